This design comes from an exercise in tuning for a short achievable clock period and few clock cycles per item on the open sky130 flow, not from production work. Where RTL was checked, it was by simulation tests only, not by an equivalence proof against the original. Order is by start time. A run may have started before the one above it ended, and the first run may already hold edits. The series may have gaps, and a smaller design here may also do less where the tests do not look. Only the layout flow was run in runs 1 to 5, 9 to 12, 20 and 22; the RTL was not checked for function there. The clock cells of runs 15 to 25 come from the design's own scripts or RTL, not from TritonCTS. The flow treats the clock pin as an ideal source. Dropping or thinning the clock tree relies on that and would not hold on a real chip. No activity file was given, so power comes from the tool's default toggle rates.

==> flow/design.v <==
module ook_encoder (
  input  wire        clk,
  input  wire        rst,
  input  wire        in_valid,
  output wire        in_ready,
  input  wire [47:0] in_msg,       
  output reg         out_valid,
  input  wire        out_ready,
  output reg  [7:0]  out_byte,
  output reg         out_last
);
  localparam S_IDLE = 2'd0, S_PRE = 2'd1, S_BODY = 2'd2;
  localparam SEG_SYNC = 2'd0, SEG_DATA = 2'd1, SEG_TRAIL = 2'd2, SEG_DONE = 2'd3;
  reg [1:0]  state;
  reg [47:0] msg;        
  reg [2:0]  pre_cnt;    
  reg [1:0]  seg;
  reg [3:0]  seg_cnt;    
  reg [2:0]  byte_idx;   
  reg [13:0] acc;        
  reg [3:0]  cnt;
  assign in_ready = (state == S_IDLE);
  wire out_free = !out_valid || out_ready;
  wire [7:0] cur_byte = msg[47:40];
  reg        sym_bit;
  always @(*) begin
    case (seg)
      SEG_SYNC: sym_bit = (seg_cnt == 4'd12);
      SEG_DATA: sym_bit = (seg_cnt == 4'd8) ? ^cur_byte : cur_byte[3'd7 - seg_cnt[2:0]];
      default:  sym_bit = 1'b0;
    endcase
  end
  wire [3:0] sym_len  = sym_bit ? 4'd6 : 4'd4;
  wire [5:0] sym_bits = sym_bit ? 6'b111000 : 6'b001100;
  wire       take   = (cnt >= 4'd8) && out_free;
  wire [3:0] cnt1   = take ? (cnt - 4'd8) : cnt;
  wire       more   = (seg != SEG_DONE);
  wire       add    = more && (cnt1 < 4'd8);
  wire       flush  = !more && !take && (cnt != 4'd0) && out_free;
  wire [13:0] acc_sh     = acc >> (cnt - 4'd8);
  wire [13:0] acc_pad    = acc << (4'd8 - cnt);
  wire [7:0]  take_byte  = acc_sh[7:0];
  wire [7:0]  flush_byte = acc_pad[7:0];
  always @(posedge clk) begin
    if (rst) begin
      state     <= S_IDLE;
      out_valid <= 1'b0;
      out_last  <= 1'b0;
      out_byte  <= 8'd0;
      pre_cnt   <= 3'd0;
      seg       <= SEG_SYNC;
      seg_cnt   <= 4'd0;
      byte_idx  <= 3'd0;
      cnt       <= 4'd0;
      acc       <= 14'd0;
      msg       <= 48'd0;
    end else begin
      if (out_valid && out_ready)
        out_valid <= 1'b0;
      case (state)
        S_IDLE: begin
          if (in_valid) begin
            msg      <= in_msg;
            state    <= S_PRE;
            pre_cnt  <= 3'd0;
            seg      <= SEG_SYNC;
            seg_cnt  <= 4'd0;
            byte_idx <= 3'd0;
            cnt      <= 4'd0;
          end
        end
        S_PRE: begin
          if (out_free) begin
            out_valid <= 1'b1;
            out_byte  <= 8'hAA;
            out_last  <= 1'b0;
            pre_cnt   <= pre_cnt + 3'd1;
            if (pre_cnt == 3'd3)
              state <= S_BODY;
          end
        end
        S_BODY: begin
          if (take) begin
            out_valid <= 1'b1;
            out_byte  <= take_byte;
            out_last  <= !more && (cnt1 == 4'd0);
            if (!more && cnt1 == 4'd0)
              state <= S_IDLE;
          end else if (flush) begin
            out_valid <= 1'b1;
            out_byte  <= flush_byte;
            out_last  <= 1'b1;
            state     <= S_IDLE;
          end
          if (add) begin
            acc <= (acc << sym_len) | {8'd0, sym_bits};
            cnt <= cnt1 + sym_len;
            case (seg)
              SEG_SYNC: begin
                if (seg_cnt == 4'd12) begin
                  seg     <= SEG_DATA;
                  seg_cnt <= 4'd0;
                end else
                  seg_cnt <= seg_cnt + 4'd1;
              end
              SEG_DATA: begin
                if (seg_cnt == 4'd8) begin
                  seg_cnt  <= 4'd0;
                  msg      <= {msg[39:0], 8'd0};
                  byte_idx <= byte_idx + 3'd1;
                  if (byte_idx == 3'd5)
                    seg <= SEG_TRAIL;
                end else
                  seg_cnt <= seg_cnt + 4'd1;
              end
              SEG_TRAIL: begin
                if (seg_cnt == 4'd1) begin
                  seg     <= SEG_DONE;
                  seg_cnt <= 4'd0;
                end else
                  seg_cnt <= seg_cnt + 4'd1;
              end
              default: ;
            endcase
          end else if (flush) begin
            cnt <= 4'd0;
          end else begin
            cnt <= cnt1;
          end
        end
        default: state <= S_IDLE;
      endcase
    end
  end
endmodule
module ook_decoder (
  input  wire        clk,
  input  wire        rst,
  input  wire        in_valid,
  output wire        in_ready,
  input  wire [7:0]  in_byte,      
  input  wire        in_last,
  input  wire        in_strict,
  output wire        res_valid,
  input  wire        res_ready,
  output wire [47:0] res_msg,      
  output wire [1:0]  res_err       
);
  localparam S_DEC = 2'd0, S_DRAIN = 2'd1, S_RES = 2'd2;
  localparam E_OK = 2'd0, E_FRAMING = 2'd1, E_TRUNC = 2'd2, E_PARITY = 2'd3;
  reg [1:0]  state;
  reg [15:0] chips;      
  reg [4:0]  cnt;        
  reg        ended;      
  reg        strict;
  reg        synced;
  reg [3:0]  nbit;       
  reg [7:0]  acc;
  reg [2:0]  nbyte;
  reg [47:0] msg;
  reg [1:0]  err;
  assign in_ready  = ((state == S_DEC) && !ended && (cnt <= 5'd8)) || (state == S_DRAIN);
  assign res_valid = (state == S_RES);
  assign res_msg   = msg;
  assign res_err   = err;
  wire load = in_valid && in_ready;
  wire is0   = (cnt >= 5'd4) && (chips[15:12] == 4'b1100);
  wire is1   = !is0 && (cnt >= 5'd6) && (chips[15:10] == 6'b111000);
  wire bad   = !is0 && !is1 && ((cnt >= 5'd6) || (ended && cnt >= 5'd4));
  wire trunc = !is0 && ended && (cnt < 5'd4);
  wire step  = (state == S_DEC) && (is0 || is1);
  wire bit_v = is1;
  wire [4:0]  used     = is0 ? 5'd4 : (is1 ? 5'd6 : 5'd0);
  wire [15:0] chips_c  = step ? (chips << used) : chips;
  wire [4:0]  cnt_c    = step ? (cnt - used) : cnt;
  wire [15:0] chips_in = {in_byte, 8'd0} >> cnt_c;
  wire parity_ok  = (bit_v == ^acc);
  wire byte_done  = step && synced && (nbit == 4'd8);
  wire par_fail   = byte_done && strict && !parity_ok;
  wire msg_done   = byte_done && !par_fail && (nbyte == 3'd5);
  wire finish     = (state == S_DEC) && (bad || trunc || par_fail || msg_done);
  wire ended_n    = ended || (load && in_last);
  always @(posedge clk) begin
    if (rst) begin
      state  <= S_DEC;
      chips  <= 16'd0;
      cnt    <= 5'd0;
      ended  <= 1'b0;
      strict <= 1'b0;
      synced <= 1'b0;
      nbit   <= 4'd0;
      acc    <= 8'd0;
      nbyte  <= 3'd0;
      msg    <= 48'd0;
      err    <= E_OK;
    end else begin
      case (state)
        S_DEC: begin
          if (load) begin
            chips  <= chips_c | chips_in;
            cnt    <= cnt_c + 5'd8;
            strict <= in_strict;
            if (in_last)
              ended <= 1'b1;
          end else begin
            chips <= chips_c;
            cnt   <= cnt_c;
          end
          if (step) begin
            if (!synced) begin
              if (bit_v)
                synced <= 1'b1;
            end else if (nbit != 4'd8) begin
              acc  <= {acc[6:0], bit_v};
              nbit <= nbit + 4'd1;
            end else if (!par_fail) begin
              msg   <= {msg[39:0], acc};
              nbyte <= nbyte + 3'd1;
              nbit  <= 4'd0;
            end
          end
          if (finish) begin
            if (bad)           err <= E_FRAMING;
            else if (trunc)    err <= E_TRUNC;
            else if (par_fail) err <= E_PARITY;
            else               err <= E_OK;
            state <= ended_n ? S_RES : S_DRAIN;
          end
        end
        S_DRAIN: begin
          if (load && in_last)
            state <= S_RES;
        end
        S_RES: begin
          if (res_ready) begin
            state  <= S_DEC;
            chips  <= 16'd0;
            cnt    <= 5'd0;
            ended  <= 1'b0;
            synced <= 1'b0;
            nbit   <= 4'd0;
            acc    <= 8'd0;
            nbyte  <= 3'd0;
          end
        end
        default: state <= S_DEC;
      endcase
    end
  end
endmodule
module fht8v_ook_codec (
  input  wire        clk,
  input  wire        rst,
  input  wire        enc_in_valid,
  output wire        enc_in_ready,
  input  wire [47:0] enc_in_msg,
  output wire        enc_out_valid,
  input  wire        enc_out_ready,
  output wire [7:0]  enc_out_byte,
  output wire        enc_out_last,
  input  wire        dec_in_valid,
  output wire        dec_in_ready,
  input  wire [7:0]  dec_in_byte,
  input  wire        dec_in_last,
  input  wire        dec_in_strict,
  output wire        dec_out_valid,
  input  wire        dec_out_ready,
  output wire [47:0] dec_out_msg,
  output wire [1:0]  dec_out_err
);
  ook_encoder u_enc (
    .clk(clk), .rst(rst),
    .in_valid(enc_in_valid), .in_ready(enc_in_ready), .in_msg(enc_in_msg),
    .out_valid(enc_out_valid), .out_ready(enc_out_ready),
    .out_byte(enc_out_byte), .out_last(enc_out_last)
  );
  ook_decoder u_dec (
    .clk(clk), .rst(rst),
    .in_valid(dec_in_valid), .in_ready(dec_in_ready), .in_byte(dec_in_byte),
    .in_last(dec_in_last), .in_strict(dec_in_strict),
    .res_valid(dec_out_valid), .res_ready(dec_out_ready),
    .res_msg(dec_out_msg), .res_err(dec_out_err)
  );
endmodule
==> flow/run.sh <==
#!/bin/bash
# synth_recipe.tcl (not shown) runs the flow's synth.tcl, then flattens the netlist and writes it again
# the make line also repeats each setting of config.mk as NAME=value (left out here)
make -C /OpenROAD-flow-scripts/flow DESIGN_CONFIG=/design/flow/config.mk WORK_HOME=/design/flow/orfs CLKGATE_MAP_FILE= SYNTH_SCRIPT=/design/flow/synth_recipe.tcl finish
==> flow/config.mk <==
export PLATFORM = sky130hd
export DESIGN_NAME = fht8v_ook_codec
export DESIGN_NICKNAME = fht8v_ook_codec
export VERILOG_FILES = /design/flow/design.v
export SDC_FILE = /design/flow/constraint.sdc
export NUM_CORES = 4
export LEC_CHECK = 0
export CAP_MARGIN = 20
export CORE_MARGIN = 2
export CORE_UTILIZATION = 40
export SLEW_MARGIN = 20
==> flow/constraint.sdc <==
create_clock -name core_clock -period 5.0 [get_ports {clk}]
set_input_delay 1.0000 -clock core_clock [delete_from_list [all_inputs] [get_ports {clk}]]
set_output_delay 1.0000 -clock core_clock [all_outputs]
set_load 0.01 [all_outputs]
==> results.json, run 1 <==
{
  "run_status": "finished clean",
  "cp_slowest_stage_delay_ns": 0.53,
  "syn_to_final_growth_pct": 21.9,
  "worst_slew_pin_slew_ns": 0.871,
  "overflow": 0,
  "grt_max_degree": 112,
  "slew-limit-headroom": 0.419,
  "ff2ff_setup_slack_ns": 1.41,
  "cp_cell_sequence": "or3b_1 -> or3_4 -> clkinv_1 -> ha_1 -> fa_1 -> a32oi_1 -> buf_4 -> mux2_2 -> a221oi_1 -> o32ai_1",
  "p_leak_nw": 3.76,
  "timing.final.crit_share": 0.717,
  "start_util": 0.407,
  "skew_ns": 0.0179,
  "die-area_um2": 24200,
  "ff2ff_path_depth": 10,
  "ant_nets": 0,
  "remaining_drc_errors": 0,
  "hold_path_class": "reg2reg",
  "synth_area_leaders": "dfxtp_1 38%, mux2i_1 7.3%, nand2_1 7.2%",
  "dp_hpwl_um": 16600,
  "setup-violations-final": 0,
  "min_from": "u_enc.msg[4]",
  "regArea_um2": 3520,
  "synth_edf_count": 0,
  "multi_input_area_um2": 5230,
  "num_vias": 8222,
  "cts_buffer_depth": 2,
  "synth_nets": 1211,
  "cts_tree": "done",
  "place_ws_ns": 1.42,
  "numCtsBuffers": 17,
  "wl_um": 24100,
  "timing.rr.start": "u_dec.chips[13]",
  "portBuffers": 126,
  "min_delay_path_depth": 2,
  "fin_crit_ns": 3.59,
  "reg2reg_to": "u_dec.chips[7]",
  "h-tree-depth": 4,
  "synth_top_area_frac": 0.384,
  "grtUsageTotal": 0.197,
  "max-vdd-ir-drop_uv": 211,
  "clockRootBuffer": "clkbuf_16",
  "final_area_um2": 11200,
  "ys_seq_area_frac": 0.384,
  "path_class": "reg2reg",
  "post_drt_via_cell_ratio": 5.47,
  "fmax_mhz": 279,
  "async_flop_share": 0,
  "yosys.area.top_type": "dfxtp_1",
  "cp_max_fo": 14,
  "holdPathEnd": "u_enc.msg[4]",
  "drtPass1Iterations": 7,
  "synth_common_cells": "176 x dfxtp_1, 176 x nand2_1, 124 x a21oi_1",
  "layout.nets": 1292,
  "placedCellCount": 1470,
  "slew_violations": 0,
  "num_io_pins": 127,
  "worstSkewPairLatency_ns": 0.44,
  "cpMaxStageDelayCell": "dfxtp_1",
  "critPathCaptureType": "flip-flop",
  "drt_iter0_drc": 512,
  "yosysWarnings": 2,
  "fp.dieW_um": 155,
  "drive_gt1_frac": 0.0633,
  "p_total_mw": 4.82,
  "holdWs_ns": 0.454,
  "max_cap_viol_count": 0,
  "netlist_area_um2": 9180,
  "synthFlopType": "dfxtp_1",
  "post_cts_buffers": 0,
  "synth.distinct_cells": 85,
  "rows": 55,
  "p_per_area_nw_per_um2": 431,
  "grt_setup_unrepaired": "false",
  "syn-instance-count": 1123,
  "grt_pass1_wl_um": 39000,
  "core_area_um2": 22600,
  "cts_hold_buf": 0,
  "cts.sinks": 176,
  "start_kind": "flip-flop",
  "clkTransAtPathRegs_ns": 0.09,
  "fin_util": 0.496,
  "finalHoldViolations": 0,
  "final_cells": 1502,
  "place_congestion": 0.911,
  "setup_ws_ns": 1.41,
  "setup_tns_ns": 0,
  "antenna_found_initial": 0,
  "syn_avg_cell_area_um2": 8.17,
  "grt_pass1_vias": 7627,
  "n_antenna_cell": 0,
  "cts_resized": 0,
  "routedWlPerCell_um": 16.0,
  "dpl_cell_area_um2": 10600,
  "fillers": 2176,
  "synth_seq_cells": 176,
  "cp.arrival_ns": 3.88,
  "crit_required_ns": 5.29,
  "fp.dieH_um": 155
}
layer usage:
layer  up-vias  share of wire  global-route usage
met5         -              0                   0
met1      3822           0.47               0.268
met4         0          0.012              0.0542
met2       204           0.46               0.315
met3        18          0.058              0.0437
li1       4178              -                   -
logic make-up after synthesis:
| group | share of synthesized area |
|---|---|
| buffers and inverters | 0.0477 |
| adders and majority gates | 0.0335 |
| DFF | 0.384 |
| and+or+nand+nor | 0.202 |
| AOI/OAI and AO/OA | 0.225 |
| muxes | 0.0890 |
| xor gates and xnor gates | 0.0188 |
area by class of cell:
cell class,count,area share
sequential,176,0.315
clock buffer,18,0.0392
multi-input combinational,842,0.468
timing repair buffer,136,0.121
clock inverter,14,0.0144
inverter,31,0.0104
tap,285,0.0319
worst max-delay path by stage:
stage,start,to,slack (ns)
global route,u_dec.cnt[3],u_dec.chips[3],1.21
finish,u_dec.chips[13],u_dec.chips[7],1.41
CTS,u_dec.chips[13],u_dec.chips[7],1.42
floorplan,u_dec.chips[13],u_dec.chips[9],1.82
detailed placement,u_dec.chips[13],u_dec.chips[7],1.42
global placement,u_dec.chips[13],u_dec.chips[7],1.55
worst max-delay path, delay by kind of cell (launching register included):
family,cells,cell delay [ns]
AO/OA/AOI/OAI,3,0.56
adder cells (fa/ha/maj),2,0.70
buffers and inverters,2,0.43
flip-flops,1,0.53
multiplexers,1,0.35
AND/OR/NAND/NOR,2,0.87
sequential cells by signal, indices dropped and copies added, names as in the netlist, 3 cells and up:
register and cells:
u_dec.msg 48, u_enc.msg 48, u_dec.chips 16, u_enc.acc 11, u_dec.acc 8, u_enc.out_byte 8, u_dec.cnt 4, u_dec.nbit 4
u_enc.seg_cnt 4, u_dec.nbyte 3, u_enc.byte_idx 3, u_enc.cnt 3, u_enc.pre_cnt 3
cell usage in the layout, fill, tap and decap left out, drive strengths merged, types with 10 or more instances in the layout:
| cell | synthesis | final |
|---|---|---|
| ha | 23 | 23 |
| nor2 | 110 | 110 |
| nand4 | 10 | 10 |
| o211ai | 10 | 10 |
| a31oi | 11 | 11 |
| nand2 | 176 | 176 |
| buf | 19 | 11 |
| inv | 30 | 38 |
| clkdlybuf4s50 | 0 | 125 |
| a211oi | 45 | 45 |
| nand3 | 33 | 33 |
| clkbuf | 55 | 18 |
| and2 | 11 | 11 |
| mux2i | 67 | 67 |
| dfxtp | 176 | 176 |
| o21ai | 36 | 36 |
| xnor2 | 15 | 15 |
| nor3 | 16 | 16 |
| a21oi | 125 | 125 |
power breakdown:
part	switching [mW]	internal (mW)
Combinational	0.951	0.670
Sequential	0.219	1.64
Clock	0.658	0.689
Total	1.83	3.00
==> run 2, diff against run 1 <==
==> flow/design.v (replaced) <==
module ook_encoder (
  input  wire        clk,
  input  wire        rst,
  input  wire        in_valid,
  output wire        in_ready,
  input  wire [47:0] in_msg,       
  output reg         out_valid,
  input  wire        out_ready,
  output reg  [7:0]  out_byte,
  output reg         out_last
);
  localparam NB = 69;              
  reg        in_rdy;               
  reg [47:0] nmsg;
  assign in_ready = in_rdy;
  reg          act;                
  reg  [1:0]   prem;               
  reg  [NB-1:0] bits;              
  reg  [NB-1:0] vb;                
  reg  [2:0]   r;                  
  reg          t;                  
  reg        sv;
  reg  [7:0] sb;
  reg        sl;
  wire space = !sv;
  wire start = space && !act && !in_rdy;
  wire run   = space && act;
  wire inpre = (prem != 2'd0);
  function [NB-1:0] frame_bits(input [47:0] m);
    integer i;
    begin
      frame_bits = {NB{1'b0}};
      frame_bits[NB-13] = 1'b1;
      for (i = 0; i < 6; i = i + 1)
        frame_bits[NB-14-9*i -: 9] = {m[47-8*i -: 8], ^m[47-8*i -: 8]};
    end
  endfunction
  wire       b1 = bits[NB-1], b2 = bits[NB-2];
  wire       v1 = vb[NB-1],   v2 = vb[NB-2],  v3 = vb[NB-3];
  wire [3:0] l1 = b1 ? 4'd6 : 4'd4;
  wire [3:0] l2 = b2 ? 4'd6 : 4'd4;
  wire [19:0] tail = {14'd0, t ? 6'b111000 : 6'b001100} << (5'd20 - {2'd0, r});
  wire [19:0] s1   = v1 ? ((b1 ? 20'hE0000 : 20'hC0000) >> r) : 20'd0;
  wire [19:0] s2   = v2 ? ((b2 ? 20'hE0000 : 20'hC0000) >> ({1'b0, r} + l1)) : 20'd0;
  wire [19:0] chips = tail | s1 | s2;
  wire [7:0]  ebyte = chips[19:12];
  wire [3:0] rl1  = {1'b0, r} + l1;
  wire       one  = rl1[3];                  
  wire [3:0] rl2  = rl1 + l2 - 4'd8;
  wire [2:0] r_n  = !v1 ? 3'd0 : one ? rl1[2:0] : (v2 ? rl2[2:0] : 3'd0);
  wire       t_n  = one ? b1 : b2;
  wire       elast = !v1 || (one ? (rl1[2:0] == 3'd0 && !v2)
                                 : (!v2 || (rl2[2:0] == 3'd0 && !v3)));
  wire       push  = start || run;
  wire [7:0] pbyte = (start || inpre) ? 8'hAA : ebyte;
  wire       plast = !start && !inpre && elast;
  always @(posedge clk) begin
    if (in_rdy)
      nmsg <= in_msg;
    if (rst) begin
      in_rdy <= 1'b1;
      act    <= 1'b0;
    end else begin
      if (start)
        in_rdy <= 1'b1;
      else if (in_valid && in_rdy)
        in_rdy <= 1'b0;
      if (start) begin
        act  <= 1'b1;
        prem <= 2'd3;
        bits <= frame_bits(nmsg);
        vb   <= {NB{1'b1}};
        r    <= 3'd0;
        t    <= 1'b0;
      end else if (run) begin
        if (inpre)
          prem <= prem - 2'd1;
        else begin
          r <= r_n;
          t <= t_n;
          if (one) begin
            bits <= {bits[NB-2:0], 1'b0};
            vb   <= {vb[NB-2:0], 1'b0};
          end else begin
            bits <= {bits[NB-3:0], 2'b0};
            vb   <= {vb[NB-3:0], 2'b0};
          end
          if (elast)
            act <= 1'b0;
        end
      end
    end
  end
  always @(posedge clk) begin
    if (rst) begin
      out_valid <= 1'b0;
      sv        <= 1'b0;
    end else if (!out_valid || out_ready) begin
      if (sv) begin
        out_valid <= 1'b1;
        out_byte  <= sb;
        out_last  <= sl;
        sv        <= 1'b0;
      end else begin
        out_valid <= push;
        out_byte  <= pbyte;
        out_last  <= plast;
      end
    end else if (push) begin
      sv <= 1'b1;
      sb <= pbyte;
      sl <= plast;
    end
  end
endmodule
module ook_decoder (
  input  wire        clk,
  input  wire        rst,
  input  wire        in_valid,
  output wire        in_ready,
  input  wire [7:0]  in_byte,      
  input  wire        in_last,
  input  wire        in_strict,
  output wire        res_valid,
  input  wire        res_ready,
  output wire [47:0] res_msg,      
  output wire [1:0]  res_err       
);
  localparam E_OK = 2'd0, E_FRAMING = 2'd1, E_TRUNC = 2'd2, E_PARITY = 2'd3;
  localparam QN = 5;               
  function [8:0] chip_step(input [2:0] s0, input [7:0] b, input last);
    integer i;
    reg [2:0] s;
    reg [1:0] n, e;
    reg       y1, y2, dead, c;
    begin
      s = s0; n = 2'd0; e = E_OK; y1 = 1'b0; y2 = 1'b0; dead = 1'b0;
      for (i = 7; i >= 0; i = i - 1) begin
        c = b[i];
        if (!dead) begin
          case (s)
            3'd0: if (c) s = 3'd1;
                  else begin dead = 1'b1; e = (!last || i >= 3) ? E_FRAMING : E_TRUNC; end
            3'd1: if (c) s = 3'd2;
                  else begin dead = 1'b1; e = (!last || i >= 2) ? E_FRAMING : E_TRUNC; end
            3'd2: s = c ? 3'd4 : 3'd3;
            3'd3: if (!c) begin
                    s = 3'd0;
                    if (n == 2'd0) y1 = 1'b0; else y2 = 1'b0;
                    n = n + 2'd1;
                  end else begin dead = 1'b1; e = E_FRAMING; end
            3'd4: if (!c) s = 3'd5; else begin dead = 1'b1; e = E_FRAMING; end
            3'd5: if (!c) s = 3'd6; else begin dead = 1'b1; e = E_FRAMING; end
            default: if (!c) begin
                    s = 3'd0;
                    if (n == 2'd0) y1 = 1'b1; else y2 = 1'b1;
                    n = n + 2'd1;
                  end else begin dead = 1'b1; e = E_FRAMING; end
          endcase
        end
      end
      if (!dead && last)
        e = (s == 3'd5 || s == 3'd6) ? E_FRAMING : E_TRUNC;
      chip_step = {s, n, y1, y2, e};
    end
  endfunction
  reg       in_rdy;
  reg       d0v, d0l, d0s;
  reg [7:0] d0b;
  assign in_ready = in_rdy;
  reg        d1v, d1l, d1s;
  reg [62:0] c1;                   
  reg [2:0]  cs;
  reg        d2v, d2l, d2s;
  reg [1:0]  d2n, d2e;
  reg        d2y1, d2y2;
  wire [8:0] csel = c1[9*cs +: 9];
  reg        sync, par, done;
  reg [3:0]  nbit;
  reg [2:0]  nbyte;
  reg [47:0] msg;
  reg        rv;
  reg [47:0] rmsg;
  reg [1:0]  rerr;
  reg [47:0] qmsg [0:QN-1];
  reg [1:0]  qerr [0:QN-1];
  reg [2:0]  qcnt, wp, rp;
  assign res_valid = rv;
  assign res_msg   = rmsg;
  assign res_err   = rerr;
  reg        sy, q1v, q2v, q1, q2;
  reg        res, pp;
  reg [1:0]  rcode;
  reg [3:0]  k;
  reg [2:0]  nb;
  reg [47:0] m;
  reg        qb;
  integer    j;
  always @(*) begin
    sy = sync; q1v = 1'b0; q2v = 1'b0; q1 = d2y1; q2 = d2y2;
    if (sync) begin
      q1v = (d2n != 2'd0);
      q2v = (d2n == 2'd2);
    end else if (d2n != 2'd0 && d2y1) begin
      sy  = 1'b1;
      q1v = (d2n == 2'd2);
      q1  = d2y2;
    end else if (d2n == 2'd2 && d2y2) begin
      sy  = 1'b1;
    end
    k = nbit; pp = par; m = msg; nb = nbyte; res = 1'b0; rcode = E_OK;
    for (j = 0; j < 2; j = j + 1) begin
      qb = (j == 0) ? q1 : q2;
      if (((j == 0) ? q1v : q2v) && !res) begin
        if (k == 4'd8) begin
          if (d2s && (qb != pp)) begin
            res = 1'b1; rcode = E_PARITY;
          end else begin
            k = 4'd0; pp = 1'b0;
            if (nb == 3'd5) begin res = 1'b1; rcode = E_OK; end
            nb = nb + 3'd1;
          end
        end else begin
          m  = {m[46:0], qb};
          pp = pp ^ qb;
          k  = k + 4'd1;
        end
      end
    end
    if (!res && d2e != E_OK) begin
      res = 1'b1; rcode = d2e;
    end
  end
  wire push = d2v && !done && res;
  wire [3:0] occ = {3'd0, rv} + {1'b0, qcnt} + {3'd0, d0v} + {3'd0, d1v} + {3'd0, d2v} + {3'd0, in_rdy};
  always @(posedge clk) begin
    if (in_rdy) begin
      d0b <= in_byte;
      d0l <= in_last;
      d0s <= in_strict;
    end
    d1l <= d0l;
    d1s <= d0s;
    c1  <= {chip_step(3'd6, d0b, d0l), chip_step(3'd5, d0b, d0l), chip_step(3'd4, d0b, d0l),
            chip_step(3'd3, d0b, d0l), chip_step(3'd2, d0b, d0l), chip_step(3'd1, d0b, d0l),
            chip_step(3'd0, d0b, d0l)};
    d2l  <= d1l;
    d2s  <= d1s;
    d2n  <= csel[5:4];
    d2y1 <= csel[3];
    d2y2 <= csel[2];
    d2e  <= csel[1:0];
    if (rst) begin
      in_rdy <= 1'b1;
      d0v <= 1'b0; d1v <= 1'b0; d2v <= 1'b0;
      cs  <= 3'd0;
      sync <= 1'b0; par <= 1'b0; done <= 1'b0; nbit <= 4'd0; nbyte <= 3'd0;
    end else begin
      in_rdy <= (occ < 4'd6);
      d0v <= in_valid && in_rdy;
      d1v <= d0v;
      d2v <= d1v;
      if (d1v)
        cs <= d1l ? 3'd0 : csel[8:6];
      if (d2v) begin
        if (d2l) begin
          sync <= 1'b0; par <= 1'b0; done <= 1'b0; nbit <= 4'd0; nbyte <= 3'd0;
        end else if (!done) begin
          if (res)
            done <= 1'b1;
          sync  <= sy;
          par   <= pp;
          nbit  <= k;
          nbyte <= nb;
          msg   <= m;
        end
      end
    end
  end
  always @(posedge clk) begin
    if (push) begin
      qmsg[wp] <= m;
      qerr[wp] <= rcode;
    end
    if (rst) begin
      rv <= 1'b0; qcnt <= 3'd0; wp <= 3'd0; rp <= 3'd0;
    end else if (!rv || res_ready) begin
      if (qcnt != 3'd0) begin
        rv   <= 1'b1;
        rmsg <= qmsg[rp];
        rerr <= qerr[rp];
        rp   <= (rp == QN - 1) ? 3'd0 : rp + 3'd1;
        if (push)
          wp <= (wp == QN - 1) ? 3'd0 : wp + 3'd1;
        else
          qcnt <= qcnt - 3'd1;
      end else begin
        rv   <= push;
        rmsg <= m;
        rerr <= rcode;
      end
    end else if (push) begin
      wp   <= (wp == QN - 1) ? 3'd0 : wp + 3'd1;
      qcnt <= qcnt + 3'd1;
    end
  end
endmodule
module fht8v_ook_codec (
  input  wire        clk,
  input  wire        rst,
  input  wire        enc_in_valid,
  output wire        enc_in_ready,
  input  wire [47:0] enc_in_msg,
  output wire        enc_out_valid,
  input  wire        enc_out_ready,
  output wire [7:0]  enc_out_byte,
  output wire        enc_out_last,
  input  wire        dec_in_valid,
  output wire        dec_in_ready,
  input  wire [7:0]  dec_in_byte,
  input  wire        dec_in_last,
  input  wire        dec_in_strict,
  output wire        dec_out_valid,
  input  wire        dec_out_ready,
  output wire [47:0] dec_out_msg,
  output wire [1:0]  dec_out_err
);
  ook_encoder u_enc (
    .clk(clk), .rst(rst),
    .in_valid(enc_in_valid), .in_ready(enc_in_ready), .in_msg(enc_in_msg),
    .out_valid(enc_out_valid), .out_ready(enc_out_ready),
    .out_byte(enc_out_byte), .out_last(enc_out_last)
  );
  ook_decoder u_dec (
    .clk(clk), .rst(rst),
    .in_valid(dec_in_valid), .in_ready(dec_in_ready), .in_byte(dec_in_byte),
    .in_last(dec_in_last), .in_strict(dec_in_strict),
    .res_valid(dec_out_valid), .res_ready(dec_out_ready),
    .res_msg(dec_out_msg), .res_err(dec_out_err)
  );
endmodule
==> run 2 against run 1 <==
Effect of this change:
- now fails the layout checks on negative setup slack
- sequential power rose to 3.9 times the previous value
- maximum frequency decreased by 29%
- clock power rose to 3.9 times the previous value
- die area rose to 3.9 times the previous value
- final cell count rose to 3.3 times the previous value
- largest power group is now combinational logic
==> results.json, run 2 <==
{
  "cp_max_fo": 11,
  "synth_area_leaders": "edfxtp_1 46%, dfxtp_1 5.9%, mux2i_1 5.8%",
  "dpl_cell_area_um2": 41100,
  "critPathCaptureType": "flip-flop",
  "remaining_drc_errors": 0,
  "crit_top_cell": "buf_4",
  "grt_pass1_wl_um": 144000,
  "drive_gt1_frac": 0.218,
  "cp_slowest_stage_delay_ns": 0.48,
  "die-area_um2": 93900,
  "slew_violations": 0,
  "async_flop_share": 0,
  "core_area_um2": 90300,
  "routedWlPerCell_um": 18.8,
  "crit_required_ns": 5.54,
  "drtPass1Iterations": 6,
  "synth_common_cells": "566 x edfxtp_1, 363 x nand2_1, 317 x nor2_1",
  "layout.nets": 3825,
  "ant_nets": 0,
  "p_leak_nw": 16.0,
  "cpMaxStageDelayCell": "edfxtp_1",
  "p_per_area_nw_per_um2": 503,
  "regArea_um2": 19100,
  "synth_mux_area_frac": 0.0990,
  "num_io_pins": 127,
  "synth_nets": 3473,
  "cp.arrival_ns": 5.56,
  "layout_common_cells": "566 x edfxtp_1, 356 x nand2_1, 338 x buf_4",
  "synth_top_area_frac": 0.465,
  "run_status": "failed layout checks",
  "fp.dieH_um": 306,
  "cp_cell_sequence": "buf_6 -> ha_4 -> buf_12 -> nor2b_4 -> o31a_1 -> buf_4 -> o311a_4 -> nand4_1 -> a31o_4 -> nand4_1 -> o32ai_2 -> a222oi_1 -> buf_4 -> or3_4 -> and4_4 -> a2bb2oi_2 -> buf_4 -> nor3b_2 -> a32oi_2 -> and3_1 -> mux2i_1 -> o2bb2ai_1",
  "syn-instance-count": 3335,
  "final_cells": 4923,
  "wl_um": 92800,
  "critPathTopFamily": "compound AO/OA/AOI/OAI gates",
  "max-vdd-ir-drop_uv": 315,
  "syn_avg_cell_area_um2": 11.0,
  "rows": 110,
  "timing.final.crit_share": 1.01,
  "skew_ns": 0.0363,
  "overflow": 0,
  "setup_ws_ns": -0.0271,
  "dp_hpwl_um": 61400,
  "cp.buffers_inverters": 5,
  "setup-violations-final": 3,
  "start_kind": "flip-flop",
  "largestRegisters": "u_dec.qmsg (240), u_enc.vb (69), u_enc.bits (67)",
  "ys_seq_area_frac": 0.523,
  "synth_comb_area_leader": "compound AO/OA/AOI/OAI gates",
  "largest_reg_flops": 240,
  "setup_tns_ns": -0.0625,
  "portBuffers": 126,
  "hold_path_class": "reg2reg",
  "placedCellCount": 4711,
  "yosysWarnings": 2,
  "antenna_found_initial": 2,
  "cts_tree": "done",
  "synthXorXnorAreaFrac": 0.0244,
  "start_util": 0.405,
  "max_cap_viol_count": 0,
  "regMostFlops": "u_dec.qmsg",
  "synth_seq_cells": 673,
  "slew-limit-headroom": 0.285,
  "grt_pass1_vias": 26000,
  "clockRootBuffer": "clkbuf_16",
  "fin_crit_ns": 5.03,
  "fillers": 8034,
  "worstSkewPairLatency_ns": 0.64,
  "holdWs_ns": 0.333,
  "final_common_cell": "edfxtp_1",
  "yosys.area.top_type": "edfxtp_1",
  "synthAdderAreaFrac": 0.0261,
  "final_area_um2": 44800,
  "numCtsBuffers": 74,
  "post_drt_via_cell_ratio": 5.59,
  "synthFlopType": "edfxtp_1",
  "synth_edf_count": 566,
  "worst_slew_pin_slew_ns": 1.07,
  "cts.sinks": 673,
  "netlist_area_um2": 36600,
  "grt_setup_unrepaired": "true",
  "syn_to_final_growth_pct": 22.6,
  "num_vias": 27500,
  "cts_hold_buf": 0,
  "finalHoldViolations": 0,
  "grtUsageTotal": 0.190,
  "h-tree-depth": 3,
  "so_faults": "negative setup slack",
  "yosysMostFrequentCell": "edfxtp_1",
  "synth-compound-area-share": 0.160,
  "fmax_mhz": 199,
  "synth.distinct_cells": 123,
  "drt_iter0_drc": 2378,
  "path_class": "reg2reg",
  "yosys.area_share.simple": 0.134,
  "multi_input_area_um2": 17300,
  "place_congestion": 0.899,
  "clkTransAtPathRegs_ns": 0.06,
  "grt_max_degree": 101,
  "fp.dieW_um": 306,
  "cts_buffer_depth": 3
}
-- run 2: cell types whose count changed in the layout (fill, tap and decap cells not counted), sizes merged, moves of 58 or more --
| cell | change |
|---|---|
| buf | +358 |
| mux2i | +146 |
| clkbuf | +79 |
| dfxtp | -69 |
| nor2 | +211 |
| nand2 | +188 |
| xnor2 | +61 |
| o21ai | +204 |
| edfxtp | +566 |
| o22ai | +58 |
-- run 2: path summary, 6_finish.rpt --
path	cells after the start	startpoint	endpoint	slack, ns
min reg2reg	0	u_dec.d1s	u_dec.d2s	0.33
max	22	u_dec.d0b[6]	u_dec.c1[19]	-0.03
min	0	u_dec.d1s	u_dec.d2s	0.33
max reg2reg	22	u_dec.d0b[6]	u_dec.c1[19]	-0.03
-- run 2: cell families (layout without fill, tap and decap cells) --
family          Yosys count  in the layout
compound gates          852            853
xor+xnor                102            102
fa+ha+maj                74             74
buf+inv                 295            705
flops                   673            673
mux                     286            286
other cells               1              2
simple gates           1052           1052
-- run 2: through the flow --
step | util | total power, mW | setup slack [ns]
CTS | 0.482 | 21.8 | 0.00123
detailed placement | 0.455 | 16.5 | -0.172
floorplan | - | 13.2 | -1.02
global route | 0.496 | 23.8 | -0.209
global placement | 0.455 | 16.4 | -0.0805
finish | 0.496 | 22.5 | -0.0271
-- run 2: metal layers --
metal | up-vias | GRT usage | routed length [um]
met3 | 133 | 0.0256 | 4280
met5 | - | 0 | 13
met1 | 13300 | 0.267 | 42800
met4 | 2 | 0.0499 | 2160
li1 | 13300 | - | -
met2 | 701 | 0.308 | 43500
-- run 2: worst reg2reg max path, cell delays in order, from the launching register on --
cell       delay [ns]
edfxtp_1         0.48
buf_6            0.17
ha_4             0.17
buf_12           0.15
nor2b_4          0.14
o31a_1           0.34
buf_4            0.18
o311a_4          0.34
nand4_1          0.17
a31o_4           0.20
nand4_1          0.18
o32ai_2          0.35
a222oi_1         0.14
buf_4            0.18
or3_4            0.38
and4_4           0.20
a2bb2oi_2        0.14
buf_4            0.19
nor3b_2          0.21
a32oi_2          0.10
and3_1           0.21
mux2i_1          0.18
o2bb2ai_1        0.14
-- run 2: report_power, final --
group / switching (mW) / internal, mW
combinational: 5.52 / 4.63
sequential: 0.454 / 6.72
clock: 2.27 / 2.94
total: 8.24 / 14.3
-- run 2: area by class of cell --
type / instances / share of cell area
sequential: 673 / 0.427
multi-input combinational: 2368 / 0.387
timing repair buffer: 496 / 0.0952
clock buffer: 95 / 0.0452
tap: 1176 / 0.0328
inverter: 74 / 0.00650
clock inverter: 40 / 0.00622
antenna: 1 / 0.0000558
-- run 2: what timing repair did --
item,in CTS,in global routing
endpoints found under the setup margin,9,44
cloned,1,2
gates resized for setup,17,172
setup buffers,6,67
endpoints found under the hold margin,0,0
pin swaps,8,68
==> run 3, diff against run 2 <==
==> flow/design.v (replaced) <==
module ook_encoder (
  input  wire        clk,
  input  wire        rst,
  input  wire        in_valid,
  output wire        in_ready,
  input  wire [47:0] in_msg,       
  output reg         out_valid,
  input  wire        out_ready,
  output reg  [7:0]  out_byte,
  output reg         out_last
);
  localparam NB = 56;              
  reg        in_rdy;               
  reg [47:0] nmsg;
  assign in_ready = in_rdy;
  reg          act;                
  reg  [3:0]   prem;               
  reg  [NB-1:0] bits;              
  reg  [5:0]   nrem;               
  reg  [2:0]   r;                  
  reg          t;                  
  reg        sv;
  reg  [7:0] sb;
  reg        sl;
  wire space = !sv;
  wire start = space && !act && !in_rdy;
  wire run   = space && act;
  wire inpre = (prem != 4'd0);
  function [NB-1:0] frame_bits(input [47:0] m);
    integer i;
    begin
      frame_bits = {NB{1'b0}};
      for (i = 0; i < 6; i = i + 1)
        frame_bits[NB-1-9*i -: 9] = {m[47-8*i -: 8], ^m[47-8*i -: 8]};
    end
  endfunction
  wire       b1 = bits[NB-1], b2 = bits[NB-2];
  wire       v1 = (nrem != 6'd0);
  wire       v2 = (nrem[5:1] != 5'd0);
  wire       v3 = (nrem[5:2] != 4'd0) || (nrem[1] && nrem[0]);
  wire [3:0] l1 = b1 ? 4'd6 : 4'd4;
  wire [3:0] l2 = b2 ? 4'd6 : 4'd4;
  wire [19:0] tail = {14'd0, t ? 6'b111000 : 6'b001100} << (5'd20 - {2'd0, r});
  wire [19:0] s1   = v1 ? ((b1 ? 20'hE0000 : 20'hC0000) >> r) : 20'd0;
  wire [19:0] s2   = v2 ? ((b2 ? 20'hE0000 : 20'hC0000) >> ({1'b0, r} + l1)) : 20'd0;
  wire [19:0] chips = tail | s1 | s2;
  wire [7:0]  ebyte = chips[19:12];
  wire [3:0] rl1  = {1'b0, r} + l1;
  wire       one  = rl1[3];                  
  wire [3:0] rl2  = rl1 + l2 - 4'd8;
  wire [2:0] r_n  = !v1 ? 3'd0 : one ? rl1[2:0] : (v2 ? rl2[2:0] : 3'd0);
  wire       t_n  = one ? b1 : b2;
  wire       elast = !v1 || (one ? (rl1[2:0] == 3'd0 && !v2)
                                 : (!v2 || (rl2[2:0] == 3'd0 && !v3)));
  wire       push  = start || run;
  wire [7:0] pbyte = start ? 8'hAA : inpre ? (prem[3] || prem == 4'd7 ? 8'hAA : 8'hCC) : ebyte;
  wire       plast = !start && !inpre && elast;
  always @(posedge clk) begin
    if (in_rdy)
      nmsg <= in_msg;
    if (rst) begin
      in_rdy <= 1'b1;
      act    <= 1'b0;
    end else begin
      if (start)
        in_rdy <= 1'b1;
      else if (in_valid && in_rdy)
        in_rdy <= 1'b0;
      if (start) begin
        act  <= 1'b1;
        prem <= 4'd9;
        bits <= frame_bits(nmsg);
        nrem <= NB;
        r    <= 3'd6;
        t    <= 1'b1;
      end else if (run) begin
        if (inpre)
          prem <= prem - 4'd1;
        else begin
          r <= r_n;
          t <= t_n;
          if (one) begin
            bits <= {bits[NB-2:0], 1'b0};
            nrem <= nrem - 6'd1;
          end else begin
            bits <= {bits[NB-3:0], 2'b0};
            nrem <= nrem - 6'd2;
          end
          if (elast)
            act <= 1'b0;
        end
      end
    end
  end
  always @(posedge clk) begin
    if (rst) begin
      out_valid <= 1'b0;
      sv        <= 1'b0;
    end else if (!out_valid || out_ready) begin
      if (sv) begin
        out_valid <= 1'b1;
        out_byte  <= sb;
        out_last  <= sl;
        sv        <= 1'b0;
      end else begin
        out_valid <= push;
        out_byte  <= pbyte;
        out_last  <= plast;
      end
    end else if (push) begin
      sv <= 1'b1;
      sb <= pbyte;
      sl <= plast;
    end
  end
endmodule
module ook_decoder (
  input  wire        clk,
  input  wire        rst,
  input  wire        in_valid,
  output wire        in_ready,
  input  wire [7:0]  in_byte,      
  input  wire        in_last,
  input  wire        in_strict,
  output wire        res_valid,
  input  wire        res_ready,
  output wire [47:0] res_msg,      
  output wire [1:0]  res_err       
);
  localparam E_OK = 2'd0, E_FRAMING = 2'd1, E_TRUNC = 2'd2, E_PARITY = 2'd3;
  localparam QN = 3;               
  localparam RCAP = QN + 1;
  function [7:0] nib_step(input [2:0] s0, input [3:0] c, input last, input [2:0] rem);
    integer i;
    reg [2:0] s;
    reg       n, y, dead;
    reg [1:0] e;
    begin
      s = s0; n = 1'b0; y = 1'b0; e = E_OK; dead = 1'b0;
      for (i = 3; i >= 0; i = i - 1) begin
        if (!dead) begin
          case (s)
            3'd0: if (c[i]) s = 3'd1;
                  else begin dead = 1'b1; e = (!last || i + rem >= 3) ? E_FRAMING : E_TRUNC; end
            3'd1: if (c[i]) s = 3'd2;
                  else begin dead = 1'b1; e = (!last || i + rem >= 2) ? E_FRAMING : E_TRUNC; end
            3'd2: s = c[i] ? 3'd4 : 3'd3;
            3'd3: if (!c[i]) begin s = 3'd0; n = 1'b1; y = 1'b0; end
                  else begin dead = 1'b1; e = E_FRAMING; end
            3'd4: if (!c[i]) s = 3'd5; else begin dead = 1'b1; e = E_FRAMING; end
            3'd5: if (!c[i]) s = 3'd6; else begin dead = 1'b1; e = E_FRAMING; end
            default: if (!c[i]) begin s = 3'd0; n = 1'b1; y = 1'b1; end
                  else begin dead = 1'b1; e = E_FRAMING; end
          endcase
        end
      end
      nib_step = {dead, s, n, y, e};
    end
  endfunction
  function [8:0] chip_step(input [2:0] s0, input [7:0] b, input last);
    reg [7:0] h, l;
    reg [1:0] n, e;
    reg       y1, y2;
    begin
      h = nib_step(s0, b[7:4], last, 3'd4);
      l = nib_step(h[6:4], b[3:0], last, 3'd0);
      if (h[7]) begin
        n = {1'b0, h[3]}; y1 = h[2]; y2 = 1'b0; e = h[1:0];
      end else begin
        n  = {1'b0, h[3]} + {1'b0, l[3]};
        y1 = h[3] ? h[2] : l[2];
        y2 = l[2];
        e  = l[1:0];
        if (!l[7] && last)
          e = (l[6:4] == 3'd5 || l[6:4] == 3'd6) ? E_FRAMING : E_TRUNC;
      end
      chip_step = {l[6:4], n, y1, y2, e};
    end
  endfunction
  reg       in_rdy, first;
  reg       d0v, d0l, d0s;
  reg [7:0] d0b;
  assign in_ready = in_rdy;
  reg        d1v, d1l, d1s;
  reg [62:0] c1;                   
  reg [2:0]  cs;
  reg        d2v, d2l, d2s;
  reg [1:0]  d2n, d2e;
  reg        d2y1, d2y2;
  wire [8:0] csel = c1[9*cs +: 9];
  reg        sync;
  reg        d3v, d3l, d3s, d3a, d3b, d3q1, d3q2;
  reg [1:0]  d3e;
  reg [8:0]  pos;                  
  reg [5:0]  nby;                  
  reg        par;
  reg        d4v, d4l, d4q1, d4q2, d4d1, d4d2, d4f1, d4k1, d4f2, d4k2;
  reg [1:0]  d4e;
  reg        done;
  reg [47:0] msg;
  reg        r6v;
  reg [1:0]  r6e;
  reg [47:0] r6m;
  reg        rv;
  reg [47:0] rmsg;
  reg [1:0]  rerr;
  reg [47:0] qmsg [0:QN-1];
  reg [1:0]  qerr [0:QN-1];
  reg [1:0]  qcnt, wp, rp;
  reg [2:0]  fopen;                
  assign res_valid = rv;
  assign res_msg   = rmsg;
  assign res_err   = rerr;
  reg s3sy, s3a, s3b, s3q1;
  always @(*) begin
    s3sy = sync; s3a = 1'b0; s3b = 1'b0; s3q1 = d2y1;
    if (sync) begin
      s3a = (d2n != 2'd0);
      s3b = (d2n == 2'd2);
    end else if (d2n != 2'd0 && d2y1) begin
      s3sy = 1'b1;
      s3a  = (d2n == 2'd2);
      s3q1 = d2y2;
    end else if (d2n == 2'd2 && d2y2) begin
      s3sy = 1'b1;
    end
  end
  wire p1   = d3a && pos[8];               
  wire p2   = d3b && pos[7];               
  wire par2 = pos[8] ? 1'b0 : (par ^ d3q1);
  wire f1   = d3s && p1 && (d3q1 != par);
  wire f2   = d3s && p2 && (d3q2 != par2);
  wire k1   = p1 && nby[5];
  wire k2   = p2 && nby[5];
  wire [8:0] pos1 = {pos[7:0], pos[8]};
  wire [8:0] pos2 = {pos[6:0], pos[8:7]};
  wire [5:0] nby1 = {nby[4:0], nby[5]};
  wire s5ev = d4f1 || d4k1 || d4f2 || d4k2 || (d4e != E_OK);
  wire [1:0] s5code = d4f1 ? E_PARITY : d4k1 ? E_OK : d4f2 ? E_PARITY : d4k2 ? E_OK : d4e;
  reg [47:0] s5msg;
  always @(*) begin
    case ({d4d1, d4d2})
      2'b11:   s5msg = {msg[45:0], d4q1, d4q2};
      2'b10:   s5msg = {msg[46:0], d4q1};
      2'b01:   s5msg = {msg[46:0], d4q2};
      default: s5msg = msg;
    endcase
  end
  wire [3:0] occ = {3'd0, rv} + {2'd0, qcnt} + {3'd0, r6v} + {1'b0, fopen} + {3'd0, in_rdy && first};
  always @(posedge clk) begin
    if (in_rdy) begin
      d0b <= in_byte;
      d0l <= in_last;
      d0s <= in_strict;
    end
    d1l <= d0l;
    d1s <= d0s;
    c1  <= {chip_step(3'd6, d0b, d0l), chip_step(3'd5, d0b, d0l), chip_step(3'd4, d0b, d0l),
            chip_step(3'd3, d0b, d0l), chip_step(3'd2, d0b, d0l), chip_step(3'd1, d0b, d0l),
            chip_step(3'd0, d0b, d0l)};
    d2l  <= d1l;
    d2s  <= d1s;
    d2n  <= csel[5:4];
    d2y1 <= csel[3];
    d2y2 <= csel[2];
    d2e  <= csel[1:0];
    d3l  <= d2l;
    d3s  <= d2s;
    d3a  <= s3a;
    d3b  <= s3b;
    d3q1 <= s3q1;
    d3q2 <= d2y2;
    d3e  <= d2e;
    d4l  <= d3l;
    d4q1 <= d3q1;
    d4q2 <= d3q2;
    d4d1 <= d3a && !pos[8];
    d4d2 <= d3b && !pos[7];
    d4f1 <= f1;
    d4k1 <= k1;
    d4f2 <= f2;
    d4k2 <= k2;
    d4e  <= d3e;
    r6e <= s5code;
    r6m <= d4k1 ? msg : s5msg;
    if (rst) begin
      in_rdy <= 1'b1;
      first  <= 1'b1;
      fopen  <= 3'd0;
      d0v <= 1'b0; d1v <= 1'b0; d2v <= 1'b0; d3v <= 1'b0; d4v <= 1'b0; r6v <= 1'b0;
      cs   <= 3'd0;
      sync <= 1'b0;
      pos  <= 9'd1; nby <= 6'd1; par <= 1'b0;
      done <= 1'b0;
    end else begin
      in_rdy <= (occ < RCAP);
      d0v <= in_valid && in_rdy;
      if (in_valid && in_rdy)
        first <= in_last;
      fopen <= fopen + {2'd0, in_valid && in_rdy && first} - {2'd0, d4v && !done && s5ev};
      d1v <= d0v;
      d2v <= d1v;
      d3v <= d2v;
      d4v <= d3v;
      r6v <= d4v && !done && s5ev;
      if (d1v)
        cs <= d1l ? 3'd0 : csel[8:6];
      if (d2v)
        sync <= d2l ? 1'b0 : s3sy;
      if (d3v) begin
        if (d3l) begin
          pos <= 9'd1; nby <= 6'd1; par <= 1'b0;
        end else begin
          if (d3b) begin
            pos <= pos2;
            par <= p2 ? 1'b0 : par2 ^ d3q2;
          end else if (d3a) begin
            pos <= pos1;
            par <= p1 ? 1'b0 : par ^ d3q1;
          end
          if (p1 || p2)
            nby <= nby1;
        end
      end
      if (d4v) begin
        if (d4l)
          done <= 1'b0;
        else if (s5ev)
          done <= 1'b1;
      end
    end
    if (d4v)
      msg <= s5msg;
  end
  always @(posedge clk) begin
    if (r6v) begin
      qmsg[wp] <= r6m;
      qerr[wp] <= r6e;
    end
    if (rst) begin
      rv <= 1'b0; qcnt <= 2'd0; wp <= 2'd0; rp <= 2'd0;
    end else if (!rv || res_ready) begin
      if (qcnt != 2'd0) begin
        rv   <= 1'b1;
        rmsg <= qmsg[rp];
        rerr <= qerr[rp];
        rp   <= (rp == QN - 1) ? 2'd0 : rp + 2'd1;
        if (r6v)
          wp <= (wp == QN - 1) ? 2'd0 : wp + 2'd1;
        else
          qcnt <= qcnt - 2'd1;
      end else begin
        rv   <= r6v;
        rmsg <= r6m;
        rerr <= r6e;
      end
    end else if (r6v) begin
      wp   <= (wp == QN - 1) ? 2'd0 : wp + 2'd1;
      qcnt <= qcnt + 2'd1;
    end
  end
endmodule
module fht8v_ook_codec (
  input  wire        clk,
  input  wire        rst,
  input  wire        enc_in_valid,
  output wire        enc_in_ready,
  input  wire [47:0] enc_in_msg,
  output wire        enc_out_valid,
  input  wire        enc_out_ready,
  output wire [7:0]  enc_out_byte,
  output wire        enc_out_last,
  input  wire        dec_in_valid,
  output wire        dec_in_ready,
  input  wire [7:0]  dec_in_byte,
  input  wire        dec_in_last,
  input  wire        dec_in_strict,
  output wire        dec_out_valid,
  input  wire        dec_out_ready,
  output wire [47:0] dec_out_msg,
  output wire [1:0]  dec_out_err
);
  ook_encoder u_enc (
    .clk(clk), .rst(rst),
    .in_valid(enc_in_valid), .in_ready(enc_in_ready), .in_msg(enc_in_msg),
    .out_valid(enc_out_valid), .out_ready(enc_out_ready),
    .out_byte(enc_out_byte), .out_last(enc_out_last)
  );
  ook_decoder u_dec (
    .clk(clk), .rst(rst),
    .in_valid(dec_in_valid), .in_ready(dec_in_ready), .in_byte(dec_in_byte),
    .in_last(dec_in_last), .in_strict(dec_in_strict),
    .res_valid(dec_out_valid), .res_ready(dec_out_ready),
    .res_msg(dec_out_msg), .res_err(dec_out_err)
  );
endmodule
--- a/flow/config.mk
+++ b/flow/config.mk
@@ -7,2 +7,3 @@
 export LEC_CHECK = 0
+export ABC_CLOCK_PERIOD_IN_PS = 2000
 export CAP_MARGIN = 20
@@ -10,2 +11,3 @@
 export CORE_UTILIZATION = 40
+export SETUP_SLACK_MARGIN = 3.0
 export SLEW_MARGIN = 20
==> run 3 against run 2 <==
Effect of this change:
- the run now finishes clean
- area after synthesis is 16% lower
- critical path type unchanged
- synthesized cell count is 11% lower
- register-to-register slack better by 1.1 ns
- combinational power is about 40% lower
- sequential power is 23% lower
- first-iteration DRC count is 11% lower
- die area is 16% lower
- power is 27% lower
==> results.json, run 3 <==
{
  "run_status": "finished clean",
  "numCtsBuffers": 60,
  "slew_violations": 0,
  "fp.dieW_um": 282,
  "num_vias": 25900,
  "fmax_mhz": 252,
  "regArea_um2": 15600,
  "dpl_cell_area_um2": 33400,
  "fin_crit_ns": 3.96,
  "final_common_cell": "edfxtp_1",
  "path_class": "reg2reg",
  "cts_hold_buf": 0,
  "worst_slew_pin_slew_ns": 1.10,
  "timing.final.crit_share": 0.792,
  "place_congestion": 0.937,
  "antenna_found_initial": 0,
  "drtPass1Iterations": 6,
  "largestRegisters": "u_dec.qmsg (144), u_dec.c1 (63), u_enc.bits (54)",
  "finalHoldViolations": 0,
  "seq_power_share": 0.338,
  "syn-instance-count": 2964,
  "grt_setup_unrepaired": "true",
  "worstSkewPairLatency_ns": 0.64,
  "start_kind": "flip-flop",
  "dp_hpwl_um": 57000,
  "wl_um": 96300,
  "timing.rr.start": "u_dec.d0b[7]",
  "multi_input_area_um2": 17200,
  "netlist_area_um2": 30800,
  "synth_edf_count": 392,
  "grt_pass1_wl_um": 142000,
  "grtUsageTotal": 0.227,
  "hold_path_class": "reg2reg",
  "p_per_area_nw_per_um2": 394,
  "rows": 101,
  "setup_ws_ns": 1.04,
  "pwr-share-comb": 0.373,
  "core_area_um2": 76100,
  "reg2reg_to": "u_dec.c1[22]",
  "p_leak_nw": 14.1,
  "h-tree-depth": 2,
  "syn_avg_cell_area_um2": 10.4,
  "yosysWarnings": 2,
  "switchingPower_mw": 5.54,
  "place_ws_ns": 0.528,
  "routedWlPerCell_um": 21.7,
  "drt_iter0_drc": 2121,
  "n_antenna_cell": 0,
  "ys_seq_area_frac": 0.504,
  "fp.dieH_um": 282,
  "clockRootBuffer": "clkbuf_16",
  "synth_seq_cells": 579,
  "die-area_um2": 79300,
  "yosys.area_share.simple": 0.128,
  "synthXorXnorAreaFrac": 0.0207,
  "critPathCaptureType": "flip-flop",
  "yosys.area.top_type": "edfxtp_1",
  "synth_top_area_frac": 0.382,
  "intPower_mw": 10.8,
  "synth_area_leaders": "edfxtp_1 38%, dfxtp_1 12%, mux2i_1 7.2%",
  "max-vdd-ir-drop_uv": 272,
  "max_cap_viol_count": 0,
  "cp_max_fo": 8,
  "yosysMostFrequentCell": "edfxtp_1",
  "layout.nets": 3466,
  "final_area_um2": 41600,
  "async_flop_share": 0,
  "cp.arrival_ns": 4.49,
  "largest_reg_flops": 144,
  "synth_comb_area_leader": "compound AO/OA/AOI/OAI gates",
  "cts_tree": "done",
  "slew-limit-headroom": 0.264,
  "crit_required_ns": 5.53,
  "cts.sinks": 579,
  "cts_buffer_depth": 3,
  "num_io_pins": 127,
  "grt_pass1_vias": 25000,
  "fillers": 6479,
  "clkTransAtPathRegs_ns": 0.07,
  "ff2ff_setup_slack_ns": 1.04,
  "post_drt_via_cell_ratio": 5.84,
  "ant_nets": 0,
  "grt_max_degree": 113,
  "start_util": 0.405,
  "ff2ff_path_depth": 18,
  "overflow": 0,
  "portBuffers": 126,
  "crit_end": "u_dec.c1[22]",
  "synth.distinct_cells": 126,
  "remaining_drc_errors": 0,
  "startpoint": "u_dec.d0b[7]",
  "synth_mux_area_frac": 0.103,
  "switching_share": 0.338,
  "p_clk_frac": 0.289,
  "skew_ns": 0.0303,
  "synth_nets": 3071,
  "synth-compound-area-share": 0.188,
  "syn_to_final_growth_pct": 35.0,
  "synthFlopType": "edfxtp_1",
  "layout_common_cells": "392 x edfxtp_1, 273 x buf_4, 250 x nand2_1",
  "synth_common_cells": "392 x edfxtp_1, 278 x nand2_1, 256 x nor2_1",
  "setup-violations-final": 0,
  "setup_tns_ns": 0,
  "drive_gt1_frac": 0.347,
  "synthAdderAreaFrac": 0.0179,
  "regMostFlops": "u_dec.qmsg"
}
run 3: cell types whose count changed after synthesis, sizes merged, moves of 40 or more:
cell    change
dfxtp      +80
o22ai      -40
edfxtp    -174
a21oi      +76
mux4       -50
mux2       +50
nor2       -60
nand2      -82
run 3: worst max-delay path, stage by stage (launching register included):
cell,delay (ns)
edfxtp_1,0.43
buf_6,0.16
inv_12,0.05
ha_4,0.17
buf_8,0.15
or3b_1,0.40
a31oi_1,0.26
o211ai_1,0.17
and2_4,0.21
a32oi_2,0.23
buf_6,0.18
buf_6,0.13
and3_4,0.19
nor3_4,0.05
o22ai_2,0.22
nand2_2,0.09
o31ai_2,0.24
ha_1,0.26
mux2_4,0.25
run 3: cell families after synthesis:
| family | after synthesis |
|---|---|
| flops | 579 |
| compound gates | 857 |
| simple gates | 842 |
| xor+xnor | 73 |
| buf+inv | 274 |
| mux | 296 |
| fa+ha+maj | 43 |
run 3: worst min-delay path by stage:
stage,from,end,slack [ns],cells after the start
4_1_cts,u_dec.d2e[1],u_dec.d3e[1],0.33,0
6_report,u_dec.d3e[0],u_dec.d4e[0],0.33,0
2_1_floorplan,u_dec.d1s,u_dec.d2s,0.31,0
3_3_place_gp,u_dec.d3e[1],u_dec.d4e[1],0.31,0
3_5_place_dp,u_dec.d2e[1],u_dec.d3e[1],0.31,0
5_1_grt,u_dec.d2e[1],u_dec.d3e[1],0.33,0
run 3: layout make-up:
cell class,instances,area share
Timing Repair inverter,1,0.000211
Sequential cell,579,0.374
Timing Repair Buffer,549,0.124
Clock inverter,39,0.0106
Tap cell,1030,0.0310
Inverter,52,0.00587
Clock buffer,75,0.0400
Multi-Input combinational cell,2116,0.415
run 3: power groups by stage:
stage	sequential [mW]	combinational, mW	clock, mW
2_1_floorplan	5.58	2.89	0
3_3_place_gp	5.65	3.80	0
3_5_place_dp	5.65	3.82	0
4_1_cts	5.53	5.14	4.83
5_1_grt	5.55	6.47	5.01
6_report	5.54	6.11	4.72
run 3: timing repair:
action                     CTS  global route
setup endpoints to repair  479           356
resized for setup          725           330
pin swaps                  174           158
gates cloned                14             7
setup buffers              204           115
run 3: through the flow:
step           total power [mW]  instances  hold slack, ns  utilization
2_1_floorplan              8.47       2964           0.310            -
3_3_place_gp               9.44       3987           0.312        0.439
3_5_place_dp               9.47       3987           0.313        0.439
4_1_cts                    15.5       4319           0.328        0.516
5_1_grt                    17.0       4441           0.334        0.547
6_report                   16.4       4441           0.328        0.547
run 3: routing by layer:
metal  vias to the layer above  routed length, um  global-route usage
li1                      12000                  -                   -
met1                     12700              40400               0.300
met2                       994              46300               0.380
met3                       256               5550              0.0280
met4                         0               4040              0.0861
met5                         -                  0                   0
--- run 4: outline of the changes from run 3 ---
flow/design.v: 396 -> 4371 lines; modules unchanged: 1
  ook_encoder: edited, 116 -> 504 lines
  ook_decoder: edited, 246 -> 3833 lines, shown in part
==> module ook_encoder as of run 4 <==
module ook_encoder (
  input  wire        clk,
  input  wire        rst,
  input  wire        in_valid,
  output wire        in_ready,
  input  wire [47:0] in_msg,       
  output reg         out_valid,
  input  wire        out_ready,
  output reg  [7:0]  out_byte,
  output reg         out_last
);
  localparam NB = 56;              
  reg        in_rdy;               
  reg [47:0] nmsg;
  assign in_ready = in_rdy;
  reg          act;                
  reg  [3:0]   prem;               
  reg  [NB-1:0] bits;              
  reg  [5:0]   nrem;               
  reg          v1, v2, v3;         
  reg  [2:0]   r;                  
  reg          t;                  
  reg        sv;
  reg  [7:0] sb;
  reg        sl;
  wire space = !sv;
  wire start = space && !act && !in_rdy;
  wire run   = space && act;
  wire inpre = (prem != 4'd0);
  function [NB-1:0] frame_bits(input [47:0] m);
    integer i;
    begin
      frame_bits = {NB{1'b0}};
      for (i = 0; i < 6; i = i + 1)
        frame_bits[NB-1-9*i -: 9] = {m[47-8*i -: 8], ^m[47-8*i -: 8]};
    end
  endfunction
function [13:0] enc_tab(input [8:0] x);
  case (x)
    9'h000: enc_tab = 14'h0003;
    9'h001: enc_tab = 14'h0003;
    9'h002: enc_tab = 14'h0003;
    9'h003: enc_tab = 14'h0003;
    9'h004: enc_tab = 14'h3003;
    9'h005: enc_tab = 14'h3003;
    9'h006: enc_tab = 14'h3301;
    9'h007: enc_tab = 14'h3300;
    9'h008: enc_tab = 14'h0003;
    9'h009: enc_tab = 14'h0003;
    9'h00a: enc_tab = 14'h0003;
    9'h00b: enc_tab = 14'h0003;
    9'h00c: enc_tab = 14'h3003;
    9'h00d: enc_tab = 14'h3003;
    9'h00e: enc_tab = 14'h3394;
    9'h00f: enc_tab = 14'h3394;
    9'h010: enc_tab = 14'h0003;
    9'h011: enc_tab = 14'h0003;
    9'h012: enc_tab = 14'h0003;
    9'h013: enc_tab = 14'h0003;
    9'h014: enc_tab = 14'h3807;
    9'h015: enc_tab = 14'h3807;
    9'h016: enc_tab = 14'h38d0;
    9'h017: enc_tab = 14'h38d0;
    9'h018: enc_tab = 14'h0003;
    9'h019: enc_tab = 14'h0003;
    9'h01a: enc_tab = 14'h0003;
    9'h01b: enc_tab = 14'h0003;
    9'h01c: enc_tab = 14'h3807;
    9'h01d: enc_tab = 14'h3807;
    9'h01e: enc_tab = 14'h38e4;
    9'h01f: enc_tab = 14'h38e4;
    9'h020: enc_tab = 14'h0007;
    9'h021: enc_tab = 14'h0007;
    9'h022: enc_tab = 14'h0007;
    9'h023: enc_tab = 14'h0007;
    9'h024: enc_tab = 14'h3003;
    9'h025: enc_tab = 14'h3003;
    9'h026: enc_tab = 14'h3301;
    9'h027: enc_tab = 14'h3300;
    9'h028: enc_tab = 14'h0007;
    9'h029: enc_tab = 14'h0007;
    9'h02a: enc_tab = 14'h0007;
    9'h02b: enc_tab = 14'h0007;
    9'h02c: enc_tab = 14'h3003;
    9'h02d: enc_tab = 14'h3003;
    9'h02e: enc_tab = 14'h3394;
    9'h02f: enc_tab = 14'h3394;
    9'h030: enc_tab = 14'h0007;
    9'h031: enc_tab = 14'h0007;
    9'h032: enc_tab = 14'h0007;
    9'h033: enc_tab = 14'h0007;
    9'h034: enc_tab = 14'h3807;
    9'h035: enc_tab = 14'h3807;
    9'h036: enc_tab = 14'h38d0;
    9'h037: enc_tab = 14'h38d0;
    9'h038: enc_tab = 14'h0007;
    9'h039: enc_tab = 14'h0007;
    9'h03a: enc_tab = 14'h0007;
    9'h03b: enc_tab = 14'h0007;
    9'h03c: enc_tab = 14'h3807;
    9'h03d: enc_tab = 14'h3807;
    9'h03e: enc_tab = 14'h38e4;
    9'h03f: enc_tab = 14'h38e4;
    9'h040: enc_tab = 14'h0003;
    9'h041: enc_tab = 14'h0003;
    9'h042: enc_tab = 14'h0003;
    9'h043: enc_tab = 14'h0003;
    9'h044: enc_tab = 14'h1803;
    9'h045: enc_tab = 14'h1803;
    9'h046: enc_tab = 14'h1988;
    9'h047: enc_tab = 14'h1988;
    9'h048: enc_tab = 14'h0003;
    9'h049: enc_tab = 14'h0003;
    9'h04a: enc_tab = 14'h0003;
    9'h04b: enc_tab = 14'h0003;
    9'h04c: enc_tab = 14'h1803;
    9'h04d: enc_tab = 14'h1803;
    9'h04e: enc_tab = 14'h19dc;
    9'h04f: enc_tab = 14'h19dc;
    9'h050: enc_tab = 14'h0003;
    9'h051: enc_tab = 14'h0003;
    9'h052: enc_tab = 14'h0003;
    9'h053: enc_tab = 14'h0003;
    9'h054: enc_tab = 14'h1c07;
    9'h055: enc_tab = 14'h1c07;
    9'h056: enc_tab = 14'h1c58;
    9'h057: enc_tab = 14'h1c58;
    9'h058: enc_tab = 14'h0003;
    9'h059: enc_tab = 14'h0003;
    9'h05a: enc_tab = 14'h0003;
    9'h05b: enc_tab = 14'h0003;
    9'h05c: enc_tab = 14'h1c07;
    9'h05d: enc_tab = 14'h1c07;
    9'h05e: enc_tab = 14'h1c6c;
    9'h05f: enc_tab = 14'h1c6c;
    9'h060: enc_tab = 14'h0007;
    9'h061: enc_tab = 14'h0007;
    9'h062: enc_tab = 14'h0007;
    9'h063: enc_tab = 14'h0007;
    9'h064: enc_tab = 14'h1803;
    9'h065: enc_tab = 14'h1803;
    9'h066: enc_tab = 14'h1988;
    9'h067: enc_tab = 14'h1988;
    9'h068: enc_tab = 14'h0007;
    9'h069: enc_tab = 14'h0007;
    9'h06a: enc_tab = 14'h0007;
    9'h06b: enc_tab = 14'h0007;
    9'h06c: enc_tab = 14'h1803;
    9'h06d: enc_tab = 14'h1803;
    9'h06e: enc_tab = 14'h19dc;
    9'h06f: enc_tab = 14'h19dc;
    9'h070: enc_tab = 14'h0007;
    9'h071: enc_tab = 14'h0007;
    9'h072: enc_tab = 14'h0007;
    9'h073: enc_tab = 14'h0007;
    9'h074: enc_tab = 14'h1c07;
    9'h075: enc_tab = 14'h1c07;
    9'h076: enc_tab = 14'h1c58;
    9'h077: enc_tab = 14'h1c58;
    9'h078: enc_tab = 14'h0007;
    9'h079: enc_tab = 14'h0007;
    9'h07a: enc_tab = 14'h0007;
    9'h07b: enc_tab = 14'h0007;
    9'h07c: enc_tab = 14'h1c07;
    9'h07d: enc_tab = 14'h1c07;
    9'h07e: enc_tab = 14'h1c6c;
    9'h07f: enc_tab = 14'h1c6c;
    9'h080: enc_tab = 14'h0003;
    9'h081: enc_tab = 14'h0003;
    9'h082: enc_tab = 14'h0003;
    9'h083: enc_tab = 14'h0003;
    9'h084: enc_tab = 14'h0c03;
    9'h085: enc_tab = 14'h0c03;
    9'h086: enc_tab = 14'h0cd0;
    9'h087: enc_tab = 14'h0cd0;
    9'h088: enc_tab = 14'h0003;
    9'h089: enc_tab = 14'h0003;
    9'h08a: enc_tab = 14'h0003;
    9'h08b: enc_tab = 14'h0003;
    9'h08c: enc_tab = 14'h0c03;
    9'h08d: enc_tab = 14'h0c03;
    9'h08e: enc_tab = 14'h0ce4;
    9'h08f: enc_tab = 14'h0ce4;
    9'h090: enc_tab = 14'h0003;
    9'h091: enc_tab = 14'h0003;
    9'h092: enc_tab = 14'h0003;
    9'h093: enc_tab = 14'h0003;
    9'h094: enc_tab = 14'h0e07;
    9'h095: enc_tab = 14'h0e07;
    9'h096: enc_tab = 14'h0e06;
    9'h097: enc_tab = 14'h0e06;
    9'h098: enc_tab = 14'h0003;
    9'h099: enc_tab = 14'h0003;
    9'h09a: enc_tab = 14'h0003;
    9'h09b: enc_tab = 14'h0003;
    9'h09c: enc_tab = 14'h0e07;
    9'h09d: enc_tab = 14'h0e07;
    9'h09e: enc_tab = 14'h0e06;
    9'h09f: enc_tab = 14'h0e06;
    9'h0a0: enc_tab = 14'h0007;
    9'h0a1: enc_tab = 14'h0007;
    9'h0a2: enc_tab = 14'h0007;
    9'h0a3: enc_tab = 14'h0007;
    9'h0a4: enc_tab = 14'h0c03;
    9'h0a5: enc_tab = 14'h0c03;
    9'h0a6: enc_tab = 14'h0cd0;
    9'h0a7: enc_tab = 14'h0cd0;
    9'h0a8: enc_tab = 14'h0007;
    9'h0a9: enc_tab = 14'h0007;
    9'h0aa: enc_tab = 14'h0007;
    9'h0ab: enc_tab = 14'h0007;
    9'h0ac: enc_tab = 14'h0c03;
    9'h0ad: enc_tab = 14'h0c03;
    9'h0ae: enc_tab = 14'h0ce4;
    9'h0af: enc_tab = 14'h0ce4;
    9'h0b0: enc_tab = 14'h0007;
    9'h0b1: enc_tab = 14'h0007;
    9'h0b2: enc_tab = 14'h0007;
    9'h0b3: enc_tab = 14'h0007;
    9'h0b4: enc_tab = 14'h0e07;
    9'h0b5: enc_tab = 14'h0e07;
    9'h0b6: enc_tab = 14'h0e06;
    9'h0b7: enc_tab = 14'h0e06;
    9'h0b8: enc_tab = 14'h0007;
    9'h0b9: enc_tab = 14'h0007;
    9'h0ba: enc_tab = 14'h0007;
    9'h0bb: enc_tab = 14'h0007;
    9'h0bc: enc_tab = 14'h0e07;
    9'h0bd: enc_tab = 14'h0e07;
    9'h0be: enc_tab = 14'h0e06;
    9'h0bf: enc_tab = 14'h0e06;
    9'h0c0: enc_tab = 14'h2003;
    9'h0c1: enc_tab = 14'h2003;
    9'h0c2: enc_tab = 14'h2003;
    9'h0c3: enc_tab = 14'h2003;
    9'h0c4: enc_tab = 14'h2603;
    9'h0c5: enc_tab = 14'h2603;
    9'h0c6: enc_tab = 14'h2658;
    9'h0c7: enc_tab = 14'h2658;
    9'h0c8: enc_tab = 14'h2003;
    9'h0c9: enc_tab = 14'h2003;
    9'h0ca: enc_tab = 14'h2003;
    9'h0cb: enc_tab = 14'h2003;
    9'h0cc: enc_tab = 14'h2603;
    9'h0cd: enc_tab = 14'h2603;
    9'h0ce: enc_tab = 14'h266c;
    9'h0cf: enc_tab = 14'h266c;
    9'h0d0: enc_tab = 14'h2003;
    9'h0d1: enc_tab = 14'h2003;
    9'h0d2: enc_tab = 14'h2003;
    9'h0d3: enc_tab = 14'h2003;
    9'h0d4: enc_tab = 14'h270e;
    9'h0d5: enc_tab = 14'h270e;
    9'h0d6: enc_tab = 14'h270e;
    9'h0d7: enc_tab = 14'h270e;
    9'h0d8: enc_tab = 14'h2003;
    9'h0d9: enc_tab = 14'h2003;
    9'h0da: enc_tab = 14'h2003;
    9'h0db: enc_tab = 14'h2003;
    9'h0dc: enc_tab = 14'h270e;
    9'h0dd: enc_tab = 14'h270e;
    9'h0de: enc_tab = 14'h270e;
    9'h0df: enc_tab = 14'h270e;
    9'h0e0: enc_tab = 14'h0007;
    9'h0e1: enc_tab = 14'h0007;
    9'h0e2: enc_tab = 14'h0007;
    9'h0e3: enc_tab = 14'h0007;
    9'h0e4: enc_tab = 14'h0603;
    9'h0e5: enc_tab = 14'h0603;
    9'h0e6: enc_tab = 14'h0658;
    9'h0e7: enc_tab = 14'h0658;
    9'h0e8: enc_tab = 14'h0007;
    9'h0e9: enc_tab = 14'h0007;
    9'h0ea: enc_tab = 14'h0007;
    9'h0eb: enc_tab = 14'h0007;
    9'h0ec: enc_tab = 14'h0603;
    9'h0ed: enc_tab = 14'h0603;
    9'h0ee: enc_tab = 14'h066c;
    9'h0ef: enc_tab = 14'h066c;
    9'h0f0: enc_tab = 14'h0007;
    9'h0f1: enc_tab = 14'h0007;
    9'h0f2: enc_tab = 14'h0007;
    9'h0f3: enc_tab = 14'h0007;
    9'h0f4: enc_tab = 14'h070e;
    9'h0f5: enc_tab = 14'h070e;
    9'h0f6: enc_tab = 14'h070e;
    9'h0f7: enc_tab = 14'h070e;
    9'h0f8: enc_tab = 14'h0007;
    9'h0f9: enc_tab = 14'h0007;
    9'h0fa: enc_tab = 14'h0007;
    9'h0fb: enc_tab = 14'h0007;
    9'h0fc: enc_tab = 14'h070e;
    9'h0fd: enc_tab = 14'h070e;
    9'h0fe: enc_tab = 14'h070e;
    9'h0ff: enc_tab = 14'h070e;
    9'h100: enc_tab = 14'h3003;
    9'h101: enc_tab = 14'h3003;
    9'h102: enc_tab = 14'h3003;
    9'h103: enc_tab = 14'h3003;
    9'h104: enc_tab = 14'h3303;
    9'h105: enc_tab = 14'h3303;
    9'h106: enc_tab = 14'h3302;
    9'h107: enc_tab = 14'h3302;
    9'h108: enc_tab = 14'h3003;
    9'h109: enc_tab = 14'h3003;
    9'h10a: enc_tab = 14'h3003;
    9'h10b: enc_tab = 14'h3003;
    9'h10c: enc_tab = 14'h3303;
    9'h10d: enc_tab = 14'h3303;
    9'h10e: enc_tab = 14'h3302;
    9'h10f: enc_tab = 14'h3302;
    9'h110: enc_tab = 14'h3003;
    9'h111: enc_tab = 14'h3003;
    9'h112: enc_tab = 14'h3003;
    9'h113: enc_tab = 14'h3003;
    9'h114: enc_tab = 14'h3396;
    9'h115: enc_tab = 14'h3396;
    9'h116: enc_tab = 14'h3396;
    9'h117: enc_tab = 14'h3396;
    9'h118: enc_tab = 14'h3003;
    9'h119: enc_tab = 14'h3003;
    9'h11a: enc_tab = 14'h3003;
    9'h11b: enc_tab = 14'h3003;
    9'h11c: enc_tab = 14'h3396;
    9'h11d: enc_tab = 14'h3396;
    9'h11e: enc_tab = 14'h3396;
    9'h11f: enc_tab = 14'h3396;
    9'h120: enc_tab = 14'h2007;
    9'h121: enc_tab = 14'h2007;
    9'h122: enc_tab = 14'h2007;
    9'h123: enc_tab = 14'h2007;
    9'h124: enc_tab = 14'h2303;
    9'h125: enc_tab = 14'h2303;
    9'h126: enc_tab = 14'h2302;
    9'h127: enc_tab = 14'h2302;
    9'h128: enc_tab = 14'h2007;
    9'h129: enc_tab = 14'h2007;
    9'h12a: enc_tab = 14'h2007;
    9'h12b: enc_tab = 14'h2007;
    9'h12c: enc_tab = 14'h2303;
    9'h12d: enc_tab = 14'h2303;
    9'h12e: enc_tab = 14'h2302;
    9'h12f: enc_tab = 14'h2302;
    9'h130: enc_tab = 14'h2007;
    9'h131: enc_tab = 14'h2007;
    9'h132: enc_tab = 14'h2007;
    9'h133: enc_tab = 14'h2007;
    9'h134: enc_tab = 14'h2396;
    9'h135: enc_tab = 14'h2396;
    9'h136: enc_tab = 14'h2396;
    9'h137: enc_tab = 14'h2396;
    9'h138: enc_tab = 14'h2007;
    9'h139: enc_tab = 14'h2007;
    9'h13a: enc_tab = 14'h2007;
    9'h13b: enc_tab = 14'h2007;
    9'h13c: enc_tab = 14'h2396;
    9'h13d: enc_tab = 14'h2396;
    9'h13e: enc_tab = 14'h2396;
    9'h13f: enc_tab = 14'h2396;
    9'h160: enc_tab = 14'h3007;
    9'h161: enc_tab = 14'h3007;
    9'h162: enc_tab = 14'h3007;
    9'h163: enc_tab = 14'h3007;
    9'h164: enc_tab = 14'h318a;
    9'h165: enc_tab = 14'h318a;
    9'h166: enc_tab = 14'h318a;
    9'h167: enc_tab = 14'h318a;
    9'h168: enc_tab = 14'h3007;
    9'h169: enc_tab = 14'h3007;
    9'h16a: enc_tab = 14'h3007;
    9'h16b: enc_tab = 14'h3007;
    9'h16c: enc_tab = 14'h318a;
    9'h16d: enc_tab = 14'h318a;
    9'h16e: enc_tab = 14'h318a;
    9'h16f: enc_tab = 14'h318a;
    9'h170: enc_tab = 14'h3007;
    9'h171: enc_tab = 14'h3007;
    9'h172: enc_tab = 14'h3007;
    9'h173: enc_tab = 14'h3007;
    9'h174: enc_tab = 14'h31de;
    9'h175: enc_tab = 14'h31de;
    9'h176: enc_tab = 14'h31de;
    9'h177: enc_tab = 14'h31de;
    9'h178: enc_tab = 14'h3007;
    9'h179: enc_tab = 14'h3007;
    9'h17a: enc_tab = 14'h3007;
    9'h17b: enc_tab = 14'h3007;
    9'h17c: enc_tab = 14'h31de;
    9'h17d: enc_tab = 14'h31de;
    9'h17e: enc_tab = 14'h31de;
    9'h17f: enc_tab = 14'h31de;
    9'h1a0: enc_tab = 14'h3807;
    9'h1a1: enc_tab = 14'h3807;
    9'h1a2: enc_tab = 14'h3807;
    9'h1a3: enc_tab = 14'h3807;
    9'h1a4: enc_tab = 14'h38d2;
    9'h1a5: enc_tab = 14'h38d2;
    9'h1a6: enc_tab = 14'h38d2;
    9'h1a7: enc_tab = 14'h38d2;
    9'h1a8: enc_tab = 14'h3807;
    9'h1a9: enc_tab = 14'h3807;
    9'h1aa: enc_tab = 14'h3807;
    9'h1ab: enc_tab = 14'h3807;
    9'h1ac: enc_tab = 14'h38d2;
    9'h1ad: enc_tab = 14'h38d2;
    9'h1ae: enc_tab = 14'h38d2;
    9'h1af: enc_tab = 14'h38d2;
    9'h1b0: enc_tab = 14'h3807;
    9'h1b1: enc_tab = 14'h3807;
    9'h1b2: enc_tab = 14'h3807;
    9'h1b3: enc_tab = 14'h3807;
    9'h1b4: enc_tab = 14'h38e6;
    9'h1b5: enc_tab = 14'h38e6;
    9'h1b6: enc_tab = 14'h38e6;
    9'h1b7: enc_tab = 14'h38e6;
    9'h1b8: enc_tab = 14'h3807;
    9'h1b9: enc_tab = 14'h3807;
    9'h1ba: enc_tab = 14'h3807;
    9'h1bb: enc_tab = 14'h3807;
    9'h1bc: enc_tab = 14'h38e6;
    9'h1bd: enc_tab = 14'h38e6;
    9'h1be: enc_tab = 14'h38e6;
    9'h1bf: enc_tab = 14'h38e6;
    default: enc_tab = 14'h0000;
  endcase
endfunction
  wire       b1 = bits[NB-1], b2 = bits[NB-2];
  wire [13:0] et = enc_tab({r, t, b1, b2, v1, v2, v3});
  wire [7:0] ebyte = et[13:6];
  wire [2:0] r_n   = et[5:3];
  wire       t_n   = et[2];
  wire       one   = et[1];
  wire       elast = et[0];
  wire       push  = start || run;
  wire [7:0] pbyte = start ? 8'hAA : inpre ? (prem[3] || prem == 4'd7 ? 8'hAA : 8'hCC) : ebyte;
  wire       plast = !start && !inpre && elast;
  always @(posedge clk) begin
    if (in_rdy)
      nmsg <= in_msg;
    if (rst) begin
      in_rdy <= 1'b1;
      act    <= 1'b0;
    end else begin
      if (start)
        in_rdy <= 1'b1;
      else if (in_valid && in_rdy)
        in_rdy <= 1'b0;
      if (start) begin
        act  <= 1'b1;
        prem <= 4'd9;
        bits <= frame_bits(nmsg);
        nrem <= NB;
        v1   <= 1'b1;
        v2   <= 1'b1;
        v3   <= 1'b1;
        r    <= 3'd6;
        t    <= 1'b1;
      end else if (run) begin
        if (inpre)
          prem <= prem - 4'd1;
        else begin
          r <= r_n;
          t <= t_n;
          if (one) begin
            bits <= {bits[NB-2:0], 1'b0};
            nrem <= nrem - 6'd1;
            v1   <= (nrem >= 6'd2);
            v2   <= (nrem >= 6'd3);
            v3   <= (nrem >= 6'd4);
          end else begin
            bits <= {bits[NB-3:0], 2'b0};
            nrem <= nrem - 6'd2;
            v1   <= (nrem >= 6'd3);
            v2   <= (nrem >= 6'd4);
            v3   <= (nrem >= 6'd5);
          end
          if (elast)
            act <= 1'b0;
        end
      end
    end
  end
  always @(posedge clk) begin
    if (rst) begin
      out_valid <= 1'b0;
      sv        <= 1'b0;
    end else if (!out_valid || out_ready) begin
      if (sv) begin
        out_valid <= 1'b1;
        out_byte  <= sb;
        out_last  <= sl;
        sv        <= 1'b0;
      end else begin
        out_valid <= push;
        out_byte  <= pbyte;
        out_last  <= plast;
      end
    end else if (push) begin
      sv <= 1'b1;
      sb <= pbyte;
      sl <= plast;
    end
  end
endmodule
==> module ook_decoder as of run 4, first 57 of 3833 lines <==
module ook_decoder (
  input  wire        clk,
  input  wire        rst,
  input  wire        in_valid,
  output wire        in_ready,
  input  wire [7:0]  in_byte,      
  input  wire        in_last,
  input  wire        in_strict,
  output wire        res_valid,
  input  wire        res_ready,
  output wire [47:0] res_msg,      
  output wire [1:0]  res_err       
);
  localparam E_OK = 2'd0, E_FRAMING = 2'd1, E_TRUNC = 2'd2, E_PARITY = 2'd3;
  localparam QN = 3;               
  localparam RCAP = QN + 1;
function [8:0] dec_tab0(input [8:0] x);
  case (x)
    9'h000: dec_tab0 = 9'h001;
    9'h001: dec_tab0 = 9'h001;
    9'h002: dec_tab0 = 9'h001;
    9'h003: dec_tab0 = 9'h001;
    9'h004: dec_tab0 = 9'h001;
    9'h005: dec_tab0 = 9'h001;
    9'h006: dec_tab0 = 9'h001;
    9'h007: dec_tab0 = 9'h001;
    9'h008: dec_tab0 = 9'h001;
    9'h009: dec_tab0 = 9'h001;
    9'h00a: dec_tab0 = 9'h001;
    9'h00b: dec_tab0 = 9'h001;
    9'h00c: dec_tab0 = 9'h001;
    9'h00d: dec_tab0 = 9'h001;
    9'h00e: dec_tab0 = 9'h001;
    9'h00f: dec_tab0 = 9'h001;
    9'h010: dec_tab0 = 9'h001;
    9'h011: dec_tab0 = 9'h001;
    9'h012: dec_tab0 = 9'h001;
    9'h013: dec_tab0 = 9'h001;
    9'h014: dec_tab0 = 9'h001;
    9'h015: dec_tab0 = 9'h001;
    9'h016: dec_tab0 = 9'h001;
    9'h017: dec_tab0 = 9'h001;
    9'h018: dec_tab0 = 9'h001;
    9'h019: dec_tab0 = 9'h001;
    9'h01a: dec_tab0 = 9'h001;
    9'h01b: dec_tab0 = 9'h001;
    9'h01c: dec_tab0 = 9'h001;
    9'h01d: dec_tab0 = 9'h001;
    9'h01e: dec_tab0 = 9'h001;
    9'h01f: dec_tab0 = 9'h001;
    9'h020: dec_tab0 = 9'h001;
    9'h021: dec_tab0 = 9'h001;
    9'h022: dec_tab0 = 9'h001;
    9'h023: dec_tab0 = 9'h001;
    9'h024: dec_tab0 = 9'h001;
    9'h025: dec_tab0 = 9'h001;
    9'h026: dec_tab0 = 9'h001;
==> run 4 against run 3 <==
Effect of this change:
- the flow now stops in synthesis
==> results.json, run 4 <==
{
  "error": "ERROR: TCL interpreter returned an error: Source files actually used in the design:",
  "yosysWarnings": 2,
  "run_status": "stopped before the end",
  "stop_stage": "synthesis"
}
==> run 5, diff against run 4 <==
--- a/flow/config.mk
+++ b/flow/config.mk
@@ -13 +13,2 @@
 export SLEW_MARGIN = 20
+export SYNTH_MEMORY_MAX_BITS = 65536
==> run 5 against run 4 <==
Effect of this change:
- now clean on timing, DRC and antenna
==> results.json, run 5 <==
{
  "place_ws_ns": 2.09,
  "synth_common_cells": "395 x edfxtp_1, 209 x nand2_1, 181 x nor2_1",
  "synth-compound-area-share": 0.0833,
  "routedWlPerCell_um": 18.4,
  "grt_max_degree": 59,
  "max_cap_viol_count": 0,
  "netlist_area_um2": 23000,
  "largestRegisters": "u_dec.qmsg (144), u_enc.bits (54)",
  "synth_area_leaders": "edfxtp_1 52%, dfxtp_1 15%, mux2i_1 6.8%",
  "synth_edf_count": 395,
  "critPathCaptureType": "output pin",
  "numCtsBuffers": 58,
  "synth_mux_area_frac": 0.0992,
  "regMostFlops": "u_dec.qmsg",
  "max-vdd-ir-drop_uv": 301,
  "cp_cell_sequence": "buf_6",
  "ys_seq_area_frac": 0.662,
  "drt_iter0_drc": 1056,
  "seq_power_share": 0.492,
  "grt_setup_unrepaired": "true",
  "fillers": 5008,
  "cts_buffer_depth": 3,
  "drtPass1Iterations": 5,
  "cp.buffers_inverters": 1,
  "clkTransAtPathRegs_ns": 0.06,
  "final_common_cell": "edfxtp_1",
  "cp.arrival_ns": 1.25,
  "drive_gt1_frac": 0.189,
  "synth_nets": 1907,
  "grt_pass1_vias": 14400,
  "path_class": "reg2out",
  "setup_tns_ns": 0,
  "synthFlopType": "edfxtp_1",
  "switching_share": 0.242,
  "run_status": "finished clean",
  "yosysWarnings": 2,
  "cp_max_fo": 1,
  "intPower_mw": 8.28,
  "async_flop_share": 0,
  "yosys.area_share.simple": 0.0992,
  "post_drt_via_cell_ratio": 5.25,
  "largest_reg_flops": 144,
  "crit_required_ns": 4.00,
  "syn_avg_cell_area_um2": 12.6,
  "final_area_um2": 27800,
  "yosysMostFrequentCell": "edfxtp_1",
  "wl_um": 51700,
  "skew_ns": 0.0399,
  "antenna_found_initial": 1,
  "worst_slew_pin_slew_ns": 0.890,
  "cpMaxStageDelayCell": "edfxtp_1",
  "overflow": 0,
  "fin_crit_ns": 2.25,
  "setup-violations-final": 0,
  "p_leak_nw": 9.14,
  "syn_to_final_growth_pct": 21.0,
  "fp.dieW_um": 244,
  "finalHoldViolations": 0,
  "remaining_drc_errors": 0,
  "start_kind": "flip-flop",
  "worstSkewPairLatency_ns": 0.64,
  "ant_nets": 0,
  "synthXorXnorAreaFrac": 0.0209,
  "layout_common_cells": "395 x edfxtp_1, 200 x nand2_1, 175 x nor2_1",
  "grt_pass1_wl_um": 77900,
  "p_clk_frac": 0.405,
  "cts.sinks": 563,
  "core_area_um2": 56600,
  "pwr-share-comb": 0.103,
  "hold_path_class": "reg2reg",
  "rows": 87,
  "synthAdderAreaFrac": 0.00838,
  "place_congestion": 0.840,
  "holdWs_ns": 0.330,
  "switchingPower_mw": 2.65,
  "dp_hpwl_um": 27200,
  "slew_violations": 0,
  "synth.distinct_cells": 77,
  "num_io_pins": 127,
  "cts_tree": "done",
  "p_per_area_nw_per_um2": 393,
  "grtUsageTotal": 0.163,
  "n_antenna_cell": 0,
  "p_total_mw": 10.9,
  "synth_top_area_frac": 0.516,
  "syn-instance-count": 1829,
  "slew-limit-headroom": 0.406,
  "cts_hold_buf": 0,
  "timing.final.crit_share": 0.450,
  "num_vias": 14700,
  "fmax_mhz": 444,
  "clockRootBuffer": "clkbuf_16",
  "yosys.area.top_type": "edfxtp_1",
  "dpl_cell_area_um2": 24900,
  "start_util": 0.406,
  "die-area_um2": 59500,
  "portBuffers": 126,
  "layout.nets": 2084,
  "h-tree-depth": 2,
  "synth_comb_area_leader": "simple AND/OR/NAND/NOR gates",
  "setup_ws_ns": 2.75,
  "cp_slowest_stage_delay_ns": 0.45,
  "synth_seq_cells": 563,
  "fp.dieH_um": 244,
  "critPathTopFamily": "flip-flops"
}
[run 5: routing by layer]
layer | global-route usage | vias to the layer above | part of all wire
li1 | - | 7017 | -
met1 | 0.220 | 7215 | 0.45
met2 | 0.269 | 445 | 0.48
met3 | 0.0318 | 72 | 0.056
met4 | 0.0447 | 0 | 0.017
met5 | 0 | - | 0
[run 5: kinds of logic (layout without fill, tap and decap cells)]
family                   Yosys count  in the layout
flip-flops                       563            563
AND/OR/NAND/NOR                  519            531
adder cells (fa/ha/maj)           15             15
AO/OA/AOI/OAI                    320            320
buffers and inverters            139            353
multiplexers                     218            218
XOR/XNOR                          55             55
[run 5: cell type report]
cell class	count	area, um^2	share of cell area
tap	756	946	0.0340
clock buffer	84	1650	0.0592
sequential	563	15300	0.548
inverter	27	104	0.00373
clock inverter	25	338	0.0121
timing repair buffer	217	2040	0.0733
multi-input combinational	1139	7510	0.270
[run 5: power by group through the flow]
stage          Clock [mW]  Sequential, mW  Combinational [mW]
2_1_floorplan           0            5.43               0.684
3_3_place_gp            0            5.50               0.961
3_5_place_dp            0            5.50               0.979
4_1_cts              4.53            5.38                1.04
5_1_grt              4.73            5.40                1.24
6_report             4.43            5.38                1.12
[run 5: final timing paths]
path / from / end / slack [ns] / cells past startpoint
worst max-delay path: u_enc.out_byte[7] / enc_out_byte[7] / 2.75 / 1
worst min-delay path: u_dec.d3e[0] / u_dec.d4e[0] / 0.33 / 0
worst max register to register: u_enc.r[0] / u_enc.out_byte[7] / 2.96 / 6
worst min register to register: u_dec.d3e[0] / u_dec.d4e[0] / 0.33 / 0
[run 5: through the flow]
stage,cells,utilization
after global routing,2811,0.492
after detailed placement,2616,0.440
after floorplan,1829,-
final,2811,0.492
after global placement,2616,0.440
after CTS,2770,0.479
[run 5: timing repair]
action / CTS / global route
resized for setup: 291 / 64
pin swaps: 9 / 19
setup buffers: 36 / 25
setup endpoints to repair: 373 / 287
hold endpoints to repair: 0 / 0
gates cloned: 9 / 16
==> run 6, diff against run 5 <==
--- a/flow/design.v
+++ b/flow/design.v
@@ -485,2 +485,4 @@
       out_valid <= 1'b0;
+      out_byte  <= 8'd0;
+      out_last  <= 1'b0;
       sv        <= 1'b0;
@@ -518,3 +520,3 @@
   localparam E_OK = 2'd0, E_FRAMING = 2'd1, E_TRUNC = 2'd2, E_PARITY = 2'd3;
-  localparam QN = 3;               
+  localparam QN = 2;               
   localparam RCAP = QN + 1;
@@ -4171,5 +4173,2 @@
   reg [47:0] msg;
-  reg        r6v;
-  reg [1:0]  r6e;
-  reg [47:0] r6m;
   reg        rv;
@@ -4179,3 +4178,4 @@
   reg [1:0]  qerr [0:QN-1];
-  reg [1:0]  qcnt, wp, rp;
+  reg [1:0]  qcnt;
+  reg        wp, rp;
   reg [2:0]  pend;                 
@@ -4219,2 +4219,5 @@
   end
+  wire        r6v = d4v && !done && s5ev;
+  wire [1:0]  r6e = s5code;
+  wire [47:0] r6m = d4k1 ? msg : s5msg;
   wire take_first = in_valid && in_rdy && first;
@@ -4255,4 +4258,2 @@
     d4e  <= d3e;
-    r6e <= s5code;
-    r6m <= d4k1 ? msg : s5msg;
     if (rst) begin
@@ -4261,3 +4262,3 @@
       pend   <= 3'd0;
-      d0v <= 1'b0; d1v <= 1'b0; d2v <= 1'b0; d3v <= 1'b0; d4v <= 1'b0; r6v <= 1'b0;
+      d0v <= 1'b0; d1v <= 1'b0; d2v <= 1'b0; d3v <= 1'b0; d4v <= 1'b0;
       cs   <= 3'd0;
@@ -4279,3 +4280,2 @@
       d4v <= d3v;
-      r6v <= d4v && !done && s5ev;
       if (d1v)
@@ -4315,3 +4315,4 @@
     if (rst) begin
-      rv <= 1'b0; qcnt <= 2'd0; wp <= 2'd0; rp <= 2'd0;
+      rv <= 1'b0; qcnt <= 2'd0; wp <= 1'b0; rp <= 1'b0;
+      rmsg <= 48'd0; rerr <= E_OK;
     end else if (!rv || res_ready) begin
@@ -4321,5 +4322,5 @@
         rerr <= qerr[rp];
-        rp   <= (rp == QN - 1) ? 2'd0 : rp + 2'd1;
+        rp   <= !rp;
         if (r6v)
-          wp <= (wp == QN - 1) ? 2'd0 : wp + 2'd1;
+          wp <= !wp;
         else
@@ -4332,3 +4333,3 @@
     end else if (r6v) begin
-      wp   <= (wp == QN - 1) ? 2'd0 : wp + 2'd1;
+      wp   <= !wp;
       qcnt <= qcnt + 2'd1;
--- a/flow/config.mk
+++ b/flow/config.mk
@@ -10,3 +10,3 @@
 export CORE_MARGIN = 2
-export CORE_UTILIZATION = 40
+export CORE_UTILIZATION = 65
 export SETUP_SLACK_MARGIN = 3.0
==> run 6 against run 5 <==
Effect of this change:
- still clean on timing, DRC and antenna
- utilization is 31 points higher
- worst hold slack worse by 0.0045 ns
- critical path type is now reg2reg
- clock power is 24% lower
- cell area is 12% lower
- first-iteration DRC count is 17% higher
- global-route usage is 11 points higher
- power is 22% lower
- area after synthesis is 12% lower
- routed wire length is 7.1% lower
- setup slack better by 0.11 ns
==> results.json, run 6 <==
{
  "run_status": "finished clean",
  "max-vdd-ir-drop_uv": 294,
  "largestRegisters": "u_dec.qmsg (96), u_enc.bits (54)",
  "yosys.area.top_type": "edfxtp_1",
  "post_drt_via_cell_ratio": 6.17,
  "syn-instance-count": 1827,
  "h-tree-depth": 2,
  "max_cap_viol_count": 0,
  "grt_pass1_vias": 14100,
  "worst_slew_pin_slew_ns": 0.933,
  "grt_pass1_wl_um": 72800,
  "synth.distinct_cells": 74,
  "fmax_mhz": 468,
  "switching_share": 0.231,
  "fp.dieW_um": 180,
  "synth_common_cells": "286 x edfxtp_1, 236 x nand2_1, 173 x dfxtp_1",
  "largest_reg_flops": 96,
  "cts_buffer_depth": 3,
  "ff2ff_setup_slack_ns": 2.86,
  "core_area_um2": 30600,
  "die-area_um2": 32600,
  "num_vias": 14900,
  "crit_top_cell": "buf_4",
  "fin_crit_ns": 2.14,
  "async_flop_share": 0,
  "drt_iter0_drc": 1231,
  "num_io_pins": 127,
  "timing.final.crit_share": 0.428,
  "cts.sinks": 459,
  "wl_um": 48100,
  "switchingPower_mw": 1.98,
  "yosysMostFrequentCell": "edfxtp_1",
  "min_from": "u_dec.d2e[0]",
  "ff2ff_path_depth": 7,
  "ant_nets": 0,
  "dp_hpwl_um": 24900,
  "hold_path_class": "reg2reg",
  "synth_area_leaders": "edfxtp_1 42%, dfxtp_1 17%, nand2_1 4.4%",
  "layout_common_cells": "286 x edfxtp_1, 232 x nand2_1, 139 x nor2_1",
  "critPathCaptureType": "flip-flop",
  "synthFlopType": "edfxtp_1",
  "holdPathEnd": "u_dec.d3e[0]",
  "cp_cell_sequence": "nand3b_1 -> a21oi_4 -> buf_4 -> or2_4 -> buf_4 -> nand2_1 -> a31oi_1",
  "worstSkewPairLatency_ns": 0.55,
  "cpMaxStageDelayCell": "edfxtp_1",
  "critPathTopFamily": "compound AO/OA/AOI/OAI gates",
  "synth_edf_count": 286,
  "ys_seq_area_frac": 0.595,
  "slew-limit-headroom": 0.378,
  "layout.nets": 2057,
  "final_common_cell": "edfxtp_1",
  "cts_tree": "done",
  "portBuffers": 126,
  "slew_violations": 0,
  "clkTransAtPathRegs_ns": 0.06,
  "drtPass1Iterations": 5,
  "grt_max_degree": 98,
  "crit_required_ns": 5.38,
  "antenna_found_initial": 0,
  "drive_gt1_frac": 0.221,
  "fp.dieH_um": 180,
  "numCtsBuffers": 46,
  "syn_to_final_growth_pct": 20.7,
  "pwr-share-comb": 0.097,
  "p_leak_nw": 7.93,
  "start_util": 0.662,
  "min_delay_path_depth": 0,
  "p_per_area_nw_per_um2": 351,
  "rows": 64,
  "seq_power_share": 0.508,
  "skew_ns": 0.0168,
  "grt_setup_unrepaired": "true",
  "cp_slowest_stage_delay_ns": 0.48,
  "place_congestion": 0.827,
  "intPower_mw": 6.59,
  "grtUsageTotal": 0.275,
  "reg2reg_to": "u_enc.bits[50]",
  "synth_seq_cells": 459,
  "yosysWarnings": 2,
  "start_kind": "flip-flop",
  "cp.arrival_ns": 2.51,
  "finalHoldViolations": 0,
  "cp.buffers_inverters": 2,
  "fin_util": 0.799,
  "synth_nets": 1905,
  "p_clk_frac": 0.395,
  "syn_avg_cell_area_um2": 11.1,
  "overflow": 0,
  "remaining_drc_errors": 0,
  "setup_tns_ns": 0,
  "clockRootBuffer": "clkbuf_16",
  "path_class": "reg2reg",
  "timing.rr.start": "u_enc.r[2]",
  "n_antenna_cell": 0,
  "synth_top_area_frac": 0.424,
  "cp_max_fo": 8,
  "regMostFlops": "u_dec.qmsg",
  "setup-violations-final": 0,
  "routedWlPerCell_um": 19.9,
  "netlist_area_um2": 20200
}
run 6: cell count changes in the layout (fill, tap and decap cells not counted), sizes merged, moves of 12 or more:
cell / change
a21oi: -36
buf: +12
nor3: +76
o22ai: +47
nor2: -42
nand2: +27
inv: +38
clkbuf: -25
mux2i: -89
edfxtp: -109
mux2: +22
run 6: area by class of cell:
class                           count  area, um^2
Sequential cell                   459       12200
Multi-Input combinational cell   1185        7660
Fill cell                        1864        6160
Timing Repair Buffer              223        2370
Clock buffer                       65        1320
Tap cell                          396         495
Inverter                           64         240
Clock inverter                     19         175
run 6: worst reg2reg max path, delay by kind of cell (launching register included):
kind / cells / cell delay, ns
simple gates: 3 / 0.56
compound gates: 2 / 0.59
buf+inv: 2 / 0.32
flops: 1 / 0.48
run 6: through the flow:
| stage | setup slack [ns] | std cells | total power [mW] | cell area (um^2) | hold slack (ns) |
|---|---|---|---|---|---|
| 2_1_floorplan | 1.72 | 1827 | 4.86 | 20300 | 0.310 |
| 3_3_place_gp | 1.85 | 2232 | 5.06 | 21500 | 0.310 |
| 3_5_place_dp | 1.82 | 2233 | 5.09 | 21600 | 0.312 |
| 4_1_cts | 2.83 | 2362 | 8.51 | 23700 | 0.326 |
| 5_1_grt | 2.80 | 2411 | 8.85 | 24400 | 0.329 |
| 6_report | 2.86 | 2411 | 8.57 | 24400 | 0.326 |
run 6: logic make-up (layout without fill, tap and decap cells):
family	Yosys count	in the layout	synth area share
xor gates and xnor gates	57	57	0.0256
DFF	459	459	0.595
muxes	150	150	0.0806
buffers and inverters	195	371	0.0439
adders and majority gates	15	15	0.00952
AOI/OAI and AO/OA	355	356	0.111
and+or+nand+nor	596	607	0.134
run 6: power groups by stage:
| stage | logic (mW) | registers [mW] | clock network (mW) |
|---|---|---|---|
| final | 0.834 | 4.35 | 3.38 |
| after CTS | 0.738 | 4.35 | 3.42 |
| after detailed placement | 0.635 | 4.45 | 0 |
| after global placement | 0.618 | 4.45 | 0 |
| after global routing | 0.904 | 4.37 | 3.58 |
| after floorplan | 0.478 | 4.38 | 0 |
run 6: timing repair:
| action | in CTS | in global routing |
|---|---|---|
| cloned | 12 | 6 |
| gates resized for setup | 417 | 59 |
| hold buffers | 0 | 0 |
| setup buffers | 33 | 43 |
| pin swaps | 6 | 13 |
| endpoints found under the setup margin | 517 | 254 |
run 6: worst max path at each step:
stage | start | endpoint | slack (ns) | depth (start not counted)
4_1_cts | u_enc.out_valid | enc_out_valid | 2.83 | 1
2_1_floorplan | rst | u_enc.bits[10] | 1.72 | 3
5_1_grt | u_enc.r[2] | u_enc.bits[50] | 2.80 | 7
3_5_place_dp | dec_out_ready | u_dec.rmsg[13] | 1.82 | 6
6_report | u_enc.r[2] | u_enc.bits[50] | 2.86 | 7
3_3_place_gp | dec_out_ready | u_dec.rmsg[16] | 1.85 | 6
run 6: layer usage:
metal	up-vias	part of all wire	track usage
met5	-	0	0
met4	0	0.035	0.101
met3	109	0.065	0.0410
met2	614	0.51	0.483
met1	7216	0.39	0.345
li1	6930	-	-
Testbench counts for the RTL of run 6, summed over its fixed seeds: cycles 33,878, items 768.
==> run 7, diff against run 6 <==
--- a/flow/config.mk
+++ b/flow/config.mk
@@ -11,2 +11,5 @@
 export CORE_UTILIZATION = 65
+export CTS_BUF_LIST = sky130_fd_sc_hd__clkbuf_16 sky130_fd_sc_hd__clkbuf_8
+export CTS_CLUSTER_DIAMETER = 60
+export CTS_CLUSTER_SIZE = 24
 export SETUP_SLACK_MARGIN = 3.0
==> run 7 against run 6 <==
Effect of this change:
- die area unchanged
- register-to-register slack improved by 0.09 ns
- critical path depth unchanged
- non-clock buffer count decreased by 11
- clock skew decreased by 0.0056 ns
- flip-flop and latch count unchanged
- sequential share of layout area increased by 0.84 points
- via count decreased by 2.9%
- highest routed layer is now met5
- global-route usage decreased by 0.62 points
==> results.json, run 7 <==
{
  "run_status": "finished clean",
  "yosysWarnings": 2,
  "drive_gt1_frac": 0.212,
  "grt_setup_unrepaired": "true",
  "crit_required_ns": 5.25,
  "place_congestion": 0.827,
  "fmax_mhz": 489,
  "skew_ns": 0.0112,
  "ff2ff_setup_slack_ns": 2.96,
  "post_drt_via_cell_ratio": 6.07,
  "critPathCaptureType": "flip-flop",
  "synthFlopType": "edfxtp_1",
  "numCtsBuffers": 35,
  "syn_avg_cell_area_um2": 11.1,
  "finalHoldViolations": 0,
  "reg2reg_to": "u_enc.v3",
  "yosysMostFrequentCell": "edfxtp_1",
  "ys_seq_area_frac": 0.595,
  "layout.nets": 2034,
  "synth_seq_cells": 459,
  "remaining_drc_errors": 0,
  "netlist_area_um2": 20200,
  "intPower_mw": 6.22,
  "path_class": "reg2reg",
  "holdWs_ns": 0.330,
  "worst_slew_pin_slew_ns": 0.929,
  "core_area_um2": 30600,
  "regMostFlops": "u_dec.qmsg",
  "cts.sinks": 459,
  "slew_violations": 0,
  "min_from": "u_dec.d2e[0]",
  "cpMaxStageDelayCell": "edfxtp_1",
  "fp.dieH_um": 180,
  "num_io_pins": 127,
  "synth_common_cells": "286 x edfxtp_1, 236 x nand2_1, 173 x dfxtp_1",
  "synth_nets": 1905,
  "start_util": 0.662,
  "slew-limit-headroom": 0.380,
  "switchingPower_mw": 1.94,
  "min_delay_path_depth": 0,
  "largest_reg_flops": 96,
  "max_cap_viol_count": 0,
  "routedWlPerCell_um": 19.1,
  "dp_hpwl_um": 24900,
  "cp_slowest_stage_delay_ns": 0.47,
  "ant_nets": 0,
  "pwr-share-comb": 0.098,
  "async_flop_share": 0,
  "max-vdd-ir-drop_uv": 340,
  "drtPass1Iterations": 5,
  "setup_ws_ns": 2.96,
  "synth.distinct_cells": 74,
  "setup-violations-final": 0,
  "fin_crit_ns": 2.04,
  "grt_pass1_vias": 13900,
  "fp.dieW_um": 180,
  "setup_tns_ns": 0,
  "cts_buffer_depth": 3,
  "holdPathEnd": "u_dec.d3e[0]",
  "grt_pass1_wl_um": 71300,
  "syn-instance-count": 1827,
  "largestRegisters": "u_dec.qmsg (96), u_enc.bits (54)",
  "ff2ff_path_depth": 7,
  "synth_top_area_frac": 0.424,
  "yosys.area.top_type": "edfxtp_1",
  "syn_to_final_growth_pct": 18.7,
  "grtUsageTotal": 0.268,
  "final_common_cell": "edfxtp_1",
  "start_kind": "flip-flop",
  "grt_max_degree": 98,
  "p_clk_frac": 0.370,
  "clockRootBuffer": "clkbuf_16",
  "worstSkewPairLatency_ns": 0.53,
  "cp.arrival_ns": 2.29,
  "die-area_um2": 32600,
  "antenna_found_initial": 1,
  "cts_hold_buf": 0,
  "cts_tree": "done",
  "fillers": 1941,
  "cp_max_fo": 15,
  "portBuffers": 126,
  "cp_cell_sequence": "buf_4 -> nand4bb_1 -> o21ai_4 -> nor2_4 -> buf_12 -> nor3b_2 -> o211ai_1",
  "timing.final.crit_share": 0.409,
  "layout_common_cells": "286 x edfxtp_1, 233 x nand2_1, 139 x nor2_1",
  "seq_power_share": 0.533,
  "drt_iter0_drc": 1016,
  "p_leak_nw": 7.75,
  "rows": 64,
  "num_vias": 14400,
  "clkTransAtPathRegs_ns": 0.08,
  "place_ws_ns": 1.82,
  "timing.rr.start": "u_enc.r[2]",
  "p_per_area_nw_per_um2": 340,
  "synth_edf_count": 286,
  "wl_um": 45500,
  "hold_path_class": "reg2reg",
  "n_antenna_cell": 0,
  "overflow": 0,
  "switching_share": 0.237,
  "synth_area_leaders": "edfxtp_1 42%, dfxtp_1 17%, nand2_1 4.4%",
  "h-tree-depth": 2
}
run 7: changes by cell type in the layout (fill, tap and decap cells not counted), moves of 3 or more:
| cell | change |
|---|---|
| clkinv_1 | -3 |
| clkinv_2 | -8 |
| clkbuf_16 | -9 |
| clkbuf_1 | -13 |
| clkinv_8 | +3 |
| inv_1 | +3 |
| inv_8 | +3 |
| buf_4 | -8 |
| inv_6 | +4 |
run 7: how the worst max path moves through the flow:
stage | start | to | slack [ns] | depth (start not counted)
finish | u_enc.r[2] | u_enc.v3 | 2.96 | 7
global route | u_enc.t | u_enc.v3 | 2.86 | 8
CTS | u_enc.in_rdy | enc_in_ready | 2.82 | 1
detailed placement | dec_out_ready | u_dec.rmsg[13] | 1.82 | 6
global placement | dec_out_ready | u_dec.rmsg[16] | 1.85 | 6
floorplan | rst | u_enc.bits[10] | 1.72 | 3
run 7: area by class of cell:
| class | instances | area [um^2] | share of cell area |
|---|---|---|---|
| Multi-Input combinational cell | 1184 | 7600 | 0.317 |
| Clock inverter | 23 | 263 | 0.0109 |
| Tap cell | 396 | 495 | 0.0206 |
| Inverter | 64 | 240 | 0.0100 |
| Sequential cell | 459 | 12200 | 0.506 |
| Timing Repair Buffer | 212 | 2250 | 0.0935 |
| Clock buffer | 41 | 1000 | 0.0418 |
run 7: what timing repair did:
item                                    in CTS  in global routing
endpoints found under the setup margin     523                319
setup buffers                               32                 32
cloned                                       9                  9
hold endpoints to repair                     0                  0
pin swaps                                    6                  9
resized for setup                          397                 70
run 7: critical path, delay by kind of cell, from the launching register on:
family / cells / cell delay (ns)
compound gates: 2 / 0.36
flops: 1 / 0.47
buf+inv: 2 / 0.37
simple gates: 3 / 0.54
run 7: power groups by stage:
stage                     clock network [mW]  logic (mW)  registers, mW
after floorplan                            0       0.478           4.38
after global placement                     0       0.618           4.45
after detailed placement                   0       0.635           4.45
after CTS                               3.06       0.717           4.34
after global routing                    3.21       0.873           4.36
final                                   3.02       0.796           4.35
run 7: through the flow:
| stage | instance area (um^2) | utilization | power, mW | instances |
|---|---|---|---|---|
| floorplan | 20300 | - | 4.86 | 1827 |
| global placement | 21500 | 0.704 | 5.06 | 2232 |
| detailed placement | 21600 | 0.705 | 5.09 | 2233 |
| CTS | 23300 | 0.762 | 8.12 | 2338 |
| global route | 24000 | 0.785 | 8.45 | 2379 |
| finish | 24000 | 0.785 | 8.16 | 2379 |
run 7: kinds of logic after synthesis:
| kind of cell | synth area share |
|---|---|
| and+or+nand+nor | 0.134 |
| AOI/OAI and AO/OA | 0.111 |
| DFF | 0.595 |
| xor gates and xnor gates | 0.0256 |
| buffers and inverters | 0.0439 |
| muxes | 0.0806 |
| adders and majority gates | 0.00952 |
run 7: routing by layer:
metal / vias up / GRT usage / share of wire
li1: 6873 / - / -
met1: 6983 / 0.340 / 0.40
met2: 497 / 0.481 / 0.51
met3: 86 / 0.0378 / 0.063
met4: 2 / 0.0761 / 0.026
met5: - / 0 / 0.00029
==> run 8, diff against run 7 <==
--- a/flow/config.mk
+++ b/flow/config.mk
@@ -14,3 +14,3 @@
 export CTS_CLUSTER_SIZE = 24
-export SETUP_SLACK_MARGIN = 3.0
+export SETUP_SLACK_MARGIN = 3.6
 export SLEW_MARGIN = 20
==> run 8 against run 7 <==
Effect of this change:
- area after synthesis did not move
- synthesized cell count is the same
- the flow now stops in global routing
==> results.json, run 8 <==
{
  "run_status": "stopped before the end",
  "stop_stage": "global routing",
  "error": "[ERROR DPL-0038] Utilization greater than 100%, impossible to legalize",
  "synth-compound-area-share": 0.111,
  "dpl_cell_area_um2": 22000,
  "yosysMostFrequentCell": "edfxtp_1",
  "synth_top_area_frac": 0.424,
  "numCtsBuffers": 37,
  "portBuffers": 126,
  "cts_buffer_depth": 3,
  "netlist_area_um2": 20200,
  "fp.dieH_um": 180,
  "synth_comb_area_leader": "simple AND/OR/NAND/NOR gates",
  "h-tree-depth": 2,
  "synth_edf_count": 286,
  "rows": 64,
  "synthXorXnorAreaFrac": 0.0256,
  "yosys.area_share.simple": 0.134,
  "yosysWarnings": 2,
  "cts_hold_buf": 0,
  "synth_seq_cells": 459,
  "place_congestion": 0.859,
  "dp_hpwl_um": 25400,
  "ys_seq_area_frac": 0.595,
  "grt_max_degree": 50,
  "yosys.area.top_type": "edfxtp_1",
  "synth_mux_area_frac": 0.0806,
  "synth.distinct_cells": 74,
  "syn-instance-count": 1827,
  "async_flop_share": 0,
  "synth_common_cells": "286 x edfxtp_1, 236 x nand2_1, 173 x dfxtp_1",
  "cts.sinks": 459,
  "syn_avg_cell_area_um2": 11.1,
  "synthFlopType": "edfxtp_1",
  "start_util": 0.662,
  "synthAdderAreaFrac": 0.00952,
  "grt-worst-endpoint": "u_enc.v3$_SDFFCE_PP1P_/D",
  "synth_nets": 1905,
  "num_io_pins": 127,
  "synth_area_leaders": "edfxtp_1 42%, dfxtp_1 17%, nand2_1 4.4%",
  "clockRootBuffer": "clkbuf_16",
  "worstEndpointType": "sequential cell input",
  "fp.dieW_um": 180
}
-- run 8: metrics by stage --
stage                     utilization  instances  setup slack, ns  power [mW]  hold WS [ns]
after floorplan                     -       1827             1.72        4.91         0.310
after global placement          0.719       2229             1.92        5.09         0.310
after detailed placement        0.719       2229             1.84        5.11         0.317
after CTS                       0.956       2653             2.96        8.59         0.334
-- run 8: repair_timing --
item / in CTS
pin swaps: 212
setup buffers: 291
cloned: 68
endpoints found under the hold margin: 0
endpoints found under the setup margin: 601
gates resized for setup: 897
-- run 8: worst max path at each step --
stage	end	slack, ns
4_1_cts	dec_in_ready	2.96
3_5_place_dp	u_dec.rmsg[45]	1.84
3_3_place_gp	u_dec.rmsg[45]	1.92
2_1_floorplan	u_enc.bits[10]	1.72
-- run 8: power groups by stage --
stage	sequential (mW)	combinational [mW]	clock [mW]
global placement	4.45	0.638	0
floorplan	4.38	0.527	0
detailed placement	4.46	0.653	0
CTS	4.33	1.17	3.09
-- run 8: kinds of logic after synthesis --
logic type               count (synthesis)
AO/OA/AOI/OAI                          355
XOR/XNOR                                57
adder cells (fa/ha/maj)                 15
buffers and inverters                  195
flip-flops                             459
multiplexers                           150
AND/OR/NAND/NOR                        596
==> run 9, diff against run 8 <==
--- a/flow/design.v
+++ b/flow/design.v
@@ -21,2 +21,3 @@
   reg  [2:0]   r;                  
+  reg          rge2, rge4;         
   reg          t;                  
@@ -37,389 +38,389 @@
   endfunction
-function [13:0] enc_tab(input [8:0] x);
+function [14:0] enc_tab(input [8:0] x);
   case (x)
-    9'h000: enc_tab = 14'h0003;
-    9'h001: enc_tab = 14'h0003;
-    9'h002: enc_tab = 14'h0003;
-    9'h003: enc_tab = 14'h0003;
-    9'h004: enc_tab = 14'h3003;
-    9'h005: enc_tab = 14'h3003;
-    9'h006: enc_tab = 14'h3301;
-    9'h007: enc_tab = 14'h3300;
-    9'h008: enc_tab = 14'h0003;
-    9'h009: enc_tab = 14'h0003;
-    9'h00a: enc_tab = 14'h0003;
-    9'h00b: enc_tab = 14'h0003;
-    9'h00c: enc_tab = 14'h3003;
-    9'h00d: enc_tab = 14'h3003;
-    9'h00e: enc_tab = 14'h3394;
-    9'h00f: enc_tab = 14'h3394;
-    9'h010: enc_tab = 14'h0003;
-    9'h011: enc_tab = 14'h0003;
-    9'h012: enc_tab = 14'h0003;
-    9'h013: enc_tab = 14'h0003;
-    9'h014: enc_tab = 14'h3807;
-    9'h015: enc_tab = 14'h3807;
-    9'h016: enc_tab = 14'h38d0;
-    9'h017: enc_tab = 14'h38d0;
-    9'h018: enc_tab = 14'h0003;
-    9'h019: enc_tab = 14'h0003;
-    9'h01a: enc_tab = 14'h0003;
-    9'h01b: enc_tab = 14'h0003;
-    9'h01c: enc_tab = 14'h3807;
-    9'h01d: enc_tab = 14'h3807;
-    9'h01e: enc_tab = 14'h38e4;
-    9'h01f: enc_tab = 14'h38e4;
-    9'h020: enc_tab = 14'h0007;
-    9'h021: enc_tab = 14'h0007;
-    9'h022: enc_tab = 14'h0007;
-    9'h023: enc_tab = 14'h0007;
-    9'h024: enc_tab = 14'h3003;
-    9'h025: enc_tab = 14'h3003;
-    9'h026: enc_tab = 14'h3301;
-    9'h027: enc_tab = 14'h3300;
-    9'h028: enc_tab = 14'h0007;
-    9'h029: enc_tab = 14'h0007;
-    9'h02a: enc_tab = 14'h0007;
-    9'h02b: enc_tab = 14'h0007;
-    9'h02c: enc_tab = 14'h3003;
-    9'h02d: enc_tab = 14'h3003;
-    9'h02e: enc_tab = 14'h3394;
-    9'h02f: enc_tab = 14'h3394;
-    9'h030: enc_tab = 14'h0007;
-    9'h031: enc_tab = 14'h0007;
-    9'h032: enc_tab = 14'h0007;
-    9'h033: enc_tab = 14'h0007;
-    9'h034: enc_tab = 14'h3807;
-    9'h035: enc_tab = 14'h3807;
-    9'h036: enc_tab = 14'h38d0;
-    9'h037: enc_tab = 14'h38d0;
-    9'h038: enc_tab = 14'h0007;
-    9'h039: enc_tab = 14'h0007;
-    9'h03a: enc_tab = 14'h0007;
-    9'h03b: enc_tab = 14'h0007;
-    9'h03c: enc_tab = 14'h3807;
-    9'h03d: enc_tab = 14'h3807;
-    9'h03e: enc_tab = 14'h38e4;
-    9'h03f: enc_tab = 14'h38e4;
-    9'h040: enc_tab = 14'h0003;
-    9'h041: enc_tab = 14'h0003;
-    9'h042: enc_tab = 14'h0003;
-    9'h043: enc_tab = 14'h0003;
-    9'h044: enc_tab = 14'h1803;
-    9'h045: enc_tab = 14'h1803;
-    9'h046: enc_tab = 14'h1988;
-    9'h047: enc_tab = 14'h1988;
-    9'h048: enc_tab = 14'h0003;
-    9'h049: enc_tab = 14'h0003;
-    9'h04a: enc_tab = 14'h0003;
-    9'h04b: enc_tab = 14'h0003;
-    9'h04c: enc_tab = 14'h1803;
-    9'h04d: enc_tab = 14'h1803;
-    9'h04e: enc_tab = 14'h19dc;
-    9'h04f: enc_tab = 14'h19dc;
-    9'h050: enc_tab = 14'h0003;
-    9'h051: enc_tab = 14'h0003;
-    9'h052: enc_tab = 14'h0003;
-    9'h053: enc_tab = 14'h0003;
-    9'h054: enc_tab = 14'h1c07;
-    9'h055: enc_tab = 14'h1c07;
-    9'h056: enc_tab = 14'h1c58;
-    9'h057: enc_tab = 14'h1c58;
-    9'h058: enc_tab = 14'h0003;
-    9'h059: enc_tab = 14'h0003;
-    9'h05a: enc_tab = 14'h0003;
-    9'h05b: enc_tab = 14'h0003;
-    9'h05c: enc_tab = 14'h1c07;
-    9'h05d: enc_tab = 14'h1c07;
-    9'h05e: enc_tab = 14'h1c6c;
-    9'h05f: enc_tab = 14'h1c6c;
-    9'h060: enc_tab = 14'h0007;
-    9'h061: enc_tab = 14'h0007;
-    9'h062: enc_tab = 14'h0007;
-    9'h063: enc_tab = 14'h0007;
-    9'h064: enc_tab = 14'h1803;
-    9'h065: enc_tab = 14'h1803;
-    9'h066: enc_tab = 14'h1988;
-    9'h067: enc_tab = 14'h1988;
-    9'h068: enc_tab = 14'h0007;
-    9'h069: enc_tab = 14'h0007;
-    9'h06a: enc_tab = 14'h0007;
-    9'h06b: enc_tab = 14'h0007;
-    9'h06c: enc_tab = 14'h1803;
-    9'h06d: enc_tab = 14'h1803;
-    9'h06e: enc_tab = 14'h19dc;
-    9'h06f: enc_tab = 14'h19dc;
-    9'h070: enc_tab = 14'h0007;
-    9'h071: enc_tab = 14'h0007;
-    9'h072: enc_tab = 14'h0007;
-    9'h073: enc_tab = 14'h0007;
-    9'h074: enc_tab = 14'h1c07;
-    9'h075: enc_tab = 14'h1c07;
-    9'h076: enc_tab = 14'h1c58;
-    9'h077: enc_tab = 14'h1c58;
-    9'h078: enc_tab = 14'h0007;
-    9'h079: enc_tab = 14'h0007;
-    9'h07a: enc_tab = 14'h0007;
-    9'h07b: enc_tab = 14'h0007;
-    9'h07c: enc_tab = 14'h1c07;
-    9'h07d: enc_tab = 14'h1c07;
-    9'h07e: enc_tab = 14'h1c6c;
-    9'h07f: enc_tab = 14'h1c6c;
-    9'h080: enc_tab = 14'h0003;
-    9'h081: enc_tab = 14'h0003;
-    9'h082: enc_tab = 14'h0003;
-    9'h083: enc_tab = 14'h0003;
-    9'h084: enc_tab = 14'h0c03;
-    9'h085: enc_tab = 14'h0c03;
-    9'h086: enc_tab = 14'h0cd0;
-    9'h087: enc_tab = 14'h0cd0;
-    9'h088: enc_tab = 14'h0003;
-    9'h089: enc_tab = 14'h0003;
-    9'h08a: enc_tab = 14'h0003;
-    9'h08b: enc_tab = 14'h0003;
-    9'h08c: enc_tab = 14'h0c03;
-    9'h08d: enc_tab = 14'h0c03;
-    9'h08e: enc_tab = 14'h0ce4;
-    9'h08f: enc_tab = 14'h0ce4;
-    9'h090: enc_tab = 14'h0003;
-    9'h091: enc_tab = 14'h0003;
-    9'h092: enc_tab = 14'h0003;
-    9'h093: enc_tab = 14'h0003;
-    9'h094: enc_tab = 14'h0e07;
-    9'h095: enc_tab = 14'h0e07;
-    9'h096: enc_tab = 14'h0e06;
-    9'h097: enc_tab = 14'h0e06;
-    9'h098: enc_tab = 14'h0003;
-    9'h099: enc_tab = 14'h0003;
-    9'h09a: enc_tab = 14'h0003;
-    9'h09b: enc_tab = 14'h0003;
-    9'h09c: enc_tab = 14'h0e07;
-    9'h09d: enc_tab = 14'h0e07;
-    9'h09e: enc_tab = 14'h0e06;
-    9'h09f: enc_tab = 14'h0e06;
-    9'h0a0: enc_tab = 14'h0007;
-    9'h0a1: enc_tab = 14'h0007;
-    9'h0a2: enc_tab = 14'h0007;
-    9'h0a3: enc_tab = 14'h0007;
-    9'h0a4: enc_tab = 14'h0c03;
-    9'h0a5: enc_tab = 14'h0c03;
-    9'h0a6: enc_tab = 14'h0cd0;
-    9'h0a7: enc_tab = 14'h0cd0;
-    9'h0a8: enc_tab = 14'h0007;
-    9'h0a9: enc_tab = 14'h0007;
-    9'h0aa: enc_tab = 14'h0007;
-    9'h0ab: enc_tab = 14'h0007;
-    9'h0ac: enc_tab = 14'h0c03;
-    9'h0ad: enc_tab = 14'h0c03;
-    9'h0ae: enc_tab = 14'h0ce4;
-    9'h0af: enc_tab = 14'h0ce4;
-    9'h0b0: enc_tab = 14'h0007;
-    9'h0b1: enc_tab = 14'h0007;
-    9'h0b2: enc_tab = 14'h0007;
-    9'h0b3: enc_tab = 14'h0007;
-    9'h0b4: enc_tab = 14'h0e07;
-    9'h0b5: enc_tab = 14'h0e07;
-    9'h0b6: enc_tab = 14'h0e06;
-    9'h0b7: enc_tab = 14'h0e06;
-    9'h0b8: enc_tab = 14'h0007;
-    9'h0b9: enc_tab = 14'h0007;
-    9'h0ba: enc_tab = 14'h0007;
-    9'h0bb: enc_tab = 14'h0007;
-    9'h0bc: enc_tab = 14'h0e07;
-    9'h0bd: enc_tab = 14'h0e07;
-    9'h0be: enc_tab = 14'h0e06;
-    9'h0bf: enc_tab = 14'h0e06;
-    9'h0c0: enc_tab = 14'h2003;
-    9'h0c1: enc_tab = 14'h2003;
-    9'h0c2: enc_tab = 14'h2003;
-    9'h0c3: enc_tab = 14'h2003;
-    9'h0c4: enc_tab = 14'h2603;
-    9'h0c5: enc_tab = 14'h2603;
-    9'h0c6: enc_tab = 14'h2658;
-    9'h0c7: enc_tab = 14'h2658;
-    9'h0c8: enc_tab = 14'h2003;
-    9'h0c9: enc_tab = 14'h2003;
-    9'h0ca: enc_tab = 14'h2003;
-    9'h0cb: enc_tab = 14'h2003;
-    9'h0cc: enc_tab = 14'h2603;
-    9'h0cd: enc_tab = 14'h2603;
-    9'h0ce: enc_tab = 14'h266c;
-    9'h0cf: enc_tab = 14'h266c;
-    9'h0d0: enc_tab = 14'h2003;
-    9'h0d1: enc_tab = 14'h2003;
-    9'h0d2: enc_tab = 14'h2003;
-    9'h0d3: enc_tab = 14'h2003;
-    9'h0d4: enc_tab = 14'h270e;
-    9'h0d5: enc_tab = 14'h270e;
-    9'h0d6: enc_tab = 14'h270e;
-    9'h0d7: enc_tab = 14'h270e;
-    9'h0d8: enc_tab = 14'h2003;
-    9'h0d9: enc_tab = 14'h2003;
-    9'h0da: enc_tab = 14'h2003;
-    9'h0db: enc_tab = 14'h2003;
-    9'h0dc: enc_tab = 14'h270e;
-    9'h0dd: enc_tab = 14'h270e;
-    9'h0de: enc_tab = 14'h270e;
-    9'h0df: enc_tab = 14'h270e;
-    9'h0e0: enc_tab = 14'h0007;
-    9'h0e1: enc_tab = 14'h0007;
-    9'h0e2: enc_tab = 14'h0007;
-    9'h0e3: enc_tab = 14'h0007;
-    9'h0e4: enc_tab = 14'h0603;
-    9'h0e5: enc_tab = 14'h0603;
-    9'h0e6: enc_tab = 14'h0658;
-    9'h0e7: enc_tab = 14'h0658;
-    9'h0e8: enc_tab = 14'h0007;
-    9'h0e9: enc_tab = 14'h0007;
-    9'h0ea: enc_tab = 14'h0007;
-    9'h0eb: enc_tab = 14'h0007;
-    9'h0ec: enc_tab = 14'h0603;
-    9'h0ed: enc_tab = 14'h0603;
-    9'h0ee: enc_tab = 14'h066c;
-    9'h0ef: enc_tab = 14'h066c;
-    9'h0f0: enc_tab = 14'h0007;
-    9'h0f1: enc_tab = 14'h0007;
-    9'h0f2: enc_tab = 14'h0007;
-    9'h0f3: enc_tab = 14'h0007;
-    9'h0f4: enc_tab = 14'h070e;
-    9'h0f5: enc_tab = 14'h070e;
-    9'h0f6: enc_tab = 14'h070e;
-    9'h0f7: enc_tab = 14'h070e;
-    9'h0f8: enc_tab = 14'h0007;
-    9'h0f9: enc_tab = 14'h0007;
-    9'h0fa: enc_tab = 14'h0007;
-    9'h0fb: enc_tab = 14'h0007;
-    9'h0fc: enc_tab = 14'h070e;
-    9'h0fd: enc_tab = 14'h070e;
-    9'h0fe: enc_tab = 14'h070e;
-    9'h0ff: enc_tab = 14'h070e;
-    9'h100: enc_tab = 14'h3003;
-    9'h101: enc_tab = 14'h3003;
-    9'h102: enc_tab = 14'h3003;
-    9'h103: enc_tab = 14'h3003;
-    9'h104: enc_tab = 14'h3303;
-    9'h105: enc_tab = 14'h3303;
-    9'h106: enc_tab = 14'h3302;
-    9'h107: enc_tab = 14'h3302;
-    9'h108: enc_tab = 14'h3003;
-    9'h109: enc_tab = 14'h3003;
-    9'h10a: enc_tab = 14'h3003;
-    9'h10b: enc_tab = 14'h3003;
-    9'h10c: enc_tab = 14'h3303;
-    9'h10d: enc_tab = 14'h3303;
-    9'h10e: enc_tab = 14'h3302;
-    9'h10f: enc_tab = 14'h3302;
-    9'h110: enc_tab = 14'h3003;
-    9'h111: enc_tab = 14'h3003;
-    9'h112: enc_tab = 14'h3003;
-    9'h113: enc_tab = 14'h3003;
-    9'h114: enc_tab = 14'h3396;
-    9'h115: enc_tab = 14'h3396;
-    9'h116: enc_tab = 14'h3396;
-    9'h117: enc_tab = 14'h3396;
-    9'h118: enc_tab = 14'h3003;
-    9'h119: enc_tab = 14'h3003;
-    9'h11a: enc_tab = 14'h3003;
-    9'h11b: enc_tab = 14'h3003;
-    9'h11c: enc_tab = 14'h3396;
-    9'h11d: enc_tab = 14'h3396;
-    9'h11e: enc_tab = 14'h3396;
-    9'h11f: enc_tab = 14'h3396;
-    9'h120: enc_tab = 14'h2007;
-    9'h121: enc_tab = 14'h2007;
-    9'h122: enc_tab = 14'h2007;
-    9'h123: enc_tab = 14'h2007;
-    9'h124: enc_tab = 14'h2303;
-    9'h125: enc_tab = 14'h2303;
-    9'h126: enc_tab = 14'h2302;
-    9'h127: enc_tab = 14'h2302;
-    9'h128: enc_tab = 14'h2007;
-    9'h129: enc_tab = 14'h2007;
-    9'h12a: enc_tab = 14'h2007;
-    9'h12b: enc_tab = 14'h2007;
-    9'h12c: enc_tab = 14'h2303;
-    9'h12d: enc_tab = 14'h2303;
-    9'h12e: enc_tab = 14'h2302;
-    9'h12f: enc_tab = 14'h2302;
-    9'h130: enc_tab = 14'h2007;
-    9'h131: enc_tab = 14'h2007;
-    9'h132: enc_tab = 14'h2007;
-    9'h133: enc_tab = 14'h2007;
-    9'h134: enc_tab = 14'h2396;
-    9'h135: enc_tab = 14'h2396;
-    9'h136: enc_tab = 14'h2396;
-    9'h137: enc_tab = 14'h2396;
-    9'h138: enc_tab = 14'h2007;
-    9'h139: enc_tab = 14'h2007;
-    9'h13a: enc_tab = 14'h2007;
-    9'h13b: enc_tab = 14'h2007;
-    9'h13c: enc_tab = 14'h2396;
-    9'h13d: enc_tab = 14'h2396;
-    9'h13e: enc_tab = 14'h2396;
-    9'h13f: enc_tab = 14'h2396;
-    9'h160: enc_tab = 14'h3007;
-    9'h161: enc_tab = 14'h3007;
-    9'h162: enc_tab = 14'h3007;
-    9'h163: enc_tab = 14'h3007;
-    9'h164: enc_tab = 14'h318a;
-    9'h165: enc_tab = 14'h318a;
-    9'h166: enc_tab = 14'h318a;
-    9'h167: enc_tab = 14'h318a;
-    9'h168: enc_tab = 14'h3007;
-    9'h169: enc_tab = 14'h3007;
-    9'h16a: enc_tab = 14'h3007;
-    9'h16b: enc_tab = 14'h3007;
-    9'h16c: enc_tab = 14'h318a;
-    9'h16d: enc_tab = 14'h318a;
-    9'h16e: enc_tab = 14'h318a;
-    9'h16f: enc_tab = 14'h318a;
-    9'h170: enc_tab = 14'h3007;
-    9'h171: enc_tab = 14'h3007;
-    9'h172: enc_tab = 14'h3007;
-    9'h173: enc_tab = 14'h3007;
-    9'h174: enc_tab = 14'h31de;
-    9'h175: enc_tab = 14'h31de;
-    9'h176: enc_tab = 14'h31de;
-    9'h177: enc_tab = 14'h31de;
-    9'h178: enc_tab = 14'h3007;
-    9'h179: enc_tab = 14'h3007;
-    9'h17a: enc_tab = 14'h3007;
-    9'h17b: enc_tab = 14'h3007;
-    9'h17c: enc_tab = 14'h31de;
-    9'h17d: enc_tab = 14'h31de;
-    9'h17e: enc_tab = 14'h31de;
-    9'h17f: enc_tab = 14'h31de;
-    9'h1a0: enc_tab = 14'h3807;
-    9'h1a1: enc_tab = 14'h3807;
-    9'h1a2: enc_tab = 14'h3807;
-    9'h1a3: enc_tab = 14'h3807;
-    9'h1a4: enc_tab = 14'h38d2;
-    9'h1a5: enc_tab = 14'h38d2;
-    9'h1a6: enc_tab = 14'h38d2;
-    9'h1a7: enc_tab = 14'h38d2;
-    9'h1a8: enc_tab = 14'h3807;
-    9'h1a9: enc_tab = 14'h3807;
-    9'h1aa: enc_tab = 14'h3807;
-    9'h1ab: enc_tab = 14'h3807;
-    9'h1ac: enc_tab = 14'h38d2;
-    9'h1ad: enc_tab = 14'h38d2;
-    9'h1ae: enc_tab = 14'h38d2;
-    9'h1af: enc_tab = 14'h38d2;
-    9'h1b0: enc_tab = 14'h3807;
-    9'h1b1: enc_tab = 14'h3807;
-    9'h1b2: enc_tab = 14'h3807;
-    9'h1b3: enc_tab = 14'h3807;
-    9'h1b4: enc_tab = 14'h38e6;
-    9'h1b5: enc_tab = 14'h38e6;
-    9'h1b6: enc_tab = 14'h38e6;
-    9'h1b7: enc_tab = 14'h38e6;
-    9'h1b8: enc_tab = 14'h3807;
-    9'h1b9: enc_tab = 14'h3807;
-    9'h1ba: enc_tab = 14'h3807;
-    9'h1bb: enc_tab = 14'h3807;
-    9'h1bc: enc_tab = 14'h38e6;
-    9'h1bd: enc_tab = 14'h38e6;
-    9'h1be: enc_tab = 14'h38e6;
-    9'h1bf: enc_tab = 14'h38e6;
-    default: enc_tab = 14'h0000;
+    9'h000: enc_tab = 15'h0001;
+    9'h001: enc_tab = 15'h0001;
+    9'h002: enc_tab = 15'h0001;
+    9'h003: enc_tab = 15'h0001;
+    9'h004: enc_tab = 15'h6001;
+    9'h005: enc_tab = 15'h6001;
+    9'h006: enc_tab = 15'h6601;
+    9'h007: enc_tab = 15'h6600;
+    9'h008: enc_tab = 15'h0001;
+    9'h009: enc_tab = 15'h0001;
+    9'h00a: enc_tab = 15'h0001;
+    9'h00b: enc_tab = 15'h0001;
+    9'h00c: enc_tab = 15'h6001;
+    9'h00d: enc_tab = 15'h6001;
+    9'h00e: enc_tab = 15'h672c;
+    9'h00f: enc_tab = 15'h672c;
+    9'h010: enc_tab = 15'h0001;
+    9'h011: enc_tab = 15'h0001;
+    9'h012: enc_tab = 15'h0001;
+    9'h013: enc_tab = 15'h0001;
+    9'h014: enc_tab = 15'h7009;
+    9'h015: enc_tab = 15'h7009;
+    9'h016: enc_tab = 15'h71a4;
+    9'h017: enc_tab = 15'h71a4;
+    9'h018: enc_tab = 15'h0001;
+    9'h019: enc_tab = 15'h0001;
+    9'h01a: enc_tab = 15'h0001;
+    9'h01b: enc_tab = 15'h0001;
+    9'h01c: enc_tab = 15'h7009;
+    9'h01d: enc_tab = 15'h7009;
+    9'h01e: enc_tab = 15'h71ce;
+    9'h01f: enc_tab = 15'h71ce;
+    9'h020: enc_tab = 15'h0009;
+    9'h021: enc_tab = 15'h0009;
+    9'h022: enc_tab = 15'h0009;
+    9'h023: enc_tab = 15'h0009;
+    9'h024: enc_tab = 15'h6001;
+    9'h025: enc_tab = 15'h6001;
+    9'h026: enc_tab = 15'h6601;
+    9'h027: enc_tab = 15'h6600;
+    9'h028: enc_tab = 15'h0009;
+    9'h029: enc_tab = 15'h0009;
+    9'h02a: enc_tab = 15'h0009;
+    9'h02b: enc_tab = 15'h0009;
+    9'h02c: enc_tab = 15'h6001;
+    9'h02d: enc_tab = 15'h6001;
+    9'h02e: enc_tab = 15'h672c;
+    9'h02f: enc_tab = 15'h672c;
+    9'h030: enc_tab = 15'h0009;
+    9'h031: enc_tab = 15'h0009;
+    9'h032: enc_tab = 15'h0009;
+    9'h033: enc_tab = 15'h0009;
+    9'h034: enc_tab = 15'h7009;
+    9'h035: enc_tab = 15'h7009;
+    9'h036: enc_tab = 15'h71a4;
+    9'h037: enc_tab = 15'h71a4;
+    9'h038: enc_tab = 15'h0009;
+    9'h039: enc_tab = 15'h0009;
+    9'h03a: enc_tab = 15'h0009;
+    9'h03b: enc_tab = 15'h0009;
+    9'h03c: enc_tab = 15'h7009;
+    9'h03d: enc_tab = 15'h7009;
+    9'h03e: enc_tab = 15'h71ce;
+    9'h03f: enc_tab = 15'h71ce;
+    9'h040: enc_tab = 15'h0001;
+    9'h041: enc_tab = 15'h0001;
+    9'h042: enc_tab = 15'h0001;
+    9'h043: enc_tab = 15'h0001;
+    9'h044: enc_tab = 15'h3001;
+    9'h045: enc_tab = 15'h3001;
+    9'h046: enc_tab = 15'h3310;
+    9'h047: enc_tab = 15'h3310;
+    9'h048: enc_tab = 15'h0001;
+    9'h049: enc_tab = 15'h0001;
+    9'h04a: enc_tab = 15'h0001;
+    9'h04b: enc_tab = 15'h0001;
+    9'h04c: enc_tab = 15'h3001;
+    9'h04d: enc_tab = 15'h3001;
+    9'h04e: enc_tab = 15'h33bc;
+    9'h04f: enc_tab = 15'h33bc;
+    9'h050: enc_tab = 15'h0001;
+    9'h051: enc_tab = 15'h0001;
+    9'h052: enc_tab = 15'h0001;
+    9'h053: enc_tab = 15'h0001;
+    9'h054: enc_tab = 15'h3809;
+    9'h055: enc_tab = 15'h3809;
+    9'h056: enc_tab = 15'h38b4;
+    9'h057: enc_tab = 15'h38b4;
+    9'h058: enc_tab = 15'h0001;
+    9'h059: enc_tab = 15'h0001;
+    9'h05a: enc_tab = 15'h0001;
+    9'h05b: enc_tab = 15'h0001;
+    9'h05c: enc_tab = 15'h3809;
+    9'h05d: enc_tab = 15'h3809;
+    9'h05e: enc_tab = 15'h38de;
+    9'h05f: enc_tab = 15'h38de;
+    9'h060: enc_tab = 15'h0009;
+    9'h061: enc_tab = 15'h0009;
+    9'h062: enc_tab = 15'h0009;
+    9'h063: enc_tab = 15'h0009;
+    9'h064: enc_tab = 15'h3001;
+    9'h065: enc_tab = 15'h3001;
+    9'h066: enc_tab = 15'h3310;
+    9'h067: enc_tab = 15'h3310;
+    9'h068: enc_tab = 15'h0009;
+    9'h069: enc_tab = 15'h0009;
+    9'h06a: enc_tab = 15'h0009;
+    9'h06b: enc_tab = 15'h0009;
+    9'h06c: enc_tab = 15'h3001;
+    9'h06d: enc_tab = 15'h3001;
+    9'h06e: enc_tab = 15'h33bc;
+    9'h06f: enc_tab = 15'h33bc;
+    9'h070: enc_tab = 15'h0009;
+    9'h071: enc_tab = 15'h0009;
+    9'h072: enc_tab = 15'h0009;
+    9'h073: enc_tab = 15'h0009;
+    9'h074: enc_tab = 15'h3809;
+    9'h075: enc_tab = 15'h3809;
+    9'h076: enc_tab = 15'h38b4;
+    9'h077: enc_tab = 15'h38b4;
+    9'h078: enc_tab = 15'h0009;
+    9'h079: enc_tab = 15'h0009;
+    9'h07a: enc_tab = 15'h0009;
+    9'h07b: enc_tab = 15'h0009;
+    9'h07c: enc_tab = 15'h3809;
+    9'h07d: enc_tab = 15'h3809;
+    9'h07e: enc_tab = 15'h38de;
+    9'h07f: enc_tab = 15'h38de;
+    9'h080: enc_tab = 15'h0001;
+    9'h081: enc_tab = 15'h0001;
+    9'h082: enc_tab = 15'h0001;
+    9'h083: enc_tab = 15'h0001;
+    9'h084: enc_tab = 15'h1801;
+    9'h085: enc_tab = 15'h1801;
+    9'h086: enc_tab = 15'h19a4;
+    9'h087: enc_tab = 15'h19a4;
+    9'h088: enc_tab = 15'h0001;
+    9'h089: enc_tab = 15'h0001;
+    9'h08a: enc_tab = 15'h0001;
+    9'h08b: enc_tab = 15'h0001;
+    9'h08c: enc_tab = 15'h1801;
+    9'h08d: enc_tab = 15'h1801;
+    9'h08e: enc_tab = 15'h19ce;
+    9'h08f: enc_tab = 15'h19ce;
+    9'h090: enc_tab = 15'h0001;
+    9'h091: enc_tab = 15'h0001;
+    9'h092: enc_tab = 15'h0001;
+    9'h093: enc_tab = 15'h0001;
+    9'h094: enc_tab = 15'h1c09;
+    9'h095: enc_tab = 15'h1c09;
+    9'h096: enc_tab = 15'h1c08;
+    9'h097: enc_tab = 15'h1c08;
+    9'h098: enc_tab = 15'h0001;
+    9'h099: enc_tab = 15'h0001;
+    9'h09a: enc_tab = 15'h0001;
+    9'h09b: enc_tab = 15'h0001;
+    9'h09c: enc_tab = 15'h1c09;
+    9'h09d: enc_tab = 15'h1c09;
+    9'h09e: enc_tab = 15'h1c08;
+    9'h09f: enc_tab = 15'h1c08;
+    9'h0a0: enc_tab = 15'h0009;
+    9'h0a1: enc_tab = 15'h0009;
+    9'h0a2: enc_tab = 15'h0009;
+    9'h0a3: enc_tab = 15'h0009;
+    9'h0a4: enc_tab = 15'h1801;
+    9'h0a5: enc_tab = 15'h1801;
+    9'h0a6: enc_tab = 15'h19a4;
+    9'h0a7: enc_tab = 15'h19a4;
+    9'h0a8: enc_tab = 15'h0009;
+    9'h0a9: enc_tab = 15'h0009;
+    9'h0aa: enc_tab = 15'h0009;
+    9'h0ab: enc_tab = 15'h0009;
+    9'h0ac: enc_tab = 15'h1801;
+    9'h0ad: enc_tab = 15'h1801;
+    9'h0ae: enc_tab = 15'h19ce;
+    9'h0af: enc_tab = 15'h19ce;
+    9'h0b0: enc_tab = 15'h0009;
+    9'h0b1: enc_tab = 15'h0009;
+    9'h0b2: enc_tab = 15'h0009;
+    9'h0b3: enc_tab = 15'h0009;
+    9'h0b4: enc_tab = 15'h1c09;
+    9'h0b5: enc_tab = 15'h1c09;
+    9'h0b6: enc_tab = 15'h1c08;
+    9'h0b7: enc_tab = 15'h1c08;
+    9'h0b8: enc_tab = 15'h0009;
+    9'h0b9: enc_tab = 15'h0009;
+    9'h0ba: enc_tab = 15'h0009;
+    9'h0bb: enc_tab = 15'h0009;
+    9'h0bc: enc_tab = 15'h1c09;
+    9'h0bd: enc_tab = 15'h1c09;
+    9'h0be: enc_tab = 15'h1c08;
+    9'h0bf: enc_tab = 15'h1c08;
+    9'h0c0: enc_tab = 15'h4001;
+    9'h0c1: enc_tab = 15'h4001;
+    9'h0c2: enc_tab = 15'h4001;
+    9'h0c3: enc_tab = 15'h4001;
+    9'h0c4: enc_tab = 15'h4c01;
+    9'h0c5: enc_tab = 15'h4c01;
+    9'h0c6: enc_tab = 15'h4cb4;
+    9'h0c7: enc_tab = 15'h4cb4;
+    9'h0c8: enc_tab = 15'h4001;
+    9'h0c9: enc_tab = 15'h4001;
+    9'h0ca: enc_tab = 15'h4001;
+    9'h0cb: enc_tab = 15'h4001;
+    9'h0cc: enc_tab = 15'h4c01;
+    9'h0cd: enc_tab = 15'h4c01;
+    9'h0ce: enc_tab = 15'h4cde;
+    9'h0cf: enc_tab = 15'h4cde;
+    9'h0d0: enc_tab = 15'h4001;
+    9'h0d1: enc_tab = 15'h4001;
+    9'h0d2: enc_tab = 15'h4001;
+    9'h0d3: enc_tab = 15'h4001;
+    9'h0d4: enc_tab = 15'h4e18;
+    9'h0d5: enc_tab = 15'h4e18;
+    9'h0d6: enc_tab = 15'h4e18;
+    9'h0d7: enc_tab = 15'h4e18;
+    9'h0d8: enc_tab = 15'h4001;
+    9'h0d9: enc_tab = 15'h4001;
+    9'h0da: enc_tab = 15'h4001;
+    9'h0db: enc_tab = 15'h4001;
+    9'h0dc: enc_tab = 15'h4e18;
+    9'h0dd: enc_tab = 15'h4e18;
+    9'h0de: enc_tab = 15'h4e18;
+    9'h0df: enc_tab = 15'h4e18;
+    9'h0e0: enc_tab = 15'h0009;
+    9'h0e1: enc_tab = 15'h0009;
+    9'h0e2: enc_tab = 15'h0009;
+    9'h0e3: enc_tab = 15'h0009;
+    9'h0e4: enc_tab = 15'h0c01;
+    9'h0e5: enc_tab = 15'h0c01;
+    9'h0e6: enc_tab = 15'h0cb4;
+    9'h0e7: enc_tab = 15'h0cb4;
+    9'h0e8: enc_tab = 15'h0009;
+    9'h0e9: enc_tab = 15'h0009;
+    9'h0ea: enc_tab = 15'h0009;
+    9'h0eb: enc_tab = 15'h0009;
+    9'h0ec: enc_tab = 15'h0c01;
+    9'h0ed: enc_tab = 15'h0c01;
+    9'h0ee: enc_tab = 15'h0cde;
+    9'h0ef: enc_tab = 15'h0cde;
+    9'h0f0: enc_tab = 15'h0009;
+    9'h0f1: enc_tab = 15'h0009;
+    9'h0f2: enc_tab = 15'h0009;
+    9'h0f3: enc_tab = 15'h0009;
+    9'h0f4: enc_tab = 15'h0e18;
+    9'h0f5: enc_tab = 15'h0e18;
+    9'h0f6: enc_tab = 15'h0e18;
+    9'h0f7: enc_tab = 15'h0e18;
+    9'h0f8: enc_tab = 15'h0009;
+    9'h0f9: enc_tab = 15'h0009;
+    9'h0fa: enc_tab = 15'h0009;
+    9'h0fb: enc_tab = 15'h0009;
+    9'h0fc: enc_tab = 15'h0e18;
+    9'h0fd: enc_tab = 15'h0e18;
+    9'h0fe: enc_tab = 15'h0e18;
+    9'h0ff: enc_tab = 15'h0e18;
+    9'h100: enc_tab = 15'h6001;
+    9'h101: enc_tab = 15'h6001;
+    9'h102: enc_tab = 15'h6001;
+    9'h103: enc_tab = 15'h6001;
+    9'h104: enc_tab = 15'h6601;
+    9'h105: enc_tab = 15'h6601;
+    9'h106: enc_tab = 15'h6600;
+    9'h107: enc_tab = 15'h6600;
+    9'h108: enc_tab = 15'h6001;
+    9'h109: enc_tab = 15'h6001;
+    9'h10a: enc_tab = 15'h6001;
+    9'h10b: enc_tab = 15'h6001;
+    9'h10c: enc_tab = 15'h6601;
+    9'h10d: enc_tab = 15'h6601;
+    9'h10e: enc_tab = 15'h6600;
+    9'h10f: enc_tab = 15'h6600;
+    9'h110: enc_tab = 15'h6001;
+    9'h111: enc_tab = 15'h6001;
+    9'h112: enc_tab = 15'h6001;
+    9'h113: enc_tab = 15'h6001;
+    9'h114: enc_tab = 15'h672c;
+    9'h115: enc_tab = 15'h672c;
+    9'h116: enc_tab = 15'h672c;
+    9'h117: enc_tab = 15'h672c;
+    9'h118: enc_tab = 15'h6001;
+    9'h119: enc_tab = 15'h6001;
+    9'h11a: enc_tab = 15'h6001;
+    9'h11b: enc_tab = 15'h6001;
+    9'h11c: enc_tab = 15'h672c;
+    9'h11d: enc_tab = 15'h672c;
+    9'h11e: enc_tab = 15'h672c;
+    9'h11f: enc_tab = 15'h672c;
+    9'h120: enc_tab = 15'h4009;
+    9'h121: enc_tab = 15'h4009;
+    9'h122: enc_tab = 15'h4009;
+    9'h123: enc_tab = 15'h4009;
+    9'h124: enc_tab = 15'h4601;
+    9'h125: enc_tab = 15'h4601;
+    9'h126: enc_tab = 15'h4600;
+    9'h127: enc_tab = 15'h4600;
+    9'h128: enc_tab = 15'h4009;
+    9'h129: enc_tab = 15'h4009;
+    9'h12a: enc_tab = 15'h4009;
+    9'h12b: enc_tab = 15'h4009;
+    9'h12c: enc_tab = 15'h4601;
+    9'h12d: enc_tab = 15'h4601;
+    9'h12e: enc_tab = 15'h4600;
+    9'h12f: enc_tab = 15'h4600;
+    9'h130: enc_tab = 15'h4009;
+    9'h131: enc_tab = 15'h4009;
+    9'h132: enc_tab = 15'h4009;
+    9'h133: enc_tab = 15'h4009;
+    9'h134: enc_tab = 15'h472c;
+    9'h135: enc_tab = 15'h472c;
+    9'h136: enc_tab = 15'h472c;
+    9'h137: enc_tab = 15'h472c;
+    9'h138: enc_tab = 15'h4009;
+    9'h139: enc_tab = 15'h4009;
+    9'h13a: enc_tab = 15'h4009;
+    9'h13b: enc_tab = 15'h4009;
+    9'h13c: enc_tab = 15'h472c;
+    9'h13d: enc_tab = 15'h472c;
+    9'h13e: enc_tab = 15'h472c;
+    9'h13f: enc_tab = 15'h472c;
+    9'h160: enc_tab = 15'h6009;
+    9'h161: enc_tab = 15'h6009;
+    9'h162: enc_tab = 15'h6009;
+    9'h163: enc_tab = 15'h6009;
+    9'h164: enc_tab = 15'h6310;
+    9'h165: enc_tab = 15'h6310;
+    9'h166: enc_tab = 15'h6310;
+    9'h167: enc_tab = 15'h6310;
+    9'h168: enc_tab = 15'h6009;
+    9'h169: enc_tab = 15'h6009;
+    9'h16a: enc_tab = 15'h6009;
+    9'h16b: enc_tab = 15'h6009;
+    9'h16c: enc_tab = 15'h6310;
+    9'h16d: enc_tab = 15'h6310;
+    9'h16e: enc_tab = 15'h6310;
+    9'h16f: enc_tab = 15'h6310;
+    9'h170: enc_tab = 15'h6009;
+    9'h171: enc_tab = 15'h6009;
+    9'h172: enc_tab = 15'h6009;
+    9'h173: enc_tab = 15'h6009;
+    9'h174: enc_tab = 15'h63bc;
+    9'h175: enc_tab = 15'h63bc;
+    9'h176: enc_tab = 15'h63bc;
+    9'h177: enc_tab = 15'h63bc;
+    9'h178: enc_tab = 15'h6009;
+    9'h179: enc_tab = 15'h6009;
+    9'h17a: enc_tab = 15'h6009;
+    9'h17b: enc_tab = 15'h6009;
+    9'h17c: enc_tab = 15'h63bc;
+    9'h17d: enc_tab = 15'h63bc;
+    9'h17e: enc_tab = 15'h63bc;
+    9'h17f: enc_tab = 15'h63bc;
+    9'h1a0: enc_tab = 15'h7009;
+    9'h1a1: enc_tab = 15'h7009;
+    9'h1a2: enc_tab = 15'h7009;
+    9'h1a3: enc_tab = 15'h7009;
+    9'h1a4: enc_tab = 15'h71a4;
+    9'h1a5: enc_tab = 15'h71a4;
+    9'h1a6: enc_tab = 15'h71a4;
+    9'h1a7: enc_tab = 15'h71a4;
+    9'h1a8: enc_tab = 15'h7009;
+    9'h1a9: enc_tab = 15'h7009;
+    9'h1aa: enc_tab = 15'h7009;
+    9'h1ab: enc_tab = 15'h7009;
+    9'h1ac: enc_tab = 15'h71a4;
+    9'h1ad: enc_tab = 15'h71a4;
+    9'h1ae: enc_tab = 15'h71a4;
+    9'h1af: enc_tab = 15'h71a4;
+    9'h1b0: enc_tab = 15'h7009;
+    9'h1b1: enc_tab = 15'h7009;
+    9'h1b2: enc_tab = 15'h7009;
+    9'h1b3: enc_tab = 15'h7009;
+    9'h1b4: enc_tab = 15'h71ce;
+    9'h1b5: enc_tab = 15'h71ce;
+    9'h1b6: enc_tab = 15'h71ce;
+    9'h1b7: enc_tab = 15'h71ce;
+    9'h1b8: enc_tab = 15'h7009;
+    9'h1b9: enc_tab = 15'h7009;
+    9'h1ba: enc_tab = 15'h7009;
+    9'h1bb: enc_tab = 15'h7009;
+    9'h1bc: enc_tab = 15'h71ce;
+    9'h1bd: enc_tab = 15'h71ce;
+    9'h1be: enc_tab = 15'h71ce;
+    9'h1bf: enc_tab = 15'h71ce;
+    default: enc_tab = 15'h0000;
   endcase
@@ -427,8 +428,8 @@
   wire       b1 = bits[NB-1], b2 = bits[NB-2];
-  wire [13:0] et = enc_tab({r, t, b1, b2, v1, v2, v3});
-  wire [7:0] ebyte = et[13:6];
-  wire [2:0] r_n   = et[5:3];
-  wire       t_n   = et[2];
-  wire       one   = et[1];
+  wire [14:0] et = enc_tab({r, t, b1, b2, v1, v2, v3});
+  wire [7:0] ebyte = et[14:7];
+  wire [2:0] r_n   = et[6:4];
+  wire       t_n   = et[3];
   wire       elast = et[0];
+  wire       one   = b1 ? rge2 : rge4;
   wire       push  = start || run;
@@ -456,2 +457,4 @@
         r    <= 3'd6;
+        rge2 <= 1'b1;
+        rge4 <= 1'b1;
         t    <= 1'b1;
@@ -461,4 +464,6 @@
         else begin
-          r <= r_n;
-          t <= t_n;
+          r    <= r_n;
+          t    <= t_n;
+          rge2 <= et[2];
+          rge4 <= et[1];
           if (one) begin
--- a/flow/config.mk
+++ b/flow/config.mk
@@ -7,6 +7,6 @@
 export LEC_CHECK = 0
-export ABC_CLOCK_PERIOD_IN_PS = 2000
+export ABC_CLOCK_PERIOD_IN_PS = 1500
 export CAP_MARGIN = 20
 export CORE_MARGIN = 2
-export CORE_UTILIZATION = 65
+export CORE_UTILIZATION = 45
 export CTS_BUF_LIST = sky130_fd_sc_hd__clkbuf_16 sky130_fd_sc_hd__clkbuf_8
@@ -14,3 +14,3 @@
 export CTS_CLUSTER_SIZE = 24
-export SETUP_SLACK_MARGIN = 3.6
+export SETUP_SLACK_MARGIN = 3.5
 export SLEW_MARGIN = 20
==> run 9 against run 8 <==
Effect of this change:
- the run now finishes clean
- area after synthesis grew 1.3%
- synthesized cell count is 5.3% lower
==> results.json, run 9 <==
{
  "layout.nets": 2230,
  "portBuffers": 126,
  "grt_pass1_vias": 15400,
  "ant_nets": 0,
  "yosysWarnings": 2,
  "remaining_drc_errors": 0,
  "critPathCaptureType": "output pin",
  "cp.buffers_inverters": 1,
  "skew_ns": 0.0239,
  "core_area_um2": 45200,
  "yosysMostFrequentCell": "edfxtp_1",
  "largest_reg_flops": 96,
  "fp.dieH_um": 217,
  "synthFlopType": "edfxtp_1",
  "path_class": "reg2out",
  "finalHoldViolations": 0,
  "synth.distinct_cells": 80,
  "async_flop_share": 0,
  "netlist_area_um2": 20500,
  "place_ws_ns": 1.58,
  "rows": 78,
  "start_util": 0.454,
  "hold_path_class": "reg2reg",
  "worstSkewPairLatency_ns": 0.58,
  "grt_setup_unrepaired": "true",
  "syn-instance-count": 1730,
  "cp.arrival_ns": 1.07,
  "ys_seq_area_frac": 0.589,
  "layout_common_cells": "287 x edfxtp_1, 175 x buf_4, 166 x nand2_1",
  "fin_crit_ns": 2.07,
  "drt_iter0_drc": 1108,
  "final_common_cell": "edfxtp_1",
  "fp.dieW_um": 217,
  "dp_hpwl_um": 26800,
  "cts_tree": "done",
  "crit_required_ns": 4.00,
  "grt_max_degree": 99,
  "slew_violations": 0,
  "cts_hold_buf": 0,
  "max_cap_viol_count": 0,
  "post_drt_via_cell_ratio": 5.69,
  "antenna_found_initial": 0,
  "numCtsBuffers": 37,
  "synth_top_area_frac": 0.420,
  "place_congestion": 0.820,
  "wl_um": 62100,
  "overflow": 0,
  "num_io_pins": 127,
  "setup_ws_ns": 2.93,
  "clockRootBuffer": "clkbuf_16",
  "synth_common_cells": "287 x edfxtp_1, 184 x nand2_1, 173 x dfxtp_1",
  "worst_slew_pin_slew_ns": 0.514,
  "synth_area_leaders": "edfxtp_1 42%, dfxtp_1 17%, mux2i_1 8.0%",
  "drtPass1Iterations": 7,
  "die-area_um2": 47300,
  "cts.sinks": 460,
  "p_per_area_nw_per_um2": 284,
  "n_antenna_cell": 0,
  "largestRegisters": "u_dec.qmsg (96), u_enc.bits (54)",
  "cp_cell_sequence": "buf_6",
  "syn_to_final_growth_pct": 51.0,
  "grtUsageTotal": 0.241,
  "cp_slowest_stage_delay_ns": 0.38,
  "grt_pass1_wl_um": 88600,
  "start_kind": "flip-flop",
  "timing.final.crit_share": 0.414,
  "routedWlPerCell_um": 22.3,
  "yosys.area.top_type": "edfxtp_1",
  "drive_gt1_frac": 0.456,
  "synth_seq_cells": 460,
  "cp_max_fo": 2,
  "cpMaxStageDelayCell": "dfxtp_4",
  "fillers": 3030,
  "slew-limit-headroom": 0.657,
  "setup_tns_ns": 0,
  "fmax_mhz": 483,
  "run_status": "finished clean",
  "synth_edf_count": 287,
  "critPathTopFamily": "flip-flops",
  "cts_buffer_depth": 3,
  "setup-violations-final": 0,
  "syn_avg_cell_area_um2": 11.8,
  "h-tree-depth": 2,
  "p_leak_nw": 10.6,
  "max-vdd-ir-drop_uv": 323,
  "regMostFlops": "u_dec.qmsg",
  "num_vias": 15800,
  "synth_nets": 1808,
  "clkTransAtPathRegs_ns": 0.09
}
-- run 9: metrics by stage --
| stage | hold slack (ns) | util | cell area, um^2 | power [mW] | instances |
|---|---|---|---|---|---|
| 3_3_place_gp | 0.312 | 0.500 | 22600 | 5.08 | 2350 |
| 6_report | 0.321 | 0.685 | 30900 | 8.78 | 2781 |
| 5_1_grt | 0.324 | 0.685 | 30900 | 9.07 | 2781 |
| 3_5_place_dp | 0.312 | 0.500 | 22600 | 5.10 | 2350 |
| 2_1_floorplan | 0.310 | - | 21300 | 4.88 | 1730 |
| 4_1_cts | 0.325 | 0.635 | 28700 | 8.58 | 2694 |
-- run 9: worst register-to-register path, delay by kind of cell (launching register included) --
family                     cells  cell delay (ns)
and+or+nand+nor                2             0.46
DFF                            1             0.40
adders and majority gates      1             0.19
buffers and inverters          5             0.63
AOI/OAI and AO/OA              1             0.10
-- run 9: worst paths after layout --
path                  start              end  slack, ns  depth (start not counted)
max          u_dec.rmsg[23]  dec_out_msg[23]       2.93                          1
min            u_dec.d3e[1]     u_dec.d4e[1]       0.32                          0
max reg2reg   u_enc.prem[1]   u_enc.bits[50]       2.95                          9
min reg2reg    u_dec.d3e[1]     u_dec.d4e[1]       0.32                          0
-- run 9: per-layer routing --
metal	track usage	routed length, um
met1	0.321	26100
met2	0.401	30800
met3	0.0340	3160
met4	0.0904	2040
met5	0	0
-- run 9: what timing repair did --
item,CTS,global route
pin swaps,63,90
gates resized for setup,704,275
setup endpoints to repair,591,535
cloned,58,12
setup buffers,218,75
-- run 9: power by group --
group          switching, mW  internal (mW)  total (mW)
sequential             0.146           4.19        4.34
combinational          0.582          0.720        1.30
clock                   1.54           1.60        3.14
-- run 9: cell families (layout without fill, tap and decap cells) --
| logic type | Yosys count | in the layout | synth area share |
|---|---|---|---|
| xor+xnor | 56 | 56 | 0.0239 |
| fa+ha+maj | 15 | 15 | 0.00940 |
| buf+inv | 155 | 592 | 0.0363 |
| flops | 460 | 460 | 0.589 |
| simple gates | 491 | 504 | 0.123 |
| compound gates | 332 | 333 | 0.104 |
| mux | 221 | 221 | 0.113 |
-- run 9: layout make-up --
cell class	count	area [um^2]	area share
clock buffers	44	1070	0.0345
clock inverters	24	233	0.00752
inverters	31	116	0.00376
multi-input cells	1129	10200	0.328
flip-flops and latches	460	12200	0.396
well taps	600	751	0.0243
repair buffers	493	6380	0.206
==> run 10, diff against run 9 <==
--- a/flow/design.v
+++ b/flow/design.v
@@ -16,3 +16,4 @@
   reg          act;                
-  reg  [3:0]   prem;               
+  reg  [8:0]   prem;               
+  reg          eng;                
   reg  [NB-1:0] bits;              
@@ -29,3 +30,3 @@
   wire run   = space && act;
-  wire inpre = (prem != 4'd0);
+  wire inpre = act && !eng;
   function [NB-1:0] frame_bits(input [47:0] m);
@@ -435,3 +436,3 @@
   wire       push  = start || run;
-  wire [7:0] pbyte = start ? 8'hAA : inpre ? (prem[3] || prem == 4'd7 ? 8'hAA : 8'hCC) : ebyte;
+  wire [7:0] pbyte = start ? 8'hAA : inpre ? (prem[6] ? 8'hAA : 8'hCC) : ebyte;
   wire       plast = !start && !inpre && elast;
@@ -443,2 +444,3 @@
       act    <= 1'b0;
+      eng    <= 1'b0;
     end else begin
@@ -450,3 +452,3 @@
         act  <= 1'b1;
-        prem <= 4'd9;
+        prem <= 9'h1ff;
         bits <= frame_bits(nmsg);
@@ -461,5 +463,7 @@
       end else if (run) begin
-        if (inpre)
-          prem <= prem - 4'd1;
-        else begin
+        if (inpre) begin
+          prem <= {1'b0, prem[8:1]};
+          if (!prem[1])
+            eng <= 1'b1;
+        end else begin
           r    <= r_n;
@@ -481,4 +485,6 @@
           end
-          if (elast)
+          if (elast) begin
             act <= 1'b0;
+            eng <= 1'b0;
+          end
         end
@@ -4266,3 +4272,3 @@
       first  <= 1'b1;
-      pend   <= 3'd0;
+      pend   <= 3'b000;
       d0v <= 1'b0; d1v <= 1'b0; d2v <= 1'b0; d3v <= 1'b0; d4v <= 1'b0;
@@ -4273,3 +4279,3 @@
     end else begin
-      in_rdy <= (in_rdy && first) ? (pend < RCAP - 1) : (pend < RCAP);
+      in_rdy <= (in_rdy && first) ? !pend[RCAP-2] : !pend[RCAP-1];
       d0v <= in_valid && in_rdy;
@@ -4278,5 +4284,5 @@
       if (take_first && !pop)
-        pend <= pend + 3'd1;
+        pend <= {pend[1:0], 1'b1};
       else if (!take_first && pop)
-        pend <= pend - 3'd1;
+        pend <= {1'b0, pend[2:1]};
       d1v <= d0v;
--- a/flow/config.mk
+++ b/flow/config.mk
@@ -10,3 +10,3 @@
 export CORE_MARGIN = 2
-export CORE_UTILIZATION = 45
+export CORE_UTILIZATION = 55
 export CTS_BUF_LIST = sky130_fd_sc_hd__clkbuf_16 sky130_fd_sc_hd__clkbuf_8
@@ -14,3 +14,3 @@
 export CTS_CLUSTER_SIZE = 24
-export SETUP_SLACK_MARGIN = 3.5
+export SETUP_SLACK_MARGIN = 3.3
 export SLEW_MARGIN = 20
==> run 10 against run 9 <==
Effect of this change:
- maximum frequency down 2.3%
- flip-flop and latch count rose by 5
- global-route usage up 1.8 points
- count of clock-buffer cells in the layout decreased by 5
- utilization grew 4.1 points
- setup slack worse by 0.049 ns
- via count shrank 5.5%
- synthesized cell count up 1.8%
- routed wire length fell by 14%
- die area down 17%
- worst hold slack gained 0.0089 ns
==> results.json, run 10 <==
{
  "max-vdd-ir-drop_uv": 263,
  "place_ws_ns": 1.58,
  "place_congestion": 0.856,
  "portBuffers": 126,
  "grt_setup_unrepaired": "true",
  "remaining_drc_errors": 0,
  "path_class": "reg2out",
  "netlist_area_um2": 20800,
  "grtUsageTotal": 0.259,
  "routedWlPerCell_um": 20.9,
  "dpl_cell_area_um2": 22700,
  "synthFlopType": "edfxtp_1",
  "grt_pass1_vias": 14600,
  "drt_iter0_drc": 1106,
  "yosysMostFrequentCell": "edfxtp_1",
  "final_common_cell": "edfxtp_1",
  "finalHoldViolations": 0,
  "num_vias": 14900,
  "synth_area_leaders": "edfxtp_1 42%, dfxtp_1 17%, mux2i_1 7.8%",
  "cts_buffer_depth": 3,
  "clkTransAtPathRegs_ns": 0.08,
  "clockRootBuffer": "clkbuf_16",
  "dp_hpwl_um": 25900,
  "setup-violations-final": 0,
  "ys_seq_area_frac": 0.588,
  "cp_max_fo": 2,
  "ant_nets": 0,
  "rows": 71,
  "final_cells": 2564,
  "timing.final.crit_share": 0.424,
  "max_cap_viol_count": 0,
  "fp.dieW_um": 198,
  "p_leak_nw": 9.13,
  "synth.distinct_cells": 80,
  "syn_avg_cell_area_um2": 11.8,
  "critPathCaptureType": "output pin",
  "post_drt_via_cell_ratio": 5.83,
  "synth_nets": 1836,
  "largest_reg_flops": 96,
  "final_area_um2": 27200,
  "cts_tree": "done",
  "synth_top_area_frac": 0.421,
  "drive_gt1_frac": 0.338,
  "num_io_pins": 127,
  "skew_ns": 0.0189,
  "slew_violations": 0,
  "yosysWarnings": 2,
  "setup_tns_ns": 0,
  "hold_path_class": "reg2reg",
  "drtPass1Iterations": 6,
  "grt_max_degree": 98,
  "wl_um": 53500,
  "synth_common_cells": "291 x edfxtp_1, 188 x nand2_1, 174 x dfxtp_1",
  "syn-instance-count": 1761,
  "numCtsBuffers": 37,
  "n_antenna_cell": 0,
  "placedCellCount": 2287,
  "syn_to_final_growth_pct": 30.7,
  "fmax_mhz": 472,
  "setup_ws_ns": 2.88,
  "layout.nets": 2102,
  "async_flop_share": 0,
  "fillers": 2628,
  "worstSkewPairLatency_ns": 0.56,
  "start_kind": "flip-flop",
  "fin_crit_ns": 2.12,
  "worst_slew_pin_slew_ns": 0.709,
  "grt_pass1_wl_um": 79600,
  "fp.dieH_um": 198,
  "antenna_found_initial": 0,
  "h-tree-depth": 2,
  "regMostFlops": "u_dec.qmsg",
  "start_util": 0.555,
  "synth_seq_cells": 465,
  "yosys.area.top_type": "edfxtp_1",
  "cts.sinks": 465,
  "die-area_um2": 39300,
  "overflow": 0,
  "p_per_area_nw_per_um2": 306,
  "synth_edf_count": 291,
  "cp.arrival_ns": 1.12,
  "slew-limit-headroom": 0.524,
  "largestRegisters": "u_dec.qmsg (96), u_enc.bits (54)",
  "crit_required_ns": 4.00,
  "layout_common_cells": "291 x edfxtp_1, 186 x nand2_1, 150 x mux2i_1",
  "run_status": "finished clean",
  "core_area_um2": 37400
}
run 10: changes by cell type after synthesis, sizes merged, moves of 5 or more:
cell	before	now
nor2	59	80
nand2b	62	73
a22oi	3	9
nor3	32	27
run 10: kinds of logic (layout without fill, tap and decap cells):
family,count (synthesis),in the layout,synth area share
and+or+nand+nor,527,533,0.129
DFF,465,465,0.588
AOI/OAI and AO/OA,337,338,0.106
muxes,217,217,0.110
buffers and inverters,153,438,0.0380
xor gates and xnor gates,50,50,0.0211
adders and majority gates,12,12,0.00717
run 10: worst paths after layout:
path | from | end | slack, ns | cells after the start
hold / removal | u_dec.d1s | u_dec.d2s | 0.33 | 0
setup reg to reg | u_enc.bits[55] | u_enc.bits[50] | 3.03 | 7
setup / recovery | u_dec.in_rdy | dec_in_ready | 2.88 | 2
hold reg to reg | u_dec.d1s | u_dec.d2s | 0.33 | 0
run 10: power breakdown:
group	internal [mW]	total, mW	switching (mW)
clock network	1.62	3.11	1.49
registers	4.20	4.30	0.0995
logic	0.467	0.897	0.430
run 10: layout make-up:
type                            instances  area [um^2]  area share
Sequential cell                       465        12400       0.456
Multi-Input combinational cell       1150         8920       0.328
Timing Repair Buffer                  339         3750       0.138
Clock buffer                           39          965      0.0355
Tap cell                              511          639      0.0235
Clock inverter                         26          293      0.0108
Inverter                               29          129     0.00475
Timing Repair inverter                  5         82.6     0.00304
run 10: worst max-delay path: stages (launching register included):
cell and delay [ns]:
dfxtp_2 0.33, buf_8 0.12, buf_6 0.11
run 10: stage by stage:
stage	utilization	hold slack, ns	power (mW)
finish	0.726	0.330	8.31
global route	0.726	0.335	8.56
CTS	0.694	0.333	8.25
detailed placement	0.606	0.312	4.98
global placement	0.606	0.315	4.97
floorplan	-	0.310	4.78
run 10: per-layer routing:
layer  share of wire  up-vias  track usage
met5               0        -            0
met1            0.43     7388        0.342
li1                -     7013            -
met4           0.027        0       0.0858
met2            0.49      450        0.442
met3           0.050       94       0.0341
run 10: repair_timing:
item / 4_1_cts / 5_1_grt
setup buffers: 117 / 60
endpoints found under the setup margin: 563 / 367
gates cloned: 23 / 12
hold buffers: 0 / 0
pin swaps: 16 / 37
resized for setup: 539 / 132
==> run 11, diff against run 10 <==
--- a/flow/design.v
+++ b/flow/design.v
@@ -13,2 +13,3 @@
   reg        in_rdy;               
+  reg        nfull;                
   reg [47:0] nmsg;
@@ -27,4 +28,5 @@
   reg        sl;
+  reg        oempty;               
   wire space = !sv;
-  wire start = space && !act && !in_rdy;
+  wire start = space && !act && nfull;
   wire run   = space && act;
@@ -439,3 +441,3 @@
   always @(posedge clk) begin
-    if (in_rdy)
+    if (!nfull)
       nmsg <= in_msg;
@@ -443,2 +445,3 @@
       in_rdy <= 1'b1;
+      nfull  <= 1'b0;
       act    <= 1'b0;
@@ -446,6 +449,9 @@
     end else begin
-      if (start)
+      if (start) begin
         in_rdy <= 1'b1;
-      else if (in_valid && in_rdy)
+        nfull  <= 1'b0;
+      end else if (in_valid && !nfull) begin
         in_rdy <= 1'b0;
+        nfull  <= 1'b1;
+      end
       if (start) begin
@@ -496,2 +502,3 @@
       out_valid <= 1'b0;
+      oempty    <= 1'b1;
       out_byte  <= 8'd0;
@@ -499,5 +506,6 @@
       sv        <= 1'b0;
-    end else if (!out_valid || out_ready) begin
+    end else if (oempty || out_ready) begin
       if (sv) begin
         out_valid <= 1'b1;
+        oempty    <= 1'b0;
         out_byte  <= sb;
@@ -507,2 +515,3 @@
         out_valid <= push;
+        oempty    <= !push;
         out_byte  <= pbyte;
@@ -4153,2 +4162,3 @@
   reg       in_rdy, first;
+  reg       in_blk;                
   reg       d0v, d0l, d0s;
@@ -4184,3 +4194,4 @@
   reg [47:0] msg;
-  reg        rv;
+  reg        rv;                   
+  reg        rempty;               
   reg [47:0] rmsg;
@@ -4233,10 +4244,8 @@
   wire [47:0] r6m = d4k1 ? msg : s5msg;
-  wire take_first = in_valid && in_rdy && first;
-  wire pop        = rv && res_ready;
+  wire take_first = in_valid && !in_blk && first;
+  wire pop        = !rempty && res_ready;
   always @(posedge clk) begin
-    if (in_rdy) begin
-      d0b <= in_byte;
-      d0l <= in_last;
-      d0s <= in_strict;
-    end
+    d0b <= in_byte;
+    d0l <= in_last;
+    d0s <= in_strict;
     d1l <= d0l;
@@ -4271,2 +4280,3 @@
       in_rdy <= 1'b1;
+      in_blk <= 1'b0;
       first  <= 1'b1;
@@ -4279,5 +4289,6 @@
     end else begin
-      in_rdy <= (in_rdy && first) ? !pend[RCAP-2] : !pend[RCAP-1];
-      d0v <= in_valid && in_rdy;
-      if (in_valid && in_rdy)
+      in_rdy <= (!in_blk && first) ? !pend[RCAP-2] : !pend[RCAP-1];
+      in_blk <= (!in_blk && first) ? pend[RCAP-2] : pend[RCAP-1];
+      d0v <= in_valid && !in_blk;
+      if (in_valid && !in_blk)
         first <= in_last;
@@ -4326,7 +4337,8 @@
     if (rst) begin
-      rv <= 1'b0; qcnt <= 2'd0; wp <= 1'b0; rp <= 1'b0;
+      rv <= 1'b0; rempty <= 1'b1; qcnt <= 2'd0; wp <= 1'b0; rp <= 1'b0;
       rmsg <= 48'd0; rerr <= E_OK;
-    end else if (!rv || res_ready) begin
+    end else if (rempty || res_ready) begin
       if (qcnt != 2'd0) begin
         rv   <= 1'b1;
+        rempty <= 1'b0;
         rmsg <= qmsg[rp];
@@ -4340,2 +4352,3 @@
         rv   <= r6v;
+        rempty <= !r6v;
         rmsg <= r6m;
==> run 11 against run 10 <==
Effect of this change:
- area after synthesis is essentially flat
- worst hold slack gained 0.0015 ns
- largest power group unchanged
- via count grew 0.14%
- die area is essentially flat
- clock skew shrank 0.0033 ns
- setup slack gained 0.068 ns
- sequential share of layout area shrank 0.31 points
==> results.json, run 11 <==
{
  "remaining_drc_errors": 0,
  "dpl_cell_area_um2": 22600,
  "synth_mux_area_frac": 0.109,
  "cp_max_fo": 2,
  "numCtsBuffers": 37,
  "syn_avg_cell_area_um2": 11.5,
  "synth_edf_count": 281,
  "max_cap_viol_count": 0,
  "hold_path_class": "reg2reg",
  "setup-violations-final": 0,
  "run_status": "finished clean",
  "antenna_found_initial": 1,
  "yosys.area_share.simple": 0.135,
  "regMostFlops": "u_dec.qmsg",
  "multi_input_area_um2": 8840,
  "ys_seq_area_frac": 0.587,
  "syn_to_final_growth_pct": 31.5,
  "critPathCaptureType": "output pin",
  "yosysWarnings": 2,
  "num_io_pins": 127,
  "overflow": 0,
  "ant_nets": 0,
  "clockRootBuffer": "clkbuf_16",
  "grt_max_degree": 98,
  "worst_slew_pin_slew_ns": 0.637,
  "holdWs_ns": 0.331,
  "rows": 71,
  "crit_cells": 1,
  "layout_common_cells": "281 x edfxtp_1, 229 x nand2_1, 156 x mux2i_1",
  "cts_hold_buf": 0,
  "yosysMostFrequentCell": "edfxtp_1",
  "fmax_mhz": 487,
  "clkTransAtPathRegs_ns": 0.09,
  "layout.nets": 2145,
  "synth_common_cells": "281 x edfxtp_1, 233 x nand2_1, 188 x dfxtp_1",
  "largest_reg_flops": 96,
  "synth_area_leaders": "edfxtp_1 41%, dfxtp_1 18%, mux2i_1 7.9%",
  "post_drt_via_cell_ratio": 5.74,
  "synthFlopType": "edfxtp_1",
  "path_class": "reg2out",
  "skew_ns": 0.0156,
  "portBuffers": 126,
  "cp_slowest_stage_delay_ns": 0.37,
  "fillers": 2557,
  "synth_comb_area_leader": "simple AND/OR/NAND/NOR gates",
  "drt_iter0_drc": 1202,
  "routedWlPerCell_um": 20.5,
  "cp.buffers_inverters": 1,
  "cts_buffer_depth": 3,
  "setup_tns_ns": 0,
  "largestRegisters": "u_dec.qmsg (96), u_enc.bits (54)",
  "die-area_um2": 39400,
  "yosys.area.top_type": "edfxtp_1",
  "synth_nets": 1888,
  "place_ws_ns": 1.75,
  "core_area_um2": 37400,
  "finalHoldViolations": 0,
  "synth.distinct_cells": 79,
  "crit_required_ns": 4.00,
  "drtPass1Iterations": 6,
  "dp_hpwl_um": 25700,
  "grt_pass1_wl_um": 78200,
  "final_common_cell": "edfxtp_1",
  "synth-compound-area-share": 0.104,
  "synth_seq_cells": 469,
  "netlist_area_um2": 20800,
  "cts_tree": "done",
  "start_kind": "flip-flop",
  "synthAdderAreaFrac": 0.00711,
  "syn-instance-count": 1813,
  "final_cells": 2608,
  "grt_setup_unrepaired": "true",
  "place_congestion": 0.849,
  "cp.arrival_ns": 1.05,
  "fin_util": 0.731,
  "synth_top_area_frac": 0.406,
  "fp.dieH_um": 198,
  "critPathTopFamily": "flip-flops",
  "max-vdd-ir-drop_uv": 342,
  "num_vias": 15000,
  "fp.dieW_um": 198,
  "worstSkewPairLatency_ns": 0.56,
  "fin_crit_ns": 2.05,
  "slew-limit-headroom": 0.574,
  "ff2ff_path_depth": 7,
  "grtUsageTotal": 0.253,
  "p_total_mw": 8.30,
  "start_util": 0.556,
  "drive_gt1_frac": 0.304,
  "regArea_um2": 12400,
  "p_leak_nw": 9.43,
  "wl_um": 53400,
  "cts.sinks": 469,
  "cp_cell_sequence": "buf_6",
  "slew_violations": 0,
  "timing.final.crit_share": 0.411,
  "setup_ws_ns": 2.95,
  "min_delay_path_depth": 0,
  "async_flop_share": 0,
  "final_area_um2": 27300,
  "grt_pass1_vias": 14600,
  "synthXorXnorAreaFrac": 0.0215,
  "p_per_area_nw_per_um2": 304,
  "placedCellCount": 2344,
  "cpMaxStageDelayCell": "dfxtp_4",
  "h-tree-depth": 2
}
run 11: layer usage:
layer,vias to the layer above,wire length (um),global-route usage
met3,104,2720,0.0378
met5,-,0,0
li1,7109,-,-
met4,0,1560,0.0785
met2,441,27100,0.448
met1,7312,22000,0.319
run 11: cells by family (layout without fill, tap and decap cells):
| group | Yosys count | in the layout |
|---|---|---|
| other cells | 0 | 1 |
| compound gates | 331 | 331 |
| fa+ha+maj | 12 | 12 |
| simple gates | 583 | 589 |
| mux | 219 | 220 |
| buf+inv | 148 | 424 |
| flops | 469 | 469 |
| xor+xnor | 51 | 51 |
run 11: worst paths after layout:
check / start / end / slack, ns
worst max-delay path: u_enc.out_byte[3] / enc_out_byte[3] / 2.95
worst min-delay path: u_dec.d3e[1] / u_dec.d4e[1] / 0.33
worst min register to register: u_dec.d3e[1] / u_dec.d4e[1] / 0.33
worst max register to register: u_enc.bits[55] / u_enc.bits[7] / 3.06
run 11: final cells by class:
class / instances / share of cell area
Tap cell: 511 / 0.0234
Sequential cell: 469 / 0.453
Inverter: 26 / 0.00421
Timing Repair inverter: 2 / 0.000916
Timing Repair Buffer: 331 / 0.150
Clock buffer: 37 / 0.0339
Clock inverter: 28 / 0.0117
Multi-Input combinational cell: 1203 / 0.323
Antenna cell: 1 / 0.0000916
run 11: repair_timing:
action,4_1_cts,5_1_grt
endpoints found under the setup margin,581,392
gates cloned,28,12
pin swaps,52,37
hold endpoints to repair,0,0
gates resized for setup,574,131
setup buffers,123,35
run 11: where the power goes:
part / leakage, nW / switching (mW) / internal, mW / total (mW)
logic: 5.06 / 0.410 / 0.468 / 0.879
clock network: 0.613 / 1.54 / 1.54 / 3.08
registers: 3.75 / 0.111 / 4.23 / 4.34
==> run 12: too many edits to list; what changed since run 11 <==
flow/design.v: 4396 -> 8421 lines; modules unchanged: 1
  ook_encoder: edited, 526 -> 921 lines, not shown
  ook_decoder: edited, 3836 -> 7466 lines, shown in part
==> module ook_decoder as of run 12, first 59 of 7466 lines <==
module ook_decoder (
  input  wire        clk,
  input  wire        rst,
  input  wire        in_valid,
  output wire        in_ready,
  input  wire [7:0]  in_byte,      
  input  wire        in_last,
  input  wire        in_strict,
  output wire        res_valid,
  input  wire        res_ready,
  output wire [47:0] res_msg,      
  output wire [1:0]  res_err       
);
  localparam E_OK = 2'd0, E_FRAMING = 2'd1, E_TRUNC = 2'd2, E_PARITY = 2'd3;
  localparam QN = 2;               
  localparam RCAP = QN + 1;
function [4:0] dec_tab0a(input [8:0] x);
  case (x)
    9'h000: dec_tab0a = 5'h0;
    9'h001: dec_tab0a = 5'h0;
    9'h002: dec_tab0a = 5'h0;
    9'h003: dec_tab0a = 5'h0;
    9'h004: dec_tab0a = 5'h0;
    9'h005: dec_tab0a = 5'h0;
    9'h006: dec_tab0a = 5'h0;
    9'h007: dec_tab0a = 5'h0;
    9'h008: dec_tab0a = 5'h0;
    9'h009: dec_tab0a = 5'h0;
    9'h00a: dec_tab0a = 5'h0;
    9'h00b: dec_tab0a = 5'h0;
    9'h00c: dec_tab0a = 5'h0;
    9'h00d: dec_tab0a = 5'h0;
    9'h00e: dec_tab0a = 5'h0;
    9'h00f: dec_tab0a = 5'h0;
    9'h010: dec_tab0a = 5'h0;
    9'h011: dec_tab0a = 5'h0;
    9'h012: dec_tab0a = 5'h0;
    9'h013: dec_tab0a = 5'h0;
    9'h014: dec_tab0a = 5'h0;
    9'h015: dec_tab0a = 5'h0;
    9'h016: dec_tab0a = 5'h0;
    9'h017: dec_tab0a = 5'h0;
    9'h018: dec_tab0a = 5'h0;
    9'h019: dec_tab0a = 5'h0;
    9'h01a: dec_tab0a = 5'h0;
    9'h01b: dec_tab0a = 5'h0;
    9'h01c: dec_tab0a = 5'h0;
    9'h01d: dec_tab0a = 5'h0;
    9'h01e: dec_tab0a = 5'h0;
    9'h01f: dec_tab0a = 5'h0;
    9'h020: dec_tab0a = 5'h0;
    9'h021: dec_tab0a = 5'h0;
    9'h022: dec_tab0a = 5'h0;
    9'h023: dec_tab0a = 5'h0;
    9'h024: dec_tab0a = 5'h0;
    9'h025: dec_tab0a = 5'h0;
    9'h026: dec_tab0a = 5'h0;
    9'h027: dec_tab0a = 5'h0;
    9'h028: dec_tab0a = 5'h0;
--- a/flow/config.mk
+++ b/flow/config.mk
@@ -10,3 +10,3 @@
 export CORE_MARGIN = 2
-export CORE_UTILIZATION = 55
+export CORE_UTILIZATION = 62
 export CTS_BUF_LIST = sky130_fd_sc_hd__clkbuf_16 sky130_fd_sc_hd__clkbuf_8
@@ -16,2 +16 @@
 export SLEW_MARGIN = 20
-export SYNTH_MEMORY_MAX_BITS = 65536
==> run 12 against run 11 <==
Effect of this change:
- flip-flop and latch count up 59
- die area down 5.3%
- global-route usage up 4.3 points
- setup slack worse by 0.020 ns
- count of clock-buffer cells in the layout up 3
- first-iteration DRC count up 14%
- routed wire length up 15%
- area after synthesis up 6.7%
- final cell count up 2.0%
- critical endpoint is now dec_out_msg[42]
- largest cell class unchanged
- highest routed layer unchanged
==> results.json, run 12 <==
{
  "final_area_um2": 29300,
  "layout_common_cells": "281 x edfxtp_1, 182 x dfxtp_1, 148 x nand2_1",
  "cts_tree": "done",
  "slew_violations": 0,
  "synth_area_leaders": "edfxtp_1 38%, dfxtp_1 22%, mux2i_1 5.4%",
  "numCtsBuffers": 38,
  "syn_to_final_growth_pct": 32.2,
  "ys_seq_area_frac": 0.604,
  "post_drt_via_cell_ratio": 6.27,
  "ant_nets": 0,
  "num_vias": 16700,
  "netlist_area_um2": 22200,
  "hold_path_class": "reg2reg",
  "synthFlopType": "edfxtp_1",
  "n_antenna_cell": 0,
  "p_leak_nw": 10.8,
  "start_kind": "flip-flop",
  "overflow": 0,
  "yosysMostFrequentCell": "edfxtp_1",
  "portBuffers": 126,
  "skew_ns": 0.0308,
  "grtUsageTotal": 0.296,
  "grt_pass1_wl_um": 85900,
  "wl_um": 61300,
  "synth_edf_count": 281,
  "finalHoldViolations": 0,
  "p_total_mw": 9.00,
  "max-vdd-ir-drop_uv": 387,
  "worst_slew_pin_slew_ns": 0.697,
  "grt_pass1_vias": 15800,
  "routedWlPerCell_um": 23.0,
  "drt_iter0_drc": 1375,
  "max_cap_viol_count": 0,
  "placedCellCount": 2403,
  "yosys.area.top_type": "edfxtp_1",
  "largest_reg_flops": 96,
  "fp.dieH_um": 193,
  "crit_required_ns": 4.00,
  "fp.dieW_um": 193,
  "die-area_um2": 37300,
  "fin_crit_ns": 2.07,
  "final_cells": 2661,
  "setup-violations-final": 0,
  "final_common_cell": "edfxtp_1",
  "cp_cell_sequence": "buf_6",
  "cp_max_fo": 1,
  "core_area_um2": 35400,
  "cts_hold_buf": 0,
  "critPathTopFamily": "flip-flops",
  "start_util": 0.626,
  "path_class": "reg2out",
  "async_flop_share": 0,
  "ff2ff_setup_slack_ns": 3.06,
  "clockRootBuffer": "clkbuf_16",
  "ff2ff_path_depth": 8,
  "drtPass1Iterations": 5,
  "place_congestion": 0.898,
  "synth_seq_cells": 528,
  "synth_common_cells": "281 x edfxtp_1, 247 x dfxtp_1, 211 x nand2_1",
  "dpl_cell_area_um2": 23900,
  "yosysWarnings": 2,
  "remaining_drc_errors": 0,
  "setup_tns_ns": 0,
  "cp_slowest_stage_delay_ns": 0.38,
  "fmax_mhz": 483,
  "synth_nets": 2011,
  "h-tree-depth": 2,
  "cts.sinks": 528,
  "min_delay_path_depth": 0,
  "synth_top_area_frac": 0.381,
  "clkTransAtPathRegs_ns": 0.09,
  "timing.final.crit_share": 0.414,
  "crit_cells": 1,
  "run_status": "finished clean",
  "layout.nets": 2246,
  "grt_setup_unrepaired": "true",
  "dp_hpwl_um": 27400,
  "synth.distinct_cells": 76,
  "num_io_pins": 127,
  "grt_max_degree": 84,
  "p_per_area_nw_per_um2": 307,
  "rows": 69,
  "drive_gt1_frac": 0.347,
  "cp.buffers_inverters": 1,
  "critPathCaptureType": "output pin",
  "largestRegisters": "u_dec.qmsg (96), u_enc.bits (54), u_dec.nhold (50)",
  "cp.arrival_ns": 1.07,
  "worstSkewPairLatency_ns": 0.57,
  "cts_buffer_depth": 3,
  "syn-instance-count": 1936,
  "slew-limit-headroom": 0.533,
  "antenna_found_initial": 0,
  "regMostFlops": "u_dec.qmsg",
  "syn_avg_cell_area_um2": 11.5,
  "cpMaxStageDelayCell": "dfxtp_4"
}
## run 12: final timing paths
| path | from | endpoint |
|---|---|---|
| setup reg to reg | u_dec.d4d1 | u_dec.nhold[47] |
| setup / recovery | u_dec.rmsg[42] | dec_out_msg[42] |
| hold / removal | u_dec.d3e[1] | u_dec.d4e[1] |
| hold reg to reg | u_dec.d3e[1] | u_dec.d4e[1] |
## run 12: power by group
group / switching [mW] / total [mW] / leakage (nW) / internal [mW]
registers: 0.110 / 4.84 / 4.26 / 4.73
logic: 0.438 / 0.861 / 5.85 / 0.423
clock network: 1.69 / 3.30 / 0.664 / 1.61
total: 2.24 / 9.00 / 10.8 / 6.76
## run 12: area by class of cell
type                            count  area (um^2)
Inverter                           55          258
Timing Repair Buffer              306         3640
Tap cell                          461          577
Clock inverter                     29          328
Fill cell                        1890         6090
Clock buffer                       40         1000
Timing Repair inverter              8          104
Multi-Input combinational cell   1234         9900
Sequential cell                   528        13500
## run 12: cell families after synthesis
logic type      Yosys count  share of synthesized area
compound gates          360                      0.110
xor+xnor                 53                     0.0213
fa+ha+maj                12                    0.00672
buf+inv                 189                     0.0379
flops                   528                      0.604
mux                     196                     0.0933
simple gates            598                      0.127
## run 12: metal layers
layer  GRT usage  vias up  share of wire
li1            -     7511              -
met1       0.373     8165           0.37
met2       0.514      803           0.51
met3      0.0402      196          0.068
met4       0.125        0          0.052
met5           0        -              0
## run 12: through the flow
step            util  hold WS [ns]  worst slack (ns)
3_5_place_dp   0.675         0.314              1.76
3_3_place_gp   0.675         0.311              1.81
5_1_grt        0.828         0.335              2.92
6_report       0.828         0.332              2.93
2_1_floorplan      -         0.310              1.36
4_1_cts        0.784         0.334              2.93
## run 12: repair_timing
action | in CTS | in global routing
cloned | 32 | 11
setup buffers | 100 | 46
gates resized for setup | 609 | 275
setup endpoints to repair | 687 | 505
pin swaps | 103 | 81
==> run 13, diff against run 12 <==
--- a/flow/design.v
+++ b/flow/design.v
@@ -892,2 +892,4 @@
       oempty    <= 1'b1;
+      out_byte  <= 8'd0;
+      out_last  <= 1'b0;
       sv        <= 1'b0;
@@ -897,2 +899,4 @@
         oempty    <= 1'b0;
+        out_byte  <= sb;
+        out_last  <= sl;
         sv        <= 1'b0;
@@ -901,2 +905,4 @@
         oempty    <= !push;
+        out_byte  <= pbyte;
+        out_last  <= plast;
       end
@@ -908,14 +914,2 @@
   end
-  reg  [8:0] nhold;
-  wire [8:0] onext = sv ? {sb, sl} : {pbyte, plast};
-  always @(posedge clk) begin
-    if (rst) begin
-      {out_byte, out_last} <= 9'd0;
-      nhold                <= 9'h1ff;
-    end else if (oempty || out_ready) begin
-      {out_byte, out_last} <= onext;
-      nhold                <= ~onext;
-    end else
-      {out_byte, out_last} <= ~nhold;
-  end
 endmodule
@@ -8356,2 +8350,3 @@
       rv <= 1'b0; rempty <= 1'b1; qcnt <= 2'd0; wp <= 1'b0; rp <= 1'b0;
+      rmsg <= 48'd0; rerr <= E_OK;
     end else if (rempty || res_ready) begin
@@ -8360,2 +8355,4 @@
         rempty <= 1'b0;
+        rmsg <= qmsg[rp];
+        rerr <= qerr[rp];
         rp   <= !rp;
@@ -8368,2 +8365,4 @@
         rempty <= !r6v;
+        rmsg <= r6m;
+        rerr <= r6e;
       end
@@ -8374,14 +8373,2 @@
   end
-  reg  [49:0] nhold;
-  wire [49:0] rnext = (qcnt != 2'd0) ? {qmsg[rp], qerr[rp]} : {r6m, r6e};
-  always @(posedge clk) begin
-    if (rst) begin
-      {rmsg, rerr} <= 50'd0;
-      nhold        <= {50{1'b1}};
-    end else if (rempty || res_ready) begin
-      {rmsg, rerr} <= rnext;
-      nhold        <= ~rnext;
-    end else
-      {rmsg, rerr} <= ~nhold;
-  end
 endmodule
--- a/flow/config.mk
+++ b/flow/config.mk
@@ -10,3 +10,3 @@
 export CORE_MARGIN = 2
-export CORE_UTILIZATION = 62
+export CORE_UTILIZATION = 55
 export CTS_BUF_LIST = sky130_fd_sc_hd__clkbuf_16 sky130_fd_sc_hd__clkbuf_8
==> run 13 against run 12 <==
Effect of this change:
- final cell count down 4.0%
- setup slack better by 0.022 ns
- clock skew down 0.014 ns
- critical path depth unchanged
- critical endpoint is now enc_out_byte[6]
- die area up 3.5%
- highest routed layer unchanged
==> results.json, run 13 <==
{
  "grt_setup_unrepaired": "true",
  "largest_reg_flops": 96,
  "drtPass1Iterations": 5,
  "num_io_pins": 127,
  "clkTransAtPathRegs_ns": 0.08,
  "netlist_area_um2": 20400,
  "slew_violations": 0,
  "cp_cell_sequence": "buf_6",
  "n_antenna_cell": 0,
  "cp_slowest_stage_delay_ns": 0.37,
  "synth_common_cells": "281 x edfxtp_1, 188 x dfxtp_1, 150 x nor2_1",
  "start_kind": "flip-flop",
  "fmax_mhz": 488,
  "portBuffers": 126,
  "async_flop_share": 0,
  "ff2ff_path_depth": 6,
  "min_delay_path_depth": 0,
  "timing.final.crit_share": 0.410,
  "hold_path_class": "reg2reg",
  "cts_tree": "done",
  "h-tree-depth": 2,
  "layout_common_cells": "281 x edfxtp_1, 141 x nor2_1, 135 x buf_4",
  "num_vias": 15000,
  "layout.nets": 2133,
  "grt_pass1_vias": 14400,
  "cts_hold_buf": 0,
  "overflow": 0,
  "worst_slew_pin_slew_ns": 0.753,
  "timing.rr.start": "u_enc.r[0]",
  "placedCellCount": 2264,
  "skew_ns": 0.0170,
  "intPower_mw": 6.27,
  "syn_avg_cell_area_um2": 11.4,
  "grt_max_degree": 98,
  "largestRegisters": "u_dec.qmsg (96), u_enc.bits (54)",
  "synth_seq_cells": 469,
  "yosysMostFrequentCell": "edfxtp_1",
  "p_leak_nw": 9.38,
  "max_cap_viol_count": 0,
  "crit_required_ns": 4.00,
  "cp.arrival_ns": 1.05,
  "die-area_um2": 38600,
  "fin_crit_ns": 2.05,
  "grt_pass1_wl_um": 76100,
  "synth_top_area_frac": 0.414,
  "rows": 70,
  "holdWs_ns": 0.333,
  "critPathCaptureType": "output pin",
  "fp.dieW_um": 196,
  "switching_share": 0.236,
  "dp_hpwl_um": 25200,
  "worstSkewPairLatency_ns": 0.56,
  "min_from": "u_dec.d3e[1]",
  "holdPathEnd": "u_dec.d4e[1]",
  "setup_tns_ns": 0,
  "fillers": 2407,
  "slew-limit-headroom": 0.497,
  "switchingPower_mw": 1.94,
  "syn_to_final_growth_pct": 34.5,
  "grtUsageTotal": 0.248,
  "path_class": "reg2out",
  "yosys.area.top_type": "edfxtp_1",
  "drt_iter0_drc": 966,
  "core_area_um2": 36500,
  "clockRootBuffer": "clkbuf_16",
  "fp.dieH_um": 196,
  "cpMaxStageDelayCell": "dfxtp_4",
  "p_per_area_nw_per_um2": 300,
  "fin_util": 0.750,
  "final_cells": 2555,
  "setup-violations-final": 0,
  "yosysWarnings": 2,
  "remaining_drc_errors": 0,
  "p_clk_frac": 0.370,
  "regMostFlops": "u_dec.qmsg",
  "ff2ff_setup_slack_ns": 3.03,
  "antenna_found_initial": 0,
  "cp.buffers_inverters": 1,
  "cts.sinks": 469,
  "synth_area_leaders": "edfxtp_1 41%, dfxtp_1 18%, mux2i_1 6.3%",
  "synthFlopType": "edfxtp_1",
  "cp_max_fo": 2,
  "synth_nets": 1857,
  "reg2reg_to": "u_enc.eng",
  "synth.distinct_cells": 78,
  "seq_power_share": 0.528,
  "ant_nets": 0,
  "cts_buffer_depth": 3,
  "drive_gt1_frac": 0.371,
  "wl_um": 52700,
  "post_drt_via_cell_ratio": 5.87,
  "crit_cells": 1,
  "place_congestion": 0.862,
  "numCtsBuffers": 37,
  "ys_seq_area_frac": 0.599,
  "run_status": "finished clean",
  "finalHoldViolations": 0,
  "max-vdd-ir-drop_uv": 326,
  "final_common_cell": "edfxtp_1",
  "routedWlPerCell_um": 20.6,
  "syn-instance-count": 1782,
  "pwr-share-comb": 0.102,
  "critPathTopFamily": "flip-flops",
  "start_util": 0.558,
  "synth_edf_count": 281
}
==> run 13: cell type report <==
class	instances	area (um^2)	area share
well taps	468	586	0.0214
multi-input cells	1136	9110	0.333
repair buffers	348	3820	0.139
clock buffers	42	1020	0.0371
repair inverters	1	8.76	0.000320
inverters	65	262	0.00955
clock inverters	26	229	0.00836
flip-flops and latches	469	12400	0.451
==> run 13: cell families (layout without fill, tap and decap cells) <==
kind of cell               Yosys count  in the layout  synth area share
adders and majority gates           12             12           0.00725
muxes                              203            203             0.104
DFF                                469            469             0.599
and+or+nand+nor                    514            526             0.120
buffers and inverters              190            482            0.0394
xor gates and xnor gates            55             55            0.0240
AOI/OAI and AO/OA                  339            340             0.106
==> run 13: per-stage QoR <==
step                      setup slack, ns  power [mW]  area (um^2)
after floorplan                      1.49        4.81        20900
after global placement               1.78        5.01        22000
after detailed placement             1.72        5.02        22000
after CTS                            2.92        8.17        25400
after global routing                 2.91        8.48        27400
final                                2.95        8.21        27400
==> run 13: power by group through the flow <==
| stage | Clock, mW | Sequential (mW) | Combinational, mW |
|---|---|---|---|
| floorplan | 0 | 4.39 | 0.420 |
| global placement | 0 | 4.43 | 0.584 |
| detailed placement | 0 | 4.43 | 0.595 |
| CTS | 3.09 | 4.34 | 0.739 |
| global route | 3.23 | 4.35 | 0.904 |
| finish | 3.04 | 4.33 | 0.839 |
==> run 13: worst max-delay path by stage <==
stage                      start         endpoint  slack [ns]
4_1_cts        u_enc.out_byte[6]  enc_out_byte[6]        2.92
6_report       u_enc.out_byte[6]  enc_out_byte[6]        2.95
3_5_place_dp       enc_out_ready      u_enc.sb[2]        1.72
3_3_place_gp       enc_out_ready      u_enc.sb[4]        1.78
2_1_floorplan                rst   u_enc.bits[10]        1.49
5_1_grt        u_enc.out_byte[6]  enc_out_byte[6]        2.91
==> run 13: per-layer routing <==
layer	vias to the layer above	track usage	part of all wire
met1	7409	0.327	0.42
met2	446	0.425	0.50
met4	0	0.0833	0.027
met5	-	0	0
met3	93	0.0332	0.045
li1	7042	-	-
==> run 13: repair_timing <==
| item | CTS | global route |
|---|---|---|
| setup endpoints to repair | 584 | 455 |
| setup buffers | 113 | 76 |
| gates resized for setup | 566 | 250 |
| pin swaps | 79 | 129 |
| cloned | 20 | 14 |
Testbench counts for the RTL of run 13, summed over its fixed seeds: cycles 33,878, items 768.
==> run 14, diff against run 13 <==
--- a/flow/config.mk
+++ b/flow/config.mk
@@ -10,3 +10,3 @@
 export CORE_MARGIN = 2
-export CORE_UTILIZATION = 55
+export CORE_UTILIZATION = 50
 export CTS_BUF_LIST = sky130_fd_sc_hd__clkbuf_16 sky130_fd_sc_hd__clkbuf_8
@@ -14,2 +14,3 @@
 export CTS_CLUSTER_SIZE = 24
+export PLACE_DENSITY = 0.85
 export SETUP_SLACK_MARGIN = 3.3
==> run 14 against run 13 <==
Effect of this change:
- register-to-register slack worse by 0.21 ns
- largest cell class unchanged
- critical path type is now reg2reg
- die area up 9.8%
- count of clock-buffer cells in the layout down 8
- global-route usage up 1.4 points
- maximum frequency down 5.9%
- utilization down 3.5 points
- combinational power up 11%
==> results.json, run 14 <==
{
  "h-tree-depth": 1,
  "drive_gt1_frac": 0.420,
  "async_flop_share": 0,
  "start_kind": "flip-flop",
  "setup_ws_ns": 2.82,
  "dp_hpwl_um": 25900,
  "fillers": 2184,
  "layout.nets": 2158,
  "cts_tree": "done",
  "wl_um": 76000,
  "p_leak_nw": 9.70,
  "die-area_um2": 42400,
  "synth_edf_count": 281,
  "max-vdd-ir-drop_uv": 346,
  "num_io_pins": 127,
  "num_vias": 17600,
  "pwr-share-comb": 0.114,
  "largest_reg_flops": 96,
  "yosys.area.top_type": "edfxtp_1",
  "path_class": "reg2reg",
  "multi_input_area_um2": 9880,
  "routedWlPerCell_um": 28.9,
  "worst_slew_pin_slew_ns": 0.827,
  "finalHoldViolations": 0,
  "hold_path_class": "reg2reg",
  "syn_avg_cell_area_um2": 11.4,
  "synth_area_leaders": "edfxtp_1 41%, dfxtp_1 18%, mux2i_1 6.3%",
  "grt_pass1_vias": 15700,
  "cp_max_fo": 5,
  "p_per_area_nw_per_um2": 285,
  "final_cells": 2633,
  "slew_violations": 0,
  "place_ws_ns": 1.73,
  "largestRegisters": "u_dec.qmsg (96), u_enc.bits (54)",
  "cts_hold_buf": 0,
  "clockRootBuffer": "clkbuf_16",
  "ys_seq_area_frac": 0.599,
  "antenna_found_initial": 2,
  "place_congestion": 0.852,
  "start_util": 0.509,
  "overflow": 0,
  "timing.final.crit_share": 0.436,
  "drt_iter0_drc": 2466,
  "core_area_um2": 40000,
  "synth_nets": 1857,
  "yosysMostFrequentCell": "edfxtp_1",
  "fp.dieH_um": 206,
  "fmax_mhz": 459,
  "synth_common_cells": "281 x edfxtp_1, 188 x dfxtp_1, 150 x nor2_1",
  "seq_power_share": 0.534,
  "synthFlopType": "edfxtp_1",
  "cts.sinks": 469,
  "syn-instance-count": 1782,
  "yosysWarnings": 2,
  "intPower_mw": 6.01,
  "syn_to_final_growth_pct": 40.5,
  "drtPass1Iterations": 6,
  "setup_tns_ns": 0,
  "cts_buffer_depth": 3,
  "grt_setup_unrepaired": "true",
  "placedCellCount": 2321,
  "synth_top_area_frac": 0.414,
  "remaining_drc_errors": 0,
  "setup-violations-final": 0,
  "worstSkewPairLatency_ns": 0.66,
  "synth_seq_cells": 469,
  "synth.distinct_cells": 78,
  "regMostFlops": "u_dec.qmsg",
  "ant_nets": 0,
  "cp.arrival_ns": 2.64,
  "portBuffers": 126,
  "netlist_area_um2": 20400,
  "final_common_cell": "edfxtp_1",
  "slew-limit-headroom": 0.447,
  "post_drt_via_cell_ratio": 6.69,
  "switching_share": 0.264,
  "fp.dieW_um": 206,
  "rows": 73,
  "grt_pass1_wl_um": 86800,
  "fin_crit_ns": 2.18,
  "layout_common_cells": "281 x edfxtp_1, 144 x buf_6, 139 x nor2_1",
  "max_cap_viol_count": 0,
  "skew_ns": 0.0530,
  "clkTransAtPathRegs_ns": 0.09,
  "switchingPower_mw": 2.15,
  "critPathCaptureType": "flip-flop",
  "crit_required_ns": 5.46,
  "run_status": "finished clean",
  "grtUsageTotal": 0.262,
  "p_clk_frac": 0.352,
  "numCtsBuffers": 30,
  "regArea_um2": 12400,
  "grt_max_degree": 100
}
[run 14: cells by family after synthesis]
group,Yosys count,share of synthesized area
AO/OA/AOI/OAI,339,0.106
XOR/XNOR,55,0.0240
adder cells (fa/ha/maj),12,0.00725
buffers and inverters,190,0.0394
flip-flops,469,0.599
multiplexers,203,0.104
AND/OR/NAND/NOR,514,0.120
[run 14: worst max-delay path, stage by stage (launching register included)]
cell and delay [ns]:
dfxtp_4 0.40, buf_6 0.14, buf_16 0.13, buf_6 0.11, buf_6 0.11, mux2_4 0.23
mux2i_4 0.09, o21ai_2 0.26, nor3_2 0.09, nor3_2 0.45
[run 14: final timing paths]
check | start | cells after the start | endpoint | slack [ns]
worst min-delay path | u_dec.d3e[1] | 0 | u_dec.d4e[1] | 0.33
worst max register to register | u_dec.d4d1 | 9 | u_dec.rmsg[44] | 2.82
worst min register to register | u_dec.d3e[1] | 0 | u_dec.d4e[1] | 0.33
worst max-delay path | u_dec.d4d1 | 9 | u_dec.rmsg[44] | 2.82
[run 14: what timing repair did]
item	in CTS	in global routing
cloned	21	12
setup buffers	142	80
gates resized for setup	644	371
setup endpoints to repair	573	457
pin swaps	121	146
[run 14: per-stage QoR]
step	power [mW]	instance area (um^2)	hold slack, ns	utilization
global placement	4.99	22100	0.314	0.553
global route	8.35	28600	0.339	0.715
detailed placement	5.02	22100	0.319	0.553
floorplan	4.81	20900	0.310	-
finish	8.16	28600	0.333	0.715
CTS	7.85	26000	0.339	0.651
[run 14: cell type report]
class                      instances  area share
clock inverter                    22     0.00866
tap                              525      0.0230
multi-input combinational       1133       0.346
antenna                            1   0.0000875
timing repair buffer             383       0.151
timing repair inverter             1    0.000306
sequential                       469       0.432
clock buffer                      34      0.0297
inverter                          65     0.00897
[run 14: power groups by stage]
stage	Clock, mW	Combinational (mW)	Sequential [mW]
floorplan	0	0.420	4.39
global placement	0	0.571	4.42
detailed placement	0	0.588	4.43
CTS	2.79	0.731	4.33
global route	3.01	0.977	4.36
finish	2.87	0.932	4.36
[run 14: metal layers]
layer / vias up / share of wire / GRT usage
met5: - / 0.00024 / 0
met4: 2 / 0.084 / 0.129
met3: 541 / 0.12 / 0.0483
met2: 1577 / 0.47 / 0.447
met1: 8388 / 0.33 / 0.318
li1: 7112 / - / -
==> run 15, diff against run 14 <==
==> flow/flow/run.sh (new file) <==
#!/bin/bash
set -euo pipefail
export PRE_CTS_TCL="$PWD/flow/mytree.tcl"
export MT_GROUP=24
export MT_ROOTS=4
bash standard.sh > standard_flow.log 2>&1
==> flow/flow/mytree.tcl (new file) <==
rename clock_tree_synthesis __triton_cts
proc mt_split {items ngroups} {
  # split items ({iterm x y}) into ngroups groups of about equal size by
  # cutting at the median of the longer side, recursively
  if {$ngroups <= 1} { return [list $items] }
  set xs [lmap i $items {lindex $i 1}]
  set ys [lmap i $items {lindex $i 2}]
  set dx [expr {[tcl::mathfunc::max {*}$xs] - [tcl::mathfunc::min {*}$xs]}]
  set dy [expr {[tcl::mathfunc::max {*}$ys] - [tcl::mathfunc::min {*}$ys]}]
  set idx [expr {$dx >= $dy ? 1 : 2}]
  set sorted [lsort -integer -index $idx $items]
  set n [llength $sorted]
  set left [expr {$ngroups / 2}]
  set cut [expr {int(round(double($n) * $left / $ngroups))}]
  return [concat [mt_split [lrange $sorted 0 [expr {$cut - 1}]] $left] \
                 [mt_split [lrange $sorted $cut end] [expr {$ngroups - $left}]]]
}
proc mt_center {items} {
  set sx 0; set sy 0
  foreach s $items { set sx [expr {$sx + [lindex $s 1]}]; set sy [expr {$sy + [lindex $s 2]}] }
  set n [llength $items]
  return [list [expr {int($sx / $n)}] [expr {int($sy / $n)}]]
}
proc mt_buf {block master name innet outnet x y} {
  set inst [odb::dbInst_create $block $master $name]
  [$inst findITerm A] connect $innet
  [$inst findITerm X] connect $outnet
  $inst setLocation $x $y
  $inst setPlacementStatus PLACED
  return $inst
}
proc clock_tree_synthesis {args} {
  set gmax $::env(MT_GROUP)
  set nroots $::env(MT_ROOTS)
  set block [ord::get_db_block]
  set db [ord::get_db]
  set master [$db findMaster sky130_fd_sc_hd__clkbuf_16]
  set clk [$block findNet clk]
  set items {}
  foreach it [$clk getITerms] {
    set bb [[$it getInst] getBBox]
    lappend items [list $it [expr {([$bb xMin] + [$bb xMax]) / 2}] [expr {([$bb yMin] + [$bb yMax]) / 2}]]
  }
  set n [llength $items]
  set nleaves [expr {int(ceil(double($n) / $gmax))}]
  # leaves per root, rounded up to a whole number per root
  set per [expr {int(ceil(double($nleaves) / $nroots))}]
  set nleaves [expr {$per * $nroots}]
  set regions [mt_split $items $nroots]
  puts "mytree: $n sinks, $nroots roots, $per leaves per root"
  set li 0
  set ri 0
  foreach reg $regions {
    set rnet [odb::dbNet_create $block clknet_root_$ri]
    $rnet setSigType CLOCK
    set groups [mt_split $reg $per]
    set leafpos {}
    foreach g $groups {
      set net [odb::dbNet_create $block clknet_leaf_$li]
      $net setSigType CLOCK
      foreach s $g {
        set it [lindex $s 0]
        $it disconnect
        $it connect $net
      }
      lassign [mt_center $g] gx gy
      mt_buf $block $master cts_leaf_$li $rnet $net $gx $gy
      lappend leafpos [list {} $gx $gy]
      puts "mytree: root $ri leaf $li: [llength $g] sinks at [expr {$gx / 1000.0}] [expr {$gy / 1000.0}]"
      incr li
    }
    lassign [mt_center $leafpos] rx ry
    mt_buf $block $master cts_root_$ri $clk $rnet $rx $ry
    incr ri
  }
  $clk setSigType CLOCK
  set_propagated_clock [all_clocks]
}
==> flow/standard.sh (new file) <==
#!/bin/bash
# synth_recipe.tcl (not shown) runs the flow's synth.tcl, then flattens the netlist and writes it again
# the make line also repeats each setting of config.mk as NAME=value (left out here)
make -C /OpenROAD-flow-scripts/flow DESIGN_CONFIG=/design/flow/config.mk WORK_HOME=/design/flow/orfs CLKGATE_MAP_FILE= SYNTH_SCRIPT=/design/flow/synth_recipe.tcl "${@:-finish}"
--- a/flow/config.mk
+++ b/flow/config.mk
@@ -10,3 +10,3 @@
 export CORE_MARGIN = 2
-export CORE_UTILIZATION = 50
+export CORE_UTILIZATION = 55
 export CTS_BUF_LIST = sky130_fd_sc_hd__clkbuf_16 sky130_fd_sc_hd__clkbuf_8
@@ -14,3 +14,2 @@
 export CTS_CLUSTER_SIZE = 24
-export PLACE_DENSITY = 0.85
 export SETUP_SLACK_MARGIN = 3.3
removed: flow/run.sh
==> run 15 against run 14 <==
Effect of this change:
- clock power fell by 31%
- register-to-register slack improved by 0.24 ns
- combinational power fell by 5.5%
- worst hold slack got worse by 0.013 ns
- final cell count fell by 3.8%
- sequential power barely moved
- routed wire length fell by 30%
- utilization rose by 3.4 points
- critical path type unchanged
- largest cell class unchanged
==> results.json, run 15 <==
{
  "hold_path_class": "reg2reg",
  "routedWlPerCell_um": 21.0,
  "synth_seq_cells": 469,
  "netlist_area_um2": 20400,
  "wl_um": 53100,
  "core_area_um2": 36500,
  "yosysWarnings": 2,
  "place_ws_ns": 1.72,
  "fin_crit_ns": 1.93,
  "drtPass1Iterations": 5,
  "ant_nets": 0,
  "synth_nets": 1857,
  "p_per_area_nw_per_um2": 263,
  "setup_tns_ns": 0,
  "grt_max_degree": 98,
  "cp.arrival_ns": 2.16,
  "layout.nets": 2143,
  "worst_slew_pin_slew_ns": 0.667,
  "yosys.area_share.simple": 0.120,
  "post_drt_via_cell_ratio": 5.89,
  "final_common_cell": "edfxtp_1",
  "cts_hold_buf": 0,
  "largestRegisters": "u_dec.qmsg (96), u_enc.bits (54)",
  "p_leak_nw": 9.14,
  "drt_iter0_drc": 1237,
  "fp.dieW_um": 196,
  "syn_avg_cell_area_um2": 11.4,
  "syn_to_final_growth_pct": 34.3,
  "dp_hpwl_um": 25200,
  "regMostFlops": "u_dec.qmsg",
  "max_cap_viol_count": 0,
  "ff2ff_path_depth": 7,
  "start_util": 0.558,
  "ff2ff_setup_slack_ns": 3.07,
  "grt_pass1_wl_um": 75900,
  "place_congestion": 0.862,
  "grt_pass1_vias": 14300,
  "synth_mux_area_frac": 0.104,
  "min_from": "u_dec.d3e[0]",
  "run_status": "finished clean",
  "num_io_pins": 127,
  "synth_common_cells": "281 x edfxtp_1, 188 x dfxtp_1, 150 x nor2_1",
  "ys_seq_area_frac": 0.599,
  "overflow": 0,
  "async_flop_share": 0,
  "synthFlopType": "edfxtp_1",
  "holdPathEnd": "u_dec.d4e[0]",
  "largest_reg_flops": 96,
  "max-vdd-ir-drop_uv": 254,
  "synth.distinct_cells": 78,
  "synth_comb_area_leader": "simple AND/OR/NAND/NOR gates",
  "slew-limit-headroom": 0.553,
  "syn-instance-count": 1782,
  "num_vias": 14900,
  "synth_area_leaders": "edfxtp_1 41%, dfxtp_1 18%, mux2i_1 6.3%",
  "skew_ns": 0.0286,
  "portBuffers": 126,
  "yosysMostFrequentCell": "edfxtp_1",
  "slew_violations": 0,
  "crit_required_ns": 5.22,
  "synth_top_area_frac": 0.414,
  "min_delay_path_depth": 0,
  "grt_setup_unrepaired": "true",
  "fp.dieH_um": 196,
  "setup_ws_ns": 3.07,
  "remaining_drc_errors": 0,
  "timing.rr.start": "u_enc.r[0]",
  "setup-violations-final": 0,
  "cp_max_fo": 6,
  "layout_common_cells": "281 x edfxtp_1, 151 x buf_4, 145 x nor2_1",
  "clkTransAtPathRegs_ns": 0.10,
  "worstSkewPairLatency_ns": 0.35,
  "synth-compound-area-share": 0.106,
  "n_antenna_cell": 0,
  "antenna_found_initial": 0,
  "yosys.area.top_type": "edfxtp_1",
  "synth_edf_count": 281,
  "critPathCaptureType": "flip-flop",
  "path_class": "reg2reg",
  "die-area_um2": 38600,
  "synthXorXnorAreaFrac": 0.0240,
  "fmax_mhz": 517,
  "timing.final.crit_share": 0.387,
  "startpoint": "u_enc.r[0]",
  "drive_gt1_frac": 0.368,
  "start_kind": "flip-flop",
  "synthAdderAreaFrac": 0.00725,
  "reg2reg_to": "u_enc.out_byte[7]",
  "rows": 70,
  "grtUsageTotal": 0.244,
  "finalHoldViolations": 0
}
## run 15: cell type report
type                    count  area, um^2
flip-flops and latches    469       12400
multi-input cells        1138        9330
fillers                  2405        9180
repair buffers            369        4200
plain buffers              24         601
well taps                 468         586
inverters                  65         262
repair inverters            1        8.76
## run 15: report_power, final
part	leakage [nW]	internal [mW]	total (mW)	switching, mW
combinational	5.07	0.467	0.881	0.414
sequential	3.77	4.23	4.33	0.103
clock	0.296	0.868	1.99	1.12
total	9.14	5.56	7.20	1.64
## run 15: logic make-up (layout without fill, tap and decap cells)
family	after synthesis	after routing
simple gates	514	528
fa+ha+maj	12	12
xor+xnor	55	55
buf+inv	190	459
mux	203	203
compound gates	339	340
flops	469	469
## run 15: timing repair
action,4_1_cts,5_1_grt
hold endpoints to repair,0,0
pin swaps,57,133
gates resized for setup,537,301
gates cloned,24,16
endpoints found under the setup margin,586,361
setup buffers,126,80
## run 15: critical path, cell delays in order (launching register included)
cell and delay, ns:
edfxtp_1 0.53, buf_6 0.20, buf_12 0.12, buf_4 0.13
ha_4 0.15, a22oi_2 0.19, o211ai_1 0.17, o311a_1 0.32
## run 15: layer usage
layer | share of wire | GRT usage | routed length [um]
met2 | 0.50 | 0.435 | 26700
met1 | 0.42 | 0.327 | 22300
met3 | 0.049 | 0.0222 | 2610
met4 | 0.029 | 0.0497 | 1540
met5 | 0 | 0 | 0
## run 15: through the flow
stage / power (mW) / area [um^2] / utilization / cells / hold slack (ns)
2_1_floorplan: 4.81 / 20900 / - / 1782 / 0.310
3_3_place_gp: 5.01 / 22000 / 0.604 / 2264 / 0.315
3_5_place_dp: 5.02 / 22000 / 0.604 / 2264 / 0.312
4_1_cts: 7.12 / 25000 / 0.683 / 2438 / 0.321
5_1_grt: 7.46 / 27300 / 0.749 / 2534 / 0.326
6_report: 7.20 / 27300 / 0.749 / 2534 / 0.319
## run 15: worst max path at each step
stage,to,slack (ns),cells past startpoint
finish,u_enc.out_byte[7],3.07,7
global route,u_enc.out_byte[6],3.01,8
CTS,u_enc.act,3.14,5
detailed placement,u_enc.sb[2],1.72,4
global placement,u_enc.sb[4],1.78,4
floorplan,u_enc.bits[10],1.49,3
==> run 16, diff against run 15 <==
--- a/flow/design.v
+++ b/flow/design.v
@@ -25,2 +25,5 @@
   reg          t;                  
+  reg        qv;
+  reg  [7:0] qb;
+  reg        ql;
   reg        sv;
@@ -832,2 +835,17 @@
       nmsg <= in_msg;
+    if (start) begin
+      prem <= 9'h1ff;
+      bits <= frame_bits(nmsg);
+      nrem <= NB;
+    end else if (run) begin
+      if (inpre)
+        prem <= {1'b0, prem[8:1]};
+      else if (one) begin
+        bits <= {bits[NB-2:0], 1'b0};
+        nrem <= nrem - 6'd1;
+      end else begin
+        bits <= {bits[NB-3:0], 2'b0};
+        nrem <= nrem - 6'd2;
+      end
+    end
     if (rst) begin
@@ -837,2 +855,9 @@
       eng    <= 1'b0;
+      r      <= 3'd0;
+      t      <= 1'b0;
+      rge2   <= 1'b0;
+      rge4   <= 1'b0;
+      v1     <= 1'b0;
+      v2     <= 1'b0;
+      v3     <= 1'b0;
     end else begin
@@ -847,5 +872,2 @@
         act  <= 1'b1;
-        prem <= 9'h1ff;
-        bits <= frame_bits(nmsg);
-        nrem <= NB;
         v1   <= 1'b1;
@@ -859,3 +881,2 @@
         if (inpre) begin
-          prem <= {1'b0, prem[8:1]};
           if (!prem[1])
@@ -868,4 +889,2 @@
           if (one) begin
-            bits <= {bits[NB-2:0], 1'b0};
-            nrem <= nrem - 6'd1;
             v1   <= (nrem >= 6'd2);
@@ -874,4 +893,2 @@
           end else begin
-            bits <= {bits[NB-3:0], 2'b0};
-            nrem <= nrem - 6'd2;
             v1   <= (nrem >= 6'd3);
@@ -889,3 +906,8 @@
   always @(posedge clk) begin
+    if (!sv) begin
+      qb <= pbyte;
+      ql <= plast;
+    end
     if (rst) begin
+      qv        <= 1'b0;
       out_valid <= 1'b0;
@@ -895,19 +917,23 @@
       sv        <= 1'b0;
-    end else if (oempty || out_ready) begin
-      if (sv) begin
-        out_valid <= 1'b1;
-        oempty    <= 1'b0;
-        out_byte  <= sb;
-        out_last  <= sl;
-        sv        <= 1'b0;
-      end else begin
-        out_valid <= push;
-        oempty    <= !push;
-        out_byte  <= pbyte;
-        out_last  <= plast;
+    end else begin
+      if (!sv)
+        qv <= push;
+      if (oempty || out_ready) begin
+        if (sv) begin
+          out_valid <= 1'b1;
+          oempty    <= 1'b0;
+          out_byte  <= sb;
+          out_last  <= sl;
+          sv        <= 1'b0;
+        end else begin
+          out_valid <= qv;
+          oempty    <= !qv;
+          out_byte  <= qb;
+          out_last  <= ql;
+        end
+      end else if (!sv) begin
+        sv <= qv;
+        sb <= qb;
+        sl <= ql;
       end
-    end else if (push) begin
-      sv <= 1'b1;
-      sb <= pbyte;
-      sl <= plast;
     end
@@ -8343,4 +8369,6 @@
   end
+  wire qfree = !qcnt[1];
+  wire qpop  = (rempty || res_ready) && (qcnt != 2'd0);
   always @(posedge clk) begin
-    if (r6v) begin
+    if (qfree) begin
       qmsg[wp] <= r6m;
@@ -8351,22 +8379,17 @@
       rmsg <= 48'd0; rerr <= E_OK;
-    end else if (rempty || res_ready) begin
-      if (qcnt != 2'd0) begin
-        rv   <= 1'b1;
-        rempty <= 1'b0;
-        rmsg <= qmsg[rp];
-        rerr <= qerr[rp];
-        rp   <= !rp;
-        if (r6v)
-          wp <= !wp;
-        else
-          qcnt <= qcnt - 2'd1;
-      end else begin
-        rv   <= r6v;
-        rempty <= !r6v;
-        rmsg <= r6m;
-        rerr <= r6e;
+    end else begin
+      if (rempty || res_ready) begin
+        rv     <= qcnt != 2'd0;
+        rempty <= qcnt == 2'd0;
+        rmsg   <= qmsg[rp];
+        rerr   <= qerr[rp];
       end
-    end else if (r6v) begin
-      wp   <= !wp;
-      qcnt <= qcnt + 2'd1;
+      if (qpop)
+        rp <= !rp;
+      if (r6v)
+        wp <= !wp;
+      if (r6v && !qpop)
+        qcnt <= qcnt + 2'd1;
+      else if (!r6v && qpop)
+        qcnt <= qcnt - 2'd1;
     end
==> run 16 against run 15 <==
Effect of this change:
- worst hold slack better by 0.014 ns
- setup slack improved by 0.039 ns
- clock power is essentially flat
- sequential share of layout area increased by 3.8 points
- sequential power grew 11%
- final cell count is 5.9% lower
- area after synthesis fell by 1.9%
- combinational power increased by 130%
- cell area decreased by 7.3%
- critical path depth is 1 lower
- flip-flop and latch count rose by 10
- highest routed layer unchanged
==> results.json, run 16 <==
{
  "run_status": "finished clean",
  "n_antenna_cell": 0,
  "dp_hpwl_um": 23800,
  "place_congestion": 0.860,
  "slew-limit-headroom": 0.511,
  "timing.final.crit_share": 0.379,
  "yosysMostFrequentCell": "edfxtp_1",
  "regMostFlops": "u_dec.qmsg",
  "drive_gt1_frac": 0.316,
  "fin_crit_ns": 1.90,
  "drt_iter0_drc": 1046,
  "p_total_mw": 8.87,
  "p_leak_nw": 8.81,
  "cpMaxStageDelayCell": "or3_1",
  "syn-instance-count": 1741,
  "crit_end": "u_dec.qcnt[1]",
  "startpoint": "dec_out_ready",
  "synthFlopType": "edfxtp_1",
  "grt_pass1_wl_um": 70300,
  "post_drt_via_cell_ratio": 5.91,
  "worst_slew_pin_slew_ns": 0.729,
  "num_io_pins": 127,
  "core_area_um2": 35700,
  "netlist_area_um2": 20000,
  "synth_seq_cells": 479,
  "p_per_area_nw_per_um2": 350,
  "skew_ns": 0.0241,
  "ff2ff_path_depth": 7,
  "rows": 69,
  "remaining_drc_errors": 0,
  "clkTransAtPathRegs_ns": 0.09,
  "synth_nets": 1818,
  "slew_violations": 0,
  "timing.rr.start": "u_enc.bits[55]",
  "synth_edf_count": 268,
  "critPathCaptureType": "flip-flop",
  "yosysWarnings": 2,
  "synth_top_area_frac": 0.403,
  "final_area_um2": 25300,
  "routedWlPerCell_um": 19.3,
  "cts_hold_buf": 0,
  "reg2reg_to": "u_enc.nrem[5]",
  "fmax_mhz": 528,
  "worstSkewPairLatency_ns": 0.34,
  "syn_to_final_growth_pct": 26.8,
  "final_cells": 2385,
  "layout_common_cells": "268 x edfxtp_1, 184 x nor2_1, 137 x nand2_1",
  "synth_common_cells": "268 x edfxtp_1, 232 x nor2_1, 211 x dfxtp_1",
  "setup_tns_ns": 0,
  "syn_avg_cell_area_um2": 11.5,
  "yosys.area.top_type": "edfxtp_1",
  "start_kind": "primary input",
  "grt_max_degree": 51,
  "ant_nets": 0,
  "setup_ws_ns": 3.10,
  "largestRegisters": "u_dec.qmsg (96), u_enc.bits (54)",
  "cp_max_fo": 3,
  "dpl_cell_area_um2": 21800,
  "cp_slowest_stage_delay_ns": 0.33,
  "hold_path_class": "reg2reg",
  "max-vdd-ir-drop_uv": 253,
  "finalHoldViolations": 0,
  "layout.nets": 2003,
  "final_common_cell": "edfxtp_1",
  "grt_setup_unrepaired": "true",
  "place_ws_ns": 2.09,
  "async_flop_share": 0,
  "drtPass1Iterations": 5,
  "portBuffers": 126,
  "synth.distinct_cells": 82,
  "setup-violations-final": 0,
  "num_vias": 14100,
  "crit_required_ns": 5.26,
  "die-area_um2": 37900,
  "placedCellCount": 2223,
  "ys_seq_area_frac": 0.614,
  "fin_util": 0.711,
  "holdWs_ns": 0.333,
  "fp.dieW_um": 195,
  "fp.dieH_um": 195,
  "cp_cell_sequence": "buf_8 -> or2_4 -> o21ai_4 -> ha_4 -> or3_1 -> a21oi_1",
  "cp.arrival_ns": 2.15,
  "antenna_found_initial": 0,
  "grt_pass1_vias": 13400,
  "ff2ff_setup_slack_ns": 3.16,
  "overflow": 0,
  "wl_um": 46000,
  "path_class": "in2reg",
  "largest_reg_flops": 96,
  "synth_area_leaders": "edfxtp_1 40%, dfxtp_1 21%, mux2i_1 5.7%",
  "start_util": 0.560,
  "grtUsageTotal": 0.224,
  "max_cap_viol_count": 0
}
-- run 16: changes by cell type after synthesis, sizes merged, moves of 25 or more --
| cell | delta |
|---|---|
| o21ai | -31 |
| a31oi | +42 |
| mux2 | -39 |
| a211oi | +44 |
| inv | -38 |
| a21oi | -51 |
| nor2 | +82 |
| o22ai | -25 |
| nor3 | -90 |
| nand2 | +65 |
-- run 16: how the worst min path moves through the flow --
stage / to / slack, ns / cells past startpoint / start
finish: u_dec.d1s / 0.33 / 0 / u_dec.d0s
global route: u_dec.d1s / 0.34 / 0 / u_dec.d0s
CTS: u_dec.d1s / 0.33 / 0 / u_dec.d0s
detailed placement: u_dec.d1s / 0.31 / 0 / u_dec.d0s
global placement: u_dec.d3e[1] / 0.31 / 0 / u_dec.d2e[1]
floorplan: u_dec.d1s / 0.31 / 0 / u_dec.d0s
-- run 16: report_power, final --
part	switching [mW]	internal [mW]	total [mW]
combinational	1.01	1.06	2.07
clock	1.11	0.868	1.98
sequential	0.266	4.55	4.82
total	2.39	6.48	8.87
-- run 16: what timing repair did --
item	4_1_cts	5_1_grt
endpoints found under the hold margin	0	0
gates cloned	25	11
pin swaps	88	79
setup endpoints to repair	411	293
resized for setup	547	173
setup buffers	70	32
-- run 16: final cells by class --
type | instances | area [um^2]
fillers | 2513 | 10300
plain buffers | 24 | 601
multi-input cells | 1124 | 8370
flip-flops and latches | 479 | 12400
inverters | 28 | 114
well taps | 461 | 577
repair buffers | 269 | 3270
-- run 16: cell families after synthesis --
logic type,synth area share
AND/OR/NAND/NOR,0.128
flip-flops,0.614
AO/OA/AOI/OAI,0.110
multiplexers,0.0810
buffers and inverters,0.0363
XOR/XNOR,0.0227
adder cells (fa/ha/maj),0.00864
-- run 16: per-layer routing --
layer / wire length [um] / track usage / vias up
li1: - / - / 6675
met1: 20300 / 0.315 / 6909
met2: 22400 / 0.378 / 439
met3: 2270 / 0.0231 / 74
met5: 0 / 0 / -
met4: 1100 / 0.0490 / 0
-- run 16: critical path, delay by kind of cell --
kind	cells	cell delay, ns
AND/OR/NAND/NOR	2	0.60
AO/OA/AOI/OAI	2	0.23
adder cells (fa/ha/maj)	1	0.23
buffers and inverters	1	0.10
Testbench counts for the RTL of run 16, summed over its fixed seeds: cycles 33,894, items 768.
==> run 17, diff against run 16 <==
--- a/flow/design.v
+++ b/flow/design.v
@@ -19,5 +19,6 @@
   reg          eng;                
-  reg  [NB-1:0] bits;              
-  reg  [5:0]   nrem;               
-  reg          v1, v2, v3;         
+  reg  [2:0]   w;                  
+  reg  [2:0]   vw;                 
+  reg  [NB-4:0] body;              
+  reg  [NB-4:0] vbody;             
   reg  [2:0]   r;                  
@@ -36,8 +37,22 @@
   wire inpre = act && !eng;
-  function [NB-1:0] frame_bits(input [47:0] m);
+  function [NB-1:0] frame_all(input [47:0] m);
     integer i;
     begin
-      frame_bits = {NB{1'b0}};
+      frame_all = {NB{1'b0}};
       for (i = 0; i < 6; i = i + 1)
-        frame_bits[NB-1-9*i -: 9] = {m[47-8*i -: 8], ^m[47-8*i -: 8]};
+        frame_all[NB-1-9*i -: 9] = {m[47-8*i -: 8], ^m[47-8*i -: 8]};
+    end
+  endfunction
+  function [2:0] frame_bits_top(input [47:0] m);
+    reg [NB-1:0] a;
+    begin
+      a = frame_all(m);
+      frame_bits_top = a[NB-1:NB-3];
+    end
+  endfunction
+  function [NB-4:0] frame_bits(input [47:0] m);
+    reg [NB-1:0] a;
+    begin
+      a = frame_all(m);
+      frame_bits = a[NB-4:0];
     end
@@ -822,3 +837,4 @@
 endfunction
-  wire       b1 = bits[NB-1], b2 = bits[NB-2];
+  wire       b1 = w[2], b2 = w[1];
+  wire       v1 = vw[2], v2 = vw[1], v3 = vw[0];
   wire [14:0] et = {enc_tab_byte({r, t, b1, b2, v1, v2, v3}), enc_tab_st({r, t, b1, b2, v1, v2, v3})};
@@ -837,4 +853,4 @@
       prem <= 9'h1ff;
-      bits <= frame_bits(nmsg);
-      nrem <= NB;
+      body  <= frame_bits(nmsg);
+      vbody <= {(NB-3){1'b1}};
     end else if (run) begin
@@ -843,7 +859,7 @@
       else if (one) begin
-        bits <= {bits[NB-2:0], 1'b0};
-        nrem <= nrem - 6'd1;
+        body  <= {body[NB-5:0], 1'b0};
+        vbody <= {vbody[NB-5:0], 1'b0};
       end else begin
-        bits <= {bits[NB-3:0], 2'b0};
-        nrem <= nrem - 6'd2;
+        body  <= {body[NB-6:0], 2'b0};
+        vbody <= {vbody[NB-6:0], 2'b0};
       end
@@ -859,5 +875,4 @@
       rge4   <= 1'b0;
-      v1     <= 1'b0;
-      v2     <= 1'b0;
-      v3     <= 1'b0;
+      w      <= 3'd0;
+      vw     <= 3'd0;
     end else begin
@@ -872,5 +887,4 @@
         act  <= 1'b1;
-        v1   <= 1'b1;
-        v2   <= 1'b1;
-        v3   <= 1'b1;
+        w    <= frame_bits_top(nmsg);
+        vw   <= 3'b111;
         r    <= 3'd6;
@@ -889,9 +903,7 @@
           if (one) begin
-            v1   <= (nrem >= 6'd2);
-            v2   <= (nrem >= 6'd3);
-            v3   <= (nrem >= 6'd4);
+            w  <= {w[1:0], body[NB-4]};
+            vw <= {vw[1:0], vbody[NB-4]};
           end else begin
-            v1   <= (nrem >= 6'd3);
-            v2   <= (nrem >= 6'd4);
-            v3   <= (nrem >= 6'd5);
+            w  <= {w[0], body[NB-4:NB-5]};
+            vw <= {vw[0], vbody[NB-4:NB-5]};
           end
@@ -8234,3 +8246,3 @@
   reg [1:0]  qerr [0:QN-1];
-  reg [1:0]  qcnt;
+  reg [1:0]  qcnt;                 
   reg        wp, rp;
@@ -8370,3 +8382,3 @@
   wire qfree = !qcnt[1];
-  wire qpop  = (rempty || res_ready) && (qcnt != 2'd0);
+  wire qpop  = (rempty || res_ready) && qcnt[0];
   always @(posedge clk) begin
@@ -8381,4 +8393,4 @@
       if (rempty || res_ready) begin
-        rv     <= qcnt != 2'd0;
-        rempty <= qcnt == 2'd0;
+        rv     <= qcnt[0];
+        rempty <= !qcnt[0];
         rmsg   <= qmsg[rp];
@@ -8391,5 +8403,5 @@
       if (r6v && !qpop)
-        qcnt <= qcnt + 2'd1;
+        qcnt <= {qcnt[0], 1'b1};
       else if (!r6v && qpop)
-        qcnt <= qcnt - 2'd1;
+        qcnt <= {1'b0, qcnt[1]};
     end
==> run 17 against run 16 <==
Effect of this change:
- sequential power up 2%
- first-iteration DRC count fell by 13%
- cell area is 1.6% higher
- maximum frequency increased by 3.4%
- synthesized cell count rose by 13%
- register-to-register slack improved by 0.17 ns
- clock skew down 0.012 ns
- power down 9.7%
==> results.json, run 17 <==
{
  "wl_met3_um": 1740,
  "syn_to_final_growth_pct": 18.4,
  "worstSkewPairLatency_ns": 0.35,
  "fp.dieH_um": 203,
  "p_per_area_nw_per_um2": 311,
  "crit_required_ns": 4.00,
  "layout.nets": 2158,
  "remaining_drc_errors": 0,
  "run_status": "finished clean",
  "critPathTopFamily": "flip-flops",
  "netlist_area_um2": 21700,
  "syn_avg_cell_area_um2": 11.1,
  "synth_seq_cells": 526,
  "async_flop_share": 0,
  "hold_path_class": "reg2reg",
  "intPower_mw": 6.16,
  "switchingPower_mw": 1.85,
  "maxUsedRoutingLayer": "met4",
  "cp_slowest_stage_delay_ns": 0.37,
  "switching_share": 0.231,
  "cp.arrival_ns": 0.83,
  "fp.dieW_um": 203,
  "critPathCaptureType": "output pin",
  "place_congestion": 0.853,
  "holdWs_ns": 0.332,
  "wl_met1_um": 20900,
  "max-vdd-ir-drop_uv": 253,
  "cp_max_fo": 2,
  "cpMaxStageDelayCell": "dfxtp_4",
  "drt_iter0_drc": 909,
  "grt_max_degree": 79,
  "n_antenna_cell": 0,
  "skew_ns": 0.0120,
  "synth_area_leaders": "edfxtp_1 37%, dfxtp_1 24%, mux2i_1 6.7%",
  "cp_cell_sequence": "buf_6",
  "syn-instance-count": 1960,
  "final_common_cell": "nand2_1",
  "max_cap_viol_count": 0,
  "seq_power_share": 0.612,
  "finalHoldViolations": 0,
  "rows": 72,
  "dp_hpwl_um": 26400,
  "synth_top_area_frac": 0.366,
  "cp.buffers_inverters": 1,
  "yosysMostFrequentCell": "nand2_1",
  "synth.distinct_cells": 73,
  "fmax_mhz": 546,
  "drive_gt1_frac": 0.236,
  "overflow": 0,
  "fin_crit_ns": 1.83,
  "synthFlopType": "edfxtp_1",
  "p_leak_nw": 8.98,
  "p_total_mw": 8.00,
  "routedWlPerCell_um": 17.7,
  "start_util": 0.560,
  "wl_um": 46000,
  "grt_setup_unrepaired": "true",
  "num_io_pins": 127,
  "p_clk_frac": 0.280,
  "timing.final.crit_share": 0.367,
  "slew-limit-headroom": 0.313,
  "post_drt_via_cell_ratio": 5.68,
  "yosysWarnings": 2,
  "portBuffers": 126,
  "layout_common_cells": "279 x nand2_1, 265 x edfxtp_1, 203 x nor2_1",
  "setup-violations-final": 0,
  "clkTransAtPathRegs_ns": 0.09,
  "path_class": "reg2out",
  "synth_edf_count": 265,
  "worst_slew_pin_slew_ns": 1.03,
  "synth_common_cells": "282 x nand2_1, 265 x edfxtp_1, 261 x dfxtp_1",
  "antenna_found_initial": 0,
  "grt_pass1_wl_um": 74200,
  "synth_nets": 2030,
  "grtUsageTotal": 0.218,
  "start_kind": "flip-flop",
  "drtPass1Iterations": 5,
  "pwr-share-comb": 0.108,
  "grt_pass1_vias": 14300,
  "ant_nets": 0,
  "slew_violations": 0,
  "wl_met2_um": 22500,
  "regMostFlops": "u_dec.qmsg",
  "setup_tns_ns": 0,
  "ff2ff_setup_slack_ns": 3.33,
  "ys_seq_area_frac": 0.606,
  "die-area_um2": 41100,
  "num_vias": 14800,
  "yosys.area.top_type": "edfxtp_1",
  "largestRegisters": "u_dec.qmsg (96), u_enc.vbody (53), u_enc.body (51)",
  "cts_hold_buf": 0,
  "largest_reg_flops": 96,
  "core_area_um2": 38800
}
-- run 17: final cells by class --
type	instances	area [um^2]
Multi-Input combinational cell	1279	8520
Sequential cell	526	13300
Timing Repair inverter	1	8.76
Timing Repair Buffer	229	2440
Fill cell	3009	13100
Tap cell	518	648
Inverter	23	103
Buffer	28	701
-- run 17: path summary, 6_finish.rpt --
check	start	to	cells after the start
max	u_dec.rmsg[0]	dec_out_msg[0]	1
max reg2reg	u_dec.d4d1	u_dec.qmsg[1][39]	5
min reg2reg	u_dec.d2s	u_dec.d3s	0
min	u_dec.d2s	u_dec.d3s	0
-- run 17: timing repair --
action	in CTS	in global routing
hold endpoints to repair	0	0
setup buffers	67	14
gates cloned	13	2
pin swaps	9	9
gates resized for setup	462	40
endpoints found under the setup margin	487	158
-- run 17: metrics by stage --
step | cell area (um^2) | setup WS (ns) | util | std cells
CTS | 25400 | 3.15 | 0.655 | 2588
detailed placement | 23600 | 2.20 | 0.608 | 2480
finish | 25800 | 3.17 | 0.663 | 2604
floorplan | 22400 | 2.98 | - | 1960
global route | 25800 | 3.14 | 0.663 | 2604
global placement | 23600 | 2.26 | 0.608 | 2480
-- run 17: metal layers --
layer,GRT usage,up-vias
li1,-,7230
met1,0.303,7218
met2,0.380,297
met3,0.0165,43
met4,0.0362,0
met5,0,-
-- run 17: cell families (layout without fill, tap and decap cells) --
group | Yosys count | after routing | synth area share
buffers and inverters | 162 | 281 | 0.0360
XOR/XNOR | 48 | 48 | 0.0197
multiplexers | 203 | 206 | 0.0978
adder cells (fa/ha/maj) | 6 | 6 | 0.00345
AND/OR/NAND/NOR | 678 | 682 | 0.136
flip-flops | 526 | 526 | 0.606
AO/OA/AOI/OAI | 337 | 337 | 0.101
-- run 17: power by group through the flow --
stage	clock network, mW	registers [mW]	logic (mW)
CTS	2.30	4.89	0.854
global route	2.45	4.92	0.965
detailed placement	0	4.98	0.783
global placement	0	4.98	0.764
floorplan	0	4.93	0.592
finish	2.24	4.90	0.868
Testbench counts for the RTL of run 17, summed over its fixed seeds: cycles 33,894, items 768.
==> run 18, diff against run 17 <==
--- a/flow/config.mk
+++ b/flow/config.mk
@@ -10,3 +10,3 @@
 export CORE_MARGIN = 2
-export CORE_UTILIZATION = 55
+export CORE_UTILIZATION = 65
 export CTS_BUF_LIST = sky130_fd_sc_hd__clkbuf_16 sky130_fd_sc_hd__clkbuf_8
==> run 18 against run 17 <==
Effect of this change:
- critical path depth rose by 6
- largest cell class unchanged
- highest routed layer unchanged
- sequential power about the same
- still clean on timing, DRC and antenna
- critical path type is now in2reg
- final cell count shrank 2.1%
- routed wire length grew 9.3%
- cell area rose by 1.3%
- register-to-register slack got worse by 0.11 ns
- power is 0.32% higher
- flip-flop and latch count did not move
- area after synthesis unchanged
==> results.json, run 18 <==
{
  "dp_hpwl_um": 26300,
  "timing.final.crit_share": 0.378,
  "regMostFlops": "u_dec.qmsg",
  "yosysMostFrequentCell": "nand2_1",
  "layout_common_cells": "281 x nand2_1, 265 x edfxtp_1, 202 x nor2_1",
  "grt_max_degree": 107,
  "grtUsageTotal": 0.265,
  "yosysWarnings": 2,
  "skew_ns": 0.00984,
  "num_io_pins": 127,
  "synth_seq_cells": 526,
  "layout.nets": 2179,
  "cp.arrival_ns": 2.15,
  "final_common_cell": "nand2_1",
  "synthFlopType": "edfxtp_1",
  "p_leak_nw": 9.21,
  "grt_pass1_wl_um": 76900,
  "wl_um": 50300,
  "portBuffers": 126,
  "start_util": 0.665,
  "synth_common_cells": "282 x nand2_1, 265 x edfxtp_1, 261 x dfxtp_1",
  "drive_gt1_frac": 0.252,
  "path_class": "in2reg",
  "max-vdd-ir-drop_uv": 229,
  "overflow": 0,
  "synth_edf_count": 265,
  "post_drt_via_cell_ratio": 6.04,
  "worstSkewPairLatency_ns": 0.34,
  "hold_path_class": "reg2reg",
  "ant_nets": 0,
  "cpMaxStageDelayCell": "or2_4",
  "syn_to_final_growth_pct": 20.0,
  "crit_top_cell": "buf_12",
  "worst_slew_pin_slew_ns": 0.825,
  "netlist_area_um2": 21700,
  "setup-violations-final": 0,
  "start_kind": "primary input",
  "holdWs_ns": 0.326,
  "synth_top_area_frac": 0.366,
  "syn_avg_cell_area_um2": 11.1,
  "synth_nets": 2030,
  "slew-limit-headroom": 0.446,
  "yosys.area.top_type": "edfxtp_1",
  "clkTransAtPathRegs_ns": 0.09,
  "finalHoldViolations": 0,
  "core_area_um2": 32700,
  "place_ws_ns": 2.04,
  "setup_tns_ns": 0,
  "critPathCaptureType": "flip-flop",
  "fp.dieW_um": 187,
  "p_per_area_nw_per_um2": 308,
  "largestRegisters": "u_dec.qmsg (96), u_enc.vbody (53), u_enc.body (51)",
  "grt_pass1_vias": 15000,
  "cp_cell_sequence": "buf_8 -> or2_4 -> buf_12 -> buf_6 -> buf_12 -> buf_16 -> a211oi_4",
  "crit_required_ns": 5.26,
  "setup_ws_ns": 3.11,
  "grt_setup_unrepaired": "true",
  "cp_slowest_stage_delay_ns": 0.27,
  "routedWlPerCell_um": 19.7,
  "die-area_um2": 34900,
  "synth_area_leaders": "edfxtp_1 37%, dfxtp_1 24%, mux2i_1 6.7%",
  "synth.distinct_cells": 73,
  "remaining_drc_errors": 0,
  "largest_reg_flops": 96,
  "async_flop_share": 0,
  "fp.dieH_um": 187,
  "run_status": "finished clean",
  "ys_seq_area_frac": 0.606,
  "fmax_mhz": 530,
  "drt_iter0_drc": 1332,
  "fin_crit_ns": 1.89,
  "max_cap_viol_count": 0,
  "cp_max_fo": 5,
  "slew_violations": 0,
  "antenna_found_initial": 0,
  "syn-instance-count": 1960,
  "rows": 66,
  "n_antenna_cell": 0,
  "place_congestion": 0.843,
  "drtPass1Iterations": 6,
  "num_vias": 15400
}
==> run 18: worst paths after layout <==
path | slack (ns) | cells after the start | to | start
hold reg to reg | 0.33 | 0 | u_dec.d3e[0] | u_dec.d2e[0]
hold / removal | 0.33 | 0 | u_dec.d3e[0] | u_dec.d2e[0]
setup / recovery | 3.11 | 7 | u_dec.rmsg[43] | dec_out_ready
setup reg to reg | 3.22 | 5 | u_dec.qmsg[0][25] | u_dec.d4d1
==> run 18: area by class of cell <==
class                   instances  area [um^2]
fillers                      1962         6600
flip-flops and latches        526        13300
inverters                      23         91.3
plain buffers                  28          701
repair buffers                249         2780
well taps                     442          553
multi-input cells            1281         8630
==> run 18: routing by layer <==
| metal | wire, um | track usage | part of all wire |
|---|---|---|---|
| met3 | 2670 | 0.0246 | 0.053 |
| met1 | 20800 | 0.349 | 0.41 |
| met5 | 0 | 0 | 0 |
| met2 | 25100 | 0.467 | 0.50 |
| met4 | 1760 | 0.0846 | 0.035 |
==> run 18: where the power goes <==
part | switching, mW | internal [mW]
sequential | 0.162 | 4.74
combinational | 0.466 | 0.417
clock | 1.24 | 1.01
==> run 18: worst max-delay path, delay by kind of cell <==
| family | cells | cell delay (ns) |
|---|---|---|
| AOI/OAI and AO/OA | 1 | 0.24 |
| buffers and inverters | 5 | 0.63 |
| and+or+nand+nor | 1 | 0.27 |
==> run 18: stage by stage <==
stage               area [um^2]  power, mW  utilization  std cells
global placement          23500       5.73        0.717       2404
global route              26100       8.32        0.798       2549
finish                    26100       8.03        0.798       2549
detailed placement        23500       5.76        0.717       2404
CTS                       25400       8.00        0.777       2509
floorplan                 22400       5.52            -       1960
==> run 18: what timing repair did <==
action                                  4_1_cts  5_1_grt
pin swaps                                    13       15
gates cloned                                 16        7
setup buffers                                61       33
endpoints found under the setup margin      548      250
gates resized for setup                     481       71
hold buffers                                  0        0
==> run 18: kinds of logic (layout without fill, tap and decap cells) <==
family	after synthesis	count (layout)	synth area share
flops	526	526	0.606
fa+ha+maj	6	6	0.00345
buf+inv	162	300	0.0360
compound gates	337	337	0.101
mux	203	204	0.0978
simple gates	678	686	0.136
xor+xnor	48	48	0.0197
==> run 19, diff against run 18 <==
--- a/flow/config.mk
+++ b/flow/config.mk
@@ -10,3 +10,3 @@
 export CORE_MARGIN = 2
-export CORE_UTILIZATION = 65
+export CORE_UTILIZATION = 72
 export CTS_BUF_LIST = sky130_fd_sc_hd__clkbuf_16 sky130_fd_sc_hd__clkbuf_8
==> run 19 against run 18 <==
Effect of this change:
- still clean on timing, DRC and antenna
- sequential power about the same
- cell area increased by 0.32%
- via count increased by 7.2%
- clock power increased by 2%
- utilization increased by 8.3 points
- maximum frequency about the same
- critical endpoint is now dec_out_msg[10]
- largest power group unchanged
==> results.json, run 19 <==
{
  "synthFlopType": "edfxtp_1",
  "wl_met1_um": 21600,
  "slew_violations": 0,
  "fp.dieW_um": 178,
  "run_status": "finished clean",
  "cts_hold_buf": 0,
  "rows": 63,
  "final_common_cell": "nand2_1",
  "critPathCaptureType": "output pin",
  "layout.nets": 2178,
  "synth_area_leaders": "edfxtp_1 37%, dfxtp_1 24%, mux2i_1 6.7%",
  "ys_seq_area_frac": 0.606,
  "synth_top_area_frac": 0.366,
  "wl_um": 58300,
  "layout_common_cells": "280 x nand2_1, 265 x edfxtp_1, 204 x nor2_1",
  "fin_util": 0.881,
  "synth_nets": 2030,
  "setup_ws_ns": 3.11,
  "dp_hpwl_um": 26300,
  "holdWs_ns": 0.334,
  "crit_required_ns": 4.00,
  "grt_pass1_vias": 15400,
  "routedWlPerCell_um": 23.3,
  "cpMaxStageDelayCell": "dfxtp_2",
  "startpoint": "u_dec.rmsg[10]",
  "antenna_found_initial": 0,
  "num_io_pins": 127,
  "start_kind": "flip-flop",
  "p_per_area_nw_per_um2": 311,
  "portBuffers": 126,
  "place_congestion": 0.876,
  "critPathTopFamily": "flip-flops",
  "cp_max_fo": 2,
  "yosysWarnings": 2,
  "largestRegisters": "u_dec.qmsg (96), u_enc.vbody (53), u_enc.body (51)",
  "die-area_um2": 31600,
  "p_leak_nw": 9.22,
  "cp_slowest_stage_delay_ns": 0.37,
  "setup_tns_ns": 0,
  "n_antenna_cell": 0,
  "synth_edf_count": 265,
  "ant_nets": 0,
  "setup-violations-final": 0,
  "fp.dieH_um": 178,
  "yosysMostFrequentCell": "nand2_1",
  "syn-instance-count": 1960,
  "synth_seq_cells": 526,
  "synth.distinct_cells": 73,
  "grt_max_degree": 60,
  "final_cells": 2496,
  "start_util": 0.732,
  "syn_to_final_growth_pct": 20.4,
  "drt_iter0_drc": 1890,
  "grt_setup_unrepaired": "true",
  "fin_crit_ns": 1.89,
  "largest_reg_flops": 96,
  "max_cap_viol_count": 0,
  "cp.arrival_ns": 0.89,
  "timing.rr.start": "u_dec.d4d1",
  "p_total_mw": 8.13,
  "placedCellCount": 2352,
  "remaining_drc_errors": 0,
  "core_area_um2": 29700,
  "wl_met3_um": 4700,
  "path_class": "reg2out",
  "cp.buffers_inverters": 1,
  "async_flop_share": 0,
  "min_from": "u_dec.d3e[1]",
  "overflow": 0,
  "grtUsageTotal": 0.317,
  "fmax_mhz": 529,
  "cp_cell_sequence": "buf_6",
  "hold_path_class": "reg2reg",
  "skew_ns": 0.0429,
  "yosys.area.top_type": "edfxtp_1",
  "num_vias": 16500,
  "clkTransAtPathRegs_ns": 0.10,
  "syn_avg_cell_area_um2": 11.1,
  "max-vdd-ir-drop_uv": 267,
  "final_area_um2": 26200,
  "grt_pass1_wl_um": 80400,
  "dpl_cell_area_um2": 23400,
  "slew-limit-headroom": 0.305,
  "post_drt_via_cell_ratio": 6.61,
  "finalHoldViolations": 0,
  "maxUsedRoutingLayer": "met4",
  "place_ws_ns": 2.25,
  "worstSkewPairLatency_ns": 0.37,
  "fillers": 1328,
  "regMostFlops": "u_dec.qmsg",
  "timing.final.crit_share": 0.378,
  "drtPass1Iterations": 9,
  "netlist_area_um2": 21700,
  "wl_met2_um": 29100,
  "drive_gt1_frac": 0.248,
  "synth_common_cells": "282 x nand2_1, 265 x edfxtp_1, 261 x dfxtp_1",
  "worst_slew_pin_slew_ns": 1.04
}
run 19: logic make-up after synthesis:
| kind of cell | share of synthesized area |
|---|---|
| simple gates | 0.136 |
| flops | 0.606 |
| compound gates | 0.101 |
| mux | 0.0978 |
| buf+inv | 0.0360 |
| xor+xnor | 0.0197 |
| fa+ha+maj | 0.00345 |
run 19: final cells by class:
cell class	instances	area, um^2	area share
Sequential cell	526	13300	0.510
Tap cell	390	488	0.0186
Multi-Input combinational cell	1280	8700	0.332
Buffer	28	701	0.0268
Timing Repair Buffer	248	2830	0.108
Timing Repair inverter	1	8.76	0.000335
Inverter	23	103	0.00392
run 19: per-layer routing:
layer | up-vias | GRT usage
met5 | - | 0
met4 | 0 | 0.0946
met3 | 223 | 0.0319
met2 | 1033 | 0.569
met1 | 7973 | 0.408
li1 | 7273 | -
run 19: power breakdown:
part	switching [mW]	internal (mW)
Clock	1.28	1.01
Sequential	0.164	4.74
Combinational	0.517	0.421
run 19: worst paths after layout:
| path | to | slack [ns] | cells after the start |
|---|---|---|---|
| setup / recovery | dec_out_msg[10] | 3.11 | 1 |
| hold / removal | u_dec.d4e[1] | 0.33 | 0 |
| setup reg to reg | u_dec.qmsg[1][25] | 3.15 | 4 |
| hold reg to reg | u_dec.d4e[1] | 0.33 | 0 |
run 19: repair_timing:
action / CTS / global route
cloned: 19 / 6
pin swaps: 13 / 21
gates resized for setup: 477 / 88
setup endpoints to repair: 493 / 284
setup buffers: 55 / 36
hold endpoints to repair: 0 / 0
==> run 20, diff against run 19 <==
--- a/flow/design.v
+++ b/flow/design.v
@@ -8215,5 +8215,2 @@
   reg [2:0]  cs;
-  reg        d2v, d2l, d2s;
-  reg [1:0]  d2n, d2e;
-  reg        d2y1, d2y2;
   reg  [8:0] csel;
@@ -8252,2 +8249,5 @@
   assign res_err   = rerr;
+  wire [1:0] d2n  = csel[5:4];
+  wire       d2y1 = csel[3];
+  wire       d2y2 = csel[2];
   reg s3sy, s3a, s3b, s3q1;
@@ -8305,10 +8305,4 @@
             dec_tab0a({d0l, d0b}), dec_tab0b({d0l, d0b})};
-    d2l  <= d1l;
-    d2s  <= d1s;
-    d2n  <= csel[5:4];
-    d2y1 <= csel[3];
-    d2y2 <= csel[2];
-    d2e  <= csel[1:0];
-    d3l  <= d2l;
-    d3s  <= d2s;
+    d3l  <= d1l;
+    d3s  <= d1s;
     d3a  <= s3a;
@@ -8317,3 +8311,3 @@
     d3q2 <= d2y2;
-    d3e  <= d2e;
+    d3e  <= csel[1:0];
     d4l  <= d3l;
@@ -8333,3 +8327,3 @@
       pend   <= 3'b000;
-      d0v <= 1'b0; d1v <= 1'b0; d2v <= 1'b0; d3v <= 1'b0; d4v <= 1'b0;
+      d0v <= 1'b0; d1v <= 1'b0; d3v <= 1'b0; d4v <= 1'b0;
       cs   <= 3'd0;
@@ -8349,4 +8343,3 @@
       d1v <= d0v;
-      d2v <= d1v;
-      d3v <= d2v;
+      d3v <= d1v;
       d4v <= d3v;
@@ -8354,4 +8347,4 @@
         cs <= d1l ? 3'd0 : csel[8:6];
-      if (d2v)
-        sync <= d2l ? 1'b0 : s3sy;
+      if (d1v)
+        sync <= d1l ? 1'b0 : s3sy;
       if (d3v) begin
--- a/flow/config.mk
+++ b/flow/config.mk
@@ -10,3 +10,3 @@
 export CORE_MARGIN = 2
-export CORE_UTILIZATION = 72
+export CORE_UTILIZATION = 55
 export CTS_BUF_LIST = sky130_fd_sc_hd__clkbuf_16 sky130_fd_sc_hd__clkbuf_8
==> run 20 against run 19 <==
Effect of this change:
- still clean on timing, DRC and antenna
- via count shrank 9.1%
- die area up 29%
- routed wire length down 17%
- synthesized cell count increased by 0.61%
- maximum frequency increased by 3.2%
- clock skew shrank 0.026 ns
- cell area fell by 1.3%
- power rose by 4.6%
- sequential power is 2% higher
- sequential share of layout area decreased by 0.063 points
- utilization down 21 points
- largest power group unchanged
==> results.json, run 20 <==
{
  "critPathTopFamily": "flip-flops",
  "syn_to_final_growth_pct": 19.5,
  "synthFlopType": "edfxtp_1",
  "final_common_cell": "nand2_1",
  "remaining_drc_errors": 0,
  "largest_reg_flops": 96,
  "antenna_found_initial": 0,
  "num_vias": 15000,
  "rows": 72,
  "regMostFlops": "u_dec.qmsg",
  "top_usage_layer": "met2",
  "fmax_mhz": 546,
  "p_leak_nw": 9.09,
  "netlist_area_um2": 21600,
  "ys_seq_area_frac": 0.601,
  "start_util": 0.558,
  "grtUsageTotal": 0.227,
  "largestRegisters": "u_dec.qmsg (96), u_enc.vbody (53), u_enc.body (51)",
  "layout_common_cells": "289 x nand2_1, 265 x edfxtp_1, 224 x nor2_1",
  "fp.dieH_um": 202,
  "path_class": "reg2out",
  "overflow": 0,
  "yosysWarnings": 2,
  "post_drt_via_cell_ratio": 5.72,
  "slew_violations": 0,
  "drt_iter0_drc": 818,
  "synth_nets": 2042,
  "drive_gt1_frac": 0.231,
  "yosysMostFrequentCell": "nand2_1",
  "timing.final.crit_share": 0.366,
  "cts_hold_buf": 0,
  "synth_seq_cells": 517,
  "async_flop_share": 0,
  "final_area_um2": 25900,
  "slew-limit-headroom": 0.489,
  "dp_hpwl_um": 26800,
  "grtUsageMet2": 0.376,
  "max-vdd-ir-drop_uv": 263,
  "worst_slew_pin_slew_ns": 0.766,
  "run_status": "finished clean",
  "p_total_mw": 8.50,
  "cpMaxStageDelayCell": "dfxtp_2",
  "grt_pass1_wl_um": 76800,
  "synth_area_leaders": "edfxtp_1 37%, dfxtp_1 23%, mux2i_1 6.4%",
  "synth_common_cells": "291 x nand2_1, 265 x edfxtp_1, 252 x dfxtp_1",
  "cp_max_fo": 2,
  "layout.nets": 2176,
  "worstSkewPairLatency_ns": 0.35,
  "syn-instance-count": 1972,
  "cp.arrival_ns": 0.83,
  "fp.dieW_um": 202,
  "p_per_area_nw_per_um2": 329,
  "finalHoldViolations": 0,
  "syn_avg_cell_area_um2": 11.0,
  "die-area_um2": 40900,
  "cp.buffers_inverters": 1,
  "grt_pass1_vias": 14300,
  "gr-usage-met3": 0.0169,
  "ant_nets": 0,
  "routedWlPerCell_um": 18.5,
  "grt_setup_unrepaired": "true",
  "fin_crit_ns": 1.83,
  "place_congestion": 0.841,
  "hold_path_class": "reg2reg",
  "wl_um": 48600,
  "yosys.area.top_type": "edfxtp_1",
  "skew_ns": 0.0166,
  "portBuffers": 126,
  "clkTransAtPathRegs_ns": 0.09,
  "num_io_pins": 127,
  "crit_required_ns": 4.00,
  "cp_cell_sequence": "buf_6",
  "core_area_um2": 38700,
  "synth_top_area_frac": 0.368,
  "max_cap_viol_count": 0,
  "grt_max_degree": 67,
  "drtPass1Iterations": 5,
  "dpl_cell_area_um2": 23500,
  "n_antenna_cell": 0,
  "use_met1": 0.336,
  "synth.distinct_cells": 74,
  "synth_edf_count": 265,
  "setup-violations-final": 0,
  "setup_tns_ns": 0,
  "start_kind": "flip-flop",
  "critPathCaptureType": "output pin",
  "cp_slowest_stage_delay_ns": 0.37
}
==> run 20: changes by cell type in the layout (fill, tap and decap cells not counted), sizes merged, moves of 6 or more <==
cell	delta
nor2	+6
nand2	+8
o22ai	+11
mux2i	-7
buf	-15
o31ai	+6
a21oi	-21
dfxtp	-9
==> run 20: per-stage QoR <==
step | utilization | instances | setup WS, ns | hold slack (ns)
after global placement | 0.605 | 2489 | 1.93 | 0.311
after CTS | 0.654 | 2592 | 3.17 | 0.333
after global routing | 0.667 | 2622 | 3.15 | 0.352
final | 0.667 | 2622 | 3.17 | 0.331
after detailed placement | 0.605 | 2489 | 1.78 | 0.314
after floorplan | - | 1972 | 2.90 | 0.310
==> run 20: logic make-up after synthesis <==
| logic type | share of synthesized area |
|---|---|
| buf+inv | 0.0347 |
| xor+xnor | 0.0198 |
| flops | 0.601 |
| fa+ha+maj | 0.00347 |
| mux | 0.0925 |
| simple gates | 0.142 |
| compound gates | 0.106 |
==> run 20: layout make-up <==
cell class / count / area [um^2]
Timing Repair inverter: 2 / 12.5
Sequential cell: 517 / 13200
Inverter: 21 / 87.6
Buffer: 28 / 701
Timing Repair Buffer: 231 / 2570
Tap cell: 518 / 648
Fill cell: 2977 / 12900
Multi-Input combinational cell: 1305 / 8670
==> run 20: timing repair <==
action | in CTS | in global routing
pin swaps | 14 | 8
gates cloned | 20 | 4
setup buffers | 55 | 26
endpoints found under the setup margin | 572 | 252
resized for setup | 470 | 51
==> run 20: layer usage <==
layer,wire length (um),vias to the layer above
met5,0,-
met4,684,0
met3,2040,36
met2,23100,345
met1,22800,7291
li1,-,7332
==> run 20: final timing paths <==
check / end / start / slack [ns] / depth (start not counted)
setup / recovery: dec_out_msg[34] / u_dec.rmsg[34] / 3.17 / 1
hold reg to reg: u_dec.d1s / u_dec.d0s / 0.33 / 0
setup reg to reg: u_enc.body[28] / u_enc.sv / 3.30 / 4
hold / removal: u_dec.d1s / u_dec.d0s / 0.33 / 0
==> run 20: report_power, final <==
part,switching [mW],internal [mW]
Clock,1.22,1.01
Combinational,0.663,0.612
Sequential,0.240,4.76
==> run 21, diff against run 20 <==
--- a/flow/design.v
+++ b/flow/design.v
@@ -8215,2 +8215,5 @@
   reg [2:0]  cs;
+  reg        d2v, d2l, d2s;
+  reg [1:0]  d2n, d2e;
+  reg        d2y1, d2y2;
   reg  [8:0] csel;
@@ -8249,5 +8252,2 @@
   assign res_err   = rerr;
-  wire [1:0] d2n  = csel[5:4];
-  wire       d2y1 = csel[3];
-  wire       d2y2 = csel[2];
   reg s3sy, s3a, s3b, s3q1;
@@ -8305,4 +8305,10 @@
             dec_tab0a({d0l, d0b}), dec_tab0b({d0l, d0b})};
-    d3l  <= d1l;
-    d3s  <= d1s;
+    d2l  <= d1l;
+    d2s  <= d1s;
+    d2n  <= csel[5:4];
+    d2y1 <= csel[3];
+    d2y2 <= csel[2];
+    d2e  <= csel[1:0];
+    d3l  <= d2l;
+    d3s  <= d2s;
     d3a  <= s3a;
@@ -8311,3 +8317,3 @@
     d3q2 <= d2y2;
-    d3e  <= csel[1:0];
+    d3e  <= d2e;
     d4l  <= d3l;
@@ -8327,3 +8333,3 @@
       pend   <= 3'b000;
-      d0v <= 1'b0; d1v <= 1'b0; d3v <= 1'b0; d4v <= 1'b0;
+      d0v <= 1'b0; d1v <= 1'b0; d2v <= 1'b0; d3v <= 1'b0; d4v <= 1'b0;
       cs   <= 3'd0;
@@ -8343,3 +8349,4 @@
       d1v <= d0v;
-      d3v <= d1v;
+      d2v <= d1v;
+      d3v <= d2v;
       d4v <= d3v;
@@ -8347,4 +8354,4 @@
         cs <= d1l ? 3'd0 : csel[8:6];
-      if (d1v)
-        sync <= d1l ? 1'b0 : s3sy;
+      if (d2v)
+        sync <= d2l ? 1'b0 : s3sy;
       if (d3v) begin
--- a/flow/flow/run.sh
+++ b/flow/flow/run.sh
@@ -5,2 +5,3 @@
 export MT_ROOTS=4
+export MT_BUF=sky130_fd_sc_hd__buf_12
 bash standard.sh > standard_flow.log 2>&1
--- a/flow/flow/mytree.tcl
+++ b/flow/flow/mytree.tcl
@@ -36,3 +36,3 @@
   set db [ord::get_db]
-  set master [$db findMaster sky130_fd_sc_hd__clkbuf_16]
+  set master [$db findMaster $::env(MT_BUF)]
   set clk [$block findNet clk]
==> run 21 against run 20 <==
Effect of this change:
- still clean
- largest cell class unchanged
- combinational power decreased by 31%
- maximum frequency up 0.58%
- first-iteration DRC count increased by 6.1%
- largest power group unchanged
- routed wire length down 2.8%
==> results.json, run 21 <==
{
  "run_status": "finished clean",
  "synth_seq_cells": 526,
  "grt_pass1_wl_um": 75700,
  "synth_nets": 2030,
  "worst_slew_pin_slew_ns": 1.04,
  "synth_common_cells": "282 x nand2_1, 265 x edfxtp_1, 261 x dfxtp_1",
  "critPathCaptureType": "flip-flop",
  "netlist_area_um2": 21700,
  "place_congestion": 0.853,
  "grtUsageTotal": 0.223,
  "rows": 72,
  "ff2ff_setup_slack_ns": 3.29,
  "async_flop_share": 0,
  "num_io_pins": 127,
  "die-area_um2": 41100,
  "post_drt_via_cell_ratio": 5.66,
  "drt_iter0_drc": 868,
  "fillers": 2986,
  "path_class": "in2reg",
  "finalHoldViolations": 0,
  "synthFlopType": "edfxtp_1",
  "regMostFlops": "u_dec.qmsg",
  "cp_max_fo": 5,
  "startpoint": "dec_out_ready",
  "p_total_mw": 7.92,
  "placedCellCount": 2480,
  "worstSkewPairLatency_ns": 0.31,
  "final_cells": 2613,
  "cpMaxStageDelayCell": "or2_4",
  "place_ws_ns": 2.20,
  "grt_setup_unrepaired": "true",
  "timing.rr.start": "u_dec.d4d1",
  "p_per_area_nw_per_um2": 305,
  "synth_top_area_frac": 0.366,
  "drtPass1Iterations": 5,
  "max_cap_viol_count": 0,
  "fin_crit_ns": 1.82,
  "wl_met1_um": 21300,
  "syn-instance-count": 1960,
  "setup-violations-final": 0,
  "crit_top_cell": "buf_12",
  "start_kind": "primary input",
  "antenna_found_initial": 0,
  "core_area_um2": 38800,
  "largest_reg_flops": 96,
  "final_common_cell": "nand2_1",
  "grt_pass1_vias": 14300,
  "fin_util": 0.669,
  "synth.distinct_cells": 73,
  "reg2reg_to": "u_dec.qmsg[0][39]",
  "skew_ns": 0.0163,
  "overflow": 0,
  "n_antenna_cell": 0,
  "cp.arrival_ns": 2.04,
  "wl_um": 47200,
  "ff2ff_path_depth": 5,
  "final_area_um2": 26000,
  "clkTransAtPathRegs_ns": 0.09,
  "wl_met2_um": 23100,
  "slew_violations": 0,
  "crit_required_ns": 5.22,
  "fp.dieH_um": 203,
  "cts_hold_buf": 0,
  "syn_avg_cell_area_um2": 11.1,
  "num_vias": 14800,
  "wl_met3_um": 1840,
  "cp_cell_sequence": "buf_8 -> or2_4 -> buf_12 -> buf_12 -> buf_16 -> a211oi_4",
  "maxUsedRoutingLayer": "met4",
  "yosys.area.top_type": "edfxtp_1",
  "layout.nets": 2167,
  "holdWs_ns": 0.332,
  "yosysWarnings": 2,
  "drive_gt1_frac": 0.240,
  "hold_path_class": "reg2reg",
  "dp_hpwl_um": 26400,
  "synth_area_leaders": "edfxtp_1 37%, dfxtp_1 24%, mux2i_1 6.7%",
  "min_from": "u_dec.d2s",
  "p_leak_nw": 9.05,
  "min_delay_path_depth": 0,
  "remaining_drc_errors": 0,
  "holdPathEnd": "u_dec.d3s",
  "slew-limit-headroom": 0.310,
  "grt_max_degree": 79,
  "start_util": 0.560,
  "fp.dieW_um": 203,
  "cp_slowest_stage_delay_ns": 0.26,
  "setup_ws_ns": 3.18,
  "yosysMostFrequentCell": "nand2_1",
  "dpl_cell_area_um2": 23600,
  "ys_seq_area_frac": 0.606,
  "fmax_mhz": 549,
  "syn_to_final_growth_pct": 19.4,
  "largestRegisters": "u_dec.qmsg (96), u_enc.vbody (53), u_enc.body (51)",
  "routedWlPerCell_um": 18.1,
  "portBuffers": 126,
  "timing.final.crit_share": 0.364,
  "max-vdd-ir-drop_uv": 265,
  "layout_common_cells": "281 x nand2_1, 265 x edfxtp_1, 202 x nor2_1",
  "ant_nets": 0,
  "synth_edf_count": 265,
  "setup_tns_ns": 0
}
## run 21: cell count changes after synthesis, moves of 6 or more
cell      before  now
a21oi_1       51   72
o31ai_1       18   11
dfxtp_1      252  261
o22ai_1       22   11
nand2_1      291  282
nor2_1       250  244
mux2i_1      138  145
buf_4          4   12
clkbuf_1      72   58
## run 21: worst max-delay path, delay by kind of cell
| kind | cells | cell delay (ns) |
|---|---|---|
| buf+inv | 4 | 0.55 |
| simple gates | 1 | 0.26 |
| compound gates | 1 | 0.20 |
## run 21: cells by family after synthesis
group,count (synthesis),synth area share
AND/OR/NAND/NOR,678,0.136
buffers and inverters,162,0.0360
AO/OA/AOI/OAI,337,0.101
flip-flops,526,0.606
XOR/XNOR,48,0.0197
multiplexers,203,0.0978
adder cells (fa/ha/maj),6,0.00345
## run 21: metal layers
metal | vias to the layer above | GRT usage
met1 | 7169 | 0.310
met5 | - | 0
met2 | 322 | 0.391
met3 | 62 | 0.0178
li1 | 7246 | -
met4 | 0 | 0.0386
## run 21: power by group
part	switching, mW	internal, mW
Clock	1.26	0.885
Combinational	0.461	0.412
Sequential	0.158	4.75
Total	1.88	6.04
## run 21: area by class of cell
class | count | area [um^2] | area share
Buffer | 28 | 561 | 0.0216
Timing Repair Buffer | 238 | 2730 | 0.105
Sequential cell | 526 | 13300 | 0.513
Timing Repair inverter | 1 | 8.76 | 0.000337
Tap cell | 518 | 648 | 0.0250
Inverter | 23 | 103 | 0.00395
Multi-Input combinational cell | 1279 | 8590 | 0.331
## run 21: worst max-delay path by stage
stage | end | slack (ns) | cells after the start
2_1_floorplan | u_enc.sb[0] | 2.98 | 4
3_3_place_gp | u_dec.rmsg[9] | 2.26 | 5
3_5_place_dp | u_dec.rmsg[46] | 2.20 | 5
4_1_cts | u_dec.rmsg[28] | 3.19 | 7
5_1_grt | enc_in_ready | 3.18 | 1
6_report | u_dec.rmsg[21] | 3.18 | 6
## run 21: timing repair
action | 4_1_cts | 5_1_grt
pin swaps | 8 | 8
gates cloned | 20 | 3
setup buffers | 67 | 15
setup endpoints to repair | 487 | 194
gates resized for setup | 483 | 48
Testbench counts for the RTL of run 21, summed over its fixed seeds: cycles 33,894, items 768.
==> run 22, diff against run 21 <==
--- a/flow/design.v
+++ b/flow/design.v
@@ -8390,3 +8390,2 @@
       rv <= 1'b0; rempty <= 1'b1; qcnt <= 2'd0; wp <= 1'b0; rp <= 1'b0;
-      rmsg <= 48'd0; rerr <= E_OK;
     end else begin
@@ -8395,4 +8394,2 @@
         rempty <= !qcnt[0];
-        rmsg   <= qmsg[rp];
-        rerr   <= qerr[rp];
       end
@@ -8407,2 +8404,14 @@
     end
+  end
+  reg  [49:0] nhold;
+  wire [49:0] rhead = {qmsg[rp], qerr[rp]};
+  wire [49:0] rkeep = rempty ? rhead : ~nhold;
+  always @(posedge clk) begin
+    if (rst) begin
+      {rmsg, rerr} <= 50'd0;
+      nhold        <= {50{1'b1}};
+    end else begin
+      {rmsg, rerr} <= res_ready ? rhead : rkeep;
+      nhold        <= ~(res_ready ? rhead : rkeep);
+    end
   end
==> run 22 against run 21 <==
Effect of this change:
- clock skew grew 0.0076 ns
- still clean on timing, DRC and antenna
- first-iteration DRC count grew 14%
- largest cell class unchanged
- die area grew 5.8%
- clock power grew 13%
- routed wire length grew 10%
- utilization grew 1.3 points
- critical path type unchanged
==> results.json, run 22 <==
{
  "run_status": "finished clean",
  "num_vias": 14900,
  "rows": 74,
  "fin_crit_ns": 1.88,
  "num_io_pins": 127,
  "syn_to_final_growth_pct": 21.7,
  "grt_pass1_vias": 14600,
  "wl_um": 52100,
  "regMostFlops": "u_dec.qmsg",
  "synth_top_area_frac": 0.345,
  "crit_required_ns": 5.22,
  "remaining_drc_errors": 0,
  "drt_iter0_drc": 993,
  "clkTransAtPathRegs_ns": 0.09,
  "synth_seq_cells": 577,
  "grt_pass1_wl_um": 81000,
  "placedCellCount": 2476,
  "path_class": "in2reg",
  "largestRegisters": "u_dec.qmsg (96), u_enc.vbody (53), u_enc.body (51)",
  "grt_setup_unrepaired": "true",
  "skew_ns": 0.0239,
  "p_per_area_nw_per_um2": 311,
  "final_cells": 2607,
  "hold_path_class": "reg2reg",
  "grt_max_degree": 63,
  "yosysMostFrequentCell": "dfxtp_1",
  "timing.final.crit_share": 0.375,
  "cp.arrival_ns": 2.09,
  "worst_slew_pin_slew_ns": 0.754,
  "yosysWarnings": 2,
  "yosys.area.top_type": "edfxtp_1",
  "async_flop_share": 0,
  "die-area_um2": 43500,
  "place_congestion": 0.830,
  "syn-instance-count": 1942,
  "max-vdd-ir-drop_uv": 205,
  "synth_area_leaders": "edfxtp_1 35%, dfxtp_1 27%, mux2i_1 8.7%",
  "setup-violations-final": 0,
  "layout_common_cells": "265 x edfxtp_1, 246 x dfxtp_1, 182 x mux2i_1",
  "p_leak_nw": 10.2,
  "fp.dieH_um": 209,
  "fillers": 3057,
  "dp_hpwl_um": 27300,
  "antenna_found_initial": 0,
  "setup_tns_ns": 0,
  "synth_common_cells": "312 x dfxtp_1, 265 x edfxtp_1, 200 x mux2i_1",
  "ys_seq_area_frac": 0.616,
  "routedWlPerCell_um": 20.0,
  "synth_nets": 2012,
  "fin_util": 0.682,
  "final_common_cell": "edfxtp_1",
  "cp_max_fo": 7,
  "synth.distinct_cells": 67,
  "fmax_mhz": 533,
  "overflow": 0,
  "core_area_um2": 41100,
  "grtUsageTotal": 0.230,
  "drive_gt1_frac": 0.243,
  "layout.nets": 2147,
  "ff2ff_path_depth": 7,
  "syn_avg_cell_area_um2": 11.9,
  "finalHoldViolations": 0,
  "synth_edf_count": 265,
  "slew_violations": 0,
  "min_delay_path_depth": 0,
  "start_kind": "primary input",
  "synthFlopType": "dfxtp_1",
  "portBuffers": 126,
  "worstSkewPairLatency_ns": 0.32,
  "largest_reg_flops": 96,
  "ant_nets": 0,
  "n_antenna_cell": 0,
  "slew-limit-headroom": 0.494,
  "post_drt_via_cell_ratio": 5.73,
  "drtPass1Iterations": 7,
  "fp.dieW_um": 209,
  "max_cap_viol_count": 0,
  "start_util": 0.560,
  "critPathCaptureType": "flip-flop",
  "netlist_area_um2": 23000
}
==> run 22: metal layers <==
metal  share of wire  GRT usage  wire length (um)
met2            0.47      0.378             24700
met3           0.042     0.0234              2180
met1            0.47      0.336             24300
met4           0.019     0.0399               999
met5               0          0                 0
==> run 22: path summary, 6_finish.rpt <==
kind / from / end / slack [ns]
setup reg to reg: u_dec.d4k2 / u_dec.qcnt[1] / 3.20
setup / recovery: dec_out_ready / u_dec.nhold[49] / 3.12
hold / removal: u_dec.d2s / u_dec.d3s / 0.33
hold reg to reg: u_dec.d2s / u_dec.d3s / 0.33
==> run 22: area by class of cell <==
type | count | area, um^2 | share of cell area
repair buffers | 229 | 2870 | 0.102
plain buffers | 32 | 641 | 0.0229
inverters | 74 | 293 | 0.0104
repair inverters | 4 | 30.0 | 0.00107
well taps | 532 | 666 | 0.0237
multi-input cells | 1159 | 9210 | 0.328
flip-flops and latches | 577 | 14300 | 0.511
==> run 22: logic make-up after synthesis <==
| kind of cell | after synthesis | share of synthesized area |
|---|---|---|
| fa+ha+maj | 6 | 0.00326 |
| compound gates | 381 | 0.111 |
| flops | 577 | 0.616 |
| xor+xnor | 48 | 0.0182 |
| buf+inv | 210 | 0.0397 |
| mux | 263 | 0.118 |
| simple gates | 457 | 0.0931 |
==> run 22: what timing repair did <==
item / 4_1_cts / 5_1_grt
setup endpoints to repair: 603 / 361
hold buffers: 0 / 0
gates cloned: 28 / 6
setup buffers: 39 / 26
pin swaps: 40 / 25
gates resized for setup: 505 / 103
==> run 22: critical path, cell delays in order <==
cell      delay, ns
buf_8          0.10
nor2_4         0.11
buf_12         0.14
buf_6          0.11
buf_12         0.09
buf_16         0.15
a211oi_4       0.05
a211oi_4       0.25
inv_1          0.08
==> run 22: where the power goes <==
group / total, mW / internal [mW] / switching (mW)
Combinational: 0.929 / 0.457 / 0.472
Sequential: 5.37 / 5.19 / 0.175
Clock: 2.42 / 1.01 / 1.41
Total: 8.72 / 6.66 / 2.06
==> run 22: metrics by stage <==
stage	setup WS, ns	hold slack, ns	cell area, um^2	power, mW
final	3.12	0.330	28000	8.72
after detailed placement	2.05	0.312	24900	6.24
after global placement	2.13	0.310	24800	6.22
after global routing	3.08	0.349	28000	9.06
after floorplan	2.98	0.310	23600	6.00
after CTS	3.14	0.332	27200	8.73
==> run 23, diff against run 22 <==
--- a/flow/design.v
+++ b/flow/design.v
@@ -8390,2 +8390,3 @@
       rv <= 1'b0; rempty <= 1'b1; qcnt <= 2'd0; wp <= 1'b0; rp <= 1'b0;
+      rmsg <= 48'd0; rerr <= E_OK;
     end else begin
@@ -8394,2 +8395,4 @@
         rempty <= !qcnt[0];
+        rmsg   <= qmsg[rp];
+        rerr   <= qerr[rp];
       end
@@ -8404,14 +8407,2 @@
     end
-  end
-  reg  [49:0] nhold;
-  wire [49:0] rhead = {qmsg[rp], qerr[rp]};
-  wire [49:0] rkeep = rempty ? rhead : ~nhold;
-  always @(posedge clk) begin
-    if (rst) begin
-      {rmsg, rerr} <= 50'd0;
-      nhold        <= {50{1'b1}};
-    end else begin
-      {rmsg, rerr} <= res_ready ? rhead : rkeep;
-      nhold        <= ~(res_ready ? rhead : rkeep);
-    end
   end
--- a/flow/config.mk
+++ b/flow/config.mk
@@ -14,3 +14,3 @@
 export CTS_CLUSTER_SIZE = 24
-export SETUP_SLACK_MARGIN = 3.3
+export SETUP_SLACK_MARGIN = 3.5
 export SLEW_MARGIN = 20
==> run 23 against run 22 <==
Effect of this change:
- still clean on timing, DRC and antenna
- power fell by 2.7%
- combinational power rose by 51%
- critical path depth fell by 8
- area after synthesis fell by 5.6%
- die area fell by 5.5%
- via count rose by 12%
- sequential share of layout area fell by 7.5 points
- synthesized cell count rose by 0.93%
- final cell count rose by 7.6%
- critical path type is now reg2out
==> results.json, run 23 <==
{
  "fin_crit_ns": 1.80,
  "syn-instance-count": 1960,
  "num_vias": 16800,
  "synth_top_area_frac": 0.366,
  "remaining_drc_errors": 0,
  "cp_slowest_stage_delay_ns": 0.38,
  "final_area_um2": 30700,
  "fp.dieW_um": 203,
  "overflow": 0,
  "clkTransAtPathRegs_ns": 0.10,
  "layout.nets": 2360,
  "start_kind": "flip-flop",
  "seq_power_share": 0.580,
  "yosys.area_share.simple": 0.136,
  "synth_edf_count": 265,
  "fmax_mhz": 557,
  "switching_share": 0.256,
  "switchingPower_mw": 2.17,
  "min_from": "u_dec.d2e[0]",
  "dpl_cell_area_um2": 23700,
  "regMostFlops": "u_dec.qmsg",
  "n_antenna_cell": 0,
  "yosysWarnings": 2,
  "die-area_um2": 41100,
  "fp.dieH_um": 203,
  "start_util": 0.560,
  "cpMaxStageDelayCell": "dfxtp_2",
  "synth_area_leaders": "edfxtp_1 37%, dfxtp_1 24%, mux2i_1 6.7%",
  "worst_slew_pin_slew_ns": 0.722,
  "holdWs_ns": 0.334,
  "drt_iter0_drc": 1534,
  "synthFlopType": "edfxtp_1",
  "largestRegisters": "u_dec.qmsg (96), u_enc.vbody (53), u_enc.body (51)",
  "multi_input_area_um2": 10900,
  "yosysMostFrequentCell": "nand2_1",
  "cp.arrival_ns": 0.80,
  "netlist_area_um2": 21700,
  "dp_hpwl_um": 25400,
  "wl_um": 61300,
  "setup-violations-final": 0,
  "portBuffers": 126,
  "place_congestion": 0.826,
  "critPathCaptureType": "output pin",
  "critPathTopFamily": "flip-flops",
  "synth_nets": 2030,
  "cp_max_fo": 2,
  "fillers": 2267,
  "drive_gt1_frac": 0.427,
  "syn_avg_cell_area_um2": 11.1,
  "rows": 72,
  "p_clk_frac": 0.255,
  "slew-limit-headroom": 0.519,
  "grt_setup_unrepaired": "true",
  "cts_hold_buf": 0,
  "synth_comb_area_leader": "simple AND/OR/NAND/NOR gates",
  "hold_path_class": "reg2reg",
  "grt_pass1_wl_um": 87000,
  "cp.buffers_inverters": 1,
  "ant_nets": 0,
  "routedWlPerCell_um": 21.9,
  "cp_cell_sequence": "buf_6",
  "slew_violations": 0,
  "pwr-share-comb": 0.165,
  "path_class": "reg2out",
  "layout_common_cells": "265 x edfxtp_1, 228 x nand2_1, 163 x dfxtp_1",
  "timing.rr.start": "u_dec.d4d1",
  "setup_tns_ns": 0,
  "max-vdd-ir-drop_uv": 248,
  "synth.distinct_cells": 73,
  "p_per_area_nw_per_um2": 276,
  "timing.final.crit_share": 0.359,
  "run_status": "finished clean",
  "antenna_found_initial": 0,
  "num_io_pins": 127,
  "max_cap_viol_count": 0,
  "async_flop_share": 0,
  "post_drt_via_cell_ratio": 5.99,
  "drtPass1Iterations": 7,
  "grtUsageTotal": 0.262,
  "skew_ns": 0.0217,
  "final_common_cell": "edfxtp_1",
  "synthAdderAreaFrac": 0.00345,
  "grt_pass1_vias": 16000,
  "grt_max_degree": 58,
  "crit_required_ns": 4.00,
  "ys_seq_area_frac": 0.606,
  "synth_common_cells": "282 x nand2_1, 265 x edfxtp_1, 261 x dfxtp_1",
  "syn_to_final_growth_pct": 41.1,
  "synthXorXnorAreaFrac": 0.0197,
  "worstSkewPairLatency_ns": 0.32,
  "regArea_um2": 13400,
  "yosys.area.top_type": "edfxtp_1",
  "core_area_um2": 38800,
  "synth-compound-area-share": 0.101,
  "largest_reg_flops": 96,
  "p_leak_nw": 10.8,
  "intPower_mw": 6.32,
  "startpoint": "u_dec.rmsg[43]",
  "synth_mux_area_frac": 0.0978,
  "finalHoldViolations": 0,
  "synth_seq_cells": 526
}
run 23: worst paths after layout:
| check | slack (ns) | end | depth (start not counted) |
|---|---|---|---|
| min | 0.33 | u_dec.d3e[0] | 0 |
| min reg2reg | 0.33 | u_dec.d3e[0] | 0 |
| max | 3.20 | dec_out_msg[43] | 1 |
| max reg2reg | 3.21 | u_dec.qmsg[1][11] | 5 |
run 23: metal layers:
layer	up-vias	share of wire	wire length (um)	GRT usage
met2	660	0.52	32200	0.478
met1	8265	0.39	24100	0.343
met3	157	0.051	3110	0.0186
met5	-	0	0	0
met4	0	0.032	1990	0.0537
li1	7715	-	-	-
run 23: cells by family after synthesis:
group,count (synthesis)
AO/OA/AOI/OAI,337
AND/OR/NAND/NOR,678
XOR/XNOR,48
flip-flops,526
adder cells (fa/ha/maj),6
multiplexers,203
buffers and inverters,162
run 23: per-stage QoR:
step | cells | util | total power, mW | setup WS (ns)
6_report | 2806 | 0.790 | 8.49 | 3.20
5_1_grt | 2806 | 0.790 | 8.77 | 3.18
4_1_cts | 2717 | 0.732 | 8.23 | 3.21
3_5_place_dp | 2479 | 0.609 | 5.77 | 1.84
3_3_place_gp | 2479 | 0.609 | 5.75 | 1.96
2_1_floorplan | 1960 | - | 5.55 | 2.98
run 23: power groups by stage:
stage,clock network (mW),logic (mW),registers (mW)
2_1_floorplan,0,0.618,4.93
3_3_place_gp,0,0.771,4.98
3_5_place_dp,0,0.787,4.99
4_1_cts,2.19,1.14,4.90
5_1_grt,2.35,1.48,4.94
6_report,2.16,1.40,4.92
run 23: cell type report:
| class | instances | share of cell area |
|---|---|---|
| well taps | 518 | 0.0211 |
| multi-input cells | 1300 | 0.355 |
| plain buffers | 28 | 0.0183 |
| inverters | 23 | 0.00375 |
| repair buffers | 404 | 0.162 |
| flip-flops and latches | 526 | 0.436 |
| repair inverters | 7 | 0.00387 |
run 23: repair_timing:
item / 4_1_cts / 5_1_grt
setup endpoints to repair: 581 / 512
pin swaps: 33 / 139
gates cloned: 54 / 15
resized for setup: 833 / 319
setup buffers: 156 / 74
Testbench counts for the RTL of run 23, summed over its fixed seeds: cycles 33,894, items 768.
==> run 24, diff against run 23 <==
--- a/flow/design.v
+++ b/flow/design.v
@@ -8242,2 +8242,3 @@
   reg        rempty;               
+  reg        rfull;                
   reg [47:0] rmsg;
@@ -8389,3 +8390,3 @@
     if (rst) begin
-      rv <= 1'b0; rempty <= 1'b1; qcnt <= 2'd0; wp <= 1'b0; rp <= 1'b0;
+      rv <= 1'b0; rempty <= 1'b1; rfull <= 1'b0; qcnt <= 2'd0; wp <= 1'b0; rp <= 1'b0;
       rmsg <= 48'd0; rerr <= E_OK;
@@ -8395,4 +8396,8 @@
         rempty <= !qcnt[0];
-        rmsg   <= qmsg[rp];
-        rerr   <= qerr[rp];
+        rmsg[47:24] <= qmsg[rp][47:24];
+      end
+      if (!rfull || res_ready) begin
+        rfull       <= qcnt[0];
+        rmsg[23:0]  <= qmsg[rp][23:0];
+        rerr        <= qerr[rp];
       end
--- a/flow/config.mk
+++ b/flow/config.mk
@@ -14,3 +14,3 @@
 export CTS_CLUSTER_SIZE = 24
-export SETUP_SLACK_MARGIN = 3.5
+export SETUP_SLACK_MARGIN = 3.3
 export SLEW_MARGIN = 20
==> run 24 against run 23 <==
Effect of this change:
- area after synthesis down 0.36%
- combinational power is 23% lower
- final cell count is 7.5% lower
- highest routed layer unchanged
- critical path type unchanged
- sequential power rose by 1%
- sequential share of layout area increased by 9.8 points
- clock power hardly changed
- flip-flop and latch count increased by 2
==> results.json, run 24 <==
{
  "run_status": "finished clean",
  "setup_tns_ns": 0,
  "synth.distinct_cells": 70,
  "largestRegisters": "u_dec.qmsg (96), u_enc.vbody (53), u_enc.body (51)",
  "synth_area_leaders": "edfxtp_1 37%, dfxtp_1 24%, mux2i_1 5.9%",
  "place_congestion": 0.839,
  "core_area_um2": 38700,
  "grt_setup_unrepaired": "true",
  "dpl_cell_area_um2": 23200,
  "dp_hpwl_um": 26200,
  "skew_ns": 0.0130,
  "max_cap_viol_count": 0,
  "slew-limit-headroom": 0.488,
  "worstSkewPairLatency_ns": 0.30,
  "ff2ff_setup_slack_ns": 3.34,
  "syn-instance-count": 1974,
  "fmax_mhz": 555,
  "yosysMostFrequentCell": "nand2_1",
  "final_common_cell": "nand2_1",
  "regArea_um2": 13400,
  "final_cells": 2596,
  "clkTransAtPathRegs_ns": 0.09,
  "drtPass1Iterations": 5,
  "min_delay_path_depth": 0,
  "die-area_um2": 41000,
  "holdPathEnd": "u_dec.d3e[1]",
  "synth_seq_cells": 528,
  "async_flop_share": 0,
  "syn_avg_cell_area_um2": 11.0,
  "placedCellCount": 2495,
  "startpoint": "u_dec.rmsg[30]",
  "ant_nets": 0,
  "syn_to_final_growth_pct": 15.7,
  "regMostFlops": "u_dec.qmsg",
  "layout.nets": 2150,
  "post_drt_via_cell_ratio": 5.76,
  "slew_violations": 0,
  "path_class": "reg2out",
  "cp.buffers_inverters": 1,
  "grt_max_degree": 69,
  "synth_nets": 2044,
  "wl_um": 47400,
  "fp.dieW_um": 202,
  "ys_seq_area_frac": 0.610,
  "reg2reg_to": "u_enc.body[41]",
  "timing.rr.start": "u_enc.sv",
  "p_leak_nw": 8.85,
  "portBuffers": 126,
  "antenna_found_initial": 0,
  "finalHoldViolations": 0,
  "final_area_um2": 25100,
  "largest_reg_flops": 96,
  "worst_slew_pin_slew_ns": 0.753,
  "cp_max_fo": 2,
  "min_from": "u_dec.d2e[1]",
  "drt_iter0_drc": 1045,
  "crit_required_ns": 4.00,
  "yosysWarnings": 2,
  "fillers": 3044,
  "grt_pass1_wl_um": 73800,
  "hold_path_class": "reg2reg",
  "start_util": 0.559,
  "overflow": 0,
  "yosys.area.top_type": "edfxtp_1",
  "cpMaxStageDelayCell": "dfxtp_2",
  "ff2ff_path_depth": 5,
  "synthFlopType": "edfxtp_1",
  "crit_cells": 1,
  "critPathTopFamily": "flip-flops",
  "fin_crit_ns": 1.80,
  "synth_common_cells": "289 x nand2_1, 265 x edfxtp_1, 264 x nor2_1",
  "cp_cell_sequence": "buf_6",
  "cp.arrival_ns": 0.80,
  "drive_gt1_frac": 0.187,
  "remaining_drc_errors": 0,
  "critPathCaptureType": "output pin",
  "cp_slowest_stage_delay_ns": 0.38,
  "rows": 72,
  "max-vdd-ir-drop_uv": 182,
  "grtUsageTotal": 0.219,
  "p_per_area_nw_per_um2": 328,
  "start_kind": "flip-flop",
  "grt_pass1_vias": 14300,
  "num_vias": 14900,
  "layout_common_cells": "285 x nand2_1, 265 x edfxtp_1, 260 x nor2_1",
  "n_antenna_cell": 0,
  "synth_edf_count": 265,
  "netlist_area_um2": 21700,
  "timing.final.crit_share": 0.360,
  "fp.dieH_um": 202,
  "num_io_pins": 127,
  "multi_input_area_um2": 8130,
  "setup-violations-final": 0,
  "synth_top_area_frac": 0.367,
  "routedWlPerCell_um": 18.3
}
## run 24: cell types whose count changed after synthesis, moves of 6 or more
cell / delta
mux2i_1: -18
a21oi_1: -15
nor2_1: +20
o22ai_1: +10
o31ai_1: +10
nand2_1: +7
a22oi_1: +6
nor3_1: -9
clkbuf_1: +11
nand2b_1: -6
## run 24: layout make-up
cell class / instances / share of cell area
buffer: 28 / 0.0224
timing repair buffer: 195 / 0.0869
multi-input combinational: 1297 / 0.324
tap: 518 / 0.0259
timing repair inverter: 4 / 0.00165
inverter: 26 / 0.00454
sequential: 528 / 0.534
## run 24: how the worst max path moves through the flow
stage                       to  slack (ns)
2_1_floorplan      u_enc.sb[0]        2.98
3_3_place_gp    u_enc.body[16]        1.89
3_5_place_dp    u_enc.body[17]        1.83
4_1_cts        enc_out_byte[6]        3.20
5_1_grt           enc_out_last        3.18
6_report       dec_out_msg[30]        3.20
## run 24: report_power, final
| group | internal (mW) | switching, mW | total (mW) |
|---|---|---|---|
| Combinational | 0.518 | 0.564 | 1.08 |
| Clock | 0.885 | 1.27 | 2.15 |
| Sequential | 4.80 | 0.194 | 4.99 |
## run 24: metrics by stage
stage	utilization	setup slack, ns	total power [mW]	hold WS (ns)
detailed placement	0.598	1.83	6.00	0.312
finish	0.647	3.20	8.22	0.334
CTS	0.636	3.20	8.25	0.333
global placement	0.598	1.89	5.98	0.312
global route	0.647	3.18	8.56	0.346
floorplan	-	2.98	5.69	0.310
## run 24: timing repair
| item | CTS | global route |
|---|---|---|
| cloned | 14 | 9 |
| hold buffers | 0 | 0 |
| pin swaps | 9 | 13 |
| setup buffers | 39 | 11 |
| resized for setup | 459 | 54 |
| endpoints found under the setup margin | 553 | 194 |
## run 24: cell families (layout without fill, tap and decap cells)
kind of cell    after synthesis  after routing  share of synthesized area
buf+inv                     163            253                     0.0334
mux                         178            181                     0.0852
simple gates                698            708                      0.140
compound gates              352            353                      0.107
flops                       528            528                      0.610
xor+xnor                     48             48                     0.0197
fa+ha+maj                     7              7                    0.00393
## run 24: metal layers
metal,share of wire,global-route usage
met3,0.043,0.0157
met4,0.022,0.0516
met5,0,0
met1,0.44,0.295
met2,0.50,0.388
Testbench counts for the RTL of run 24, summed over its fixed seeds: cycles 33,894, items 768.
==> run 25, diff against run 24 <==
--- a/flow/config.mk
+++ b/flow/config.mk
@@ -14,3 +14,3 @@
 export CTS_CLUSTER_SIZE = 24
-export SETUP_SLACK_MARGIN = 3.3
+export SETUP_SLACK_MARGIN = 3.5
 export SLEW_MARGIN = 20
==> run 25 against run 24 <==
Effect of this change:
- combinational power up 59%
- maximum frequency up 0.18%
- highest routed layer is now met5
- power up 8.7%
- sequential power up 0.8%
- setup slack better by 0.0032 ns
- routed wire length up 31%
- critical endpoint is now enc_out_valid
- synthesized cell count unchanged
- via count up 13%
- worst hold slack worse by 0.0044 ns
- global-route usage up 3.6 points
==> results.json, run 25 <==
{
  "seq_power_share": 0.563,
  "ant_nets": 0,
  "synth_top_area_frac": 0.367,
  "worst_slew_pin_slew_ns": 0.650,
  "finalHoldViolations": 0,
  "synth_edf_count": 265,
  "drt_iter0_drc": 1367,
  "crit_end": "enc_out_valid",
  "critPathCaptureType": "output pin",
  "timing.rr.start": "u_dec.d4d1",
  "num_vias": 16900,
  "layout_common_cells": "265 x edfxtp_1, 214 x nand2_1, 164 x dfxtp_1",
  "synth_area_leaders": "edfxtp_1 37%, dfxtp_1 24%, mux2i_1 5.9%",
  "setup_tns_ns": 0,
  "crit_required_ns": 4.00,
  "fin_crit_ns": 1.80,
  "largestRegisters": "u_dec.qmsg (96), u_enc.vbody (53), u_enc.body (51)",
  "run_status": "finished clean",
  "max_cap_viol_count": 0,
  "skew_ns": 0.0242,
  "worstSkewPairLatency_ns": 0.32,
  "startpoint": "u_enc.out_valid",
  "place_congestion": 0.876,
  "min_from": "u_dec.d2e[1]",
  "crit_cells": 1,
  "intPower_mw": 6.54,
  "switchingPower_mw": 2.39,
  "yosys.area.top_type": "edfxtp_1",
  "num_io_pins": 127,
  "cpMaxStageDelayCell": "dfxtp_4",
  "holdWs_ns": 0.330,
  "start_kind": "flip-flop",
  "async_flop_share": 0,
  "remaining_drc_errors": 0,
  "antenna_found_initial": 1,
  "syn_avg_cell_area_um2": 11.0,
  "path_class": "reg2out",
  "yosysMostFrequentCell": "nand2_1",
  "fp.dieH_um": 202,
  "syn-instance-count": 1974,
  "hold_path_class": "reg2reg",
  "largest_reg_flops": 96,
  "synth.distinct_cells": 70,
  "drive_gt1_frac": 0.416,
  "ff2ff_setup_slack_ns": 3.25,
  "slew_violations": 0,
  "dp_hpwl_um": 25600,
  "fmax_mhz": 556,
  "overflow": 0,
  "start_util": 0.559,
  "layout.nets": 2361,
  "reg2reg_to": "u_dec.qmsg[0][0]",
  "n_antenna_cell": 0,
  "wl_um": 62100,
  "grt_max_degree": 51,
  "cp.buffers_inverters": 1,
  "p_per_area_nw_per_um2": 295,
  "core_area_um2": 38700,
  "synth_nets": 2044,
  "grtUsageTotal": 0.255,
  "netlist_area_um2": 21700,
  "pwr-share-comb": 0.193,
  "cp_cell_sequence": "buf_6",
  "grt_setup_unrepaired": "true",
  "cp_slowest_stage_delay_ns": 0.37,
  "ff2ff_path_depth": 7,
  "grt_pass1_wl_um": 84700,
  "synthFlopType": "edfxtp_1",
  "clkTransAtPathRegs_ns": 0.09,
  "drtPass1Iterations": 6,
  "post_drt_via_cell_ratio": 6.02,
  "die-area_um2": 41000,
  "syn_to_final_growth_pct": 39.7,
  "timing.final.crit_share": 0.360,
  "p_clk_frac": 0.245,
  "setup-violations-final": 0,
  "switching_share": 0.268,
  "regMostFlops": "u_dec.qmsg",
  "cp_max_fo": 2,
  "p_leak_nw": 10.7,
  "ys_seq_area_frac": 0.610,
  "fp.dieW_um": 202,
  "cp.arrival_ns": 0.80,
  "rows": 72,
  "synth_common_cells": "289 x nand2_1, 265 x edfxtp_1, 264 x nor2_1",
  "routedWlPerCell_um": 22.1,
  "slew-limit-headroom": 0.566,
  "critPathTopFamily": "flip-flops",
  "max-vdd-ir-drop_uv": 261,
  "grt_pass1_vias": 15700,
  "synth_seq_cells": 528,
  "final_common_cell": "edfxtp_1",
  "portBuffers": 126,
  "yosysWarnings": 2
}
## run 25: cell counts after synthesis
Identical to the previous run, type by type.
## run 25: cell families (layout without fill, tap and decap cells)
family / count (synthesis) / count (layout) / share of synthesized area
AND/OR/NAND/NOR: 698 / 721 / 0.140
XOR/XNOR: 48 / 51 / 0.0197
flip-flops: 528 / 528 / 0.610
multiplexers: 178 / 188 / 0.0852
adder cells (fa/ha/maj): 7 / 7 / 0.00393
buffers and inverters: 163 / 441 / 0.0334
AO/OA/AOI/OAI: 352 / 353 / 0.107
## run 25: final cells by class
cell class,instances,area (um^2)
repair buffers,379,4610
fillers,2332,8470
multi-input cells,1320,10800
plain buffers,28,561
well taps,518,648
inverters,26,136
repair inverters,8,104
flip-flops and latches,528,13400
## run 25: power groups by stage
| stage | logic, mW | clock network [mW] | registers (mW) |
|---|---|---|---|
| after CTS | 1.29 | 2.22 | 4.99 |
| after detailed placement | 0.948 | 0 | 5.07 |
| after global routing | 1.82 | 2.36 | 5.05 |
| after floorplan | 0.741 | 0 | 5.00 |
| after global placement | 0.929 | 0 | 5.06 |
| final | 1.72 | 2.19 | 5.03 |
## run 25: worst reg2reg max path, delay by kind of cell, from the launching register on
family	cells	cell delay (ns)
AO/OA/AOI/OAI	1	0.12
buffers and inverters	4	0.44
flip-flops	1	0.43
multiplexers	2	0.53
## run 25: how the worst min path moves through the flow
stage,end,depth (start not counted)
2_1_floorplan,u_dec.d1s,0
3_3_place_gp,u_dec.d3s,0
3_5_place_dp,u_dec.d4e[1],0
4_1_cts,u_dec.d3e[0],0
5_1_grt,u_dec.d3e[1],0
6_report,u_dec.d3e[1],0
## run 25: per-layer routing
metal  vias to the layer above  GRT usage  share of wire
met3                       161     0.0201          0.067
met5                         -          0        0.00021
met4                         2     0.0717          0.039
met1                      8275      0.347           0.40
met2                       708      0.443           0.50
li1                       7757          -              -
## run 25: timing repair
action | in CTS | in global routing
setup buffers | 135 | 73
hold buffers | 0 | 0
pin swaps | 39 | 158
gates cloned | 50 | 30
endpoints found under the setup margin | 638 | 544
gates resized for setup | 687 | 455
## run 25: stage by stage
step	worst slack, ns	cells	instance area (um^2)	total power [mW]	utilization
detailed placement	1.34	2491	23400	6.02	0.604
CTS	3.19	2704	27200	8.49	0.702
global placement	1.49	2491	23400	5.99	0.604
global route	3.18	2807	30300	9.22	0.781
finish	3.20	2807	30300	8.94	0.781
floorplan	2.98	1974	22500	5.74	-

==> what the ideal ports hide <==
In the flow no input, the clock included, has a driving cell. The finished layouts below were timed again as built, in two steps.
Step 1, drivers: a clkbuf_16 drives clk and a buf_2 each remaining input, both assumed.
Step 2 also shifts input and output timing later by t, the mid clock arrival at the registers, as if the neighbouring blocks saw the same clock.
a / b / c = ideal / step 1 / step 2; a / b = the first two.
| run | shift t [ns] | setup WS [ns] | slew at the worst register clock pin (ns) |
|---|---|---|---|
| run 1 | 0.475 | 1.414 / 1.414 / 1.414 | 0.09 / 0.09 |
| run 2 | 0.684 | -0.027 / -0.027 / -0.027 | 0.07 / 0.07 |
| run 3 | 0.691 | 1.039 / 1.039 / 1.039 | 0.07 / 0.07 |
| run 5 | 0.677 | 2.750 / 2.693 / 2.398 | 0.07 / 0.07 |
| run 6 | 0.593 | 2.862 / 2.862 / 2.492 | 0.06 / 0.06 |
| run 7 | 0.581 | 2.956 / 2.918 / 2.464 | 0.09 / 0.09 |
| run 9 | 0.623 | 2.928 / 2.871 / 2.500 | 0.09 / 0.09 |
| run 10 | 0.607 | 2.879 / 2.826 / 2.719 | 0.08 / 0.08 |
| run 11 | 0.605 | 2.947 / 2.897 / 2.706 | 0.09 / 0.09 |
| run 12 | 0.613 | 2.928 / 2.872 / 2.453 | 0.10 / 0.10 |
| run 13 | 0.609 | 2.950 / 2.897 / 2.673 | 0.08 / 0.08 |
| run 14 | 0.689 | 2.820 / 2.791 / 2.268 | 0.12 / 0.12 |
| run 15 | 0.449 | 3.065 / 3.042 / 2.724 | 0.10 / 0.10 |
| run 16 | 0.440 | 3.104 / 3.066 / 2.730 | 0.11 / 0.11 |
| run 17 | 0.451 | 3.167 / 3.054 / 2.902 | 0.09 / 0.09 |
| run 18 | 0.459 | 3.112 / 3.037 / 2.735 | 0.09 / 0.09 |
| run 19 | 0.465 | 3.110 / 2.995 / 2.724 | 0.10 / 0.10 |
| run 20 | 0.457 | 3.169 / 3.055 / 2.898 | 0.09 / 0.09 |
| run 21 | 0.416 | 3.180 / 3.090 / 2.841 | 0.10 / 0.10 |
| run 22 | 0.438 | 3.125 / 3.076 / 2.743 | 0.09 / 0.09 |
| run 23 | 0.428 | 3.204 / 3.081 / 2.873 | 0.10 / 0.10 |
| run 24 | 0.415 | 3.199 / 3.082 / 2.991 | 0.09 / 0.09 |
| run 25 | 0.420 | 3.202 / 3.088 / 2.965 | 0.10 / 0.10 |
For run 14, which loses most, drivers alone change the setup slack by -0.029 ns; drivers and shift together by -0.552 ns.
